This is an optimization exercise on Yosys and OpenROAD, whose aim is small area, a short achievable clock period and few clock cycles per item, not a production implementation.
In this exercise RTL edits were held to simulation tests only and were not proved equivalent to the original.
Order is by start time. A run may have started before the one above it ended, and the first run may already hold edits.
Some runs may be left out. An edit can pass the tests and still lose a function that they never use.
Power is estimated from default activity; no workload was simulated.

==> flow/design.v <==
module fnv1a_wide #(
    parameter integer N = 1024               
) (
    input  wire        clk,
    input  wire        rst,                  
    input  wire        cmd_valid,
    output wire        cmd_ready,
    input  wire [15:0] cmd_word,
    output wire        rsp_valid,
    input  wire        rsp_ready,
    output wire [1:0]  rsp_status,
    output wire [31:0] rsp_data
);
    localparam [511:0] OB_L = 512'h000000000000000000000000000000000000000000000000000000000004C6D7EB6E73802734510A555F256CC005AE556BDE8CC9C6A93B21AFF4B16C71EE90B3;
    localparam [511:0] OB_H = 512'h0000000000000000005F7A76758ECC4D32E56D5A591028B74B29FC4223FDADA16C3BF34EDA3674DA9A21D9000000000000000000000000000000000000000000;
    reg  [511:0] acc_lo, acc_hi;
    reg  [7:1] pend_lo, pend_hi;          
    reg  [2:0]   c_q;                        
    reg          ph;                         
    reg          rdy;                        
    reg          rv;                         
    reg          rst_q;                      
    reg          go;                         
    reg          abs_wait;                   
    reg          step2;                      
    reg          init2;                      
    reg  [15:0]  cmd_q;                      
    reg          f_abs, f_init;              
    reg          f_limb, f_cfg, f_echo;      
    reg  [3:0]   f_byte;                     
    reg  [1:0]   st_q;                       
    reg  [15:0]  sel_lo, sel_hi;             
    assign cmd_ready = rdy;
    wire [3:0] op  = cmd_word[15:12];
    wire [3:0] rsv = cmd_word[11:8];
    wire [7:0] arg = cmd_word[7:0];
    wire illegal = (op > 4'h5) || (rsv != 4'd0) || ((op == 4'h0 || op == 4'h1) && arg != 8'd0);
    wire range_err = !illegal && ((op == 4'h3 && arg[7]) ||
                                  (op == 4'h4 && arg[7:5] != 3'd0) ||
                                  (op == 4'h5 && arg >= 8'd5));
    wire ok = !illegal && !range_err;
    wire [4:0] limb = (op == 4'h3) ? arg[6:2] : arg[4:0];
    wire [31:0] limb_oh = 32'd1 << limb;
    wire accept = cmd_valid && rdy && !rst;
    wire step1 = (go && f_abs && ph) || abs_wait;
    wire en = step1 || step2;
    wire init_now = rst_q || (go && f_init) || init2;
    wire clean = !(|pend_lo) && !(|pend_hi) && !(|c_q);
    assign rsp_valid = rv && (clean || !(f_limb || f_byte != 4'd0));
    wire rv_d = !rst && (accept || (rv && !(rsp_valid && rsp_ready)));
    always @(posedge clk) begin
        ph       <= rst ? 1'b1 : !ph;
        rst_q    <= rst;
        go       <= accept;
        abs_wait <= !rst && go && f_abs && !ph;
        step2    <= !rst && step1;
        init2    <= !rst && ((go && f_init) || rst_q);
        rv       <= rv_d;
        rdy      <= !rst && !rv_d && !(go && f_abs && !ph);
        if (rdy) begin
            cmd_q  <= cmd_word;
            f_abs  <= ok && op == 4'h2;
            f_init <= ok && op == 4'h1;
            f_limb <= ok && op == 4'h4;
            f_cfg  <= ok && op == 4'h5;
            f_echo <= !ok;
            f_byte <= (ok && op == 4'h3) ? (4'd1 << arg[1:0]) : 4'd0;
            st_q   <= illegal ? 2'b01 : range_err ? 2'b10 : 2'b00;
        end
        if (rdy) begin
            sel_lo <= ph ? limb_oh[15:0] : limb_oh[31:16];
            sel_hi <= ph ? limb_oh[31:16] : limb_oh[15:0];
        end else begin
            sel_lo <= sel_hi;
            sel_hi <= sel_lo;
        end
    end
    wire [7:0]   b  = cmd_q[7:0];
    wire [511:0] x  = {acc_lo[511:8], acc_lo[7:0] ^ (b & {8{step2}})};
    wire [511:0] g  = x & {512{en}};
    wire [7:0]   nb = acc_hi[511:504] & {8{step1}};
    wire [343:0] tt = {acc_hi[343:8], acc_hi[7:0] ^ b} & {344{step1}};
    wire [7:1] pg = pend_lo & {(7){en}};
    wire [5:1] pt = pend_hi[5:1] & {(5){step1}};
    wire [2:0]   cg = c_q & {3{en}};
    wire [514:0] s0;
    wire [7:1] bco;
    wire s1, c2, s3, c4, s5, c6, s7, c8, s9, c10, s11, c12, s13, c14, s15, c16, s17, c18, s19, c20, s21, c22, s23, c24, s25, c26, s27, c28, s29, c30, s31, c32, s33, c34, s35, c36, s37, c38, s39, c40, s41, c42, s43, c44, s45, c46, s47, c48, s49, c50, s51, c52, s53, c54, s55, c56, s57, c58, s59, c60, s61, c62, s63, c64, s65, c66, s67, c68, s69, c70, s71, c72, s73, c74, s75, c76, s77, c78, s79, c80, s81, c82, s83, c84, s85, c86, s87, c88, s89, c90, s91, c92, s93, c94, s95, c96, s97, c98, s99, c100, s101, c102, s103, c104, s105, c106, s107, c108, s109, c110, s111, c112, s113, c114, s115, c116, s117, c118, s119, c120, s121, c122, s123, c124, s125, c126, s127, c128, s129, c130, s131, c132, s133, c134, s135, c136, s137, c138, s139, c140, s141, c142, s143, c144, s145, c146, s147, c148, s149, c150, s151, c152, s153, c154, s155, c156, s157, c158, s159, c160, s161, c162, s163, c164, s165, c166, s167, c168, s169, c170, s171, c172, s173, c174, s175, c176, s177, c178, s179, c180, s181, c182, s183, c184, s185, c186, s187, c188, s189, c190, s191, c192, s193, c194, s195, c196, s197, c198, s199, c200, s201, c202, s203, c204, s205, c206, s207, c208, s209, c210, s211, c212, s213, c214, s215, c216, s217, c218, s219, c220, s221, c222, s223, c224, s225, c226, s227, c228, s229, c230, s231, c232, s233, c234, s235, c236, s237, c238, s239, c240, s241, c242, s243, c244, s245, c246, s247, c248, s249, c250, s251, c252, s253, c254, s255, c256, s257, c258, s259, c260, s261, c262, s263, c264, s265, c266, s267, c268, s269, c270, s271, c272, s273, c274, s275, c276, s277, c278, s279, c280, s281, c282, s283, c284, s285, c286, s287, c288, s289, c290, s291, c292, s293, c294, s295, c296, s297, c298, s299, c300, s301, c302, s303, c304, s305, c306, s307, c308, s309, c310, s311, c312, s313, c314, s315, c316, s317, c318, s319, c320, s321, c322, s323, c324, s325, c326, s327, c328, s329, c330, s331, c332, s333, c334, s335, c336, s337, c338, s339, c340, s341, c342, s343, c344, s345, c346, s347, c348, s349, c350, s351, c352, s353, c354, s355, c356, s357, c358, s359, c360, s361, c362, s363, c364, s365, c366, s367, c368, s369, c370, s371, c372, s373, c374, s375, c376, s377, c378, s379, c380, s381, c382, s383, c384, s385, c386, s387, c388, s389, c390, s391, c392, s393, c394, s395, c396, s397, c398, s399, c400, s401, c402, s403, c404, s405, c406, s407, c408, s409, c410, s411, c412, s413, c414, s415, c416, s417, c418, s419, c420, s421, c422, s423, c424, s425, c426, s427, c428, s429, c430, s431, c432, s433, c434, s435, c436, s437, c438, s439, c440, s441, c442, s443, c444, s445, c446, s447, c448, s449, c450, s451, c452, s453, c454, s455, c456, s457, c458, s459, c460, s461, c462, s463, c464, s465, c466, s467, c468, s469, c470, s471, c472, s473, c474, s475, c476, s477, c478, s479, c480, s481, c482, s483, c484, s485, c486, s487, c488, s489, c490, s491, c492, s493, c494, s495, c496, s497, c498, s499, c500, s501, c502, s503, c504, s505, c506, s507, c508, s509, c510, s511, c512, s513, c514, s515, c516, s517, c518, s519, c520, s521, c522, s523, c524, s525, c526, s527, c528, s529, c530, s531, c532, s533, c534, s535, c536, s537, c538, s539, c540, s541, c542, s543, c544, s545, c546, s547, c548, s549, c550, s551, c552, s553, c554, s555, c556, s557, c558, s559, c560, s561, c562, s563, c564, s565, c566, s567, c568, s569, c570, s571, c572, s573, c574, s575, c576, s577, c578, s579, c580, s581, c582, s583, c584, s585, c586, s587, c588, s589, c590, s591, c592, s593, c594, s595, c596, s597, c598, s599, c600, s601, c602, s603, c604, s605, c606, s607, c608, s609, c610, s611, c612, s613, c614, s615, c616, s617, c618, s619, c620, s621, c622, s623, c624, s625, c626, s627, c628, s629, c630, s631, c632, s633, c634, s635, c636, s637, c638, s639, c640, s641, c642, s643, c644, s645, c646, s647, c648, s649, c650, s651, c652, s653, c654, s655, c656, s657, c658, s659, c660, s661, c662, s663, c664, s665, c666, s667, c668, s669, c670, s671, c672, s673, c674, s675, c676, s677, c678, s679, c680, s681, c682, s683, c684, s685, c686, s687, c688, s689, c690, s691, c692, s693, c694, s695, c696, s697, c698, s699, c700, s701, c702, s703, c704, s705, c706, s707, c708, s709, c710, s711, c712, s713, c714, s715, c716, s717, c718, s719, c720, s721, c722, s723, c724, s725, c726, s727, c728, s729, c730, s731, c732, s733, c734, s735, c736, s737, c738, s739, c740, s741, c742, s743, c744, s745, c746, s747, c748, s749, c750, s751, c752, s753, c754, s755, c756, s757, c758, s759, c760, s761, c762, s763, c764, s765, c766, s767, c768, s769, c770, s771, c772, s773, c774, s775, c776, s777, c778, s779, c780, s781, c782, s783, c784, s785, c786, s787, c788, s789, c790, s791, c792, s793, c794, s795, c796, s797, c798, s799, c800, s801, c802, s803, c804, s805, c806, s807, c808, s809, c810, s811, c812, s813, c814, s815, c816, s817, c818, s819, c820, s821, c822, s823, c824, s825, c826, s827, c828, s829, c830, s831, c832, s833, c834, s835, c836, s837, c838, s839, c840, s841, c842, s843, c844, s845, c846, s847, c848, s849, c850, s851, c852, s853, c854, s855, c856, s857, c858, s859, c860, s861, c862, s863, c864, s865, c866, s867, c868, s869, c870, s871, c872, s873, c874, s875, c876, s877, c878, s879, c880, s881, c882, s883, c884, s885, c886, s887, c888, s889, c890, s891, c892, s893, c894, s895, c896, s897, c898, s899, c900, s901, c902, s903, c904, s905, c906, s907, c908, s909, c910, s911, c912, s913, c914, s915, c916, s917, c918, s919, c920, s921, c922, s923, c924, s925, c926, s927, c928, s929, c930, s931, c932, s933, c934, s935, c936, s937, c938, s939, c940, s941, c942, s943, c944, s945, c946, s947, c948, s949, c950, s951, c952, s953, c954, s955, c956, s957, c958, s959, c960, s961, c962, s963, c964, s965, c966, s967, c968, s969, c970, s971, c972, s973, c974, s975, c976, s977, c978, s979, c980, s981, c982, s983, c984, s985, c986, s987, c988, s989, c990, s991, c992, s993, c994, s995, c996, s997, c998, s999, c1000, s1001, c1002, s1003, c1004, s1005, c1006, s1007, c1008, s1009, c1010, s1011, c1012, s1013, c1014, s1015, c1016, s1017, c1018, s1019, c1020, s1021, c1022, s1023, c1024, s1025, c1026, s1027, c1028, s1029, c1030, s1031, c1032, s1033, c1034, s1035, c1036, s1037, c1038, s1039, c1040, s1041, c1042, s1043, c1044, s1045, c1046, s1047, c1048, s1049, c1050, s1051, c1052, s1053, c1054, s1055, c1056, s1057, c1058, s1059, c1060, s1061, c1062, s1063, c1064, s1065, c1066, s1067, c1068, s1069, c1070, s1071, c1072, s1073, c1074, s1075, c1076, s1077, c1078, s1079, c1080, s1081, c1082, s1083, c1084, s1085, c1086, s1087, c1088, s1089, c1090, s1091, c1092, s1093, c1094, s1095, c1096, s1097, c1098, s1099, c1100, s1101, c1102, s1103, c1104, s1105, c1106, s1107, c1108, s1109, c1110, s1111, c1112, s1113, c1114, s1115, c1116, s1117, c1118, s1119, c1120, s1121, c1122, s1123, c1124, s1125, c1126, s1127, c1128, s1129, c1130, s1131, c1132, s1133, c1134, s1135, c1136, s1137, c1138, s1139, c1140, s1141, c1142, s1143, c1144, s1145, c1146, s1147, c1148, s1149, c1150, s1151, c1152, s1153, c1154, s1155, c1156, s1157, c1158, s1159, c1160, s1161, c1162, s1163, c1164, s1165, c1166, s1167, c1168, s1169, c1170, s1171, c1172, s1173, c1174, s1175, c1176, s1177, c1178, s1179, c1180, s1181, c1182, s1183, c1184, s1185, c1186, s1187, c1188, s1189, c1190, s1191, c1192, s1193, c1194, s1195, c1196, s1197, c1198, s1199, c1200, s1201, c1202, s1203, c1204, s1205, c1206, s1207, c1208, s1209, c1210, s1211, c1212, s1213, c1214, s1215, c1216, s1217, c1218, s1219, c1220, s1221, c1222, s1223, c1224, s1225, c1226, s1227, c1228, s1229, c1230, s1231, c1232, s1233, c1234, s1235, c1236, s1237, c1238, s1239, c1240, s1241, c1242, s1243, c1244, s1245, c1246, s1247, c1248, s1249, c1250, s1251, c1252, s1253, c1254, s1255, c1256, s1257, c1258, s1259, c1260, s1261, c1262, s1263, c1264, s1265, c1266, s1267, c1268, s1269, c1270, s1271, c1272, s1273, c1274, s1275, c1276, s1277, c1278, s1279, c1280, s1281, c1282, s1283, c1284, s1285, c1286, s1287, c1288, s1289, c1290, s1291, c1292, s1293, c1294, s1295, c1296, s1297, c1298, s1299, c1300, s1301, c1302, s1303, c1304, s1305, c1306, s1307, c1308, s1309, c1310, s1311, c1312, s1313, c1314, s1315, c1316, s1317, c1318, s1319, c1320, s1321, c1322, s1323, c1324, s1325, c1326, s1327, c1328, s1329, c1330, s1331, c1332, s1333, c1334, s1335, c1336, s1337, c1338, s1339, c1340, s1341, c1342, s1343, c1344, s1345, c1346, s1347, c1348, s1349, c1350, s1351, c1352, s1353, c1354, s1355, c1356, s1357, c1358, s1359, c1360, s1361, c1362, s1363, c1364, s1365, c1366, s1367, c1368, s1369, c1370, s1371, c1372, s1373, c1374, s1375, c1376, s1377, c1378, s1379, c1380, s1381, c1382, s1383, c1384, s1385, c1386, s1387, c1388, s1389, c1390, s1391, c1392, s1393, c1394, s1395, c1396, s1397, c1398, s1399, c1400, s1401, c1402, s1403, c1404, s1405, c1406, s1407, c1408, s1409, c1410, s1411, c1412, s1413, c1414, s1415, c1416, s1417, c1418, s1419, c1420, s1421, c1422, s1423, c1424, s1425, c1426, s1427, c1428, s1429, c1430, s1431, c1432, s1433, c1434, s1435, c1436, s1437, c1438, s1439, c1440, s1441, c1442, s1443, c1444, s1445, c1446, s1447, c1448, s1449, c1450, s1451, c1452, s1453, c1454, s1455, c1456, s1457, c1458, s1459, c1460, s1461, c1462, s1463, c1464, s1465, c1466, s1467, c1468, s1469, c1470, s1471, c1472, s1473, c1474, s1475, c1476, s1477, c1478, s1479, c1480, s1481, c1482, s1483, c1484, s1485, c1486, s1487, c1488, s1489, c1490, s1491, c1492, s1493, c1494, s1495, c1496, s1497, c1498, s1499, c1500, s1501, c1502, s1503, c1504, s1505, c1506, s1507, c1508, s1509, c1510, s1511, c1512, s1513, c1514, s1515, c1516, s1517, c1518, s1519, c1520, s1521, c1522, s1523, c1524, s1525, c1526, s1527, c1528, s1529, c1530, s1531, c1532, s1533, c1534, s1535, c1536, s1537, c1538, s1539, c1540, s1541, c1542, s1543, c1544, s1545, c1546, s1547, c1548, s1549, c1550, s1551, c1552, s1553, c1554, s1555, c1556, s1557, c1558, s1559, c1560, s1561, c1562, s1563, c1564, s1565, c1566, s1567, c1568, s1569, c1570, s1571, c1572, s1573, c1574, s1575, c1576, s1577, c1578, s1579, c1580, s1581, c1582, s1583, c1584, s1585, c1586, s1587, c1588, s1589, c1590, s1591, c1592, s1593, c1594, s1595, c1596, s1597, c1598, s1599, c1600, s1601, c1602, s1603, c1604, s1605, c1606, s1607, c1608, s1609, c1610, s1611, c1612, s1613, c1614, s1615, c1616, s1617, c1618, s1619, c1620, s1621, c1622, s1623, c1624, s1625, c1626, s1627, c1628, s1629, c1630, s1631, c1632, s1633, c1634, s1635, c1636, s1637, c1638, s1639, c1640, s1641, c1642, s1643, c1644, s1645, c1646, s1647, c1648, s1649, c1650, s1651, c1652, s1653, c1654, s1655, c1656, s1657, c1658, s1659, c1660, s1661, c1662, s1663, c1664, s1665, c1666, s1667, c1668, s1669, c1670, s1671, c1672, s1673, c1674, s1675, c1676, s1677, c1678, s1679, c1680, s1681, c1682, s1683, c1684, s1685, c1686, s1687, c1688, s1689, c1690, s1691, c1692, s1693, c1694, s1695, c1696, s1697, c1698, s1699, c1700, s1701, c1702, s1703, c1704, s1705, c1706, s1707, c1708, s1709, c1710, s1711, c1712, s1713, c1714, s1715, c1716, s1717, c1718, s1719, c1720, s1721, c1722, s1723, c1724, s1725, c1726, s1727, c1728, s1729, c1730, s1731, c1732, s1733, c1734, s1735, c1736, s1737, c1738, s1739, c1740, s1741, c1742, s1743, c1744, s1745, c1746, s1747, c1748, s1749, c1750, s1751, c1752, s1753, c1754, s1755, c1756, s1757, c1758, s1759, c1760, s1761, c1762, s1763, c1764, s1765, c1766, s1767, c1768, s1769, c1770, s1771, c1772, s1773, c1774, s1775, c1776, s1777, c1778, s1779, c1780, s1781, c1782, s1783, c1784, s1785, c1786, s1787, c1788, s1789, c1790, s1791, c1792, s1793, c1794, s1795, c1796, s1797, c1798, s1799, c1800, s1801, c1802, s1803, c1804, s1805, c1806, s1807, c1808, s1809, c1810, s1811, c1812, s1813, c1814, s1815, c1816, s1817, c1818, s1819, c1820, s1821, c1822, s1823, c1824, s1825, c1826, s1827, c1828, s1829, c1830, s1831, c1832, s1833, c1834, s1835, c1836, s1837, c1838, s1839, c1840, s1841, c1842, s1843, c1844, s1845, c1846, s1847, c1848, s1849, c1850, s1851, c1852, s1853, c1854, s1855, c1856, s1857, c1858, s1859, c1860, s1861, c1862, s1863, c1864, s1865, c1866, s1867, c1868, s1869, c1870, s1871, c1872, s1873, c1874, s1875, c1876, s1877, c1878, s1879, c1880, s1881, c1882, s1883, c1884, s1885, c1886, s1887, c1888, s1889, c1890, s1891, c1892, s1893, c1894, s1895, c1896, s1897, c1898, s1899, c1900, s1901, c1902, s1903, c1904, s1905, c1906, s1907, c1908, s1909, c1910, s1911, c1912, s1913, c1914, s1915, c1916, s1917, c1918, s1919, c1920, s1921, c1922, s1923, c1924, s1925, c1926, s1927, c1928, s1929, c1930, s1931, c1932, s1933, c1934, s1935, c1936, s1937, c1938, s1939, c1940, s1941, c1942, s1943, c1944, s1945, c1946, s1947, c1948, s1949, c1950, s1951, c1952, s1953, c1954, s1955, c1956, s1957, c1958, s1959, c1960, s1961, c1962, s1963, c1964, s1965, c1966, s1967, c1968, s1969, c1970, s1971, c1972, s1973, c1974, s1975, c1976, s1977, c1978, s1979, c1980, s1981, c1982, s1983, c1984, s1985, c1986, s1987, c1988, s1989, c1990, s1991, c1992, s1993, c1994, s1995, c1996, s1997, c1998, s1999, c2000, s2001, c2002, s2003, c2004, s2005, c2006, s2007, c2008, s2009, c2010, s2011, c2012, s2013, c2014, s2015, c2016, s2017, c2018, s2019, c2020, s2021, c2022, s2023, c2024, s2025, c2026, s2027, c2028, s2029, c2030, s2031, c2032, s2033, c2034, s2035, c2036, s2037, c2038, s2039, c2040, s2041, c2042, s2043, c2044, s2045, c2046, s2047, c2048, s2049, c2050, s2051, c2052, s2053, c2054, s2055, c2056, s2057, c2058, s2059, c2060, s2061, c2062, s2063, c2064, s2065, c2066, s2067, c2068, s2069, c2070, s2071, c2072, s2073, c2074, s2075, c2076, s2077, c2078, s2079, c2080, s2081, c2082, s2083, c2084, s2085, c2086, s2087, c2088, s2089, c2090, s2091, c2092, s2093, c2094, s2095, c2096, s2097, c2098, s2099, c2100, s2101, c2102, s2103, c2104, s2105, c2106, s2107, c2108, s2109, c2110, s2111, c2112, s2113, c2114, s2115, c2116, s2117, c2118, s2119, c2120, s2121, c2122, s2123, c2124, s2125, c2126, s2127, c2128, s2129, c2130, s2131, c2132, s2133, c2134, s2135, c2136, s2137, c2138, s2139, c2140, s2141, c2142, s2143, c2144, s2145, c2146, s2147, c2148, s2149, c2150, s2151, c2152, s2153, c2154, s2155, c2156, s2157, c2158, s2159, c2160, s2161, c2162, s2163, c2164, s2165, c2166, s2167, c2168, s2169, c2170, s2171, c2172, s2173, c2174, s2175, c2176, s2177, c2178, s2179, c2180, s2181, c2182, s2183, c2184, s2185, c2186, s2187, c2188, s2189, c2190, s2191, c2192, s2193, c2194, s2195, c2196, s2197, c2198, s2199, c2200, s2201, c2202, s2203, c2204, s2205, c2206, s2207, c2208, s2209, c2210, s2211, c2212, s2213, c2214, s2215, c2216, s2217, c2218, s2219, c2220, s2221, c2222, s2223, c2224, s2225, c2226, s2227, c2228, s2229, c2230, s2231, c2232, s2233, c2234, s2235, c2236, s2237, c2238, s2239, c2240, s2241, c2242, s2243, c2244, s2245, c2246, s2247, c2248, s2249, c2250, s2251, c2252, s2253, c2254, s2255, c2256, s2257, c2258, s2259, c2260, s2261, c2262, s2263, c2264, s2265, c2266, s2267, c2268, s2269, c2270, s2271, c2272, s2273, c2274, s2275, c2276, s2277, c2278, s2279, c2280, s2281, c2282, s2283, c2284, s2285, c2286, s2287, c2288, s2289, c2290, s2291, c2292, s2293, c2294, s2295, c2296, s2297, c2298, s2299, c2300, s2301, c2302, s2303, c2304, s2305, c2306, s2307, c2308, s2309, c2310, s2311, c2312, s2313, c2314, s2315, c2316, s2317, c2318, s2319, c2320, s2321, c2322, s2323, c2324, s2325, c2326, s2327, c2328, s2329, c2330, s2331, c2332, s2333, c2334, s2335, c2336, s2337, c2338, s2339, c2340, s2341, c2342, s2343, c2344, s2345, c2346, s2347, c2348, s2349, c2350, s2351, c2352, s2353, c2354, s2355, c2356, s2357, c2358, s2359, c2360, s2361, c2362, s2363, c2364, s2365, c2366, s2367, c2368, s2369, c2370, s2371, c2372, s2373, c2374, s2375, c2376, s2377, c2378, s2379, c2380, s2381, c2382, s2383, c2384, s2385, c2386, s2387, c2388, s2389, c2390, s2391, c2392, s2393, c2394, s2395, c2396, s2397, c2398, s2399, c2400, s2401, c2402, s2403, c2404, s2405, c2406, s2407, c2408, s2409, c2410, s2411, c2412, s2413, c2414, s2415, c2416, s2417, c2418, s2419, c2420, s2421, c2422, s2423, c2424, s2425, c2426, s2427, c2428, s2429, c2430, s2431, c2432, s2433, c2434, s2435, c2436, s2437, c2438, s2439, c2440, s2441, c2442, s2443, c2444, s2445, c2446, s2447, c2448, s2449, c2450, s2451, c2452, s2453, c2454, s2455, c2456, s2457, c2458, s2459, c2460, s2461, c2462, s2463, c2464, s2465, c2466, s2467, c2468, s2469, c2470, s2471, c2472, s2473, c2474, s2475, c2476, s2477, c2478, s2479, c2480, s2481, c2482, s2483, c2484, s2485, c2486, s2487, c2488, s2489, c2490, s2491, c2492, s2493, c2494, s2495, c2496, s2497, c2498, s2499, c2500, s2501, c2502, s2503, c2504, s2505, c2506, s2507, c2508, s2509, c2510, s2511, c2512, s2513, c2514, s2515, c2516, s2517, c2518, s2519, c2520, s2521, c2522, s2523, c2524, s2525, c2526, s2527, c2528, s2529, c2530, s2531, c2532, s2533, c2534, s2535, c2536, s2537, c2538, s2539, c2540, s2541, c2542, s2543, c2544, s2545, c2546, s2547, c2548, s2549, c2550, s2551, c2552, s2553, c2554, s2555, c2556, s2557, c2558, s2559, c2560, s2561, c2562, s2563, c2564, s2565, c2566, s2567, c2568, s2569, c2570, s2571, c2572, s2573, c2574, s2575, c2576, s2577, c2578, s2579, c2580, s2581, c2582, s2583, c2584, s2585, c2586, s2587, c2588, s2589, c2590, s2591, c2592, s2593, c2594, s2595, c2596, s2597, c2598, s2599, c2600, s2601, c2602, s2603, c2604, s2605, c2606, s2607, c2608, s2609, c2610, s2611, c2612, s2613, c2614, s2615, c2616, s2617, c2618, s2619, c2620, s2621, c2622, s2623, c2624, s2625, c2626, s2627, c2628, s2629, c2630, s2631, c2632, s2633, c2634, s2635, c2636, s2637, c2638, s2639, c2640, s2641, c2642, s2643, c2644, s2645, c2646, s2647, c2648, s2649, c2650, s2651, c2652, s2653, c2654, s2655, c2656, s2657, c2658, s2659, c2660, s2661, c2662, s2663, c2664, s2665, c2666, s2667, c2668, s2669, c2670, s2671, c2672, s2673, c2674, s2675, c2676, s2677, c2678, s2679, c2680, s2681, c2682, s2683, c2684, s2685, c2686, s2687, c2688, s2689, c2690, s2691, c2692, s2693, c2694, s2695, c2696, s2697, c2698, s2699, c2700, s2701, c2702, s2703, c2704, s2705, c2706, s2707, c2708, s2709, c2710, s2711, c2712, s2713, c2714, s2715, c2716, s2717, c2718, s2719, c2720, s2721, c2722, s2723, c2724, s2725, c2726, s2727, c2728, s2729, c2730, s2731, c2732, s2733, c2734, s2735, c2736, s2737, c2738, s2739, c2740, s2741, c2742, s2743, c2744, s2745, c2746, s2747, c2748, s2749, c2750, s2751, c2752, s2753, c2754, s2755, c2756, s2757, c2758, s2759, c2760, s2761, c2762, s2763, c2764, s2765, c2766, s2767, c2768, s2769, c2770, s2771, c2772, s2773, c2774, s2775, c2776, s2777, c2778, s2779, c2780, s2781, c2782, s2783, c2784, s2785, c2786, s2787, c2788, s2789, c2790, s2791, c2792, s2793, c2794, s2795, c2796, s2797, c2798, s2799, c2800, s2801, c2802, s2803, c2804, s2805, c2806, s2807, c2808, s2809, c2810, s2811, c2812, s2813, c2814, s2815, c2816, s2817, c2818, s2819, c2820, s2821, c2822, s2823, c2824, s2825, c2826, s2827, c2828, s2829, c2830, s2831, c2832, s2833, c2834, s2835, c2836, s2837, c2838, s2839, c2840, s2841, c2842, s2843, c2844, s2845, c2846, s2847, c2848, s2849, c2850, s2851, c2852, s2853, c2854, s2855, c2856, s2857, c2858, s2859, c2860, s2861, c2862, s2863, c2864, s2865, c2866, s2867, c2868, s2869, c2870, s2871, c2872, s2873, c2874, s2875, c2876, s2877, c2878, s2879, c2880, s2881, c2882, s2883, c2884, s2885, c2886, s2887, c2888, s2889, c2890, s2891, c2892, s2893, c2894, s2895, c2896, s2897, c2898, s2899, c2900, s2901, c2902, s2903, c2904, s2905, c2906, s2907, c2908, s2909, c2910, s2911, c2912, s2913, c2914, s2915, c2916, s2917, c2918, s2919, c2920, s2921, c2922, s2923, c2924, s2925, c2926, s2927, c2928, s2929, c2930, s2931, c2932, s2933, c2934, s2935, c2936, s2937, c2938, s2939, c2940, s2941, c2942, s2943, c2944, s2945, c2946, s2947, c2948, s2949, c2950, s2951, c2952, s2953, c2954, s2955, c2956, s2957, c2958, s2959, c2960, s2961, c2962, s2963, c2964, s2965, c2966, s2967, c2968, s2969, c2970, s2971, c2972, s2973, c2974, s2975, c2976, s2977, c2978, s2979, c2980, s2981, c2982, s2983, c2984, s2985, c2986, s2987, c2988, s2989, c2990, s2991, c2992, s2993, c2994, s2995, c2996, s2997, c2998, s2999, c3000, s3001, c3002, s3003, c3004, s3005, c3006, s3007, c3008, s3009, c3010, s3011, c3012, s3013, c3014, s3015, c3016, s3017, c3018, s3019, c3020, s3021, c3022, s3023, c3024, s3025, c3026, s3027, c3028, s3029, c3030, s3031, c3032, s3033, c3034, s3035, c3036, s3037, c3038, s3039, c3040, s3041, c3042, s3043, c3044, s3045, c3046, s3047, c3048, s3049, c3050, s3051, c3052, s3053, c3054, s3055, c3056, s3057, c3058, s3059, c3060, s3061, c3062, s3063, c3064, s3065, c3066, s3067, c3068, s3069, c3070, s3071, c3072, s3073, c3074, s3075, c3076, s3077, c3078, s3079, c3080, s3081, c3082, s3083, c3084, s3085, c3086, s3087, c3088, s3089, c3090, s3091, c3092, s3093, c3094, s3095, c3096, s3097, c3098, s3099, c3100, s3101, c3102, s3103, c3104, s3105, c3106, s3107, c3108, s3109, c3110, s3111, c3112, s3113, c3114, s3115, c3116, s3117, c3118, s3119, c3120, s3121, c3122, s3123, c3124, s3125, c3126, s3127, c3128, s3129, c3130, s3131, c3132, s3133, c3134, s3135, c3136, s3137, c3138, s3139, c3140, s3141, c3142, s3143, c3144, s3145, c3146, s3147, c3148, s3149, c3150, s3151, c3152, s3153, c3154, s3155, c3156, s3157, c3158, s3159, c3160, s3161, c3162, s3163, c3164, s3165, c3166, s3167, c3168, s3169, c3170, s3171, c3172, s3173, c3174, s3175, c3176, s3177, c3178, s3179, c3180, s3181, c3182, s3183, c3184, s3185, c3186, s3187, c3188, s3189, c3190, s3191, c3192, s3193, c3194, s3195, c3196, s3197, c3198, s3199, c3200, s3201, c3202, s3203, c3204, s3205, c3206, s3207, c3208, s3209, c3210, s3211, c3212, s3213, c3214, s3215, c3216, s3217, c3218, s3219, c3220, s3221, c3222, s3223, c3224, s3225, c3226, s3227, c3228, s3229, c3230, s3231, c3232, s3233, c3234, s3235, c3236, s3237, c3238, s3239, c3240, s3241, c3242, s3243, c3244, s3245, c3246, s3247, c3248, s3249, c3250, s3251, c3252, s3253, c3254, s3255, c3256, s3257, c3258, s3259, c3260, s3261, c3262, s3263, c3264, s3265, c3266, s3267, c3268, s3269, c3270, s3271, c3272, s3273, c3274, s3275, c3276, s3277, c3278, s3279, c3280, s3281, c3282, s3283, c3284, s3285, c3286, s3287, c3288, s3289, c3290, s3291, c3292, s3293, c3294, s3295, c3296, s3297, c3298, s3299, c3300, s3301, c3302, s3303, c3304, s3305, c3306, s3307, c3308, s3309, c3310, s3311, c3312, s3313, c3314, s3315, c3316, s3317, c3318, s3319, c3320, s3321, c3322, s3323, c3324, s3325, c3326, s3327, c3328, s3329, c3330, s3331, c3332, s3333, c3334, s3335, c3336, s3337, c3338, s3339, c3340, s3341, c3342, s3343, c3344, s3345, c3346, s3347, c3348, s3349, c3350, s3351, c3352, s3353, c3354, s3355, c3356, s3357, c3358, s3359, c3360, s3361, c3362, s3363, c3364, s3365, c3366, s3367, c3368, s3369, c3370, s3371, c3372, s3373, c3374, s3375, c3376, s3377, c3378, s3379, c3380, s3381, c3382, s3383, c3384, s3385, c3386, s3387, c3388, s3389, c3390, s3391, c3392, s3393, c3394, s3395, c3396, s3397, c3398, s3399, c3400, s3401, c3402, s3403, c3404, s3405, c3406, s3407, c3408, s3409, c3410, s3411, c3412, s3413, c3414, s3415, c3416, s3417, c3418, s3419, c3420, s3421, c3422, s3423, c3424, s3425, c3426, s3427, c3428, s3429, c3430, s3431, c3432, s3433, c3434, s3435, c3436, s3437, c3438, s3439, c3440, s3441, c3442, s3443, c3444, s3445, c3446, s3447, c3448, s3449, c3450, s3451, c3452, s3453, c3454, s3455, c3456, s3457, c3458, s3459, c3460, s3461, c3462, s3463, c3464, s3465, c3466, s3467, c3468, s3469, c3470, s3471, c3472, s3473, c3474, s3475, c3476, s3477, c3478, s3479, c3480, s3481, c3482, s3483, c3484, s3485, c3486, s3487, c3488, s3489, c3490, s3491, c3492, s3493, c3494, s3495, c3496, s3497, c3498, s3499, c3500, s3501, c3502, s3503, c3504, s3505, c3506, s3507, c3508, s3509, c3510, s3511, c3512, s3513, c3514, s3515, c3516, s3517, c3518, s3519, c3520, s3521, c3522, s3523, c3524, s3525, c3526, s3527, c3528, s3529, c3530, s3531, c3532, s3533, c3534, s3535, c3536, s3537, c3538, s3539, c3540, s3541, c3542, s3543, c3544, s3545, c3546, s3547, c3548, s3549, c3550, s3551, c3552, s3553, c3554, s3555, c3556, s3557, c3558, s3559, c3560, s3561, c3562, s3563, c3564, s3565, c3566, s3567, c3568, s3569, c3570, s3571, c3572, s3573, c3574, s3575, c3576, s3577, c3578, s3579, c3580, s3581, c3582, s3583, c3584, s3585, c3586, s3587, c3588, s3589, c3590, s3591, c3592, s3593, c3594, s3595, c3596, s3597, c3598, s3599, c3600, s3601, c3602, s3603, c3604, s3605, c3606, s3607, c3608, s3609, c3610, s3611, c3612, s3613, c3614, s3615, c3616, s3617, c3618, s3619, c3620, s3621, c3622, s3623, c3624, s3625, c3626, s3627, c3628, s3629, c3630, s3631, c3632, s3633, c3634, s3635, c3636, s3637, c3638, s3639, c3640, s3641, c3642, s3643, c3644, s3645, c3646, s3647, c3648, s3649, c3650, s3651, c3652, s3653, c3654, s3655, c3656, s3657, c3658, s3659, c3660, s3661, c3662, s3663, c3664, s3665, c3666, s3667, c3668, s3669, c3670, s3671, c3672, s3673, c3674, s3675, c3676, s3677, c3678, s3679, c3680, s3681, c3682, s3683, c3684, s3685, c3686, s3687, c3688, s3689, c3690, s3691, c3692, s3693, c3694, s3695, c3696, s3697, c3698, s3699, c3700, s3701, c3702, s3703, c3704, s3705, c3706, s3707, c3708, s3709, c3710, s3711, c3712, s3713, c3714, s3715, c3716, s3717, c3718, s3719, c3720, s3721, c3722, s3723, c3724, s3725, c3726, s3727, c3728, s3729, c3730, s3731, c3732, s3733, c3734, s3735, c3736, s3737, c3738, s3739, c3740, s3741, c3742, s3743, c3744, s3745, c3746, s3747, c3748, s3749, c3750, s3751, c3752, s3753, c3754, s3755, c3756, s3757, c3758, s3759, c3760, s3761, c3762, s3763, c3764, s3765, c3766, s3767, c3768, s3769, c3770, s3771, c3772, s3773, c3774, s3775, c3776, s3777, c3778, s3779, c3780, s3781, c3782, s3783, c3784, s3785, c3786, s3787, c3788, s3789, c3790, s3791, c3792, s3793, c3794, s3795, c3796, s3797, c3798, s3799, c3800, s3801, c3802, s3803, c3804, s3805, c3806, s3807, c3808, s3809, c3810, s3811, c3812, s3813, c3814, s3815, c3816, s3817, c3818, s3819, c3820, s3821, c3822, s3823, c3824, s3825, c3826, s3827, c3828, s3829, c3830, s3831, c3832, s3833, c3834, s3835, c3836, s3837, c3838, s3839, c3840, s3841, c3842, s3843, c3844, s3845, c3846, s3847, c3848, s3849, c3850, s3851, c3852, s3853, c3854, s3855, c3856, s3857, c3858, s3859, c3860, s3861, c3862, s3863, c3864, s3865, c3866, s3867, c3868, s3869, c3870, s3871, c3872, s3873, c3874, s3875, c3876, s3877, c3878, s3879, c3880, s3881, c3882, s3883, c3884, s3885, c3886, s3887, c3888, s3889, c3890, s3891, c3892, s3893, c3894, s3895, c3896, s3897, c3898, s3899, c3900, s3901, c3902, s3903, c3904, s3905, c3906, s3907, c3908, s3909, c3910, s3911, c3912, s3913, c3914, s3915, c3916, s3917, c3918, s3919, c3920, s3921, c3922, s3923, c3924, s3925, c3926, s3927, c3928, s3929, c3930, s3931, c3932, s3933, c3934, s3935, c3936, s3937, c3938, s3939, c3940, s3941, c3942, s3943, c3944, s3945, c3946, s3947, c3948, s3949, c3950, s3951, c3952, s3953, c3954, s3955, c3956, s3957, c3958, s3959, c3960, s3961, c3962, s3963, c3964, s3965, c3966, s3967, c3968, s3969, c3970, s3971, c3972, s3973, c3974, s3975, c3976, s3977, c3978, s3979, c3980, s3981, c3982, s3983, c3984, s3985, c3986, s3987, c3988, s3989, c3990, s3991, c3992, s3993, c3994, s3995, c3996, s3997, c3998, s3999, c4000, s4001, c4002, s4003, c4004, s4005, c4006, s4007, c4008, s4009, c4010, s4011, c4012, s4013, c4014, s4015, c4016, s4017, c4018, s4019, c4020, s4021, c4022, s4023, c4024, s4025, c4026, s4027, c4028, s4029, c4030, s4031, c4032, s4033, c4034, s4035, c4036, s4037, c4038, s4039, c4040, s4041, c4042, s4043, c4044, s4045, c4046, s4047, c4048, s4049, c4050, s4051, c4052, s4053, c4054, s4055, c4056, s4057, c4058, s4059, c4060, s4061, c4062, s4063, c4064, s4065, c4066, s4067, c4068, s4069, c4070, s4071, c4072, s4073, c4074, s4075, c4076, s4077, c4078, s4079, c4080, s4081, c4082, s4083, c4084, s4085, c4086, s4087, c4088, s4089, c4090, s4091, c4092, s4093, c4094, s4095, c4096, s4097, c4098, s4099, c4100, s4101, c4102, s4103, c4104, s4105, c4106, s4107, c4108, s4109, c4110, s4111, c4112, s4113, c4114, s4115, c4116, s4117, c4118, s4119, c4120, s4121, c4122, s4123, c4124, s4125, c4126, s4127, c4128, s4129, c4130, s4131, c4132, s4133, c4134, s4135, c4136, s4137, c4138, s4139, c4140, s4141, c4142, s4143, c4144, s4145, c4146, s4147, c4148, s4149, c4150, s4151, c4152, s4153, c4154, s4155, c4156, s4157, c4158, s4159, c4160, s4161, c4162, s4163, c4164, s4165, c4166, s4167, c4168, s4169, c4170, s4171, c4172, s4173, c4174, s4175, c4176, s4177, c4178, s4179, c4180, s4181, c4182, s4183, c4184, s4185, c4186, s4187, c4188, s4189, c4190, s4191, c4192, s4193, c4194, s4195, c4196, s4197, c4198, s4199, c4200, s4201, c4202, s4203, c4204, s4205, c4206, s4207, c4208, s4209, c4210, s4211, c4212, s4213, c4214, s4215, c4216, s4217, c4218, s4219, c4220, s4221, c4222, s4223, c4224, s4225, c4226, s4227, c4228, s4229, c4230, s4231, c4232, s4233, c4234, s4235, c4236, s4237, c4238, s4239, c4240, s4241, c4242, s4243, c4244, s4245, c4246, s4247, c4248, s4249, c4250, s4251, c4252, s4253, c4254, s4255, c4256, s4257, c4258, s4259, c4260, s4261, c4262, s4263, c4264, s4265, c4266, s4267, c4268, s4269, c4270, s4271, c4272, s4273, c4274, s4275, c4276, s4277, c4278, s4279, c4280, s4281, c4282, s4283, c4284, s4285, c4286, s4287, c4288, s4289, c4290, s4291, c4292, s4293, c4294, s4295, c4296, s4297, c4298, s4299, c4300, s4301, c4302, s4303, c4304, s4305, c4306, s4307, c4308, s4309, c4310, s4311, c4312, s4313, c4314, s4315, c4316, s4317, c4318, s4319, c4320, s4321, c4322, s4323, c4324, s4325, c4326, s4327, c4328, s4329, c4330, s4331, c4332, s4333, c4334, s4335, c4336, s4337, c4338, s4339, c4340, s4341, c4342, s4343, c4344, s4345, c4346, s4347, c4348, s4349, c4350, s4351, c4352, s4353, c4354, s4355, c4356, s4357, c4358, s4359, c4360, s4361, c4362, s4363, c4364, s4365, c4366, s4367, c4368, s4369, c4370, s4371, c4372, s4373, c4374, s4375, c4376, s4377, c4378, s4379, c4380, s4381, c4382, s4383, c4384, s4385, c4386, s4387, c4388, s4389, c4390, s4391, c4392, s4393, c4394, s4395, c4396, s4397, c4398, s4399, c4400, s4401, c4402, s4403, c4404, s4405, c4406, s4407, c4408, s4409, c4410, s4411, c4412, s4413, c4414, s4415, c4416, s4417, c4418, s4419, c4420, s4421, c4422, s4423, c4424, s4425, c4426, s4427, c4428, s4429, c4430, s4431, c4432, s4433, c4434, s4435, c4436, s4437, c4438, s4439, c4440, s4441, c4442, s4443, c4444, s4445, c4446, s4447, c4448, s4449, c4450, s4451, c4452, s4453, c4454, s4455, c4456, s4457, c4458, s4459, c4460, s4461, c4462, s4463, c4464, s4465, c4466, s4467, c4468, s4469, c4470, s4471, c4472, s4473, c4474, s4475, c4476, s4477, c4478, s4479, c4480, s4481, c4482, s4483, c4484, s4485, c4486, s4487, c4488, s4489, c4490, s4491, c4492, s4493, c4494, s4495, c4496, s4497, c4498, s4499, c4500, s4501, c4502, s4503, c4504, s4505, c4506, s4507, c4508, s4509, c4510, s4511, c4512, s4513, c4514, s4515, c4516, s4517, c4518, s4519, c4520, s4521, c4522, s4523, c4524, s4525, c4526, s4527, c4528, s4529, c4530, s4531, c4532, s4533, c4534, s4535, c4536, s4537, c4538, s4539, c4540, s4541, c4542, s4543, c4544, s4545, c4546, s4547, c4548, s4549, c4550, s4551, c4552, s4553, c4554, s4555, c4556, s4557, c4558, s4559, c4560, s4561, c4562, s4563, c4564, s4565, c4566, s4567, c4568, s4569, c4570, s4571, c4572, s4573, c4574, s4575, c4576, s4577, c4578, s4579, c4580, s4581, c4582, s4583, c4584, s4585, c4586, s4587, c4588, s4589, c4590, s4591, c4592, s4593, c4594, s4595, c4596, s4597, c4598, s4599, c4600, s4601, c4602, s4603, c4604, s4605, c4606, s4607, c4608, s4609, c4610, s4611, c4612, s4613, c4614, s4615, c4616, s4617, c4618, s4619, c4620, s4621, c4622, s4623, c4624, s4625, c4626, s4627, c4628, s4629, c4630, s4631, c4632, s4633, c4634, s4635, c4636, s4637, c4638, s4639, c4640, s4641, c4642, s4643, c4644, s4645, c4646, s4647, c4648, s4649, c4650, s4651, c4652, s4653, c4654, s4655, c4656, s4657, c4658, s4659, c4660, s4661, c4662, s4663, c4664, s4665, c4666, s4667, c4668, s4669, c4670, s4671, c4672, s4673, c4674, s4675, c4676, s4677, c4678, s4679, c4680, s4681, c4682, s4683, c4684, s4685, c4686, s4687, c4688, s4689, c4690, s4691, c4692, s4693, c4694, s4695, c4696, s4697, c4698, s4699, c4700, s4701, c4702, s4703, c4704, s4705, c4706, s4707, c4708, s4709, c4710, s4711, c4712, s4713, c4714, s4715, c4716, s4717, c4718, s4719, c4720, s4721, c4722, s4723, c4724, s4725, c4726, s4727, c4728, s4729, c4730, s4731, c4732, s4733, c4734, s4735, c4736, s4737, c4738, s4739, c4740, s4741, c4742, s4743, c4744, s4745, c4746, r4747, r4748, r4749, r4750, r4751, r4752, r4753, r4754, r4755, r4756, r4757, r4758, r4759, r4760, r4761, r4762, r4763, r4764, r4765, r4766, r4767, r4768, r4769, r4770, r4771, r4772, r4773, r4774, r4775, r4776, r4777, r4778, r4779, r4780, r4781, r4782, r4783, r4784, r4785, r4786, r4787, r4788, r4789, r4790, r4791, r4792, r4793, r4794, r4795, r4796, r4797, r4798, r4799, r4800, r4801, r4802, r4803, r4804, r4805, r4806, r4807, r4808, r4809, r4810, r4811, r4812, r4813, r4814, r4815, r4816, r4817, r4818, r4819, r4820, r4821, r4822, r4823, r4824, r4825, r4826, r4827, r4828, r4829, r4830, r4831, r4832, r4833, r4834, r4835, r4836, r4837, r4838, r4839, r4840, r4841, r4842, r4843, r4844, r4845, r4846, r4847, r4848, r4849, r4850, r4851, r4852, r4853, r4854, r4855, r4856, r4857, r4858, r4859, r4860, r4861, r4862, r4863, r4864, r4865, r4866, r4867, r4868, r4869, r4870, r4871, r4872, r4873, r4874, r4875, r4876, r4877, r4878, r4879, r4880, r4881, r4882, r4883, r4884, r4885, r4886, r4887, r4888, r4889, r4890, r4891, r4892, r4893, r4894, r4895, r4896, r4897, r4898, r4899, r4900, r4901, r4902, r4903, r4904, r4905, r4906, r4907, r4908, r4909, r4910, r4911, r4912, r4913, r4914, r4915, r4916, r4917, r4918, r4919, r4920, r4921, r4922, r4923, r4924, r4925, r4926, r4927, r4928, r4929, r4930, r4931, r4932, r4933, r4934, r4935, r4936, r4937, r4938, r4939, r4940, r4941, r4942, r4943, r4944, r4945, r4946, r4947, r4948, r4949, r4950, r4951, r4952, r4953, r4954, r4955, r4956, r4957, r4958, r4959, r4960, r4961, r4962, r4963, r4964, r4965, r4966, r4967, r4968, r4969, r4970, r4971, r4972, r4973, r4974, r4975, r4976, r4977, r4978, r4979, r4980, r4981, r4982, r4983, r4984, r4985, r4986, r4987, r4988, r4989, r4990, r4991, r4992, r4993, r4994, r4995, r4996, r4997, r4998, r4999, r5000, r5001, r5002, r5003, r5004, r5005, r5006, r5007, r5008, r5009, r5010, r5011, r5012, r5013, r5014, r5015, r5016, r5017, r5018, r5019, r5020, r5021, r5022, r5023, r5024, r5025, r5026, r5027, r5028, r5029, r5030, r5031, r5032, r5033, r5034, r5035, r5036, r5037, r5038, r5039, r5040, r5041, r5042, r5043, r5044, r5045, r5046, r5047, r5048, r5049, r5050, r5051, r5052, r5053, r5054, r5055, r5056, r5057, r5058, r5059, r5060, r5061, r5062, r5063, r5064, r5065, r5066, r5067, r5068, r5069, r5070, r5071, r5072, r5073, r5074, r5075, r5076, r5077, r5078, r5079, r5080, r5081, r5082, r5083, r5084, r5085, r5086, r5087, r5088, r5089, r5090, r5091, r5092, r5093, r5094, r5095, r5096, r5097, r5098, r5099, r5100, r5101, r5102, r5103, r5104, r5105, r5106, r5107, r5108, r5109, r5110, r5111, r5112, r5113, r5114, r5115, r5116, r5117, r5118, r5119, r5120, r5121, r5122, r5123, r5124, r5125, r5126, r5127, r5128, r5129, r5130, r5131, r5132, r5133, r5134, r5135, r5136, r5137, r5138, r5139, r5140, r5141, r5142, r5143, r5144, r5145, r5146, r5147, r5148, r5149, r5150, r5151, r5152, r5153, r5154, r5155, r5156, r5157, r5158, r5159, r5160, r5161, r5162, r5163, r5164, r5165, r5166, r5167, r5168, r5169, r5170, r5171, r5172, r5173, r5174, r5175, r5176, r5177, r5178, r5179, r5180, r5181, r5182, r5183, r5184, r5185, r5186, r5187, r5188, r5189, r5190, r5191, r5192, r5193, r5194, r5195, r5196, r5197, r5198, r5199, r5200, r5201, r5202, r5203, r5204, r5205, r5206, r5207, r5208, r5209, r5210, r5211, r5212, r5213, r5214, r5215, r5216, r5217, r5218, r5219, r5220, r5221, r5222, r5223, r5224, r5225, r5226, r5227, r5228, r5229, r5230, r5231, r5232, r5233, r5234, r5235, r5236, r5237, r5238, r5239, r5240, r5241, r5242, r5243, r5244, r5245, r5246, r5247, r5248, r5249, r5250, r5251, r5252, r5253, r5254, r5255, r5256, r5257, r5258, r5259, r5260;
    fnv_fa us1 (x[0], nb[6], nb[5], s1, c2);
    fnv_fa us3 (nb[1], nb[0], c_q[0], s3, c4);
    fnv_fa us5 (x[1], nb[7], nb[6], s5, c6);
    fnv_fa us7 (nb[2], nb[1], c_q[1], s7, c8);
    fnv_fa us9 (c2, c4, s5, s9, c10);
    fnv_fa us11 (x[2], g[0], nb[7], s11, c12);
    fnv_fa us13 (nb[3], nb[2], cg[0], s13, c14);
    fnv_fa us15 (c_q[2], c6, c8, s15, c16);
    fnv_fa us17 (s11, s13, c10, s17, c18);
    fnv_fa us19 (x[3], g[1], g[0], s19, c20);
    fnv_fa us21 (nb[4], nb[3], cg[0], s21, c22);
    fnv_fa us23 (cg[1], c12, c14, s23, c24);
    fnv_fa us25 (s19, s21, c16, s25, c26);
    fnv_ha us27 (s23, c18, s27, c28);
    fnv_fa us29 (x[4], g[2], g[1], s29, c30);
    fnv_fa us31 (nb[5], nb[4], cg[1], s31, c32);
    fnv_fa us33 (cg[2], c20, c22, s33, c34);
    fnv_fa us35 (s29, s31, c24, s35, c36);
    fnv_fa us37 (s33, c26, s35, s37, c38);
    fnv_fa us39 (x[5], g[3], g[2], s39, c40);
    fnv_fa us41 (nb[6], nb[5], cg[2], s41, c42);
    fnv_fa us43 (c30, c32, s39, s43, c44);
    fnv_fa us45 (s41, c34, s43, s45, c46);
    fnv_ha us47 (c36, s45, s47, c48);
    fnv_fa us49 (x[6], g[4], g[3], s49, c50);
    fnv_fa us51 (nb[7], nb[6], c40, s51, c52);
    fnv_fa us53 (c42, s49, c44, s53, c54);
    fnv_fa us55 (s51, c46, s53, s55, c56);
    fnv_fa us57 (x[7], g[5], g[4], s57, c58);
    fnv_fa us59 (g[0], nb[7], cg[0], s59, c60);
    fnv_fa us61 (c50, s57, s59, s61, c62);
    fnv_fa us63 (c52, s61, c54, s63, c64);
    fnv_fa us65 (x[8], g[6], g[5], s65, c66);
    fnv_fa us67 (g[1], g[0], cg[0], s67, c68);
    fnv_fa us69 (cg[1], c58, c60, s69, c70);
    fnv_fa us71 (s65, s67, c62, s71, c72);
    fnv_ha us73 (s69, s71, s73, c74);
    fnv_fa us75 (x[9], g[7], g[6], s75, c76);
    fnv_fa us77 (g[2], g[1], cg[1], s77, c78);
    fnv_fa us79 (cg[2], c66, c68, s79, c80);
    fnv_fa us81 (s75, s77, c70, s81, c82);
    fnv_fa us83 (s79, c72, s81, s83, c84);
    fnv_fa us85 (x[10], g[8], g[7], s85, c86);
    fnv_fa us87 (g[3], g[2], cg[2], s87, c88);
    fnv_fa us89 (c76, c78, s85, s89, c90);
    fnv_fa us91 (s87, c80, s89, s91, c92);
    fnv_ha us93 (c82, s91, s93, c94);
    fnv_fa us95 (x[11], g[9], g[8], s95, c96);
    fnv_fa us97 (g[4], g[3], c86, s97, c98);
    fnv_fa us99 (c88, s95, c90, s99, c100);
    fnv_fa us101 (s97, c92, s99, s101, c102);
    fnv_fa us103 (x[12], g[10], g[9], s103, c104);
    fnv_fa us105 (g[5], g[4], c96, s105, c106);
    fnv_fa us107 (s103, c98, s105, s107, c108);
    fnv_ha us109 (c100, s107, s109, c110);
    fnv_fa us111 (x[13], g[11], g[10], s111, c112);
    fnv_fa us113 (g[6], g[5], c104, s113, c114);
    fnv_fa us115 (s111, c106, s113, s115, c116);
    fnv_ha us117 (c108, s115, s117, c118);
    fnv_fa us119 (x[14], g[12], g[11], s119, c120);
    fnv_fa us121 (g[7], g[6], c112, s121, c122);
    fnv_fa us123 (s119, c114, s121, s123, c124);
    fnv_ha us125 (c116, s123, s125, c126);
    fnv_fa us127 (x[15], g[13], g[12], s127, c128);
    fnv_fa us129 (g[8], g[7], c120, s129, c130);
    fnv_fa us131 (s127, c122, s129, s131, c132);
    fnv_ha us133 (c124, s131, s133, c134);
    fnv_fa us135 (x[16], g[14], g[13], s135, c136);
    fnv_fa us137 (g[9], g[8], c128, s137, c138);
    fnv_fa us139 (s135, c130, s137, s139, c140);
    fnv_ha us141 (c132, s139, s141, c142);
    fnv_fa us143 (x[17], g[15], g[14], s143, c144);
    fnv_fa us145 (g[10], g[9], c136, s145, c146);
    fnv_fa us147 (s143, c138, s145, s147, c148);
    fnv_ha us149 (c140, s147, s149, c150);
    fnv_fa us151 (x[18], g[16], g[15], s151, c152);
    fnv_fa us153 (g[11], g[10], c144, s153, c154);
    fnv_fa us155 (s151, c146, s153, s155, c156);
    fnv_ha us157 (c148, s155, s157, c158);
    fnv_fa us159 (x[19], g[17], g[16], s159, c160);
    fnv_fa us161 (g[12], g[11], c152, s161, c162);
    fnv_fa us163 (s159, c154, s161, s163, c164);
    fnv_ha us165 (c156, s163, s165, c166);
    fnv_fa us167 (x[20], g[18], g[17], s167, c168);
    fnv_fa us169 (g[13], g[12], c160, s169, c170);
    fnv_fa us171 (s167, c162, s169, s171, c172);
    fnv_ha us173 (c164, s171, s173, c174);
    fnv_fa us175 (x[21], g[19], g[18], s175, c176);
    fnv_fa us177 (g[14], g[13], c168, s177, c178);
    fnv_fa us179 (s175, c170, s177, s179, c180);
    fnv_ha us181 (c172, s179, s181, c182);
    fnv_fa us183 (x[22], g[20], g[19], s183, c184);
    fnv_fa us185 (g[15], g[14], c176, s185, c186);
    fnv_fa us187 (s183, c178, s185, s187, c188);
    fnv_ha us189 (c180, s187, s189, c190);
    fnv_fa us191 (x[23], g[21], g[20], s191, c192);
    fnv_fa us193 (g[16], g[15], c184, s193, c194);
    fnv_fa us195 (s191, c186, s193, s195, c196);
    fnv_ha us197 (c188, s195, s197, c198);
    fnv_fa us199 (x[24], g[22], g[21], s199, c200);
    fnv_fa us201 (g[17], g[16], c192, s201, c202);
    fnv_fa us203 (s199, c194, s201, s203, c204);
    fnv_ha us205 (c196, s203, s205, c206);
    fnv_fa us207 (x[25], g[23], g[22], s207, c208);
    fnv_fa us209 (g[18], g[17], c200, s209, c210);
    fnv_fa us211 (s207, c202, s209, s211, c212);
    fnv_ha us213 (c204, s211, s213, c214);
    fnv_fa us215 (x[26], g[24], g[23], s215, c216);
    fnv_fa us217 (g[19], g[18], c208, s217, c218);
    fnv_fa us219 (s215, c210, s217, s219, c220);
    fnv_ha us221 (c212, s219, s221, c222);
    fnv_fa us223 (x[27], g[25], g[24], s223, c224);
    fnv_fa us225 (g[20], g[19], c216, s225, c226);
    fnv_fa us227 (s223, c218, s225, s227, c228);
    fnv_ha us229 (c220, s227, s229, c230);
    fnv_fa us231 (x[28], g[26], g[25], s231, c232);
    fnv_fa us233 (g[21], g[20], c224, s233, c234);
    fnv_fa us235 (s231, c226, s233, s235, c236);
    fnv_ha us237 (c228, s235, s237, c238);
    fnv_fa us239 (x[29], g[27], g[26], s239, c240);
    fnv_fa us241 (g[22], g[21], c232, s241, c242);
    fnv_fa us243 (s239, c234, s241, s243, c244);
    fnv_ha us245 (c236, s243, s245, c246);
    fnv_fa us247 (x[30], g[28], g[27], s247, c248);
    fnv_fa us249 (g[23], g[22], c240, s249, c250);
    fnv_fa us251 (s247, c242, s249, s251, c252);
    fnv_ha us253 (c244, s251, s253, c254);
    fnv_fa us255 (x[31], g[29], g[28], s255, c256);
    fnv_fa us257 (g[24], g[23], c248, s257, c258);
    fnv_fa us259 (s255, c250, s257, s259, c260);
    fnv_ha us261 (c252, s259, s261, c262);
    fnv_fa us263 (x[32], g[30], g[29], s263, c264);
    fnv_fa us265 (g[25], g[24], c256, s265, c266);
    fnv_fa us267 (s263, c258, s265, s267, c268);
    fnv_ha us269 (c260, s267, s269, c270);
    fnv_fa us271 (x[33], g[31], g[30], s271, c272);
    fnv_fa us273 (g[26], g[25], c264, s273, c274);
    fnv_fa us275 (s271, c266, s273, s275, c276);
    fnv_ha us277 (c268, s275, s277, c278);
    fnv_fa us279 (x[34], g[32], g[31], s279, c280);
    fnv_fa us281 (g[27], g[26], c272, s281, c282);
    fnv_fa us283 (s279, c274, s281, s283, c284);
    fnv_ha us285 (c276, s283, s285, c286);
    fnv_fa us287 (x[35], g[33], g[32], s287, c288);
    fnv_fa us289 (g[28], g[27], c280, s289, c290);
    fnv_fa us291 (s287, c282, s289, s291, c292);
    fnv_ha us293 (c284, s291, s293, c294);
    fnv_fa us295 (x[36], g[34], g[33], s295, c296);
    fnv_fa us297 (g[29], g[28], c288, s297, c298);
    fnv_fa us299 (s295, c290, s297, s299, c300);
    fnv_ha us301 (c292, s299, s301, c302);
    fnv_fa us303 (x[37], g[35], g[34], s303, c304);
    fnv_fa us305 (g[30], g[29], c296, s305, c306);
    fnv_fa us307 (s303, c298, s305, s307, c308);
    fnv_ha us309 (c300, s307, s309, c310);
    fnv_fa us311 (x[38], g[36], g[35], s311, c312);
    fnv_fa us313 (g[31], g[30], c304, s313, c314);
    fnv_fa us315 (s311, c306, s313, s315, c316);
    fnv_ha us317 (c308, s315, s317, c318);
    fnv_fa us319 (x[39], g[37], g[36], s319, c320);
    fnv_fa us321 (g[32], g[31], c312, s321, c322);
    fnv_fa us323 (s319, c314, s321, s323, c324);
    fnv_ha us325 (c316, s323, s325, c326);
    fnv_fa us327 (x[40], g[38], g[37], s327, c328);
    fnv_fa us329 (g[33], g[32], c320, s329, c330);
    fnv_fa us331 (s327, c322, s329, s331, c332);
    fnv_ha us333 (c324, s331, s333, c334);
    fnv_fa us335 (x[41], g[39], g[38], s335, c336);
    fnv_fa us337 (g[34], g[33], c328, s337, c338);
    fnv_fa us339 (s335, c330, s337, s339, c340);
    fnv_ha us341 (c332, s339, s341, c342);
    fnv_fa us343 (x[42], g[40], g[39], s343, c344);
    fnv_fa us345 (g[35], g[34], c336, s345, c346);
    fnv_fa us347 (s343, c338, s345, s347, c348);
    fnv_ha us349 (c340, s347, s349, c350);
    fnv_fa us351 (x[43], g[41], g[40], s351, c352);
    fnv_fa us353 (g[36], g[35], c344, s353, c354);
    fnv_fa us355 (s351, c346, s353, s355, c356);
    fnv_ha us357 (c348, s355, s357, c358);
    fnv_fa us359 (x[44], g[42], g[41], s359, c360);
    fnv_fa us361 (g[37], g[36], c352, s361, c362);
    fnv_fa us363 (s359, c354, s361, s363, c364);
    fnv_ha us365 (c356, s363, s365, c366);
    fnv_fa us367 (x[45], g[43], g[42], s367, c368);
    fnv_fa us369 (g[38], g[37], c360, s369, c370);
    fnv_fa us371 (s367, c362, s369, s371, c372);
    fnv_ha us373 (c364, s371, s373, c374);
    fnv_fa us375 (x[46], g[44], g[43], s375, c376);
    fnv_fa us377 (g[39], g[38], c368, s377, c378);
    fnv_fa us379 (s375, c370, s377, s379, c380);
    fnv_ha us381 (c372, s379, s381, c382);
    fnv_fa us383 (x[47], g[45], g[44], s383, c384);
    fnv_fa us385 (g[40], g[39], c376, s385, c386);
    fnv_fa us387 (s383, c378, s385, s387, c388);
    fnv_ha us389 (c380, s387, s389, c390);
    fnv_fa us391 (x[48], g[46], g[45], s391, c392);
    fnv_fa us393 (g[41], g[40], c384, s393, c394);
    fnv_fa us395 (s391, c386, s393, s395, c396);
    fnv_ha us397 (c388, s395, s397, c398);
    fnv_fa us399 (x[49], g[47], g[46], s399, c400);
    fnv_fa us401 (g[42], g[41], c392, s401, c402);
    fnv_fa us403 (s399, c394, s401, s403, c404);
    fnv_ha us405 (c396, s403, s405, c406);
    fnv_fa us407 (x[50], g[48], g[47], s407, c408);
    fnv_fa us409 (g[43], g[42], c400, s409, c410);
    fnv_fa us411 (s407, c402, s409, s411, c412);
    fnv_ha us413 (c404, s411, s413, c414);
    fnv_fa us415 (x[51], g[49], g[48], s415, c416);
    fnv_fa us417 (g[44], g[43], c408, s417, c418);
    fnv_fa us419 (s415, c410, s417, s419, c420);
    fnv_ha us421 (c412, s419, s421, c422);
    fnv_fa us423 (x[52], g[50], g[49], s423, c424);
    fnv_fa us425 (g[45], g[44], c416, s425, c426);
    fnv_fa us427 (s423, c418, s425, s427, c428);
    fnv_ha us429 (c420, s427, s429, c430);
    fnv_fa us431 (x[53], g[51], g[50], s431, c432);
    fnv_fa us433 (g[46], g[45], c424, s433, c434);
    fnv_fa us435 (s431, c426, s433, s435, c436);
    fnv_ha us437 (c428, s435, s437, c438);
    fnv_fa us439 (x[54], g[52], g[51], s439, c440);
    fnv_fa us441 (g[47], g[46], c432, s441, c442);
    fnv_fa us443 (s439, c434, s441, s443, c444);
    fnv_ha us445 (c436, s443, s445, c446);
    fnv_fa us447 (x[55], g[53], g[52], s447, c448);
    fnv_fa us449 (g[48], g[47], c440, s449, c450);
    fnv_fa us451 (s447, c442, s449, s451, c452);
    fnv_ha us453 (c444, s451, s453, c454);
    fnv_fa us455 (x[56], g[54], g[53], s455, c456);
    fnv_fa us457 (g[49], g[48], c448, s457, c458);
    fnv_fa us459 (s455, c450, s457, s459, c460);
    fnv_ha us461 (c452, s459, s461, c462);
    fnv_fa us463 (x[57], g[55], g[54], s463, c464);
    fnv_fa us465 (g[50], g[49], c456, s465, c466);
    fnv_fa us467 (s463, c458, s465, s467, c468);
    fnv_ha us469 (c460, s467, s469, c470);
    fnv_fa us471 (x[58], g[56], g[55], s471, c472);
    fnv_fa us473 (g[51], g[50], c464, s473, c474);
    fnv_fa us475 (s471, c466, s473, s475, c476);
    fnv_ha us477 (c468, s475, s477, c478);
    fnv_fa us479 (x[59], g[57], g[56], s479, c480);
    fnv_fa us481 (g[52], g[51], c472, s481, c482);
    fnv_fa us483 (s479, c474, s481, s483, c484);
    fnv_ha us485 (c476, s483, s485, c486);
    fnv_fa us487 (x[60], g[58], g[57], s487, c488);
    fnv_fa us489 (g[53], g[52], c480, s489, c490);
    fnv_fa us491 (s487, c482, s489, s491, c492);
    fnv_ha us493 (c484, s491, s493, c494);
    fnv_fa us495 (x[61], g[59], g[58], s495, c496);
    fnv_fa us497 (g[54], g[53], c488, s497, c498);
    fnv_fa us499 (s495, c490, s497, s499, c500);
    fnv_ha us501 (c492, s499, s501, c502);
    fnv_fa us503 (x[62], g[60], g[59], s503, c504);
    fnv_fa us505 (g[55], g[54], c496, s505, c506);
    fnv_fa us507 (s503, c498, s505, s507, c508);
    fnv_ha us509 (c500, s507, s509, c510);
    fnv_fa us511 (x[63], g[61], g[60], s511, c512);
    fnv_fa us513 (g[56], g[55], c504, s513, c514);
    fnv_fa us515 (s511, c506, s513, s515, c516);
    fnv_ha us517 (c508, s515, s517, c518);
    fnv_fa us519 (x[64], g[62], g[61], s519, c520);
    fnv_fa us521 (g[57], g[56], pend_lo[1], s521, c522);
    fnv_fa us523 (c512, s519, s521, s523, c524);
    fnv_fa us525 (c514, s523, c516, s525, c526);
    fnv_fa us527 (x[65], g[63], g[62], s527, c528);
    fnv_fa us529 (g[58], g[57], c520, s529, c530);
    fnv_fa us531 (c522, s527, c524, s531, c532);
    fnv_ha us533 (s529, s531, s533, c534);
    fnv_fa us535 (x[66], g[64], g[63], s535, c536);
    fnv_fa us537 (g[59], g[58], pg[1], s537, c538);
    fnv_fa us539 (c528, s535, s537, s539, c540);
    fnv_fa us541 (c530, s539, c532, s541, c542);
    fnv_fa us543 (x[67], g[65], g[64], s543, c544);
    fnv_fa us545 (g[60], g[59], pg[1], s545, c546);
    fnv_fa us547 (c536, c538, s543, s547, c548);
    fnv_fa us549 (s545, c540, s547, s549, c550);
    fnv_fa us551 (x[68], g[66], g[65], s551, c552);
    fnv_fa us553 (g[61], g[60], c544, s553, c554);
    fnv_fa us555 (c546, s551, c548, s555, c556);
    fnv_ha us557 (s553, c550, s557, c558);
    fnv_fa us559 (x[69], g[67], g[66], s559, c560);
    fnv_fa us561 (g[62], g[61], c552, s561, c562);
    fnv_fa us563 (s559, c554, s561, s563, c564);
    fnv_ha us565 (c556, s563, s565, c566);
    fnv_fa us567 (x[70], g[68], g[67], s567, c568);
    fnv_fa us569 (g[63], g[62], c560, s569, c570);
    fnv_fa us571 (s567, c562, s569, s571, c572);
    fnv_ha us573 (c564, s571, s573, c574);
    fnv_fa us575 (x[71], g[69], g[68], s575, c576);
    fnv_fa us577 (g[64], g[63], pg[1], s577, c578);
    fnv_fa us579 (c568, s575, s577, s579, c580);
    fnv_fa us581 (c570, s579, c572, s581, c582);
    fnv_fa us583 (x[72], g[70], g[69], s583, c584);
    fnv_fa us585 (g[65], g[64], pg[1], s585, c586);
    fnv_fa us587 (c576, c578, s583, s587, c588);
    fnv_fa us589 (s585, c580, s587, s589, c590);
    fnv_fa us591 (x[73], g[71], g[70], s591, c592);
    fnv_fa us593 (g[66], g[65], c584, s593, c594);
    fnv_fa us595 (c586, s591, c588, s595, c596);
    fnv_ha us597 (s593, c590, s597, c598);
    fnv_fa us599 (x[74], g[72], g[71], s599, c600);
    fnv_fa us601 (g[67], g[66], c592, s601, c602);
    fnv_fa us603 (s599, c594, s601, s603, c604);
    fnv_ha us605 (c596, s603, s605, c606);
    fnv_fa us607 (x[75], g[73], g[72], s607, c608);
    fnv_fa us609 (g[68], g[67], c600, s609, c610);
    fnv_fa us611 (s607, c602, s609, s611, c612);
    fnv_ha us613 (c604, s611, s613, c614);
    fnv_fa us615 (x[76], g[74], g[73], s615, c616);
    fnv_fa us617 (g[69], g[68], c608, s617, c618);
    fnv_fa us619 (s615, c610, s617, s619, c620);
    fnv_ha us621 (c612, s619, s621, c622);
    fnv_fa us623 (x[77], g[75], g[74], s623, c624);
    fnv_fa us625 (g[70], g[69], c616, s625, c626);
    fnv_fa us627 (s623, c618, s625, s627, c628);
    fnv_ha us629 (c620, s627, s629, c630);
    fnv_fa us631 (x[78], g[76], g[75], s631, c632);
    fnv_fa us633 (g[71], g[70], c624, s633, c634);
    fnv_fa us635 (s631, c626, s633, s635, c636);
    fnv_ha us637 (c628, s635, s637, c638);
    fnv_fa us639 (x[79], g[77], g[76], s639, c640);
    fnv_fa us641 (g[72], g[71], c632, s641, c642);
    fnv_fa us643 (s639, c634, s641, s643, c644);
    fnv_ha us645 (c636, s643, s645, c646);
    fnv_fa us647 (x[80], g[78], g[77], s647, c648);
    fnv_fa us649 (g[73], g[72], c640, s649, c650);
    fnv_fa us651 (s647, c642, s649, s651, c652);
    fnv_ha us653 (c644, s651, s653, c654);
    fnv_fa us655 (x[81], g[79], g[78], s655, c656);
    fnv_fa us657 (g[74], g[73], c648, s657, c658);
    fnv_fa us659 (s655, c650, s657, s659, c660);
    fnv_ha us661 (c652, s659, s661, c662);
    fnv_fa us663 (x[82], g[80], g[79], s663, c664);
    fnv_fa us665 (g[75], g[74], c656, s665, c666);
    fnv_fa us667 (s663, c658, s665, s667, c668);
    fnv_ha us669 (c660, s667, s669, c670);
    fnv_fa us671 (x[83], g[81], g[80], s671, c672);
    fnv_fa us673 (g[76], g[75], c664, s673, c674);
    fnv_fa us675 (s671, c666, s673, s675, c676);
    fnv_ha us677 (c668, s675, s677, c678);
    fnv_fa us679 (x[84], g[82], g[81], s679, c680);
    fnv_fa us681 (g[77], g[76], c672, s681, c682);
    fnv_fa us683 (s679, c674, s681, s683, c684);
    fnv_ha us685 (c676, s683, s685, c686);
    fnv_fa us687 (x[85], g[83], g[82], s687, c688);
    fnv_fa us689 (g[78], g[77], c680, s689, c690);
    fnv_fa us691 (s687, c682, s689, s691, c692);
    fnv_ha us693 (c684, s691, s693, c694);
    fnv_fa us695 (x[86], g[84], g[83], s695, c696);
    fnv_fa us697 (g[79], g[78], c688, s697, c698);
    fnv_fa us699 (s695, c690, s697, s699, c700);
    fnv_ha us701 (c692, s699, s701, c702);
    fnv_fa us703 (x[87], g[85], g[84], s703, c704);
    fnv_fa us705 (g[80], g[79], c696, s705, c706);
    fnv_fa us707 (s703, c698, s705, s707, c708);
    fnv_ha us709 (c700, s707, s709, c710);
    fnv_fa us711 (x[88], g[86], g[85], s711, c712);
    fnv_fa us713 (g[81], g[80], c704, s713, c714);
    fnv_fa us715 (s711, c706, s713, s715, c716);
    fnv_ha us717 (c708, s715, s717, c718);
    fnv_fa us719 (x[89], g[87], g[86], s719, c720);
    fnv_fa us721 (g[82], g[81], c712, s721, c722);
    fnv_fa us723 (s719, c714, s721, s723, c724);
    fnv_ha us725 (c716, s723, s725, c726);
    fnv_fa us727 (x[90], g[88], g[87], s727, c728);
    fnv_fa us729 (g[83], g[82], c720, s729, c730);
    fnv_fa us731 (s727, c722, s729, s731, c732);
    fnv_ha us733 (c724, s731, s733, c734);
    fnv_fa us735 (x[91], g[89], g[88], s735, c736);
    fnv_fa us737 (g[84], g[83], c728, s737, c738);
    fnv_fa us739 (s735, c730, s737, s739, c740);
    fnv_ha us741 (c732, s739, s741, c742);
    fnv_fa us743 (x[92], g[90], g[89], s743, c744);
    fnv_fa us745 (g[85], g[84], c736, s745, c746);
    fnv_fa us747 (s743, c738, s745, s747, c748);
    fnv_ha us749 (c740, s747, s749, c750);
    fnv_fa us751 (x[93], g[91], g[90], s751, c752);
    fnv_fa us753 (g[86], g[85], c744, s753, c754);
    fnv_fa us755 (s751, c746, s753, s755, c756);
    fnv_ha us757 (c748, s755, s757, c758);
    fnv_fa us759 (x[94], g[92], g[91], s759, c760);
    fnv_fa us761 (g[87], g[86], c752, s761, c762);
    fnv_fa us763 (s759, c754, s761, s763, c764);
    fnv_ha us765 (c756, s763, s765, c766);
    fnv_fa us767 (x[95], g[93], g[92], s767, c768);
    fnv_fa us769 (g[88], g[87], c760, s769, c770);
    fnv_fa us771 (s767, c762, s769, s771, c772);
    fnv_ha us773 (c764, s771, s773, c774);
    fnv_fa us775 (x[96], g[94], g[93], s775, c776);
    fnv_fa us777 (g[89], g[88], c768, s777, c778);
    fnv_fa us779 (s775, c770, s777, s779, c780);
    fnv_ha us781 (c772, s779, s781, c782);
    fnv_fa us783 (x[97], g[95], g[94], s783, c784);
    fnv_fa us785 (g[90], g[89], c776, s785, c786);
    fnv_fa us787 (s783, c778, s785, s787, c788);
    fnv_ha us789 (c780, s787, s789, c790);
    fnv_fa us791 (x[98], g[96], g[95], s791, c792);
    fnv_fa us793 (g[91], g[90], c784, s793, c794);
    fnv_fa us795 (s791, c786, s793, s795, c796);
    fnv_ha us797 (c788, s795, s797, c798);
    fnv_fa us799 (x[99], g[97], g[96], s799, c800);
    fnv_fa us801 (g[92], g[91], c792, s801, c802);
    fnv_fa us803 (s799, c794, s801, s803, c804);
    fnv_ha us805 (c796, s803, s805, c806);
    fnv_fa us807 (x[100], g[98], g[97], s807, c808);
    fnv_fa us809 (g[93], g[92], c800, s809, c810);
    fnv_fa us811 (s807, c802, s809, s811, c812);
    fnv_ha us813 (c804, s811, s813, c814);
    fnv_fa us815 (x[101], g[99], g[98], s815, c816);
    fnv_fa us817 (g[94], g[93], c808, s817, c818);
    fnv_fa us819 (s815, c810, s817, s819, c820);
    fnv_ha us821 (c812, s819, s821, c822);
    fnv_fa us823 (x[102], g[100], g[99], s823, c824);
    fnv_fa us825 (g[95], g[94], c816, s825, c826);
    fnv_fa us827 (s823, c818, s825, s827, c828);
    fnv_ha us829 (c820, s827, s829, c830);
    fnv_fa us831 (x[103], g[101], g[100], s831, c832);
    fnv_fa us833 (g[96], g[95], c824, s833, c834);
    fnv_fa us835 (s831, c826, s833, s835, c836);
    fnv_ha us837 (c828, s835, s837, c838);
    fnv_fa us839 (x[104], g[102], g[101], s839, c840);
    fnv_fa us841 (g[97], g[96], c832, s841, c842);
    fnv_fa us843 (s839, c834, s841, s843, c844);
    fnv_ha us845 (c836, s843, s845, c846);
    fnv_fa us847 (x[105], g[103], g[102], s847, c848);
    fnv_fa us849 (g[98], g[97], c840, s849, c850);
    fnv_fa us851 (s847, c842, s849, s851, c852);
    fnv_ha us853 (c844, s851, s853, c854);
    fnv_fa us855 (x[106], g[104], g[103], s855, c856);
    fnv_fa us857 (g[99], g[98], c848, s857, c858);
    fnv_fa us859 (s855, c850, s857, s859, c860);
    fnv_ha us861 (c852, s859, s861, c862);
    fnv_fa us863 (x[107], g[105], g[104], s863, c864);
    fnv_fa us865 (g[100], g[99], c856, s865, c866);
    fnv_fa us867 (s863, c858, s865, s867, c868);
    fnv_ha us869 (c860, s867, s869, c870);
    fnv_fa us871 (x[108], g[106], g[105], s871, c872);
    fnv_fa us873 (g[101], g[100], c864, s873, c874);
    fnv_fa us875 (s871, c866, s873, s875, c876);
    fnv_ha us877 (c868, s875, s877, c878);
    fnv_fa us879 (x[109], g[107], g[106], s879, c880);
    fnv_fa us881 (g[102], g[101], c872, s881, c882);
    fnv_fa us883 (s879, c874, s881, s883, c884);
    fnv_ha us885 (c876, s883, s885, c886);
    fnv_fa us887 (x[110], g[108], g[107], s887, c888);
    fnv_fa us889 (g[103], g[102], c880, s889, c890);
    fnv_fa us891 (s887, c882, s889, s891, c892);
    fnv_ha us893 (c884, s891, s893, c894);
    fnv_fa us895 (x[111], g[109], g[108], s895, c896);
    fnv_fa us897 (g[104], g[103], c888, s897, c898);
    fnv_fa us899 (s895, c890, s897, s899, c900);
    fnv_ha us901 (c892, s899, s901, c902);
    fnv_fa us903 (x[112], g[110], g[109], s903, c904);
    fnv_fa us905 (g[105], g[104], c896, s905, c906);
    fnv_fa us907 (s903, c898, s905, s907, c908);
    fnv_ha us909 (c900, s907, s909, c910);
    fnv_fa us911 (x[113], g[111], g[110], s911, c912);
    fnv_fa us913 (g[106], g[105], c904, s913, c914);
    fnv_fa us915 (s911, c906, s913, s915, c916);
    fnv_ha us917 (c908, s915, s917, c918);
    fnv_fa us919 (x[114], g[112], g[111], s919, c920);
    fnv_fa us921 (g[107], g[106], c912, s921, c922);
    fnv_fa us923 (s919, c914, s921, s923, c924);
    fnv_ha us925 (c916, s923, s925, c926);
    fnv_fa us927 (x[115], g[113], g[112], s927, c928);
    fnv_fa us929 (g[108], g[107], c920, s929, c930);
    fnv_fa us931 (s927, c922, s929, s931, c932);
    fnv_ha us933 (c924, s931, s933, c934);
    fnv_fa us935 (x[116], g[114], g[113], s935, c936);
    fnv_fa us937 (g[109], g[108], c928, s937, c938);
    fnv_fa us939 (s935, c930, s937, s939, c940);
    fnv_ha us941 (c932, s939, s941, c942);
    fnv_fa us943 (x[117], g[115], g[114], s943, c944);
    fnv_fa us945 (g[110], g[109], c936, s945, c946);
    fnv_fa us947 (s943, c938, s945, s947, c948);
    fnv_ha us949 (c940, s947, s949, c950);
    fnv_fa us951 (x[118], g[116], g[115], s951, c952);
    fnv_fa us953 (g[111], g[110], c944, s953, c954);
    fnv_fa us955 (s951, c946, s953, s955, c956);
    fnv_ha us957 (c948, s955, s957, c958);
    fnv_fa us959 (x[119], g[117], g[116], s959, c960);
    fnv_fa us961 (g[112], g[111], c952, s961, c962);
    fnv_fa us963 (s959, c954, s961, s963, c964);
    fnv_ha us965 (c956, s963, s965, c966);
    fnv_fa us967 (x[120], g[118], g[117], s967, c968);
    fnv_fa us969 (g[113], g[112], c960, s969, c970);
    fnv_fa us971 (s967, c962, s969, s971, c972);
    fnv_ha us973 (c964, s971, s973, c974);
    fnv_fa us975 (x[121], g[119], g[118], s975, c976);
    fnv_fa us977 (g[114], g[113], c968, s977, c978);
    fnv_fa us979 (s975, c970, s977, s979, c980);
    fnv_ha us981 (c972, s979, s981, c982);
    fnv_fa us983 (x[122], g[120], g[119], s983, c984);
    fnv_fa us985 (g[115], g[114], c976, s985, c986);
    fnv_fa us987 (s983, c978, s985, s987, c988);
    fnv_ha us989 (c980, s987, s989, c990);
    fnv_fa us991 (x[123], g[121], g[120], s991, c992);
    fnv_fa us993 (g[116], g[115], c984, s993, c994);
    fnv_fa us995 (s991, c986, s993, s995, c996);
    fnv_ha us997 (c988, s995, s997, c998);
    fnv_fa us999 (x[124], g[122], g[121], s999, c1000);
    fnv_fa us1001 (g[117], g[116], c992, s1001, c1002);
    fnv_fa us1003 (s999, c994, s1001, s1003, c1004);
    fnv_ha us1005 (c996, s1003, s1005, c1006);
    fnv_fa us1007 (x[125], g[123], g[122], s1007, c1008);
    fnv_fa us1009 (g[118], g[117], c1000, s1009, c1010);
    fnv_fa us1011 (s1007, c1002, s1009, s1011, c1012);
    fnv_ha us1013 (c1004, s1011, s1013, c1014);
    fnv_fa us1015 (x[126], g[124], g[123], s1015, c1016);
    fnv_fa us1017 (g[119], g[118], c1008, s1017, c1018);
    fnv_fa us1019 (s1015, c1010, s1017, s1019, c1020);
    fnv_ha us1021 (c1012, s1019, s1021, c1022);
    fnv_fa us1023 (x[127], g[125], g[124], s1023, c1024);
    fnv_fa us1025 (g[120], g[119], c1016, s1025, c1026);
    fnv_fa us1027 (s1023, c1018, s1025, s1027, c1028);
    fnv_ha us1029 (c1020, s1027, s1029, c1030);
    fnv_fa us1031 (x[128], g[126], g[125], s1031, c1032);
    fnv_fa us1033 (g[121], g[120], pend_lo[2], s1033, c1034);
    fnv_fa us1035 (c1024, s1031, s1033, s1035, c1036);
    fnv_fa us1037 (c1026, s1035, c1028, s1037, c1038);
    fnv_fa us1039 (x[129], g[127], g[126], s1039, c1040);
    fnv_fa us1041 (g[122], g[121], c1032, s1041, c1042);
    fnv_fa us1043 (c1034, s1039, c1036, s1043, c1044);
    fnv_ha us1045 (s1041, s1043, s1045, c1046);
    fnv_fa us1047 (x[130], g[128], g[127], s1047, c1048);
    fnv_fa us1049 (g[123], g[122], pg[2], s1049, c1050);
    fnv_fa us1051 (c1040, s1047, s1049, s1051, c1052);
    fnv_fa us1053 (c1042, s1051, c1044, s1053, c1054);
    fnv_fa us1055 (x[131], g[129], g[128], s1055, c1056);
    fnv_fa us1057 (g[124], g[123], pg[2], s1057, c1058);
    fnv_fa us1059 (c1048, c1050, s1055, s1059, c1060);
    fnv_fa us1061 (s1057, c1052, s1059, s1061, c1062);
    fnv_fa us1063 (x[132], g[130], g[129], s1063, c1064);
    fnv_fa us1065 (g[125], g[124], c1056, s1065, c1066);
    fnv_fa us1067 (c1058, s1063, c1060, s1067, c1068);
    fnv_ha us1069 (s1065, c1062, s1069, c1070);
    fnv_fa us1071 (x[133], g[131], g[130], s1071, c1072);
    fnv_fa us1073 (g[126], g[125], c1064, s1073, c1074);
    fnv_fa us1075 (s1071, c1066, s1073, s1075, c1076);
    fnv_ha us1077 (c1068, s1075, s1077, c1078);
    fnv_fa us1079 (x[134], g[132], g[131], s1079, c1080);
    fnv_fa us1081 (g[127], g[126], c1072, s1081, c1082);
    fnv_fa us1083 (s1079, c1074, s1081, s1083, c1084);
    fnv_ha us1085 (c1076, s1083, s1085, c1086);
    fnv_fa us1087 (x[135], g[133], g[132], s1087, c1088);
    fnv_fa us1089 (g[128], g[127], pg[2], s1089, c1090);
    fnv_fa us1091 (c1080, s1087, s1089, s1091, c1092);
    fnv_fa us1093 (c1082, s1091, c1084, s1093, c1094);
    fnv_fa us1095 (x[136], g[134], g[133], s1095, c1096);
    fnv_fa us1097 (g[129], g[128], pg[2], s1097, c1098);
    fnv_fa us1099 (c1088, c1090, s1095, s1099, c1100);
    fnv_fa us1101 (s1097, c1092, s1099, s1101, c1102);
    fnv_fa us1103 (x[137], g[135], g[134], s1103, c1104);
    fnv_fa us1105 (g[130], g[129], c1096, s1105, c1106);
    fnv_fa us1107 (c1098, s1103, c1100, s1107, c1108);
    fnv_ha us1109 (s1105, c1102, s1109, c1110);
    fnv_fa us1111 (x[138], g[136], g[135], s1111, c1112);
    fnv_fa us1113 (g[131], g[130], c1104, s1113, c1114);
    fnv_fa us1115 (s1111, c1106, s1113, s1115, c1116);
    fnv_ha us1117 (c1108, s1115, s1117, c1118);
    fnv_fa us1119 (x[139], g[137], g[136], s1119, c1120);
    fnv_fa us1121 (g[132], g[131], c1112, s1121, c1122);
    fnv_fa us1123 (s1119, c1114, s1121, s1123, c1124);
    fnv_ha us1125 (c1116, s1123, s1125, c1126);
    fnv_fa us1127 (x[140], g[138], g[137], s1127, c1128);
    fnv_fa us1129 (g[133], g[132], c1120, s1129, c1130);
    fnv_fa us1131 (s1127, c1122, s1129, s1131, c1132);
    fnv_ha us1133 (c1124, s1131, s1133, c1134);
    fnv_fa us1135 (x[141], g[139], g[138], s1135, c1136);
    fnv_fa us1137 (g[134], g[133], c1128, s1137, c1138);
    fnv_fa us1139 (s1135, c1130, s1137, s1139, c1140);
    fnv_ha us1141 (c1132, s1139, s1141, c1142);
    fnv_fa us1143 (x[142], g[140], g[139], s1143, c1144);
    fnv_fa us1145 (g[135], g[134], c1136, s1145, c1146);
    fnv_fa us1147 (s1143, c1138, s1145, s1147, c1148);
    fnv_ha us1149 (c1140, s1147, s1149, c1150);
    fnv_fa us1151 (x[143], g[141], g[140], s1151, c1152);
    fnv_fa us1153 (g[136], g[135], c1144, s1153, c1154);
    fnv_fa us1155 (s1151, c1146, s1153, s1155, c1156);
    fnv_ha us1157 (c1148, s1155, s1157, c1158);
    fnv_fa us1159 (x[144], g[142], g[141], s1159, c1160);
    fnv_fa us1161 (g[137], g[136], c1152, s1161, c1162);
    fnv_fa us1163 (s1159, c1154, s1161, s1163, c1164);
    fnv_ha us1165 (c1156, s1163, s1165, c1166);
    fnv_fa us1167 (x[145], g[143], g[142], s1167, c1168);
    fnv_fa us1169 (g[138], g[137], c1160, s1169, c1170);
    fnv_fa us1171 (s1167, c1162, s1169, s1171, c1172);
    fnv_ha us1173 (c1164, s1171, s1173, c1174);
    fnv_fa us1175 (x[146], g[144], g[143], s1175, c1176);
    fnv_fa us1177 (g[139], g[138], c1168, s1177, c1178);
    fnv_fa us1179 (s1175, c1170, s1177, s1179, c1180);
    fnv_ha us1181 (c1172, s1179, s1181, c1182);
    fnv_fa us1183 (x[147], g[145], g[144], s1183, c1184);
    fnv_fa us1185 (g[140], g[139], c1176, s1185, c1186);
    fnv_fa us1187 (s1183, c1178, s1185, s1187, c1188);
    fnv_ha us1189 (c1180, s1187, s1189, c1190);
    fnv_fa us1191 (x[148], g[146], g[145], s1191, c1192);
    fnv_fa us1193 (g[141], g[140], c1184, s1193, c1194);
    fnv_fa us1195 (s1191, c1186, s1193, s1195, c1196);
    fnv_ha us1197 (c1188, s1195, s1197, c1198);
    fnv_fa us1199 (x[149], g[147], g[146], s1199, c1200);
    fnv_fa us1201 (g[142], g[141], c1192, s1201, c1202);
    fnv_fa us1203 (s1199, c1194, s1201, s1203, c1204);
    fnv_ha us1205 (c1196, s1203, s1205, c1206);
    fnv_fa us1207 (x[150], g[148], g[147], s1207, c1208);
    fnv_fa us1209 (g[143], g[142], c1200, s1209, c1210);
    fnv_fa us1211 (s1207, c1202, s1209, s1211, c1212);
    fnv_ha us1213 (c1204, s1211, s1213, c1214);
    fnv_fa us1215 (x[151], g[149], g[148], s1215, c1216);
    fnv_fa us1217 (g[144], g[143], c1208, s1217, c1218);
    fnv_fa us1219 (s1215, c1210, s1217, s1219, c1220);
    fnv_ha us1221 (c1212, s1219, s1221, c1222);
    fnv_fa us1223 (x[152], g[150], g[149], s1223, c1224);
    fnv_fa us1225 (g[145], g[144], c1216, s1225, c1226);
    fnv_fa us1227 (s1223, c1218, s1225, s1227, c1228);
    fnv_ha us1229 (c1220, s1227, s1229, c1230);
    fnv_fa us1231 (x[153], g[151], g[150], s1231, c1232);
    fnv_fa us1233 (g[146], g[145], c1224, s1233, c1234);
    fnv_fa us1235 (s1231, c1226, s1233, s1235, c1236);
    fnv_ha us1237 (c1228, s1235, s1237, c1238);
    fnv_fa us1239 (x[154], g[152], g[151], s1239, c1240);
    fnv_fa us1241 (g[147], g[146], c1232, s1241, c1242);
    fnv_fa us1243 (s1239, c1234, s1241, s1243, c1244);
    fnv_ha us1245 (c1236, s1243, s1245, c1246);
    fnv_fa us1247 (x[155], g[153], g[152], s1247, c1248);
    fnv_fa us1249 (g[148], g[147], c1240, s1249, c1250);
    fnv_fa us1251 (s1247, c1242, s1249, s1251, c1252);
    fnv_ha us1253 (c1244, s1251, s1253, c1254);
    fnv_fa us1255 (x[156], g[154], g[153], s1255, c1256);
    fnv_fa us1257 (g[149], g[148], c1248, s1257, c1258);
    fnv_fa us1259 (s1255, c1250, s1257, s1259, c1260);
    fnv_ha us1261 (c1252, s1259, s1261, c1262);
    fnv_fa us1263 (x[157], g[155], g[154], s1263, c1264);
    fnv_fa us1265 (g[150], g[149], c1256, s1265, c1266);
    fnv_fa us1267 (s1263, c1258, s1265, s1267, c1268);
    fnv_ha us1269 (c1260, s1267, s1269, c1270);
    fnv_fa us1271 (x[158], g[156], g[155], s1271, c1272);
    fnv_fa us1273 (g[151], g[150], c1264, s1273, c1274);
    fnv_fa us1275 (s1271, c1266, s1273, s1275, c1276);
    fnv_ha us1277 (c1268, s1275, s1277, c1278);
    fnv_fa us1279 (x[159], g[157], g[156], s1279, c1280);
    fnv_fa us1281 (g[152], g[151], c1272, s1281, c1282);
    fnv_fa us1283 (s1279, c1274, s1281, s1283, c1284);
    fnv_ha us1285 (c1276, s1283, s1285, c1286);
    fnv_fa us1287 (x[160], g[158], g[157], s1287, c1288);
    fnv_fa us1289 (g[153], g[152], c1280, s1289, c1290);
    fnv_fa us1291 (s1287, c1282, s1289, s1291, c1292);
    fnv_ha us1293 (c1284, s1291, s1293, c1294);
    fnv_fa us1295 (x[161], g[159], g[158], s1295, c1296);
    fnv_fa us1297 (g[154], g[153], c1288, s1297, c1298);
    fnv_fa us1299 (s1295, c1290, s1297, s1299, c1300);
    fnv_ha us1301 (c1292, s1299, s1301, c1302);
    fnv_fa us1303 (x[162], g[160], g[159], s1303, c1304);
    fnv_fa us1305 (g[155], g[154], c1296, s1305, c1306);
    fnv_fa us1307 (s1303, c1298, s1305, s1307, c1308);
    fnv_ha us1309 (c1300, s1307, s1309, c1310);
    fnv_fa us1311 (x[163], g[161], g[160], s1311, c1312);
    fnv_fa us1313 (g[156], g[155], c1304, s1313, c1314);
    fnv_fa us1315 (s1311, c1306, s1313, s1315, c1316);
    fnv_ha us1317 (c1308, s1315, s1317, c1318);
    fnv_fa us1319 (x[164], g[162], g[161], s1319, c1320);
    fnv_fa us1321 (g[157], g[156], c1312, s1321, c1322);
    fnv_fa us1323 (s1319, c1314, s1321, s1323, c1324);
    fnv_ha us1325 (c1316, s1323, s1325, c1326);
    fnv_fa us1327 (x[165], g[163], g[162], s1327, c1328);
    fnv_fa us1329 (g[158], g[157], c1320, s1329, c1330);
    fnv_fa us1331 (s1327, c1322, s1329, s1331, c1332);
    fnv_ha us1333 (c1324, s1331, s1333, c1334);
    fnv_fa us1335 (x[166], g[164], g[163], s1335, c1336);
    fnv_fa us1337 (g[159], g[158], c1328, s1337, c1338);
    fnv_fa us1339 (s1335, c1330, s1337, s1339, c1340);
    fnv_ha us1341 (c1332, s1339, s1341, c1342);
    fnv_fa us1343 (x[167], g[165], g[164], s1343, c1344);
    fnv_fa us1345 (g[160], g[159], c1336, s1345, c1346);
    fnv_fa us1347 (s1343, c1338, s1345, s1347, c1348);
    fnv_ha us1349 (c1340, s1347, s1349, c1350);
    fnv_fa us1351 (x[168], g[166], g[165], s1351, c1352);
    fnv_fa us1353 (g[161], g[160], tt[0], s1353, c1354);
    fnv_fa us1355 (c1344, s1351, s1353, s1355, c1356);
    fnv_fa us1357 (c1346, s1355, c1348, s1357, c1358);
    fnv_fa us1359 (x[169], g[167], g[166], s1359, c1360);
    fnv_fa us1361 (g[162], g[161], tt[1], s1361, c1362);
    fnv_fa us1363 (c1352, c1354, s1359, s1363, c1364);
    fnv_fa us1365 (s1361, c1356, s1363, s1365, c1366);
    fnv_fa us1367 (x[170], g[168], g[167], s1367, c1368);
    fnv_fa us1369 (g[163], g[162], tt[2], s1369, c1370);
    fnv_fa us1371 (c1360, c1362, s1367, s1371, c1372);
    fnv_fa us1373 (s1369, c1364, s1371, s1373, c1374);
    fnv_fa us1375 (x[171], g[169], g[168], s1375, c1376);
    fnv_fa us1377 (g[164], g[163], tt[3], s1377, c1378);
    fnv_fa us1379 (c1368, c1370, s1375, s1379, c1380);
    fnv_fa us1381 (s1377, c1372, s1379, s1381, c1382);
    fnv_fa us1383 (x[172], g[170], g[169], s1383, c1384);
    fnv_fa us1385 (g[165], g[164], tt[4], s1385, c1386);
    fnv_fa us1387 (c1376, c1378, s1383, s1387, c1388);
    fnv_fa us1389 (s1385, c1380, s1387, s1389, c1390);
    fnv_fa us1391 (x[173], g[171], g[170], s1391, c1392);
    fnv_fa us1393 (g[166], g[165], tt[5], s1393, c1394);
    fnv_fa us1395 (c1384, c1386, s1391, s1395, c1396);
    fnv_fa us1397 (s1393, c1388, s1395, s1397, c1398);
    fnv_fa us1399 (x[174], g[172], g[171], s1399, c1400);
    fnv_fa us1401 (g[167], g[166], tt[6], s1401, c1402);
    fnv_fa us1403 (c1392, c1394, s1399, s1403, c1404);
    fnv_fa us1405 (s1401, c1396, s1403, s1405, c1406);
    fnv_fa us1407 (x[175], g[173], g[172], s1407, c1408);
    fnv_fa us1409 (g[168], g[167], tt[7], s1409, c1410);
    fnv_fa us1411 (c1400, c1402, s1407, s1411, c1412);
    fnv_fa us1413 (s1409, c1404, s1411, s1413, c1414);
    fnv_fa us1415 (x[176], g[174], g[173], s1415, c1416);
    fnv_fa us1417 (g[169], g[168], tt[8], s1417, c1418);
    fnv_fa us1419 (c1408, c1410, s1415, s1419, c1420);
    fnv_fa us1421 (s1417, c1412, s1419, s1421, c1422);
    fnv_fa us1423 (x[177], g[175], g[174], s1423, c1424);
    fnv_fa us1425 (g[170], g[169], tt[9], s1425, c1426);
    fnv_fa us1427 (c1416, c1418, s1423, s1427, c1428);
    fnv_fa us1429 (s1425, c1420, s1427, s1429, c1430);
    fnv_fa us1431 (x[178], g[176], g[175], s1431, c1432);
    fnv_fa us1433 (g[171], g[170], tt[10], s1433, c1434);
    fnv_fa us1435 (c1424, c1426, s1431, s1435, c1436);
    fnv_fa us1437 (s1433, c1428, s1435, s1437, c1438);
    fnv_fa us1439 (x[179], g[177], g[176], s1439, c1440);
    fnv_fa us1441 (g[172], g[171], tt[11], s1441, c1442);
    fnv_fa us1443 (c1432, c1434, s1439, s1443, c1444);
    fnv_fa us1445 (s1441, c1436, s1443, s1445, c1446);
    fnv_fa us1447 (x[180], g[178], g[177], s1447, c1448);
    fnv_fa us1449 (g[173], g[172], tt[12], s1449, c1450);
    fnv_fa us1451 (c1440, c1442, s1447, s1451, c1452);
    fnv_fa us1453 (s1449, c1444, s1451, s1453, c1454);
    fnv_fa us1455 (x[181], g[179], g[178], s1455, c1456);
    fnv_fa us1457 (g[174], g[173], tt[13], s1457, c1458);
    fnv_fa us1459 (c1448, c1450, s1455, s1459, c1460);
    fnv_fa us1461 (s1457, c1452, s1459, s1461, c1462);
    fnv_fa us1463 (x[182], g[180], g[179], s1463, c1464);
    fnv_fa us1465 (g[175], g[174], tt[14], s1465, c1466);
    fnv_fa us1467 (c1456, c1458, s1463, s1467, c1468);
    fnv_fa us1469 (s1465, c1460, s1467, s1469, c1470);
    fnv_fa us1471 (x[183], g[181], g[180], s1471, c1472);
    fnv_fa us1473 (g[176], g[175], tt[15], s1473, c1474);
    fnv_fa us1475 (c1464, c1466, s1471, s1475, c1476);
    fnv_fa us1477 (s1473, c1468, s1475, s1477, c1478);
    fnv_fa us1479 (x[184], g[182], g[181], s1479, c1480);
    fnv_fa us1481 (g[177], g[176], tt[16], s1481, c1482);
    fnv_fa us1483 (c1472, c1474, s1479, s1483, c1484);
    fnv_fa us1485 (s1481, c1476, s1483, s1485, c1486);
    fnv_fa us1487 (x[185], g[183], g[182], s1487, c1488);
    fnv_fa us1489 (g[178], g[177], tt[17], s1489, c1490);
    fnv_fa us1491 (c1480, c1482, s1487, s1491, c1492);
    fnv_fa us1493 (s1489, c1484, s1491, s1493, c1494);
    fnv_fa us1495 (x[186], g[184], g[183], s1495, c1496);
    fnv_fa us1497 (g[179], g[178], tt[18], s1497, c1498);
    fnv_fa us1499 (c1488, c1490, s1495, s1499, c1500);
    fnv_fa us1501 (s1497, c1492, s1499, s1501, c1502);
    fnv_fa us1503 (x[187], g[185], g[184], s1503, c1504);
    fnv_fa us1505 (g[180], g[179], tt[19], s1505, c1506);
    fnv_fa us1507 (c1496, c1498, s1503, s1507, c1508);
    fnv_fa us1509 (s1505, c1500, s1507, s1509, c1510);
    fnv_fa us1511 (x[188], g[186], g[185], s1511, c1512);
    fnv_fa us1513 (g[181], g[180], tt[20], s1513, c1514);
    fnv_fa us1515 (c1504, c1506, s1511, s1515, c1516);
    fnv_fa us1517 (s1513, c1508, s1515, s1517, c1518);
    fnv_fa us1519 (x[189], g[187], g[186], s1519, c1520);
    fnv_fa us1521 (g[182], g[181], tt[21], s1521, c1522);
    fnv_fa us1523 (c1512, c1514, s1519, s1523, c1524);
    fnv_fa us1525 (s1521, c1516, s1523, s1525, c1526);
    fnv_fa us1527 (x[190], g[188], g[187], s1527, c1528);
    fnv_fa us1529 (g[183], g[182], tt[22], s1529, c1530);
    fnv_fa us1531 (c1520, c1522, s1527, s1531, c1532);
    fnv_fa us1533 (s1529, c1524, s1531, s1533, c1534);
    fnv_fa us1535 (x[191], g[189], g[188], s1535, c1536);
    fnv_fa us1537 (g[184], g[183], tt[23], s1537, c1538);
    fnv_fa us1539 (c1528, c1530, s1535, s1539, c1540);
    fnv_fa us1541 (s1537, c1532, s1539, s1541, c1542);
    fnv_fa us1543 (x[192], g[190], g[189], s1543, c1544);
    fnv_fa us1545 (g[185], g[184], tt[24], s1545, c1546);
    fnv_fa us1547 (pend_lo[3], c1536, c1538, s1547, c1548);
    fnv_fa us1549 (s1543, s1545, c1540, s1549, c1550);
    fnv_ha us1551 (s1547, c1542, s1551, c1552);
    fnv_fa us1553 (x[193], g[191], g[190], s1553, c1554);
    fnv_fa us1555 (g[186], g[185], tt[25], s1555, c1556);
    fnv_fa us1557 (c1544, c1546, s1553, s1557, c1558);
    fnv_fa us1559 (s1555, c1548, s1557, s1559, c1560);
    fnv_ha us1561 (c1550, s1559, s1561, c1562);
    fnv_fa us1563 (x[194], g[192], g[191], s1563, c1564);
    fnv_fa us1565 (g[187], g[186], tt[26], s1565, c1566);
    fnv_fa us1567 (pg[3], c1554, c1556, s1567, c1568);
    fnv_fa us1569 (s1563, s1565, c1558, s1569, c1570);
    fnv_fa us1571 (s1567, c1560, s1569, s1571, c1572);
    fnv_fa us1573 (x[195], g[193], g[192], s1573, c1574);
    fnv_fa us1575 (g[188], g[187], tt[27], s1575, c1576);
    fnv_fa us1577 (pg[3], c1564, c1566, s1577, c1578);
    fnv_fa us1579 (s1573, s1575, c1568, s1579, c1580);
    fnv_fa us1581 (s1577, c1570, s1579, s1581, c1582);
    fnv_fa us1583 (x[196], g[194], g[193], s1583, c1584);
    fnv_fa us1585 (g[189], g[188], tt[28], s1585, c1586);
    fnv_fa us1587 (c1574, c1576, s1583, s1587, c1588);
    fnv_fa us1589 (s1585, c1578, s1587, s1589, c1590);
    fnv_ha us1591 (c1580, s1589, s1591, c1592);
    fnv_fa us1593 (x[197], g[195], g[194], s1593, c1594);
    fnv_fa us1595 (g[190], g[189], tt[29], s1595, c1596);
    fnv_fa us1597 (c1584, c1586, s1593, s1597, c1598);
    fnv_fa us1599 (s1595, c1588, s1597, s1599, c1600);
    fnv_ha us1601 (c1590, s1599, s1601, c1602);
    fnv_fa us1603 (x[198], g[196], g[195], s1603, c1604);
    fnv_fa us1605 (g[191], g[190], tt[30], s1605, c1606);
    fnv_fa us1607 (c1594, c1596, s1603, s1607, c1608);
    fnv_fa us1609 (s1605, c1598, s1607, s1609, c1610);
    fnv_ha us1611 (c1600, s1609, s1611, c1612);
    fnv_fa us1613 (x[199], g[197], g[196], s1613, c1614);
    fnv_fa us1615 (g[192], g[191], tt[31], s1615, c1616);
    fnv_fa us1617 (pg[3], c1604, c1606, s1617, c1618);
    fnv_fa us1619 (s1613, s1615, c1608, s1619, c1620);
    fnv_fa us1621 (s1617, c1610, s1619, s1621, c1622);
    fnv_fa us1623 (x[200], g[198], g[197], s1623, c1624);
    fnv_fa us1625 (g[193], g[192], tt[32], s1625, c1626);
    fnv_fa us1627 (pg[3], c1614, c1616, s1627, c1628);
    fnv_fa us1629 (s1623, s1625, c1618, s1629, c1630);
    fnv_fa us1631 (s1627, c1620, s1629, s1631, c1632);
    fnv_fa us1633 (x[201], g[199], g[198], s1633, c1634);
    fnv_fa us1635 (g[194], g[193], tt[33], s1635, c1636);
    fnv_fa us1637 (c1624, c1626, s1633, s1637, c1638);
    fnv_fa us1639 (s1635, c1628, s1637, s1639, c1640);
    fnv_ha us1641 (c1630, s1639, s1641, c1642);
    fnv_fa us1643 (x[202], g[200], g[199], s1643, c1644);
    fnv_fa us1645 (g[195], g[194], tt[34], s1645, c1646);
    fnv_fa us1647 (c1634, c1636, s1643, s1647, c1648);
    fnv_fa us1649 (s1645, c1638, s1647, s1649, c1650);
    fnv_ha us1651 (c1640, s1649, s1651, c1652);
    fnv_fa us1653 (x[203], g[201], g[200], s1653, c1654);
    fnv_fa us1655 (g[196], g[195], tt[35], s1655, c1656);
    fnv_fa us1657 (c1644, c1646, s1653, s1657, c1658);
    fnv_fa us1659 (s1655, c1648, s1657, s1659, c1660);
    fnv_ha us1661 (c1650, s1659, s1661, c1662);
    fnv_fa us1663 (x[204], g[202], g[201], s1663, c1664);
    fnv_fa us1665 (g[197], g[196], tt[36], s1665, c1666);
    fnv_fa us1667 (c1654, c1656, s1663, s1667, c1668);
    fnv_fa us1669 (s1665, c1658, s1667, s1669, c1670);
    fnv_ha us1671 (c1660, s1669, s1671, c1672);
    fnv_fa us1673 (x[205], g[203], g[202], s1673, c1674);
    fnv_fa us1675 (g[198], g[197], tt[37], s1675, c1676);
    fnv_fa us1677 (c1664, c1666, s1673, s1677, c1678);
    fnv_fa us1679 (s1675, c1668, s1677, s1679, c1680);
    fnv_ha us1681 (c1670, s1679, s1681, c1682);
    fnv_fa us1683 (x[206], g[204], g[203], s1683, c1684);
    fnv_fa us1685 (g[199], g[198], tt[38], s1685, c1686);
    fnv_fa us1687 (c1674, c1676, s1683, s1687, c1688);
    fnv_fa us1689 (s1685, c1678, s1687, s1689, c1690);
    fnv_ha us1691 (c1680, s1689, s1691, c1692);
    fnv_fa us1693 (x[207], g[205], g[204], s1693, c1694);
    fnv_fa us1695 (g[200], g[199], tt[39], s1695, c1696);
    fnv_fa us1697 (c1684, c1686, s1693, s1697, c1698);
    fnv_fa us1699 (s1695, c1688, s1697, s1699, c1700);
    fnv_ha us1701 (c1690, s1699, s1701, c1702);
    fnv_fa us1703 (x[208], g[206], g[205], s1703, c1704);
    fnv_fa us1705 (g[201], g[200], tt[40], s1705, c1706);
    fnv_fa us1707 (c1694, c1696, s1703, s1707, c1708);
    fnv_fa us1709 (s1705, c1698, s1707, s1709, c1710);
    fnv_ha us1711 (c1700, s1709, s1711, c1712);
    fnv_fa us1713 (x[209], g[207], g[206], s1713, c1714);
    fnv_fa us1715 (g[202], g[201], tt[41], s1715, c1716);
    fnv_fa us1717 (c1704, c1706, s1713, s1717, c1718);
    fnv_fa us1719 (s1715, c1708, s1717, s1719, c1720);
    fnv_ha us1721 (c1710, s1719, s1721, c1722);
    fnv_fa us1723 (x[210], g[208], g[207], s1723, c1724);
    fnv_fa us1725 (g[203], g[202], tt[42], s1725, c1726);
    fnv_fa us1727 (c1714, c1716, s1723, s1727, c1728);
    fnv_fa us1729 (s1725, c1718, s1727, s1729, c1730);
    fnv_ha us1731 (c1720, s1729, s1731, c1732);
    fnv_fa us1733 (x[211], g[209], g[208], s1733, c1734);
    fnv_fa us1735 (g[204], g[203], tt[43], s1735, c1736);
    fnv_fa us1737 (c1724, c1726, s1733, s1737, c1738);
    fnv_fa us1739 (s1735, c1728, s1737, s1739, c1740);
    fnv_ha us1741 (c1730, s1739, s1741, c1742);
    fnv_fa us1743 (x[212], g[210], g[209], s1743, c1744);
    fnv_fa us1745 (g[205], g[204], tt[44], s1745, c1746);
    fnv_fa us1747 (c1734, c1736, s1743, s1747, c1748);
    fnv_fa us1749 (s1745, c1738, s1747, s1749, c1750);
    fnv_ha us1751 (c1740, s1749, s1751, c1752);
    fnv_fa us1753 (x[213], g[211], g[210], s1753, c1754);
    fnv_fa us1755 (g[206], g[205], tt[45], s1755, c1756);
    fnv_fa us1757 (c1744, c1746, s1753, s1757, c1758);
    fnv_fa us1759 (s1755, c1748, s1757, s1759, c1760);
    fnv_ha us1761 (c1750, s1759, s1761, c1762);
    fnv_fa us1763 (x[214], g[212], g[211], s1763, c1764);
    fnv_fa us1765 (g[207], g[206], tt[46], s1765, c1766);
    fnv_fa us1767 (c1754, c1756, s1763, s1767, c1768);
    fnv_fa us1769 (s1765, c1758, s1767, s1769, c1770);
    fnv_ha us1771 (c1760, s1769, s1771, c1772);
    fnv_fa us1773 (x[215], g[213], g[212], s1773, c1774);
    fnv_fa us1775 (g[208], g[207], tt[47], s1775, c1776);
    fnv_fa us1777 (c1764, c1766, s1773, s1777, c1778);
    fnv_fa us1779 (s1775, c1768, s1777, s1779, c1780);
    fnv_ha us1781 (c1770, s1779, s1781, c1782);
    fnv_fa us1783 (x[216], g[214], g[213], s1783, c1784);
    fnv_fa us1785 (g[209], g[208], tt[48], s1785, c1786);
    fnv_fa us1787 (c1774, c1776, s1783, s1787, c1788);
    fnv_fa us1789 (s1785, c1778, s1787, s1789, c1790);
    fnv_ha us1791 (c1780, s1789, s1791, c1792);
    fnv_fa us1793 (x[217], g[215], g[214], s1793, c1794);
    fnv_fa us1795 (g[210], g[209], tt[49], s1795, c1796);
    fnv_fa us1797 (c1784, c1786, s1793, s1797, c1798);
    fnv_fa us1799 (s1795, c1788, s1797, s1799, c1800);
    fnv_ha us1801 (c1790, s1799, s1801, c1802);
    fnv_fa us1803 (x[218], g[216], g[215], s1803, c1804);
    fnv_fa us1805 (g[211], g[210], tt[50], s1805, c1806);
    fnv_fa us1807 (c1794, c1796, s1803, s1807, c1808);
    fnv_fa us1809 (s1805, c1798, s1807, s1809, c1810);
    fnv_ha us1811 (c1800, s1809, s1811, c1812);
    fnv_fa us1813 (x[219], g[217], g[216], s1813, c1814);
    fnv_fa us1815 (g[212], g[211], tt[51], s1815, c1816);
    fnv_fa us1817 (c1804, c1806, s1813, s1817, c1818);
    fnv_fa us1819 (s1815, c1808, s1817, s1819, c1820);
    fnv_ha us1821 (c1810, s1819, s1821, c1822);
    fnv_fa us1823 (x[220], g[218], g[217], s1823, c1824);
    fnv_fa us1825 (g[213], g[212], tt[52], s1825, c1826);
    fnv_fa us1827 (c1814, c1816, s1823, s1827, c1828);
    fnv_fa us1829 (s1825, c1818, s1827, s1829, c1830);
    fnv_ha us1831 (c1820, s1829, s1831, c1832);
    fnv_fa us1833 (x[221], g[219], g[218], s1833, c1834);
    fnv_fa us1835 (g[214], g[213], tt[53], s1835, c1836);
    fnv_fa us1837 (c1824, c1826, s1833, s1837, c1838);
    fnv_fa us1839 (s1835, c1828, s1837, s1839, c1840);
    fnv_ha us1841 (c1830, s1839, s1841, c1842);
    fnv_fa us1843 (x[222], g[220], g[219], s1843, c1844);
    fnv_fa us1845 (g[215], g[214], tt[54], s1845, c1846);
    fnv_fa us1847 (c1834, c1836, s1843, s1847, c1848);
    fnv_fa us1849 (s1845, c1838, s1847, s1849, c1850);
    fnv_ha us1851 (c1840, s1849, s1851, c1852);
    fnv_fa us1853 (x[223], g[221], g[220], s1853, c1854);
    fnv_fa us1855 (g[216], g[215], tt[55], s1855, c1856);
    fnv_fa us1857 (c1844, c1846, s1853, s1857, c1858);
    fnv_fa us1859 (s1855, c1848, s1857, s1859, c1860);
    fnv_ha us1861 (c1850, s1859, s1861, c1862);
    fnv_fa us1863 (x[224], g[222], g[221], s1863, c1864);
    fnv_fa us1865 (g[217], g[216], tt[56], s1865, c1866);
    fnv_fa us1867 (c1854, c1856, s1863, s1867, c1868);
    fnv_fa us1869 (s1865, c1858, s1867, s1869, c1870);
    fnv_ha us1871 (c1860, s1869, s1871, c1872);
    fnv_fa us1873 (x[225], g[223], g[222], s1873, c1874);
    fnv_fa us1875 (g[218], g[217], tt[57], s1875, c1876);
    fnv_fa us1877 (c1864, c1866, s1873, s1877, c1878);
    fnv_fa us1879 (s1875, c1868, s1877, s1879, c1880);
    fnv_ha us1881 (c1870, s1879, s1881, c1882);
    fnv_fa us1883 (x[226], g[224], g[223], s1883, c1884);
    fnv_fa us1885 (g[219], g[218], tt[58], s1885, c1886);
    fnv_fa us1887 (c1874, c1876, s1883, s1887, c1888);
    fnv_fa us1889 (s1885, c1878, s1887, s1889, c1890);
    fnv_ha us1891 (c1880, s1889, s1891, c1892);
    fnv_fa us1893 (x[227], g[225], g[224], s1893, c1894);
    fnv_fa us1895 (g[220], g[219], tt[59], s1895, c1896);
    fnv_fa us1897 (c1884, c1886, s1893, s1897, c1898);
    fnv_fa us1899 (s1895, c1888, s1897, s1899, c1900);
    fnv_ha us1901 (c1890, s1899, s1901, c1902);
    fnv_fa us1903 (x[228], g[226], g[225], s1903, c1904);
    fnv_fa us1905 (g[221], g[220], tt[60], s1905, c1906);
    fnv_fa us1907 (c1894, c1896, s1903, s1907, c1908);
    fnv_fa us1909 (s1905, c1898, s1907, s1909, c1910);
    fnv_ha us1911 (c1900, s1909, s1911, c1912);
    fnv_fa us1913 (x[229], g[227], g[226], s1913, c1914);
    fnv_fa us1915 (g[222], g[221], tt[61], s1915, c1916);
    fnv_fa us1917 (c1904, c1906, s1913, s1917, c1918);
    fnv_fa us1919 (s1915, c1908, s1917, s1919, c1920);
    fnv_ha us1921 (c1910, s1919, s1921, c1922);
    fnv_fa us1923 (x[230], g[228], g[227], s1923, c1924);
    fnv_fa us1925 (g[223], g[222], tt[62], s1925, c1926);
    fnv_fa us1927 (c1914, c1916, s1923, s1927, c1928);
    fnv_fa us1929 (s1925, c1918, s1927, s1929, c1930);
    fnv_ha us1931 (c1920, s1929, s1931, c1932);
    fnv_fa us1933 (x[231], g[229], g[228], s1933, c1934);
    fnv_fa us1935 (g[224], g[223], tt[63], s1935, c1936);
    fnv_fa us1937 (c1924, c1926, s1933, s1937, c1938);
    fnv_fa us1939 (s1935, c1928, s1937, s1939, c1940);
    fnv_ha us1941 (c1930, s1939, s1941, c1942);
    fnv_fa us1943 (x[232], g[230], g[229], s1943, c1944);
    fnv_fa us1945 (g[225], g[224], tt[64], s1945, c1946);
    fnv_fa us1947 (pt[1], c1934, c1936, s1947, c1948);
    fnv_fa us1949 (s1943, s1945, c1938, s1949, c1950);
    fnv_fa us1951 (s1947, c1940, s1949, s1951, c1952);
    fnv_fa us1953 (x[233], g[231], g[230], s1953, c1954);
    fnv_fa us1955 (g[226], g[225], tt[65], s1955, c1956);
    fnv_fa us1957 (c1944, c1946, s1953, s1957, c1958);
    fnv_fa us1959 (s1955, c1948, s1957, s1959, c1960);
    fnv_ha us1961 (c1950, s1959, s1961, c1962);
    fnv_fa us1963 (x[234], g[232], g[231], s1963, c1964);
    fnv_fa us1965 (g[227], g[226], tt[66], s1965, c1966);
    fnv_fa us1967 (c1954, c1956, s1963, s1967, c1968);
    fnv_fa us1969 (s1965, c1958, s1967, s1969, c1970);
    fnv_ha us1971 (c1960, s1969, s1971, c1972);
    fnv_fa us1973 (x[235], g[233], g[232], s1973, c1974);
    fnv_fa us1975 (g[228], g[227], tt[67], s1975, c1976);
    fnv_fa us1977 (c1964, c1966, s1973, s1977, c1978);
    fnv_fa us1979 (s1975, c1968, s1977, s1979, c1980);
    fnv_ha us1981 (c1970, s1979, s1981, c1982);
    fnv_fa us1983 (x[236], g[234], g[233], s1983, c1984);
    fnv_fa us1985 (g[229], g[228], tt[68], s1985, c1986);
    fnv_fa us1987 (c1974, c1976, s1983, s1987, c1988);
    fnv_fa us1989 (s1985, c1978, s1987, s1989, c1990);
    fnv_ha us1991 (c1980, s1989, s1991, c1992);
    fnv_fa us1993 (x[237], g[235], g[234], s1993, c1994);
    fnv_fa us1995 (g[230], g[229], tt[69], s1995, c1996);
    fnv_fa us1997 (c1984, c1986, s1993, s1997, c1998);
    fnv_fa us1999 (s1995, c1988, s1997, s1999, c2000);
    fnv_ha us2001 (c1990, s1999, s2001, c2002);
    fnv_fa us2003 (x[238], g[236], g[235], s2003, c2004);
    fnv_fa us2005 (g[231], g[230], tt[70], s2005, c2006);
    fnv_fa us2007 (c1994, c1996, s2003, s2007, c2008);
    fnv_fa us2009 (s2005, c1998, s2007, s2009, c2010);
    fnv_ha us2011 (c2000, s2009, s2011, c2012);
    fnv_fa us2013 (x[239], g[237], g[236], s2013, c2014);
    fnv_fa us2015 (g[232], g[231], tt[71], s2015, c2016);
    fnv_fa us2017 (c2004, c2006, s2013, s2017, c2018);
    fnv_fa us2019 (s2015, c2008, s2017, s2019, c2020);
    fnv_ha us2021 (c2010, s2019, s2021, c2022);
    fnv_fa us2023 (x[240], g[238], g[237], s2023, c2024);
    fnv_fa us2025 (g[233], g[232], tt[72], s2025, c2026);
    fnv_fa us2027 (c2014, c2016, s2023, s2027, c2028);
    fnv_fa us2029 (s2025, c2018, s2027, s2029, c2030);
    fnv_ha us2031 (c2020, s2029, s2031, c2032);
    fnv_fa us2033 (x[241], g[239], g[238], s2033, c2034);
    fnv_fa us2035 (g[234], g[233], tt[73], s2035, c2036);
    fnv_fa us2037 (c2024, c2026, s2033, s2037, c2038);
    fnv_fa us2039 (s2035, c2028, s2037, s2039, c2040);
    fnv_ha us2041 (c2030, s2039, s2041, c2042);
    fnv_fa us2043 (x[242], g[240], g[239], s2043, c2044);
    fnv_fa us2045 (g[235], g[234], tt[74], s2045, c2046);
    fnv_fa us2047 (c2034, c2036, s2043, s2047, c2048);
    fnv_fa us2049 (s2045, c2038, s2047, s2049, c2050);
    fnv_ha us2051 (c2040, s2049, s2051, c2052);
    fnv_fa us2053 (x[243], g[241], g[240], s2053, c2054);
    fnv_fa us2055 (g[236], g[235], tt[75], s2055, c2056);
    fnv_fa us2057 (c2044, c2046, s2053, s2057, c2058);
    fnv_fa us2059 (s2055, c2048, s2057, s2059, c2060);
    fnv_ha us2061 (c2050, s2059, s2061, c2062);
    fnv_fa us2063 (x[244], g[242], g[241], s2063, c2064);
    fnv_fa us2065 (g[237], g[236], tt[76], s2065, c2066);
    fnv_fa us2067 (c2054, c2056, s2063, s2067, c2068);
    fnv_fa us2069 (s2065, c2058, s2067, s2069, c2070);
    fnv_ha us2071 (c2060, s2069, s2071, c2072);
    fnv_fa us2073 (x[245], g[243], g[242], s2073, c2074);
    fnv_fa us2075 (g[238], g[237], tt[77], s2075, c2076);
    fnv_fa us2077 (c2064, c2066, s2073, s2077, c2078);
    fnv_fa us2079 (s2075, c2068, s2077, s2079, c2080);
    fnv_ha us2081 (c2070, s2079, s2081, c2082);
    fnv_fa us2083 (x[246], g[244], g[243], s2083, c2084);
    fnv_fa us2085 (g[239], g[238], tt[78], s2085, c2086);
    fnv_fa us2087 (c2074, c2076, s2083, s2087, c2088);
    fnv_fa us2089 (s2085, c2078, s2087, s2089, c2090);
    fnv_ha us2091 (c2080, s2089, s2091, c2092);
    fnv_fa us2093 (x[247], g[245], g[244], s2093, c2094);
    fnv_fa us2095 (g[240], g[239], tt[79], s2095, c2096);
    fnv_fa us2097 (c2084, c2086, s2093, s2097, c2098);
    fnv_fa us2099 (s2095, c2088, s2097, s2099, c2100);
    fnv_ha us2101 (c2090, s2099, s2101, c2102);
    fnv_fa us2103 (x[248], g[246], g[245], s2103, c2104);
    fnv_fa us2105 (g[241], g[240], tt[80], s2105, c2106);
    fnv_fa us2107 (c2094, c2096, s2103, s2107, c2108);
    fnv_fa us2109 (s2105, c2098, s2107, s2109, c2110);
    fnv_ha us2111 (c2100, s2109, s2111, c2112);
    fnv_fa us2113 (x[249], g[247], g[246], s2113, c2114);
    fnv_fa us2115 (g[242], g[241], tt[81], s2115, c2116);
    fnv_fa us2117 (c2104, c2106, s2113, s2117, c2118);
    fnv_fa us2119 (s2115, c2108, s2117, s2119, c2120);
    fnv_ha us2121 (c2110, s2119, s2121, c2122);
    fnv_fa us2123 (x[250], g[248], g[247], s2123, c2124);
    fnv_fa us2125 (g[243], g[242], tt[82], s2125, c2126);
    fnv_fa us2127 (c2114, c2116, s2123, s2127, c2128);
    fnv_fa us2129 (s2125, c2118, s2127, s2129, c2130);
    fnv_ha us2131 (c2120, s2129, s2131, c2132);
    fnv_fa us2133 (x[251], g[249], g[248], s2133, c2134);
    fnv_fa us2135 (g[244], g[243], tt[83], s2135, c2136);
    fnv_fa us2137 (c2124, c2126, s2133, s2137, c2138);
    fnv_fa us2139 (s2135, c2128, s2137, s2139, c2140);
    fnv_ha us2141 (c2130, s2139, s2141, c2142);
    fnv_fa us2143 (x[252], g[250], g[249], s2143, c2144);
    fnv_fa us2145 (g[245], g[244], tt[84], s2145, c2146);
    fnv_fa us2147 (c2134, c2136, s2143, s2147, c2148);
    fnv_fa us2149 (s2145, c2138, s2147, s2149, c2150);
    fnv_ha us2151 (c2140, s2149, s2151, c2152);
    fnv_fa us2153 (x[253], g[251], g[250], s2153, c2154);
    fnv_fa us2155 (g[246], g[245], tt[85], s2155, c2156);
    fnv_fa us2157 (c2144, c2146, s2153, s2157, c2158);
    fnv_fa us2159 (s2155, c2148, s2157, s2159, c2160);
    fnv_ha us2161 (c2150, s2159, s2161, c2162);
    fnv_fa us2163 (x[254], g[252], g[251], s2163, c2164);
    fnv_fa us2165 (g[247], g[246], tt[86], s2165, c2166);
    fnv_fa us2167 (c2154, c2156, s2163, s2167, c2168);
    fnv_fa us2169 (s2165, c2158, s2167, s2169, c2170);
    fnv_ha us2171 (c2160, s2169, s2171, c2172);
    fnv_fa us2173 (x[255], g[253], g[252], s2173, c2174);
    fnv_fa us2175 (g[248], g[247], tt[87], s2175, c2176);
    fnv_fa us2177 (c2164, c2166, s2173, s2177, c2178);
    fnv_fa us2179 (s2175, c2168, s2177, s2179, c2180);
    fnv_ha us2181 (c2170, s2179, s2181, c2182);
    fnv_fa us2183 (x[256], g[254], g[253], s2183, c2184);
    fnv_fa us2185 (g[249], g[248], tt[88], s2185, c2186);
    fnv_fa us2187 (pend_lo[4], c2174, c2176, s2187, c2188);
    fnv_fa us2189 (s2183, s2185, c2178, s2189, c2190);
    fnv_fa us2191 (s2187, c2180, s2189, s2191, c2192);
    fnv_fa us2193 (x[257], g[255], g[254], s2193, c2194);
    fnv_fa us2195 (g[250], g[249], tt[89], s2195, c2196);
    fnv_fa us2197 (c2184, c2186, s2193, s2197, c2198);
    fnv_fa us2199 (s2195, c2188, s2197, s2199, c2200);
    fnv_ha us2201 (c2190, s2199, s2201, c2202);
    fnv_fa us2203 (x[258], g[256], g[255], s2203, c2204);
    fnv_fa us2205 (g[251], g[250], tt[90], s2205, c2206);
    fnv_fa us2207 (pg[4], c2194, c2196, s2207, c2208);
    fnv_fa us2209 (s2203, s2205, c2198, s2209, c2210);
    fnv_fa us2211 (s2207, c2200, s2209, s2211, c2212);
    fnv_fa us2213 (x[259], g[257], g[256], s2213, c2214);
    fnv_fa us2215 (g[252], g[251], tt[91], s2215, c2216);
    fnv_fa us2217 (pg[4], c2204, c2206, s2217, c2218);
    fnv_fa us2219 (s2213, s2215, c2208, s2219, c2220);
    fnv_fa us2221 (s2217, c2210, s2219, s2221, c2222);
    fnv_fa us2223 (x[260], g[258], g[257], s2223, c2224);
    fnv_fa us2225 (g[253], g[252], tt[92], s2225, c2226);
    fnv_fa us2227 (c2214, c2216, s2223, s2227, c2228);
    fnv_fa us2229 (s2225, c2218, s2227, s2229, c2230);
    fnv_ha us2231 (c2220, s2229, s2231, c2232);
    fnv_fa us2233 (x[261], g[259], g[258], s2233, c2234);
    fnv_fa us2235 (g[254], g[253], tt[93], s2235, c2236);
    fnv_fa us2237 (c2224, c2226, s2233, s2237, c2238);
    fnv_fa us2239 (s2235, c2228, s2237, s2239, c2240);
    fnv_ha us2241 (c2230, s2239, s2241, c2242);
    fnv_fa us2243 (x[262], g[260], g[259], s2243, c2244);
    fnv_fa us2245 (g[255], g[254], tt[94], s2245, c2246);
    fnv_fa us2247 (c2234, c2236, s2243, s2247, c2248);
    fnv_fa us2249 (s2245, c2238, s2247, s2249, c2250);
    fnv_ha us2251 (c2240, s2249, s2251, c2252);
    fnv_fa us2253 (x[263], g[261], g[260], s2253, c2254);
    fnv_fa us2255 (g[256], g[255], tt[95], s2255, c2256);
    fnv_fa us2257 (pg[4], c2244, c2246, s2257, c2258);
    fnv_fa us2259 (s2253, s2255, c2248, s2259, c2260);
    fnv_fa us2261 (s2257, c2250, s2259, s2261, c2262);
    fnv_fa us2263 (x[264], g[262], g[261], s2263, c2264);
    fnv_fa us2265 (g[257], g[256], tt[96], s2265, c2266);
    fnv_fa us2267 (pg[4], c2254, c2256, s2267, c2268);
    fnv_fa us2269 (s2263, s2265, c2258, s2269, c2270);
    fnv_fa us2271 (s2267, c2260, s2269, s2271, c2272);
    fnv_fa us2273 (x[265], g[263], g[262], s2273, c2274);
    fnv_fa us2275 (g[258], g[257], tt[97], s2275, c2276);
    fnv_fa us2277 (c2264, c2266, s2273, s2277, c2278);
    fnv_fa us2279 (s2275, c2268, s2277, s2279, c2280);
    fnv_ha us2281 (c2270, s2279, s2281, c2282);
    fnv_fa us2283 (x[266], g[264], g[263], s2283, c2284);
    fnv_fa us2285 (g[259], g[258], tt[98], s2285, c2286);
    fnv_fa us2287 (c2274, c2276, s2283, s2287, c2288);
    fnv_fa us2289 (s2285, c2278, s2287, s2289, c2290);
    fnv_ha us2291 (c2280, s2289, s2291, c2292);
    fnv_fa us2293 (x[267], g[265], g[264], s2293, c2294);
    fnv_fa us2295 (g[260], g[259], tt[99], s2295, c2296);
    fnv_fa us2297 (c2284, c2286, s2293, s2297, c2298);
    fnv_fa us2299 (s2295, c2288, s2297, s2299, c2300);
    fnv_ha us2301 (c2290, s2299, s2301, c2302);
    fnv_fa us2303 (x[268], g[266], g[265], s2303, c2304);
    fnv_fa us2305 (g[261], g[260], tt[100], s2305, c2306);
    fnv_fa us2307 (c2294, c2296, s2303, s2307, c2308);
    fnv_fa us2309 (s2305, c2298, s2307, s2309, c2310);
    fnv_ha us2311 (c2300, s2309, s2311, c2312);
    fnv_fa us2313 (x[269], g[267], g[266], s2313, c2314);
    fnv_fa us2315 (g[262], g[261], tt[101], s2315, c2316);
    fnv_fa us2317 (c2304, c2306, s2313, s2317, c2318);
    fnv_fa us2319 (s2315, c2308, s2317, s2319, c2320);
    fnv_ha us2321 (c2310, s2319, s2321, c2322);
    fnv_fa us2323 (x[270], g[268], g[267], s2323, c2324);
    fnv_fa us2325 (g[263], g[262], tt[102], s2325, c2326);
    fnv_fa us2327 (c2314, c2316, s2323, s2327, c2328);
    fnv_fa us2329 (s2325, c2318, s2327, s2329, c2330);
    fnv_ha us2331 (c2320, s2329, s2331, c2332);
    fnv_fa us2333 (x[271], g[269], g[268], s2333, c2334);
    fnv_fa us2335 (g[264], g[263], tt[103], s2335, c2336);
    fnv_fa us2337 (c2324, c2326, s2333, s2337, c2338);
    fnv_fa us2339 (s2335, c2328, s2337, s2339, c2340);
    fnv_ha us2341 (c2330, s2339, s2341, c2342);
    fnv_fa us2343 (x[272], g[270], g[269], s2343, c2344);
    fnv_fa us2345 (g[265], g[264], tt[104], s2345, c2346);
    fnv_fa us2347 (c2334, c2336, s2343, s2347, c2348);
    fnv_fa us2349 (s2345, c2338, s2347, s2349, c2350);
    fnv_ha us2351 (c2340, s2349, s2351, c2352);
    fnv_fa us2353 (x[273], g[271], g[270], s2353, c2354);
    fnv_fa us2355 (g[266], g[265], tt[105], s2355, c2356);
    fnv_fa us2357 (c2344, c2346, s2353, s2357, c2358);
    fnv_fa us2359 (s2355, c2348, s2357, s2359, c2360);
    fnv_ha us2361 (c2350, s2359, s2361, c2362);
    fnv_fa us2363 (x[274], g[272], g[271], s2363, c2364);
    fnv_fa us2365 (g[267], g[266], tt[106], s2365, c2366);
    fnv_fa us2367 (c2354, c2356, s2363, s2367, c2368);
    fnv_fa us2369 (s2365, c2358, s2367, s2369, c2370);
    fnv_ha us2371 (c2360, s2369, s2371, c2372);
    fnv_fa us2373 (x[275], g[273], g[272], s2373, c2374);
    fnv_fa us2375 (g[268], g[267], tt[107], s2375, c2376);
    fnv_fa us2377 (c2364, c2366, s2373, s2377, c2378);
    fnv_fa us2379 (s2375, c2368, s2377, s2379, c2380);
    fnv_ha us2381 (c2370, s2379, s2381, c2382);
    fnv_fa us2383 (x[276], g[274], g[273], s2383, c2384);
    fnv_fa us2385 (g[269], g[268], tt[108], s2385, c2386);
    fnv_fa us2387 (c2374, c2376, s2383, s2387, c2388);
    fnv_fa us2389 (s2385, c2378, s2387, s2389, c2390);
    fnv_ha us2391 (c2380, s2389, s2391, c2392);
    fnv_fa us2393 (x[277], g[275], g[274], s2393, c2394);
    fnv_fa us2395 (g[270], g[269], tt[109], s2395, c2396);
    fnv_fa us2397 (c2384, c2386, s2393, s2397, c2398);
    fnv_fa us2399 (s2395, c2388, s2397, s2399, c2400);
    fnv_ha us2401 (c2390, s2399, s2401, c2402);
    fnv_fa us2403 (x[278], g[276], g[275], s2403, c2404);
    fnv_fa us2405 (g[271], g[270], tt[110], s2405, c2406);
    fnv_fa us2407 (c2394, c2396, s2403, s2407, c2408);
    fnv_fa us2409 (s2405, c2398, s2407, s2409, c2410);
    fnv_ha us2411 (c2400, s2409, s2411, c2412);
    fnv_fa us2413 (x[279], g[277], g[276], s2413, c2414);
    fnv_fa us2415 (g[272], g[271], tt[111], s2415, c2416);
    fnv_fa us2417 (c2404, c2406, s2413, s2417, c2418);
    fnv_fa us2419 (s2415, c2408, s2417, s2419, c2420);
    fnv_ha us2421 (c2410, s2419, s2421, c2422);
    fnv_fa us2423 (x[280], g[278], g[277], s2423, c2424);
    fnv_fa us2425 (g[273], g[272], tt[112], s2425, c2426);
    fnv_fa us2427 (c2414, c2416, s2423, s2427, c2428);
    fnv_fa us2429 (s2425, c2418, s2427, s2429, c2430);
    fnv_ha us2431 (c2420, s2429, s2431, c2432);
    fnv_fa us2433 (x[281], g[279], g[278], s2433, c2434);
    fnv_fa us2435 (g[274], g[273], tt[113], s2435, c2436);
    fnv_fa us2437 (c2424, c2426, s2433, s2437, c2438);
    fnv_fa us2439 (s2435, c2428, s2437, s2439, c2440);
    fnv_ha us2441 (c2430, s2439, s2441, c2442);
    fnv_fa us2443 (x[282], g[280], g[279], s2443, c2444);
    fnv_fa us2445 (g[275], g[274], tt[114], s2445, c2446);
    fnv_fa us2447 (c2434, c2436, s2443, s2447, c2448);
    fnv_fa us2449 (s2445, c2438, s2447, s2449, c2450);
    fnv_ha us2451 (c2440, s2449, s2451, c2452);
    fnv_fa us2453 (x[283], g[281], g[280], s2453, c2454);
    fnv_fa us2455 (g[276], g[275], tt[115], s2455, c2456);
    fnv_fa us2457 (c2444, c2446, s2453, s2457, c2458);
    fnv_fa us2459 (s2455, c2448, s2457, s2459, c2460);
    fnv_ha us2461 (c2450, s2459, s2461, c2462);
    fnv_fa us2463 (x[284], g[282], g[281], s2463, c2464);
    fnv_fa us2465 (g[277], g[276], tt[116], s2465, c2466);
    fnv_fa us2467 (c2454, c2456, s2463, s2467, c2468);
    fnv_fa us2469 (s2465, c2458, s2467, s2469, c2470);
    fnv_ha us2471 (c2460, s2469, s2471, c2472);
    fnv_fa us2473 (x[285], g[283], g[282], s2473, c2474);
    fnv_fa us2475 (g[278], g[277], tt[117], s2475, c2476);
    fnv_fa us2477 (c2464, c2466, s2473, s2477, c2478);
    fnv_fa us2479 (s2475, c2468, s2477, s2479, c2480);
    fnv_ha us2481 (c2470, s2479, s2481, c2482);
    fnv_fa us2483 (x[286], g[284], g[283], s2483, c2484);
    fnv_fa us2485 (g[279], g[278], tt[118], s2485, c2486);
    fnv_fa us2487 (c2474, c2476, s2483, s2487, c2488);
    fnv_fa us2489 (s2485, c2478, s2487, s2489, c2490);
    fnv_ha us2491 (c2480, s2489, s2491, c2492);
    fnv_fa us2493 (x[287], g[285], g[284], s2493, c2494);
    fnv_fa us2495 (g[280], g[279], tt[119], s2495, c2496);
    fnv_fa us2497 (c2484, c2486, s2493, s2497, c2498);
    fnv_fa us2499 (s2495, c2488, s2497, s2499, c2500);
    fnv_ha us2501 (c2490, s2499, s2501, c2502);
    fnv_fa us2503 (x[288], g[286], g[285], s2503, c2504);
    fnv_fa us2505 (g[281], g[280], tt[120], s2505, c2506);
    fnv_fa us2507 (c2494, c2496, s2503, s2507, c2508);
    fnv_fa us2509 (s2505, c2498, s2507, s2509, c2510);
    fnv_ha us2511 (c2500, s2509, s2511, c2512);
    fnv_fa us2513 (x[289], g[287], g[286], s2513, c2514);
    fnv_fa us2515 (g[282], g[281], tt[121], s2515, c2516);
    fnv_fa us2517 (c2504, c2506, s2513, s2517, c2518);
    fnv_fa us2519 (s2515, c2508, s2517, s2519, c2520);
    fnv_ha us2521 (c2510, s2519, s2521, c2522);
    fnv_fa us2523 (x[290], g[288], g[287], s2523, c2524);
    fnv_fa us2525 (g[283], g[282], tt[122], s2525, c2526);
    fnv_fa us2527 (c2514, c2516, s2523, s2527, c2528);
    fnv_fa us2529 (s2525, c2518, s2527, s2529, c2530);
    fnv_ha us2531 (c2520, s2529, s2531, c2532);
    fnv_fa us2533 (x[291], g[289], g[288], s2533, c2534);
    fnv_fa us2535 (g[284], g[283], tt[123], s2535, c2536);
    fnv_fa us2537 (c2524, c2526, s2533, s2537, c2538);
    fnv_fa us2539 (s2535, c2528, s2537, s2539, c2540);
    fnv_ha us2541 (c2530, s2539, s2541, c2542);
    fnv_fa us2543 (x[292], g[290], g[289], s2543, c2544);
    fnv_fa us2545 (g[285], g[284], tt[124], s2545, c2546);
    fnv_fa us2547 (c2534, c2536, s2543, s2547, c2548);
    fnv_fa us2549 (s2545, c2538, s2547, s2549, c2550);
    fnv_ha us2551 (c2540, s2549, s2551, c2552);
    fnv_fa us2553 (x[293], g[291], g[290], s2553, c2554);
    fnv_fa us2555 (g[286], g[285], tt[125], s2555, c2556);
    fnv_fa us2557 (c2544, c2546, s2553, s2557, c2558);
    fnv_fa us2559 (s2555, c2548, s2557, s2559, c2560);
    fnv_ha us2561 (c2550, s2559, s2561, c2562);
    fnv_fa us2563 (x[294], g[292], g[291], s2563, c2564);
    fnv_fa us2565 (g[287], g[286], tt[126], s2565, c2566);
    fnv_fa us2567 (c2554, c2556, s2563, s2567, c2568);
    fnv_fa us2569 (s2565, c2558, s2567, s2569, c2570);
    fnv_ha us2571 (c2560, s2569, s2571, c2572);
    fnv_fa us2573 (x[295], g[293], g[292], s2573, c2574);
    fnv_fa us2575 (g[288], g[287], tt[127], s2575, c2576);
    fnv_fa us2577 (c2564, c2566, s2573, s2577, c2578);
    fnv_fa us2579 (s2575, c2568, s2577, s2579, c2580);
    fnv_ha us2581 (c2570, s2579, s2581, c2582);
    fnv_fa us2583 (x[296], g[294], g[293], s2583, c2584);
    fnv_fa us2585 (g[289], g[288], tt[128], s2585, c2586);
    fnv_fa us2587 (pt[2], c2574, c2576, s2587, c2588);
    fnv_fa us2589 (s2583, s2585, c2578, s2589, c2590);
    fnv_fa us2591 (s2587, c2580, s2589, s2591, c2592);
    fnv_fa us2593 (x[297], g[295], g[294], s2593, c2594);
    fnv_fa us2595 (g[290], g[289], tt[129], s2595, c2596);
    fnv_fa us2597 (c2584, c2586, s2593, s2597, c2598);
    fnv_fa us2599 (s2595, c2588, s2597, s2599, c2600);
    fnv_ha us2601 (c2590, s2599, s2601, c2602);
    fnv_fa us2603 (x[298], g[296], g[295], s2603, c2604);
    fnv_fa us2605 (g[291], g[290], tt[130], s2605, c2606);
    fnv_fa us2607 (c2594, c2596, s2603, s2607, c2608);
    fnv_fa us2609 (s2605, c2598, s2607, s2609, c2610);
    fnv_ha us2611 (c2600, s2609, s2611, c2612);
    fnv_fa us2613 (x[299], g[297], g[296], s2613, c2614);
    fnv_fa us2615 (g[292], g[291], tt[131], s2615, c2616);
    fnv_fa us2617 (c2604, c2606, s2613, s2617, c2618);
    fnv_fa us2619 (s2615, c2608, s2617, s2619, c2620);
    fnv_ha us2621 (c2610, s2619, s2621, c2622);
    fnv_fa us2623 (x[300], g[298], g[297], s2623, c2624);
    fnv_fa us2625 (g[293], g[292], tt[132], s2625, c2626);
    fnv_fa us2627 (c2614, c2616, s2623, s2627, c2628);
    fnv_fa us2629 (s2625, c2618, s2627, s2629, c2630);
    fnv_ha us2631 (c2620, s2629, s2631, c2632);
    fnv_fa us2633 (x[301], g[299], g[298], s2633, c2634);
    fnv_fa us2635 (g[294], g[293], tt[133], s2635, c2636);
    fnv_fa us2637 (c2624, c2626, s2633, s2637, c2638);
    fnv_fa us2639 (s2635, c2628, s2637, s2639, c2640);
    fnv_ha us2641 (c2630, s2639, s2641, c2642);
    fnv_fa us2643 (x[302], g[300], g[299], s2643, c2644);
    fnv_fa us2645 (g[295], g[294], tt[134], s2645, c2646);
    fnv_fa us2647 (c2634, c2636, s2643, s2647, c2648);
    fnv_fa us2649 (s2645, c2638, s2647, s2649, c2650);
    fnv_ha us2651 (c2640, s2649, s2651, c2652);
    fnv_fa us2653 (x[303], g[301], g[300], s2653, c2654);
    fnv_fa us2655 (g[296], g[295], tt[135], s2655, c2656);
    fnv_fa us2657 (c2644, c2646, s2653, s2657, c2658);
    fnv_fa us2659 (s2655, c2648, s2657, s2659, c2660);
    fnv_ha us2661 (c2650, s2659, s2661, c2662);
    fnv_fa us2663 (x[304], g[302], g[301], s2663, c2664);
    fnv_fa us2665 (g[297], g[296], tt[136], s2665, c2666);
    fnv_fa us2667 (c2654, c2656, s2663, s2667, c2668);
    fnv_fa us2669 (s2665, c2658, s2667, s2669, c2670);
    fnv_ha us2671 (c2660, s2669, s2671, c2672);
    fnv_fa us2673 (x[305], g[303], g[302], s2673, c2674);
    fnv_fa us2675 (g[298], g[297], tt[137], s2675, c2676);
    fnv_fa us2677 (c2664, c2666, s2673, s2677, c2678);
    fnv_fa us2679 (s2675, c2668, s2677, s2679, c2680);
    fnv_ha us2681 (c2670, s2679, s2681, c2682);
    fnv_fa us2683 (x[306], g[304], g[303], s2683, c2684);
    fnv_fa us2685 (g[299], g[298], tt[138], s2685, c2686);
    fnv_fa us2687 (c2674, c2676, s2683, s2687, c2688);
    fnv_fa us2689 (s2685, c2678, s2687, s2689, c2690);
    fnv_ha us2691 (c2680, s2689, s2691, c2692);
    fnv_fa us2693 (x[307], g[305], g[304], s2693, c2694);
    fnv_fa us2695 (g[300], g[299], tt[139], s2695, c2696);
    fnv_fa us2697 (c2684, c2686, s2693, s2697, c2698);
    fnv_fa us2699 (s2695, c2688, s2697, s2699, c2700);
    fnv_ha us2701 (c2690, s2699, s2701, c2702);
    fnv_fa us2703 (x[308], g[306], g[305], s2703, c2704);
    fnv_fa us2705 (g[301], g[300], tt[140], s2705, c2706);
    fnv_fa us2707 (c2694, c2696, s2703, s2707, c2708);
    fnv_fa us2709 (s2705, c2698, s2707, s2709, c2710);
    fnv_ha us2711 (c2700, s2709, s2711, c2712);
    fnv_fa us2713 (x[309], g[307], g[306], s2713, c2714);
    fnv_fa us2715 (g[302], g[301], tt[141], s2715, c2716);
    fnv_fa us2717 (c2704, c2706, s2713, s2717, c2718);
    fnv_fa us2719 (s2715, c2708, s2717, s2719, c2720);
    fnv_ha us2721 (c2710, s2719, s2721, c2722);
    fnv_fa us2723 (x[310], g[308], g[307], s2723, c2724);
    fnv_fa us2725 (g[303], g[302], tt[142], s2725, c2726);
    fnv_fa us2727 (c2714, c2716, s2723, s2727, c2728);
    fnv_fa us2729 (s2725, c2718, s2727, s2729, c2730);
    fnv_ha us2731 (c2720, s2729, s2731, c2732);
    fnv_fa us2733 (x[311], g[309], g[308], s2733, c2734);
    fnv_fa us2735 (g[304], g[303], tt[143], s2735, c2736);
    fnv_fa us2737 (c2724, c2726, s2733, s2737, c2738);
    fnv_fa us2739 (s2735, c2728, s2737, s2739, c2740);
    fnv_ha us2741 (c2730, s2739, s2741, c2742);
    fnv_fa us2743 (x[312], g[310], g[309], s2743, c2744);
    fnv_fa us2745 (g[305], g[304], tt[144], s2745, c2746);
    fnv_fa us2747 (c2734, c2736, s2743, s2747, c2748);
    fnv_fa us2749 (s2745, c2738, s2747, s2749, c2750);
    fnv_ha us2751 (c2740, s2749, s2751, c2752);
    fnv_fa us2753 (x[313], g[311], g[310], s2753, c2754);
    fnv_fa us2755 (g[306], g[305], tt[145], s2755, c2756);
    fnv_fa us2757 (c2744, c2746, s2753, s2757, c2758);
    fnv_fa us2759 (s2755, c2748, s2757, s2759, c2760);
    fnv_ha us2761 (c2750, s2759, s2761, c2762);
    fnv_fa us2763 (x[314], g[312], g[311], s2763, c2764);
    fnv_fa us2765 (g[307], g[306], tt[146], s2765, c2766);
    fnv_fa us2767 (c2754, c2756, s2763, s2767, c2768);
    fnv_fa us2769 (s2765, c2758, s2767, s2769, c2770);
    fnv_ha us2771 (c2760, s2769, s2771, c2772);
    fnv_fa us2773 (x[315], g[313], g[312], s2773, c2774);
    fnv_fa us2775 (g[308], g[307], tt[147], s2775, c2776);
    fnv_fa us2777 (c2764, c2766, s2773, s2777, c2778);
    fnv_fa us2779 (s2775, c2768, s2777, s2779, c2780);
    fnv_ha us2781 (c2770, s2779, s2781, c2782);
    fnv_fa us2783 (x[316], g[314], g[313], s2783, c2784);
    fnv_fa us2785 (g[309], g[308], tt[148], s2785, c2786);
    fnv_fa us2787 (c2774, c2776, s2783, s2787, c2788);
    fnv_fa us2789 (s2785, c2778, s2787, s2789, c2790);
    fnv_ha us2791 (c2780, s2789, s2791, c2792);
    fnv_fa us2793 (x[317], g[315], g[314], s2793, c2794);
    fnv_fa us2795 (g[310], g[309], tt[149], s2795, c2796);
    fnv_fa us2797 (c2784, c2786, s2793, s2797, c2798);
    fnv_fa us2799 (s2795, c2788, s2797, s2799, c2800);
    fnv_ha us2801 (c2790, s2799, s2801, c2802);
    fnv_fa us2803 (x[318], g[316], g[315], s2803, c2804);
    fnv_fa us2805 (g[311], g[310], tt[150], s2805, c2806);
    fnv_fa us2807 (c2794, c2796, s2803, s2807, c2808);
    fnv_fa us2809 (s2805, c2798, s2807, s2809, c2810);
    fnv_ha us2811 (c2800, s2809, s2811, c2812);
    fnv_fa us2813 (x[319], g[317], g[316], s2813, c2814);
    fnv_fa us2815 (g[312], g[311], tt[151], s2815, c2816);
    fnv_fa us2817 (c2804, c2806, s2813, s2817, c2818);
    fnv_fa us2819 (s2815, c2808, s2817, s2819, c2820);
    fnv_ha us2821 (c2810, s2819, s2821, c2822);
    fnv_fa us2823 (x[320], g[318], g[317], s2823, c2824);
    fnv_fa us2825 (g[313], g[312], tt[152], s2825, c2826);
    fnv_fa us2827 (pend_lo[5], c2814, c2816, s2827, c2828);
    fnv_fa us2829 (s2823, s2825, c2818, s2829, c2830);
    fnv_fa us2831 (s2827, c2820, s2829, s2831, c2832);
    fnv_fa us2833 (x[321], g[319], g[318], s2833, c2834);
    fnv_fa us2835 (g[314], g[313], tt[153], s2835, c2836);
    fnv_fa us2837 (c2824, c2826, s2833, s2837, c2838);
    fnv_fa us2839 (s2835, c2828, s2837, s2839, c2840);
    fnv_ha us2841 (c2830, s2839, s2841, c2842);
    fnv_fa us2843 (x[322], g[320], g[319], s2843, c2844);
    fnv_fa us2845 (g[315], g[314], tt[154], s2845, c2846);
    fnv_fa us2847 (pg[5], c2834, c2836, s2847, c2848);
    fnv_fa us2849 (s2843, s2845, c2838, s2849, c2850);
    fnv_fa us2851 (s2847, c2840, s2849, s2851, c2852);
    fnv_fa us2853 (x[323], g[321], g[320], s2853, c2854);
    fnv_fa us2855 (g[316], g[315], tt[155], s2855, c2856);
    fnv_fa us2857 (pg[5], c2844, c2846, s2857, c2858);
    fnv_fa us2859 (s2853, s2855, c2848, s2859, c2860);
    fnv_fa us2861 (s2857, c2850, s2859, s2861, c2862);
    fnv_fa us2863 (x[324], g[322], g[321], s2863, c2864);
    fnv_fa us2865 (g[317], g[316], tt[156], s2865, c2866);
    fnv_fa us2867 (c2854, c2856, s2863, s2867, c2868);
    fnv_fa us2869 (s2865, c2858, s2867, s2869, c2870);
    fnv_ha us2871 (c2860, s2869, s2871, c2872);
    fnv_fa us2873 (x[325], g[323], g[322], s2873, c2874);
    fnv_fa us2875 (g[318], g[317], tt[157], s2875, c2876);
    fnv_fa us2877 (c2864, c2866, s2873, s2877, c2878);
    fnv_fa us2879 (s2875, c2868, s2877, s2879, c2880);
    fnv_ha us2881 (c2870, s2879, s2881, c2882);
    fnv_fa us2883 (x[326], g[324], g[323], s2883, c2884);
    fnv_fa us2885 (g[319], g[318], tt[158], s2885, c2886);
    fnv_fa us2887 (c2874, c2876, s2883, s2887, c2888);
    fnv_fa us2889 (s2885, c2878, s2887, s2889, c2890);
    fnv_ha us2891 (c2880, s2889, s2891, c2892);
    fnv_fa us2893 (x[327], g[325], g[324], s2893, c2894);
    fnv_fa us2895 (g[320], g[319], tt[159], s2895, c2896);
    fnv_fa us2897 (pg[5], c2884, c2886, s2897, c2898);
    fnv_fa us2899 (s2893, s2895, c2888, s2899, c2900);
    fnv_fa us2901 (s2897, c2890, s2899, s2901, c2902);
    fnv_fa us2903 (x[328], g[326], g[325], s2903, c2904);
    fnv_fa us2905 (g[321], g[320], tt[160], s2905, c2906);
    fnv_fa us2907 (pg[5], c2894, c2896, s2907, c2908);
    fnv_fa us2909 (s2903, s2905, c2898, s2909, c2910);
    fnv_fa us2911 (s2907, c2900, s2909, s2911, c2912);
    fnv_fa us2913 (x[329], g[327], g[326], s2913, c2914);
    fnv_fa us2915 (g[322], g[321], tt[161], s2915, c2916);
    fnv_fa us2917 (c2904, c2906, s2913, s2917, c2918);
    fnv_fa us2919 (s2915, c2908, s2917, s2919, c2920);
    fnv_ha us2921 (c2910, s2919, s2921, c2922);
    fnv_fa us2923 (x[330], g[328], g[327], s2923, c2924);
    fnv_fa us2925 (g[323], g[322], tt[162], s2925, c2926);
    fnv_fa us2927 (c2914, c2916, s2923, s2927, c2928);
    fnv_fa us2929 (s2925, c2918, s2927, s2929, c2930);
    fnv_ha us2931 (c2920, s2929, s2931, c2932);
    fnv_fa us2933 (x[331], g[329], g[328], s2933, c2934);
    fnv_fa us2935 (g[324], g[323], tt[163], s2935, c2936);
    fnv_fa us2937 (c2924, c2926, s2933, s2937, c2938);
    fnv_fa us2939 (s2935, c2928, s2937, s2939, c2940);
    fnv_ha us2941 (c2930, s2939, s2941, c2942);
    fnv_fa us2943 (x[332], g[330], g[329], s2943, c2944);
    fnv_fa us2945 (g[325], g[324], tt[164], s2945, c2946);
    fnv_fa us2947 (c2934, c2936, s2943, s2947, c2948);
    fnv_fa us2949 (s2945, c2938, s2947, s2949, c2950);
    fnv_ha us2951 (c2940, s2949, s2951, c2952);
    fnv_fa us2953 (x[333], g[331], g[330], s2953, c2954);
    fnv_fa us2955 (g[326], g[325], tt[165], s2955, c2956);
    fnv_fa us2957 (c2944, c2946, s2953, s2957, c2958);
    fnv_fa us2959 (s2955, c2948, s2957, s2959, c2960);
    fnv_ha us2961 (c2950, s2959, s2961, c2962);
    fnv_fa us2963 (x[334], g[332], g[331], s2963, c2964);
    fnv_fa us2965 (g[327], g[326], tt[166], s2965, c2966);
    fnv_fa us2967 (c2954, c2956, s2963, s2967, c2968);
    fnv_fa us2969 (s2965, c2958, s2967, s2969, c2970);
    fnv_ha us2971 (c2960, s2969, s2971, c2972);
    fnv_fa us2973 (x[335], g[333], g[332], s2973, c2974);
    fnv_fa us2975 (g[328], g[327], tt[167], s2975, c2976);
    fnv_fa us2977 (c2964, c2966, s2973, s2977, c2978);
    fnv_fa us2979 (s2975, c2968, s2977, s2979, c2980);
    fnv_ha us2981 (c2970, s2979, s2981, c2982);
    fnv_fa us2983 (x[336], g[334], g[333], s2983, c2984);
    fnv_fa us2985 (g[329], g[328], tt[168], s2985, c2986);
    fnv_fa us2987 (c2974, c2976, s2983, s2987, c2988);
    fnv_fa us2989 (s2985, c2978, s2987, s2989, c2990);
    fnv_ha us2991 (c2980, s2989, s2991, c2992);
    fnv_fa us2993 (x[337], g[335], g[334], s2993, c2994);
    fnv_fa us2995 (g[330], g[329], tt[169], s2995, c2996);
    fnv_fa us2997 (c2984, c2986, s2993, s2997, c2998);
    fnv_fa us2999 (s2995, c2988, s2997, s2999, c3000);
    fnv_ha us3001 (c2990, s2999, s3001, c3002);
    fnv_fa us3003 (x[338], g[336], g[335], s3003, c3004);
    fnv_fa us3005 (g[331], g[330], tt[170], s3005, c3006);
    fnv_fa us3007 (c2994, c2996, s3003, s3007, c3008);
    fnv_fa us3009 (s3005, c2998, s3007, s3009, c3010);
    fnv_ha us3011 (c3000, s3009, s3011, c3012);
    fnv_fa us3013 (x[339], g[337], g[336], s3013, c3014);
    fnv_fa us3015 (g[332], g[331], tt[171], s3015, c3016);
    fnv_fa us3017 (c3004, c3006, s3013, s3017, c3018);
    fnv_fa us3019 (s3015, c3008, s3017, s3019, c3020);
    fnv_ha us3021 (c3010, s3019, s3021, c3022);
    fnv_fa us3023 (x[340], g[338], g[337], s3023, c3024);
    fnv_fa us3025 (g[333], g[332], tt[172], s3025, c3026);
    fnv_fa us3027 (c3014, c3016, s3023, s3027, c3028);
    fnv_fa us3029 (s3025, c3018, s3027, s3029, c3030);
    fnv_ha us3031 (c3020, s3029, s3031, c3032);
    fnv_fa us3033 (x[341], g[339], g[338], s3033, c3034);
    fnv_fa us3035 (g[334], g[333], tt[173], s3035, c3036);
    fnv_fa us3037 (c3024, c3026, s3033, s3037, c3038);
    fnv_fa us3039 (s3035, c3028, s3037, s3039, c3040);
    fnv_ha us3041 (c3030, s3039, s3041, c3042);
    fnv_fa us3043 (x[342], g[340], g[339], s3043, c3044);
    fnv_fa us3045 (g[335], g[334], tt[174], s3045, c3046);
    fnv_fa us3047 (c3034, c3036, s3043, s3047, c3048);
    fnv_fa us3049 (s3045, c3038, s3047, s3049, c3050);
    fnv_ha us3051 (c3040, s3049, s3051, c3052);
    fnv_fa us3053 (x[343], g[341], g[340], s3053, c3054);
    fnv_fa us3055 (g[336], g[335], tt[175], s3055, c3056);
    fnv_fa us3057 (c3044, c3046, s3053, s3057, c3058);
    fnv_fa us3059 (s3055, c3048, s3057, s3059, c3060);
    fnv_ha us3061 (c3050, s3059, s3061, c3062);
    fnv_fa us3063 (x[344], g[342], g[341], s3063, c3064);
    fnv_fa us3065 (g[337], g[336], tt[176], s3065, c3066);
    fnv_fa us3067 (c3054, c3056, s3063, s3067, c3068);
    fnv_fa us3069 (s3065, c3058, s3067, s3069, c3070);
    fnv_ha us3071 (c3060, s3069, s3071, c3072);
    fnv_fa us3073 (x[345], g[343], g[342], s3073, c3074);
    fnv_fa us3075 (g[338], g[337], tt[177], s3075, c3076);
    fnv_fa us3077 (c3064, c3066, s3073, s3077, c3078);
    fnv_fa us3079 (s3075, c3068, s3077, s3079, c3080);
    fnv_ha us3081 (c3070, s3079, s3081, c3082);
    fnv_fa us3083 (x[346], g[344], g[343], s3083, c3084);
    fnv_fa us3085 (g[339], g[338], tt[178], s3085, c3086);
    fnv_fa us3087 (c3074, c3076, s3083, s3087, c3088);
    fnv_fa us3089 (s3085, c3078, s3087, s3089, c3090);
    fnv_ha us3091 (c3080, s3089, s3091, c3092);
    fnv_fa us3093 (x[347], g[345], g[344], s3093, c3094);
    fnv_fa us3095 (g[340], g[339], tt[179], s3095, c3096);
    fnv_fa us3097 (c3084, c3086, s3093, s3097, c3098);
    fnv_fa us3099 (s3095, c3088, s3097, s3099, c3100);
    fnv_ha us3101 (c3090, s3099, s3101, c3102);
    fnv_fa us3103 (x[348], g[346], g[345], s3103, c3104);
    fnv_fa us3105 (g[341], g[340], tt[180], s3105, c3106);
    fnv_fa us3107 (c3094, c3096, s3103, s3107, c3108);
    fnv_fa us3109 (s3105, c3098, s3107, s3109, c3110);
    fnv_ha us3111 (c3100, s3109, s3111, c3112);
    fnv_fa us3113 (x[349], g[347], g[346], s3113, c3114);
    fnv_fa us3115 (g[342], g[341], tt[181], s3115, c3116);
    fnv_fa us3117 (c3104, c3106, s3113, s3117, c3118);
    fnv_fa us3119 (s3115, c3108, s3117, s3119, c3120);
    fnv_ha us3121 (c3110, s3119, s3121, c3122);
    fnv_fa us3123 (x[350], g[348], g[347], s3123, c3124);
    fnv_fa us3125 (g[343], g[342], tt[182], s3125, c3126);
    fnv_fa us3127 (c3114, c3116, s3123, s3127, c3128);
    fnv_fa us3129 (s3125, c3118, s3127, s3129, c3130);
    fnv_ha us3131 (c3120, s3129, s3131, c3132);
    fnv_fa us3133 (x[351], g[349], g[348], s3133, c3134);
    fnv_fa us3135 (g[344], g[343], tt[183], s3135, c3136);
    fnv_fa us3137 (c3124, c3126, s3133, s3137, c3138);
    fnv_fa us3139 (s3135, c3128, s3137, s3139, c3140);
    fnv_ha us3141 (c3130, s3139, s3141, c3142);
    fnv_fa us3143 (x[352], g[350], g[349], s3143, c3144);
    fnv_fa us3145 (g[345], g[344], tt[184], s3145, c3146);
    fnv_fa us3147 (c3134, c3136, s3143, s3147, c3148);
    fnv_fa us3149 (s3145, c3138, s3147, s3149, c3150);
    fnv_ha us3151 (c3140, s3149, s3151, c3152);
    fnv_fa us3153 (x[353], g[351], g[350], s3153, c3154);
    fnv_fa us3155 (g[346], g[345], tt[185], s3155, c3156);
    fnv_fa us3157 (c3144, c3146, s3153, s3157, c3158);
    fnv_fa us3159 (s3155, c3148, s3157, s3159, c3160);
    fnv_ha us3161 (c3150, s3159, s3161, c3162);
    fnv_fa us3163 (x[354], g[352], g[351], s3163, c3164);
    fnv_fa us3165 (g[347], g[346], tt[186], s3165, c3166);
    fnv_fa us3167 (c3154, c3156, s3163, s3167, c3168);
    fnv_fa us3169 (s3165, c3158, s3167, s3169, c3170);
    fnv_ha us3171 (c3160, s3169, s3171, c3172);
    fnv_fa us3173 (x[355], g[353], g[352], s3173, c3174);
    fnv_fa us3175 (g[348], g[347], tt[187], s3175, c3176);
    fnv_fa us3177 (c3164, c3166, s3173, s3177, c3178);
    fnv_fa us3179 (s3175, c3168, s3177, s3179, c3180);
    fnv_ha us3181 (c3170, s3179, s3181, c3182);
    fnv_fa us3183 (x[356], g[354], g[353], s3183, c3184);
    fnv_fa us3185 (g[349], g[348], tt[188], s3185, c3186);
    fnv_fa us3187 (c3174, c3176, s3183, s3187, c3188);
    fnv_fa us3189 (s3185, c3178, s3187, s3189, c3190);
    fnv_ha us3191 (c3180, s3189, s3191, c3192);
    fnv_fa us3193 (x[357], g[355], g[354], s3193, c3194);
    fnv_fa us3195 (g[350], g[349], tt[189], s3195, c3196);
    fnv_fa us3197 (c3184, c3186, s3193, s3197, c3198);
    fnv_fa us3199 (s3195, c3188, s3197, s3199, c3200);
    fnv_ha us3201 (c3190, s3199, s3201, c3202);
    fnv_fa us3203 (x[358], g[356], g[355], s3203, c3204);
    fnv_fa us3205 (g[351], g[350], tt[190], s3205, c3206);
    fnv_fa us3207 (c3194, c3196, s3203, s3207, c3208);
    fnv_fa us3209 (s3205, c3198, s3207, s3209, c3210);
    fnv_ha us3211 (c3200, s3209, s3211, c3212);
    fnv_fa us3213 (x[359], g[357], g[356], s3213, c3214);
    fnv_fa us3215 (g[352], g[351], tt[191], s3215, c3216);
    fnv_fa us3217 (c3204, c3206, s3213, s3217, c3218);
    fnv_fa us3219 (s3215, c3208, s3217, s3219, c3220);
    fnv_ha us3221 (c3210, s3219, s3221, c3222);
    fnv_fa us3223 (x[360], g[358], g[357], s3223, c3224);
    fnv_fa us3225 (g[353], g[352], tt[192], s3225, c3226);
    fnv_fa us3227 (pt[3], c3214, c3216, s3227, c3228);
    fnv_fa us3229 (s3223, s3225, c3218, s3229, c3230);
    fnv_fa us3231 (s3227, c3220, s3229, s3231, c3232);
    fnv_fa us3233 (x[361], g[359], g[358], s3233, c3234);
    fnv_fa us3235 (g[354], g[353], tt[193], s3235, c3236);
    fnv_fa us3237 (c3224, c3226, s3233, s3237, c3238);
    fnv_fa us3239 (s3235, c3228, s3237, s3239, c3240);
    fnv_ha us3241 (c3230, s3239, s3241, c3242);
    fnv_fa us3243 (x[362], g[360], g[359], s3243, c3244);
    fnv_fa us3245 (g[355], g[354], tt[194], s3245, c3246);
    fnv_fa us3247 (c3234, c3236, s3243, s3247, c3248);
    fnv_fa us3249 (s3245, c3238, s3247, s3249, c3250);
    fnv_ha us3251 (c3240, s3249, s3251, c3252);
    fnv_fa us3253 (x[363], g[361], g[360], s3253, c3254);
    fnv_fa us3255 (g[356], g[355], tt[195], s3255, c3256);
    fnv_fa us3257 (c3244, c3246, s3253, s3257, c3258);
    fnv_fa us3259 (s3255, c3248, s3257, s3259, c3260);
    fnv_ha us3261 (c3250, s3259, s3261, c3262);
    fnv_fa us3263 (x[364], g[362], g[361], s3263, c3264);
    fnv_fa us3265 (g[357], g[356], tt[196], s3265, c3266);
    fnv_fa us3267 (c3254, c3256, s3263, s3267, c3268);
    fnv_fa us3269 (s3265, c3258, s3267, s3269, c3270);
    fnv_ha us3271 (c3260, s3269, s3271, c3272);
    fnv_fa us3273 (x[365], g[363], g[362], s3273, c3274);
    fnv_fa us3275 (g[358], g[357], tt[197], s3275, c3276);
    fnv_fa us3277 (c3264, c3266, s3273, s3277, c3278);
    fnv_fa us3279 (s3275, c3268, s3277, s3279, c3280);
    fnv_ha us3281 (c3270, s3279, s3281, c3282);
    fnv_fa us3283 (x[366], g[364], g[363], s3283, c3284);
    fnv_fa us3285 (g[359], g[358], tt[198], s3285, c3286);
    fnv_fa us3287 (c3274, c3276, s3283, s3287, c3288);
    fnv_fa us3289 (s3285, c3278, s3287, s3289, c3290);
    fnv_ha us3291 (c3280, s3289, s3291, c3292);
    fnv_fa us3293 (x[367], g[365], g[364], s3293, c3294);
    fnv_fa us3295 (g[360], g[359], tt[199], s3295, c3296);
    fnv_fa us3297 (c3284, c3286, s3293, s3297, c3298);
    fnv_fa us3299 (s3295, c3288, s3297, s3299, c3300);
    fnv_ha us3301 (c3290, s3299, s3301, c3302);
    fnv_fa us3303 (x[368], g[366], g[365], s3303, c3304);
    fnv_fa us3305 (g[361], g[360], tt[200], s3305, c3306);
    fnv_fa us3307 (c3294, c3296, s3303, s3307, c3308);
    fnv_fa us3309 (s3305, c3298, s3307, s3309, c3310);
    fnv_ha us3311 (c3300, s3309, s3311, c3312);
    fnv_fa us3313 (x[369], g[367], g[366], s3313, c3314);
    fnv_fa us3315 (g[362], g[361], tt[201], s3315, c3316);
    fnv_fa us3317 (c3304, c3306, s3313, s3317, c3318);
    fnv_fa us3319 (s3315, c3308, s3317, s3319, c3320);
    fnv_ha us3321 (c3310, s3319, s3321, c3322);
    fnv_fa us3323 (x[370], g[368], g[367], s3323, c3324);
    fnv_fa us3325 (g[363], g[362], tt[202], s3325, c3326);
    fnv_fa us3327 (c3314, c3316, s3323, s3327, c3328);
    fnv_fa us3329 (s3325, c3318, s3327, s3329, c3330);
    fnv_ha us3331 (c3320, s3329, s3331, c3332);
    fnv_fa us3333 (x[371], g[369], g[368], s3333, c3334);
    fnv_fa us3335 (g[364], g[363], tt[203], s3335, c3336);
    fnv_fa us3337 (c3324, c3326, s3333, s3337, c3338);
    fnv_fa us3339 (s3335, c3328, s3337, s3339, c3340);
    fnv_ha us3341 (c3330, s3339, s3341, c3342);
    fnv_fa us3343 (x[372], g[370], g[369], s3343, c3344);
    fnv_fa us3345 (g[365], g[364], tt[204], s3345, c3346);
    fnv_fa us3347 (c3334, c3336, s3343, s3347, c3348);
    fnv_fa us3349 (s3345, c3338, s3347, s3349, c3350);
    fnv_ha us3351 (c3340, s3349, s3351, c3352);
    fnv_fa us3353 (x[373], g[371], g[370], s3353, c3354);
    fnv_fa us3355 (g[366], g[365], tt[205], s3355, c3356);
    fnv_fa us3357 (c3344, c3346, s3353, s3357, c3358);
    fnv_fa us3359 (s3355, c3348, s3357, s3359, c3360);
    fnv_ha us3361 (c3350, s3359, s3361, c3362);
    fnv_fa us3363 (x[374], g[372], g[371], s3363, c3364);
    fnv_fa us3365 (g[367], g[366], tt[206], s3365, c3366);
    fnv_fa us3367 (c3354, c3356, s3363, s3367, c3368);
    fnv_fa us3369 (s3365, c3358, s3367, s3369, c3370);
    fnv_ha us3371 (c3360, s3369, s3371, c3372);
    fnv_fa us3373 (x[375], g[373], g[372], s3373, c3374);
    fnv_fa us3375 (g[368], g[367], tt[207], s3375, c3376);
    fnv_fa us3377 (c3364, c3366, s3373, s3377, c3378);
    fnv_fa us3379 (s3375, c3368, s3377, s3379, c3380);
    fnv_ha us3381 (c3370, s3379, s3381, c3382);
    fnv_fa us3383 (x[376], g[374], g[373], s3383, c3384);
    fnv_fa us3385 (g[369], g[368], tt[208], s3385, c3386);
    fnv_fa us3387 (c3374, c3376, s3383, s3387, c3388);
    fnv_fa us3389 (s3385, c3378, s3387, s3389, c3390);
    fnv_ha us3391 (c3380, s3389, s3391, c3392);
    fnv_fa us3393 (x[377], g[375], g[374], s3393, c3394);
    fnv_fa us3395 (g[370], g[369], tt[209], s3395, c3396);
    fnv_fa us3397 (c3384, c3386, s3393, s3397, c3398);
    fnv_fa us3399 (s3395, c3388, s3397, s3399, c3400);
    fnv_ha us3401 (c3390, s3399, s3401, c3402);
    fnv_fa us3403 (x[378], g[376], g[375], s3403, c3404);
    fnv_fa us3405 (g[371], g[370], tt[210], s3405, c3406);
    fnv_fa us3407 (c3394, c3396, s3403, s3407, c3408);
    fnv_fa us3409 (s3405, c3398, s3407, s3409, c3410);
    fnv_ha us3411 (c3400, s3409, s3411, c3412);
    fnv_fa us3413 (x[379], g[377], g[376], s3413, c3414);
    fnv_fa us3415 (g[372], g[371], tt[211], s3415, c3416);
    fnv_fa us3417 (c3404, c3406, s3413, s3417, c3418);
    fnv_fa us3419 (s3415, c3408, s3417, s3419, c3420);
    fnv_ha us3421 (c3410, s3419, s3421, c3422);
    fnv_fa us3423 (x[380], g[378], g[377], s3423, c3424);
    fnv_fa us3425 (g[373], g[372], tt[212], s3425, c3426);
    fnv_fa us3427 (c3414, c3416, s3423, s3427, c3428);
    fnv_fa us3429 (s3425, c3418, s3427, s3429, c3430);
    fnv_ha us3431 (c3420, s3429, s3431, c3432);
    fnv_fa us3433 (x[381], g[379], g[378], s3433, c3434);
    fnv_fa us3435 (g[374], g[373], tt[213], s3435, c3436);
    fnv_fa us3437 (c3424, c3426, s3433, s3437, c3438);
    fnv_fa us3439 (s3435, c3428, s3437, s3439, c3440);
    fnv_ha us3441 (c3430, s3439, s3441, c3442);
    fnv_fa us3443 (x[382], g[380], g[379], s3443, c3444);
    fnv_fa us3445 (g[375], g[374], tt[214], s3445, c3446);
    fnv_fa us3447 (c3434, c3436, s3443, s3447, c3448);
    fnv_fa us3449 (s3445, c3438, s3447, s3449, c3450);
    fnv_ha us3451 (c3440, s3449, s3451, c3452);
    fnv_fa us3453 (x[383], g[381], g[380], s3453, c3454);
    fnv_fa us3455 (g[376], g[375], tt[215], s3455, c3456);
    fnv_fa us3457 (c3444, c3446, s3453, s3457, c3458);
    fnv_fa us3459 (s3455, c3448, s3457, s3459, c3460);
    fnv_ha us3461 (c3450, s3459, s3461, c3462);
    fnv_fa us3463 (x[384], g[382], g[381], s3463, c3464);
    fnv_fa us3465 (g[377], g[376], tt[216], s3465, c3466);
    fnv_fa us3467 (pend_lo[6], c3454, c3456, s3467, c3468);
    fnv_fa us3469 (s3463, s3465, c3458, s3469, c3470);
    fnv_fa us3471 (s3467, c3460, s3469, s3471, c3472);
    fnv_fa us3473 (x[385], g[383], g[382], s3473, c3474);
    fnv_fa us3475 (g[378], g[377], tt[217], s3475, c3476);
    fnv_fa us3477 (c3464, c3466, s3473, s3477, c3478);
    fnv_fa us3479 (s3475, c3468, s3477, s3479, c3480);
    fnv_ha us3481 (c3470, s3479, s3481, c3482);
    fnv_fa us3483 (x[386], g[384], g[383], s3483, c3484);
    fnv_fa us3485 (g[379], g[378], tt[218], s3485, c3486);
    fnv_fa us3487 (pg[6], c3474, c3476, s3487, c3488);
    fnv_fa us3489 (s3483, s3485, c3478, s3489, c3490);
    fnv_fa us3491 (s3487, c3480, s3489, s3491, c3492);
    fnv_fa us3493 (x[387], g[385], g[384], s3493, c3494);
    fnv_fa us3495 (g[380], g[379], tt[219], s3495, c3496);
    fnv_fa us3497 (pg[6], c3484, c3486, s3497, c3498);
    fnv_fa us3499 (s3493, s3495, c3488, s3499, c3500);
    fnv_fa us3501 (s3497, c3490, s3499, s3501, c3502);
    fnv_fa us3503 (x[388], g[386], g[385], s3503, c3504);
    fnv_fa us3505 (g[381], g[380], tt[220], s3505, c3506);
    fnv_fa us3507 (c3494, c3496, s3503, s3507, c3508);
    fnv_fa us3509 (s3505, c3498, s3507, s3509, c3510);
    fnv_ha us3511 (c3500, s3509, s3511, c3512);
    fnv_fa us3513 (x[389], g[387], g[386], s3513, c3514);
    fnv_fa us3515 (g[382], g[381], tt[221], s3515, c3516);
    fnv_fa us3517 (c3504, c3506, s3513, s3517, c3518);
    fnv_fa us3519 (s3515, c3508, s3517, s3519, c3520);
    fnv_ha us3521 (c3510, s3519, s3521, c3522);
    fnv_fa us3523 (x[390], g[388], g[387], s3523, c3524);
    fnv_fa us3525 (g[383], g[382], tt[222], s3525, c3526);
    fnv_fa us3527 (c3514, c3516, s3523, s3527, c3528);
    fnv_fa us3529 (s3525, c3518, s3527, s3529, c3530);
    fnv_ha us3531 (c3520, s3529, s3531, c3532);
    fnv_fa us3533 (x[391], g[389], g[388], s3533, c3534);
    fnv_fa us3535 (g[384], g[383], tt[223], s3535, c3536);
    fnv_fa us3537 (pg[6], c3524, c3526, s3537, c3538);
    fnv_fa us3539 (s3533, s3535, c3528, s3539, c3540);
    fnv_fa us3541 (s3537, c3530, s3539, s3541, c3542);
    fnv_fa us3543 (x[392], g[390], g[389], s3543, c3544);
    fnv_fa us3545 (g[385], g[384], tt[224], s3545, c3546);
    fnv_fa us3547 (pg[6], c3534, c3536, s3547, c3548);
    fnv_fa us3549 (s3543, s3545, c3538, s3549, c3550);
    fnv_fa us3551 (s3547, c3540, s3549, s3551, c3552);
    fnv_fa us3553 (x[393], g[391], g[390], s3553, c3554);
    fnv_fa us3555 (g[386], g[385], tt[225], s3555, c3556);
    fnv_fa us3557 (c3544, c3546, s3553, s3557, c3558);
    fnv_fa us3559 (s3555, c3548, s3557, s3559, c3560);
    fnv_ha us3561 (c3550, s3559, s3561, c3562);
    fnv_fa us3563 (x[394], g[392], g[391], s3563, c3564);
    fnv_fa us3565 (g[387], g[386], tt[226], s3565, c3566);
    fnv_fa us3567 (c3554, c3556, s3563, s3567, c3568);
    fnv_fa us3569 (s3565, c3558, s3567, s3569, c3570);
    fnv_ha us3571 (c3560, s3569, s3571, c3572);
    fnv_fa us3573 (x[395], g[393], g[392], s3573, c3574);
    fnv_fa us3575 (g[388], g[387], tt[227], s3575, c3576);
    fnv_fa us3577 (c3564, c3566, s3573, s3577, c3578);
    fnv_fa us3579 (s3575, c3568, s3577, s3579, c3580);
    fnv_ha us3581 (c3570, s3579, s3581, c3582);
    fnv_fa us3583 (x[396], g[394], g[393], s3583, c3584);
    fnv_fa us3585 (g[389], g[388], tt[228], s3585, c3586);
    fnv_fa us3587 (c3574, c3576, s3583, s3587, c3588);
    fnv_fa us3589 (s3585, c3578, s3587, s3589, c3590);
    fnv_ha us3591 (c3580, s3589, s3591, c3592);
    fnv_fa us3593 (x[397], g[395], g[394], s3593, c3594);
    fnv_fa us3595 (g[390], g[389], tt[229], s3595, c3596);
    fnv_fa us3597 (c3584, c3586, s3593, s3597, c3598);
    fnv_fa us3599 (s3595, c3588, s3597, s3599, c3600);
    fnv_ha us3601 (c3590, s3599, s3601, c3602);
    fnv_fa us3603 (x[398], g[396], g[395], s3603, c3604);
    fnv_fa us3605 (g[391], g[390], tt[230], s3605, c3606);
    fnv_fa us3607 (c3594, c3596, s3603, s3607, c3608);
    fnv_fa us3609 (s3605, c3598, s3607, s3609, c3610);
    fnv_ha us3611 (c3600, s3609, s3611, c3612);
    fnv_fa us3613 (x[399], g[397], g[396], s3613, c3614);
    fnv_fa us3615 (g[392], g[391], tt[231], s3615, c3616);
    fnv_fa us3617 (c3604, c3606, s3613, s3617, c3618);
    fnv_fa us3619 (s3615, c3608, s3617, s3619, c3620);
    fnv_ha us3621 (c3610, s3619, s3621, c3622);
    fnv_fa us3623 (x[400], g[398], g[397], s3623, c3624);
    fnv_fa us3625 (g[393], g[392], tt[232], s3625, c3626);
    fnv_fa us3627 (c3614, c3616, s3623, s3627, c3628);
    fnv_fa us3629 (s3625, c3618, s3627, s3629, c3630);
    fnv_ha us3631 (c3620, s3629, s3631, c3632);
    fnv_fa us3633 (x[401], g[399], g[398], s3633, c3634);
    fnv_fa us3635 (g[394], g[393], tt[233], s3635, c3636);
    fnv_fa us3637 (c3624, c3626, s3633, s3637, c3638);
    fnv_fa us3639 (s3635, c3628, s3637, s3639, c3640);
    fnv_ha us3641 (c3630, s3639, s3641, c3642);
    fnv_fa us3643 (x[402], g[400], g[399], s3643, c3644);
    fnv_fa us3645 (g[395], g[394], tt[234], s3645, c3646);
    fnv_fa us3647 (c3634, c3636, s3643, s3647, c3648);
    fnv_fa us3649 (s3645, c3638, s3647, s3649, c3650);
    fnv_ha us3651 (c3640, s3649, s3651, c3652);
    fnv_fa us3653 (x[403], g[401], g[400], s3653, c3654);
    fnv_fa us3655 (g[396], g[395], tt[235], s3655, c3656);
    fnv_fa us3657 (c3644, c3646, s3653, s3657, c3658);
    fnv_fa us3659 (s3655, c3648, s3657, s3659, c3660);
    fnv_ha us3661 (c3650, s3659, s3661, c3662);
    fnv_fa us3663 (x[404], g[402], g[401], s3663, c3664);
    fnv_fa us3665 (g[397], g[396], tt[236], s3665, c3666);
    fnv_fa us3667 (c3654, c3656, s3663, s3667, c3668);
    fnv_fa us3669 (s3665, c3658, s3667, s3669, c3670);
    fnv_ha us3671 (c3660, s3669, s3671, c3672);
    fnv_fa us3673 (x[405], g[403], g[402], s3673, c3674);
    fnv_fa us3675 (g[398], g[397], tt[237], s3675, c3676);
    fnv_fa us3677 (c3664, c3666, s3673, s3677, c3678);
    fnv_fa us3679 (s3675, c3668, s3677, s3679, c3680);
    fnv_ha us3681 (c3670, s3679, s3681, c3682);
    fnv_fa us3683 (x[406], g[404], g[403], s3683, c3684);
    fnv_fa us3685 (g[399], g[398], tt[238], s3685, c3686);
    fnv_fa us3687 (c3674, c3676, s3683, s3687, c3688);
    fnv_fa us3689 (s3685, c3678, s3687, s3689, c3690);
    fnv_ha us3691 (c3680, s3689, s3691, c3692);
    fnv_fa us3693 (x[407], g[405], g[404], s3693, c3694);
    fnv_fa us3695 (g[400], g[399], tt[239], s3695, c3696);
    fnv_fa us3697 (c3684, c3686, s3693, s3697, c3698);
    fnv_fa us3699 (s3695, c3688, s3697, s3699, c3700);
    fnv_ha us3701 (c3690, s3699, s3701, c3702);
    fnv_fa us3703 (x[408], g[406], g[405], s3703, c3704);
    fnv_fa us3705 (g[401], g[400], tt[240], s3705, c3706);
    fnv_fa us3707 (c3694, c3696, s3703, s3707, c3708);
    fnv_fa us3709 (s3705, c3698, s3707, s3709, c3710);
    fnv_ha us3711 (c3700, s3709, s3711, c3712);
    fnv_fa us3713 (x[409], g[407], g[406], s3713, c3714);
    fnv_fa us3715 (g[402], g[401], tt[241], s3715, c3716);
    fnv_fa us3717 (c3704, c3706, s3713, s3717, c3718);
    fnv_fa us3719 (s3715, c3708, s3717, s3719, c3720);
    fnv_ha us3721 (c3710, s3719, s3721, c3722);
    fnv_fa us3723 (x[410], g[408], g[407], s3723, c3724);
    fnv_fa us3725 (g[403], g[402], tt[242], s3725, c3726);
    fnv_fa us3727 (c3714, c3716, s3723, s3727, c3728);
    fnv_fa us3729 (s3725, c3718, s3727, s3729, c3730);
    fnv_ha us3731 (c3720, s3729, s3731, c3732);
    fnv_fa us3733 (x[411], g[409], g[408], s3733, c3734);
    fnv_fa us3735 (g[404], g[403], tt[243], s3735, c3736);
    fnv_fa us3737 (c3724, c3726, s3733, s3737, c3738);
    fnv_fa us3739 (s3735, c3728, s3737, s3739, c3740);
    fnv_ha us3741 (c3730, s3739, s3741, c3742);
    fnv_fa us3743 (x[412], g[410], g[409], s3743, c3744);
    fnv_fa us3745 (g[405], g[404], tt[244], s3745, c3746);
    fnv_fa us3747 (c3734, c3736, s3743, s3747, c3748);
    fnv_fa us3749 (s3745, c3738, s3747, s3749, c3750);
    fnv_ha us3751 (c3740, s3749, s3751, c3752);
    fnv_fa us3753 (x[413], g[411], g[410], s3753, c3754);
    fnv_fa us3755 (g[406], g[405], tt[245], s3755, c3756);
    fnv_fa us3757 (c3744, c3746, s3753, s3757, c3758);
    fnv_fa us3759 (s3755, c3748, s3757, s3759, c3760);
    fnv_ha us3761 (c3750, s3759, s3761, c3762);
    fnv_fa us3763 (x[414], g[412], g[411], s3763, c3764);
    fnv_fa us3765 (g[407], g[406], tt[246], s3765, c3766);
    fnv_fa us3767 (c3754, c3756, s3763, s3767, c3768);
    fnv_fa us3769 (s3765, c3758, s3767, s3769, c3770);
    fnv_ha us3771 (c3760, s3769, s3771, c3772);
    fnv_fa us3773 (x[415], g[413], g[412], s3773, c3774);
    fnv_fa us3775 (g[408], g[407], tt[247], s3775, c3776);
    fnv_fa us3777 (c3764, c3766, s3773, s3777, c3778);
    fnv_fa us3779 (s3775, c3768, s3777, s3779, c3780);
    fnv_ha us3781 (c3770, s3779, s3781, c3782);
    fnv_fa us3783 (x[416], g[414], g[413], s3783, c3784);
    fnv_fa us3785 (g[409], g[408], tt[248], s3785, c3786);
    fnv_fa us3787 (c3774, c3776, s3783, s3787, c3788);
    fnv_fa us3789 (s3785, c3778, s3787, s3789, c3790);
    fnv_ha us3791 (c3780, s3789, s3791, c3792);
    fnv_fa us3793 (x[417], g[415], g[414], s3793, c3794);
    fnv_fa us3795 (g[410], g[409], tt[249], s3795, c3796);
    fnv_fa us3797 (c3784, c3786, s3793, s3797, c3798);
    fnv_fa us3799 (s3795, c3788, s3797, s3799, c3800);
    fnv_ha us3801 (c3790, s3799, s3801, c3802);
    fnv_fa us3803 (x[418], g[416], g[415], s3803, c3804);
    fnv_fa us3805 (g[411], g[410], tt[250], s3805, c3806);
    fnv_fa us3807 (c3794, c3796, s3803, s3807, c3808);
    fnv_fa us3809 (s3805, c3798, s3807, s3809, c3810);
    fnv_ha us3811 (c3800, s3809, s3811, c3812);
    fnv_fa us3813 (x[419], g[417], g[416], s3813, c3814);
    fnv_fa us3815 (g[412], g[411], tt[251], s3815, c3816);
    fnv_fa us3817 (c3804, c3806, s3813, s3817, c3818);
    fnv_fa us3819 (s3815, c3808, s3817, s3819, c3820);
    fnv_ha us3821 (c3810, s3819, s3821, c3822);
    fnv_fa us3823 (x[420], g[418], g[417], s3823, c3824);
    fnv_fa us3825 (g[413], g[412], tt[252], s3825, c3826);
    fnv_fa us3827 (c3814, c3816, s3823, s3827, c3828);
    fnv_fa us3829 (s3825, c3818, s3827, s3829, c3830);
    fnv_ha us3831 (c3820, s3829, s3831, c3832);
    fnv_fa us3833 (x[421], g[419], g[418], s3833, c3834);
    fnv_fa us3835 (g[414], g[413], tt[253], s3835, c3836);
    fnv_fa us3837 (c3824, c3826, s3833, s3837, c3838);
    fnv_fa us3839 (s3835, c3828, s3837, s3839, c3840);
    fnv_ha us3841 (c3830, s3839, s3841, c3842);
    fnv_fa us3843 (x[422], g[420], g[419], s3843, c3844);
    fnv_fa us3845 (g[415], g[414], tt[254], s3845, c3846);
    fnv_fa us3847 (c3834, c3836, s3843, s3847, c3848);
    fnv_fa us3849 (s3845, c3838, s3847, s3849, c3850);
    fnv_ha us3851 (c3840, s3849, s3851, c3852);
    fnv_fa us3853 (x[423], g[421], g[420], s3853, c3854);
    fnv_fa us3855 (g[416], g[415], tt[255], s3855, c3856);
    fnv_fa us3857 (c3844, c3846, s3853, s3857, c3858);
    fnv_fa us3859 (s3855, c3848, s3857, s3859, c3860);
    fnv_ha us3861 (c3850, s3859, s3861, c3862);
    fnv_fa us3863 (x[424], g[422], g[421], s3863, c3864);
    fnv_fa us3865 (g[417], g[416], tt[256], s3865, c3866);
    fnv_fa us3867 (pt[4], c3854, c3856, s3867, c3868);
    fnv_fa us3869 (s3863, s3865, c3858, s3869, c3870);
    fnv_fa us3871 (s3867, c3860, s3869, s3871, c3872);
    fnv_fa us3873 (x[425], g[423], g[422], s3873, c3874);
    fnv_fa us3875 (g[418], g[417], tt[257], s3875, c3876);
    fnv_fa us3877 (c3864, c3866, s3873, s3877, c3878);
    fnv_fa us3879 (s3875, c3868, s3877, s3879, c3880);
    fnv_ha us3881 (c3870, s3879, s3881, c3882);
    fnv_fa us3883 (x[426], g[424], g[423], s3883, c3884);
    fnv_fa us3885 (g[419], g[418], tt[258], s3885, c3886);
    fnv_fa us3887 (c3874, c3876, s3883, s3887, c3888);
    fnv_fa us3889 (s3885, c3878, s3887, s3889, c3890);
    fnv_ha us3891 (c3880, s3889, s3891, c3892);
    fnv_fa us3893 (x[427], g[425], g[424], s3893, c3894);
    fnv_fa us3895 (g[420], g[419], tt[259], s3895, c3896);
    fnv_fa us3897 (c3884, c3886, s3893, s3897, c3898);
    fnv_fa us3899 (s3895, c3888, s3897, s3899, c3900);
    fnv_ha us3901 (c3890, s3899, s3901, c3902);
    fnv_fa us3903 (x[428], g[426], g[425], s3903, c3904);
    fnv_fa us3905 (g[421], g[420], tt[260], s3905, c3906);
    fnv_fa us3907 (c3894, c3896, s3903, s3907, c3908);
    fnv_fa us3909 (s3905, c3898, s3907, s3909, c3910);
    fnv_ha us3911 (c3900, s3909, s3911, c3912);
    fnv_fa us3913 (x[429], g[427], g[426], s3913, c3914);
    fnv_fa us3915 (g[422], g[421], tt[261], s3915, c3916);
    fnv_fa us3917 (c3904, c3906, s3913, s3917, c3918);
    fnv_fa us3919 (s3915, c3908, s3917, s3919, c3920);
    fnv_ha us3921 (c3910, s3919, s3921, c3922);
    fnv_fa us3923 (x[430], g[428], g[427], s3923, c3924);
    fnv_fa us3925 (g[423], g[422], tt[262], s3925, c3926);
    fnv_fa us3927 (c3914, c3916, s3923, s3927, c3928);
    fnv_fa us3929 (s3925, c3918, s3927, s3929, c3930);
    fnv_ha us3931 (c3920, s3929, s3931, c3932);
    fnv_fa us3933 (x[431], g[429], g[428], s3933, c3934);
    fnv_fa us3935 (g[424], g[423], tt[263], s3935, c3936);
    fnv_fa us3937 (c3924, c3926, s3933, s3937, c3938);
    fnv_fa us3939 (s3935, c3928, s3937, s3939, c3940);
    fnv_ha us3941 (c3930, s3939, s3941, c3942);
    fnv_fa us3943 (x[432], g[430], g[429], s3943, c3944);
    fnv_fa us3945 (g[425], g[424], tt[264], s3945, c3946);
    fnv_fa us3947 (c3934, c3936, s3943, s3947, c3948);
    fnv_fa us3949 (s3945, c3938, s3947, s3949, c3950);
    fnv_ha us3951 (c3940, s3949, s3951, c3952);
    fnv_fa us3953 (x[433], g[431], g[430], s3953, c3954);
    fnv_fa us3955 (g[426], g[425], tt[265], s3955, c3956);
    fnv_fa us3957 (c3944, c3946, s3953, s3957, c3958);
    fnv_fa us3959 (s3955, c3948, s3957, s3959, c3960);
    fnv_ha us3961 (c3950, s3959, s3961, c3962);
    fnv_fa us3963 (x[434], g[432], g[431], s3963, c3964);
    fnv_fa us3965 (g[427], g[426], tt[266], s3965, c3966);
    fnv_fa us3967 (c3954, c3956, s3963, s3967, c3968);
    fnv_fa us3969 (s3965, c3958, s3967, s3969, c3970);
    fnv_ha us3971 (c3960, s3969, s3971, c3972);
    fnv_fa us3973 (x[435], g[433], g[432], s3973, c3974);
    fnv_fa us3975 (g[428], g[427], tt[267], s3975, c3976);
    fnv_fa us3977 (c3964, c3966, s3973, s3977, c3978);
    fnv_fa us3979 (s3975, c3968, s3977, s3979, c3980);
    fnv_ha us3981 (c3970, s3979, s3981, c3982);
    fnv_fa us3983 (x[436], g[434], g[433], s3983, c3984);
    fnv_fa us3985 (g[429], g[428], tt[268], s3985, c3986);
    fnv_fa us3987 (c3974, c3976, s3983, s3987, c3988);
    fnv_fa us3989 (s3985, c3978, s3987, s3989, c3990);
    fnv_ha us3991 (c3980, s3989, s3991, c3992);
    fnv_fa us3993 (x[437], g[435], g[434], s3993, c3994);
    fnv_fa us3995 (g[430], g[429], tt[269], s3995, c3996);
    fnv_fa us3997 (c3984, c3986, s3993, s3997, c3998);
    fnv_fa us3999 (s3995, c3988, s3997, s3999, c4000);
    fnv_ha us4001 (c3990, s3999, s4001, c4002);
    fnv_fa us4003 (x[438], g[436], g[435], s4003, c4004);
    fnv_fa us4005 (g[431], g[430], tt[270], s4005, c4006);
    fnv_fa us4007 (c3994, c3996, s4003, s4007, c4008);
    fnv_fa us4009 (s4005, c3998, s4007, s4009, c4010);
    fnv_ha us4011 (c4000, s4009, s4011, c4012);
    fnv_fa us4013 (x[439], g[437], g[436], s4013, c4014);
    fnv_fa us4015 (g[432], g[431], tt[271], s4015, c4016);
    fnv_fa us4017 (c4004, c4006, s4013, s4017, c4018);
    fnv_fa us4019 (s4015, c4008, s4017, s4019, c4020);
    fnv_ha us4021 (c4010, s4019, s4021, c4022);
    fnv_fa us4023 (x[440], g[438], g[437], s4023, c4024);
    fnv_fa us4025 (g[433], g[432], tt[272], s4025, c4026);
    fnv_fa us4027 (c4014, c4016, s4023, s4027, c4028);
    fnv_fa us4029 (s4025, c4018, s4027, s4029, c4030);
    fnv_ha us4031 (c4020, s4029, s4031, c4032);
    fnv_fa us4033 (x[441], g[439], g[438], s4033, c4034);
    fnv_fa us4035 (g[434], g[433], tt[273], s4035, c4036);
    fnv_fa us4037 (c4024, c4026, s4033, s4037, c4038);
    fnv_fa us4039 (s4035, c4028, s4037, s4039, c4040);
    fnv_ha us4041 (c4030, s4039, s4041, c4042);
    fnv_fa us4043 (x[442], g[440], g[439], s4043, c4044);
    fnv_fa us4045 (g[435], g[434], tt[274], s4045, c4046);
    fnv_fa us4047 (c4034, c4036, s4043, s4047, c4048);
    fnv_fa us4049 (s4045, c4038, s4047, s4049, c4050);
    fnv_ha us4051 (c4040, s4049, s4051, c4052);
    fnv_fa us4053 (x[443], g[441], g[440], s4053, c4054);
    fnv_fa us4055 (g[436], g[435], tt[275], s4055, c4056);
    fnv_fa us4057 (c4044, c4046, s4053, s4057, c4058);
    fnv_fa us4059 (s4055, c4048, s4057, s4059, c4060);
    fnv_ha us4061 (c4050, s4059, s4061, c4062);
    fnv_fa us4063 (x[444], g[442], g[441], s4063, c4064);
    fnv_fa us4065 (g[437], g[436], tt[276], s4065, c4066);
    fnv_fa us4067 (c4054, c4056, s4063, s4067, c4068);
    fnv_fa us4069 (s4065, c4058, s4067, s4069, c4070);
    fnv_ha us4071 (c4060, s4069, s4071, c4072);
    fnv_fa us4073 (x[445], g[443], g[442], s4073, c4074);
    fnv_fa us4075 (g[438], g[437], tt[277], s4075, c4076);
    fnv_fa us4077 (c4064, c4066, s4073, s4077, c4078);
    fnv_fa us4079 (s4075, c4068, s4077, s4079, c4080);
    fnv_ha us4081 (c4070, s4079, s4081, c4082);
    fnv_fa us4083 (x[446], g[444], g[443], s4083, c4084);
    fnv_fa us4085 (g[439], g[438], tt[278], s4085, c4086);
    fnv_fa us4087 (c4074, c4076, s4083, s4087, c4088);
    fnv_fa us4089 (s4085, c4078, s4087, s4089, c4090);
    fnv_ha us4091 (c4080, s4089, s4091, c4092);
    fnv_fa us4093 (x[447], g[445], g[444], s4093, c4094);
    fnv_fa us4095 (g[440], g[439], tt[279], s4095, c4096);
    fnv_fa us4097 (c4084, c4086, s4093, s4097, c4098);
    fnv_fa us4099 (s4095, c4088, s4097, s4099, c4100);
    fnv_ha us4101 (c4090, s4099, s4101, c4102);
    fnv_fa us4103 (x[448], g[446], g[445], s4103, c4104);
    fnv_fa us4105 (g[441], g[440], tt[280], s4105, c4106);
    fnv_fa us4107 (pend_lo[7], c4094, c4096, s4107, c4108);
    fnv_fa us4109 (s4103, s4105, c4098, s4109, c4110);
    fnv_fa us4111 (s4107, c4100, s4109, s4111, c4112);
    fnv_fa us4113 (x[449], g[447], g[446], s4113, c4114);
    fnv_fa us4115 (g[442], g[441], tt[281], s4115, c4116);
    fnv_fa us4117 (c4104, c4106, s4113, s4117, c4118);
    fnv_fa us4119 (s4115, c4108, s4117, s4119, c4120);
    fnv_ha us4121 (c4110, s4119, s4121, c4122);
    fnv_fa us4123 (x[450], g[448], g[447], s4123, c4124);
    fnv_fa us4125 (g[443], g[442], tt[282], s4125, c4126);
    fnv_fa us4127 (pg[7], c4114, c4116, s4127, c4128);
    fnv_fa us4129 (s4123, s4125, c4118, s4129, c4130);
    fnv_fa us4131 (s4127, c4120, s4129, s4131, c4132);
    fnv_fa us4133 (x[451], g[449], g[448], s4133, c4134);
    fnv_fa us4135 (g[444], g[443], tt[283], s4135, c4136);
    fnv_fa us4137 (pg[7], c4124, c4126, s4137, c4138);
    fnv_fa us4139 (s4133, s4135, c4128, s4139, c4140);
    fnv_fa us4141 (s4137, c4130, s4139, s4141, c4142);
    fnv_fa us4143 (x[452], g[450], g[449], s4143, c4144);
    fnv_fa us4145 (g[445], g[444], tt[284], s4145, c4146);
    fnv_fa us4147 (c4134, c4136, s4143, s4147, c4148);
    fnv_fa us4149 (s4145, c4138, s4147, s4149, c4150);
    fnv_ha us4151 (c4140, s4149, s4151, c4152);
    fnv_fa us4153 (x[453], g[451], g[450], s4153, c4154);
    fnv_fa us4155 (g[446], g[445], tt[285], s4155, c4156);
    fnv_fa us4157 (c4144, c4146, s4153, s4157, c4158);
    fnv_fa us4159 (s4155, c4148, s4157, s4159, c4160);
    fnv_ha us4161 (c4150, s4159, s4161, c4162);
    fnv_fa us4163 (x[454], g[452], g[451], s4163, c4164);
    fnv_fa us4165 (g[447], g[446], tt[286], s4165, c4166);
    fnv_fa us4167 (c4154, c4156, s4163, s4167, c4168);
    fnv_fa us4169 (s4165, c4158, s4167, s4169, c4170);
    fnv_ha us4171 (c4160, s4169, s4171, c4172);
    fnv_fa us4173 (x[455], g[453], g[452], s4173, c4174);
    fnv_fa us4175 (g[448], g[447], tt[287], s4175, c4176);
    fnv_fa us4177 (pg[7], c4164, c4166, s4177, c4178);
    fnv_fa us4179 (s4173, s4175, c4168, s4179, c4180);
    fnv_fa us4181 (s4177, c4170, s4179, s4181, c4182);
    fnv_fa us4183 (x[456], g[454], g[453], s4183, c4184);
    fnv_fa us4185 (g[449], g[448], tt[288], s4185, c4186);
    fnv_fa us4187 (pg[7], c4174, c4176, s4187, c4188);
    fnv_fa us4189 (s4183, s4185, c4178, s4189, c4190);
    fnv_fa us4191 (s4187, c4180, s4189, s4191, c4192);
    fnv_fa us4193 (x[457], g[455], g[454], s4193, c4194);
    fnv_fa us4195 (g[450], g[449], tt[289], s4195, c4196);
    fnv_fa us4197 (c4184, c4186, s4193, s4197, c4198);
    fnv_fa us4199 (s4195, c4188, s4197, s4199, c4200);
    fnv_ha us4201 (c4190, s4199, s4201, c4202);
    fnv_fa us4203 (x[458], g[456], g[455], s4203, c4204);
    fnv_fa us4205 (g[451], g[450], tt[290], s4205, c4206);
    fnv_fa us4207 (c4194, c4196, s4203, s4207, c4208);
    fnv_fa us4209 (s4205, c4198, s4207, s4209, c4210);
    fnv_ha us4211 (c4200, s4209, s4211, c4212);
    fnv_fa us4213 (x[459], g[457], g[456], s4213, c4214);
    fnv_fa us4215 (g[452], g[451], tt[291], s4215, c4216);
    fnv_fa us4217 (c4204, c4206, s4213, s4217, c4218);
    fnv_fa us4219 (s4215, c4208, s4217, s4219, c4220);
    fnv_ha us4221 (c4210, s4219, s4221, c4222);
    fnv_fa us4223 (x[460], g[458], g[457], s4223, c4224);
    fnv_fa us4225 (g[453], g[452], tt[292], s4225, c4226);
    fnv_fa us4227 (c4214, c4216, s4223, s4227, c4228);
    fnv_fa us4229 (s4225, c4218, s4227, s4229, c4230);
    fnv_ha us4231 (c4220, s4229, s4231, c4232);
    fnv_fa us4233 (x[461], g[459], g[458], s4233, c4234);
    fnv_fa us4235 (g[454], g[453], tt[293], s4235, c4236);
    fnv_fa us4237 (c4224, c4226, s4233, s4237, c4238);
    fnv_fa us4239 (s4235, c4228, s4237, s4239, c4240);
    fnv_ha us4241 (c4230, s4239, s4241, c4242);
    fnv_fa us4243 (x[462], g[460], g[459], s4243, c4244);
    fnv_fa us4245 (g[455], g[454], tt[294], s4245, c4246);
    fnv_fa us4247 (c4234, c4236, s4243, s4247, c4248);
    fnv_fa us4249 (s4245, c4238, s4247, s4249, c4250);
    fnv_ha us4251 (c4240, s4249, s4251, c4252);
    fnv_fa us4253 (x[463], g[461], g[460], s4253, c4254);
    fnv_fa us4255 (g[456], g[455], tt[295], s4255, c4256);
    fnv_fa us4257 (c4244, c4246, s4253, s4257, c4258);
    fnv_fa us4259 (s4255, c4248, s4257, s4259, c4260);
    fnv_ha us4261 (c4250, s4259, s4261, c4262);
    fnv_fa us4263 (x[464], g[462], g[461], s4263, c4264);
    fnv_fa us4265 (g[457], g[456], tt[296], s4265, c4266);
    fnv_fa us4267 (c4254, c4256, s4263, s4267, c4268);
    fnv_fa us4269 (s4265, c4258, s4267, s4269, c4270);
    fnv_ha us4271 (c4260, s4269, s4271, c4272);
    fnv_fa us4273 (x[465], g[463], g[462], s4273, c4274);
    fnv_fa us4275 (g[458], g[457], tt[297], s4275, c4276);
    fnv_fa us4277 (c4264, c4266, s4273, s4277, c4278);
    fnv_fa us4279 (s4275, c4268, s4277, s4279, c4280);
    fnv_ha us4281 (c4270, s4279, s4281, c4282);
    fnv_fa us4283 (x[466], g[464], g[463], s4283, c4284);
    fnv_fa us4285 (g[459], g[458], tt[298], s4285, c4286);
    fnv_fa us4287 (c4274, c4276, s4283, s4287, c4288);
    fnv_fa us4289 (s4285, c4278, s4287, s4289, c4290);
    fnv_ha us4291 (c4280, s4289, s4291, c4292);
    fnv_fa us4293 (x[467], g[465], g[464], s4293, c4294);
    fnv_fa us4295 (g[460], g[459], tt[299], s4295, c4296);
    fnv_fa us4297 (c4284, c4286, s4293, s4297, c4298);
    fnv_fa us4299 (s4295, c4288, s4297, s4299, c4300);
    fnv_ha us4301 (c4290, s4299, s4301, c4302);
    fnv_fa us4303 (x[468], g[466], g[465], s4303, c4304);
    fnv_fa us4305 (g[461], g[460], tt[300], s4305, c4306);
    fnv_fa us4307 (c4294, c4296, s4303, s4307, c4308);
    fnv_fa us4309 (s4305, c4298, s4307, s4309, c4310);
    fnv_ha us4311 (c4300, s4309, s4311, c4312);
    fnv_fa us4313 (x[469], g[467], g[466], s4313, c4314);
    fnv_fa us4315 (g[462], g[461], tt[301], s4315, c4316);
    fnv_fa us4317 (c4304, c4306, s4313, s4317, c4318);
    fnv_fa us4319 (s4315, c4308, s4317, s4319, c4320);
    fnv_ha us4321 (c4310, s4319, s4321, c4322);
    fnv_fa us4323 (x[470], g[468], g[467], s4323, c4324);
    fnv_fa us4325 (g[463], g[462], tt[302], s4325, c4326);
    fnv_fa us4327 (c4314, c4316, s4323, s4327, c4328);
    fnv_fa us4329 (s4325, c4318, s4327, s4329, c4330);
    fnv_ha us4331 (c4320, s4329, s4331, c4332);
    fnv_fa us4333 (x[471], g[469], g[468], s4333, c4334);
    fnv_fa us4335 (g[464], g[463], tt[303], s4335, c4336);
    fnv_fa us4337 (c4324, c4326, s4333, s4337, c4338);
    fnv_fa us4339 (s4335, c4328, s4337, s4339, c4340);
    fnv_ha us4341 (c4330, s4339, s4341, c4342);
    fnv_fa us4343 (x[472], g[470], g[469], s4343, c4344);
    fnv_fa us4345 (g[465], g[464], tt[304], s4345, c4346);
    fnv_fa us4347 (c4334, c4336, s4343, s4347, c4348);
    fnv_fa us4349 (s4345, c4338, s4347, s4349, c4350);
    fnv_ha us4351 (c4340, s4349, s4351, c4352);
    fnv_fa us4353 (x[473], g[471], g[470], s4353, c4354);
    fnv_fa us4355 (g[466], g[465], tt[305], s4355, c4356);
    fnv_fa us4357 (c4344, c4346, s4353, s4357, c4358);
    fnv_fa us4359 (s4355, c4348, s4357, s4359, c4360);
    fnv_ha us4361 (c4350, s4359, s4361, c4362);
    fnv_fa us4363 (x[474], g[472], g[471], s4363, c4364);
    fnv_fa us4365 (g[467], g[466], tt[306], s4365, c4366);
    fnv_fa us4367 (c4354, c4356, s4363, s4367, c4368);
    fnv_fa us4369 (s4365, c4358, s4367, s4369, c4370);
    fnv_ha us4371 (c4360, s4369, s4371, c4372);
    fnv_fa us4373 (x[475], g[473], g[472], s4373, c4374);
    fnv_fa us4375 (g[468], g[467], tt[307], s4375, c4376);
    fnv_fa us4377 (c4364, c4366, s4373, s4377, c4378);
    fnv_fa us4379 (s4375, c4368, s4377, s4379, c4380);
    fnv_ha us4381 (c4370, s4379, s4381, c4382);
    fnv_fa us4383 (x[476], g[474], g[473], s4383, c4384);
    fnv_fa us4385 (g[469], g[468], tt[308], s4385, c4386);
    fnv_fa us4387 (c4374, c4376, s4383, s4387, c4388);
    fnv_fa us4389 (s4385, c4378, s4387, s4389, c4390);
    fnv_ha us4391 (c4380, s4389, s4391, c4392);
    fnv_fa us4393 (x[477], g[475], g[474], s4393, c4394);
    fnv_fa us4395 (g[470], g[469], tt[309], s4395, c4396);
    fnv_fa us4397 (c4384, c4386, s4393, s4397, c4398);
    fnv_fa us4399 (s4395, c4388, s4397, s4399, c4400);
    fnv_ha us4401 (c4390, s4399, s4401, c4402);
    fnv_fa us4403 (x[478], g[476], g[475], s4403, c4404);
    fnv_fa us4405 (g[471], g[470], tt[310], s4405, c4406);
    fnv_fa us4407 (c4394, c4396, s4403, s4407, c4408);
    fnv_fa us4409 (s4405, c4398, s4407, s4409, c4410);
    fnv_ha us4411 (c4400, s4409, s4411, c4412);
    fnv_fa us4413 (x[479], g[477], g[476], s4413, c4414);
    fnv_fa us4415 (g[472], g[471], tt[311], s4415, c4416);
    fnv_fa us4417 (c4404, c4406, s4413, s4417, c4418);
    fnv_fa us4419 (s4415, c4408, s4417, s4419, c4420);
    fnv_ha us4421 (c4410, s4419, s4421, c4422);
    fnv_fa us4423 (x[480], g[478], g[477], s4423, c4424);
    fnv_fa us4425 (g[473], g[472], tt[312], s4425, c4426);
    fnv_fa us4427 (c4414, c4416, s4423, s4427, c4428);
    fnv_fa us4429 (s4425, c4418, s4427, s4429, c4430);
    fnv_ha us4431 (c4420, s4429, s4431, c4432);
    fnv_fa us4433 (x[481], g[479], g[478], s4433, c4434);
    fnv_fa us4435 (g[474], g[473], tt[313], s4435, c4436);
    fnv_fa us4437 (c4424, c4426, s4433, s4437, c4438);
    fnv_fa us4439 (s4435, c4428, s4437, s4439, c4440);
    fnv_ha us4441 (c4430, s4439, s4441, c4442);
    fnv_fa us4443 (x[482], g[480], g[479], s4443, c4444);
    fnv_fa us4445 (g[475], g[474], tt[314], s4445, c4446);
    fnv_fa us4447 (c4434, c4436, s4443, s4447, c4448);
    fnv_fa us4449 (s4445, c4438, s4447, s4449, c4450);
    fnv_ha us4451 (c4440, s4449, s4451, c4452);
    fnv_fa us4453 (x[483], g[481], g[480], s4453, c4454);
    fnv_fa us4455 (g[476], g[475], tt[315], s4455, c4456);
    fnv_fa us4457 (c4444, c4446, s4453, s4457, c4458);
    fnv_fa us4459 (s4455, c4448, s4457, s4459, c4460);
    fnv_ha us4461 (c4450, s4459, s4461, c4462);
    fnv_fa us4463 (x[484], g[482], g[481], s4463, c4464);
    fnv_fa us4465 (g[477], g[476], tt[316], s4465, c4466);
    fnv_fa us4467 (c4454, c4456, s4463, s4467, c4468);
    fnv_fa us4469 (s4465, c4458, s4467, s4469, c4470);
    fnv_ha us4471 (c4460, s4469, s4471, c4472);
    fnv_fa us4473 (x[485], g[483], g[482], s4473, c4474);
    fnv_fa us4475 (g[478], g[477], tt[317], s4475, c4476);
    fnv_fa us4477 (c4464, c4466, s4473, s4477, c4478);
    fnv_fa us4479 (s4475, c4468, s4477, s4479, c4480);
    fnv_ha us4481 (c4470, s4479, s4481, c4482);
    fnv_fa us4483 (x[486], g[484], g[483], s4483, c4484);
    fnv_fa us4485 (g[479], g[478], tt[318], s4485, c4486);
    fnv_fa us4487 (c4474, c4476, s4483, s4487, c4488);
    fnv_fa us4489 (s4485, c4478, s4487, s4489, c4490);
    fnv_ha us4491 (c4480, s4489, s4491, c4492);
    fnv_fa us4493 (x[487], g[485], g[484], s4493, c4494);
    fnv_fa us4495 (g[480], g[479], tt[319], s4495, c4496);
    fnv_fa us4497 (c4484, c4486, s4493, s4497, c4498);
    fnv_fa us4499 (s4495, c4488, s4497, s4499, c4500);
    fnv_ha us4501 (c4490, s4499, s4501, c4502);
    fnv_fa us4503 (x[488], g[486], g[485], s4503, c4504);
    fnv_fa us4505 (g[481], g[480], tt[320], s4505, c4506);
    fnv_fa us4507 (pt[5], c4494, c4496, s4507, c4508);
    fnv_fa us4509 (s4503, s4505, c4498, s4509, c4510);
    fnv_fa us4511 (s4507, c4500, s4509, s4511, c4512);
    fnv_fa us4513 (x[489], g[487], g[486], s4513, c4514);
    fnv_fa us4515 (g[482], g[481], tt[321], s4515, c4516);
    fnv_fa us4517 (c4504, c4506, s4513, s4517, c4518);
    fnv_fa us4519 (s4515, c4508, s4517, s4519, c4520);
    fnv_ha us4521 (c4510, s4519, s4521, c4522);
    fnv_fa us4523 (x[490], g[488], g[487], s4523, c4524);
    fnv_fa us4525 (g[483], g[482], tt[322], s4525, c4526);
    fnv_fa us4527 (c4514, c4516, s4523, s4527, c4528);
    fnv_fa us4529 (s4525, c4518, s4527, s4529, c4530);
    fnv_ha us4531 (c4520, s4529, s4531, c4532);
    fnv_fa us4533 (x[491], g[489], g[488], s4533, c4534);
    fnv_fa us4535 (g[484], g[483], tt[323], s4535, c4536);
    fnv_fa us4537 (c4524, c4526, s4533, s4537, c4538);
    fnv_fa us4539 (s4535, c4528, s4537, s4539, c4540);
    fnv_ha us4541 (c4530, s4539, s4541, c4542);
    fnv_fa us4543 (x[492], g[490], g[489], s4543, c4544);
    fnv_fa us4545 (g[485], g[484], tt[324], s4545, c4546);
    fnv_fa us4547 (c4534, c4536, s4543, s4547, c4548);
    fnv_fa us4549 (s4545, c4538, s4547, s4549, c4550);
    fnv_ha us4551 (c4540, s4549, s4551, c4552);
    fnv_fa us4553 (x[493], g[491], g[490], s4553, c4554);
    fnv_fa us4555 (g[486], g[485], tt[325], s4555, c4556);
    fnv_fa us4557 (c4544, c4546, s4553, s4557, c4558);
    fnv_fa us4559 (s4555, c4548, s4557, s4559, c4560);
    fnv_ha us4561 (c4550, s4559, s4561, c4562);
    fnv_fa us4563 (x[494], g[492], g[491], s4563, c4564);
    fnv_fa us4565 (g[487], g[486], tt[326], s4565, c4566);
    fnv_fa us4567 (c4554, c4556, s4563, s4567, c4568);
    fnv_fa us4569 (s4565, c4558, s4567, s4569, c4570);
    fnv_ha us4571 (c4560, s4569, s4571, c4572);
    fnv_fa us4573 (x[495], g[493], g[492], s4573, c4574);
    fnv_fa us4575 (g[488], g[487], tt[327], s4575, c4576);
    fnv_fa us4577 (c4564, c4566, s4573, s4577, c4578);
    fnv_fa us4579 (s4575, c4568, s4577, s4579, c4580);
    fnv_ha us4581 (c4570, s4579, s4581, c4582);
    fnv_fa us4583 (x[496], g[494], g[493], s4583, c4584);
    fnv_fa us4585 (g[489], g[488], tt[328], s4585, c4586);
    fnv_fa us4587 (c4574, c4576, s4583, s4587, c4588);
    fnv_fa us4589 (s4585, c4578, s4587, s4589, c4590);
    fnv_ha us4591 (c4580, s4589, s4591, c4592);
    fnv_fa us4593 (x[497], g[495], g[494], s4593, c4594);
    fnv_fa us4595 (g[490], g[489], tt[329], s4595, c4596);
    fnv_fa us4597 (c4584, c4586, s4593, s4597, c4598);
    fnv_fa us4599 (s4595, c4588, s4597, s4599, c4600);
    fnv_ha us4601 (c4590, s4599, s4601, c4602);
    fnv_fa us4603 (x[498], g[496], g[495], s4603, c4604);
    fnv_fa us4605 (g[491], g[490], tt[330], s4605, c4606);
    fnv_fa us4607 (c4594, c4596, s4603, s4607, c4608);
    fnv_fa us4609 (s4605, c4598, s4607, s4609, c4610);
    fnv_ha us4611 (c4600, s4609, s4611, c4612);
    fnv_fa us4613 (x[499], g[497], g[496], s4613, c4614);
    fnv_fa us4615 (g[492], g[491], tt[331], s4615, c4616);
    fnv_fa us4617 (c4604, c4606, s4613, s4617, c4618);
    fnv_fa us4619 (s4615, c4608, s4617, s4619, c4620);
    fnv_ha us4621 (c4610, s4619, s4621, c4622);
    fnv_fa us4623 (x[500], g[498], g[497], s4623, c4624);
    fnv_fa us4625 (g[493], g[492], tt[332], s4625, c4626);
    fnv_fa us4627 (c4614, c4616, s4623, s4627, c4628);
    fnv_fa us4629 (s4625, c4618, s4627, s4629, c4630);
    fnv_ha us4631 (c4620, s4629, s4631, c4632);
    fnv_fa us4633 (x[501], g[499], g[498], s4633, c4634);
    fnv_fa us4635 (g[494], g[493], tt[333], s4635, c4636);
    fnv_fa us4637 (c4624, c4626, s4633, s4637, c4638);
    fnv_fa us4639 (s4635, c4628, s4637, s4639, c4640);
    fnv_ha us4641 (c4630, s4639, s4641, c4642);
    fnv_fa us4643 (x[502], g[500], g[499], s4643, c4644);
    fnv_fa us4645 (g[495], g[494], tt[334], s4645, c4646);
    fnv_fa us4647 (c4634, c4636, s4643, s4647, c4648);
    fnv_fa us4649 (s4645, c4638, s4647, s4649, c4650);
    fnv_ha us4651 (c4640, s4649, s4651, c4652);
    fnv_fa us4653 (x[503], g[501], g[500], s4653, c4654);
    fnv_fa us4655 (g[496], g[495], tt[335], s4655, c4656);
    fnv_fa us4657 (c4644, c4646, s4653, s4657, c4658);
    fnv_fa us4659 (s4655, c4648, s4657, s4659, c4660);
    fnv_ha us4661 (c4650, s4659, s4661, c4662);
    fnv_fa us4663 (x[504], g[502], g[501], s4663, c4664);
    fnv_fa us4665 (g[497], g[496], tt[336], s4665, c4666);
    fnv_fa us4667 (c4654, c4656, s4663, s4667, c4668);
    fnv_fa us4669 (s4665, c4658, s4667, s4669, c4670);
    fnv_ha us4671 (c4660, s4669, s4671, c4672);
    fnv_fa us4673 (x[505], g[503], g[502], s4673, c4674);
    fnv_fa us4675 (g[498], g[497], tt[337], s4675, c4676);
    fnv_fa us4677 (c4664, c4666, s4673, s4677, c4678);
    fnv_fa us4679 (s4675, c4668, s4677, s4679, c4680);
    fnv_ha us4681 (c4670, s4679, s4681, c4682);
    fnv_fa us4683 (x[506], g[504], g[503], s4683, c4684);
    fnv_fa us4685 (g[499], g[498], tt[338], s4685, c4686);
    fnv_fa us4687 (c4674, c4676, s4683, s4687, c4688);
    fnv_fa us4689 (s4685, c4678, s4687, s4689, c4690);
    fnv_ha us4691 (c4680, s4689, s4691, c4692);
    fnv_fa us4693 (x[507], g[505], g[504], s4693, c4694);
    fnv_fa us4695 (g[500], g[499], tt[339], s4695, c4696);
    fnv_fa us4697 (c4684, c4686, s4693, s4697, c4698);
    fnv_fa us4699 (s4695, c4688, s4697, s4699, c4700);
    fnv_ha us4701 (c4690, s4699, s4701, c4702);
    fnv_fa us4703 (x[508], g[506], g[505], s4703, c4704);
    fnv_fa us4705 (g[501], g[500], tt[340], s4705, c4706);
    fnv_fa us4707 (c4694, c4696, s4703, s4707, c4708);
    fnv_fa us4709 (s4705, c4698, s4707, s4709, c4710);
    fnv_ha us4711 (c4700, s4709, s4711, c4712);
    fnv_fa us4713 (x[509], g[507], g[506], s4713, c4714);
    fnv_fa us4715 (g[502], g[501], tt[341], s4715, c4716);
    fnv_fa us4717 (c4704, c4706, s4713, s4717, c4718);
    fnv_fa us4719 (s4715, c4708, s4717, s4719, c4720);
    fnv_ha us4721 (c4710, s4719, s4721, c4722);
    fnv_fa us4723 (x[510], g[508], g[507], s4723, c4724);
    fnv_fa us4725 (g[503], g[502], tt[342], s4725, c4726);
    fnv_fa us4727 (c4714, c4716, s4723, s4727, c4728);
    fnv_fa us4729 (s4725, c4718, s4727, s4729, c4730);
    fnv_ha us4731 (c4720, s4729, s4731, c4732);
    fnv_fa us4733 (x[511], g[509], g[508], s4733, c4734);
    fnv_fa us4735 (g[504], g[503], tt[343], s4735, c4736);
    fnv_fa us4737 (c4724, c4726, s4733, s4737, c4738);
    fnv_fa us4739 (s4735, c4728, s4737, s4739, c4740);
    fnv_ha us4741 (c4730, s4739, s4741, c4742);
    fnv_fa us4743 (c4734, c4736, c4738, s4743, c4744);
    fnv_ha us4745 (c4740, s4743, s4745, c4746);
    fnv_ha ur4747 (s1, s3, s0[0], r4747);
    fnv_fa ur4748 (s7, s9, r4747, s0[1], r4748);
    fnv_fa ur4749 (s15, s17, r4748, s0[2], r4749);
    fnv_fa ur4750 (s25, s27, r4749, s0[3], r4750);
    fnv_fa ur4751 (c28, s37, r4750, s0[4], r4751);
    fnv_fa ur4752 (c38, s47, r4751, s0[5], r4752);
    fnv_fa ur4753 (c48, s55, r4752, s0[6], r4753);
    fnv_fa ur4754 (c56, s63, r4753, s0[7], r4754);
    fnv_fa ur4755 (c64, s73, r4754, s0[8], r4755);
    fnv_fa ur4756 (c74, s83, r4755, s0[9], r4756);
    fnv_fa ur4757 (c84, s93, r4756, s0[10], r4757);
    fnv_fa ur4758 (c94, s101, r4757, s0[11], r4758);
    fnv_fa ur4759 (c102, s109, r4758, s0[12], r4759);
    fnv_fa ur4760 (c110, s117, r4759, s0[13], r4760);
    fnv_fa ur4761 (c118, s125, r4760, s0[14], r4761);
    fnv_fa ur4762 (c126, s133, r4761, s0[15], r4762);
    fnv_fa ur4763 (c134, s141, r4762, s0[16], r4763);
    fnv_fa ur4764 (c142, s149, r4763, s0[17], r4764);
    fnv_fa ur4765 (c150, s157, r4764, s0[18], r4765);
    fnv_fa ur4766 (c158, s165, r4765, s0[19], r4766);
    fnv_fa ur4767 (c166, s173, r4766, s0[20], r4767);
    fnv_fa ur4768 (c174, s181, r4767, s0[21], r4768);
    fnv_fa ur4769 (c182, s189, r4768, s0[22], r4769);
    fnv_fa ur4770 (c190, s197, r4769, s0[23], r4770);
    fnv_fa ur4771 (c198, s205, r4770, s0[24], r4771);
    fnv_fa ur4772 (c206, s213, r4771, s0[25], r4772);
    fnv_fa ur4773 (c214, s221, r4772, s0[26], r4773);
    fnv_fa ur4774 (c222, s229, r4773, s0[27], r4774);
    fnv_fa ur4775 (c230, s237, r4774, s0[28], r4775);
    fnv_fa ur4776 (c238, s245, r4775, s0[29], r4776);
    fnv_fa ur4777 (c246, s253, r4776, s0[30], r4777);
    fnv_fa ur4778 (c254, s261, r4777, s0[31], r4778);
    fnv_fa ur4779 (c262, s269, r4778, s0[32], r4779);
    fnv_fa ur4780 (c270, s277, r4779, s0[33], r4780);
    fnv_fa ur4781 (c278, s285, r4780, s0[34], r4781);
    fnv_fa ur4782 (c286, s293, r4781, s0[35], r4782);
    fnv_fa ur4783 (c294, s301, r4782, s0[36], r4783);
    fnv_fa ur4784 (c302, s309, r4783, s0[37], r4784);
    fnv_fa ur4785 (c310, s317, r4784, s0[38], r4785);
    fnv_fa ur4786 (c318, s325, r4785, s0[39], r4786);
    fnv_fa ur4787 (c326, s333, r4786, s0[40], r4787);
    fnv_fa ur4788 (c334, s341, r4787, s0[41], r4788);
    fnv_fa ur4789 (c342, s349, r4788, s0[42], r4789);
    fnv_fa ur4790 (c350, s357, r4789, s0[43], r4790);
    fnv_fa ur4791 (c358, s365, r4790, s0[44], r4791);
    fnv_fa ur4792 (c366, s373, r4791, s0[45], r4792);
    fnv_fa ur4793 (c374, s381, r4792, s0[46], r4793);
    fnv_fa ur4794 (c382, s389, r4793, s0[47], r4794);
    fnv_fa ur4795 (c390, s397, r4794, s0[48], r4795);
    fnv_fa ur4796 (c398, s405, r4795, s0[49], r4796);
    fnv_fa ur4797 (c406, s413, r4796, s0[50], r4797);
    fnv_fa ur4798 (c414, s421, r4797, s0[51], r4798);
    fnv_fa ur4799 (c422, s429, r4798, s0[52], r4799);
    fnv_fa ur4800 (c430, s437, r4799, s0[53], r4800);
    fnv_fa ur4801 (c438, s445, r4800, s0[54], r4801);
    fnv_fa ur4802 (c446, s453, r4801, s0[55], r4802);
    fnv_fa ur4803 (c454, s461, r4802, s0[56], r4803);
    fnv_fa ur4804 (c462, s469, r4803, s0[57], r4804);
    fnv_fa ur4805 (c470, s477, r4804, s0[58], r4805);
    fnv_fa ur4806 (c478, s485, r4805, s0[59], r4806);
    fnv_fa ur4807 (c486, s493, r4806, s0[60], r4807);
    fnv_fa ur4808 (c494, s501, r4807, s0[61], r4808);
    fnv_fa ur4809 (c502, s509, r4808, s0[62], r4809);
    fnv_fa ur4810 (c510, s517, r4809, s0[63], r4810);
    assign bco[1] = r4810;
    fnv_ha ur4811 (c518, s525, s0[64], r4811);
    fnv_fa ur4812 (c526, s533, r4811, s0[65], r4812);
    fnv_fa ur4813 (c534, s541, r4812, s0[66], r4813);
    fnv_fa ur4814 (c542, s549, r4813, s0[67], r4814);
    fnv_fa ur4815 (s555, s557, r4814, s0[68], r4815);
    fnv_fa ur4816 (c558, s565, r4815, s0[69], r4816);
    fnv_fa ur4817 (c566, s573, r4816, s0[70], r4817);
    fnv_fa ur4818 (c574, s581, r4817, s0[71], r4818);
    fnv_fa ur4819 (c582, s589, r4818, s0[72], r4819);
    fnv_fa ur4820 (s595, s597, r4819, s0[73], r4820);
    fnv_fa ur4821 (c598, s605, r4820, s0[74], r4821);
    fnv_fa ur4822 (c606, s613, r4821, s0[75], r4822);
    fnv_fa ur4823 (c614, s621, r4822, s0[76], r4823);
    fnv_fa ur4824 (c622, s629, r4823, s0[77], r4824);
    fnv_fa ur4825 (c630, s637, r4824, s0[78], r4825);
    fnv_fa ur4826 (c638, s645, r4825, s0[79], r4826);
    fnv_fa ur4827 (c646, s653, r4826, s0[80], r4827);
    fnv_fa ur4828 (c654, s661, r4827, s0[81], r4828);
    fnv_fa ur4829 (c662, s669, r4828, s0[82], r4829);
    fnv_fa ur4830 (c670, s677, r4829, s0[83], r4830);
    fnv_fa ur4831 (c678, s685, r4830, s0[84], r4831);
    fnv_fa ur4832 (c686, s693, r4831, s0[85], r4832);
    fnv_fa ur4833 (c694, s701, r4832, s0[86], r4833);
    fnv_fa ur4834 (c702, s709, r4833, s0[87], r4834);
    fnv_fa ur4835 (c710, s717, r4834, s0[88], r4835);
    fnv_fa ur4836 (c718, s725, r4835, s0[89], r4836);
    fnv_fa ur4837 (c726, s733, r4836, s0[90], r4837);
    fnv_fa ur4838 (c734, s741, r4837, s0[91], r4838);
    fnv_fa ur4839 (c742, s749, r4838, s0[92], r4839);
    fnv_fa ur4840 (c750, s757, r4839, s0[93], r4840);
    fnv_fa ur4841 (c758, s765, r4840, s0[94], r4841);
    fnv_fa ur4842 (c766, s773, r4841, s0[95], r4842);
    fnv_fa ur4843 (c774, s781, r4842, s0[96], r4843);
    fnv_fa ur4844 (c782, s789, r4843, s0[97], r4844);
    fnv_fa ur4845 (c790, s797, r4844, s0[98], r4845);
    fnv_fa ur4846 (c798, s805, r4845, s0[99], r4846);
    fnv_fa ur4847 (c806, s813, r4846, s0[100], r4847);
    fnv_fa ur4848 (c814, s821, r4847, s0[101], r4848);
    fnv_fa ur4849 (c822, s829, r4848, s0[102], r4849);
    fnv_fa ur4850 (c830, s837, r4849, s0[103], r4850);
    fnv_fa ur4851 (c838, s845, r4850, s0[104], r4851);
    fnv_fa ur4852 (c846, s853, r4851, s0[105], r4852);
    fnv_fa ur4853 (c854, s861, r4852, s0[106], r4853);
    fnv_fa ur4854 (c862, s869, r4853, s0[107], r4854);
    fnv_fa ur4855 (c870, s877, r4854, s0[108], r4855);
    fnv_fa ur4856 (c878, s885, r4855, s0[109], r4856);
    fnv_fa ur4857 (c886, s893, r4856, s0[110], r4857);
    fnv_fa ur4858 (c894, s901, r4857, s0[111], r4858);
    fnv_fa ur4859 (c902, s909, r4858, s0[112], r4859);
    fnv_fa ur4860 (c910, s917, r4859, s0[113], r4860);
    fnv_fa ur4861 (c918, s925, r4860, s0[114], r4861);
    fnv_fa ur4862 (c926, s933, r4861, s0[115], r4862);
    fnv_fa ur4863 (c934, s941, r4862, s0[116], r4863);
    fnv_fa ur4864 (c942, s949, r4863, s0[117], r4864);
    fnv_fa ur4865 (c950, s957, r4864, s0[118], r4865);
    fnv_fa ur4866 (c958, s965, r4865, s0[119], r4866);
    fnv_fa ur4867 (c966, s973, r4866, s0[120], r4867);
    fnv_fa ur4868 (c974, s981, r4867, s0[121], r4868);
    fnv_fa ur4869 (c982, s989, r4868, s0[122], r4869);
    fnv_fa ur4870 (c990, s997, r4869, s0[123], r4870);
    fnv_fa ur4871 (c998, s1005, r4870, s0[124], r4871);
    fnv_fa ur4872 (c1006, s1013, r4871, s0[125], r4872);
    fnv_fa ur4873 (c1014, s1021, r4872, s0[126], r4873);
    fnv_fa ur4874 (c1022, s1029, r4873, s0[127], r4874);
    assign bco[2] = r4874;
    fnv_ha ur4875 (c1030, s1037, s0[128], r4875);
    fnv_fa ur4876 (c1038, s1045, r4875, s0[129], r4876);
    fnv_fa ur4877 (c1046, s1053, r4876, s0[130], r4877);
    fnv_fa ur4878 (c1054, s1061, r4877, s0[131], r4878);
    fnv_fa ur4879 (s1067, s1069, r4878, s0[132], r4879);
    fnv_fa ur4880 (c1070, s1077, r4879, s0[133], r4880);
    fnv_fa ur4881 (c1078, s1085, r4880, s0[134], r4881);
    fnv_fa ur4882 (c1086, s1093, r4881, s0[135], r4882);
    fnv_fa ur4883 (c1094, s1101, r4882, s0[136], r4883);
    fnv_fa ur4884 (s1107, s1109, r4883, s0[137], r4884);
    fnv_fa ur4885 (c1110, s1117, r4884, s0[138], r4885);
    fnv_fa ur4886 (c1118, s1125, r4885, s0[139], r4886);
    fnv_fa ur4887 (c1126, s1133, r4886, s0[140], r4887);
    fnv_fa ur4888 (c1134, s1141, r4887, s0[141], r4888);
    fnv_fa ur4889 (c1142, s1149, r4888, s0[142], r4889);
    fnv_fa ur4890 (c1150, s1157, r4889, s0[143], r4890);
    fnv_fa ur4891 (c1158, s1165, r4890, s0[144], r4891);
    fnv_fa ur4892 (c1166, s1173, r4891, s0[145], r4892);
    fnv_fa ur4893 (c1174, s1181, r4892, s0[146], r4893);
    fnv_fa ur4894 (c1182, s1189, r4893, s0[147], r4894);
    fnv_fa ur4895 (c1190, s1197, r4894, s0[148], r4895);
    fnv_fa ur4896 (c1198, s1205, r4895, s0[149], r4896);
    fnv_fa ur4897 (c1206, s1213, r4896, s0[150], r4897);
    fnv_fa ur4898 (c1214, s1221, r4897, s0[151], r4898);
    fnv_fa ur4899 (c1222, s1229, r4898, s0[152], r4899);
    fnv_fa ur4900 (c1230, s1237, r4899, s0[153], r4900);
    fnv_fa ur4901 (c1238, s1245, r4900, s0[154], r4901);
    fnv_fa ur4902 (c1246, s1253, r4901, s0[155], r4902);
    fnv_fa ur4903 (c1254, s1261, r4902, s0[156], r4903);
    fnv_fa ur4904 (c1262, s1269, r4903, s0[157], r4904);
    fnv_fa ur4905 (c1270, s1277, r4904, s0[158], r4905);
    fnv_fa ur4906 (c1278, s1285, r4905, s0[159], r4906);
    fnv_fa ur4907 (c1286, s1293, r4906, s0[160], r4907);
    fnv_fa ur4908 (c1294, s1301, r4907, s0[161], r4908);
    fnv_fa ur4909 (c1302, s1309, r4908, s0[162], r4909);
    fnv_fa ur4910 (c1310, s1317, r4909, s0[163], r4910);
    fnv_fa ur4911 (c1318, s1325, r4910, s0[164], r4911);
    fnv_fa ur4912 (c1326, s1333, r4911, s0[165], r4912);
    fnv_fa ur4913 (c1334, s1341, r4912, s0[166], r4913);
    fnv_fa ur4914 (c1342, s1349, r4913, s0[167], r4914);
    fnv_fa ur4915 (c1350, s1357, r4914, s0[168], r4915);
    fnv_fa ur4916 (c1358, s1365, r4915, s0[169], r4916);
    fnv_fa ur4917 (c1366, s1373, r4916, s0[170], r4917);
    fnv_fa ur4918 (c1374, s1381, r4917, s0[171], r4918);
    fnv_fa ur4919 (c1382, s1389, r4918, s0[172], r4919);
    fnv_fa ur4920 (c1390, s1397, r4919, s0[173], r4920);
    fnv_fa ur4921 (c1398, s1405, r4920, s0[174], r4921);
    fnv_fa ur4922 (c1406, s1413, r4921, s0[175], r4922);
    fnv_fa ur4923 (c1414, s1421, r4922, s0[176], r4923);
    fnv_fa ur4924 (c1422, s1429, r4923, s0[177], r4924);
    fnv_fa ur4925 (c1430, s1437, r4924, s0[178], r4925);
    fnv_fa ur4926 (c1438, s1445, r4925, s0[179], r4926);
    fnv_fa ur4927 (c1446, s1453, r4926, s0[180], r4927);
    fnv_fa ur4928 (c1454, s1461, r4927, s0[181], r4928);
    fnv_fa ur4929 (c1462, s1469, r4928, s0[182], r4929);
    fnv_fa ur4930 (c1470, s1477, r4929, s0[183], r4930);
    fnv_fa ur4931 (c1478, s1485, r4930, s0[184], r4931);
    fnv_fa ur4932 (c1486, s1493, r4931, s0[185], r4932);
    fnv_fa ur4933 (c1494, s1501, r4932, s0[186], r4933);
    fnv_fa ur4934 (c1502, s1509, r4933, s0[187], r4934);
    fnv_fa ur4935 (c1510, s1517, r4934, s0[188], r4935);
    fnv_fa ur4936 (c1518, s1525, r4935, s0[189], r4936);
    fnv_fa ur4937 (c1526, s1533, r4936, s0[190], r4937);
    fnv_fa ur4938 (c1534, s1541, r4937, s0[191], r4938);
    assign bco[3] = r4938;
    fnv_ha ur4939 (s1549, s1551, s0[192], r4939);
    fnv_fa ur4940 (c1552, s1561, r4939, s0[193], r4940);
    fnv_fa ur4941 (c1562, s1571, r4940, s0[194], r4941);
    fnv_fa ur4942 (c1572, s1581, r4941, s0[195], r4942);
    fnv_fa ur4943 (c1582, s1591, r4942, s0[196], r4943);
    fnv_fa ur4944 (c1592, s1601, r4943, s0[197], r4944);
    fnv_fa ur4945 (c1602, s1611, r4944, s0[198], r4945);
    fnv_fa ur4946 (c1612, s1621, r4945, s0[199], r4946);
    fnv_fa ur4947 (c1622, s1631, r4946, s0[200], r4947);
    fnv_fa ur4948 (c1632, s1641, r4947, s0[201], r4948);
    fnv_fa ur4949 (c1642, s1651, r4948, s0[202], r4949);
    fnv_fa ur4950 (c1652, s1661, r4949, s0[203], r4950);
    fnv_fa ur4951 (c1662, s1671, r4950, s0[204], r4951);
    fnv_fa ur4952 (c1672, s1681, r4951, s0[205], r4952);
    fnv_fa ur4953 (c1682, s1691, r4952, s0[206], r4953);
    fnv_fa ur4954 (c1692, s1701, r4953, s0[207], r4954);
    fnv_fa ur4955 (c1702, s1711, r4954, s0[208], r4955);
    fnv_fa ur4956 (c1712, s1721, r4955, s0[209], r4956);
    fnv_fa ur4957 (c1722, s1731, r4956, s0[210], r4957);
    fnv_fa ur4958 (c1732, s1741, r4957, s0[211], r4958);
    fnv_fa ur4959 (c1742, s1751, r4958, s0[212], r4959);
    fnv_fa ur4960 (c1752, s1761, r4959, s0[213], r4960);
    fnv_fa ur4961 (c1762, s1771, r4960, s0[214], r4961);
    fnv_fa ur4962 (c1772, s1781, r4961, s0[215], r4962);
    fnv_fa ur4963 (c1782, s1791, r4962, s0[216], r4963);
    fnv_fa ur4964 (c1792, s1801, r4963, s0[217], r4964);
    fnv_fa ur4965 (c1802, s1811, r4964, s0[218], r4965);
    fnv_fa ur4966 (c1812, s1821, r4965, s0[219], r4966);
    fnv_fa ur4967 (c1822, s1831, r4966, s0[220], r4967);
    fnv_fa ur4968 (c1832, s1841, r4967, s0[221], r4968);
    fnv_fa ur4969 (c1842, s1851, r4968, s0[222], r4969);
    fnv_fa ur4970 (c1852, s1861, r4969, s0[223], r4970);
    fnv_fa ur4971 (c1862, s1871, r4970, s0[224], r4971);
    fnv_fa ur4972 (c1872, s1881, r4971, s0[225], r4972);
    fnv_fa ur4973 (c1882, s1891, r4972, s0[226], r4973);
    fnv_fa ur4974 (c1892, s1901, r4973, s0[227], r4974);
    fnv_fa ur4975 (c1902, s1911, r4974, s0[228], r4975);
    fnv_fa ur4976 (c1912, s1921, r4975, s0[229], r4976);
    fnv_fa ur4977 (c1922, s1931, r4976, s0[230], r4977);
    fnv_fa ur4978 (c1932, s1941, r4977, s0[231], r4978);
    fnv_fa ur4979 (c1942, s1951, r4978, s0[232], r4979);
    fnv_fa ur4980 (c1952, s1961, r4979, s0[233], r4980);
    fnv_fa ur4981 (c1962, s1971, r4980, s0[234], r4981);
    fnv_fa ur4982 (c1972, s1981, r4981, s0[235], r4982);
    fnv_fa ur4983 (c1982, s1991, r4982, s0[236], r4983);
    fnv_fa ur4984 (c1992, s2001, r4983, s0[237], r4984);
    fnv_fa ur4985 (c2002, s2011, r4984, s0[238], r4985);
    fnv_fa ur4986 (c2012, s2021, r4985, s0[239], r4986);
    fnv_fa ur4987 (c2022, s2031, r4986, s0[240], r4987);
    fnv_fa ur4988 (c2032, s2041, r4987, s0[241], r4988);
    fnv_fa ur4989 (c2042, s2051, r4988, s0[242], r4989);
    fnv_fa ur4990 (c2052, s2061, r4989, s0[243], r4990);
    fnv_fa ur4991 (c2062, s2071, r4990, s0[244], r4991);
    fnv_fa ur4992 (c2072, s2081, r4991, s0[245], r4992);
    fnv_fa ur4993 (c2082, s2091, r4992, s0[246], r4993);
    fnv_fa ur4994 (c2092, s2101, r4993, s0[247], r4994);
    fnv_fa ur4995 (c2102, s2111, r4994, s0[248], r4995);
    fnv_fa ur4996 (c2112, s2121, r4995, s0[249], r4996);
    fnv_fa ur4997 (c2122, s2131, r4996, s0[250], r4997);
    fnv_fa ur4998 (c2132, s2141, r4997, s0[251], r4998);
    fnv_fa ur4999 (c2142, s2151, r4998, s0[252], r4999);
    fnv_fa ur5000 (c2152, s2161, r4999, s0[253], r5000);
    fnv_fa ur5001 (c2162, s2171, r5000, s0[254], r5001);
    fnv_fa ur5002 (c2172, s2181, r5001, s0[255], r5002);
    assign bco[4] = r5002;
    fnv_ha ur5003 (c2182, s2191, s0[256], r5003);
    fnv_fa ur5004 (c2192, s2201, r5003, s0[257], r5004);
    fnv_fa ur5005 (c2202, s2211, r5004, s0[258], r5005);
    fnv_fa ur5006 (c2212, s2221, r5005, s0[259], r5006);
    fnv_fa ur5007 (c2222, s2231, r5006, s0[260], r5007);
    fnv_fa ur5008 (c2232, s2241, r5007, s0[261], r5008);
    fnv_fa ur5009 (c2242, s2251, r5008, s0[262], r5009);
    fnv_fa ur5010 (c2252, s2261, r5009, s0[263], r5010);
    fnv_fa ur5011 (c2262, s2271, r5010, s0[264], r5011);
    fnv_fa ur5012 (c2272, s2281, r5011, s0[265], r5012);
    fnv_fa ur5013 (c2282, s2291, r5012, s0[266], r5013);
    fnv_fa ur5014 (c2292, s2301, r5013, s0[267], r5014);
    fnv_fa ur5015 (c2302, s2311, r5014, s0[268], r5015);
    fnv_fa ur5016 (c2312, s2321, r5015, s0[269], r5016);
    fnv_fa ur5017 (c2322, s2331, r5016, s0[270], r5017);
    fnv_fa ur5018 (c2332, s2341, r5017, s0[271], r5018);
    fnv_fa ur5019 (c2342, s2351, r5018, s0[272], r5019);
    fnv_fa ur5020 (c2352, s2361, r5019, s0[273], r5020);
    fnv_fa ur5021 (c2362, s2371, r5020, s0[274], r5021);
    fnv_fa ur5022 (c2372, s2381, r5021, s0[275], r5022);
    fnv_fa ur5023 (c2382, s2391, r5022, s0[276], r5023);
    fnv_fa ur5024 (c2392, s2401, r5023, s0[277], r5024);
    fnv_fa ur5025 (c2402, s2411, r5024, s0[278], r5025);
    fnv_fa ur5026 (c2412, s2421, r5025, s0[279], r5026);
    fnv_fa ur5027 (c2422, s2431, r5026, s0[280], r5027);
    fnv_fa ur5028 (c2432, s2441, r5027, s0[281], r5028);
    fnv_fa ur5029 (c2442, s2451, r5028, s0[282], r5029);
    fnv_fa ur5030 (c2452, s2461, r5029, s0[283], r5030);
    fnv_fa ur5031 (c2462, s2471, r5030, s0[284], r5031);
    fnv_fa ur5032 (c2472, s2481, r5031, s0[285], r5032);
    fnv_fa ur5033 (c2482, s2491, r5032, s0[286], r5033);
    fnv_fa ur5034 (c2492, s2501, r5033, s0[287], r5034);
    fnv_fa ur5035 (c2502, s2511, r5034, s0[288], r5035);
    fnv_fa ur5036 (c2512, s2521, r5035, s0[289], r5036);
    fnv_fa ur5037 (c2522, s2531, r5036, s0[290], r5037);
    fnv_fa ur5038 (c2532, s2541, r5037, s0[291], r5038);
    fnv_fa ur5039 (c2542, s2551, r5038, s0[292], r5039);
    fnv_fa ur5040 (c2552, s2561, r5039, s0[293], r5040);
    fnv_fa ur5041 (c2562, s2571, r5040, s0[294], r5041);
    fnv_fa ur5042 (c2572, s2581, r5041, s0[295], r5042);
    fnv_fa ur5043 (c2582, s2591, r5042, s0[296], r5043);
    fnv_fa ur5044 (c2592, s2601, r5043, s0[297], r5044);
    fnv_fa ur5045 (c2602, s2611, r5044, s0[298], r5045);
    fnv_fa ur5046 (c2612, s2621, r5045, s0[299], r5046);
    fnv_fa ur5047 (c2622, s2631, r5046, s0[300], r5047);
    fnv_fa ur5048 (c2632, s2641, r5047, s0[301], r5048);
    fnv_fa ur5049 (c2642, s2651, r5048, s0[302], r5049);
    fnv_fa ur5050 (c2652, s2661, r5049, s0[303], r5050);
    fnv_fa ur5051 (c2662, s2671, r5050, s0[304], r5051);
    fnv_fa ur5052 (c2672, s2681, r5051, s0[305], r5052);
    fnv_fa ur5053 (c2682, s2691, r5052, s0[306], r5053);
    fnv_fa ur5054 (c2692, s2701, r5053, s0[307], r5054);
    fnv_fa ur5055 (c2702, s2711, r5054, s0[308], r5055);
    fnv_fa ur5056 (c2712, s2721, r5055, s0[309], r5056);
    fnv_fa ur5057 (c2722, s2731, r5056, s0[310], r5057);
    fnv_fa ur5058 (c2732, s2741, r5057, s0[311], r5058);
    fnv_fa ur5059 (c2742, s2751, r5058, s0[312], r5059);
    fnv_fa ur5060 (c2752, s2761, r5059, s0[313], r5060);
    fnv_fa ur5061 (c2762, s2771, r5060, s0[314], r5061);
    fnv_fa ur5062 (c2772, s2781, r5061, s0[315], r5062);
    fnv_fa ur5063 (c2782, s2791, r5062, s0[316], r5063);
    fnv_fa ur5064 (c2792, s2801, r5063, s0[317], r5064);
    fnv_fa ur5065 (c2802, s2811, r5064, s0[318], r5065);
    fnv_fa ur5066 (c2812, s2821, r5065, s0[319], r5066);
    assign bco[5] = r5066;
    fnv_ha ur5067 (c2822, s2831, s0[320], r5067);
    fnv_fa ur5068 (c2832, s2841, r5067, s0[321], r5068);
    fnv_fa ur5069 (c2842, s2851, r5068, s0[322], r5069);
    fnv_fa ur5070 (c2852, s2861, r5069, s0[323], r5070);
    fnv_fa ur5071 (c2862, s2871, r5070, s0[324], r5071);
    fnv_fa ur5072 (c2872, s2881, r5071, s0[325], r5072);
    fnv_fa ur5073 (c2882, s2891, r5072, s0[326], r5073);
    fnv_fa ur5074 (c2892, s2901, r5073, s0[327], r5074);
    fnv_fa ur5075 (c2902, s2911, r5074, s0[328], r5075);
    fnv_fa ur5076 (c2912, s2921, r5075, s0[329], r5076);
    fnv_fa ur5077 (c2922, s2931, r5076, s0[330], r5077);
    fnv_fa ur5078 (c2932, s2941, r5077, s0[331], r5078);
    fnv_fa ur5079 (c2942, s2951, r5078, s0[332], r5079);
    fnv_fa ur5080 (c2952, s2961, r5079, s0[333], r5080);
    fnv_fa ur5081 (c2962, s2971, r5080, s0[334], r5081);
    fnv_fa ur5082 (c2972, s2981, r5081, s0[335], r5082);
    fnv_fa ur5083 (c2982, s2991, r5082, s0[336], r5083);
    fnv_fa ur5084 (c2992, s3001, r5083, s0[337], r5084);
    fnv_fa ur5085 (c3002, s3011, r5084, s0[338], r5085);
    fnv_fa ur5086 (c3012, s3021, r5085, s0[339], r5086);
    fnv_fa ur5087 (c3022, s3031, r5086, s0[340], r5087);
    fnv_fa ur5088 (c3032, s3041, r5087, s0[341], r5088);
    fnv_fa ur5089 (c3042, s3051, r5088, s0[342], r5089);
    fnv_fa ur5090 (c3052, s3061, r5089, s0[343], r5090);
    fnv_fa ur5091 (c3062, s3071, r5090, s0[344], r5091);
    fnv_fa ur5092 (c3072, s3081, r5091, s0[345], r5092);
    fnv_fa ur5093 (c3082, s3091, r5092, s0[346], r5093);
    fnv_fa ur5094 (c3092, s3101, r5093, s0[347], r5094);
    fnv_fa ur5095 (c3102, s3111, r5094, s0[348], r5095);
    fnv_fa ur5096 (c3112, s3121, r5095, s0[349], r5096);
    fnv_fa ur5097 (c3122, s3131, r5096, s0[350], r5097);
    fnv_fa ur5098 (c3132, s3141, r5097, s0[351], r5098);
    fnv_fa ur5099 (c3142, s3151, r5098, s0[352], r5099);
    fnv_fa ur5100 (c3152, s3161, r5099, s0[353], r5100);
    fnv_fa ur5101 (c3162, s3171, r5100, s0[354], r5101);
    fnv_fa ur5102 (c3172, s3181, r5101, s0[355], r5102);
    fnv_fa ur5103 (c3182, s3191, r5102, s0[356], r5103);
    fnv_fa ur5104 (c3192, s3201, r5103, s0[357], r5104);
    fnv_fa ur5105 (c3202, s3211, r5104, s0[358], r5105);
    fnv_fa ur5106 (c3212, s3221, r5105, s0[359], r5106);
    fnv_fa ur5107 (c3222, s3231, r5106, s0[360], r5107);
    fnv_fa ur5108 (c3232, s3241, r5107, s0[361], r5108);
    fnv_fa ur5109 (c3242, s3251, r5108, s0[362], r5109);
    fnv_fa ur5110 (c3252, s3261, r5109, s0[363], r5110);
    fnv_fa ur5111 (c3262, s3271, r5110, s0[364], r5111);
    fnv_fa ur5112 (c3272, s3281, r5111, s0[365], r5112);
    fnv_fa ur5113 (c3282, s3291, r5112, s0[366], r5113);
    fnv_fa ur5114 (c3292, s3301, r5113, s0[367], r5114);
    fnv_fa ur5115 (c3302, s3311, r5114, s0[368], r5115);
    fnv_fa ur5116 (c3312, s3321, r5115, s0[369], r5116);
    fnv_fa ur5117 (c3322, s3331, r5116, s0[370], r5117);
    fnv_fa ur5118 (c3332, s3341, r5117, s0[371], r5118);
    fnv_fa ur5119 (c3342, s3351, r5118, s0[372], r5119);
    fnv_fa ur5120 (c3352, s3361, r5119, s0[373], r5120);
    fnv_fa ur5121 (c3362, s3371, r5120, s0[374], r5121);
    fnv_fa ur5122 (c3372, s3381, r5121, s0[375], r5122);
    fnv_fa ur5123 (c3382, s3391, r5122, s0[376], r5123);
    fnv_fa ur5124 (c3392, s3401, r5123, s0[377], r5124);
    fnv_fa ur5125 (c3402, s3411, r5124, s0[378], r5125);
    fnv_fa ur5126 (c3412, s3421, r5125, s0[379], r5126);
    fnv_fa ur5127 (c3422, s3431, r5126, s0[380], r5127);
    fnv_fa ur5128 (c3432, s3441, r5127, s0[381], r5128);
    fnv_fa ur5129 (c3442, s3451, r5128, s0[382], r5129);
    fnv_fa ur5130 (c3452, s3461, r5129, s0[383], r5130);
    assign bco[6] = r5130;
    fnv_ha ur5131 (c3462, s3471, s0[384], r5131);
    fnv_fa ur5132 (c3472, s3481, r5131, s0[385], r5132);
    fnv_fa ur5133 (c3482, s3491, r5132, s0[386], r5133);
    fnv_fa ur5134 (c3492, s3501, r5133, s0[387], r5134);
    fnv_fa ur5135 (c3502, s3511, r5134, s0[388], r5135);
    fnv_fa ur5136 (c3512, s3521, r5135, s0[389], r5136);
    fnv_fa ur5137 (c3522, s3531, r5136, s0[390], r5137);
    fnv_fa ur5138 (c3532, s3541, r5137, s0[391], r5138);
    fnv_fa ur5139 (c3542, s3551, r5138, s0[392], r5139);
    fnv_fa ur5140 (c3552, s3561, r5139, s0[393], r5140);
    fnv_fa ur5141 (c3562, s3571, r5140, s0[394], r5141);
    fnv_fa ur5142 (c3572, s3581, r5141, s0[395], r5142);
    fnv_fa ur5143 (c3582, s3591, r5142, s0[396], r5143);
    fnv_fa ur5144 (c3592, s3601, r5143, s0[397], r5144);
    fnv_fa ur5145 (c3602, s3611, r5144, s0[398], r5145);
    fnv_fa ur5146 (c3612, s3621, r5145, s0[399], r5146);
    fnv_fa ur5147 (c3622, s3631, r5146, s0[400], r5147);
    fnv_fa ur5148 (c3632, s3641, r5147, s0[401], r5148);
    fnv_fa ur5149 (c3642, s3651, r5148, s0[402], r5149);
    fnv_fa ur5150 (c3652, s3661, r5149, s0[403], r5150);
    fnv_fa ur5151 (c3662, s3671, r5150, s0[404], r5151);
    fnv_fa ur5152 (c3672, s3681, r5151, s0[405], r5152);
    fnv_fa ur5153 (c3682, s3691, r5152, s0[406], r5153);
    fnv_fa ur5154 (c3692, s3701, r5153, s0[407], r5154);
    fnv_fa ur5155 (c3702, s3711, r5154, s0[408], r5155);
    fnv_fa ur5156 (c3712, s3721, r5155, s0[409], r5156);
    fnv_fa ur5157 (c3722, s3731, r5156, s0[410], r5157);
    fnv_fa ur5158 (c3732, s3741, r5157, s0[411], r5158);
    fnv_fa ur5159 (c3742, s3751, r5158, s0[412], r5159);
    fnv_fa ur5160 (c3752, s3761, r5159, s0[413], r5160);
    fnv_fa ur5161 (c3762, s3771, r5160, s0[414], r5161);
    fnv_fa ur5162 (c3772, s3781, r5161, s0[415], r5162);
    fnv_fa ur5163 (c3782, s3791, r5162, s0[416], r5163);
    fnv_fa ur5164 (c3792, s3801, r5163, s0[417], r5164);
    fnv_fa ur5165 (c3802, s3811, r5164, s0[418], r5165);
    fnv_fa ur5166 (c3812, s3821, r5165, s0[419], r5166);
    fnv_fa ur5167 (c3822, s3831, r5166, s0[420], r5167);
    fnv_fa ur5168 (c3832, s3841, r5167, s0[421], r5168);
    fnv_fa ur5169 (c3842, s3851, r5168, s0[422], r5169);
    fnv_fa ur5170 (c3852, s3861, r5169, s0[423], r5170);
    fnv_fa ur5171 (c3862, s3871, r5170, s0[424], r5171);
    fnv_fa ur5172 (c3872, s3881, r5171, s0[425], r5172);
    fnv_fa ur5173 (c3882, s3891, r5172, s0[426], r5173);
    fnv_fa ur5174 (c3892, s3901, r5173, s0[427], r5174);
    fnv_fa ur5175 (c3902, s3911, r5174, s0[428], r5175);
    fnv_fa ur5176 (c3912, s3921, r5175, s0[429], r5176);
    fnv_fa ur5177 (c3922, s3931, r5176, s0[430], r5177);
    fnv_fa ur5178 (c3932, s3941, r5177, s0[431], r5178);
    fnv_fa ur5179 (c3942, s3951, r5178, s0[432], r5179);
    fnv_fa ur5180 (c3952, s3961, r5179, s0[433], r5180);
    fnv_fa ur5181 (c3962, s3971, r5180, s0[434], r5181);
    fnv_fa ur5182 (c3972, s3981, r5181, s0[435], r5182);
    fnv_fa ur5183 (c3982, s3991, r5182, s0[436], r5183);
    fnv_fa ur5184 (c3992, s4001, r5183, s0[437], r5184);
    fnv_fa ur5185 (c4002, s4011, r5184, s0[438], r5185);
    fnv_fa ur5186 (c4012, s4021, r5185, s0[439], r5186);
    fnv_fa ur5187 (c4022, s4031, r5186, s0[440], r5187);
    fnv_fa ur5188 (c4032, s4041, r5187, s0[441], r5188);
    fnv_fa ur5189 (c4042, s4051, r5188, s0[442], r5189);
    fnv_fa ur5190 (c4052, s4061, r5189, s0[443], r5190);
    fnv_fa ur5191 (c4062, s4071, r5190, s0[444], r5191);
    fnv_fa ur5192 (c4072, s4081, r5191, s0[445], r5192);
    fnv_fa ur5193 (c4082, s4091, r5192, s0[446], r5193);
    fnv_fa ur5194 (c4092, s4101, r5193, s0[447], r5194);
    assign bco[7] = r5194;
    fnv_ha ur5195 (c4102, s4111, s0[448], r5195);
    fnv_fa ur5196 (c4112, s4121, r5195, s0[449], r5196);
    fnv_fa ur5197 (c4122, s4131, r5196, s0[450], r5197);
    fnv_fa ur5198 (c4132, s4141, r5197, s0[451], r5198);
    fnv_fa ur5199 (c4142, s4151, r5198, s0[452], r5199);
    fnv_fa ur5200 (c4152, s4161, r5199, s0[453], r5200);
    fnv_fa ur5201 (c4162, s4171, r5200, s0[454], r5201);
    fnv_fa ur5202 (c4172, s4181, r5201, s0[455], r5202);
    fnv_fa ur5203 (c4182, s4191, r5202, s0[456], r5203);
    fnv_fa ur5204 (c4192, s4201, r5203, s0[457], r5204);
    fnv_fa ur5205 (c4202, s4211, r5204, s0[458], r5205);
    fnv_fa ur5206 (c4212, s4221, r5205, s0[459], r5206);
    fnv_fa ur5207 (c4222, s4231, r5206, s0[460], r5207);
    fnv_fa ur5208 (c4232, s4241, r5207, s0[461], r5208);
    fnv_fa ur5209 (c4242, s4251, r5208, s0[462], r5209);
    fnv_fa ur5210 (c4252, s4261, r5209, s0[463], r5210);
    fnv_fa ur5211 (c4262, s4271, r5210, s0[464], r5211);
    fnv_fa ur5212 (c4272, s4281, r5211, s0[465], r5212);
    fnv_fa ur5213 (c4282, s4291, r5212, s0[466], r5213);
    fnv_fa ur5214 (c4292, s4301, r5213, s0[467], r5214);
    fnv_fa ur5215 (c4302, s4311, r5214, s0[468], r5215);
    fnv_fa ur5216 (c4312, s4321, r5215, s0[469], r5216);
    fnv_fa ur5217 (c4322, s4331, r5216, s0[470], r5217);
    fnv_fa ur5218 (c4332, s4341, r5217, s0[471], r5218);
    fnv_fa ur5219 (c4342, s4351, r5218, s0[472], r5219);
    fnv_fa ur5220 (c4352, s4361, r5219, s0[473], r5220);
    fnv_fa ur5221 (c4362, s4371, r5220, s0[474], r5221);
    fnv_fa ur5222 (c4372, s4381, r5221, s0[475], r5222);
    fnv_fa ur5223 (c4382, s4391, r5222, s0[476], r5223);
    fnv_fa ur5224 (c4392, s4401, r5223, s0[477], r5224);
    fnv_fa ur5225 (c4402, s4411, r5224, s0[478], r5225);
    fnv_fa ur5226 (c4412, s4421, r5225, s0[479], r5226);
    fnv_fa ur5227 (c4422, s4431, r5226, s0[480], r5227);
    fnv_fa ur5228 (c4432, s4441, r5227, s0[481], r5228);
    fnv_fa ur5229 (c4442, s4451, r5228, s0[482], r5229);
    fnv_fa ur5230 (c4452, s4461, r5229, s0[483], r5230);
    fnv_fa ur5231 (c4462, s4471, r5230, s0[484], r5231);
    fnv_fa ur5232 (c4472, s4481, r5231, s0[485], r5232);
    fnv_fa ur5233 (c4482, s4491, r5232, s0[486], r5233);
    fnv_fa ur5234 (c4492, s4501, r5233, s0[487], r5234);
    fnv_fa ur5235 (c4502, s4511, r5234, s0[488], r5235);
    fnv_fa ur5236 (c4512, s4521, r5235, s0[489], r5236);
    fnv_fa ur5237 (c4522, s4531, r5236, s0[490], r5237);
    fnv_fa ur5238 (c4532, s4541, r5237, s0[491], r5238);
    fnv_fa ur5239 (c4542, s4551, r5238, s0[492], r5239);
    fnv_fa ur5240 (c4552, s4561, r5239, s0[493], r5240);
    fnv_fa ur5241 (c4562, s4571, r5240, s0[494], r5241);
    fnv_fa ur5242 (c4572, s4581, r5241, s0[495], r5242);
    fnv_fa ur5243 (c4582, s4591, r5242, s0[496], r5243);
    fnv_fa ur5244 (c4592, s4601, r5243, s0[497], r5244);
    fnv_fa ur5245 (c4602, s4611, r5244, s0[498], r5245);
    fnv_fa ur5246 (c4612, s4621, r5245, s0[499], r5246);
    fnv_fa ur5247 (c4622, s4631, r5246, s0[500], r5247);
    fnv_fa ur5248 (c4632, s4641, r5247, s0[501], r5248);
    fnv_fa ur5249 (c4642, s4651, r5248, s0[502], r5249);
    fnv_fa ur5250 (c4652, s4661, r5249, s0[503], r5250);
    fnv_fa ur5251 (c4662, s4671, r5250, s0[504], r5251);
    fnv_fa ur5252 (c4672, s4681, r5251, s0[505], r5252);
    fnv_fa ur5253 (c4682, s4691, r5252, s0[506], r5253);
    fnv_fa ur5254 (c4692, s4701, r5253, s0[507], r5254);
    fnv_fa ur5255 (c4702, s4711, r5254, s0[508], r5255);
    fnv_fa ur5256 (c4712, s4721, r5255, s0[509], r5256);
    fnv_fa ur5257 (c4722, s4731, r5256, s0[510], r5257);
    fnv_fa ur5258 (c4732, s4741, r5257, s0[511], r5258);
    fnv_fa ur5259 (c4742, s4745, r5258, s0[512], r5259);
    fnv_fa ur5260 (c4744, c4746, r5259, s0[513], r5260);
    assign s0[514] = r5260;
    always @(posedge clk) begin
        acc_lo  <= acc_hi;
        pend_lo <= pend_hi;
        acc_hi  <= init_now ? (ph ? OB_H : OB_L) : s0[511:0];
        pend_hi <= init_now ? {7{1'b0}} : bco;
        c_q     <= (ph || init_now) ? 3'd0 : s0[514:512];
    end
    reg [31:0] word;
    integer k;
    always @* begin
        word = 32'd0;
        for (k = 0; k < 16; k = k + 1)
            word = word | (acc_lo[32*k +: 32] & {32{sel_lo[k]}}) |
                          (acc_hi[32*k +: 32] & {32{sel_hi[k]}});
    end
    wire [2:0] s = cmd_q[2:0];
    wire [31:0] cfg = (s == 3'd0) ? 32'h400 : (s == 3'd1) ? 32'h18D : (s == 3'd2) ? 32'h8 :
                      (s == 3'd3) ? 32'h15 : 32'h20;
    assign rsp_status = st_q;
    assign rsp_data =
        ({32{f_limb}} & word) |
        {24'd0, ({8{f_byte[0]}} & word[7:0]) | ({8{f_byte[1]}} & word[15:8]) |
                ({8{f_byte[2]}} & word[23:16]) | ({8{f_byte[3]}} & word[31:24])} |
        ({32{f_cfg}} & cfg) |
        ({32{f_echo}} & {16'd0, cmd_q});
endmodule
module fnv_fa (input wire a, input wire b, input wire c, output wire s, output wire co);
    assign s  = a ^ b ^ c;
    assign co = (a & b) | (c & (a ^ b));
endmodule
module fnv_ha (input wire a, input wire b, output wire s, output wire co);
    assign s  = a ^ b;
    assign co = a & b;
endmodule
==> flow/run.sh <==
#!/bin/bash
# synth_recipe.tcl (not shown) runs the flow's synth.tcl, then flattens the netlist and writes it again
# the make line also repeats each setting of config.mk as NAME=value (left out here)
make -C /OpenROAD-flow-scripts/flow DESIGN_CONFIG=/design/flow/config.mk WORK_HOME=/design/flow/orfs CLKGATE_MAP_FILE= SYNTH_SCRIPT=/design/flow/synth_recipe.tcl finish
==> flow/config.mk <==
export PLATFORM = sky130hd
export DESIGN_NAME = fnv1a_wide
export DESIGN_NICKNAME = fnv1a_wide
export VERILOG_FILES = /design/flow/design.v
export SDC_FILE = /design/flow/constraint.sdc
export NUM_CORES = 4
export LEC_CHECK = 0
export CAP_MARGIN = 20
export CORE_MARGIN = 2
export CORE_UTILIZATION = 40
export SLEW_MARGIN = 20
export SYNTH_HIERARCHICAL = 1
==> flow/constraint.sdc <==
create_clock -name core_clock -period 180.0 [get_ports {clk}]
set_input_delay 36.0000 -clock core_clock [delete_from_list [all_inputs] [get_ports {clk}]]
set_output_delay 36.0000 -clock core_clock [all_outputs]
set_load 0.01 [all_outputs]
==> impl_metrics.ini, run 1 <==
[outcome]
outcome = complete, no violations

[floorplanning]
die_x_um = 489
chipHeight_um = 489
initial_core_util = 0.401
placementRows = 178
floorplan.core_area_um2 = 235000
top_level_i_o_count = 56
die_ar_um2 = 239000

[clock_tree]
clock_pin_transition_on_the_worst_setup_and_hold_timing_paths_ps = 60
clock_latency_ps = 820
clock_tree_from_tritoncts = built
clk_buf_depth = 3
clock-root-buffer = clkbuf_16
htree_levels = 4
postCtsHoldBufs = 0
cts_setup_buffers = 0
cts_sinks = 1108
cts_made_buffers = 142
cts_repair_resize_count = 0

[sta]
worst_slew_pin_slew_ps = 1390
clock-skew-final_ps = 44.3
post-route-period-util = 0.228
final_hold_viol_count = 0
layout_min_cycle_time_ps = 40990
setup_viol = 0
maxSlewViolCount = 0
timing.max_slew.rel_slack = 0.0747
achievable-frequency_mhz = 24.4
rsz0062_at_grt = false
fin_tns_setup_ps = 0

[critical_path]
critical_path.reg2reg.startpoint = f_abs
crit_start = sel_lo[0]
timing.critical_path.arrival_ps = 4990
timing.setup.critical_path_class = reg2out
ff2ff_setup_slack_ps = 148880
maximum_net_fanout_on_the_critical_path = 27
worstReg2RegEnd = acc_hi[447]
worst_endpoint_required_time_ps = 144000
worstRegToRegCells = 75
cp_capture_type = output port
setup.worst_path.start_class = register

[synthesis]
synthDominantAreaCellType = fa_1
synthDistinctLibCells = 61
synth_top_cell_area_share = 0.518
synthesis.area_per_instance_um2 = 13.9
ys_seq_elements = 1108
synth_sequential_area_ratio = 0.239
synth_enable_flop_cells = 27
post_synth_instance_area_um2 = 94100
synth_top_cells_by_area = fa_1 52%, dfxtp_1 23%, ha_1 6.0%, and2_1 4.1%, a22oi_1 4.0%
ys.warnings.count = 7
async_reset_ff_frac = 0
synth_cells = 6756
synth_top_flop_cell = dfxtp_1

[global_route]
final_global_route_overflow_total = 0
grt_first_pass_wirelength_mm = 642
grt_start_max_net_pins = 94
antenna_found_initial = 154
first_global_vias = 64800
track_usage = 0.415

[detailed_routing]
ant_nets = 0
dr_total_vias = 59100
drc_violation_count_after_routing = 0
route.detailed.wl_per_inst_um = 48.2
violation_count_after_the_first_detailed_route_iteration = 6122
total_wirelength_of_the_detailed_routed_design_mm = 485
drt-pass1-iter-count = 6
vias_per_cell = 5.88

[power_and_ir_drop]
share_seq_of_total_power = 0.440
logic_gate_share_of_total_power = 0.195
switching_power_summed_over_all_nets_uw = 316
worst_ir_drop_vdd_mv = 0.00799
netSwitchingFraction = 0.379
post-layout-total-power_uw = 833
share_clk_of_total_power = 0.365
total_leakage_power_uw = 0.0498
power_density_nw_per_um2 = 8.10
power_report.internal_total_uw = 517

[worst_hold_path]
holdPathStages = 0
min_to = acc_lo[351]
hold_path_class = reg2reg
hp-start = acc_hi[351]

[placed_design]
port_buffers = 55
place_congestion = 1.06
place_hpwl_mm = 420

[finish]
most_common_cell_after_layout_fill_and_taps_aside = fa_1
area.growth.synth_to_final_pct = 9.30
most-common-layout-cells = 2437 x fa_1, 1079 x dfxtp_1, 614 x and2_1
drive_above_1_share = 0.0595
nets = 9651

[run]
drv_cap = 0
[flip-flops by register name (all words and copies together), names as in the netlist, 2 cells and up]
name / cells
acc_hi: 512
acc_lo: 512
c_q: 3
cmd_q: 16
f_byte: 4
pend_hi: 7
pend_lo: 7
sel_hi: 16
sel_lo: 16
st_q: 2
[logic make-up (layout without fill, tap and decap cells)]
group,Yosys count,after routing,synth area share
adder cells (fa/ha/maj),2887,2887,0.578
AND/OR/NAND/NOR,1668,1668,0.103
flip-flops,1108,1108,0.239
AO/OA/AOI/OAI,710,710,0.0572
buffers and inverters,361,466,0.0204
XOR/XNOR,19,19,0.00205
multiplexers,3,3,0.000452
other,0,51,0
[synth_stat cells (2+ instances only)]
cell and instances:
nand2b_1 30, nor4_1 31, o21ai_0 14, nor2_1 37, nand2_4 2, nand2_2 2, o22ai_1 35, or4_1 4
xnor2_1 16, dfxtp_1 1081, fa_1 2437, buf_1 7, buf_2 70, a22oi_1 498, inv_1 41, buf_6 59
nand2_1 270, o221ai_1 6, nor3_1 6, o41ai_2 2, nor3b_1 4, nor4_2 3, and2_1 614, mux2i_1 2
edfxtp_1 27, a22oi_2 17, nand3_1 3, or3_1 2, a21o_1 113, ha_1 450, a21oi_1 4, nor2b_1 522
nand4_1 129, o41ai_1 5, clkbuf_1 174, a211o_1 5, buf_4 10
[power groups by stage]
stage | clock network [uW] | logic [uW] | registers, uW
after floorplan | 0 | 106 | 296
final | 304 | 162 | 367
after global placement | 0 | 158 | 369
after detailed placement | 0 | 158 | 367
after global routing | 316 | 180 | 362
after CTS | 307 | 162 | 363
[metrics by stage]
| step | setup slack (ps) | hold slack (ps) | cell area [um2] | std cells | util |
|---|---|---|---|---|---|
| after floorplan | 142390 | 323 | 94100 | 6756 | - |
| after global placement | 139670 | 340 | 97800 | 9745 | 0.417 |
| after detailed placement | 139630 | 342 | 97800 | 9749 | 0.417 |
| after CTS | 138760 | 345 | 103000 | 10000 | 0.438 |
| after global routing | 139120 | 345 | 103000 | 10000 | 0.438 |
| final | 139010 | 342 | 103000 | 10100 | 0.439 |
[per-layer routing]
metal  vias to the layer above  track usage  wire, um
met3                       748        0.102     36700
met1                     33200        0.555    200000
met5                         -            0       444
met4                        68        0.220     32000
met2                      2692        0.625    215000
li1                      22400            -         -
[modules after synthesis, one instance, submodules excluded]
module,times used,cells inside,area (um2),flops+latches
fnv_ha,450,1,12.5,0
fnv_fa,2437,1,20.0,0
fnv1a_wide,1,3869,39700,1108
[worst max path at each step]
| stage | to | slack [ps] | cells after the start |
|---|---|---|---|
| finish | rsp_data[3] | 139010 | 7 |
| floorplan | rsp_data[4] | 142390 | 6 |
| CTS | rsp_data[3] | 138760 | 8 |
| global placement | rsp_data[1] | 139670 | 7 |
| global route | rsp_data[7] | 139120 | 8 |
| detailed placement | rsp_data[3] | 139630 | 8 |
[area by class of cell]
type                       count  area (um2)
clock inverter                81         955
timing repair buffer         164        1410
inverter                      41         154
tap                         3150        3940
multi-input combinational   5287       69900
sequential                  1108       22500
clock buffer                 180        3960
antenna                       51         128
fill                       21400      132000
[worst max-delay path, stage by stage (launching register included)]
cell and delay [ps]:
dfxtp_1 460, buf_4 360, a22oi_1 330, nand4_1 640
nor4_1 1240, o22ai_1 200, a211o_1 400, clkdlybuf4s50_1 520
Testbench counts, summed over its fixed seeds: cycles 70,951, commands 35,156.
==> run 2: changes to the inputs <==
--- a/flow/design.v
+++ b/flow/design.v
@@ -6,10 +6,10 @@
     input  wire        cmd_valid,
     output wire        cmd_ready,
     input  wire [15:0] cmd_word,
-    output wire        rsp_valid,
+    output reg         rsp_valid,
     input  wire        rsp_ready,
-    output wire [1:0]  rsp_status,
-    output wire [31:0] rsp_data
+    output reg  [1:0]  rsp_status,
+    output reg  [31:0] rsp_data
 );
     localparam [511:0] OB_L = 512'h000000000000000000000000000000000000000000000000000000000004C6D7EB6E73802734510A555F256CC005AE556BDE8CC9C6A93B21AFF4B16C71EE90B3;
     localparam [511:0] OB_H = 512'h0000000000000000005F7A76758ECC4D32E56D5A591028B74B29FC4223FDADA16C3BF34EDA3674DA9A21D9000000000000000000000000000000000000000000;
@@ -18,18 +18,18 @@
     reg  [2:0]   c_q;                        
     reg          ph;                         
     reg          rdy;                        
-    reg          rv;                         
+    reg          rd_wait;                    
     reg          rst_q;                      
     reg          go;                         
     reg          abs_wait;                   
     reg          step2;                      
     reg          init2;                      
-    reg  [15:0]  cmd_q;                      
+    reg  [7:0]   b;                          
     reg          f_abs, f_init;              
-    reg          f_limb, f_cfg, f_echo;      
-    reg  [3:0]   f_byte;                     
-    reg  [1:0]   st_q;                       
-    reg  [15:0]  sel_lo, sel_hi;             
+    reg  [4:0]   idx_q;                      
+    reg  [1:0]   bsel_q;                     
+    reg          byte_q;                     
+    reg  [15:0]  ohq;                        
     assign cmd_ready = rdy;
     wire [3:0] op  = cmd_word[15:12];
     wire [3:0] rsv = cmd_word[11:8];
@@ -39,43 +39,35 @@
                                   (op == 4'h4 && arg[7:5] != 3'd0) ||
                                   (op == 4'h5 && arg >= 8'd5));
     wire ok = !illegal && !range_err;
-    wire [4:0] limb = (op == 4'h3) ? arg[6:2] : arg[4:0];
-    wire [31:0] limb_oh = 32'd1 << limb;
+    wire rd_in = ok && (op == 4'h3 || op == 4'h4);
     wire accept = cmd_valid && rdy && !rst;
     wire step1 = (go && f_abs && ph) || abs_wait;
     wire en = step1 || step2;
     wire init_now = rst_q || (go && f_init) || init2;
-    wire clean = !(|pend_lo) && !(|pend_hi) && !(|c_q);
-    assign rsp_valid = rv && (clean || !(f_limb || f_byte != 4'd0));
-    wire rv_d = !rst && (accept || (rv && !(rsp_valid && rsp_ready)));
+    wire rd_ok;                              
+    wire rv_d = !rst && ((accept && !(rd_in && !rd_ok)) || (rd_wait && rd_ok) ||
+                         (rsp_valid && !rsp_ready));
+    wire rw_d = !rst && ((accept && rd_in && !rd_ok) || (rd_wait && !rd_ok));
     always @(posedge clk) begin
-        ph       <= rst ? 1'b1 : !ph;
-        rst_q    <= rst;
-        go       <= accept;
-        abs_wait <= !rst && go && f_abs && !ph;
-        step2    <= !rst && step1;
-        init2    <= !rst && ((go && f_init) || rst_q);
-        rv       <= rv_d;
-        rdy      <= !rst && !rv_d && !(go && f_abs && !ph);
+        ph        <= rst ? 1'b1 : !ph;
+        rst_q     <= rst;
+        go        <= accept;
+        abs_wait  <= !rst && go && f_abs && !ph;
+        step2     <= !rst && step1;
+        init2     <= !rst && ((go && f_init) || rst_q);
+        rsp_valid <= rv_d;
+        rd_wait   <= rw_d;
+        rdy       <= !rst && !rv_d && !rw_d && !(go && f_abs && !ph);
         if (rdy) begin
-            cmd_q  <= cmd_word;
+            b      <= arg;
             f_abs  <= ok && op == 4'h2;
             f_init <= ok && op == 4'h1;
-            f_limb <= ok && op == 4'h4;
-            f_cfg  <= ok && op == 4'h5;
-            f_echo <= !ok;
-            f_byte <= (ok && op == 4'h3) ? (4'd1 << arg[1:0]) : 4'd0;
-            st_q   <= illegal ? 2'b01 : range_err ? 2'b10 : 2'b00;
-        end
-        if (rdy) begin
-            sel_lo <= ph ? limb_oh[15:0] : limb_oh[31:16];
-            sel_hi <= ph ? limb_oh[31:16] : limb_oh[15:0];
-        end else begin
-            sel_lo <= sel_hi;
-            sel_hi <= sel_lo;
+            idx_q  <= (op == 4'h3) ? arg[6:2] : arg[4:0];
+            bsel_q <= arg[1:0];
+            byte_q <= op == 4'h3;
         end
+        ohq <= !rw_d ? 16'd0 : rdy ? ((op == 4'h3) ? 16'd1 << arg[5:2] : 16'd1 << arg[3:0]) : ohq;
     end
-    wire [7:0]   b  = cmd_q[7:0];
     wire [511:0] x  = {acc_lo[511:8], acc_lo[7:0] ^ (b & {8{step2}})};
     wire [511:0] g  = x & {512{en}};
     wire [7:0]   nb = acc_hi[511:504] & {8{step1}};
@@ -2981,31 +2973,59 @@
     fnv_fa ur5259 (c4742, s4745, r5258, s0[512], r5259);
     fnv_fa ur5260 (c4744, c4746, r5259, s0[513], r5260);
     assign s0[514] = r5260;
+    wire [511:0] acc_hi_d  = init_now ? (ph ? OB_H : OB_L) : s0[511:0];
+    wire [7:1] pend_hi_d = init_now ? {7{1'b0}} : bco;
+    wire [2:0]   c_q_d     = (ph || init_now) ? 3'd0 : s0[514:512];
     always @(posedge clk) begin
         acc_lo  <= acc_hi;
         pend_lo <= pend_hi;
-        acc_hi  <= init_now ? (ph ? OB_H : OB_L) : s0[511:0];
-        pend_hi <= init_now ? {7{1'b0}} : bco;
-        c_q     <= (ph || init_now) ? 3'd0 : s0[514:512];
+        acc_hi  <= acc_hi_d;
+        pend_hi <= pend_hi_d;
+        c_q     <= c_q_d;
     end
+    wire [7:1] pend_l = ph ? pend_hi : pend_hi_d;
+    wire [7:1] pend_h = ph ? pend_hi_d : pend_hi;
+    reg  [31:0] fin;                         
+    integer j;
+    always @* begin
+        for (j = 0; j < 16; j = j + 1) begin
+            fin[j]      = (pend_l & ~({7{1'b1}} << (j / 2))) == {7{1'b0}};
+            fin[16 + j] = !(|pend_l) && c_q_d == 3'd0 &&
+                          (pend_h & ~({7{1'b1}} << (j / 2))) == {7{1'b0}};
+        end
+    end
+    wire       isb = op == 4'h3;
+    wire [15:0] ohl = 16'd1 << arg[3:0];    
+    wire [15:0] ohb = 16'd1 << arg[5:2];    
+    wire [15:0] sel_d = ({16{rdy && !isb && arg[4] == ph}} & ohl) |
+                        ({16{rdy &&  isb && arg[6] == ph}} & ohb) |
+                        (ohq & {16{idx_q[4] == ph}});
+    wire [15:0] sel_q = ({16{rdy && !isb && arg[4] != ph}} & ohl) |
+                        ({16{rdy &&  isb && arg[6] != ph}} & ohb) |
+                        (ohq & {16{idx_q[4] != ph}});
+    wire [4:0] idx  = rdy ? (isb ? arg[6:2] : arg[4:0]) : idx_q;
+    wire [1:0] bsel = rdy ? arg[1:0] : bsel_q;
+    wire       isbb = rdy ? isb : byte_q;
+    assign rd_ok = fin[idx];
     reg [31:0] word;
     integer k;
     always @* begin
         word = 32'd0;
         for (k = 0; k < 16; k = k + 1)
-            word = word | (acc_lo[32*k +: 32] & {32{sel_lo[k]}}) |
-                          (acc_hi[32*k +: 32] & {32{sel_hi[k]}});
+            word = word | (acc_hi_d[32*k +: 32] & {32{sel_d[k]}}) |
+                          (acc_hi[32*k +: 32] & {32{sel_q[k]}});
     end
-    wire [2:0] s = cmd_q[2:0];
+    wire [31:0] rd_data = isbb ? {24'd0, word[8*bsel +: 8]} : word;
+    wire [2:0] s = arg[2:0];
     wire [31:0] cfg = (s == 3'd0) ? 32'h400 : (s == 3'd1) ? 32'h18D : (s == 3'd2) ? 32'h8 :
                       (s == 3'd3) ? 32'h15 : 32'h20;
-    assign rsp_status = st_q;
-    assign rsp_data =
-        ({32{f_limb}} & word) |
-        {24'd0, ({8{f_byte[0]}} & word[7:0]) | ({8{f_byte[1]}} & word[15:8]) |
-                ({8{f_byte[2]}} & word[23:16]) | ({8{f_byte[3]}} & word[31:24])} |
-        ({32{f_cfg}} & cfg) |
-        ({32{f_echo}} & {16'd0, cmd_q});
+    wire [31:0] other = !ok ? {16'd0, cmd_word} : (op == 4'h5) ? cfg : 32'd0;
+    always @(posedge clk) begin
+        if (rdy || rd_wait)
+            rsp_data <= (!rdy || rd_in) ? rd_data : other;
+        if (rdy)
+            rsp_status <= illegal ? 2'b01 : range_err ? 2'b10 : 2'b00;
+    end
 endmodule
 module fnv_fa (input wire a, input wire b, input wire c, output wire s, output wire co);
     assign s  = a ^ b ^ c;
--- a/flow/config.mk
+++ b/flow/config.mk
@@ -7,6 +7,10 @@
 export LEC_CHECK = 0
 export CAP_MARGIN = 20
 export CORE_MARGIN = 2
-export CORE_UTILIZATION = 40
+export CORE_UTILIZATION = 60
+export CTS_BUF_LIST = sky130_fd_sc_hd__clkbuf_8
+export CTS_CLUSTER_DIAMETER = 60
+export CTS_CLUSTER_SIZE = 10
+export PLACE_DENSITY = 0.72
 export SLEW_MARGIN = 20
 export SYNTH_HIERARCHICAL = 1
==> run 2 against run 1 <==
- worst hold slack improved by 2.5 ps
- clock-buffer cell count fell by 26
- die area is 31% lower
- highest routed layer unchanged
- non-clock buffer count up 16
==> impl_metrics.ini, run 2 <==
[synthesis]
synthXorXnorAreaFrac = 0.00234
dominant_combinational_cell_family_by_area_after_synthesis = adder cells
post_synth_instance_area_um2 = 96600
synth_simple_gate_area_frac = 0.117
synth_sequential_area_ratio = 0.236
synth_top_cell_area_share = 0.505
synthesis.area_per_instance_um2 = 13.2
synth_top_flop_cell = dfxtp_1
synthDistinctLibCells = 89
muxShareOfSynthArea = 0.00107
synth_top_cells_by_area = fa_1 50%, dfxtp_1 22%, ha_1 5.8%, nor2b_1 5.4%, a22oi_1 2.6%
synth-adder-area-share = 0.563
ys.warnings.count = 7
synth.cells.most_frequent = 2437 x fa_1, 1073 x dfxtp_1, 832 x nor2b_1, 594 x nand2_1, 450 x ha_1
synthDominantAreaCellType = fa_1
synth.most_common_cell = fa_1
synth_enable_flop_cells = 44
synth_compound_area_frac = 0.0584
async_reset_ff_frac = 0
ys_seq_elements = 1117
synth_cells = 7342

[clock_tree]
cts_repair_resize_count = 0
clock_latency_ps = 1060
postCtsHoldBufs = 0
clk_buf_depth = 3
clock-root-buffer = clkbuf_8
cts_setup_buffers = 0
cts_made_buffers = 147
clock_pin_transition_on_the_worst_setup_and_hold_timing_paths_ps = 80
htree_levels = 4
cts_sinks = 1117
clock_tree_from_tritoncts = built

[power_and_ir_drop]
netSwitchingFraction = 0.422
total_leakage_power_uw = 0.0499
switching_power_summed_over_all_nets_uw = 325
power_density_nw_per_um2 = 7.50
post-layout-total-power_uw = 770
worst_ir_drop_vdd_mv = 0.00801
power_report.internal_total_uw = 445
share_seq_of_total_power = 0.444
share_clk_of_total_power = 0.262
logic_gate_share_of_total_power = 0.294

[critical_path]
maximum_net_fanout_on_the_critical_path = 44
worstReg2RegEnd = rsp_data[7]
setup.worst_path.start_class = input pin
critPathBufInv = 2
cp_cell_sequence = clkdlybuf4s50_1 -> nand4bb_2 -> buf_4 -> nand4_1 -> nand3_4 -> a22oi_1 -> nand4_1 -> a2111oi_0 -> and4_1 -> o22ai_1 -> a221o_1
timing.critical_path.mode_cell = nand4_1
timing.setup.critical_path_class = in2reg
crit_slowest_cell = a2111oi_0
ff2ff_setup_slack_ps = 145450
critical-path-top-delay-family = simple AND/OR/NAND/NOR gates
critical_path.reg2reg.startpoint = f_abs
worst_endpoint_required_time_ps = 180780
max_stage_delay_ps = 1180
worstRegToRegCells = 81
timing.critical_path.arrival_ps = 41250
cp_capture_type = register

[finish]
layout_top_registers = acc_hi (512), acc_lo (512), rsp_data (32)
multi_input_comb_area_um2 = 71900
most_common_cell_after_layout_fill_and_taps_aside = fa_1
regArea_um2 = 22800
final_design_area_no_fill_um2 = 103000
nets = 10300
n_fill_cell = 11500
drive_above_1_share = 0.0569
most-common-layout-cells = 2437 x fa_1, 1072 x dfxtp_1, 826 x nor2b_1
area.growth.synth_to_final_pct = 6.30

[worst_hold_path]
hold_path_class = reg2reg
holdPathStages = 0
hp-start = acc_hi[366]
min_to = acc_lo[366]

[detailed_routing]
ant_nets = 0
total_wirelength_of_the_detailed_routed_design_mm = 484
route.detailed.wl_per_inst_um = 49.8
violation_count_after_the_first_detailed_route_iteration = 11700
dr_total_vias = 71400
vias_per_cell = 7.35
drt-pass1-iter-count = 10
drc_violation_count_after_routing = 0

[run]
drv_cap = 0

[placed_design]
port_buffers = 55
place_congestion = 1.26
place_hpwl_mm = 405
place_area_um2 = 99600

[outcome]
outcome = complete, no violations

[floorplanning]
floorplan.core_area_um2 = 160000
top_level_i_o_count = 56
chipHeight_um = 405
die_x_um = 405
placementRows = 147
initial_core_util = 0.603
die_ar_um2 = 164000

[sta]
holdWs_ps = 344
worst_slew_pin_slew_ps = 1330
clock-skew-final_ps = 58.3
maxSlewViolCount = 0
final_hold_viol_count = 0
setup_viol = 0
timing.max_slew.rel_slack = 0.115
post-route-period-util = 0.225
layout_min_cycle_time_ps = 40470
achievable-frequency_mhz = 24.7
rsz0062_at_grt = false
fin_tns_setup_ps = 0

[global_route]
track_usage = 0.604
grt_start_max_net_pins = 123
antenna_found_initial = 172
grt_first_pass_wirelength_mm = 645
first_global_vias = 73100
final_global_route_overflow_total = 0
-- run 2: changes by cell type in the layout (fill, tap and decap cells not counted), moves of 80 or more --
cell	previous run	this run
a21o_1	113	6
inv_1	41	188
a31oi_1	1	132
nor2_1	36	116
nand2_1	269	593
diode_2	51	144
clkbuf_16	144	0
clkbuf_8	22	154
a22oi_1	498	341
nor2b_1	521	826
and2_1	614	199
-- run 2: worst max path at each step --
stage,startpoint,to,cells past startpoint
floorplan,cmd_word[13],rsp_data[0],11
global placement,cmd_word[14],rsp_data[7],12
detailed placement,cmd_word[14],rsp_data[7],11
CTS,cmd_word[14],rsp_data[7],11
global route,cmd_word[14],rsp_data[0],11
finish,cmd_word[14],rsp_data[0],11
-- run 2: cells by family (layout without fill, tap and decap cells) --
| logic type | after synthesis | after routing |
|---|---|---|
| adders and majority gates | 2887 | 2887 |
| xor gates and xnor gates | 22 | 22 |
| muxes | 10 | 10 |
| buffers and inverters | 491 | 569 |
| and+or+nand+nor | 2046 | 2046 |
| AOI/OAI and AO/OA | 769 | 769 |
| DFF | 1117 | 1117 |
| other | 0 | 144 |
-- run 2: through the flow --
step	utilization	std cells	setup WS [ps]
2_1_floorplan	-	7342	141390
3_3_place_gp	0.621	9353	137820
3_5_place_dp	0.622	9359	139010
5_1_grt	0.639	9620	139540
6_report	0.641	9724	139530
4_1_cts	0.639	9577	140110
-- run 2: Yosys stat by module (local to each module, per instance) --
module      cell area (um2)  times used  flip-flops and latches
fnv_fa                 20.0        2437                       0
fnv_ha                 12.5         450                       0
fnv1a_wide            42200           1                    1117
-- run 2: power groups by stage --
stage               logic, uW  clock network [uW]  registers [uW]
detailed placement        206                   0             338
finish                    227                 202             342
global placement          201                   0             339
CTS                       210                 197             333
floorplan                 117                   0             299
global route              231                 207             337
-- run 2: per-layer routing --
layer / track usage / wire, um / up-vias
met5: 0.0464 / 993 / -
met4: 0.572 / 59600 / 70
met3: 0.369 / 81100 / 2417
met2: 0.769 / 186000 / 7463
met1: 0.682 / 157000 / 37000
li1: - / - / 24500
-- run 2: cell type report --
| class | count | share of cell area |
|---|---|---|
| antenna | 144 | 0.00351 |
| clock buffer | 154 | 0.0206 |
| clock inverter | 64 | 0.00564 |
| inverter | 171 | 0.00625 |
| multi-input combinational | 5734 | 0.701 |
| sequential | 1117 | 0.222 |
| tap | 2160 | 0.0263 |
| timing repair buffer | 180 | 0.0151 |
Testbench counts for the RTL of run 2, summed over its fixed seeds: cycles 70,312, commands 35,156.
==> run 3: changes to the inputs <==
--- a/flow/design.v
+++ b/flow/design.v
@@ -29,7 +29,7 @@
     reg  [4:0]   idx_q;                      
     reg  [1:0]   bsel_q;                     
     reg          byte_q;                     
-    reg  [15:0]  ohq;                        
+    reg          rd_shift;                   
     assign cmd_ready = rdy;
     wire [3:0] op  = cmd_word[15:12];
     wire [3:0] rsv = cmd_word[11:8];
@@ -39,15 +39,18 @@
                                   (op == 4'h4 && arg[7:5] != 3'd0) ||
                                   (op == 4'h5 && arg >= 8'd5));
     wire ok = !illegal && !range_err;
-    wire rd_in = ok && (op == 4'h3 || op == 4'h4);
     wire accept = cmd_valid && rdy && !rst;
     wire step1 = (go && f_abs && ph) || abs_wait;
     wire en = step1 || step2;
     wire init_now = rst_q || (go && f_init) || init2;
-    wire rd_ok;                              
-    wire rv_d = !rst && ((accept && !(rd_in && !rd_ok)) || (rd_wait && rd_ok) ||
+    wire rdl_in = ok && op == 4'h4;
+    wire rdb_in = ok && op == 4'h3;
+    wire ok_in, ok_q;                        
+    wire rv_d = !rst && ((accept && !rdb_in && !(rdl_in && !ok_in)) ||
+                         (rd_wait && ok_q && !byte_q) || rd_shift ||
                          (rsp_valid && !rsp_ready));
-    wire rw_d = !rst && ((accept && rd_in && !rd_ok) || (rd_wait && !rd_ok));
+    wire rw_d = !rst && ((accept && (rdb_in || (rdl_in && !ok_in))) || (rd_wait && !ok_q));
+    wire rs_d = !rst && rd_wait && ok_q && byte_q;
     always @(posedge clk) begin
         ph        <= rst ? 1'b1 : !ph;
         rst_q     <= rst;
@@ -57,7 +60,8 @@
         init2     <= !rst && ((go && f_init) || rst_q);
         rsp_valid <= rv_d;
         rd_wait   <= rw_d;
-        rdy       <= !rst && !rv_d && !rw_d && !(go && f_abs && !ph);
+        rd_shift  <= rs_d;
+        rdy       <= !rst && !rv_d && !rw_d && !rs_d && !(go && f_abs && !ph);
         if (rdy) begin
             b      <= arg;
             f_abs  <= ok && op == 4'h2;
@@ -66,7 +70,6 @@
             bsel_q <= arg[1:0];
             byte_q <= op == 4'h3;
         end
-        ohq <= !rw_d ? 16'd0 : rdy ? ((op == 4'h3) ? 16'd1 << arg[5:2] : 16'd1 << arg[3:0]) : ohq;
     end
     wire [511:0] x  = {acc_lo[511:8], acc_lo[7:0] ^ (b & {8{step2}})};
     wire [511:0] g  = x & {512{en}};
@@ -2994,35 +2997,47 @@
                           (pend_h & ~({7{1'b1}} << (j / 2))) == {7{1'b0}};
         end
     end
-    wire       isb = op == 4'h3;
-    wire [15:0] ohl = 16'd1 << arg[3:0];    
-    wire [15:0] ohb = 16'd1 << arg[5:2];    
-    wire [15:0] sel_d = ({16{rdy && !isb && arg[4] == ph}} & ohl) |
-                        ({16{rdy &&  isb && arg[6] == ph}} & ohb) |
-                        (ohq & {16{idx_q[4] == ph}});
-    wire [15:0] sel_q = ({16{rdy && !isb && arg[4] != ph}} & ohl) |
-                        ({16{rdy &&  isb && arg[6] != ph}} & ohb) |
-                        (ohq & {16{idx_q[4] != ph}});
-    wire [4:0] idx  = rdy ? (isb ? arg[6:2] : arg[4:0]) : idx_q;
-    wire [1:0] bsel = rdy ? arg[1:0] : bsel_q;
-    wire       isbb = rdy ? isb : byte_q;
-    assign rd_ok = fin[idx];
-    reg [31:0] word;
-    integer k;
-    always @* begin
-        word = 32'd0;
-        for (k = 0; k < 16; k = k + 1)
-            word = word | (acc_hi_d[32*k +: 32] & {32{sel_d[k]}}) |
-                          (acc_hi[32*k +: 32] & {32{sel_q[k]}});
-    end
-    wire [31:0] rd_data = isbb ? {24'd0, word[8*bsel +: 8]} : word;
+    wire [15:0] ohl = 16'd1 << arg[3:0];
+    wire [15:0] ohw = 16'd1 << idx_q[3:0];
+    wire [15:0] sel_d = ({16{rdy && arg[4] == ph}} & ohl) | ({16{rd_wait && idx_q[4] == ph}} & ohw);
+    wire [15:0] sel_q = ({16{rdy && arg[4] != ph}} & ohl) | ({16{rd_wait && idx_q[4] != ph}} & ohw);
+    assign ok_in = fin[arg[4:0]];
+    assign ok_q  = fin[idx_q];
+    wire [15:0] sel_dn = ~sel_d;
+    wire [15:0] sel_qn = ~sel_q;
+    wire [31:0] word_n;                      
+    genvar gb, gk;
+    generate
+        for (gb = 0; gb < 32; gb = gb + 1) begin : rd
+            wire [15:0] e;                   
+            wire [7:0]  f;
+            wire [3:0]  h;
+            wire [1:0]  m;
+            for (gk = 0; gk < 16; gk = gk + 1) begin : p
+                fnv_oai22 c (acc_hi_d[32*gk + gb], sel_dn[gk], acc_hi[32*gk + gb], sel_qn[gk], e[gk]);
+            end
+            for (gk = 0; gk < 8; gk = gk + 1) begin : l1
+                fnv_nor2 c (e[2*gk], e[2*gk + 1], f[gk]);
+            end
+            for (gk = 0; gk < 4; gk = gk + 1) begin : l2
+                fnv_nand2 c (f[2*gk], f[2*gk + 1], h[gk]);
+            end
+            for (gk = 0; gk < 2; gk = gk + 1) begin : l3
+                fnv_nor2 c (h[2*gk], h[2*gk + 1], m[gk]);
+            end
+            fnv_nand2 l4 (m[0], m[1], word_n[gb]);
+        end
+    endgenerate
+    wire [31:0] word = ~word_n;
     wire [2:0] s = arg[2:0];
     wire [31:0] cfg = (s == 3'd0) ? 32'h400 : (s == 3'd1) ? 32'h18D : (s == 3'd2) ? 32'h8 :
                       (s == 3'd3) ? 32'h15 : 32'h20;
     wire [31:0] other = !ok ? {16'd0, cmd_word} : (op == 4'h5) ? cfg : 32'd0;
+    wire        use_word = rdy ? rdl_in : rd_wait;
+    wire [31:0] extra = rdy ? other : rd_shift ? {24'd0, rsp_data[8*bsel_q +: 8]} : 32'd0;
     always @(posedge clk) begin
-        if (rdy || rd_wait)
-            rsp_data <= (!rdy || rd_in) ? rd_data : other;
+        if (rdy || rd_wait || rd_shift)
+            rsp_data <= (word & {32{use_word}}) | extra;
         if (rdy)
             rsp_status <= illegal ? 2'b01 : range_err ? 2'b10 : 2'b00;
     end
@@ -3035,3 +3050,12 @@
     assign s  = a ^ b;
     assign co = a & b;
 endmodule
+module fnv_oai22 (input wire a1, input wire a2, input wire b1, input wire b2, output wire y);
+    assign y = !((a1 | a2) & (b1 | b2));
+endmodule
+module fnv_nand2 (input wire a, input wire b, output wire y);
+    assign y = !(a & b);
+endmodule
+module fnv_nor2 (input wire a, input wire b, output wire y);
+    assign y = !(a | b);
+endmodule
==> flow/config.mk (replaced) <==
export PLATFORM = sky130hd
export DESIGN_NAME = fnv1a_wide
export DESIGN_NICKNAME = fnv1a_wide
export VERILOG_FILES = /design/flow/design.v
export SDC_FILE = /design/flow/constraint.sdc
export NUM_CORES = 4
export LEC_CHECK = 0
export CAP_MARGIN = 30
export CORE_MARGIN = 2
export CORE_UTILIZATION = 50
export CTS_BUF_LIST = sky130_fd_sc_hd__clkbuf_8
export CTS_CLUSTER_DIAMETER = 60
export CTS_CLUSTER_SIZE = 10
export PLACE_DENSITY = 0.62
export SLEW_MARGIN = 20
export SYNTH_HIERARCHICAL = 1
==> run 3 against run 2 <==
- wire length shrank 33%
- combinational power shrank 24%
- worst setup slack gained 1300 ps
- critical path type unchanged
- largest cell class unchanged
- largest power group unchanged
==> impl_metrics.ini, run 3 <==
[outcome]
outcome = complete, no violations

[global_route]
grt_start_max_net_pins = 147
final_global_route_overflow_total = 0
track_usage = 0.351
grt_first_pass_wirelength_mm = 474
antenna_found_initial = 22
first_global_vias = 66100

[detailed_routing]
ant_nets = 0
drt-pass1-iter-count = 8
violation_count_after_the_first_detailed_route_iteration = 5453
total_wirelength_of_the_detailed_routed_design_mm = 323
dr_total_vias = 58100
drc_violation_count_after_routing = 0
vias_per_cell = 6.02
route.detailed.wl_per_inst_um = 33.5

[critical_path]
timing.critical_path.arrival_ps = 40000
worstRegToRegCells = 81
crit_slowest_cell = clkdlybuf4s50_1
timing.setup.critical_path_class = in2reg
critical_path.reg2reg.startpoint = ph
crit_start = cmd_word[4]
setup.worst_path.start_class = input pin
cp_cell_sequence = clkdlybuf4s50_1 -> xor2_1 -> nor3_1 -> buf_4 -> a32oi_2 -> buf_4 -> o22ai_1 -> nor2_1 -> nand2_1 -> nor2_1 -> nand2_1 -> nor2_1
timing.critical_path.mode_cell = nor2_1
worst_endpoint_required_time_ps = 180780
maximum_net_fanout_on_the_critical_path = 32
ff2ff_setup_slack_ps = 147140
worstReg2RegEnd = rsp_valid
cp_capture_type = register
max_stage_delay_ps = 820
crit_path_end = rsp_data[26]

[synthesis]
synth_top_cells_by_area = fa_1 52%, dfxtp_1 22%, ha_1 6.0%, and2_1 4.1%, nor2b_1 3.5%
synthDominantAreaCellType = fa_1
synth_top_cell_area_share = 0.520
synth_enable_flop_cells = 50
post_synth_instance_area_um2 = 93800
synth_cells = 6999
async_reset_ff_frac = 0
synth_sequential_area_ratio = 0.240
ys.warnings.count = 7
ys_seq_elements = 1101
synth.cells.most_frequent = 2437 x fa_1, 1051 x dfxtp_1, 613 x and2_1, 524 x nor2b_1, 514 x o22ai_1
synth.most_common_cell = fa_1
synthDistinctLibCells = 61
synthesis.area_per_instance_um2 = 13.4
synth_top_flop_cell = dfxtp_1

[power_and_ir_drop]
power_density_nw_per_um2 = 6.90
worst_ir_drop_vdd_mv = 0.00640
total_leakage_power_uw = 0.0504

[clock_tree]
clk_buf_depth = 3
htree_levels = 4
clock-root-buffer = clkbuf_8
clock_pin_transition_on_the_worst_setup_and_hold_timing_paths_ps = 70
postCtsHoldBufs = 0
clock_latency_ps = 950
clock_tree_from_tritoncts = built
cts_repair_resize_count = 0
cts_sinks = 1101
cts_made_buffers = 153
cts_setup_buffers = 0

[floorplanning]
top_level_i_o_count = 56
die_x_um = 437
chipHeight_um = 437
floorplan.core_area_um2 = 186000
initial_core_util = 0.505
die_ar_um2 = 191000
placementRows = 158

[finish]
n_fill_cell = 15800
most-common-layout-cells = 2437 x fa_1, 1050 x dfxtp_1, 613 x and2_1
layout_top_registers = acc_hi (512), acc_lo (512), rsp_data (32)
area.growth.synth_to_final_pct = 7.17
nets = 9986
drive_above_1_share = 0.0496
most_common_cell_after_layout_fill_and_taps_aside = fa_1

[sta]
post-route-period-util = 0.218
setup_viol = 0
worst_slew_pin_slew_ps = 1090
final_hold_viol_count = 0
maxSlewViolCount = 0
rsz0062_at_grt = false
layout_min_cycle_time_ps = 39220
timing.max_slew.rel_slack = 0.272
achievable-frequency_mhz = 25.5
clock-skew-final_ps = 67.2
fin_tns_setup_ps = 0
post-route-worst-setup-slack_ps = 140780

[placed_design]
place_ws_ps = 139960
place_congestion = 1.15
place_hpwl_mm = 276
port_buffers = 55

[run]
drv_cap = 0

[worst_hold_path]
hold_path_class = reg2reg
## run 3: worst min path at each step
stage	startpoint	to	slack (ps)	depth (start not counted)
after detailed placement	acc_hi[393]	acc_lo[393]	340	0
final	acc_hi[375]	acc_lo[375]	330	0
after global placement	acc_hi[388]	acc_lo[388]	330	0
after global routing	acc_hi[375]	acc_lo[375]	360	0
after floorplan	acc_hi[344]	acc_lo[344]	330	0
after CTS	acc_hi[375]	acc_lo[375]	350	0
## run 3: critical path: cells and delay by family
family / cells / cell delay [ps]
buf+inv: 3 / 1450
simple gates: 6 / 1430
compound gates: 2 / 630
xor+xnor: 1 / 440
## run 3: cell families (layout without fill, tap and decap cells)
group | count (synthesis) | after routing | share of synthesized area
adders and majority gates | 2887 | 2887 | 0.580
and+or+nand+nor | 2028 | 2028 | 0.114
DFF | 1101 | 1101 | 0.240
AOI/OAI and AO/OA | 732 | 732 | 0.0515
buffers and inverters | 214 | 378 | 0.00874
xor gates and xnor gates | 20 | 20 | 0.00187
muxes | 17 | 17 | 0.00318
other | 0 | 12 | 0
## run 3: modules after synthesis, one instance, submodules excluded
module      flip-flops and latches  copies in the design  cells  cell area (um2)
fnv1a_wide                    1101                     1   3120            34400
fnv_fa                           0                  2437      1             20.0
fnv_ha                           0                   450      1             12.5
fnv_oai22                        0                   512      1             6.26
fnv_nand2                        0                   160      1             3.75
fnv_nor2                         0                   320      1             3.75
## run 3: power breakdown
| part | leakage (uW) | switching [uW] | internal [uW] |
|---|---|---|---|
| Clock | 0.00156 | 109 | 98.6 |
| Combinational | 0.0397 | 101 | 72.1 |
| Sequential | 0.00915 | 38.2 | 274 |
## run 3: layout make-up
cell class / instances / area, um2 / share of cell area
antenna: 12 / 30.0 / 0.000299
clock buffer: 163 / 2240 / 0.0223
clock inverter: 76 / 762 / 0.00758
inverter: 10 / 37.5 / 0.000374
multi-input combinational: 5684 / 70600 / 0.703
sequential: 1101 / 22500 / 0.224
tap: 2480 / 3100 / 0.0309
timing repair buffer: 129 / 1150 / 0.0115
## run 3: per-stage QoR
stage | utilization | power (uW) | area, um2 | std cells | hold WS [ps]
2_1_floorplan | - | 406 | 93800 | 6999 | 332
3_3_place_gp | 0.524 | 486 | 97400 | 9400 | 335
3_5_place_dp | 0.524 | 484 | 97500 | 9403 | 341
4_1_cts | 0.541 | 692 | 100000 | 9642 | 353
5_1_grt | 0.541 | 725 | 100000 | 9649 | 357
6_report | 0.541 | 693 | 100000 | 9655 | 335
## run 3: routing by layer
| metal | part of all wire | wire length [um] | global-route usage | up-vias |
|---|---|---|---|---|
| li1 | - | - | - | 23200 |
| met1 | 0.39 | 126000 | 0.468 | 31400 |
| met2 | 0.45 | 144000 | 0.521 | 2861 |
| met3 | 0.10 | 32800 | 0.108 | 669 |
| met4 | 0.062 | 20100 | 0.179 | 6 |
| met5 | 0.00023 | 73 | 0 | - |
Testbench counts for the RTL of run 3, summed over its fixed seeds: cycles 70,312, commands 35,156.
--- run 4: outline of the changes from run 3 ---
flow/design.v: 3061 -> 2973 lines; modules unchanged: 5
  fnv1a_wide: edited, 3044 -> 2950 lines, shown in part
  fnv_aoi22: new, 3 lines
  fnv_oai21: new, 3 lines
==> module fnv1a_wide, changes in run 4, first 30 of 5818 lines <==
@@ -11,11 +11,12 @@
     output reg  [1:0]  rsp_status,
     output reg  [31:0] rsp_data
 );
-    localparam [511:0] OB_L = 512'h000000000000000000000000000000000000000000000000000000000004C6D7EB6E73802734510A555F256CC005AE556BDE8CC9C6A93B21AFF4B16C71EE90B3;
-    localparam [511:0] OB_H = 512'h0000000000000000005F7A76758ECC4D32E56D5A591028B74B29FC4223FDADA16C3BF34EDA3674DA9A21D9000000000000000000000000000000000000000000;
+    localparam [511:0] OB_A = 512'h4B29FC4223FDADA16C3BF34EDA3674DA9A21D90000000000000000000004C6D7EB6E73802734510A555F256CC005AE556BDE8CC9C6A93B21AFF4B16C71EE90B3;
+    localparam [511:0] OB_B = 512'h0000000000000000005F7A76758ECC4D32E56D5A591028B700000000000000000000000000000000000000000000000000000000000000000000000000000000;
     reg  [511:0] acc_lo, acc_hi;
-    reg  [7:1] pend_lo, pend_hi;          
-    reg  [2:0]   c_q;                        
+    reg  [5:0]   pend_lo, pend_hi;           
+    reg  [2:0]   c_s1, c_s3, c12;            
+    reg  [7:0]   sh8;                        
     reg          ph;                         
     reg          rdy;                        
     reg          rd_wait;                    
@@ -71,2940 +72,2839 @@
             byte_q <= op == 4'h3;
         end
     end
-    wire [511:0] x  = {acc_lo[511:8], acc_lo[7:0] ^ (b & {8{step2}})};
-    wire [511:0] g  = x & {512{en}};
-    wire [7:0]   nb = acc_hi[511:504] & {8{step1}};
-    wire [343:0] tt = {acc_hi[343:8], acc_hi[7:0] ^ b} & {344{step1}};
-    wire [7:1] pg = pend_lo & {(7){en}};
-    wire [5:1] pt = pend_hi[5:1] & {(5){step1}};
-    wire [2:0]   cg = c_q & {3{en}};
-    wire [514:0] s0;
-    wire [7:1] bco;
==> module fnv_aoi22 as of run 4 <==
module fnv_aoi22 (input wire a1, input wire a2, input wire b1, input wire b2, output wire y);
    assign y = !((a1 & a2) | (b1 & b2));
endmodule
==> module fnv_oai21 as of run 4 <==
module fnv_oai21 (input wire a1, input wire a2, input wire b1, output wire y);
    assign y = !((a1 | a2) & b1);
endmodule
==> run 4 against run 3 <==
- critical endpoint is now rsp_data[28]
- final area decreased by 2.7%
- sequential cell count increased by 12
- final cell count decreased by 4.4%
- synthesized cell count decreased by 4.6%
- non-clock buffer count decreased by 8
- clock-buffer cell count decreased by 3
==> impl_metrics.ini, run 4 <==
[synthesis]
synth_enable_flop_cells = 50
synthDistinctLibCells = 57
synth_top_cells_by_area = fa_1 50%, dfxtp_1 23%, ha_1 6.5%, o22ai_1 3.7%, nor2b_1 3.6%
ys.warnings.count = 47
ys_seq_elements = 1113
post_synth_instance_area_um2 = 91400
synthesis.area_per_instance_um2 = 13.7
async_reset_ff_frac = 0
synthDominantAreaCellType = fa_1
synth.cells.most_frequent = 2293 x fa_1, 1063 x dfxtp_1, 543 x o22ai_1, 528 x nor2b_1, 472 x ha_1
synth_sequential_area_ratio = 0.249
synth_top_cell_area_share = 0.502
synth_cells = 6676
synth_top_flop_cell = dfxtp_1
synth.most_common_cell = fa_1

[finish]
area.growth.synth_to_final_pct = 6.98
multi_input_comb_area_um2 = 67800
final_core_util = 0.540
most_common_cell_after_layout_fill_and_taps_aside = fa_1
most-common-layout-cells = 2293 x fa_1, 1060 x dfxtp_1, 543 x o22ai_1
final_design_area_no_fill_um2 = 97800
final-instance-count-excl-fill = 9234
n_fill_cell = 15300
drive_above_1_share = 0.0568
nets = 9547
regArea_um2 = 22800
layout_top_registers = acc_hi (512), acc_lo (512), rsp_data (32)

[placed_design]
place_area_um2 = 94700
port_buffers = 55
place.detailed.instances = 8977
place_hpwl_mm = 292
place_congestion = 1.15

[sta]
timing.max_slew.rel_slack = 0.237
clock-skew-final_ps = 66.8
setup_viol = 0
post-route-period-util = 0.222
rsz0062_at_grt = false
final_hold_viol_count = 0
maxSlewViolCount = 0
achievable-frequency_mhz = 25.1
layout_min_cycle_time_ps = 39910
holdWs_ps = 329
worst_slew_pin_slew_ps = 1150
fin_tns_setup_ps = 0

[detailed_routing]
route.detailed.wl_per_inst_um = 37.0
violation_count_after_the_first_detailed_route_iteration = 6155
total_wirelength_of_the_detailed_routed_design_mm = 342
drt-pass1-iter-count = 5
vias_per_cell = 6.28
ant_nets = 0
dr_total_vias = 58000
drc_violation_count_after_routing = 0

[clock_tree]
cts_sinks = 1113
clock-root-buffer = clkbuf_8
clock_latency_ps = 990
clk_buf_depth = 3
clock_tree_from_tritoncts = built
clock_pin_transition_on_the_worst_setup_and_hold_timing_paths_ps = 80
htree_levels = 4
cts_setup_buffers = 0
postCtsHoldBufs = 0
cts_made_buffers = 153
cts_repair_resize_count = 0

[critical_path]
setup.worst_path.start_class = input pin
timing.setup.critical_path_class = in2reg
cp_cell_sequence = clkdlybuf4s50_1 -> nand2b_1 -> o22ai_1 -> a22oi_2 -> o22ai_1 -> nor2_1 -> nand2_1 -> nor2_1 -> nand2_1 -> o21ai_1
worst_endpoint_required_time_ps = 180800
timing.critical_path.arrival_ps = 40720
crit_slowest_cell = a22oi_2
max_stage_delay_ps = 950
cp_capture_type = register
maximum_net_fanout_on_the_critical_path = 16

[global_route]
antenna_found_initial = 29
final_global_route_overflow_total = 0
grt_first_pass_wirelength_mm = 491
grt_start_max_net_pins = 147
track_usage = 0.378
first_global_vias = 64400

[floorplanning]
top_level_i_o_count = 56
floorplan.core_area_um2 = 181000
die_x_um = 432
die_ar_um2 = 186000
chipHeight_um = 432
initial_core_util = 0.504
placementRows = 156

[power_and_ir_drop]
total_leakage_power_uw = 0.0496
worst_ir_drop_vdd_mv = 0.00770
power_density_nw_per_um2 = 6.85

[worst_hold_path]
hold_path_class = reg2reg

[run]
drv_cap = 0

[outcome]
outcome = complete, no violations
[run 4: changes by cell type after synthesis, moves of 30 or more]
cell,change
and2_1,-292
nand2_1,-174
a22o_1,+146
fa_1,-144
a21o_1,+95
a22oi_2,+65
nor2_1,-38
a22oi_1,-30
[run 4: metal layers]
metal / vias to the layer above / part of all wire / GRT usage
met5: - / 0.00041 / 0
met4: 22 / 0.068 / 0.206
met3: 780 / 0.10 / 0.118
met2: 3101 / 0.44 / 0.558
met1: 31400 / 0.39 / 0.501
li1: 22700 / - / -
[run 4: critical path: cells and delay by family]
kind | cells | cell delay, ps
AO/OA/AOI/OAI | 4 | 1930
AND/OR/NAND/NOR | 5 | 1830
buffers and inverters | 1 | 890
[run 4: per-stage QoR]
stage                     worst slack [ps]  power [uW]
after floorplan                     141170         390
after global placement              139230         464
after detailed placement            139360         461
after CTS                           140340         667
after global routing                140000         695
final                               140090         670
[run 4: layout make-up]
type | instances | area share
diodes | 20 | 0.000512
clock inverters | 77 | 0.00776
clock buffers | 160 | 0.0225
multi-input cells | 5365 | 0.694
inverters | 8 | 0.000320
well taps | 2370 | 0.0303
flip-flops and latches | 1113 | 0.233
repair buffers | 121 | 0.0115
[run 4: power breakdown]
group | total (uW) | leakage [uW] | switching, uW | internal [uW]
Sequential | 309 | 0.00923 | 34.9 | 274
Combinational | 154 | 0.0388 | 90.3 | 63.1
Clock | 207 | 0.00157 | 110 | 97.2
Total | 670 | 0.0496 | 235 | 434
[run 4: modules after synthesis (local to each module, per instance)]
module / copies in the design / area (um2) / cells inside / flip-flops and latches
fnv_ha: 472 / 12.5 / 1 / 0
fnv1a_wide: 1 / 33600 / 2823 / 1113
fnv_aoi22: 64 / 12.5 / 1 / 0
fnv_oai21: 32 / 5.00 / 1 / 0
fnv_nand2: 160 / 3.75 / 1 / 0
fnv_nor2: 320 / 3.75 / 1 / 0
fnv_oai22: 512 / 6.26 / 1 / 0
fnv_fa: 2293 / 20.0 / 1 / 0
[run 4: worst paths after layout]
path	startpoint	endpoint	slack (ps)	depth (start not counted)
hold / removal	acc_hi[108]	acc_lo[108]	330	0
setup / recovery	cmd_word[1]	rsp_data[28]	140090	10
setup reg to reg	ph	rsp_valid	145420	81
hold reg to reg	acc_hi[108]	acc_lo[108]	330	0
[run 4: cell families after synthesis]
kind of cell / Yosys count / share of synthesized area
multiplexers: 13 / 0.00259
XOR/XNOR: 8 / 0.000767
flip-flops: 1113 / 0.249
AO/OA/AOI/OAI: 1029 / 0.0818
adder cells (fa/ha/maj): 2765 / 0.567
other: 1 / 0.0000410
AND/OR/NAND/NOR: 1534 / 0.0891
buffers and inverters: 213 / 0.00953
Testbench counts for the RTL of run 4, summed over its fixed seeds: cycles 70,312, commands 35,156.
==> run 5: changes to the inputs <==
--- a/flow/design.v
+++ b/flow/design.v
@@ -19,6 +19,7 @@
     reg  [7:0]   sh8;                        
     reg          ph;                         
     reg          rdy;                        
+    reg  [15:0]  pw;                         
     reg          rd_wait;                    
     reg          rst_q;                      
     reg          go;                         
@@ -32,9 +33,9 @@
     reg          byte_q;                     
     reg          rd_shift;                   
     assign cmd_ready = rdy;
-    wire [3:0] op  = cmd_word[15:12];
-    wire [3:0] rsv = cmd_word[11:8];
-    wire [7:0] arg = cmd_word[7:0];
+    wire [3:0] op  = pw[15:12];
+    wire [3:0] rsv = pw[11:8];
+    wire [7:0] arg = pw[7:0];
     wire illegal = (op > 4'h5) || (rsv != 4'd0) || ((op == 4'h0 || op == 4'h1) && arg != 8'd0);
     wire range_err = !illegal && ((op == 4'h3 && arg[7]) ||
                                   (op == 4'h4 && arg[7:5] != 3'd0) ||
@@ -62,7 +63,9 @@
         rsp_valid <= rv_d;
         rd_wait   <= rw_d;
         rd_shift  <= rs_d;
-        rdy       <= !rst && !rv_d && !rw_d && !rs_d && !(go && f_abs && !ph);
+        pw        <= cmd_word;
+        rdy       <= !rst && !rv_d && !rw_d && !rs_d && !(go && f_abs && !ph) &&
+                     cmd_valid && !rdy;
         if (rdy) begin
             b      <= arg;
             f_abs  <= ok && op == 4'h2;
@@ -2894,15 +2897,13 @@
         end
     endgenerate
     wire [31:0] u = (jin & {32{rdy}}) | (jw & {32{rd_wait}});    
-    wire [15:0] sel_dn0, sel_dn1, sel_qn0, sel_qn1;
+    wire [15:0] sel_dn, sel_qn;
     generate
         for (gj = 0; gj < 16; gj = gj + 1) begin : sel
             localparam integer JA = gj < 10 ? gj : gj + 10;
             localparam integer JB = gj < 10 ? gj + 10 : gj + 16;
-            fnv_aoi22 d0 (u[JA], !ph, u[JB], ph, sel_dn0[gj]);
-            fnv_aoi22 d1 (u[JA], !ph, u[JB], ph, sel_dn1[gj]);
-            fnv_aoi22 q0 (u[JA], ph, u[JB], !ph, sel_qn0[gj]);
-            fnv_aoi22 q1 (u[JA], ph, u[JB], !ph, sel_qn1[gj]);
+            assign sel_dn[gj] = !((u[JA] && !ph) || (u[JB] && ph));
+            assign sel_qn[gj] = !((u[JA] && ph) || (u[JB] && !ph));
         end
     endgenerate
     wire [31:0] word_n;                      
@@ -2914,8 +2915,7 @@
             wire [3:0]  h;
             wire [1:0]  m;
             for (gk = 0; gk < 16; gk = gk + 1) begin : p
-                fnv_oai22 c (acc_hi_d[32*gk + gb], gb < 16 ? sel_dn0[gk] : sel_dn1[gk],
-                             acc_hi[32*gk + gb], gb < 16 ? sel_qn0[gk] : sel_qn1[gk], e[gk]);
+                fnv_oai22 c (acc_hi_d[32*gk + gb], sel_dn[gk], acc_hi[32*gk + gb], sel_qn[gk], e[gk]);
             end
             for (gk = 0; gk < 8; gk = gk + 1) begin : l1
                 fnv_nor2 c (e[2*gk], e[2*gk + 1], f[gk]);
@@ -2932,7 +2932,7 @@
     wire [2:0] s = arg[2:0];
     wire [31:0] cfg = (s == 3'd0) ? 32'h400 : (s == 3'd1) ? 32'h18D : (s == 3'd2) ? 32'h8 :
                       (s == 3'd3) ? 32'h15 : 32'h20;
-    wire [31:0] other = !ok ? {16'd0, cmd_word} : (op == 4'h5) ? cfg : 32'd0;
+    wire [31:0] other = !ok ? {16'd0, pw} : (op == 4'h5) ? cfg : 32'd0;
     wire        use_word = rdy ? rdl_in : rd_wait;
     wire [31:0] extra = rdy ? other : rd_shift ? {24'd0, rsp_data[8*bsel_q +: 8]} : 32'd0;
     wire [31:0] rsp_d;
@@ -2956,9 +2956,6 @@
     assign s  = a ^ b;
     assign co = a & b;
 endmodule
-module fnv_aoi22 (input wire a1, input wire a2, input wire b1, input wire b2, output wire y);
-    assign y = !((a1 & a2) | (b1 & b2));
-endmodule
 module fnv_oai22 (input wire a1, input wire a2, input wire b1, input wire b2, output wire y);
     assign y = !((a1 | a2) & (b1 | b2));
 endmodule
==> run 5 against run 4 <==
- still clean on timing, DRC and antenna
- worst setup slack improved by 1500 ps
- via count decreased by 5.9%
- die area decreased by 0.22%
- worst hold slack improved by 2.8 ps
- sequential share of layout area increased by 0.39 points
- utilization decreased by 0.083 points
- combinational power decreased by about 50%
- critical endpoint is now rsp_data[27]
- largest power group unchanged
- highest routed layer unchanged
==> impl_metrics.ini, run 5 <==
[detailed_routing]
drc_violation_count_after_routing = 0
vias_per_cell = 5.94
total_wirelength_of_the_detailed_routed_design_mm = 290
dr_total_vias = 54600
drt-pass1-iter-count = 6
ant_nets = 0
route.detailed.wl_per_inst_um = 31.5
violation_count_after_the_first_detailed_route_iteration = 4697

[synthesis]
synth.most_common_cell = fa_1
synthDominantAreaCellType = fa_1
muxShareOfSynthArea = 0.00622
async_reset_ff_frac = 0
synth_top_flop_cell = dfxtp_1
synth_cells = 6662
synthXorXnorAreaFrac = 0.000768
synth_top_cells_by_area = fa_1 50%, dfxtp_1 24%, ha_1 6.5%, o22ai_1 3.7%, nor2b_1 3.6%
synth.cells.most_frequent = 2293 x fa_1, 1079 x dfxtp_1, 541 x o22ai_1, 522 x nor2b_1, 472 x ha_1
ys_seq_elements = 1129
synth_top_cell_area_share = 0.503
synthDistinctLibCells = 58
synth_compound_area_frac = 0.0729
synth_enable_flop_cells = 50
synth_sequential_area_ratio = 0.253
synth_simple_gate_area_frac = 0.0897
synthesis.area_per_instance_um2 = 13.7
post_synth_instance_area_um2 = 91200
synth-adder-area-share = 0.568
ys.warnings.count = 47
dominant_combinational_cell_family_by_area_after_synthesis = adder cells

[finish]
area.growth.synth_to_final_pct = 6.94
final_design_area_no_fill_um2 = 97500
regArea_um2 = 23100
n_fill_cell = 15200
layout_top_registers = acc_hi (512), acc_lo (512), rsp_data (32)
nets = 9529
multi_input_comb_area_um2 = 67600
most_common_cell_after_layout_fill_and_taps_aside = fa_1
most-common-layout-cells = 2293 x fa_1, 1076 x dfxtp_1, 541 x o22ai_1
drive_above_1_share = 0.0502

[critical_path]
maximum_net_fanout_on_the_critical_path = 2
setup.worst_path.start_class = register
max_stage_delay_ps = 770
crit_start = rsp_data[27]
worst_endpoint_required_time_ps = 144000
cp_capture_type = output port
crit_slowest_cell = edfxtp_1
critPathBufInv = 1
timing.critical_path.arrival_ps = 2370
timing.setup.critical_path_class = reg2out
critical-path-top-delay-family = flip-flops
critical_path.reg2reg.startpoint = f_abs
cp_cell_sequence = clkdlybuf4s50_1

[sta]
holdWs_ps = 332
rsz0062_at_grt = false
fin_tns_setup_ps = 0
final_hold_viol_count = 0
maxSlewViolCount = 0
layout_min_cycle_time_ps = 38370
setup_viol = 0
worst_slew_pin_slew_ps = 1060
clock-skew-final_ps = 70.7
achievable-frequency_mhz = 26.1
timing.max_slew.rel_slack = 0.294
post-route-period-util = 0.213

[power_and_ir_drop]
worst_ir_drop_vdd_mv = 0.00812
switching_power_summed_over_all_nets_uw = 166
netSwitchingFraction = 0.298
power_density_nw_per_um2 = 5.70
logic_gate_share_of_total_power = 0.137
total_leakage_power_uw = 0.0499
power_report.internal_total_uw = 390
share_clk_of_total_power = 0.349
share_seq_of_total_power = 0.514

[clock_tree]
clock_pin_transition_on_the_worst_setup_and_hold_timing_paths_ps = 80
clock-root-buffer = clkbuf_8
cts_made_buffers = 149
cts_setup_buffers = 0
clock_tree_from_tritoncts = built
cts_repair_resize_count = 0
clock_latency_ps = 950
htree_levels = 4
clk_buf_depth = 3
postCtsHoldBufs = 0
cts_sinks = 1129

[global_route]
first_global_vias = 61500
antenna_found_initial = 15
grt_first_pass_wirelength_mm = 431
track_usage = 0.327
final_global_route_overflow_total = 0
grt_start_max_net_pins = 173

[floorplanning]
die_x_um = 431
die_ar_um2 = 186000
top_level_i_o_count = 56
floorplan.core_area_um2 = 181000
placementRows = 156
initial_core_util = 0.504
chipHeight_um = 431

[placed_design]
place_area_um2 = 94800
port_buffers = 55
place_hpwl_mm = 244
place_congestion = 1.02

[outcome]
outcome = complete, no violations

[worst_hold_path]
hold_path_class = reg2reg
hp-start = acc_hi[386]

[run]
drv_cap = 0
run 5: cell types whose count changed in the layout (fill, tap and decap cells not counted), moves of 6 or more:
cell,before,now
nor2b_1,527,521
dfxtp_1,1060,1076
buf_6,8,0
a22oi_2,65,0
or2_2,7,15
nand3_1,13,6
mux2i_2,0,24
diode_2,20,3
and2_1,321,327
mux2i_4,0,8
clkinvlp_4,8,15
clkinv_2,15,9
run 5: power groups by stage:
stage / Combinational, uW / Clock [uW] / Sequential, uW
floorplan: 52.2 / 0 / 283
global placement: 74.0 / 0 / 291
detailed placement: 74.4 / 0 / 291
CTS: 76.1 / 197 / 285
global route: 85.3 / 206 / 287
finish: 76.3 / 194 / 285
run 5: Yosys stat by module (local to each module, per instance):
module	cells	copies in the design
fnv_fa	1	2293
fnv_ha	1	472
fnv_nand2	1	160
fnv_nor2	1	320
fnv_oai21	1	32
fnv_oai22	1	512
fnv1a_wide	2873	1
run 5: layer usage:
metal / wire, um / GRT usage / vias up
met2: 129000 / 0.484 / 1983
met5: 211 / 0.00598 / -
li1: - / - / 22500
met3: 24800 / 0.0899 / 475
met1: 118000 / 0.444 / 29600
met4: 17600 / 0.164 / 10
run 5: metrics by stage:
step | worst slack (ps) | util | total power, uW | cells
2_1_floorplan | 142940 | - | 336 | 6677
5_1_grt | 141660 | 0.539 | 579 | 9191
4_1_cts | 141580 | 0.539 | 558 | 9188
3_5_place_dp | 142320 | 0.524 | 365 | 8962
6_report | 141630 | 0.539 | 555 | 9192
3_3_place_gp | 142330 | 0.524 | 365 | 8961
run 5: layout make-up:
type                    count  share of cell area
flip-flops and latches   1129               0.237
diodes                      3           0.0000770
clock inverters            65             0.00507
inverters                   5            0.000192
well taps                2370              0.0304
repair buffers            118              0.0116
multi-input cells        5341               0.693
clock buffers             161              0.0227
run 5: logic make-up (layout without fill, tap and decap cells):
kind of cell,Yosys count,in the layout
adders and majority gates,2765,2765
DFF,1129,1129
other,1,19
xor gates and xnor gates,8,8
and+or+nand+nor,1544,1544
muxes,46,46
AOI/OAI and AO/OA,962,962
buffers and inverters,207,349
run 5: worst paths after layout:
check,slack [ps],depth (start not counted),end
setup / recovery,141630,1,rsp_data[27]
hold / removal,330,0,acc_lo[386]
setup reg to reg,146980,80,rsp_valid
hold reg to reg,330,0,acc_lo[386]
Testbench counts for the RTL of run 5, summed over its fixed seeds: cycles 70,328, commands 35,156.
==> run 6: changes to the inputs <==
--- a/flow/design.v
+++ b/flow/design.v
@@ -31,7 +31,6 @@
     reg  [4:0]   idx_q;                      
     reg  [1:0]   bsel_q;                     
     reg          byte_q;                     
-    reg          rd_shift;                   
     assign cmd_ready = rdy;
     wire [3:0] op  = pw[15:12];
     wire [3:0] rsv = pw[11:8];
@@ -45,14 +44,13 @@
     wire step1 = (go && f_abs && ph) || abs_wait;
     wire en = step1 || step2;
     wire init_now = rst_q || (go && f_init) || init2;
-    wire rdl_in = ok && op == 4'h4;
-    wire rdb_in = ok && op == 4'h3;
+    wire isb = op == 4'h3;
+    wire [4:0] ridx = isb ? arg[6:2] : arg[4:0];    
+    wire rd_in = ok && (op == 4'h3 || op == 4'h4);
     wire ok_in, ok_q;                        
-    wire rv_d = !rst && ((accept && !rdb_in && !(rdl_in && !ok_in)) ||
-                         (rd_wait && ok_q && !byte_q) || rd_shift ||
+    wire rv_d = !rst && ((accept && !(rd_in && !ok_in)) || (rd_wait && ok_q) ||
                          (rsp_valid && !rsp_ready));
-    wire rw_d = !rst && ((accept && (rdb_in || (rdl_in && !ok_in))) || (rd_wait && !ok_q));
-    wire rs_d = !rst && rd_wait && ok_q && byte_q;
+    wire rw_d = !rst && ((accept && rd_in && !ok_in) || (rd_wait && !ok_q));
     always @(posedge clk) begin
         ph        <= rst ? 1'b1 : !ph;
         rst_q     <= rst;
@@ -62,17 +60,16 @@
         init2     <= !rst && ((go && f_init) || rst_q);
         rsp_valid <= rv_d;
         rd_wait   <= rw_d;
-        rd_shift  <= rs_d;
         pw        <= cmd_word;
-        rdy       <= !rst && !rv_d && !rw_d && !rs_d && !(go && f_abs && !ph) &&
+        rdy       <= !rst && !rv_d && !rw_d && !(go && f_abs && !ph) &&
                      cmd_valid && !rdy;
         if (rdy) begin
             b      <= arg;
             f_abs  <= ok && op == 4'h2;
             f_init <= ok && op == 4'h1;
-            idx_q  <= (op == 4'h3) ? arg[6:2] : arg[4:0];
+            idx_q  <= ridx;
             bsel_q <= arg[1:0];
-            byte_q <= op == 4'h3;
+            byte_q <= isb;
         end
     end
     wire [511:0] x   = {acc_lo[511:8], acc_lo[7:0] ^ (b & {8{step2}})};
@@ -2886,13 +2883,13 @@
         sh8     <= acc_lo[319:312] & {8{step1}};
     end
     wire clean = !(|pend_hi) && !(|pend_hi_d) && !(|c_s1_d) && !(|c_s3_d) && !(|c12_d);
-    assign ok_in = arg[4:1] == 4'd0 || clean;
+    assign ok_in = ridx[4:1] == 4'd0 || clean;
     assign ok_q  = idx_q[4:1] == 4'd0 || clean;
     wire [31:0] jin, jw;                     
     genvar gj;
     generate
         for (gj = 0; gj < 32; gj = gj + 1) begin : dec
-            assign jin[gj] = arg[4:0] == gj;
+            assign jin[gj] = ridx == gj;
             assign jw[gj]  = idx_q == gj;
         end
     endgenerate
@@ -2933,16 +2930,14 @@
     wire [31:0] cfg = (s == 3'd0) ? 32'h400 : (s == 3'd1) ? 32'h18D : (s == 3'd2) ? 32'h8 :
                       (s == 3'd3) ? 32'h15 : 32'h20;
     wire [31:0] other = !ok ? {16'd0, pw} : (op == 4'h5) ? cfg : 32'd0;
-    wire        use_word = rdy ? rdl_in : rd_wait;
-    wire [31:0] extra = rdy ? other : rd_shift ? {24'd0, rsp_data[8*bsel_q +: 8]} : 32'd0;
-    wire [31:0] rsp_d;
-    generate
-        for (gb = 0; gb < 32; gb = gb + 1) begin : fin
-            fnv_oai21 c (word_n[gb], !use_word, !extra[gb], rsp_d[gb]);
-        end
-    endgenerate
+    wire [31:0] word = ~word_n;
+    wire [1:0]  bsel = rdy ? arg[1:0] : bsel_q;
+    wire        byt  = rdy ? isb : byte_q;
+    wire [31:0] rd_val = byt ? {24'd0, word[8*bsel +: 8]} : word;
+    wire        use_word = rdy ? rd_in : rd_wait;
+    wire [31:0] rsp_d = (rd_val & {32{use_word}}) | (other & {32{rdy}});
     always @(posedge clk) begin
-        if (rdy || rd_wait || rd_shift)
+        if (rdy || rd_wait)
             rsp_data <= rsp_d;
         if (rdy)
             rsp_status <= illegal ? 2'b01 : range_err ? 2'b10 : 2'b00;
@@ -2959,9 +2954,6 @@
 module fnv_oai22 (input wire a1, input wire a2, input wire b1, input wire b2, output wire y);
     assign y = !((a1 | a2) & (b1 | b2));
 endmodule
-module fnv_oai21 (input wire a1, input wire a2, input wire b1, output wire y);
-    assign y = !((a1 | a2) & b1);
-endmodule
 module fnv_nand2 (input wire a, input wire b, output wire y);
     assign y = !(a & b);
 endmodule
==> run 6 against run 5 <==
- die area grew 0.31%
- combinational power grew 42%
- sequential power grew 3%
- critical path type unchanged
- critical endpoint unchanged
- clock skew is essentially flat
- still clean
- highest routed layer unchanged
- clock-buffer cell count grew 2
- synthesized cell count grew 0.81%
- via count grew 0.52%
==> impl_metrics.ini, run 6 <==
[outcome]
outcome = complete, no violations

[floorplanning]
floorplan.core_area_um2 = 181000
chipHeight_um = 432
placementRows = 156
initial_core_util = 0.504
die_ar_um2 = 186000
top_level_i_o_count = 56
die_x_um = 432

[clock_tree]
clock_pin_transition_on_the_worst_setup_and_hold_timing_paths_ps = 80
clk_buf_depth = 3
cts_sinks = 1130
cts_setup_buffers = 0
htree_levels = 4
cts_repair_resize_count = 0
clock-root-buffer = clkbuf_8
postCtsHoldBufs = 0
cts_made_buffers = 149
clock_latency_ps = 960
clock_tree_from_tritoncts = built

[sta]
final_hold_viol_count = 0
clock-skew-final_ps = 70.7
worst_slew_pin_slew_ps = 1120
achievable-frequency_mhz = 26.4
setup_viol = 0
timing.max_slew.rel_slack = 0.246
post-route-period-util = 0.210
maxSlewViolCount = 0
fin_tns_setup_ps = 0
layout_min_cycle_time_ps = 37840
rsz0062_at_grt = false
holdWs_ps = 317

[global_route]
final_global_route_overflow_total = 0
first_global_vias = 62000
grt_first_pass_wirelength_mm = 424
antenna_found_initial = 3
track_usage = 0.318
grt_start_max_net_pins = 163

[critical_path]
cp_cell_sequence = clkdlybuf4s50_1
max_stage_delay_ps = 550
cp_capture_type = output port
crit_slowest_cell = clkdlybuf4s50_1
setup.worst_path.start_class = register
maximum_net_fanout_on_the_critical_path = 1
critPathBufInv = 1
critical-path-top-delay-family = buffers and inverters
timing.critical_path.arrival_ps = 1840
timing.setup.critical_path_class = reg2out
worst_endpoint_required_time_ps = 144000

[worst_hold_path]
hold_path_class = reg2reg

[finish]
n_fill_cell = 15200
most-common-layout-cells = 2293 x fa_1, 1078 x dfxtp_1, 529 x o22ai_1
layout_top_registers = acc_hi (512), acc_lo (512), rsp_data (32)
final_design_area_no_fill_um2 = 97900
nets = 9584
regArea_um2 = 23100
drive_above_1_share = 0.0518
multi_input_comb_area_um2 = 67700
area.growth.synth_to_final_pct = 6.99
most_common_cell_after_layout_fill_and_taps_aside = fa_1

[detailed_routing]
violation_count_after_the_first_detailed_route_iteration = 4411
route.layer.met1.wl_mm = 115
routed.top_layer = met5
routed-wl-met2_mm = 125
ant_nets = 0
dr_total_vias = 54900
total_wirelength_of_the_detailed_routed_design_mm = 283
drt-pass1-iter-count = 7
routed-wl-met3_mm = 23.1
drc_violation_count_after_routing = 0
route.detailed.wl_per_inst_um = 30.6
vias_per_cell = 5.94

[run]
drv_cap = 0

[synthesis]
synth_cells = 6716
async_reset_ff_frac = 0
synth_top_cell_area_share = 0.502
ys_seq_elements = 1130
synthesis.area_per_instance_um2 = 13.6
synth_simple_gate_area_frac = 0.0922
ys.warnings.count = 47
synth.cells.most_frequent = 2293 x fa_1, 1081 x dfxtp_1, 529 x o22ai_1, 526 x nor2b_1, 472 x ha_1
synthDominantAreaCellType = fa_1
post_synth_instance_area_um2 = 91500
synth_top_cells_by_area = fa_1 50%, dfxtp_1 24%, ha_1 6.5%, o22ai_1 3.6%, nor2b_1 3.6%
synthDistinctLibCells = 64
synth_compound_area_frac = 0.0730
synth_top_flop_cell = dfxtp_1
synth_sequential_area_ratio = 0.253
dominant_combinational_cell_family_by_area_after_synthesis = adder cells
muxShareOfSynthArea = 0.00553
synth.most_common_cell = fa_1
synthXorXnorAreaFrac = 0.000862
synth_enable_flop_cells = 49
synth-adder-area-share = 0.566

[placed_design]
place_area_um2 = 95100
place_hpwl_mm = 240
port_buffers = 55
place_congestion = 1.06

[power_and_ir_drop]
total_leakage_power_uw = 0.0500
power_density_nw_per_um2 = 6.10
worst_ir_drop_vdd_mv = 0.00798
run 6: changes by cell type after synthesis, sizes merged, moves of 7 or more:
cell / before / now
o2bb2ai: 0 / 7
inv: 5 / 12
nand2: 264 / 295
o31ai: 1 / 8
o21ai: 36 / 11
o22ai: 541 / 529
nand3: 7 / 19
mux4: 8 / 0
or2: 16 / 5
mux2i: 33 / 42
nor2: 337 / 359
run 6: metal layers:
metal,global-route usage,vias to the layer above
met5,0,-
met3,0.0804,480
met1,0.432,29700
li1,-,22700
met4,0.182,2
met2,0.468,2006
run 6: final timing paths:
| path | from | to | slack, ps | cells past startpoint |
|---|---|---|---|---|
| max reg2reg | ph | rsp_data[7] | 147600 | 84 |
| min | acc_hi[468] | acc_lo[468] | 320 | 0 |
| min reg2reg | acc_hi[468] | acc_lo[468] | 320 | 0 |
| max | rsp_data[27] | rsp_data[27] | 142160 | 1 |
run 6: cell families after synthesis:
| family | Yosys count |
|---|---|
| and+or+nand+nor | 1602 |
| buffers and inverters | 214 |
| muxes | 44 |
| adders and majority gates | 2765 |
| xor gates and xnor gates | 9 |
| DFF | 1130 |
| AOI/OAI and AO/OA | 952 |
run 6: power by group:
| part | leakage (uW) | internal, uW | switching, uW |
|---|---|---|---|
| logic | 0.0392 | 47.0 | 60.8 |
| registers | 0.00933 | 273 | 19.6 |
| clock network | 0.00147 | 91.2 | 105 |
run 6: final cells by class:
| type | instances | share of cell area |
|---|---|---|
| multi-input combinational | 5372 | 0.692 |
| tap | 2370 | 0.0303 |
| timing repair buffer | 133 | 0.0121 |
| sequential | 1130 | 0.236 |
| inverter | 13 | 0.000499 |
| antenna | 4 | 0.000102 |
| clock buffer | 163 | 0.0229 |
| clock inverter | 60 | 0.00547 |
run 6: Yosys stat by module, one instance, submodules excluded:
| module | times used | flip-flops and latches | cells inside |
|---|---|---|---|
| fnv_nand2 | 160 | 0 | 1 |
| fnv_fa | 2293 | 0 | 1 |
| fnv_nor2 | 320 | 0 | 1 |
| fnv_ha | 472 | 0 | 1 |
| fnv_oai22 | 512 | 0 | 1 |
| fnv1a_wide | 1 | 1130 | 2959 |
run 6: metrics by stage:
step                      power [uW]  cells  setup WS, ps  utilization
after global placement           403   9015        142720        0.524
final                            597   9245        142160        0.540
after detailed placement         403   9017        142740        0.524
after CTS                        600   9240        142070        0.540
after floorplan                  365   6716        143280            -
after global routing             625   9242        142080        0.540
Testbench counts for the RTL of run 6, summed over its fixed seeds: cycles 70,328, commands 35,156.
==> run 7: changes to the inputs <==
--- a/flow/design.v
+++ b/flow/design.v
@@ -31,7 +31,8 @@
     reg  [4:0]   idx_q;                      
     reg  [1:0]   bsel_q;                     
     reg          byte_q;                     
-    assign cmd_ready = rdy;
+    reg          rdy_o;
+    assign cmd_ready = rdy_o;
     wire [3:0] op  = pw[15:12];
     wire [3:0] rsv = pw[11:8];
     wire [7:0] arg = pw[7:0];
@@ -63,6 +64,8 @@
         pw        <= cmd_word;
         rdy       <= !rst && !rv_d && !rw_d && !(go && f_abs && !ph) &&
                      cmd_valid && !rdy;
+        rdy_o     <= !rst && !rv_d && !rw_d && !(go && f_abs && !ph) &&
+                     cmd_valid && !rdy_o;
         if (rdy) begin
             b      <= arg;
             f_abs  <= ok && op == 4'h2;
==> run 7 against run 6 <==
- clock skew down 4.2 ps
- sequential power barely moved
- final area barely moved
- via count shrank 0.76%
- largest cell class unchanged
- maximum frequency is essentially flat
- synthesized cell count about the same
- critical path depth stayed put
- highest routed layer unchanged
- first-iteration DRC count fell by 4.8%
- non-clock buffer count grew 6
- sequential cell count is 1 higher
- utilization about the same
- global-route usage increased by 0.75 points
==> impl_metrics.ini, run 7 <==
[outcome]
outcome = complete, no violations

[finish]
n_fill_cell = 15300
most_common_cell_after_layout_fill_and_taps_aside = fa_1
drive_above_1_share = 0.0552
area.growth.synth_to_final_pct = 6.96
most-common-layout-cells = 2293 x fa_1, 1079 x dfxtp_1, 544 x o22ai_1
regArea_um2 = 23100
multi_input_comb_area_um2 = 67700
nets = 9586
layout_top_registers = acc_hi (512), acc_lo (512), rsp_data (32)

[critical_path]
timing.critical_path.arrival_ps = 1850
worst_endpoint_required_time_ps = 144000
crit_slowest_cell = clkdlybuf4s50_1
cp_cell_sequence = clkdlybuf4s50_1
ff2ff_setup_slack_ps = 147060
worstReg2RegEnd = rsp_data[7]
setup.worst_path.start_class = register
crit_start = rsp_data[31]
worstRegToRegCells = 84
timing.setup.critical_path_class = reg2out
maximum_net_fanout_on_the_critical_path = 1
max_stage_delay_ps = 560
critical-path-top-delay-family = buffers and inverters
critical_path.reg2reg.startpoint = ph
cp_capture_type = output port
critPathBufInv = 1

[floorplanning]
floorplan.core_area_um2 = 181000
chipHeight_um = 432
initial_core_util = 0.505
placementRows = 156
top_level_i_o_count = 56
die_ar_um2 = 186000
die_x_um = 432

[sta]
worst_slew_pin_slew_ps = 1100
maxSlewViolCount = 0
holdWs_ps = 325
layout_min_cycle_time_ps = 37850
fin_tns_setup_ps = 0
setup_viol = 0
timing.max_slew.rel_slack = 0.270
achievable-frequency_mhz = 26.4
rsz0062_at_grt = false
post-route-period-util = 0.210
final_hold_viol_count = 0
clock-skew-final_ps = 66.6

[worst_hold_path]
min_to = acc_lo[501]
hold_path_class = reg2reg
hp-start = acc_hi[501]
holdPathStages = 0

[global_route]
grt_first_pass_wirelength_mm = 432
track_usage = 0.326
antenna_found_initial = 9
grt_start_max_net_pins = 153
first_global_vias = 61900
final_global_route_overflow_total = 0

[clock_tree]
htree_levels = 4
postCtsHoldBufs = 0
clk_buf_depth = 3
cts_repair_resize_count = 0
cts_made_buffers = 152
cts_setup_buffers = 0
cts_sinks = 1131
clock_tree_from_tritoncts = built
clock_latency_ps = 960
clock_pin_transition_on_the_worst_setup_and_hold_timing_paths_ps = 80
clock-root-buffer = clkbuf_8

[detailed_routing]
drc_violation_count_after_routing = 0
drt-pass1-iter-count = 5
vias_per_cell = 5.89
violation_count_after_the_first_detailed_route_iteration = 4201
total_wirelength_of_the_detailed_routed_design_mm = 289
ant_nets = 0
dr_total_vias = 54500
route.detailed.wl_per_inst_um = 31.3

[synthesis]
synth_top_cells_by_area = fa_1 50%, dfxtp_1 24%, ha_1 6.5%, o22ai_1 3.7%, nor2b_1 3.6%
synthDistinctLibCells = 67
ys.warnings.count = 47
synth_sequential_area_ratio = 0.253
synth_top_flop_cell = dfxtp_1
synth.cells.most_frequent = 2293 x fa_1, 1082 x dfxtp_1, 544 x o22ai_1, 526 x nor2b_1, 472 x ha_1
synth_cells = 6712
synthDominantAreaCellType = fa_1
synth.most_common_cell = fa_1
post_synth_instance_area_um2 = 91400
synthesis.area_per_instance_um2 = 13.6
ys_seq_elements = 1131
synth_enable_flop_cells = 49
async_reset_ff_frac = 0
synth_top_cell_area_share = 0.502

[power_and_ir_drop]
worst_ir_drop_vdd_mv = 0.00703
total_leakage_power_uw = 0.0499
power_density_nw_per_um2 = 6.06

[placed_design]
port_buffers = 55
place_congestion = 1.01
place_hpwl_mm = 245

[run]
drv_cap = 0
[run 7: cell types whose count changed after synthesis, moves of 7 or more]
cell,change
nand2b_1,-26
or2_2,+27
nand2_1,-18
nand4_1,+8
inv_1,+7
o22ai_1,+15
[run 7: worst max path at each step]
stage	slack, ps	cells after the start	end
finish	142150	1	rsp_data[31]
global route	142090	1	rsp_data[31]
CTS	142060	1	rsp_data[31]
detailed placement	142320	6	rd_wait
global placement	142310	6	rdy
floorplan	143090	5	rd_wait
[run 7: cells by family after synthesis]
logic type | after synthesis | share of synthesized area
adders and majority gates | 2765 | 0.567
and+or+nand+nor | 1583 | 0.0914
DFF | 1131 | 0.253
AOI/OAI and AO/OA | 954 | 0.0732
buffers and inverters | 222 | 0.00953
muxes | 48 | 0.00536
xor gates and xnor gates | 9 | 0.000862
[run 7: layer usage]
metal  part of all wire  GRT usage  wire length, um  up-vias
met1               0.41      0.446           120000    29400
met4              0.065      0.173            18700       10
li1                   -          -                -    22700
met5            0.00023          0               66        -
met2               0.44      0.477           127000     1860
met3              0.082     0.0873            23800      475
[run 7: per-module statistics from Yosys (local to each module, per instance)]
module,cell area [um2],flip-flops and latches
fnv_ha,12.5,0
fnv1a_wide,34600,1131
fnv_oai22,6.26,0
fnv_nor2,3.75,0
fnv_nand2,3.75,0
fnv_fa,20.0,0
[run 7: worst register-to-register path, delay by kind of cell (launching register included)]
| kind | cells | cell delay [ps] |
|---|---|---|
| and+or+nand+nor | 8 | 1640 |
| DFF | 1 | 480 |
| adders and majority gates | 68 | 26850 |
| buffers and inverters | 3 | 2210 |
| AOI/OAI and AO/OA | 5 | 1430 |
[run 7: area by class of cell]
class	count	area share
Multi-Input combinational cell	5359	0.692
Sequential cell	1131	0.237
Tap cell	2370	0.0303
Clock buffer	160	0.0225
Timing Repair Buffer	139	0.0126
Clock inverter	61	0.00493
Inverter	18	0.000691
Antenna cell	8	0.000205
[run 7: per-stage QoR]
step                utilization  worst slack, ps  cell area, um2  total power [uW]  std cells
global placement          0.525           142310           95000               403       9011
finish                    0.540           142150           97800               593       9246
global route              0.540           142090           97800               622       9239
floorplan                     -           143090           91400               365       6712
detailed placement        0.525           142320           95100               403       9016
CTS                       0.540           142060           97800               596       9237
[run 7: where the power goes]
group	internal [uW]	switching, uW
registers	273	19.8
clock network	87.0	106
logic	46.6	60.1
total	407	186
Testbench counts for the RTL of run 7, summed over its fixed seeds: cycles 70,328, commands 35,156.
==> run 8: changes to the inputs <==
--- a/flow/config.mk
+++ b/flow/config.mk
@@ -7,10 +7,10 @@
 export LEC_CHECK = 0
 export CAP_MARGIN = 30
 export CORE_MARGIN = 2
-export CORE_UTILIZATION = 50
+export CORE_UTILIZATION = 55
 export CTS_BUF_LIST = sky130_fd_sc_hd__clkbuf_8
 export CTS_CLUSTER_DIAMETER = 60
 export CTS_CLUSTER_SIZE = 10
-export PLACE_DENSITY = 0.62
+export PLACE_DENSITY = 0.68
 export SLEW_MARGIN = 20
 export SYNTH_HIERARCHICAL = 1
==> run 8 against run 7 <==
- wire length down 0.46%
- sequential share of layout area about the same
- worst setup slack improved by 2.0 ps
- global-route usage grew 3.1 points
- critical path depth did not move
- maximum frequency is essentially flat
- largest power group unchanged
==> impl_metrics.ini, run 8 <==
[finish]
final_core_util = 0.592
layout_top_registers = acc_hi (512), acc_lo (512), rsp_data (32)
final_design_area_no_fill_um2 = 97600
drive_above_1_share = 0.0547
area.growth.synth_to_final_pct = 6.80
most-common-layout-cells = 2293 x fa_1, 1079 x dfxtp_1, 544 x o22ai_1
nets = 9581
most_common_cell_after_layout_fill_and_taps_aside = fa_1
final-instance-count-excl-fill = 9062

[critical_path]
cp_capture_type = output port
critical-path-top-delay-family = buffers and inverters
timing.critical_path.arrival_ps = 1850
worst_endpoint_required_time_ps = 144000
ff2ff_setup_slack_ps = 147410
setup.worst_path.start_class = register
cp_cell_sequence = clkdlybuf4s50_1
crit_path_end = cmd_ready
timing.setup.critical_path_class = reg2out
max_stage_delay_ps = 550
crit_start = rdy_o
maximum_net_fanout_on_the_critical_path = 2
crit_slowest_cell = clkdlybuf4s50_1
critical_path.reg2reg.startpoint = ph
cp.depth = 1
worstReg2RegEnd = rdy_o
worstRegToRegCells = 82
critPathBufInv = 1

[floorplanning]
placementRows = 149
die_x_um = 412
die_ar_um2 = 170000
chipHeight_um = 412
floorplan.core_area_um2 = 165000
initial_core_util = 0.554
top_level_i_o_count = 56

[power_and_ir_drop]
total_leakage_power_uw = 0.0500
worst_ir_drop_vdd_mv = 0.00719
power_density_nw_per_um2 = 6.16

[sta]
maxSlewViolCount = 0
worst_slew_pin_slew_ps = 1170
layout_min_cycle_time_ps = 37850
post-route-period-util = 0.210
fin_tns_setup_ps = 0
setup_viol = 0
achievable-frequency_mhz = 26.4
final_hold_viol_count = 0
timing.max_slew.rel_slack = 0.223
rsz0062_at_grt = false
clock-skew-final_ps = 62.9

[clock_tree]
postCtsHoldBufs = 0
cts_setup_buffers = 0
cts_repair_resize_count = 0
cts_made_buffers = 151
htree_levels = 4
clock_pin_transition_on_the_worst_setup_and_hold_timing_paths_ps = 70
clk_buf_depth = 3
clock_tree_from_tritoncts = built
clock-root-buffer = clkbuf_8
clock_latency_ps = 940
cts_sinks = 1131

[detailed_routing]
total_wirelength_of_the_detailed_routed_design_mm = 288
drt-pass1-iter-count = 7
route.detailed.wl_per_inst_um = 31.8
dr_total_vias = 55600
ant_nets = 0
violation_count_after_the_first_detailed_route_iteration = 4367
vias_per_cell = 6.14
drc_violation_count_after_routing = 0

[global_route]
first_global_vias = 63000
track_usage = 0.356
grt_first_pass_wirelength_mm = 430
final_global_route_overflow_total = 0
antenna_found_initial = 16
grt_start_max_net_pins = 111

[synthesis]
ys.warnings.count = 47
synth_enable_flop_cells = 49
ys_seq_elements = 1131
synth_top_flop_cell = dfxtp_1
synth_top_cells_by_area = fa_1 50%, dfxtp_1 24%, ha_1 6.5%, o22ai_1 3.7%, nor2b_1 3.6%
synth_cells = 6712
synthesis.area_per_instance_um2 = 13.6
synth_top_cell_area_share = 0.502
synthDistinctLibCells = 67
async_reset_ff_frac = 0
synth.cells.most_frequent = 2293 x fa_1, 1082 x dfxtp_1, 544 x o22ai_1, 526 x nor2b_1, 472 x ha_1
synth.most_common_cell = fa_1
post_synth_instance_area_um2 = 91400
synthDominantAreaCellType = fa_1
synth_sequential_area_ratio = 0.253

[placed_design]
place_congestion = 1.04
place.detailed.instances = 8830
port_buffers = 55
place_hpwl_mm = 244
place_area_um2 = 94800

[worst_hold_path]
hold_path_class = reg2reg

[outcome]
outcome = complete, no violations

[run]
drv_cap = 0
-- run 8: stage by stage --
step / total power [uW] / setup WS [ps] / hold WS [ps]
after global placement: 403 / 142290 / 334
after global routing: 628 / 142120 / 330
after floorplan: 365 / 143090 / 331
after detailed placement: 404 / 142330 / 337
after CTS: 602 / 142100 / 320
final: 602 / 142150 / 316
-- run 8: logic make-up (layout without fill, tap and decap cells) --
family	count (synthesis)	count (layout)	share of synthesized area
adders and majority gates	2765	2765	0.567
and+or+nand+nor	1583	1583	0.0914
DFF	1131	1131	0.253
AOI/OAI and AO/OA	954	954	0.0732
buffers and inverters	222	379	0.00953
muxes	48	48	0.00536
xor gates and xnor gates	9	9	0.000862
other	0	4	0
-- run 8: worst min-delay path by stage --
stage	slack, ps	to	start	cells past startpoint
floorplan	330	pend_lo[1]	pend_hi[1]	0
global placement	330	acc_lo[10]	acc_hi[10]	0
detailed placement	340	acc_lo[4]	acc_hi[4]	0
CTS	320	acc_lo[501]	acc_hi[501]	0
global route	330	acc_lo[501]	acc_hi[501]	0
finish	320	acc_lo[55]	acc_hi[55]	0
-- run 8: cell type report --
cell class / count / area, um2
Multi-Input combinational cell: 5359 / 67700
Fill cell: 13100 / 67300
Sequential cell: 1131 / 23100
Tap cell: 2189 / 2740
Clock buffer: 157 / 2160
Timing Repair Buffer: 135 / 1190
Clock inverter: 69 / 671
Inverter: 18 / 67.6
Antenna cell: 4 / 10.0
-- run 8: routing by layer --
| layer | vias to the layer above | global-route usage | share of wire |
|---|---|---|---|
| li1 | 22700 | - | - |
| met1 | 30100 | 0.488 | 0.40 |
| met2 | 2351 | 0.524 | 0.44 |
| met3 | 516 | 0.106 | 0.10 |
| met4 | 10 | 0.169 | 0.060 |
| met5 | - | 0 | 0.00056 |
-- run 8: per-module statistics from Yosys, one instance, submodules excluded --
module | cell area [um2] | cells
fnv1a_wide | 34600 | 2955
fnv_ha | 12.5 | 1
fnv_oai22 | 6.26 | 1
fnv_fa | 20.0 | 1
fnv_nand2 | 3.75 | 1
fnv_nor2 | 3.75 | 1
-- run 8: power by group --
group          switching [uW]  total [uW]  internal [uW]
registers                20.3         294            273
logic                    61.0         108           47.1
clock network             107         200           92.5
total                     188         602            413
==> run 9: changes to the inputs <==
--- a/flow/config.mk
+++ b/flow/config.mk
@@ -7,10 +7,10 @@
 export LEC_CHECK = 0
 export CAP_MARGIN = 30
 export CORE_MARGIN = 2
-export CORE_UTILIZATION = 55
+export CORE_UTILIZATION = 50
 export CTS_BUF_LIST = sky130_fd_sc_hd__clkbuf_8
-export CTS_CLUSTER_DIAMETER = 60
-export CTS_CLUSTER_SIZE = 10
-export PLACE_DENSITY = 0.68
+export CTS_CLUSTER_DIAMETER = 65
+export CTS_CLUSTER_SIZE = 12
+export PLACE_DENSITY = 0.62
 export SLEW_MARGIN = 20
 export SYNTH_HIERARCHICAL = 1
==> run 9 against run 8 <==
- still clean
- sequential cell count unchanged
- first-iteration DRC count down 3.6%
- maximum frequency about the same
- clock power down 13%
- total power down 4.5%
- worst setup slack better by 36 ps
- final area down 0.33%
- worst hold slack worse by 22 ps
- synthesized cell count unchanged
- wire length up 0.29%
- highest routed layer unchanged
==> impl_metrics.ini, run 9 <==
[synthesis]
muxShareOfSynthArea = 0.00536
dominant_combinational_cell_family_by_area_after_synthesis = adder cells
synthesis.area_per_instance_um2 = 13.6
synth_top_cell_area_share = 0.502
synth_enable_flop_cells = 49
synth_top_flop_cell = dfxtp_1
async_reset_ff_frac = 0
synth_cells = 6712
ys_seq_elements = 1131
synthDistinctLibCells = 67
post_synth_instance_area_um2 = 91400
synth_top_cells_by_area = fa_1 50%, dfxtp_1 24%, ha_1 6.5%, o22ai_1 3.7%, nor2b_1 3.6%
synth.cells.most_frequent = 2293 x fa_1, 1082 x dfxtp_1, 544 x o22ai_1, 526 x nor2b_1, 472 x ha_1
synthDominantAreaCellType = fa_1
synth_sequential_area_ratio = 0.253
synthXorXnorAreaFrac = 0.000862
synth_compound_area_frac = 0.0732
ys.warnings.count = 47
synth-adder-area-share = 0.567
synth_simple_gate_area_frac = 0.0914
synth.most_common_cell = fa_1

[finish]
most-common-layout-cells = 2293 x fa_1, 1079 x dfxtp_1, 544 x o22ai_1
layout_top_registers = acc_hi (512), acc_lo (512), rsp_data (32)
drive_above_1_share = 0.0487
most_common_cell_after_layout_fill_and_taps_aside = fa_1
nets = 9551
final_design_area_no_fill_um2 = 97300
area.growth.synth_to_final_pct = 6.45

[detailed_routing]
ant_nets = 0
violation_count_after_the_first_detailed_route_iteration = 4211
vias_per_cell = 5.89
total_wirelength_of_the_detailed_routed_design_mm = 289
route.detailed.wl_per_inst_um = 31.4
drc_violation_count_after_routing = 0
drt-pass1-iter-count = 7
dr_total_vias = 54200

[power_and_ir_drop]
netSwitchingFraction = 0.313
post-layout-total-power_uw = 575
switching_power_summed_over_all_nets_uw = 180
logic_gate_share_of_total_power = 0.186
worst_ir_drop_vdd_mv = 0.00528
share_seq_of_total_power = 0.510
power_density_nw_per_um2 = 5.91
total_leakage_power_uw = 0.0497
share_clk_of_total_power = 0.304
power_report.internal_total_uw = 395

[outcome]
outcome = complete, no violations

[sta]
timing.max_slew.rel_slack = 0.239
post-route-period-util = 0.210
layout_min_cycle_time_ps = 37810
rsz0062_at_grt = false
setup_viol = 0
clock-skew-final_ps = 90.7
fin_tns_setup_ps = 0
holdWs_ps = 294
achievable-frequency_mhz = 26.4
worst_slew_pin_slew_ps = 1130
final_hold_viol_count = 0
maxSlewViolCount = 0

[critical_path]
max_stage_delay_ps = 560
crit_slowest_cell = clkdlybuf4s50_1
cp_capture_type = output port
ff2ff_setup_slack_ps = 147100
timing.setup.critical_path_class = reg2out
worst_endpoint_required_time_ps = 144000
maximum_net_fanout_on_the_critical_path = 1
setup.worst_path.start_class = register
cp.depth = 1
worstRegToRegCells = 79
timing.critical_path.arrival_ps = 1810
critical-path-top-delay-family = buffers and inverters
cp_cell_sequence = clkdlybuf4s50_1
critPathBufInv = 1

[clock_tree]
clock_pin_transition_on_the_worst_setup_and_hold_timing_paths_ps = 90
cts_made_buffers = 118
clock-root-buffer = clkbuf_8
cts_sinks = 1131
cts_setup_buffers = 0
clock_latency_ps = 930
cts_repair_resize_count = 0
postCtsHoldBufs = 0
htree_levels = 3
clk_buf_depth = 3
clock_tree_from_tritoncts = built

[run]
drv_cap = 0

[floorplanning]
die_x_um = 432
initial_core_util = 0.505
die_ar_um2 = 186000
floorplan.core_area_um2 = 181000
top_level_i_o_count = 56
chipHeight_um = 432
placementRows = 156

[global_route]
track_usage = 0.324
grt_start_max_net_pins = 153
final_global_route_overflow_total = 0
grt_first_pass_wirelength_mm = 432
antenna_found_initial = 8
first_global_vias = 61500

[worst_hold_path]
hold_path_class = reg2reg
holdPathStages = 0

[placed_design]
port_buffers = 55
place_congestion = 1.01
place_area_um2 = 95100
place_hpwl_mm = 245
==> run 9: cell count changes in the layout (fill, tap and decap cells not counted), sizes merged <==
cell	delta
buf	+5
bufinv	+1
clkbuf	-36
clkinv	-6
clkinvlp	+4
diode	+1
inv	-16
==> run 9: metrics by stage <==
stage | instances | utilization | setup WS [ps]
after floorplan | 6712 | - | 143090
after global placement | 9011 | 0.525 | 142310
after detailed placement | 9016 | 0.525 | 142320
after CTS | 9191 | 0.537 | 142110
after global routing | 9192 | 0.537 | 142140
final | 9196 | 0.537 | 142190
==> run 9: layout make-up <==
class                           count  area (um2)
Sequential cell                  1131       23100
Antenna cell                        5        12.5
Inverter                           18        67.6
Fill cell                       15400       83800
Multi-Input combinational cell   5359       67700
Timing Repair Buffer              138        1230
Clock buffer                      123        1690
Tap cell                         2370        2970
Clock inverter                     52         534
==> run 9: worst register-to-register path: cells and delay by family, from the launching register on <==
family          cells  cell delay (ps)
flops               1              490
simple gates        4             1700
buf+inv             3             2220
compound gates      4             1410
fa+ha+maj          68            26990
==> run 9: metal layers <==
metal	GRT usage	up-vias	share of wire
li1	-	22600	-
met1	0.450	29200	0.41
met2	0.479	1850	0.44
met3	0.0781	434	0.082
met4	0.164	8	0.061
met5	0	-	0.00020
==> run 9: cell families (layout without fill, tap and decap cells) <==
| logic type | after synthesis | in the layout |
|---|---|---|
| fa+ha+maj | 2765 | 2765 |
| simple gates | 1583 | 1583 |
| flops | 1131 | 1131 |
| compound gates | 954 | 954 |
| buf+inv | 222 | 331 |
| mux | 48 | 48 |
| xor+xnor | 9 | 9 |
| other cells | 0 | 5 |
==> run 9: final timing paths <==
kind,startpoint,end
max reg2reg,ph,rdy_o
max,rsp_data[31],rsp_data[31]
min,acc_hi[501],acc_lo[501]
min reg2reg,acc_hi[501],acc_lo[501]
==> run 9: power groups by stage <==
stage | sequential [uW] | clock, uW | combinational (uW)
final | 293 | 175 | 107
after global routing | 296 | 187 | 121
after CTS | 293 | 178 | 107
after detailed placement | 298 | 0 | 105
after global placement | 299 | 0 | 105
after floorplan | 290 | 0 | 74.4
==> run 9: per-module statistics from Yosys, one instance, submodules excluded <==
module	cell area, um2	flops+latches	cells
fnv_ha	12.5	0	1
fnv_fa	20.0	0	1
fnv_nand2	3.75	0	1
fnv_nor2	3.75	0	1
fnv_oai22	6.26	0	1
fnv1a_wide	34600	1131	2955

[separate check: timing with driven ports]
The results above use ideal ports. As a check the final layouts listed here were re-extracted and re-timed, cells and wires unchanged.
Step 1, drivers: a clkbuf_16 drives clk and a buf_2 each remaining input, both assumed.
Step 2, shift: input delay + t, output delay - t, t = (earliest + latest rising clock arrival at the registers) / 2. This alone moves slack from input paths to output paths.
a / b / c = ideal / step 1 / step 2; a / b = the first two.
run	t, ns	setup slack, ns	worst setup path after step 2
run 1	0.909	139.009 / 138.903 / 139.812	register to output
run 2	1.123	139.527 / 139.597 / 138.475	input to register
run 3	1.005	140.777 / 140.836 / 139.831	input to register
run 4	1.038	140.086 / 140.135 / 139.097	input to register
run 5	1.010	141.630 / 141.538 / 142.294	input to register
run 6	1.004	142.159 / 142.084 / 142.702	input to register
run 7	1.021	142.152 / 142.060 / 142.283	input to register
run 8	0.993	142.154 / 142.071 / 142.288	input to register
run 9	0.971	142.190 / 142.104 / 142.267	input to register
After both steps setup and hold are still met in every run listed. The setup slack of run 2, which loses most, moves by +0.070 ns with the drivers and by -1.052 ns with both steps.
